Source: an optimization exercise on an open RTL-to-GDS flow (aim: small area, a short achievable clock period and few clock cycles). Production flows keep margins and buffers that such runs may drop.
At most, simulation tests tie the RTL to the original design; equivalence was not proved.
Runs are listed by start time; runs that overlapped did not see each other's results, and the first one shown may already differ from the original design.
Not every run is shown, and edits may drop behaviour that the tests do not exercise.
No functional check of the RTL was part of runs 4 to 7, 10 to 12, 15 to 18, 20 and 27 to 29.
Power and IR drop assume default switching activity.

===== config.mk =====
export PLATFORM = sky130hd
export DESIGN_NAME = dfwt_core
export DESIGN_NICKNAME = dfwt_core
export VERILOG_FILES = /design/flow/design.v
export SDC_FILE = /design/flow/constraint.sdc
export NUM_CORES = 4
export LEC_CHECK = 0
export CAP_MARGIN = 20
export CORE_MARGIN = 2
export CORE_UTILIZATION = 40
export SLEW_MARGIN = 20

===== constraint.sdc =====
create_clock -name core_clock -period 9.0 [get_ports {clk}]
set_input_delay 1.8000 -clock core_clock [delete_from_list [all_inputs] [get_ports {clk}]]
set_output_delay 1.8000 -clock core_clock [all_outputs]
set_load 0.01 [all_outputs]

===== design.v =====
module dfwt_ser (
    input  wire        clk,
    input  wire        rst,
    input  wire        ld_flux,
    input  wire        ld_byte,
    input  wire        ld_widx,
    input  wire [31:0] ld_val,
    input  wire        gate,
    output wire        idle,
    output wire        out_valid,
    input  wire        out_ready,
    output reg  [7:0]  out_byte
);
    localparam M_IDLE = 2'd0, M_FLUX = 2'd1, M_BYTE = 2'd2, M_WIDX = 2'd3;
    reg [1:0]  mode;
    reg [31:0] t;      
    assign idle      = (mode == M_IDLE);
    assign out_valid = !idle;
    wire [5:0] widx_k = (t > 32'd63) ? 6'd63 : t[5:0];
    always @(*) begin
        case (mode)
            M_FLUX: begin
                if (t > 32'd129)     out_byte = 8'hFF;
                else if (t >= 32'd2) out_byte = 8'h80 | (t[7:0] - 8'd2);
                else if (t == 32'd1) out_byte = {7'd0, gate};
                else                 out_byte = 8'h02;
            end
            M_BYTE:  out_byte = t[7:0];
            M_WIDX:  out_byte = {2'b01, widx_k};
            default: out_byte = 8'h00;
        endcase
    end
    always @(posedge clk) begin
        if (rst) begin
            mode <= M_IDLE;
            t    <= 32'd0;
        end else if (idle) begin
            if (ld_flux) begin
                mode <= M_FLUX;
                t    <= ld_val;
            end else if (ld_byte) begin
                mode <= M_BYTE;
                t    <= ld_val;
            end else if (ld_widx) begin
                mode <= M_WIDX;
                t    <= ld_val;
            end
        end else if (out_ready) begin
            case (mode)
                M_FLUX: begin
                    if (t > 32'd129)     t <= t - 32'd129;
                    else if (t >= 32'd1) t <= 32'd0;
                    else                 mode <= M_IDLE;
                end
                M_BYTE: mode <= M_IDLE;
                M_WIDX: begin
                    t <= t - {26'd0, widx_k};
                    if (t <= 32'd63) mode <= M_IDLE;
                end
                default: mode <= M_IDLE;
            endcase
        end
    end
endmodule
module dfwt_core (
    input  wire        clk,
    input  wire        rst,
    input  wire        op_valid,
    output wire        op_ready,
    input  wire [3:0]  op_code,
    input  wire [31:0] op_arg,
    input  wire [5:0]  op_len,
    output wire        out_valid,
    input  wire        out_ready,
    output wire [7:0]  out_byte,
    output wire        busy,
    output wire [15:0] crc,
    output wire [31:0] timestep,
    output wire        gate
);
    localparam OP_CRC_INIT  = 4'h0, OP_CRC_RESET = 4'h1, OP_CRC_BYTE = 4'h2,
               OP_MFM       = 4'h3, OP_FM        = 4'h4, OP_RAW      = 4'h5,
               OP_MFM_CRC   = 4'h6, OP_CONFIG    = 4'h7, OP_FLUSH    = 4'h8,
               OP_BT_RESET  = 4'h9, OP_WRGATE    = 4'hA, OP_FLUX     = 4'hB,
               OP_WAIT_IDX  = 4'hC, OP_STOP      = 4'hD, OP_TR_RESET = 4'hE;
    localparam S_IDLE = 2'd0, S_CELLS = 2'd1, S_PAD = 2'd2, S_EXEC = 2'd3;
    function [15:0] crc_byte(input [15:0] c, input [7:0] b);
        integer i;
        reg [15:0] x;
        begin
            x = c ^ {b, 8'h00};
            for (i = 0; i < 8; i = i + 1)
                x = x[15] ? ((x << 1) ^ 16'h1021) : (x << 1);
            crc_byte = x;
        end
    endfunction
    function [15:0] mfm16(input [7:0] b, input last);
        integer i;
        reg p;
        begin
            p = last;
            for (i = 7; i >= 0; i = i - 1) begin
                mfm16[2*i+1] = ~(p | b[i]);
                mfm16[2*i]   = b[i];
                p = b[i];
            end
        end
    endfunction
    function [15:0] fm16(input [7:0] b);
        integer i;
        begin
            for (i = 7; i >= 0; i = i - 1) begin
                fm16[2*i+1] = 1'b1;
                fm16[2*i]   = b[i];
            end
        end
    endfunction
    reg [1:0]  state;
    reg [15:0] crc_cur, crc_init;
    reg        last_bit;
    reg        gate_r;
    reg [31:0] ts_r;
    reg [14:0] half_r;
    reg [7:0]  precomp_r;
    reg [31:0] cell_buf;
    reg [5:0]  cell_cnt;
    reg [1:0]  pad_cnt;
    reg [3:0]  sr;
    reg [1:0]  warm;
    reg [31:0] acc;
    reg        pend;      
    reg [3:0]  x_code;
    reg [31:0] x_arg;
    reg        ld_flux, ld_byte, ld_widx;
    reg [31:0] ld_val;
    wire       ser_idle;
    dfwt_ser u_ser (
        .clk(clk), .rst(rst),
        .ld_flux(ld_flux), .ld_byte(ld_byte), .ld_widx(ld_widx), .ld_val(ld_val),
        .gate(gate_r), .idle(ser_idle),
        .out_valid(out_valid), .out_ready(out_ready), .out_byte(out_byte)
    );
    assign op_ready = (state == S_IDLE);
    assign busy     = (state != S_IDLE) || !ser_idle;
    assign crc      = crc_cur;
    assign timestep = ts_r;
    assign gate     = gate_r;
    wire op_fire = op_valid && op_ready;
    wire       step  = ((state == S_CELLS) || (state == S_PAD)) && ser_idle;
    wire       cbit  = (state == S_CELLS) ? cell_buf[31] : 1'b0;
    wire [4:0] sr_n  = {sr, cbit};
    wire       cur   = sr_n[2];
    wire       mul_p = (sr_n == 5'b00101);
    wire       mul_m = (sr_n == 5'b10100);
    wire [31:0] wait_t = acc + {17'd0, half_r}
                       + (mul_p ? {24'd0, precomp_r} : 32'd0)
                       - (mul_m ? {24'd0, precomp_r} : 32'd0);
    wire flush_op = (op_code == OP_CONFIG)  || (op_code == OP_FLUSH)   ||
                    (op_code == OP_BT_RESET)|| (op_code == OP_WRGATE)  ||
                    (op_code == OP_FLUX)    || (op_code == OP_WAIT_IDX)||
                    (op_code == OP_STOP)    || (op_code == OP_TR_RESET);
    always @(*) begin
        ld_flux = 1'b0;
        ld_byte = 1'b0;
        ld_widx = 1'b0;
        ld_val  = 32'd0;
        if (step && (warm == 2'd2) && cur) begin
            ld_flux = 1'b1;
            ld_val  = wait_t;
        end else if ((state == S_EXEC) && ser_idle) begin
            case (x_code)
                OP_WRGATE:   begin ld_byte = 1'b1; ld_val = {31'd0, x_arg[0]}; end
                OP_FLUX:     begin ld_flux = 1'b1; ld_val = x_arg; end
                OP_WAIT_IDX: begin ld_widx = (x_arg[15:0] != 16'd0); ld_val = {16'd0, x_arg[15:0]}; end
                OP_STOP:     begin ld_byte = 1'b1; ld_val = 32'h3F; end
                default: ;
            endcase
        end
    end
    always @(posedge clk) begin
        if (rst) begin
            state     <= S_IDLE;
            crc_cur   <= 16'hFFFF;
            crc_init  <= 16'hFFFF;
            last_bit  <= 1'b0;
            gate_r    <= 1'b0;
            ts_r      <= 32'd0;
            half_r    <= 15'd200;
            precomp_r <= 8'd0;
            cell_cnt  <= 6'd0;
            pad_cnt   <= 2'd0;
            sr        <= 4'd0;
            warm      <= 2'd0;
            acc       <= 32'd0;
            pend      <= 1'b0;
            x_code    <= 4'd0;
            x_arg     <= 32'd0;
            cell_buf  <= 32'd0;
        end else begin
            case (state)
                S_IDLE: if (op_fire) begin
                    case (op_code)
                        OP_CRC_INIT: begin
                            crc_cur  <= op_arg[15:0];
                            crc_init <= op_arg[15:0];
                        end
                        OP_CRC_RESET: crc_cur <= crc_init;
                        OP_CRC_BYTE:  crc_cur <= crc_byte(crc_cur, op_arg[7:0]);
                        OP_MFM: begin
                            cell_buf <= {mfm16(op_arg[7:0], last_bit), 16'd0};
                            cell_cnt <= 6'd16;
                            last_bit <= op_arg[0];
                            if (op_arg[8]) crc_cur <= crc_byte(crc_cur, op_arg[7:0]);
                            state    <= S_CELLS;
                        end
                        OP_FM: begin
                            cell_buf <= {fm16(op_arg[7:0]), 16'd0};
                            cell_cnt <= 6'd16;
                            last_bit <= op_arg[0];
                            if (op_arg[8]) crc_cur <= crc_byte(crc_cur, op_arg[7:0]);
                            state    <= S_CELLS;
                        end
                        OP_RAW: if (op_len <= 6'd32) begin
                            cell_buf <= (op_len == 6'd0) ? 32'd0 : (op_arg << (6'd32 - op_len));
                            cell_cnt <= op_len;
                            last_bit <= op_arg[0];
                            if (op_len != 6'd0) state <= S_CELLS;
                        end
                        OP_MFM_CRC: begin
                            cell_buf <= {mfm16(crc_cur[15:8], last_bit), mfm16(crc_cur[7:0], crc_cur[8])};
                            cell_cnt <= 6'd32;
                            last_bit <= crc_cur[0];
                            state    <= S_CELLS;
                        end
                        default: if (flush_op) begin
                            x_code  <= op_code;
                            x_arg   <= op_arg;
                            pad_cnt <= 2'd2;
                            state   <= pend ? S_PAD : S_EXEC;
                        end
                    endcase
                end
                S_EXEC: if (ser_idle) begin
                    case (x_code)
                        OP_CONFIG: begin
                            half_r    <= x_arg[15:1];
                            precomp_r <= x_arg[23:16];
                        end
                        OP_BT_RESET: last_bit <= 1'b0;
                        OP_WRGATE: begin
                            gate_r <= x_arg[0];
                            ts_r   <= ts_r + 32'd1;
                        end
                        OP_FLUX: ts_r <= ts_r + x_arg + 32'd1;
                        OP_TR_RESET: begin
                            gate_r <= 1'b0;
                            ts_r   <= 32'd0;
                        end
                        default: ;
                    endcase
                    state <= S_IDLE;
                end
                default: ;
            endcase
            if (step) begin
                sr   <= sr_n[3:0];
                pend <= 1'b1;
                if (warm != 2'd2)
                    warm <= warm + 2'd1;
                else if (cur) begin
                    acc  <= 32'd0;
                    ts_r <= ts_r + wait_t + 32'd1;
                end else
                    acc  <= acc + {17'd0, half_r};
                if (state == S_CELLS) begin
                    cell_buf <= {cell_buf[30:0], 1'b0};
                    cell_cnt <= cell_cnt - 6'd1;
                    if (cell_cnt == 6'd1) state <= S_IDLE;
                end else begin
                    pad_cnt <= pad_cnt - 2'd1;
                    if (pad_cnt == 2'd1) begin
                        sr    <= 4'd0;
                        warm  <= 2'd0;
                        acc   <= 32'd0;
                        pend  <= 1'b0;
                        state <= S_EXEC;
                    end
                end
            end
        end
    end
endmodule

===== run.sh =====
#!/bin/bash
# synth_recipe.tcl (not shown) runs the flow's synth.tcl, then flattens the netlist and writes it again
# the make line also repeats each setting of config.mk as NAME=value (left out here)
make -C /OpenROAD-flow-scripts/flow DESIGN_CONFIG=/design/flow/config.mk WORK_HOME=/design/flow/orfs CLKGATE_MAP_FILE= SYNTH_SCRIPT=/design/flow/synth_recipe.tcl finish

==> results of run 1 <==
## power by group
part	leakage [nW]	total [mW]	internal, mW	switching (mW)
logic	6.88	3.06	1.11	1.95
clock network	0.552	1.37	0.834	0.540
registers	1.95	1.35	1.16	0.189
total	9.38	5.79	3.11	2.68
## final cells by class
cell class / instances / area (sq um) / area share [%]
multi-input combinational: 2424 / 15400 / 64.4
inverter: 105 / 399 / 1.67
clock inverter: 16 / 211 / 0.882
timing repair buffer: 146 / 1360 / 5.65
clock buffer: 41 / 893 / 3.73
tap: 688 / 861 / 3.59
sequential: 240 / 4800 / 20.0
## per-layer routing
layer	part of all wire, %	vias up	track usage (%)
met2	47	895	47.9
met5	0.017	-	0
li1	-	10806	-
met4	4.9	2	13.4
met3	6.0	175	3.28
met1	42	10937	37.4
## cells by family after synthesis
group	count (synthesis)
flops	240
simple gates	1105
xor+xnor	163
compound gates	968
fa+ha+maj	136
mux	52
buf+inv	299
## critical path: cells and delay by family (launching register included)
kind | cells | cell delay, ps
AOI/OAI and AO/OA | 18 | 3490
adders and majority gates | 4 | 1520
and+or+nand+nor | 6 | 1430
xor gates and xnor gates | 3 | 640
DFF | 1 | 360
buffers and inverters | 1 | 70
## registers in the layout (all words and copies together) (netlist names), 15 cells and up
name / flops
crc_init: 16
cell_buf: 32
ts_r: 32
acc: 32
u_ser.t: 32
crc_cur: 16
x_arg: 32
half_r: 15
## cell usage after synthesis (11+ instances only)
library cell	instances
nor2b_1	22
mux2i_1	31
mux4_2	18
nor4_1	23
or3_1	16
a221oi_1	82
clkbuf_1	174
and2_1	36
inv_1	103
nand2b_1	29
or2_2	12
a21oi_1	281
xnor2_1	100
a211oi_1	38
o21bai_1	14
and3_1	42
xor2_1	61
o22ai_1	18
o32ai_1	22
a22oi_1	25
nand3_1	114
a31oi_1	18
ha_1	125
o211ai_1	45
nand2_1	448
o21ai_0	213
nor2_1	231
a21boi_0	12
dfxtp_1	240
o21a_1	16
fa_1	11
a221o_1	21
a21o_1	52
nor3_1	91
## per-stage QoR
| stage | std cells | utilization [%] | hold WS [ps] | power (mW) |
|---|---|---|---|---|
| global route | 3660 | 45.5 | 475 | 6.15 |
| CTS | 3660 | 45.5 | 463 | 5.73 |
| global placement | 3603 | 43.4 | 441 | 4.32 |
| detailed placement | 3603 | 43.4 | 453 | 4.34 |
| floorplan | 2963 | - | 432 | 3.48 |
| finish | 3660 | 45.5 | 461 | 5.79 |
## worst min path at each step
stage,start,to,slack (ps)
2_1_floorplan,warm[0]$_SDFFE_PP0P_,warm[0]$_SDFFE_PP0P_,430
3_3_place_gp,warm[0]$_SDFFE_PP0P_,warm[0]$_SDFFE_PP0P_,440
3_5_place_dp,warm[0]$_SDFFE_PP0P_,warm[0]$_SDFFE_PP0P_,450
4_1_cts,half_r[4]$_SDFFE_PP0P_,half_r[4]$_SDFFE_PP0P_,460
5_1_grt,half_r[12]$_SDFFE_PP0P_,half_r[12]$_SDFFE_PP0P_,470
6_report,half_r[4]$_SDFFE_PP0P_,half_r[4]$_SDFFE_PP0P_,460
==> results.sh, run 1 <==
export IMPL_grt_max_degree=84
export IMPL_root_buffer="clkbuf_16"
export IMPL_first_pass_iters=9
export IMPL_synth_main_ff_cell="dfxtp_1"
export IMPL_critPathMaxStageDelay_ps=770
export IMPL_crit_start="state[1]$_SDFF_PP0_"
export IMPL_synth_edff_count=0
export IMPL_cts_sinks=240
export IMPL_yosysUniqueCellTypes=97
export IMPL_ant_nets=0
export IMPL_synth_async_reset_ratio_pct=0
export IMPL_post_place_ws_ps=1480
export IMPL_timing_final_ws_setup_ps=1420
export IMPL_maxSlewViolCount=0
export IMPL_crit_end="ts_r[31]$_SDFF_PP0_"
export IMPL_crit_required_ps=9530
export IMPL_mostFrequentLayoutCell="nand2_1"
export IMPL_hold_path_class="reg -> reg"
export IMPL_post_cts_buffers=0
export IMPL_syn2layout_area_growth_pct=12.4
export IMPL_hpwl_mm=61.0
export IMPL_reg2reg_to="ts_r[31]$_SDFF_PP0_"
export IMPL_numCtsBuffers=31
export IMPL_vias_per_cell=6.23
export IMPL_fp_dieW_um=235
export IMPL_tritoncts="done"
export IMPL_netlist_area_sq_um=21300
export IMPL_fmax_ghz=0.132
export IMPL_yosys_warnings=2
export IMPL_vias=22815
export IMPL_synthCells=2963
export IMPL_cpMostUsedCell="o21ai_0"
export IMPL_placed_area_sq_um=22900
export IMPL_antenna_cells=0
export IMPL_initial_utilization_pct=40.5
export IMPL_ir_worst_vdd_mv=0.196
export IMPL_slew_headroom_pct=24.8
export IMPL_start_kind="flip-flop"
export IMPL_grtUsageTotal_pct=28.8
export IMPL_wl_mm=83.3
export IMPL_p_leak_nw=9.38
export IMPL_portBuffers=105
export IMPL_synthSimpleGateAreaFrac_pct=23.6
export IMPL_gr_total_overflow=0
export IMPL_tightestPinTransition_ps=1120
export IMPL_avgSynthCellArea_sq_um=7.20
export IMPL_min_period_ps=7580
export IMPL_min_period_over_period_pct=84.3
export IMPL_io_pins=106
export IMPL_arrival_ps=8120
export IMPL_reg2reg_setup_slack_ps=1420
export IMPL_power_density_nw_per_um2=242
export IMPL_grt_pass1_vias=21472
export IMPL_synth_xor_area_share_pct=6.79
export IMPL_synthTopCellsByArea="dfxtp_1, nand2_1, ha_1"
export IMPL_fillCellCount=5347
export IMPL_crit_slowest_cell="nor3_1"
export IMPL_synth_area_leader_cell="dfxtp_1"
export IMPL_ys_seq_area_share_pct=22.5
export IMPL_die_area_sq_um=55200
export IMPL_clk_pin_slew_ps=70
export IMPL_hold_violations=0
export IMPL_dr_first_iter_drc_count=2030
export IMPL_finalSetupViolations=0
export IMPL_synth_fp_nets=3145
export IMPL_cts_hold_buffers=0
export IMPL_endpoint_kind="flip-flop"
export IMPL_grt_pass1_wl_mm=127
export IMPL_fin_nets=3130
export IMPL_critPathKind="reg -> reg"
export IMPL_maxCapViolCount=0
export IMPL_synth_seq_cells=240
export IMPL_reg2reg_depth=32
export IMPL_h_tree_depth=1
export IMPL_rsz0062_at_grt="no"
export IMPL_num_rows=84
export IMPL_synthAdderAreaFrac_pct=8.37
export IMPL_min_path_cells=2
export IMPL_r2r_start="state[1]$_SDFF_PP0_"
export IMPL_coreArea_sq_um=52700
export IMPL_muxShareOfSynthArea_pct=3.51
export IMPL_synth_top_area_share_pct=22.5
export IMPL_cts_resized=0
export IMPL_clock_skew_ps=11.5
export IMPL_antenna_found_initial=1
export IMPL_setup_tns_ps=0
export IMPL_routedWlPerCell_um=22.8
export IMPL_critPathMaxFanout=8
export IMPL_drc=0
export IMPL_synth_compound_area_share_pct=29.8
export IMPL_clk_insertion_delay_late_ps=600
export IMPL_synth_comb_area_leader="compound AO/OA/AOI/OAI gates"
export IMPL_status="finished clean"
export IMPL_fin_area_sq_um=24000
export IMPL_layout_drive_gt1_share_pct=5.82
export IMPL_globalplace_congestion=0.989
export IMPL_cts_buffer_depth=3
export IMPL_final_cell_mix="nand2_1, a21oi_1, dfxtp_1, nor2_1, o21ai_0"
export IMPL_die_h_um=235
Testbench counts, summed over its fixed seeds: cycles 313,169.
==> run 2, diff against run 1 <==
==> design.v (replaced) <==
module dfwt_ser (
    input  wire        clk,
    input  wire        rst,
    input  wire        push,
    input  wire [1:0]  push_kind,
    input  wire [31:0] push_val,
    output reg         q_full,
    output wire        idle,       
    input  wire        tr_reset,   
    output reg         gate,
    output reg  [31:0] timestep,
    output wire        out_valid,
    input  wire        out_ready,
    output reg  [7:0]  out_byte
);
    localparam M_IDLE = 2'd0, M_FLUX = 2'd1, M_BYTE = 2'd2, M_WIDX = 2'd3;
    reg [1:0]  q_kind;
    reg [31:0] q_val;
    reg [1:0]  mode;
    reg [31:0] t;
    assign out_valid = (mode != M_IDLE);
    assign idle      = (mode == M_IDLE) && !q_full;
    wire       hi_z   = (t[31:8] == 24'd0);
    wire       big    = !hi_z || (t[7:0] > 8'd129);    
    wire       t_ge2  = !hi_z || (t[7:1] != 7'd0);     
    wire       t_nz   = t_ge2 || t[0];
    wire       w_big  = (t[15:6] != 10'd0);            
    wire [5:0] widx_k = w_big ? 6'd63 : t[5:0];
    reg [7:0] inc;
    always @(*) begin
        case (mode)
            M_FLUX: begin
                if (big)        out_byte = 8'hFF;
                else if (t_ge2) out_byte = 8'h80 | (t[7:0] - 8'd2);
                else if (t[0])  out_byte = {7'd0, gate};
                else            out_byte = 8'h02;
            end
            M_BYTE:  out_byte = t[7:0];
            M_WIDX:  out_byte = {2'b01, widx_k};
            default: out_byte = 8'h00;
        endcase
        case (mode)
            M_FLUX:  inc = big ? 8'd129 : (t_nz ? t[7:0] : 8'd1);
            M_BYTE:  inc = {7'd0, ~t[5]};
            default: inc = 8'd0;
        endcase
    end
    wire take = out_valid && out_ready;
    wire last = (mode == M_FLUX) ? !t_nz :
                (mode == M_WIDX) ? !w_big : 1'b1;
    wire load = q_full && (!out_valid || (take && last));
    always @(posedge clk) begin
        if (rst) begin
            mode     <= M_IDLE;
            q_full   <= 1'b0;
            gate     <= 1'b0;
            timestep <= 32'd0;
        end else begin
            if (take) begin
                timestep <= timestep + {24'd0, inc};
                if (mode == M_BYTE && !t[5]) gate <= t[0];
            end
            if (tr_reset) begin
                gate     <= 1'b0;
                timestep <= 32'd0;
            end
            if (push) begin
                q_full <= 1'b1;
            end else if (load) begin
                q_full <= 1'b0;
            end
            if (load) begin
                mode <= q_kind;
            end else if (take && last) begin
                mode <= M_IDLE;
            end
        end
        if (push) begin
            q_kind <= push_kind;
            q_val  <= push_val;
        end
        if (load) begin
            t <= q_val;
        end else if (take) begin
            if (mode == M_FLUX)
                t <= big ? (t - 32'd129) : 32'd0;
            else if (mode == M_WIDX)
                t <= {16'd0, t[15:0] - {10'd0, widx_k}};
        end
    end
endmodule
module dfwt_core (
    input  wire        clk,
    input  wire        rst,
    input  wire        op_valid,
    output wire        op_ready,
    input  wire [3:0]  op_code,
    input  wire [31:0] op_arg,
    input  wire [5:0]  op_len,
    output wire        out_valid,
    input  wire        out_ready,
    output wire [7:0]  out_byte,
    output wire        busy,
    output wire [15:0] crc,
    output wire [31:0] timestep,
    output wire        gate
);
    localparam OP_CRC_INIT  = 4'h0, OP_CRC_RESET = 4'h1, OP_CRC_BYTE = 4'h2,
               OP_MFM       = 4'h3, OP_FM        = 4'h4, OP_RAW      = 4'h5,
               OP_MFM_CRC   = 4'h6, OP_CONFIG    = 4'h7, OP_FLUSH    = 4'h8,
               OP_BT_RESET  = 4'h9, OP_WRGATE    = 4'hA, OP_FLUX     = 4'hB,
               OP_WAIT_IDX  = 4'hC, OP_STOP      = 4'hD, OP_TR_RESET = 4'hE;
    localparam S_IDLE = 2'd0, S_CELLS = 2'd1, S_PAD = 2'd2, S_EXEC = 2'd3;
    localparam K_FLUX = 2'd1, K_BYTE = 2'd2, K_WIDX = 2'd3;
    function [15:0] crc_byte(input [15:0] c, input [7:0] b);
        integer i;
        reg [15:0] x;
        begin
            x = c ^ {b, 8'h00};
            for (i = 0; i < 8; i = i + 1)
                x = x[15] ? ((x << 1) ^ 16'h1021) : (x << 1);
            crc_byte = x;
        end
    endfunction
    function [15:0] mfm16(input [7:0] b, input last);
        integer i;
        reg p;
        begin
            p = last;
            for (i = 7; i >= 0; i = i - 1) begin
                mfm16[2*i+1] = ~(p | b[i]);
                mfm16[2*i]   = b[i];
                p = b[i];
            end
        end
    endfunction
    function [15:0] fm16(input [7:0] b);
        integer i;
        begin
            for (i = 7; i >= 0; i = i - 1) begin
                fm16[2*i+1] = 1'b1;
                fm16[2*i]   = b[i];
            end
        end
    endfunction
    reg [1:0]  state;
    reg [15:0] crc_cur, crc_init;
    reg        last_bit;
    reg [14:0] half_r;
    reg [7:0]  precomp_r;
    reg [31:0] cell_buf;
    reg [4:0]  idx;
    reg        pad_cnt;
    reg [3:0]  x_code;
    reg [3:0]  sr;
    reg [1:0]  warm;
    reg [31:0] acch;
    reg        pend;      
    wire       q_full, ser_idle;
    reg        push, tr_reset;
    reg [1:0]  push_kind;
    reg [31:0] push_val;
    dfwt_ser u_ser (
        .clk(clk), .rst(rst),
        .push(push), .push_kind(push_kind), .push_val(push_val),
        .q_full(q_full), .idle(ser_idle), .tr_reset(tr_reset),
        .gate(gate), .timestep(timestep),
        .out_valid(out_valid), .out_ready(out_ready), .out_byte(out_byte)
    );
    assign op_ready = (state == S_IDLE);
    assign busy     = (state != S_IDLE) || !ser_idle;
    assign crc      = crc_cur;
    wire op_fire = op_valid && op_ready;
    wire       lowering = (state == S_CELLS) || (state == S_PAD);
    wire       judge    = (warm == 2'd2) && sr[1];
    wire       step     = lowering && !(judge && q_full);
    wire       cbit     = (state == S_CELLS) ? cell_buf[idx] : 1'b0;
    wire [4:0] w        = {sr, cbit};
    wire       mul_p    = (w == 5'b00101);
    wire       mul_m    = (w == 5'b10100);
    wire [31:0] wait_t  = mul_p ? acch + {24'd0, precomp_r} :
                          mul_m ? acch - {24'd0, precomp_r} : acch;
    wire flush_op = (op_code[3] && (op_code != 4'hF)) || (op_code == OP_CONFIG);
    always @(*) begin
        push      = 1'b0;
        push_kind = K_FLUX;
        push_val  = cell_buf;
        tr_reset  = 1'b0;
        if (step && judge) begin
            push     = 1'b1;
            push_val = wait_t;
        end else if (state == S_EXEC && !q_full) begin
            case (x_code)
                OP_WRGATE:   begin push = 1'b1; push_kind = K_BYTE; push_val = {31'd0, cell_buf[0]}; end
                OP_FLUX:     push = 1'b1;
                OP_WAIT_IDX: begin push = (cell_buf[15:0] != 16'd0); push_kind = K_WIDX; push_val = {16'd0, cell_buf[15:0]}; end
                OP_STOP:     begin push = 1'b1; push_kind = K_BYTE; push_val = 32'h3F; end
                OP_TR_RESET: tr_reset = ser_idle;
                default: ;
            endcase
        end
    end
    always @(posedge clk) begin
        if (rst) begin
            state     <= S_IDLE;
            crc_cur   <= 16'hFFFF;
            crc_init  <= 16'hFFFF;
            last_bit  <= 1'b0;
            half_r    <= 15'd200;
            precomp_r <= 8'd0;
            sr        <= 4'd0;
            warm      <= 2'd0;
            acch      <= 32'd200;
            pend      <= 1'b0;
        end else begin
            case (state)
                S_IDLE: if (op_fire) begin
                    case (op_code)
                        OP_CRC_INIT: begin
                            crc_cur  <= op_arg[15:0];
                            crc_init <= op_arg[15:0];
                        end
                        OP_CRC_RESET: crc_cur <= crc_init;
                        OP_CRC_BYTE:  crc_cur <= crc_byte(crc_cur, op_arg[7:0]);
                        OP_MFM, OP_FM: begin
                            last_bit <= op_arg[0];
                            if (op_arg[8]) crc_cur <= crc_byte(crc_cur, op_arg[7:0]);
                            state    <= S_CELLS;
                        end
                        OP_RAW: if (!op_len[5] || (op_len[4:0] == 5'd0)) begin
                            last_bit <= op_arg[0];
                            if (op_len != 6'd0) state <= S_CELLS;
                        end
                        OP_MFM_CRC: begin
                            last_bit <= crc_cur[0];
                            state    <= S_CELLS;
                        end
                        OP_BT_RESET: begin
                            last_bit <= 1'b0;
                            state    <= pend ? S_PAD : S_EXEC;
                        end
                        default: if (flush_op)
                            state <= pend ? S_PAD : S_EXEC;
                    endcase
                end
                S_EXEC: begin
                    case (x_code)
                        OP_CONFIG: begin
                            half_r    <= cell_buf[15:1];
                            precomp_r <= cell_buf[23:16];
                            acch      <= {17'd0, cell_buf[15:1]};
                            state     <= S_IDLE;
                        end
                        OP_WRGATE, OP_FLUX, OP_STOP:
                            if (!q_full) state <= S_IDLE;
                        OP_WAIT_IDX:
                            if (!q_full || cell_buf[15:0] == 16'd0) state <= S_IDLE;
                        OP_TR_RESET:
                            if (ser_idle) state <= S_IDLE;
                        default: state <= S_IDLE;
                    endcase
                end
                default: ;
            endcase
            if (step) begin
                sr   <= w[3:0];
                pend <= 1'b1;
                if (warm != 2'd2)
                    warm <= warm + 2'd1;
                else if (sr[1])
                    acch <= {17'd0, half_r};
                else
                    acch <= acch + {17'd0, half_r};
                if (state == S_CELLS) begin
                    if (idx == 5'd0) state <= S_IDLE;
                end else begin
                    if (pad_cnt) begin
                        sr    <= 4'd0;
                        warm  <= 2'd0;
                        acch  <= {17'd0, half_r};
                        pend  <= 1'b0;
                        state <= S_EXEC;
                    end
                end
            end
        end
        if (state == S_IDLE && op_fire) begin
            x_code  <= op_code;
            pad_cnt <= 1'b0;
            case (op_code)
                OP_MFM: begin
                    cell_buf <= {16'd0, mfm16(op_arg[7:0], last_bit)};
                    idx      <= 5'd15;
                end
                OP_FM: begin
                    cell_buf <= {16'd0, fm16(op_arg[7:0])};
                    idx      <= 5'd15;
                end
                OP_RAW: begin
                    cell_buf <= op_arg;
                    idx      <= op_len[4:0] - 5'd1;
                end
                OP_MFM_CRC: begin
                    cell_buf <= {mfm16(crc_cur[15:8], last_bit), mfm16(crc_cur[7:0], crc_cur[8])};
                    idx      <= 5'd31;
                end
                default: cell_buf <= op_arg;
            endcase
        end else if (step) begin
            idx     <= idx - 5'd1;
            pad_cnt <= 1'b1;
        end
    end
endmodule
==> results.sh, run 2 <==
export IMPL_clk_insertion_delay_late_ps=560
export IMPL_clock_power_share_pct=35.1
export IMPL_grt_pass1_wl_mm=76.9
export IMPL_synth_async_reset_ratio_pct=0
export IMPL_coreArea_sq_um=38900
export IMPL_cts_hold_buffers=0
export IMPL_h_tree_depth=1
export IMPL_critPathKind="reg -> out"
export IMPL_endpoint_kind="primary output"
export IMPL_dr_first_iter_drc_count=1054
export IMPL_synth_edff_count=107
export IMPL_grtUsageTotal_pct=23.1
export IMPL_min_period_ps=6240
export IMPL_synth_fp_nets=2026
export IMPL_syn2layout_area_growth_pct=14.6
export IMPL_crit_family="simple AND/OR/NAND/NOR gates"
export IMPL_swShare_pct=32.7
export IMPL_placed_cells=2450
export IMPL_crit_required_ps=7200
export IMPL_vias_per_cell=5.84
export IMPL_fin_util_pct=46.7
export IMPL_p_leak_nw=6.48
export IMPL_crit_slowest_cell="nor2b_1"
export IMPL_fp_dieW_um=203
export IMPL_gr_total_overflow=0
export IMPL_maxSlewViolCount=0
export IMPL_p_switching_mw=1.12
export IMPL_antenna_cells=0
export IMPL_vias=14640
export IMPL_globalplace_congestion=0.954
export IMPL_finalNonFillerCells=2505
export IMPL_routedWlPerCell_um=19.4
export IMPL_clk_pin_slew_ps=60
export IMPL_critPathMaxStageDelay_ps=850
export IMPL_hold_violations=0
export IMPL_initial_utilization_pct=40.8
export IMPL_drc=0
export IMPL_cts_resized=0
export IMPL_root_buffer="clkbuf_16"
export IMPL_die_area_sq_um=41300
export IMPL_status="finished clean"
export IMPL_final_cell_mix="nand2_1, nor2_1, a21oi_1, dfxtp_1, o21ai_0"
export IMPL_ant_nets=0
export IMPL_start_kind="flip-flop"
export IMPL_num_rows=72
export IMPL_first_pass_iters=6
export IMPL_yosys_warnings=2
export IMPL_portBuffers=105
export IMPL_critPathMaxFanout=10
export IMPL_yosysMostFrequentCell="nand2_1"
export IMPL_hold_path_class="reg -> reg"
export IMPL_maxCapViolCount=0
export IMPL_min_period_over_period_pct=69.3
export IMPL_setup_tns_ps=0
export IMPL_synth_top_area_share_pct=20.2
export IMPL_fin_nets=2069
export IMPL_wl_mm=48.6
export IMPL_internal_power_mw=2.30
export IMPL_arrival_ps=4440
export IMPL_netlist_top_cells_count="nand2_1, nor2_1, a21oi_1, dfxtp_1, o21ai_0"
export IMPL_slew_headroom_pct=29.0
export IMPL_tritoncts="done"
export IMPL_ir_worst_vdd_mv=0.145
export IMPL_mostFrequentLayoutCell="nand2_1"
export IMPL_pwr_share_comb_pct=23.5
export IMPL_synth_area_leader_cell="edfxtp_1"
export IMPL_power_density_nw_per_um2=188
export IMPL_finalSetupViolations=0
export IMPL_avgSynthCellArea_sq_um=8.26
export IMPL_cts_sinks=241
export IMPL_grt_pass1_vias=13764
export IMPL_grt_max_degree=66
export IMPL_clock_skew_ps=16.5
export IMPL_power_frac_seq_pct=41.4
export IMPL_hpwl_mm=36.0
export IMPL_cts_buffer_depth=3
export IMPL_layout_drive_gt1_share_pct=5.84
export IMPL_tightestPinTransition_ps=1060
export IMPL_antenna_found_initial=1
export IMPL_yosysUniqueCellTypes=91
export IMPL_die_h_um=203
export IMPL_reg2reg_setup_slack_ps=3230
export IMPL_ys_seq_area_share_pct=37.2
export IMPL_synthTopCellsByArea="edfxtp_1, dfxtp_1, nand2_1"
export IMPL_synthCells=1921
export IMPL_fmax_ghz=0.160
export IMPL_netlist_area_sq_um=15900
export IMPL_worstPathCellList="or3_1 > nor4_2 > nand4_1 > nor2b_1 > nor2_1 > nor2_1 > a31oi_1 > clkdlybuf4s50_1"
export IMPL_rsz0062_at_grt="no"
export IMPL_numCtsBuffers=29
export IMPL_post_cts_buffers=0
export IMPL_io_pins=106
export IMPL_path_buf_inv=1
export IMPL_cpMostUsedCell="nor2_1"
export IMPL_synth_main_ff_cell="dfxtp_1"
export IMPL_synth_seq_cells=241
run 2: cell count changes after synthesis, moves of 92 or more:
cell	before	now
edfxtp_1	0	107
a21oi_1	281	139
o21ai_0	213	121
clkbuf_1	174	80
nand2_1	448	322
dfxtp_1	240	134
run 2: final timing paths:
kind | start | endpoint | depth (start not counted)
max | u_ser.t[10]$_DFFE_PP_ | out_byte[1] | 8
min | warm[0]$_SDFFE_PP0P_ | warm[0]$_SDFFE_PP0P_ | 2
max reg2reg | u_ser.t[10]$_DFFE_PP_ | u_ser.timestep[14]$_SDFFE_PP0P_ | 15
min reg2reg | warm[0]$_SDFFE_PP0P_ | warm[0]$_SDFFE_PP0P_ | 2
run 2: worst reg2reg max path: stages (launching register included):
cell and delay [ps]:
edfxtp_1 440, or3_1 490, nor4_2 480, nand4_1 450
nor2b_1 850, nand4_1 360, nor2_1 190, ha_1 280
a21o_1 170, a21oi_1 200, o21ai_0 130, a2111oi_0 850
nor3_1 280, and4_1 300, xnor2_1 130, nor2_1 50
run 2: metrics by stage:
stage	cell area, sq um	worst slack (ps)	hold slack [ps]	power, mW
2_1_floorplan	15900	4440	432	1.94
3_3_place_gp	17200	3450	441	2.21
3_5_place_dp	17200	3420	449	2.22
4_1_cts	18200	2820	460	3.42
5_1_grt	18200	2420	495	3.56
6_report	18200	2760	455	3.42
run 2: per-layer routing:
layer	GRT usage, %	wire length, um	part of all wire (%)	vias up
li1	-	-	-	7062
met1	31.5	21600	44	6940
met2	37.8	22200	46	536
met3	3.00	3190	6.6	100
met4	7.61	1650	3.4	2
met5	0	12	0.025	-
run 2: cells by family (layout without fill, tap and decap cells):
family | Yosys count | in the layout | synth area share (%)
and+or+nand+nor | 786 | 786 | 23.1
AOI/OAI and AO/OA | 528 | 528 | 21.8
DFF | 241 | 241 | 37.2
buffers and inverters | 178 | 244 | 5.10
xor gates and xnor gates | 110 | 110 | 6.07
adders and majority gates | 59 | 59 | 4.84
muxes | 19 | 19 | 1.92
run 2: power groups by stage:
stage | Clock, mW | Combinational, mW | Sequential [mW]
final | 1.20 | 0.804 | 1.42
after CTS | 1.22 | 0.793 | 1.41
after global placement | 0 | 0.779 | 1.43
after global routing | 1.27 | 0.876 | 1.42
after detailed placement | 0 | 0.788 | 1.43
after floorplan | 0 | 0.601 | 1.34
run 2: final cells by class:
cell class | count | area, sq um
fillers | 3825 | 20700
multi-input cells | 1502 | 9200
flip-flops and latches | 241 | 5900
repair buffers | 126 | 1220
clock buffers | 46 | 860
well taps | 518 | 648
inverters | 64 | 240
clock inverters | 8 | 119
Testbench counts for the RTL of run 2, summed over its fixed seeds: cycles 203,677.
==> run 3, diff against run 2 <==
==> design.v (replaced) <==
module dfwt_ser (
    input  wire        clk,
    input  wire        rst,
    input  wire        push,
    input  wire [1:0]  push_kind,
    input  wire [31:0] push_val,
    output wire        free,       
    output wire        idle,       
    input  wire        tr_reset,   
    output reg         gate,
    output reg  [31:0] timestep,
    output reg         out_valid,
    input  wire        out_ready,
    output reg  [7:0]  out_byte
);
    localparam K_NONE = 2'd0, K_FLUX = 2'd1, K_BYTE = 2'd2, K_WIDX = 2'd3;
    reg [1:0]  kind;
    reg [31:0] t;
    wire       hi_z   = (t[31:8] == 24'd0);
    wire       big    = !hi_z || (t[7] && (t[6:1] != 6'd0));   
    wire       t_ge2  = !hi_z || (t[7:1] != 7'd0);             
    wire       t_nz   = t_ge2 || t[0];
    wire       w_big  = (t[15:6] != 10'd0);                    
    wire [5:0] widx_k = w_big ? 6'd63 : t[5:0];
    reg [7:0] nbyte, inc;
    always @(*) begin
        case (kind)
            K_FLUX: begin
                if (big)        nbyte = 8'hFF;
                else if (t_ge2) nbyte = {1'b1, t[6:0] - 7'd2};
                else if (t[0])  nbyte = {7'd0, gate};
                else            nbyte = 8'h02;
            end
            K_BYTE:  nbyte = t[7:0];
            default: nbyte = {2'b01, widx_k};
        endcase
        case (kind)
            K_FLUX:  inc = big ? 8'd129 : (t_nz ? t[7:0] : 8'd1);
            K_BYTE:  inc = {7'd0, ~t[5]};
            default: inc = 8'd0;
        endcase
    end
    wire ld_out = !out_valid || out_ready;
    wire last   = (kind == K_FLUX) ? !t_nz :
                  (kind == K_WIDX) ? !w_big : 1'b1;
    wire has    = (kind != K_NONE);
    assign free = !has || (ld_out && last);
    assign idle = !has && !out_valid;
    always @(posedge clk) begin
        if (rst) begin
            kind      <= K_NONE;
            out_valid <= 1'b0;
            gate      <= 1'b0;
            timestep  <= 32'd0;
        end else begin
            if (ld_out) begin
                out_valid <= has;
                if (has) begin
                    timestep <= timestep + {24'd0, inc};
                    if (kind == K_BYTE && !t[5]) gate <= t[0];
                end
            end
            if (tr_reset) begin
                gate     <= 1'b0;
                timestep <= 32'd0;
            end
            if (push)
                kind <= push_kind;
            else if (ld_out && last)
                kind <= K_NONE;
        end
        if (ld_out && has)
            out_byte <= nbyte;
        if (push) begin
            t <= push_val;
        end else if (ld_out) begin
            if (kind == K_FLUX)
                t <= big ? (t - 32'd129) : 32'd0;
            else if (kind == K_WIDX)
                t <= {16'd0, t[15:0] - {10'd0, widx_k}};
        end
    end
endmodule
module dfwt_core (
    input  wire        clk,
    input  wire        rst,
    input  wire        op_valid,
    output wire        op_ready,
    input  wire [3:0]  op_code,
    input  wire [31:0] op_arg,
    input  wire [5:0]  op_len,
    output wire        out_valid,
    input  wire        out_ready,
    output wire [7:0]  out_byte,
    output wire        busy,
    output wire [15:0] crc,
    output wire [31:0] timestep,
    output wire        gate
);
    localparam OP_CRC_INIT  = 4'h0, OP_CRC_RESET = 4'h1, OP_CRC_BYTE = 4'h2,
               OP_MFM       = 4'h3, OP_FM        = 4'h4, OP_RAW      = 4'h5,
               OP_MFM_CRC   = 4'h6, OP_CONFIG    = 4'h7, OP_FLUSH    = 4'h8,
               OP_BT_RESET  = 4'h9, OP_WRGATE    = 4'hA, OP_FLUX     = 4'hB,
               OP_WAIT_IDX  = 4'hC, OP_STOP      = 4'hD, OP_TR_RESET = 4'hE;
    localparam S_IDLE = 2'd0, S_CELLS = 2'd1, S_PAD = 2'd2, S_EXEC = 2'd3;
    localparam K_FLUX = 2'd1, K_BYTE = 2'd2, K_WIDX = 2'd3;
    function [15:0] crc_byte(input [15:0] c, input [7:0] b);
        integer i;
        reg [15:0] x;
        begin
            x = c ^ {b, 8'h00};
            for (i = 0; i < 8; i = i + 1)
                x = x[15] ? ((x << 1) ^ 16'h1021) : (x << 1);
            crc_byte = x;
        end
    endfunction
    reg [1:0]  state;
    reg [15:0] crc_cur, crc_init;
    reg        last_bit;
    reg [14:0] half_r;
    reg [7:0]  precomp_r;
    reg [31:0] cell_buf;
    reg [4:0]  idx;       
    reg        enc;       
    reg        fm;
    reg        pad_cnt;
    reg [3:0]  x_code;
    reg [3:0]  sr;
    reg [1:0]  warm;
    reg [31:0] acch;
    reg        pend;      
    wire       ser_free, ser_idle;
    reg        push, tr_reset;
    reg [1:0]  push_kind;
    reg [31:0] push_val;
    dfwt_ser u_ser (
        .clk(clk), .rst(rst),
        .push(push), .push_kind(push_kind), .push_val(push_val),
        .free(ser_free), .idle(ser_idle), .tr_reset(tr_reset),
        .gate(gate), .timestep(timestep),
        .out_valid(out_valid), .out_ready(out_ready), .out_byte(out_byte)
    );
    assign op_ready = (state == S_IDLE);
    assign busy     = (state != S_IDLE) || !ser_idle;
    assign crc      = crc_cur;
    wire op_fire = op_valid && op_ready;
    wire [4:0] sel   = enc ? {1'b0, idx[4:1]} : idx;
    wire       d     = cell_buf[sel];
    wire       clkc  = fm | ~(last_bit | d);
    wire       cbit  = (state == S_CELLS) && ((enc && idx[0]) ? clkc : d);
    wire       lowering = (state == S_CELLS) || (state == S_PAD);
    wire       judge    = (warm == 2'd2) && sr[1];
    wire       step     = lowering && !(judge && !ser_free);
    wire       pat_p    = (sr == 4'b0010);
    wire       pat_m    = (sr == 4'b1010);
    wire [31:0] acc_pm  = pat_p ? acch + {24'd0, precomp_r} : acch - {24'd0, precomp_r};
    wire       use_pm   = (pat_p && cbit) || (pat_m && !cbit);
    wire [31:0] wait_t  = use_pm ? acc_pm : acch;
    wire flush_op = (op_code[3] && (op_code != 4'hF)) || (op_code == OP_CONFIG);
    always @(*) begin
        push      = 1'b0;
        push_kind = K_FLUX;
        push_val  = cell_buf;
        tr_reset  = 1'b0;
        if (state == S_EXEC) begin
            case (x_code)
                OP_WRGATE:   begin push = ser_free; push_kind = K_BYTE; push_val = {31'd0, cell_buf[0]}; end
                OP_FLUX:     push = ser_free;
                OP_WAIT_IDX: begin push = ser_free && (cell_buf[15:0] != 16'd0); push_kind = K_WIDX; push_val = {16'd0, cell_buf[15:0]}; end
                OP_STOP:     begin push = ser_free; push_kind = K_BYTE; push_val = 32'h3F; end
                OP_TR_RESET: tr_reset = ser_idle;
                default: ;
            endcase
        end else if (step && judge) begin
            push     = 1'b1;
            push_val = wait_t;
        end
    end
    always @(posedge clk) begin
        if (rst) begin
            state     <= S_IDLE;
            crc_cur   <= 16'hFFFF;
            crc_init  <= 16'hFFFF;
            last_bit  <= 1'b0;
            half_r    <= 15'd200;
            precomp_r <= 8'd0;
            sr        <= 4'd0;
            warm      <= 2'd0;
            acch      <= 32'd200;
            pend      <= 1'b0;
        end else begin
            case (state)
                S_IDLE: if (op_fire) begin
                    case (op_code)
                        OP_CRC_INIT: begin
                            crc_cur  <= op_arg[15:0];
                            crc_init <= op_arg[15:0];
                        end
                        OP_CRC_RESET: crc_cur <= crc_init;
                        OP_CRC_BYTE:  crc_cur <= crc_byte(crc_cur, op_arg[7:0]);
                        OP_MFM, OP_FM: begin
                            if (op_arg[8]) crc_cur <= crc_byte(crc_cur, op_arg[7:0]);
                            state <= S_CELLS;
                        end
                        OP_RAW: if (!op_len[5] || (op_len[4:0] == 5'd0)) begin
                            last_bit <= op_arg[0];
                            if (op_len != 6'd0) state <= S_CELLS;
                        end
                        OP_MFM_CRC: state <= S_CELLS;
                        OP_BT_RESET: begin
                            last_bit <= 1'b0;
                            state    <= pend ? S_PAD : S_EXEC;
                        end
                        default: if (flush_op)
                            state <= pend ? S_PAD : S_EXEC;
                    endcase
                end
                S_EXEC: begin
                    case (x_code)
                        OP_CONFIG: begin
                            half_r    <= cell_buf[15:1];
                            precomp_r <= cell_buf[23:16];
                            acch      <= {17'd0, cell_buf[15:1]};
                            state     <= S_IDLE;
                        end
                        OP_WRGATE, OP_FLUX, OP_STOP:
                            if (ser_free) state <= S_IDLE;
                        OP_WAIT_IDX:
                            if (ser_free || cell_buf[15:0] == 16'd0) state <= S_IDLE;
                        OP_TR_RESET:
                            if (ser_idle) state <= S_IDLE;
                        default: state <= S_IDLE;
                    endcase
                end
                default: ;
            endcase
            if (step) begin
                sr   <= {sr[2:0], cbit};
                pend <= 1'b1;
                if (warm != 2'd2)
                    warm <= warm + 2'd1;
                else if (sr[1])
                    acch <= {17'd0, half_r};
                else
                    acch <= acch + {17'd0, half_r};
                if (state == S_CELLS) begin
                    if (enc && !idx[0]) last_bit <= d;
                    if (idx == 5'd0) state <= S_IDLE;
                end else begin
                    if (pad_cnt) begin
                        sr    <= 4'd0;
                        warm  <= 2'd0;
                        acch  <= {17'd0, half_r};
                        pend  <= 1'b0;
                        state <= S_EXEC;
                    end
                end
            end
        end
        if (state == S_IDLE && op_fire) begin
            x_code   <= op_code;
            pad_cnt  <= 1'b0;
            enc      <= (op_code != OP_RAW);
            fm       <= (op_code == OP_FM);
            cell_buf <= (op_code == OP_MFM_CRC) ? {16'd0, crc_cur} : op_arg;
            idx      <= (op_code == OP_RAW) ? op_len[4:0] - 5'd1 :
                        (op_code == OP_MFM_CRC) ? 5'd31 : 5'd15;
        end else if (step) begin
            idx     <= idx - 5'd1;
            pad_cnt <= 1'b1;
        end
    end
endmodule
==> results.sh, run 3 <==
export IMPL_min_path_cells=2
export IMPL_synth_seq_cells=217
export IMPL_routedWlPerCell_um=19.5
export IMPL_timing_final_ws_setup_ps=3710
export IMPL_tritoncts="done"
export IMPL_reg2reg_setup_slack_ps=3710
export IMPL_crit_start="u_ser.t[23]$_DFFE_PP_"
export IMPL_gr_total_overflow=0
export IMPL_finalSetupViolations=0
export IMPL_crit_required_ps=9400
export IMPL_synth_async_reset_ratio_pct=0
export IMPL_first_pass_iters=6
export IMPL_ant_nets=0
export IMPL_min_period_over_period_pct=58.8
export IMPL_maxSlewViolCount=0
export IMPL_reg2reg_to="u_ser.timestep[21]$_SDFFE_PP0P_"
export IMPL_die_area_sq_um=39500
export IMPL_globalplace_congestion=0.911
export IMPL_synthTopCellsByArea="dfxtp_1, edfxtp_1, nand2_1"
export IMPL_fin_nets=2028
export IMPL_h_tree_depth=1
export IMPL_cts_hold_buffers=0
export IMPL_yosysMostFrequentCell="nand2_1"
export IMPL_synth_main_ff_cell="dfxtp_1"
export IMPL_tightestPinTransition_ps=1010
export IMPL_layout_drive_gt1_share_pct=5.71
export IMPL_vias_per_cell=5.88
export IMPL_syn2layout_area_growth_pct=15.6
export IMPL_start_kind="flip-flop"
export IMPL_status="finished clean"
export IMPL_hold_path_class="reg -> reg"
export IMPL_avgSynthCellArea_sq_um=8.16
export IMPL_synth_area_leader_cell="dfxtp_1"
export IMPL_yosys_warnings=2
export IMPL_hpwl_mm=35.3
export IMPL_antenna_found_initial=3
export IMPL_min_period_ps=5290
export IMPL_grt_pass1_wl_mm=74.1
export IMPL_wl_mm=47.7
export IMPL_critPathKind="reg -> reg"
export IMPL_initial_utilization_pct=40.5
export IMPL_setup_tns_ps=0
export IMPL_coreArea_sq_um=37500
export IMPL_netlist_area_sq_um=15200
export IMPL_clock_skew_ps=32.8
export IMPL_final_cell_mix="nand2_1, a21oi_1, nor2_1, dfxtp_1, o21ai_0"
export IMPL_netlist_top_cells_count="nand2_1, a21oi_1, nor2_1, dfxtp_1, o21ai_0"
export IMPL_fp_dieW_um=199
export IMPL_dr_first_iter_drc_count=1217
export IMPL_root_buffer="clkbuf_16"
export IMPL_post_place_ws_ps=3760
export IMPL_ir_worst_vdd_mv=0.189
export IMPL_mostFrequentLayoutCell="nand2_1"
export IMPL_clk_pin_slew_ps=60
export IMPL_p_leak_nw=6.54
export IMPL_io_pins=106
export IMPL_synth_edff_count=83
export IMPL_synth_comb_area_leader="compound AO/OA/AOI/OAI gates"
export IMPL_reg2reg_depth=16
export IMPL_critPathMaxFanout=16
export IMPL_drc=0
export IMPL_clk_insertion_delay_late_ps=560
export IMPL_cts_buffer_depth=3
export IMPL_finalNonFillerCells=2439
export IMPL_synthCells=1861
export IMPL_portBuffers=105
export IMPL_placed_cells=2391
export IMPL_rsz0062_at_grt="no"
export IMPL_synth_xor_area_share_pct=6.17
export IMPL_synth_top_area_share_pct=17.7
export IMPL_power_density_nw_per_um2=186
export IMPL_cts_resized=0
export IMPL_cts_sinks=217
export IMPL_synth_compound_area_share_pct=24.6
export IMPL_arrival_ps=5690
export IMPL_num_rows=71
export IMPL_muxShareOfSynthArea_pct=3.47
export IMPL_fin_util_pct=46.8
export IMPL_hold_violations=0
export IMPL_crit_end="u_ser.timestep[21]$_SDFFE_PP0P_"
export IMPL_r2r_start="u_ser.t[23]$_DFFE_PP_"
export IMPL_holdWs_ps=459
export IMPL_post_cts_buffers=0
export IMPL_synthSimpleGateAreaFrac_pct=21.6
export IMPL_grtUsageTotal_pct=23.7
export IMPL_die_h_um=199
export IMPL_maxCapViolCount=0
export IMPL_synth_fp_nets=1981
export IMPL_ys_seq_area_share_pct=34.1
export IMPL_fillCellCount=3739
export IMPL_numCtsBuffers=26
export IMPL_fmax_ghz=0.189
export IMPL_yosysUniqueCellTypes=79
export IMPL_synthAdderAreaFrac_pct=6.25
export IMPL_antenna_cells=0
export IMPL_vias=14342
export IMPL_endpoint_kind="flip-flop"
export IMPL_grt_pass1_vias=13453
export IMPL_grt_max_degree=61
export IMPL_min_from="warm[0]$_SDFFE_PP0P_"
export IMPL_slew_headroom_pct=32.6
run 3: power breakdown:
part	switching, mW	internal [mW]	leakage (nW)
clock network	0.423	0.690	0.444
logic	0.507	0.319	4.20
registers	0.188	1.14	1.90
total	1.12	2.15	6.54
run 3: layer usage:
layer | vias to the layer above | share of wire [%] | track usage (%)
li1 | 6968 | - | -
met1 | 6784 | 44 | 31.9
met2 | 482 | 45 | 38.3
met3 | 106 | 6.5 | 3.37
met4 | 2 | 4.1 | 9.70
met5 | - | 0.027 | 0
run 3: worst min-delay path by stage:
stage | to | slack, ps
2_1_floorplan | warm[0]$_SDFFE_PP0P_ | 430
3_3_place_gp | warm[0]$_SDFFE_PP0P_ | 440
3_5_place_dp | warm[0]$_SDFFE_PP0P_ | 460
4_1_cts | warm[0]$_SDFFE_PP0P_ | 460
5_1_grt | warm[0]$_SDFFE_PP0P_ | 480
6_report | warm[0]$_SDFFE_PP0P_ | 460
run 3: cell type report:
type	instances	area (sq um)	share of cell area, %
multi-input combinational	1493	9460	53.9
clock buffer	33	697	3.97
clock inverter	15	218	1.24
timing repair buffer	122	1170	6.69
inverter	48	180	1.03
tap	511	639	3.64
sequential	217	5170	29.5
run 3: cells by family (layout without fill, tap and decap cells):
group	after synthesis	after routing
AND/OR/NAND/NOR	690	690
flip-flops	217	217
adder cells (fa/ha/maj)	74	74
multiplexers	48	48
XOR/XNOR	107	107
AO/OA/AOI/OAI	574	574
buffers and inverters	151	218
run 3: worst max-delay path, stage by stage (launching register included):
cell and delay [ps]:
edfxtp_1 440, or4_1 620, nor2_1 230, nand4_1 370, a21o_1 480, nor4_1 530, ha_1 330, a21o_1 160
a21oi_1 220, o21bai_1 90, a21oi_1 230, o21bai_1 90, a21o_1 200, a21oi_1 580, or4_1 360, xor2_1 170
nor2_1 50
run 3: through the flow:
step	total power, mW	area (sq um)
3_3_place_gp	2.15	16600
6_report	3.26	17500
4_1_cts	3.27	17500
2_1_floorplan	1.81	15200
3_5_place_dp	2.15	16600
5_1_grt	3.40	17500
Testbench counts for the RTL of run 3, summed over its fixed seeds: cycles 205,656.
==> run 4, diff against run 3 <==
--- a/design.v
+++ b/design.v
@@ -18,2 +18,3 @@
     reg [31:0] t;
+    wire       is_flux = (kind == K_FLUX);
     wire       hi_z   = (t[31:8] == 24'd0);
@@ -24,3 +25,4 @@
     wire [5:0] widx_k = w_big ? 6'd63 : t[5:0];
-    reg [7:0] nbyte, inc;
+    wire [31:0] t_dec = t + (is_flux ? 32'hFFFF_FF7F : {26'h3FF_FFFF, ~widx_k} + 32'd1);
+    reg [7:0] nbyte;
     always @(*) begin
@@ -36,11 +38,7 @@
         endcase
-        case (kind)
-            K_FLUX:  inc = big ? 8'd129 : (t_nz ? t[7:0] : 8'd1);
-            K_BYTE:  inc = {7'd0, ~t[5]};
-            default: inc = 8'd0;
-        endcase
-    end
+    end
+    wire [7:0] inc = out_byte[7] ? {1'b0, out_byte[6:0]} + 8'd2
+                                 : {7'd0, (out_byte[7:2] == 6'd0)};
     wire ld_out = !out_valid || out_ready;
-    wire last   = (kind == K_FLUX) ? !t_nz :
-                  (kind == K_WIDX) ? !w_big : 1'b1;
+    wire last   = is_flux ? !t_nz : (kind == K_WIDX) ? !w_big : 1'b1;
     wire has    = (kind != K_NONE);
@@ -55,8 +53,7 @@
         end else begin
+            if (out_valid && out_ready)
+                timestep <= timestep + {24'd0, inc};
             if (ld_out) begin
                 out_valid <= has;
-                if (has) begin
-                    timestep <= timestep + {24'd0, inc};
-                    if (kind == K_BYTE && !t[5]) gate <= t[0];
-                end
+                if (has && kind == K_BYTE && !t[5]) gate <= t[0];
             end
@@ -73,10 +70,6 @@
             out_byte <= nbyte;
-        if (push) begin
+        if (push)
             t <= push_val;
-        end else if (ld_out) begin
-            if (kind == K_FLUX)
-                t <= big ? (t - 32'd129) : 32'd0;
-            else if (kind == K_WIDX)
-                t <= {16'd0, t[15:0] - {10'd0, widx_k}};
-        end
+        else if (ld_out && has)
+            t <= (is_flux && !big) ? 32'd0 : t_dec;
     end
@@ -125,6 +118,6 @@
     reg        fm;
-    reg        pad_cnt;
+    reg [1:0]  pad_cnt;
     reg [3:0]  x_code;
-    reg [3:0]  sr;
-    reg [1:0]  warm;
+    reg [4:0]  sr;
+    reg [1:0]  warm;      
     reg [31:0] acch;
@@ -151,9 +144,10 @@
     wire       lowering = (state == S_CELLS) || (state == S_PAD);
-    wire       judge    = (warm == 2'd2) && sr[1];
+    wire       judge    = (warm == 2'd3) && sr[2];
     wire       step     = lowering && !(judge && !ser_free);
-    wire       pat_p    = (sr == 4'b0010);
-    wire       pat_m    = (sr == 4'b1010);
-    wire [31:0] acc_pm  = pat_p ? acch + {24'd0, precomp_r} : acch - {24'd0, precomp_r};
-    wire       use_pm   = (pat_p && cbit) || (pat_m && !cbit);
-    wire [31:0] wait_t  = use_pm ? acc_pm : acch;
+    wire       mul_p    = (sr == 5'b00101);
+    wire       mul_m    = (sr == 5'b10100);
+    wire [31:0] addend  = !sr[2] ? {17'd0, half_r} :
+                          mul_p  ? {24'd0, precomp_r} :
+                          mul_m  ? {24'hFF_FFFF, ~precomp_r} : 32'd0;
+    wire [31:0] acc_sum = acch + addend + {31'd0, sr[2] && mul_m};
     wire flush_op = (op_code[3] && (op_code != 4'hF)) || (op_code == OP_CONFIG);
@@ -175,3 +169,3 @@
             push     = 1'b1;
-            push_val = wait_t;
+            push_val = acc_sum;
         end
@@ -186,3 +180,3 @@
             precomp_r <= 8'd0;
-            sr        <= 4'd0;
+            sr        <= 5'd0;
             warm      <= 2'd0;
@@ -237,10 +231,10 @@
             if (step) begin
-                sr   <= {sr[2:0], cbit};
+                sr   <= {sr[3:0], cbit};
                 pend <= 1'b1;
-                if (warm != 2'd2)
+                if (warm != 2'd3)
                     warm <= warm + 2'd1;
-                else if (sr[1])
+                else if (sr[2])
                     acch <= {17'd0, half_r};
                 else
-                    acch <= acch + {17'd0, half_r};
+                    acch <= acc_sum;
                 if (state == S_CELLS) begin
@@ -249,4 +243,4 @@
                 end else begin
-                    if (pad_cnt) begin
-                        sr    <= 4'd0;
+                    if (pad_cnt == 2'd2) begin
+                        sr    <= 5'd0;
                         warm  <= 2'd0;
@@ -261,3 +255,3 @@
             x_code   <= op_code;
-            pad_cnt  <= 1'b0;
+            pad_cnt  <= 2'd0;
             enc      <= (op_code != OP_RAW);
@@ -269,3 +263,3 @@
             idx     <= idx - 5'd1;
-            pad_cnt <= 1'b1;
+            pad_cnt <= pad_cnt + 2'd1;
         end
==> results.sh, run 4 <==
export IMPL_root_buffer="clkbuf_16"
export IMPL_maxCapViolCount=0
export IMPL_start_kind="flip-flop"
export IMPL_yosys_warnings=2
export IMPL_critPathKind="reg -> reg"
export IMPL_p_leak_nw=6.41
export IMPL_finalSetupViolations=0
export IMPL_final_cell_mix="nand2_1, nor2_1, a21oi_1, dfxtp_1, clkdlybuf4s50_1"
export IMPL_synthCells=1744
export IMPL_globalplace_congestion=0.920
export IMPL_grt_pass1_vias=12889
export IMPL_crit_slowest_cell="nand2_1"
export IMPL_clock_skew_ps=15.6
export IMPL_cpMostUsedCell="nor3_1"
export IMPL_numCtsBuffers=27
export IMPL_routedWlPerCell_um=19.5
export IMPL_worstPathCellList="or3_4 > or3_1 > nor3_1 > nand2_1 > ha_1 > a21oi_1 > inv_1 > o311ai_1 > o21ai_1 > a211oi_1 > nor2_1 > a2111oi_0 > nor3_1 > a221o_1"
export IMPL_fin_nets=1946
export IMPL_arrival_ps=5710
export IMPL_synth_async_reset_ratio_pct=0
export IMPL_netlist_top_cells_count="nand2_1, nor2_1, a21oi_1, dfxtp_1, ha_1"
export IMPL_hold_path_class="reg -> reg"
export IMPL_cts_hold_buffers=0
export IMPL_min_period_ps=5400
export IMPL_antenna_cells=0
export IMPL_syn2layout_area_growth_pct=16.0
export IMPL_maxSlewViolCount=0
export IMPL_synth_seq_cells=219
export IMPL_synthTopCellsByArea="dfxtp_1, edfxtp_1, ha_1"
export IMPL_tritoncts="done"
export IMPL_portBuffers=105
export IMPL_ir_worst_vdd_mv=0.176
export IMPL_netlist_area_sq_um=15000
export IMPL_ant_nets=0
export IMPL_layout_drive_gt1_share_pct=7.15
export IMPL_grt_max_degree=47
export IMPL_cts_resized=0
export IMPL_holdWs_ps=456
export IMPL_coreArea_sq_um=36700
export IMPL_tightestPinTransition_ps=1130
export IMPL_gr_total_overflow=0
export IMPL_mostFrequentLayoutCell="nand2_1"
export IMPL_num_rows=70
export IMPL_drc=0
export IMPL_hold_violations=0
export IMPL_critPathMaxStageDelay_ps=640
export IMPL_clk_pin_slew_ps=70
export IMPL_power_density_nw_per_um2=190
export IMPL_slew_headroom_pct=24.1
export IMPL_ys_seq_area_share_pct=34.9
export IMPL_grt_pass1_wl_mm=71.0
export IMPL_vias_per_cell=5.94
export IMPL_die_area_sq_um=38900
export IMPL_hpwl_mm=32.5
export IMPL_dr_first_iter_drc_count=1103
export IMPL_io_pins=106
export IMPL_min_period_over_period_pct=60.0
export IMPL_cts_sinks=219
export IMPL_rsz0062_at_grt="no"
export IMPL_endpoint_kind="flip-flop"
export IMPL_power_total_mw=3.29
export IMPL_status="finished clean"
export IMPL_first_pass_iters=5
export IMPL_crit_required_ps=9310
export IMPL_avgSynthCellArea_sq_um=8.57
export IMPL_synth_fp_nets=1878
export IMPL_vias=13659
export IMPL_yosysMostFrequentCell="nand2_1"
export IMPL_synth_main_ff_cell="dfxtp_1"
export IMPL_die_h_um=197
export IMPL_synth_edff_count=83
export IMPL_antenna_found_initial=1
export IMPL_critPathMaxFanout=24
export IMPL_fmax_ghz=0.185
export IMPL_yosysUniqueCellTypes=93
export IMPL_initial_utilization_pct=40.7
export IMPL_clk_insertion_delay_late_ps=570
export IMPL_h_tree_depth=1
export IMPL_post_cts_buffers=0
export IMPL_synth_area_leader_cell="dfxtp_1"
export IMPL_synth_top_area_share_pct=18.2
export IMPL_fp_dieW_um=197
export IMPL_wl_mm=45.0
export IMPL_cts_buffer_depth=3
export IMPL_grtUsageTotal_pct=22.7
export IMPL_setup_tns_ps=0
-- run 4: changes by cell type after synthesis, moves of 12 or more --
cell      delta
xor2_1      -19
ha_1        +13
nand2_1     -48
nor2_1      -17
inv_1       +24
xnor2_1     +12
o21ai_1     +12
a31oi_1     -25
o21ai_0     -35
a21oi_1     -24
clkbuf_1    -13
-- run 4: layout make-up --
| type | count | area, sq um |
|---|---|---|
| timing repair buffer | 125 | 1200 |
| clock buffer | 32 | 734 |
| multi-input combinational | 1365 | 9130 |
| tap | 468 | 586 |
| clock inverter | 18 | 193 |
| inverter | 74 | 278 |
| fill | 3527 | 19400 |
| sequential | 219 | 5220 |
-- run 4: worst paths after layout --
kind                                start                       to  slack [ps]  depth (start not counted)
setup / recovery     u_ser.t[3]$_DFFE_PP_    u_ser.t[25]$_DFFE_PP_        3600                         14
setup reg to reg     u_ser.t[3]$_DFFE_PP_    u_ser.t[25]$_DFFE_PP_        3600                         14
hold / removal    half_r[10]$_SDFFE_PP0P_  half_r[10]$_SDFFE_PP0P_         460                          2
hold reg to reg   half_r[10]$_SDFFE_PP0P_  half_r[10]$_SDFFE_PP0P_         460                          2
-- run 4: report_power, final --
part / internal [mW] / total (mW) / switching (mW)
clock network: 0.673 / 1.14 / 0.466
registers: 1.16 / 1.29 / 0.130
logic: 0.338 / 0.860 / 0.522
-- run 4: cells by family after synthesis --
kind of cell / synth area share (%)
compound gates: 23.6
fa+ha+maj: 7.63
mux: 4.76
xor+xnor: 5.86
simple gates: 19.0
flops: 34.9
buf+inv: 4.25
-- run 4: per-layer routing --
metal | track usage, % | part of all wire (%) | up-vias | wire, um
li1 | - | - | 6595 | -
met1 | 31.3 | 45 | 6569 | 20400
met2 | 36.7 | 46 | 418 | 20600
met3 | 3.02 | 6.0 | 77 | 2680
met4 | 7.16 | 2.8 | 0 | 1240
met5 | 0 | 0 | - | 0
-- run 4: worst max-delay path, delay by kind of cell, from the launching register on --
| kind | cells | cell delay, ps |
|---|---|---|
| compound gates | 6 | 1990 |
| flops | 1 | 520 |
| fa+ha+maj | 1 | 610 |
| buf+inv | 1 | 70 |
| simple gates | 6 | 1940 |
-- run 4: through the flow --
step                      worst slack, ps  utilization [%]  cell area, sq um  instances
after global routing                 2930             47.3             17300       2301
after CTS                            3590             47.2             17300       2300
after global placement               3750             44.7             16400       2250
after floorplan                      4190                -             15000       1744
after detailed placement             3610             44.7             16400       2250
final                                3600             47.3             17300       2301
==> run 5, diff against run 4 <==
--- a/config.mk
+++ b/config.mk
@@ -10,2 +10,3 @@
 export CORE_UTILIZATION = 40
+export SETUP_SLACK_MARGIN = 5
 export SLEW_MARGIN = 20
==> results.sh, run 5 <==
export IMPL_grt_pass1_vias=13227
export IMPL_initial_utilization_pct=40.7
export IMPL_dr_first_iter_drc_count=1043
export IMPL_first_pass_iters=5
export IMPL_fp_dieW_um=197
export IMPL_ir_worst_vdd_mv=0.199
export IMPL_fmax_ghz=0.234
export IMPL_power_total_mw=3.25
export IMPL_antenna_found_initial=0
export IMPL_numCtsBuffers=27
export IMPL_grt_pass1_wl_mm=73.6
export IMPL_die_area_sq_um=38900
export IMPL_root_buffer="clkbuf_16"
export IMPL_hold_violations=0
export IMPL_routedWlPerCell_um=20.0
export IMPL_synth_main_ff_cell="dfxtp_1"
export IMPL_maxCapViolCount=0
export IMPL_holdWs_ps=458
export IMPL_synth_async_reset_ratio_pct=0
export IMPL_grt_max_degree=69
export IMPL_grtUsageTotal_pct=23.7
export IMPL_layout_drive_gt1_share_pct=14.5
export IMPL_vias_per_cell=5.94
export IMPL_mostFrequentLayoutCell="nand2_1"
export IMPL_power_density_nw_per_um2=176
export IMPL_synth_area_leader_cell="dfxtp_1"
export IMPL_syn2layout_area_growth_pct=23.4
export IMPL_clock_skew_ps=30.0
export IMPL_p_leak_nw=6.76
export IMPL_coreArea_sq_um=36700
export IMPL_crit_required_ps=9310
export IMPL_synthCells=1744
export IMPL_antenna_cells=0
export IMPL_ys_seq_area_share_pct=34.9
export IMPL_ant_nets=0
export IMPL_placed_area_sq_um=16500
export IMPL_min_period_over_period_pct=47.4
export IMPL_cts_buffer_depth=3
export IMPL_yosys_warnings=2
export IMPL_finalSetupViolations=0
export IMPL_die_h_um=197
export IMPL_fin_nets=2006
export IMPL_slew_headroom_pct=37.1
export IMPL_netlist_top_cells_count="nand2_1, nor2_1, a21oi_1, dfxtp_1, ha_1"
export IMPL_synthTopCellsByArea="dfxtp_1, edfxtp_1, ha_1"
export IMPL_setup_tns_ps=0
export IMPL_synth_fp_nets=1878
export IMPL_arrival_ps=4580
export IMPL_hpwl_mm=32.7
export IMPL_netlist_area_sq_um=15000
export IMPL_final_cell_mix="nand2_1, nor2_1, a21oi_1, dfxtp_1, clkdlybuf4s50_1"
export IMPL_drc=0
export IMPL_tightestPinTransition_ps=925
export IMPL_clk_pin_slew_ps=60
export IMPL_h_tree_depth=1
export IMPL_synth_top_area_share_pct=18.2
export IMPL_globalplace_congestion=0.881
export IMPL_fin_util_pct=50.3
export IMPL_start_kind="flip-flop"
export IMPL_fin_area_sq_um=18400
export IMPL_avgSynthCellArea_sq_um=8.57
export IMPL_status="finished clean"
export IMPL_num_rows=70
export IMPL_cts_sinks=219
export IMPL_critPathMaxFanout=4
export IMPL_rsz0062_at_grt="yes"
export IMPL_tritoncts="done"
export IMPL_synth_edff_count=83
export IMPL_wl_mm=47.2
export IMPL_critPathKind="reg -> reg"
export IMPL_fillCellCount=3400
export IMPL_yosysMostFrequentCell="nand2_1"
export IMPL_clk_insertion_delay_late_ps=580
export IMPL_gr_total_overflow=0
export IMPL_maxSlewViolCount=0
export IMPL_hold_path_class="reg -> reg"
export IMPL_yosysUniqueCellTypes=93
export IMPL_io_pins=106
export IMPL_endpoint_kind="flip-flop"
export IMPL_min_period_ps=4270
export IMPL_vias=14030
export IMPL_portBuffers=105
export IMPL_synth_seq_cells=219
[run 5: worst paths after layout]
check	endpoint	cells past startpoint	slack [ps]	from
min	half_r[11]$_SDFFE_PP0P_	2	460	half_r[11]$_SDFFE_PP0P_
max	u_ser.t[31]$_DFFE_PP_	19	4730	u_ser.t[15]$_DFFE_PP_
max reg2reg	u_ser.t[31]$_DFFE_PP_	19	4730	u_ser.t[15]$_DFFE_PP_
min reg2reg	half_r[11]$_SDFFE_PP0P_	2	460	half_r[11]$_SDFFE_PP0P_
[run 5: cell type report]
cell class | instances | area, sq um | area share (%)
multi-input combinational | 1368 | 9810 | 53.2
sequential | 219 | 5220 | 28.3
timing repair buffer | 182 | 1670 | 9.06
clock buffer | 41 | 811 | 4.40
tap | 468 | 586 | 3.17
inverter | 74 | 290 | 1.57
clock inverter | 9 | 57.6 | 0.312
[run 5: what timing repair did]
action	4_1_cts	5_1_grt
gates cloned	3	0
hold buffers	0	0
setup buffers	41	19
gates resized for setup	67	68
pin swaps	40	40
endpoints found under the setup margin	63	87
[run 5: where the power goes]
group / leakage, nW / internal (mW) / switching [mW]
sequential: 1.86 / 1.16 / 0.140
combinational: 4.48 / 0.356 / 0.532
clock: 0.426 / 0.622 / 0.439
[run 5: layer usage]
metal | routed length (um) | track usage (%) | up-vias | share of wire [%]
met3 | 2970 | 2.94 | 87 | 6.3
met1 | 21200 | 32.6 | 6722 | 45
met2 | 21600 | 38.4 | 495 | 46
li1 | - | - | 6726 | -
met4 | 1440 | 8.10 | 0 | 3.0
met5 | 0 | 0 | - | 0
[run 5: cell families (layout without fill, tap and decap cells)]
family | Yosys count | count (layout) | share of synthesized area (%)
flip-flops | 219 | 219 | 34.9
AO/OA/AOI/OAI | 526 | 526 | 23.6
buffers and inverters | 160 | 306 | 4.25
XOR/XNOR | 100 | 100 | 5.86
AND/OR/NAND/NOR | 592 | 595 | 19.0
adder cells (fa/ha/maj) | 89 | 89 | 7.63
multiplexers | 58 | 58 | 4.76
[run 5: through the flow]
step,worst slack [ps],cells
finish,4730,2361
global route,4600,2361
CTS,4870,2342
detailed placement,3970,2248
global placement,4090,2248
floorplan,4930,1744
[run 5: critical path: stages (launching register included)]
cell and delay (ps):
edfxtp_1 430, nor4_4 360, nand3_2 170, nor2_2 160, ha_2 200, nand2_2 60
nor2_2 100, xor2_1 210, o21ai_1 100, ha_2 400, nand3_4 90, o2111ai_4 230
o311ai_4 150, o21ai_4 230, a211oi_4 110, buf_4 160, nor4_2 310, mux2i_1 240
o21ai_1 90, a31o_2 220
==> run 6, diff against run 5 <==
--- a/design.v
+++ b/design.v
@@ -25,3 +25,8 @@
     wire [5:0] widx_k = w_big ? 6'd63 : t[5:0];
-    wire [31:0] t_dec = t + (is_flux ? 32'hFFFF_FF7F : {26'h3FF_FFFF, ~widx_k} + 32'd1);
+    wire        lo_z   = (t[6:0] == 7'd0);
+    wire [6:0]  dec_lo = t[6:0] - 7'd1;
+    wire [23:0] dec_hi = t[31:8] - 24'd1;
+    wire [31:0] t_129  = lo_z ? {dec_hi, t[7], 7'h7F}
+                              : (t[7] ? {t[31:8], 1'b0, dec_lo} : {dec_hi, 1'b1, dec_lo});
+    wire [15:0] t_widx = t[15:0] - {10'd0, widx_k};
     reg [7:0] nbyte;
@@ -41,2 +46,4 @@
                                  : {7'd0, (out_byte[7:2] == 6'd0)};
+    wire [8:0] ts_lo = {1'b0, timestep[7:0]} + {1'b0, inc};
+    reg        ts_c;
     wire ld_out = !out_valid || out_ready;
@@ -45,3 +52,3 @@
     assign free = !has || (ld_out && last);
-    assign idle = !has && !out_valid;
+    assign idle = !has && !out_valid && !ts_c;
     always @(posedge clk) begin
@@ -52,5 +59,11 @@
             timestep  <= 32'd0;
+            ts_c      <= 1'b0;
         end else begin
-            if (out_valid && out_ready)
-                timestep <= timestep + {24'd0, inc};
+            if (ts_c)
+                timestep[31:8] <= timestep[31:8] + 24'd1;
+            ts_c <= 1'b0;
+            if (out_valid && out_ready) begin
+                timestep[7:0] <= ts_lo[7:0];
+                ts_c          <= ts_lo[8];
+            end
             if (ld_out) begin
@@ -73,3 +86,3 @@
         else if (ld_out && has)
-            t <= (is_flux && !big) ? 32'd0 : t_dec;
+            t <= is_flux ? (big ? t_129 : 32'd0) : {16'd0, t_widx};
     end
==> results.sh, run 6 <==
export IMPL_maxCapViolCount=0
export IMPL_tightestPinTransition_ps=863
export IMPL_arrival_ps=4340
export IMPL_crit_required_ps=9280
export IMPL_worstPathCellList="clkinvlp_4 > or3_4 > or3b_4 > clkinvlp_4 > buf_12 > ha_1 > a21o_1 > a21o_1 > a31oi_2 > o21ai_0 > a2111oi_4 > nor2_1 > a21oi_2 > xor2_1 > o211ai_1"
export IMPL_gr_total_overflow=0
export IMPL_grt_pass1_vias=12130
export IMPL_num_rows=68
export IMPL_clk_pin_slew_ps=60
export IMPL_synth_fp_nets=1726
export IMPL_finalSetupViolations=0
export IMPL_min_period_over_period_pct=45.2
export IMPL_synth_top_area_share_pct=19.3
export IMPL_die_h_um=192
export IMPL_drc=0
export IMPL_critPathMaxFanout=8
export IMPL_routedWlPerCell_um=19.4
export IMPL_crit_family="compound AO/OA/AOI/OAI gates"
export IMPL_rsz0062_at_grt="yes"
export IMPL_synth_async_reset_ratio_pct=0
export IMPL_grtUsageMet2_pct=35.8
export IMPL_critPathMaxStageDelay_ps=470
export IMPL_ys_seq_area_share_pct=36.9
export IMPL_hold_path_class="reg -> reg"
export IMPL_antenna_found_initial=0
export IMPL_synth_seq_cells=220
export IMPL_yosys_warnings=2
export IMPL_grtUsageTotal_pct=22.3
export IMPL_dr_first_iter_drc_count=1005
export IMPL_synthCells=1620
export IMPL_synth_main_ff_cell="dfxtp_1"
export IMPL_layout_drive_gt1_share_pct=12.2
export IMPL_ir_worst_vdd_mv=0.147
export IMPL_busiest_layer="met2"
export IMPL_synth_area_leader_cell="dfxtp_1"
export IMPL_min_period_ps=4070
export IMPL_netlist_top_cells_count="nand2_1, nor2_1, dfxtp_1, a21oi_1, edfxtp_1"
export IMPL_h_tree_depth=1
export IMPL_reg2reg_to="u_ser.t[28]$_DFFE_PP_"
export IMPL_coreArea_sq_um=34700
export IMPL_setup_tns_ps=0
export IMPL_final_cell_mix="nand2_1, nor2_1, dfxtp_1, a21oi_1, clkdlybuf4s50_1"
export IMPL_holdWs_ps=450
export IMPL_netlist_area_sq_um=14200
export IMPL_start_kind="flip-flop"
export IMPL_cts_buffer_depth=3
export IMPL_power_density_nw_per_um2=189
export IMPL_cts_hold_buffers=0
export IMPL_path_buf_inv=3
export IMPL_grt_util_met3_pct=3.55
export IMPL_vias_per_cell=5.88
export IMPL_avgSynthCellArea_sq_um=8.75
export IMPL_portBuffers=105
export IMPL_mostFrequentLayoutCell="nand2_1"
export IMPL_io_pins=106
export IMPL_endpoint_kind="flip-flop"
export IMPL_clk_insertion_delay_late_ps=570
export IMPL_ant_nets=0
export IMPL_holdPathEnd="acch[30]$_SDFF_PP0_"
export IMPL_hpwl_mm=29.7
export IMPL_reg2reg_setup_slack_ps=4930
export IMPL_yosysUniqueCellTypes=101
export IMPL_hold_violations=0
export IMPL_reg2reg_depth=15
export IMPL_slew_headroom_pct=42.3
export IMPL_use_met1_pct=30.9
export IMPL_status="finished clean"
export IMPL_die_area_sq_um=37000
export IMPL_first_pass_iters=6
export IMPL_fin_nets=1814
export IMPL_maxSlewViolCount=0
export IMPL_root_buffer="clkbuf_16"
export IMPL_p_leak_nw=6.34
export IMPL_vias=12839
export IMPL_crit_slowest_cell="or3b_4"
export IMPL_antenna_cells=0
export IMPL_clock_skew_ps=35.6
export IMPL_min_path_cells=2
export IMPL_numCtsBuffers=26
export IMPL_cts_sinks=220
export IMPL_min_from="acch[30]$_SDFF_PP0_"
export IMPL_initial_utilization_pct=40.8
export IMPL_synthTopCellsByArea="dfxtp_1, edfxtp_1, ha_1"
export IMPL_synth_edff_count=83
export IMPL_fp_dieW_um=192
export IMPL_wl_mm=42.3
export IMPL_grt_pass1_wl_mm=65.7
export IMPL_r2r_start="sr[2]$_SDFFE_PP0P_"
export IMPL_fmax_ghz=0.246
export IMPL_globalplace_congestion=0.917
export IMPL_grt_max_degree=51
export IMPL_yosysMostFrequentCell="nand2_1"
export IMPL_tritoncts="done"
export IMPL_syn2layout_area_growth_pct=20.1
export IMPL_critPathKind="reg -> reg"
## run 6: how the worst max path moves through the flow
stage	start	end	slack, ps	cells past startpoint
after floorplan	sr[2]$_SDFFE_PP0P_	u_ser.t[31]$_DFFE_PP_	5000	17
final	sr[2]$_SDFFE_PP0P_	u_ser.t[28]$_DFFE_PP_	4930	15
after global placement	out_ready	acch[22]$_SDFF_PP0_	3930	9
after CTS	sr[2]$_SDFFE_PP0P_	u_ser.t[30]$_DFFE_PP_	4910	15
after global routing	sr[2]$_SDFFE_PP0P_	u_ser.t[26]$_DFFE_PP_	4800	18
after detailed placement	out_ready	acch[19]$_SDFF_PP0_	3970	10
## run 6: layout make-up
cell class / count / area [sq um]
clock buffer: 35 / 736
clock inverter: 13 / 144
fill: 3284 / 17700
inverter: 50 / 195
multi-input combinational: 1264 / 8740
sequential: 220 / 5240
tap: 455 / 569
timing repair buffer: 145 / 1400
timing repair inverter: 1 / 7.51
## run 6: where the power goes
group	leakage (nW)	switching [mW]	internal, mW
clock network	0.431	0.443	0.634
registers	1.87	0.150	1.16
logic	4.04	0.485	0.340
## run 6: logic make-up after synthesis
kind of cell / count (synthesis) / share of synthesized area (%)
AND/OR/NAND/NOR: 602 / 21.2
AO/OA/AOI/OAI: 446 / 21.7
flip-flops: 220 / 36.9
buffers and inverters: 136 / 4.01
XOR/XNOR: 111 / 6.86
adder cells (fa/ha/maj): 60 / 5.45
multiplexers: 45 / 3.86
## run 6: routing by layer
| layer | up-vias | wire [um] |
|---|---|---|
| met3 | 86 | 3110 |
| met5 | - | 0 |
| met1 | 6188 | 18900 |
| li1 | 6096 | - |
| met2 | 469 | 19200 |
| met4 | 0 | 1110 |
## run 6: worst register-to-register path: cells and delay by family, from the launching register on
family	cells	cell delay (ps)
DFF	1	360
xor gates and xnor gates	1	250
adders and majority gates	1	290
buffers and inverters	3	410
and+or+nand+nor	3	970
AOI/OAI and AO/OA	7	1520
## run 6: what timing repair did
item	CTS	global route
endpoints found under the setup margin	108	63
hold endpoints to repair	0	0
setup buffers	14	15
pin swaps	10	33
gates resized for setup	26	51
gates cloned	1	0
## run 6: per-stage QoR
step	power, mW	cells	utilization [%]	worst slack [ps]	instance area (sq um)
detailed placement	2.12	2105	44.7	3970	15500
global placement	2.11	2105	44.7	3930	15500
floorplan	1.83	1620	-	5000	14200
global route	3.34	2183	49.1	4800	17000
CTS	3.21	2168	47.9	4910	16600
finish	3.21	2183	49.1	4930	17000
==> run 7, diff against run 6 <==
--- a/design.v
+++ b/design.v
@@ -18,9 +18,6 @@
     reg [31:0] t;
-    wire       is_flux = (kind == K_FLUX);
-    wire       hi_z   = (t[31:8] == 24'd0);
-    wire       big    = !hi_z || (t[7] && (t[6:1] != 6'd0));   
-    wire       t_ge2  = !hi_z || (t[7:1] != 7'd0);             
-    wire       t_nz   = t_ge2 || t[0];
-    wire       w_big  = (t[15:6] != 10'd0);                    
-    wire [5:0] widx_k = w_big ? 6'd63 : t[5:0];
+    reg        big, ge2, nz;
+    wire is_flux = (kind == K_FLUX);
+    wire is_widx = (kind == K_WIDX);
+    wire has     = (kind != K_NONE);
     wire        lo_z   = (t[6:0] == 7'd0);
@@ -30,3 +27,13 @@
                               : (t[7] ? {t[31:8], 1'b0, dec_lo} : {dec_hi, 1'b1, dec_lo});
+    wire        hi9_nz = (t[31:9] != 23'd0);
+    wire        gt258  = hi9_nz || (t[8] && (t[7:2] != 6'd0 || t[1:0] == 2'd3));   
+    wire        ge131  = hi9_nz || t[8] || (t[7] && (t[6:2] != 5'd0 || t[1:0] == 2'd3));  
+    wire [5:0]  widx_k = big ? 6'd63 : t[5:0];
     wire [15:0] t_widx = t[15:0] - {10'd0, widx_k};
+    wire        gt126  = (t[15:7] != 9'd0) || (t[6:0] == 7'h7F);                 
+    wire        p_hi_z = (push_val[31:8] == 24'd0);
+    wire        p_big  = (push_kind == K_WIDX) ? (push_val[15:6] != 10'd0)
+                                               : (!p_hi_z || (push_val[7] && push_val[6:1] != 6'd0));
+    wire        p_ge2  = !p_hi_z || (push_val[7:1] != 7'd0);
+    wire        p_nz   = p_ge2 || push_val[0];
     reg [7:0] nbyte;
@@ -35,6 +42,6 @@
             K_FLUX: begin
-                if (big)        nbyte = 8'hFF;
-                else if (t_ge2) nbyte = {1'b1, t[6:0] - 7'd2};
-                else if (t[0])  nbyte = {7'd0, gate};
-                else            nbyte = 8'h02;
+                if (big)      nbyte = 8'hFF;
+                else if (ge2) nbyte = {1'b1, t[6:0] - 7'd2};
+                else if (nz)  nbyte = {7'd0, gate};
+                else          nbyte = 8'h02;
             end
@@ -49,4 +56,3 @@
     wire ld_out = !out_valid || out_ready;
-    wire last   = is_flux ? !t_nz : (kind == K_WIDX) ? !w_big : 1'b1;
-    wire has    = (kind != K_NONE);
+    wire last   = is_flux ? !nz : is_widx ? !big : 1'b1;
     assign free = !has || (ld_out && last);
@@ -83,6 +89,22 @@
             out_byte <= nbyte;
-        if (push)
-            t <= push_val;
-        else if (ld_out && has)
-            t <= is_flux ? (big ? t_129 : 32'd0) : {16'd0, t_widx};
+        if (push) begin
+            t   <= push_val;
+            big <= p_big;
+            ge2 <= p_ge2;
+            nz  <= p_nz;
+        end else if (ld_out && has) begin
+            if (is_widx) begin
+                t   <= {16'd0, t_widx};
+                big <= gt126;
+            end else if (big) begin
+                t   <= t_129;
+                big <= gt258;
+                ge2 <= ge131;
+                nz  <= 1'b1;
+            end else begin
+                t   <= 32'd0;
+                ge2 <= 1'b0;
+                nz  <= 1'b0;
+            end
+        end
     end
@@ -133,5 +155,5 @@
     reg [3:0]  x_code;
-    reg [4:0]  sr;
-    reg [1:0]  warm;      
-    reg [31:0] acch;
+    reg [5:0]  sr;
+    reg [2:0]  warm;      
+    reg [31:0] fw;
     reg        pend;      
@@ -157,10 +179,14 @@
     wire       lowering = (state == S_CELLS) || (state == S_PAD);
-    wire       judge    = (warm == 2'd3) && sr[2];
+    wire       real_x   = warm[2];
+    wire       judge    = real_x && sr[3];
     wire       step     = lowering && !(judge && !ser_free);
-    wire       mul_p    = (sr == 5'b00101);
-    wire       mul_m    = (sr == 5'b10100);
-    wire [31:0] addend  = !sr[2] ? {17'd0, half_r} :
-                          mul_p  ? {24'd0, precomp_r} :
-                          mul_m  ? {24'hFF_FFFF, ~precomp_r} : 32'd0;
-    wire [31:0] acc_sum = acch + addend + {31'd0, sr[2] && mul_m};
+    wire       mul_p    = (sr[4:0] == 5'b00101);
+    wire       mul_m    = (sr[4:0] == 5'b10100);
+    wire [31:0] base    = (judge || !real_x) ? 32'd0 : fw;
+    wire [31:0] pm      = mul_p ? {24'd0, precomp_r} :
+                          mul_m ? {24'hFF_FFFF, ~precomp_r} : 32'd0;
+    wire [31:0] hf      = {17'd0, half_r};
+    wire [31:0] cs_s    = base ^ pm ^ hf;
+    wire [31:0] cs_c    = (base & pm) | (base & hf) | (pm & hf);
+    wire [31:0] fw_next = cs_s + {cs_c[30:0], mul_m};
     wire flush_op = (op_code[3] && (op_code != 4'hF)) || (op_code == OP_CONFIG);
@@ -182,3 +208,3 @@
             push     = 1'b1;
-            push_val = acc_sum;
+            push_val = fw;
         end
@@ -193,5 +219,4 @@
             precomp_r <= 8'd0;
-            sr        <= 5'd0;
-            warm      <= 2'd0;
-            acch      <= 32'd200;
+            sr        <= 6'd0;
+            warm      <= 3'd0;
             pend      <= 1'b0;
@@ -229,3 +254,2 @@
                             precomp_r <= cell_buf[23:16];
-                            acch      <= {17'd0, cell_buf[15:1]};
                             state     <= S_IDLE;
@@ -244,10 +268,6 @@
             if (step) begin
-                sr   <= {sr[3:0], cbit};
+                sr   <= {sr[4:0], cbit};
                 pend <= 1'b1;
-                if (warm != 2'd3)
-                    warm <= warm + 2'd1;
-                else if (sr[2])
-                    acch <= {17'd0, half_r};
-                else
-                    acch <= acc_sum;
+                if (!real_x)
+                    warm <= warm + 3'd1;
                 if (state == S_CELLS) begin
@@ -255,10 +275,7 @@
                     if (idx == 5'd0) state <= S_IDLE;
-                end else begin
-                    if (pad_cnt == 2'd2) begin
-                        sr    <= 5'd0;
-                        warm  <= 2'd0;
-                        acch  <= {17'd0, half_r};
-                        pend  <= 1'b0;
-                        state <= S_EXEC;
-                    end
+                end else if (pad_cnt == 2'd3) begin
+                    sr    <= 6'd0;
+                    warm  <= 3'd0;
+                    pend  <= 1'b0;
+                    state <= S_EXEC;
                 end
@@ -266,2 +283,4 @@
         end
+        if (step)
+            fw <= fw_next;
         if (state == S_IDLE && op_fire) begin
==> results.sh, run 7 <==
export IMPL_status="finished clean"
export IMPL_wl_met2_mm=19.1
export IMPL_p_switching_uw=856
export IMPL_power_density_nw_per_um2=164
export IMPL_die_h_um=195
export IMPL_grt_max_degree=73
export IMPL_min_period_over_period_pct=45.4
export IMPL_cts_buffer_depth=3
export IMPL_wl_mm=41.6
export IMPL_initial_utilization_pct=40.8
export IMPL_mostFrequentLayoutCell="nand2_1"
export IMPL_crit_start="sr[3]$_SDFFE_PP0N_"
export IMPL_root_buffer="clkbuf_16"
export IMPL_holdPathEnd="pad_cnt[1]$_SDFFE_PP0N_"
export IMPL_numCtsBuffers=27
export IMPL_slew_headroom_pct=38.4
export IMPL_endpoint_kind="flip-flop"
export IMPL_r2r_start="sr[3]$_SDFFE_PP0N_"
export IMPL_ant_nets=0
export IMPL_antenna_cells=0
export IMPL_post_place_ws_ps=3920
export IMPL_grtUsageTotal_pct=21.1
export IMPL_ys_seq_area_share_pct=38.9
export IMPL_finalSetupViolations=0
export IMPL_min_path_cells=2
export IMPL_antenna_found_initial=2
export IMPL_grt_pass1_wl_mm=65.1
export IMPL_synthTopCellsByArea="edfxtp_1, dfxtp_1, ha_1"
export IMPL_start_kind="flip-flop"
export IMPL_portBuffers=105
export IMPL_synth_edff_count=118
export IMPL_tritoncts="done"
export IMPL_fmax_ghz=0.245
export IMPL_hpwl_mm=28.9
export IMPL_netlist_area_sq_um=14600
export IMPL_die_area_sq_um=38000
export IMPL_clk_insertion_delay_late_ps=560
export IMPL_routed_top_layer="met4"
export IMPL_ir_worst_vdd_mv=0.141
export IMPL_fillCellCount=3407
export IMPL_clk_pin_slew_ps=60
export IMPL_internal_power_mw=2.04
export IMPL_coreArea_sq_um=35700
export IMPL_num_rows=69
export IMPL_wl_met1_mm=19.0
export IMPL_yosysUniqueCellTypes=76
export IMPL_crit_required_ps=9290
export IMPL_yosys_warnings=2
export IMPL_tightestPinTransition_ps=924
export IMPL_dr_wl_met3_mm=2.35
export IMPL_fp_dieW_um=195
export IMPL_synthCells=1621
export IMPL_hold_violations=0
export IMPL_vias_per_cell=5.75
export IMPL_p_leak_nw=6.69
export IMPL_regArea_sq_um=5670
export IMPL_syn2layout_area_growth_pct=21.0
export IMPL_setup_tns_ps=0
export IMPL_fin_nets=1862
export IMPL_synth_seq_cells=224
export IMPL_critPathMaxFanout=7
export IMPL_clock_power_share_pct=38.4
export IMPL_min_period_ps=4090
export IMPL_yosysMostFrequentCell="nand2_1"
export IMPL_first_pass_iters=6
export IMPL_arrival_ps=4380
export IMPL_timing_final_ws_setup_ps=4910
export IMPL_min_from="pad_cnt[1]$_SDFFE_PP0N_"
export IMPL_routedWlPerCell_um=18.9
export IMPL_power_frac_seq_pct=45.9
export IMPL_power_total_mw=2.90
export IMPL_swShare_pct=29.6
export IMPL_reg2reg_setup_slack_ps=4910
export IMPL_maxCapViolCount=0
export IMPL_gr_total_overflow=0
export IMPL_h_tree_depth=1
export IMPL_clock_skew_ps=12.1
export IMPL_layout_drive_gt1_share_pct=11.2
export IMPL_io_pins=106
export IMPL_dr_first_iter_drc_count=1043
export IMPL_rsz0062_at_grt="yes"
export IMPL_final_cell_mix="nand2_1, nor2_1, a21oi_1, edfxtp_1"
export IMPL_cts_sinks=224
export IMPL_synth_area_leader_cell="edfxtp_1"
export IMPL_vias=12681
export IMPL_critPathKind="reg -> reg"
export IMPL_drc=0
export IMPL_pwr_share_comb_pct=15.7
export IMPL_netlist_top_cells_count="nand2_1, nor2_1, a21oi_1, edfxtp_1, dfxtp_1"
export IMPL_hold_path_class="reg -> reg"
export IMPL_synth_fp_nets=1760
export IMPL_multi_input_area_sq_um=8840
export IMPL_reg2reg_to="fw[31]$_DFFE_PN_"
export IMPL_maxSlewViolCount=0
export IMPL_synth_main_ff_cell="edfxtp_1"
export IMPL_avgSynthCellArea_sq_um=8.99
export IMPL_grt_pass1_vias=12020
export IMPL_globalplace_congestion=0.867
export IMPL_synth_async_reset_ratio_pct=0
export IMPL_synth_top_area_share_pct=24.3
export IMPL_reg2reg_depth=14
## run 7: per-stage QoR
step | hold WS [ps] | cells | utilization [%] | instance area [sq um]
floorplan | 437 | 1621 | - | 14700
global placement | 448 | 2120 | 45.0 | 16100
detailed placement | 453 | 2120 | 45.0 | 16100
CTS | 462 | 2191 | 48.5 | 17300
global route | 481 | 2205 | 49.4 | 17600
finish | 459 | 2205 | 49.4 | 17600
## run 7: power by group through the flow
| stage | sequential (mW) | combinational (mW) | clock, mW |
|---|---|---|---|
| after CTS | 1.32 | 0.443 | 1.13 |
| after floorplan | 1.27 | 0.307 | 0 |
| after global routing | 1.33 | 0.494 | 1.17 |
| after global placement | 1.34 | 0.431 | 0 |
| after detailed placement | 1.34 | 0.436 | 0 |
| final | 1.33 | 0.454 | 1.11 |
## run 7: cell type report
type                       count  share of cell area, %
inverter                      54                   1.24
sequential                   224                   32.1
clock inverter                16                  0.929
tap                          461                   3.27
timing repair buffer         148                   7.95
timing repair inverter         3                  0.135
clock buffer                  34                   4.21
multi-input combinational   1265                   50.1
## run 7: routing by layer
metal  up-vias  global-route usage [%]
li1       6093                       -
met1      6077                    29.7
met4         0                    6.79
met3        82                    2.74
met2       429                    33.6
met5         -                       0
## run 7: critical path, stage by stage, from the launching register on
cell	delay [ps]
dfxtp_2	340
or3b_4	400
or3b_4	470
buf_12	160
clkinvlp_4	130
fa_2	490
ha_4	320
nand4_1	170
a211oi_2	340
o31ai_4	140
a21oi_2	230
a221oi_4	110
o21ai_2	210
mux2i_1	230
nand3_1	90
## run 7: worst max-delay path by stage
stage / to / slack, ps / cells past startpoint
2_1_floorplan: u_ser.t[10]$_DFFE_PP_ / 5020 / 8
3_3_place_gp: state[1]$_SDFF_PP0_ / 4000 / 11
3_5_place_dp: state[1]$_SDFF_PP0_ / 3920 / 11
4_1_cts: fw[24]$_DFFE_PN_ / 4910 / 14
5_1_grt: fw[31]$_DFFE_PN_ / 4740 / 14
6_report: fw[31]$_DFFE_PN_ / 4910 / 14
## run 7: kinds of logic (layout without fill, tap and decap cells)
| kind of cell | count (synthesis) | after routing | synth area share, % |
|---|---|---|---|
| compound gates | 380 | 381 | 16.8 |
| fa+ha+maj | 93 | 93 | 8.86 |
| flops | 224 | 224 | 38.9 |
| buf+inv | 135 | 255 | 3.66 |
| mux | 40 | 40 | 3.95 |
| simple gates | 642 | 644 | 21.4 |
| xor+xnor | 107 | 107 | 6.43 |
## run 7: what timing repair did
action / 4_1_cts / 5_1_grt
pin swaps: 12 / 17
hold buffers: 0 / 0
resized for setup: 41 / 44
setup endpoints to repair: 36 / 81
cloned: 3 / 3
setup buffers: 18 / 11
==> run 8, diff against run 7 <==
--- a/design.v
+++ b/design.v
@@ -11,6 +11,10 @@
     output reg  [31:0] timestep,
-    output reg         out_valid,
+    output wire        out_valid,
     input  wire        out_ready,
-    output reg  [7:0]  out_byte
+    output wire [7:0]  out_byte
 );
+    reg        qv0, qv1;
+    reg [7:0]  q0, q1;
+    assign out_valid = qv0;
+    assign out_byte  = q0;
     localparam K_NONE = 2'd0, K_FLUX = 2'd1, K_BYTE = 2'd2, K_WIDX = 2'd3;
@@ -51,10 +55,11 @@
     end
-    wire [7:0] inc = out_byte[7] ? {1'b0, out_byte[6:0]} + 8'd2
-                                 : {7'd0, (out_byte[7:2] == 6'd0)};
+    wire [7:0] inc = q0[7] ? {1'b0, q0[6:0]} + 8'd2
+                           : {7'd0, (q0[7:2] == 6'd0)};
     wire [8:0] ts_lo = {1'b0, timestep[7:0]} + {1'b0, inc};
     reg        ts_c;
-    wire ld_out = !out_valid || out_ready;
+    wire take   = qv0 && out_ready;
+    wire ld_out = has && !qv1;           
     wire last   = is_flux ? !nz : is_widx ? !big : 1'b1;
     assign free = !has || (ld_out && last);
-    assign idle = !has && !out_valid && !ts_c;
+    assign idle = !has && !qv0 && !ts_c;
     always @(posedge clk) begin
@@ -62,3 +67,4 @@
             kind      <= K_NONE;
-            out_valid <= 1'b0;
+            qv0       <= 1'b0;
+            qv1       <= 1'b0;
             gate      <= 1'b0;
@@ -70,3 +76,3 @@
             ts_c <= 1'b0;
-            if (out_valid && out_ready) begin
+            if (take) begin
                 timestep[7:0] <= ts_lo[7:0];
@@ -74,6 +80,11 @@
             end
-            if (ld_out) begin
-                out_valid <= has;
-                if (has && kind == K_BYTE && !t[5]) gate <= t[0];
+            if (take) begin
+                qv1 <= 1'b0;
+                if (!qv1) qv0 <= ld_out;
+                else      qv1 <= ld_out;
+            end else if (ld_out) begin
+                if (!qv0) qv0 <= 1'b1;
+                else      qv1 <= 1'b1;
             end
+            if (ld_out && kind == K_BYTE && !t[5]) gate <= t[0];
             if (tr_reset) begin
@@ -87,4 +98,6 @@
         end
-        if (ld_out && has)
-            out_byte <= nbyte;
+        if (take || !qv0)
+            q0 <= qv1 ? q1 : nbyte;
+        if (qv0 && (take ? qv1 : !qv1))
+            q1 <= nbyte;
         if (push) begin
@@ -94,3 +107,3 @@
             nz  <= p_nz;
-        end else if (ld_out && has) begin
+        end else if (ld_out) begin
             if (is_widx) begin
@@ -159,2 +172,5 @@
     reg        pend;      
+    reg        zb;        
+    reg        mp, mm;    
+    reg        busy_r;
     wire       ser_free, ser_idle;
@@ -171,3 +187,3 @@
     assign op_ready = (state == S_IDLE);
-    assign busy     = (state != S_IDLE) || !ser_idle;
+    assign busy     = busy_r;
     assign crc      = crc_cur;
@@ -182,7 +198,7 @@
     wire       step     = lowering && !(judge && !ser_free);
-    wire       mul_p    = (sr[4:0] == 5'b00101);
-    wire       mul_m    = (sr[4:0] == 5'b10100);
-    wire [31:0] base    = (judge || !real_x) ? 32'd0 : fw;
-    wire [31:0] pm      = mul_p ? {24'd0, precomp_r} :
-                          mul_m ? {24'hFF_FFFF, ~precomp_r} : 32'd0;
+    wire [31:0] base    = zb ? 32'd0 : fw;
+    wire [31:0] pm      = mp ? {24'd0, precomp_r} :
+                          mm ? {24'hFF_FFFF, ~precomp_r} : 32'd0;
+    wire [4:0]  w_next  = {sr[3:0], cbit};
+    wire        real_n  = warm[2] || (warm[1:0] == 2'd3);
     wire [31:0] hf      = {17'd0, half_r};
@@ -190,3 +206,3 @@
     wire [31:0] cs_c    = (base & pm) | (base & hf) | (pm & hf);
-    wire [31:0] fw_next = cs_s + {cs_c[30:0], mul_m};
+    wire [31:0] fw_next = cs_s + {cs_c[30:0], mm};
     wire flush_op = (op_code[3] && (op_code != 4'hF)) || (op_code == OP_CONFIG);
@@ -222,3 +238,8 @@
             pend      <= 1'b0;
+            zb        <= 1'b1;
+            mp        <= 1'b0;
+            mm        <= 1'b0;
+            busy_r    <= 1'b0;
         end else begin
+            busy_r <= (state != S_IDLE) || op_fire || !ser_idle;
             case (state)
@@ -270,2 +291,5 @@
                 pend <= 1'b1;
+                zb   <= !real_n || sr[2];
+                mp   <= (w_next == 5'b00101);
+                mm   <= (w_next == 5'b10100);
                 if (!real_x)
@@ -279,2 +303,5 @@
                     pend  <= 1'b0;
+                    zb    <= 1'b1;
+                    mp    <= 1'b0;
+                    mm    <= 1'b0;
                     state <= S_EXEC;
==> results.sh, run 8 <==
export IMPL_status="finished clean"
export IMPL_p_leak_nw=6.80
export IMPL_ys_seq_area_share_pct=39.0
export IMPL_fp_dieW_um=200
export IMPL_die_h_um=200
export IMPL_cts_hold_buffers=0
export IMPL_yosys_warnings=2
export IMPL_rsz0062_at_grt="no"
export IMPL_yosysMostFrequentCell="nand2_1"
export IMPL_antenna_found_initial=0
export IMPL_hold_path_class="reg -> reg"
export IMPL_hpwl_mm=30.9
export IMPL_maxSlewViolCount=0
export IMPL_fmax_ghz=0.263
export IMPL_h_tree_depth=1
export IMPL_holdPathEnd="half_r[8]$_SDFFE_PP0P_"
export IMPL_min_period_over_period_pct=42.3
export IMPL_clk_insertion_delay_late_ps=540
export IMPL_ir_worst_vdd_mv=0.177
export IMPL_start_kind="primary input"
export IMPL_avgSynthCellArea_sq_um=8.93
export IMPL_slew_headroom_pct=34.0
export IMPL_synthCells=1719
export IMPL_critPathKind="in -> reg"
export IMPL_arrival_ps=4230
export IMPL_min_period_ps=3810
export IMPL_first_pass_iters=5
export IMPL_grt_max_degree=76
export IMPL_root_buffer="clkbuf_16"
export IMPL_numCtsBuffers=28
export IMPL_mostFrequentLayoutCell="nand2_1"
export IMPL_min_path_cells=2
export IMPL_globalplace_congestion=0.889
export IMPL_power_density_nw_per_um2=170
export IMPL_synth_main_ff_cell="edfxtp_1"
export IMPL_synth_top_area_share_pct=24.7
export IMPL_maxCapViolCount=0
export IMPL_r2r_start="zb$_SDFFE_PP1N_"
export IMPL_cts_buffer_depth=3
export IMPL_coreArea_sq_um=37800
export IMPL_finalSetupViolations=0
export IMPL_timing_final_ws_setup_ps=5190
export IMPL_grtUsageTotal_pct=21.2
export IMPL_setup_tns_ps=0
export IMPL_cts_sinks=236
export IMPL_layout_drive_gt1_share_pct=6.59
export IMPL_vias=12972
export IMPL_syn2layout_area_growth_pct=16.6
export IMPL_finalNonFillerCells=2318
export IMPL_tightestPinTransition_ps=987
export IMPL_wl_mm=42.2
export IMPL_fillCellCount=3626
export IMPL_fin_area_sq_um=17900
export IMPL_portBuffers=105
export IMPL_placed_cells=2264
export IMPL_clock_skew_ps=7.46
export IMPL_reg2reg_setup_slack_ps=5190
export IMPL_synth_fp_nets=1858
export IMPL_num_rows=71
export IMPL_synth_async_reset_ratio_pct=0
export IMPL_vias_per_cell=5.60
export IMPL_die_area_sq_um=39900
export IMPL_power_frac_seq_pct=44.3
export IMPL_crit_required_ps=9420
export IMPL_endpoint_kind="flip-flop"
export IMPL_internal_power_mw=2.19
export IMPL_dr_first_iter_drc_count=851
export IMPL_critPathMaxFanout=47
export IMPL_grt_pass1_wl_mm=68.0
export IMPL_synth_edff_count=126
export IMPL_antenna_cells=0
export IMPL_netlist_top_cells_count="nand2_1, nor2_1, edfxtp_1, a21oi_1, dfxtp_1"
export IMPL_io_pins=106
export IMPL_min_from="half_r[8]$_SDFFE_PP0P_"
export IMPL_reg2reg_to="fw[27]$_DFFE_PN_"
export IMPL_holdWs_ps=456
export IMPL_final_cell_mix="nand2_1, nor2_1, edfxtp_1, a21oi_1, dfxtp_1"
export IMPL_synthTopCellsByArea="edfxtp_1, dfxtp_1, ha_1"
export IMPL_grt_pass1_vias=12653
export IMPL_reg2reg_depth=12
export IMPL_pwr_share_comb_pct=16.7
export IMPL_hold_violations=0
export IMPL_synth_area_leader_cell="edfxtp_1"
export IMPL_fin_nets=1924
export IMPL_netlist_area_sq_um=15300
export IMPL_ant_nets=0
export IMPL_initial_utilization_pct=40.6
export IMPL_gr_total_overflow=0
export IMPL_tritoncts="done"
export IMPL_routedWlPerCell_um=18.2
export IMPL_clk_pin_slew_ps=60
export IMPL_drc=0
export IMPL_swShare_pct=28.2
export IMPL_yosysUniqueCellTypes=76
export IMPL_p_switching_uw=862
export IMPL_placed_area_sq_um=16800
export IMPL_clock_power_share_pct=39.0
export IMPL_synth_seq_cells=236
export IMPL_post_place_ws_ps=4220
[run 8: cell count changes after synthesis, moves of 10 or more]
cell and change:
and2_1 -20, nor2b_1 +18, nor3_1 +12, nor2_1 -19, or3_1 +12, inv_1 +29
o21ai_0 +17, a31oi_1 +10
[run 8: power by group through the flow]
stage               Combinational, mW  Clock (mW)  Sequential [mW]
floorplan                       0.360           0             1.31
global placement                0.499           0             1.37
detailed placement              0.507           0             1.37
CTS                             0.510        1.21             1.35
global route                    0.567        1.24             1.36
finish                          0.509        1.19             1.35
[run 8: worst max path at each step]
stage	startpoint	end	slack [ps]	depth (start not counted)
after global routing	op_code[2]	crc_cur[0]$_SDFFE_PP1P_	5000	9
after detailed placement	op_code[0]	crc_cur[4]$_SDFFE_PP1P_	4220	9
after global placement	op_code[0]	crc_cur[4]$_SDFFE_PP1P_	4260	9
after CTS	mp$_SDFFE_PP0N_	fw[27]$_DFFE_PN_	5010	12
after floorplan	mp$_SDFFE_PP0N_	fw[27]$_DFFE_PN_	5290	13
final	op_valid	state[0]$_SDFF_PP0_	5190	6
[run 8: timing repair]
action | in CTS | in global routing
endpoints found under the hold margin | 0 | 0
resized for setup | 2 | 9
setup endpoints to repair | 17 | 27
setup buffers | 0 | 1
[run 8: cells by family after synthesis]
family / share of synthesized area, %
compound gates: 17.1
xor+xnor: 5.94
fa+ha+maj: 8.41
buf+inv: 4.24
flops: 39.0
mux: 4.26
simple gates: 21.1
[run 8: metal layers]
metal | vias up | track usage, % | share of wire, %
met5 | - | 0 | 0
li1 | 6345 | - | -
met3 | 65 | 2.67 | 4.9
met2 | 371 | 35.3 | 47
met1 | 6191 | 29.3 | 46
met4 | 0 | 5.38 | 2.3
[run 8: metrics by stage]
step | util (%) | power (mW)
final | 47.4 | 3.05
after global routing | 47.4 | 3.17
after CTS | 47.3 | 3.07
after detailed placement | 44.6 | 1.88
after global placement | 44.6 | 1.87
after floorplan | - | 1.67
[run 8: cell type report]
class | count | area (sq um) | area share (%)
clock buffers | 44 | 958 | 5.36
clock inverters | 8 | 43.8 | 0.245
inverters | 85 | 324 | 1.81
multi-input cells | 1312 | 8760 | 48.9
flip-flops and latches | 236 | 5990 | 33.5
well taps | 511 | 639 | 3.57
repair buffers | 122 | 1180 | 6.61
[run 8: worst max-delay path, cell delays in order]
cell             delay (ps)
clkdlybuf4s50_1         420
nand2_1                 360
clkinv_2                740
o2111a_1                440
o41ai_1                 350
a21oi_1                 110
Testbench counts for the RTL of run 8, summed over its fixed seeds: cycles 205,357.
==> run 9, diff against run 8 <==
==> flow/run.sh (new file) <==
#!/bin/bash
set -euo pipefail
bash standard.sh SETUP_SLACK_MARGIN=5.7 finish > standard.log 2>&1
==> standard.sh (new file) <==
#!/bin/bash
# synth_recipe.tcl (not shown) runs the flow's synth.tcl, then flattens the netlist and writes it again
# the make line also repeats each setting of config.mk as NAME=value (left out here)
make -C /OpenROAD-flow-scripts/flow DESIGN_CONFIG=/design/flow/config.mk WORK_HOME=/design/flow/orfs CLKGATE_MAP_FILE= SYNTH_SCRIPT=/design/flow/synth_recipe.tcl "${@:-finish}"
removed: run.sh
==> results.sh, run 9 <==
export IMPL_synthCells=1719
export IMPL_ys_seq_area_share_pct=39.0
export IMPL_hold_path_class="reg -> reg"
export IMPL_numCtsBuffers=27
export IMPL_regArea_sq_um=6030
export IMPL_die_area_sq_um=39900
export IMPL_io_pins=106
export IMPL_first_pass_iters=6
export IMPL_worstPathCellList="nand2b_4 > buf_12 > buf_8 > fa_2 > inv_2 > ha_4 > a21oi_2 > o21ai_2 > a222oi_1 > buf_4 > nand3b_1 > buf_4 > buf_6 > nor2_4 > o31a_1 > o211ai_1"
export IMPL_synthTopCellsByArea="edfxtp_1, dfxtp_1, ha_1"
export IMPL_grtUsageTotal_pct=21.5
export IMPL_netlist_area_sq_um=15300
export IMPL_synth_async_reset_ratio_pct=0
export IMPL_layout_drive_gt1_share_pct=15.1
export IMPL_vias_per_cell=5.60
export IMPL_antenna_cells=0
export IMPL_synthAdderAreaFrac_pct=8.41
export IMPL_tritoncts="done"
export IMPL_avgSynthCellArea_sq_um=8.93
export IMPL_gr_total_overflow=0
export IMPL_power_density_nw_per_um2=165
export IMPL_ant_nets=0
export IMPL_min_period_over_period_pct=36.6
export IMPL_muxShareOfSynthArea_pct=4.26
export IMPL_synth_area_leader_cell="edfxtp_1"
export IMPL_status="finished clean"
export IMPL_synth_compound_area_share_pct=17.1
export IMPL_synth_fp_nets=1858
export IMPL_slew_headroom_pct=28.4
export IMPL_clk_insertion_delay_late_ps=550
export IMPL_grt_pass1_wl_mm=68.8
export IMPL_setup_tns_ps=0
export IMPL_synth_main_ff_cell="edfxtp_1"
export IMPL_globalplace_congestion=0.858
export IMPL_min_period_ps=3290
export IMPL_tightestPinTransition_ps=1070
export IMPL_clock_skew_ps=18.1
export IMPL_finalSetupViolations=0
export IMPL_maxCapViolCount=0
export IMPL_cts_sinks=236
export IMPL_dr_first_iter_drc_count=849
export IMPL_critPathMaxFanout=8
export IMPL_path_buf_inv=6
export IMPL_synth_seq_cells=236
export IMPL_clk_pin_slew_ps=60
export IMPL_fmax_ghz=0.304
export IMPL_endpoint_kind="flip-flop"
export IMPL_routedWlPerCell_um=18.6
export IMPL_portBuffers=105
export IMPL_h_tree_depth=1
export IMPL_die_h_um=200
export IMPL_hpwl_mm=30.9
export IMPL_fillCellCount=3487
export IMPL_post_place_ws_ps=4260
export IMPL_critPathMaxStageDelay_ps=530
export IMPL_timing_final_ws_setup_ps=5710
export IMPL_fin_area_sq_um=19000
export IMPL_vias=13157
export IMPL_fin_nets=1957
export IMPL_yosysMostFrequentCell="nand2_1"
export IMPL_grt_max_degree=76
export IMPL_antenna_found_initial=0
export IMPL_multi_input_area_sq_um=9510
export IMPL_critPathKind="reg -> reg"
export IMPL_maxSlewViolCount=0
export IMPL_yosys_warnings=2
export IMPL_rsz0062_at_grt="yes"
export IMPL_crit_slowest_cell="fa_2"
export IMPL_final_cell_mix="nand2_1, nor2_1, edfxtp_1, a21oi_1, dfxtp_1"
export IMPL_synth_comb_area_leader="simple AND/OR/NAND/NOR gates"
export IMPL_wl_mm=43.8
export IMPL_p_leak_nw=7.24
export IMPL_fp_dieW_um=200
export IMPL_netlist_top_cells_count="nand2_1, nor2_1, edfxtp_1, a21oi_1, dfxtp_1"
export IMPL_cpMostUsedCell="buf_4"
export IMPL_synth_edff_count=126
export IMPL_mostFrequentLayoutCell="nand2_1"
export IMPL_crit_required_ps=9270
export IMPL_num_rows=71
export IMPL_root_buffer="clkbuf_16"
export IMPL_syn2layout_area_growth_pct=23.6
export IMPL_synth_xor_area_share_pct=5.94
export IMPL_drc=0
export IMPL_synthSimpleGateAreaFrac_pct=21.1
export IMPL_hold_violations=0
export IMPL_cts_buffer_depth=3
export IMPL_placed_area_sq_um=16900
export IMPL_start_kind="flip-flop"
export IMPL_crit_family="buffers and inverters"
export IMPL_arrival_ps=3560
export IMPL_grt_pass1_vias=12883
export IMPL_yosysUniqueCellTypes=76
export IMPL_synth_top_area_share_pct=24.7
export IMPL_coreArea_sq_um=37800
export IMPL_ir_worst_vdd_mv=0.117
export IMPL_initial_utilization_pct=40.6
==> run 9: area by class of cell <==
type,count,area share (%)
Clock buffer,37,4.15
Clock inverter,13,0.930
Sequential cell,236,31.8
Timing Repair Buffer,155,7.87
Inverter,85,1.77
Multi-Input combinational cell,1313,50.1
Tap cell,511,3.37
==> run 9: power breakdown <==
group | total, mW | switching (mW) | internal [mW]
Clock | 1.19 | 0.460 | 0.729
Sequential | 1.36 | 0.111 | 1.24
Combinational | 0.585 | 0.322 | 0.263
Total | 3.13 | 0.894 | 2.24
==> run 9: stage by stage <==
step / hold slack [ps] / utilization (%) / std cells / power [mW]
final: 458 / 50.2 / 2350 / 3.13
after global routing: 479 / 50.2 / 2350 / 3.25
after CTS: 457 / 48.9 / 2335 / 3.11
after detailed placement: 448 / 44.9 / 2260 / 1.88
after global placement: 446 / 44.9 / 2260 / 1.87
after floorplan: 436 / - / 1719 / 1.68
==> run 9: cells by family after synthesis <==
| group | after synthesis |
|---|---|
| adders and majority gates | 93 |
| muxes | 51 |
| and+or+nand+nor | 658 |
| xor gates and xnor gates | 104 |
| buffers and inverters | 171 |
| AOI/OAI and AO/OA | 406 |
| DFF | 236 |
==> run 9: worst paths after layout <==
| path | startpoint | end | slack [ps] | cells after the start |
|---|---|---|---|---|
| hold / removal | half_r[14]$_SDFFE_PP0P_ | half_r[14]$_SDFFE_PP0P_ | 460 | 2 |
| setup / recovery | mp$_SDFFE_PP0N_ | fw[31]$_DFFE_PN_ | 5710 | 16 |
| setup reg to reg | mp$_SDFFE_PP0N_ | fw[31]$_DFFE_PN_ | 5710 | 16 |
| hold reg to reg | half_r[14]$_SDFFE_PP0P_ | half_r[14]$_SDFFE_PP0P_ | 460 | 2 |
==> run 9: worst register-to-register path, delay by kind of cell (launching register included) <==
family	cells	cell delay (ps)
compound gates	5	770
fa+ha+maj	2	680
buf+inv	6	790
flops	1	360
simple gates	3	420
==> run 9: routing by layer <==
layer / GRT usage [%] / routed length [um] / up-vias
met2: 36.7 / 20600 / 354
met5: 0 / 0 / -
met1: 29.2 / 20000 / 6326
li1: - / - / 6417
met4: 4.69 / 844 / 0
met3: 2.96 / 2270 / 60
==> run 9: repair_timing <==
action | in CTS | in global routing
endpoints found under the setup margin | 127 | 53
pin swaps | 19 | 27
hold buffers | 0 | 0
setup buffers | 23 | 14
resized for setup | 132 | 102
gates cloned | 2 | 0
==> run 10, diff against run 9 <==
--- a/design.v
+++ b/design.v
@@ -23,2 +23,32 @@
     reg        big, ge2, nz;
+    function [23:0] inc24(input [23:0] x);
+        integer i, j;
+        reg c, p;
+        begin
+            c = 1'b1;
+            for (j = 0; j < 6; j = j + 1) begin
+                p = c;
+                for (i = 0; i < 4; i = i + 1) begin
+                    inc24[4*j+i] = x[4*j+i] ^ p;
+                    p = p & x[4*j+i];
+                end
+                c = c & (&x[4*j +: 4]);
+            end
+        end
+    endfunction
+    function [23:0] dec24(input [23:0] x);
+        integer i, j;
+        reg c, p;
+        begin
+            c = 1'b1;
+            for (j = 0; j < 6; j = j + 1) begin
+                p = c;
+                for (i = 0; i < 4; i = i + 1) begin
+                    dec24[4*j+i] = x[4*j+i] ^ p;
+                    p = p & ~x[4*j+i];
+                end
+                c = c & ~(|x[4*j +: 4]);
+            end
+        end
+    endfunction
     wire is_flux = (kind == K_FLUX);
@@ -28,3 +58,3 @@
     wire [6:0]  dec_lo = t[6:0] - 7'd1;
-    wire [23:0] dec_hi = t[31:8] - 24'd1;
+    wire [23:0] dec_hi = dec24(t[31:8]);
     wire [31:0] t_129  = lo_z ? {dec_hi, t[7], 7'h7F}
@@ -74,3 +104,3 @@
             if (ts_c)
-                timestep[31:8] <= timestep[31:8] + 24'd1;
+                timestep[31:8] <= inc24(timestep[31:8]);
             ts_c <= 1'b0;
@@ -170,3 +200,4 @@
     reg [2:0]  warm;      
-    reg [31:0] fw;
+    reg [15:0] fw_lo, fw_hi;
+    reg [1:0]  fw_c;
     reg        pend;      
@@ -175,2 +206,3 @@
     reg        busy_r;
+    reg        crc_pend;  
     wire       ser_free, ser_idle;
@@ -190,2 +222,4 @@
     wire op_fire = op_valid && op_ready;
+    wire [15:0] crc_nx  = crc_byte(crc_cur, cell_buf[7:0]);
+    wire [15:0] crc_now = crc_pend ? crc_nx : crc_cur;
     wire [4:0] sel   = enc ? {1'b0, idx[4:1]} : idx;
@@ -198,11 +232,13 @@
     wire       step     = lowering && !(judge && !ser_free);
-    wire [31:0] base    = zb ? 32'd0 : fw;
-    wire [31:0] pm      = mp ? {24'd0, precomp_r} :
-                          mm ? {24'hFF_FFFF, ~precomp_r} : 32'd0;
+    wire [15:0] fw_hr   = fw_hi + {{14{fw_c[1]}}, fw_c};
+    wire [31:0] fw_val  = {fw_hr, fw_lo};
+    wire [16:0] neg_pc  = 17'h10000 - {9'd0, precomp_r};
+    wire [16:0] pmx     = mm ? neg_pc : mp ? {9'd0, precomp_r} : 17'd0;
+    wire [16:0] lo_b    = zb ? 17'd0 : {1'b0, fw_lo};
+    wire [16:0] hf      = {2'd0, half_r};
+    wire [16:0] cs_s    = lo_b ^ pmx ^ hf;
+    wire [16:0] cs_c    = (lo_b & pmx) | (lo_b & hf) | (pmx & hf);
+    wire [17:0] lo_sum  = {1'b0, cs_s} + {cs_c, 1'b0};
     wire [4:0]  w_next  = {sr[3:0], cbit};
     wire        real_n  = warm[2] || (warm[1:0] == 2'd3);
-    wire [31:0] hf      = {17'd0, half_r};
-    wire [31:0] cs_s    = base ^ pm ^ hf;
-    wire [31:0] cs_c    = (base & pm) | (base & hf) | (pm & hf);
-    wire [31:0] fw_next = cs_s + {cs_c[30:0], mm};
     wire flush_op = (op_code[3] && (op_code != 4'hF)) || (op_code == OP_CONFIG);
@@ -224,3 +260,3 @@
             push     = 1'b1;
-            push_val = fw;
+            push_val = fw_val;
         end
@@ -242,3 +278,6 @@
             busy_r    <= 1'b0;
+            crc_pend  <= 1'b0;
         end else begin
+            if (crc_pend) crc_cur <= crc_nx;
+            crc_pend <= 1'b0;
             busy_r <= (state != S_IDLE) || op_fire || !ser_idle;
@@ -252,6 +291,6 @@
                         OP_CRC_RESET: crc_cur <= crc_init;
-                        OP_CRC_BYTE:  crc_cur <= crc_byte(crc_cur, op_arg[7:0]);
+                        OP_CRC_BYTE:  crc_pend <= 1'b1;
                         OP_MFM, OP_FM: begin
-                            if (op_arg[8]) crc_cur <= crc_byte(crc_cur, op_arg[7:0]);
-                            state <= S_CELLS;
+                            crc_pend <= op_arg[8];
+                            state    <= S_CELLS;
                         end
@@ -310,4 +349,7 @@
         end
-        if (step)
-            fw <= fw_next;
+        if (step) begin
+            fw_lo <= lo_sum[15:0];
+            fw_hi <= zb ? 16'd0 : fw_hr;
+            fw_c  <= lo_sum[17:16] - {1'b0, mm};
+        end
         if (state == S_IDLE && op_fire) begin
@@ -317,3 +359,3 @@
             fm       <= (op_code == OP_FM);
-            cell_buf <= (op_code == OP_MFM_CRC) ? {16'd0, crc_cur} : op_arg;
+            cell_buf <= (op_code == OP_MFM_CRC) ? {16'd0, crc_now} : op_arg;
             idx      <= (op_code == OP_RAW) ? op_len[4:0] - 5'd1 :
==> flow/run.sh (replaced) <==
#!/bin/bash
set -euo pipefail
bash standard.sh SETUP_SLACK_MARGIN=5.8 finish > standard.log 2>&1
==> results.sh, run 10 <==
export IMPL_status="finished clean"
export IMPL_yosysUniqueCellTypes=79
export IMPL_netlist_top_cells_count="nand2_1, nor2_1, edfxtp_1, a21oi_1, dfxtp_1"
export IMPL_gr_total_overflow=0
export IMPL_tritoncts="done"
export IMPL_synthSimpleGateAreaFrac_pct=18.8
export IMPL_arrival_ps=4090
export IMPL_power_density_nw_per_um2=171
export IMPL_endpoint_kind="flip-flop"
export IMPL_wl_mm=41.6
export IMPL_reg2reg_setup_slack_ps=5280
export IMPL_finalSetupViolations=0
export IMPL_synth_fp_nets=1821
export IMPL_crit_required_ps=9370
export IMPL_grtUsageTotal_pct=20.6
export IMPL_min_period_ps=3720
export IMPL_antenna_found_initial=0
export IMPL_coreArea_sq_um=37700
export IMPL_mostFrequentLayoutCell="nand2_1"
export IMPL_synth_async_reset_ratio_pct=0
export IMPL_synth_comb_area_leader="simple AND/OR/NAND/NOR gates"
export IMPL_tightestPinTransition_ps=997
export IMPL_start_kind="flip-flop"
export IMPL_slew_headroom_pct=33.5
export IMPL_vias_per_cell=5.49
export IMPL_avgSynthCellArea_sq_um=9.19
export IMPL_clk_pin_slew_ps=60
export IMPL_synth_area_leader_cell="edfxtp_1"
export IMPL_synth_compound_area_share_pct=16.3
export IMPL_clock_skew_ps=31.7
export IMPL_timing_final_ws_setup_ps=5280
export IMPL_top_regs="cell_buf: 32 flops, u_ser.t: 32 flops, u_ser.timestep: 32 flops"
export IMPL_synthAdderAreaFrac_pct=10.2
export IMPL_initial_utilization_pct=40.5
export IMPL_routedWlPerCell_um=18.0
export IMPL_drc=0
export IMPL_root_buffer="clkbuf_16"
export IMPL_cts_buffer_depth=3
export IMPL_io_pins=106
export IMPL_synthCells=1661
export IMPL_fmax_ghz=0.269
export IMPL_post_place_ws_ps=4340
export IMPL_dr_wl_met3_mm=2.39
export IMPL_setup_tns_ps=0
export IMPL_cts_sinks=239
export IMPL_synthTopCellsByArea="edfxtp_1, dfxtp_1, ha_1"
export IMPL_grt_pass1_wl_mm=65.5
export IMPL_dr_first_iter_drc_count=845
export IMPL_critPathKind="reg -> reg"
export IMPL_portBuffers=105
export IMPL_netlist_area_sq_um=15300
export IMPL_antenna_cells=0
export IMPL_fp_dieW_um=199
export IMPL_maxCapViolCount=0
export IMPL_fin_nets=1945
export IMPL_maxSlewViolCount=0
export IMPL_wl_met2_mm=19.8
export IMPL_ir_worst_vdd_mv=0.152
export IMPL_yosysMostFrequentCell="nand2_1"
export IMPL_die_h_um=199
export IMPL_num_rows=71
export IMPL_h_tree_depth=1
export IMPL_min_period_over_period_pct=41.4
export IMPL_p_leak_nw=7.24
export IMPL_synth_top_area_share_pct=25.2
export IMPL_cts_hold_buffers=0
export IMPL_yosys_warnings=2
export IMPL_final_cell_mix="nand2_1, nor2_1, edfxtp_1, a21oi_1, dfxtp_1"
export IMPL_numCtsBuffers=28
export IMPL_hold_violations=0
export IMPL_ant_nets=0
export IMPL_clk_insertion_delay_late_ps=570
export IMPL_routed_top_layer="met4"
export IMPL_ys_seq_area_share_pct=39.7
export IMPL_synth_edff_count=128
export IMPL_syn2layout_area_growth_pct=22.6
export IMPL_globalplace_congestion=0.832
export IMPL_wl_met1_mm=18.3
export IMPL_synth_xor_area_share_pct=5.56
export IMPL_critPathMaxFanout=4
export IMPL_die_area_sq_um=39800
export IMPL_grt_max_degree=76
export IMPL_rsz0062_at_grt="yes"
export IMPL_synth_main_ff_cell="edfxtp_1"
export IMPL_hold_path_class="reg -> reg"
export IMPL_first_pass_iters=6
export IMPL_muxShareOfSynthArea_pct=5.48
export IMPL_layout_drive_gt1_share_pct=13.6
export IMPL_grt_pass1_vias=12363
export IMPL_vias=12731
export IMPL_hpwl_mm=29.1
export IMPL_synth_seq_cells=239
[run 10: cell count changes after synthesis, sizes merged, moves of 14 or more]
cell / previous run / this run
mux2i: 19 / 60
nand3: 50 / 27
ha: 76 / 96
a221oi: 19 / 2
mux2: 26 / 9
nand2: 197 / 180
a311oi: 0 / 16
nor2: 140 / 154
xor2: 45 / 31
[run 10: area by class of cell]
class | instances | area [sq um]
clock buffers | 43 | 870
flip-flops and latches | 239 | 6090
fillers | 3584 | 18900
inverters | 75 | 292
well taps | 511 | 639
repair inverters | 1 | 7.51
clock inverters | 8 | 51.3
multi-input cells | 1267 | 9180
repair buffers | 173 | 1590
[run 10: power by group]
part | internal, mW | total (mW) | switching (mW)
combinational | 0.323 | 0.741 | 0.418
clock | 0.663 | 1.13 | 0.464
sequential | 1.24 | 1.33 | 0.0889
[run 10: metrics by stage]
| stage | std cells | hold slack (ps) | util [%] | instance area, sq um | total power, mW |
|---|---|---|---|---|---|
| CTS | 2301 | 471 | 48.8 | 18400 | 3.16 |
| global route | 2317 | 504 | 49.7 | 18700 | 3.34 |
| floorplan | 1661 | 440 | - | 15400 | 1.78 |
| finish | 2317 | 466 | 49.7 | 18700 | 3.20 |
| global placement | 2212 | 446 | 44.9 | 16900 | 1.98 |
| detailed placement | 2212 | 462 | 44.9 | 16900 | 1.98 |
[run 10: critical path, cell delays in order, from the launching register on]
cell      delay, ps
dfxtp_4         360
inv_2            90
ha_4            200
a22o_4          280
fa_1            490
ha_2            180
inv_1            50
fa_2            350
nor2b_1         160
o21a_1          160
o21ai_1         100
a21oi_2         220
a311oi_2        130
nor3_2          240
and2_1          210
o21ai_1          80
a221oi_2        250
[run 10: repair_timing]
| item | CTS | global route |
|---|---|---|
| pin swaps | 35 | 24 |
| setup endpoints to repair | 266 | 71 |
| setup buffers | 35 | 15 |
| gates cloned | 3 | 1 |
| gates resized for setup | 144 | 48 |
[run 10: worst paths after layout]
path,start,to,cells after the start
hold / removal,pad_cnt[1]$_SDFFE_PP0N_,pad_cnt[1]$_SDFFE_PP0N_,2
setup reg to reg,precomp_r[0]$_SDFFE_PP0P_,fw_lo[15]$_DFFE_PN_,16
hold reg to reg,pad_cnt[1]$_SDFFE_PP0N_,pad_cnt[1]$_SDFFE_PP0N_,2
setup / recovery,precomp_r[0]$_SDFFE_PP0P_,fw_lo[15]$_DFFE_PN_,16
[run 10: kinds of logic (layout without fill, tap and decap cells)]
| logic type | after synthesis | count (layout) |
|---|---|---|
| buf+inv | 156 | 300 |
| fa+ha+maj | 114 | 114 |
| flops | 239 | 239 |
| mux | 74 | 74 |
| simple gates | 602 | 603 |
| xor+xnor | 97 | 97 |
| compound gates | 379 | 379 |
[run 10: metal layers]
layer  global-route usage, %  up-vias
met5                       0        -
met4                    6.42        0
met3                    3.46       80
met2                    34.8      328
met1                    26.8     6082
li1                        -     6241
==> run 11, diff against run 10 <==
--- a/design.v
+++ b/design.v
@@ -202,2 +202,3 @@
     reg [1:0]  fw_c;
+    reg        fw_b;
     reg        pend;      
@@ -232,6 +233,6 @@
     wire       step     = lowering && !(judge && !ser_free);
-    wire [15:0] fw_hr   = fw_hi + {{14{fw_c[1]}}, fw_c};
+    wire [1:0]  fw_d    = fw_c - {1'b0, fw_b};
+    wire [15:0] fw_hr   = fw_hi + {{14{fw_d[1]}}, fw_d};
     wire [31:0] fw_val  = {fw_hr, fw_lo};
-    wire [16:0] neg_pc  = 17'h10000 - {9'd0, precomp_r};
-    wire [16:0] pmx     = mm ? neg_pc : mp ? {9'd0, precomp_r} : 17'd0;
+    wire [16:0] pmx     = mm ? {9'h0FF, ~precomp_r} : mp ? {9'd0, precomp_r} : 17'd0;
     wire [16:0] lo_b    = zb ? 17'd0 : {1'b0, fw_lo};
@@ -240,3 +241,3 @@
     wire [16:0] cs_c    = (lo_b & pmx) | (lo_b & hf) | (pmx & hf);
-    wire [17:0] lo_sum  = {1'b0, cs_s} + {cs_c, 1'b0};
+    wire [17:0] lo_sum  = {1'b0, cs_s} + {cs_c, mm};
     wire [4:0]  w_next  = {sr[3:0], cbit};
@@ -352,3 +353,4 @@
             fw_hi <= zb ? 16'd0 : fw_hr;
-            fw_c  <= lo_sum[17:16] - {1'b0, mm};
+            fw_c  <= lo_sum[17:16];
+            fw_b  <= mm;
         end
==> flow/run.sh (replaced) <==
#!/bin/bash
set -euo pipefail
bash standard.sh SETUP_SLACK_MARGIN=5.7 finish > standard.log 2>&1
--- a/config.mk
+++ b/config.mk
@@ -9,3 +9,5 @@
 export CORE_MARGIN = 2
-export CORE_UTILIZATION = 40
+export CORE_UTILIZATION = 55
+export CTS_BUF_LIST = sky130_fd_sc_hd__clkbuf_8
+export CTS_CLUSTER_SIZE = 30
 export SETUP_SLACK_MARGIN = 5
==> results.sh, run 11 <==
export IMPL_io_pins=106
export IMPL_start_kind="flip-flop"
export IMPL_power_total_mw=3.35
export IMPL_gr_total_overflow=0
export IMPL_ir_worst_vdd_mv=0.120
export IMPL_min_period_over_period_pct=38.2
export IMPL_power_density_nw_per_um2=179
export IMPL_yosysMostFrequentCell="nand2_1"
export IMPL_synth_top_area_share_pct=25.5
export IMPL_synthCells=1649
export IMPL_synthTopCellsByArea="edfxtp_1, dfxtp_1, ha_1"
export IMPL_synth_area_leader_cell="edfxtp_1"
export IMPL_yosys_warnings=2
export IMPL_globalplace_congestion=0.858
export IMPL_synth_main_ff_cell="edfxtp_1"
export IMPL_vias_per_cell=5.91
export IMPL_synth_seq_cells=240
export IMPL_crit_required_ps=9270
export IMPL_avgSynthCellArea_sq_um=9.20
export IMPL_die_h_um=170
export IMPL_initial_utilization_pct=56.1
export IMPL_netlist_area_sq_um=15200
export IMPL_hold_path_class="reg -> reg"
export IMPL_rsz0062_at_grt="yes"
export IMPL_endpoint_kind="flip-flop"
export IMPL_placed_cells=2020
export IMPL_synth_edff_count=129
export IMPL_netlist_top_cells_count="nand2_1, edfxtp_1, nor2_1, a21oi_1, dfxtp_1"
export IMPL_wl_met1_mm=18.6
export IMPL_dr_first_iter_drc_count=1139
export IMPL_synth_fp_nets=1808
export IMPL_finalNonFillerCells=2160
export IMPL_coreArea_sq_um=27000
export IMPL_critPathMaxFanout=7
export IMPL_slew_headroom_pct=34.3
export IMPL_maxSlewViolCount=0
export IMPL_hpwl_mm=27.4
export IMPL_wl_mm=40.7
export IMPL_p_leak_nw=7.34
export IMPL_layout_drive_gt1_share_pct=16.0
export IMPL_clk_insertion_delay_late_ps=560
export IMPL_tightestPinTransition_ps=984
export IMPL_critPathKind="reg -> reg"
export IMPL_h_tree_depth=2
export IMPL_dr_wl_met3_mm=2.29
export IMPL_cts_sinks=240
export IMPL_syn2layout_area_growth_pct=23.0
export IMPL_tritoncts="done"
export IMPL_setup_tns_ps=0
export IMPL_ys_seq_area_share_pct=40.2
export IMPL_antenna_cells=0
export IMPL_clk_pin_slew_ps=60
export IMPL_wl_met2_mm=18.9
export IMPL_clock_skew_ps=23.3
export IMPL_antenna_found_initial=0
export IMPL_num_rows=60
export IMPL_ant_nets=0
export IMPL_maxCapViolCount=0
export IMPL_cts_buffer_depth=3
export IMPL_first_pass_iters=5
export IMPL_routed_top_layer="met4"
export IMPL_status="finished clean"
export IMPL_cts_hold_buffers=0
export IMPL_portBuffers=105
export IMPL_finalSetupViolations=0
export IMPL_root_buffer="clkbuf_8"
export IMPL_numCtsBuffers=44
export IMPL_fin_nets=1942
export IMPL_grt_pass1_vias=12119
export IMPL_top_regs="cell_buf: 32 flops, u_ser.t: 32 flops, u_ser.timestep: 32 flops"
export IMPL_grt_max_degree=55
export IMPL_fmax_ghz=0.291
export IMPL_mostFrequentLayoutCell="nand2_1"
export IMPL_arrival_ps=3710
export IMPL_die_area_sq_um=28900
export IMPL_fp_dieW_um=170
export IMPL_min_period_ps=3440
export IMPL_vias=12775
export IMPL_synth_async_reset_ratio_pct=0
export IMPL_hold_violations=0
export IMPL_grt_pass1_wl_mm=63.6
export IMPL_routedWlPerCell_um=18.8
export IMPL_drc=0
export IMPL_final_cell_mix="nand2_1, edfxtp_1, nor2_1, a21oi_1, dfxtp_1"
export IMPL_yosysUniqueCellTypes=78
export IMPL_grtUsageTotal_pct=27.4
## run 11: cell count changes in the layout (fill, tap and decap cells not counted), moves of 25 or more
cell             delta
inv_1              +32
nor2b_1            -25
o21ai_0            +27
clkbuf_8           +39
clkdlybuf4s50_1    +25
nor2_1             -36
dlygate4sd2_1      -37
clkbuf_16          -30
## run 11: power breakdown
part,switching [mW],internal [mW]
Clock,0.472,0.504
Combinational,0.562,0.473
Sequential,0.0816,1.25
Total,1.12,2.23
## run 11: cells by family after synthesis
logic type | after synthesis | share of synthesized area [%]
AO/OA/AOI/OAI | 359 | 14.6
XOR/XNOR | 98 | 5.66
adder cells (fa/ha/maj) | 113 | 10.2
buffers and inverters | 179 | 4.53
flip-flops | 240 | 40.2
multiplexers | 76 | 6.25
AND/OR/NAND/NOR | 584 | 18.6
## run 11: area by class of cell
cell class              instances  area, sq um
multi-input cells            1231         9250
flip-flops and latches        240         6120
clock inverters                36          179
inverters                      93          357
well taps                     341          427
fillers                      2136         8380
repair buffers                171         1670
repair inverters                2         12.5
clock buffers                  46          633
## run 11: routing by layer
metal	up-vias	GRT usage, %
met3	70	4.65
met4	0	8.44
li1	6182	-
met1	6161	38.4
met5	-	0
met2	362	43.7
## run 11: worst paths after layout
path | from | to | slack (ps) | cells past startpoint
min | half_r[5]$_SDFFE_PP0P_ | half_r[5]$_SDFFE_PP0P_ | 460 | 2
max | fw_c[0]$_DFFE_PN_ | u_ser.nz$_DFFE_PP_ | 5560 | 13
max reg2reg | fw_c[0]$_DFFE_PN_ | u_ser.nz$_DFFE_PP_ | 5560 | 13
min reg2reg | half_r[5]$_SDFFE_PP0P_ | half_r[5]$_SDFFE_PP0P_ | 460 | 2
## run 11: stage by stage
step	util (%)	setup slack, ps	hold WS [ps]	cell area, sq um
global placement	61.0	4110	433	16500
CTS	66.6	5440	456	18000
detailed placement	61.0	4070	448	16500
floorplan	-	5540	421	15300
finish	69.0	5560	460	18700
global route	69.0	5470	484	18700
## run 11: what timing repair did
item                                    CTS  global route
gates cloned                              3             2
resized for setup                       119            96
setup buffers                            33            20
pin swaps                                25            36
endpoints found under the setup margin  183           113
## run 11: worst max-delay path, cell delays in order, from the launching register on
cell and delay [ps]:
edfxtp_1 400, inv_2 90, ha_4 150, xor2_4 220, buf_12 170, ha_1 320, and3_4 240, or4_4 520
xnor2_4 190, mux2_4 200, o2111ai_4 110, nor4_4 260, buf_4 180, a32oi_1 100
==> run 12, diff against run 11 <==
--- a/config.mk
+++ b/config.mk
@@ -9,5 +9,3 @@
 export CORE_MARGIN = 2
-export CORE_UTILIZATION = 55
-export CTS_BUF_LIST = sky130_fd_sc_hd__clkbuf_8
-export CTS_CLUSTER_SIZE = 30
+export CORE_UTILIZATION = 40
 export SETUP_SLACK_MARGIN = 5
==> results.sh, run 12 <==
export IMPL_synthCells=1649
export IMPL_hpwl_mm=28.3
export IMPL_antenna_found_initial=0
export IMPL_maxCapViolCount=0
export IMPL_syn2layout_area_growth_pct=23.3
export IMPL_root_buffer="clkbuf_16"
export IMPL_synth_top_area_share_pct=25.5
export IMPL_netlist_area_sq_um=15200
export IMPL_wl_mm=41.2
export IMPL_cts_sinks=240
export IMPL_p_leak_nw=7.30
export IMPL_drc=0
export IMPL_globalplace_congestion=0.822
export IMPL_synthTopCellsByArea="edfxtp_1, dfxtp_1, ha_1"
export IMPL_min_path_cells=2
export IMPL_cts_buffer_depth=3
export IMPL_reg2reg_to="u_ser.nz$_DFFE_PP_"
export IMPL_finalSetupViolations=0
export IMPL_synth_seq_cells=240
export IMPL_critPathMaxFanout=7
export IMPL_ant_nets=0
export IMPL_slew_headroom_pct=34.9
export IMPL_crit_required_ps=9280
export IMPL_min_from="half_r[5]$_SDFFE_PP0P_"
export IMPL_vias=12578
export IMPL_ir_worst_vdd_mv=0.139
export IMPL_dr_first_iter_drc_count=748
export IMPL_power_density_nw_per_um2=187
export IMPL_top_regs="cell_buf: 32 flops, u_ser.t: 32 flops, u_ser.timestep: 32 flops"
export IMPL_holdPathEnd="half_r[5]$_SDFFE_PP0P_"
export IMPL_maxSlewViolCount=0
export IMPL_h_tree_depth=1
export IMPL_synth_area_leader_cell="edfxtp_1"
export IMPL_synth_main_ff_cell="edfxtp_1"
export IMPL_coreArea_sq_um=37500
export IMPL_endpoint_kind="flip-flop"
export IMPL_min_period_ps=3660
export IMPL_synth_edff_count=129
export IMPL_grt_max_degree=55
export IMPL_gr_total_overflow=0
export IMPL_arrival_ps=3940
export IMPL_die_area_sq_um=39500
export IMPL_tritoncts="done"
export IMPL_timing_final_ws_setup_ps=5340
export IMPL_antenna_cells=0
export IMPL_reg2reg_depth=15
export IMPL_vias_per_cell=5.48
export IMPL_hold_path_class="reg -> reg"
export IMPL_yosysMostFrequentCell="nand2_1"
export IMPL_clk_insertion_delay_late_ps=570
export IMPL_min_period_over_period_pct=40.7
export IMPL_r2r_start="fw_c[0]$_DFFE_PN_"
export IMPL_yosysUniqueCellTypes=78
export IMPL_die_h_um=199
export IMPL_start_kind="flip-flop"
export IMPL_grtUsageTotal_pct=20.4
export IMPL_portBuffers=105
export IMPL_netlist_top_cells_count="nand2_1, edfxtp_1, nor2_1, a21oi_1, dfxtp_1"
export IMPL_routedWlPerCell_um=17.9
export IMPL_fin_nets=1921
export IMPL_ys_seq_area_share_pct=40.2
export IMPL_num_rows=71
export IMPL_tightestPinTransition_ps=969
export IMPL_mostFrequentLayoutCell="nand2_1"
export IMPL_clock_skew_ps=26.4
export IMPL_clk_pin_slew_ps=60
export IMPL_setup_tns_ps=0
export IMPL_first_pass_iters=5
export IMPL_fmax_ghz=0.273
export IMPL_io_pins=106
export IMPL_layout_drive_gt1_share_pct=13.3
export IMPL_post_place_ws_ps=4000
export IMPL_critPathKind="reg -> reg"
export IMPL_synth_fp_nets=1808
export IMPL_fp_dieW_um=199
export IMPL_grt_pass1_wl_mm=64.8
export IMPL_hold_violations=0
export IMPL_grt_pass1_vias=12095
export IMPL_numCtsBuffers=30
export IMPL_initial_utilization_pct=40.5
export IMPL_holdWs_ps=458
export IMPL_final_cell_mix="nand2_1, edfxtp_1, nor2_1, a21oi_1, dfxtp_1"
export IMPL_avgSynthCellArea_sq_um=9.20
export IMPL_reg2reg_setup_slack_ps=5340
export IMPL_status="finished clean"
export IMPL_yosys_warnings=2
export IMPL_rsz0062_at_grt="yes"
export IMPL_synth_async_reset_ratio_pct=0
==> run 12: area by class of cell <==
cell class	count	area, sq um
timing repair buffer	164	1560
tap	511	639
sequential	240	6110
timing repair inverter	2	12.5
multi-input combinational	1231	9040
fill	3507	18800
inverter	93	357
clock buffer	38	821
clock inverter	18	170
==> run 12: per-stage QoR <==
step | cells | util (%) | power, mW | cell area, sq um
finish | 2297 | 49.9 | 3.49 | 18700
global route | 2297 | 49.9 | 3.65 | 18700
CTS | 2279 | 48.6 | 3.40 | 18200
detailed placement | 2193 | 44.6 | 2.11 | 16700
global placement | 2193 | 44.6 | 2.10 | 16700
floorplan | 1649 | - | 1.88 | 15300
==> run 12: metal layers <==
metal / vias to the layer above / wire length [um] / track usage (%)
li1: 6139 / - / -
met1: 6036 / 18300 / 27.4
met2: 344 / 19900 / 34.7
met3: 59 / 2100 / 2.46
met4: 0 / 971 / 5.58
met5: - / 0 / 0
==> run 12: power breakdown <==
part           switching, mW  internal (mW)
combinational          0.525          0.430
sequential            0.0806           1.25
clock                  0.478          0.725
total                   1.08           2.41
==> run 12: how the worst max path moves through the flow <==
stage	endpoint	cells past startpoint	start
6_report	u_ser.nz$_DFFE_PP_	15	fw_c[0]$_DFFE_PN_
5_1_grt	u_ser.nz$_DFFE_PP_	15	fw_c[0]$_DFFE_PN_
4_1_cts	u_ser.nz$_DFFE_PP_	14	fw_c[0]$_DFFE_PN_
3_5_place_dp	crc_init[0]$_SDFFE_PP1P_	7	op_valid
3_3_place_gp	crc_init[2]$_SDFFE_PP1P_	7	op_valid
2_1_floorplan	fw_c[0]$_DFFE_PN_	17	mm$_SDFFE_PP0N_
==> run 12: critical path: stages (launching register included) <==
cell and delay [ps]:
edfxtp_1 410, inv_2 60, ha_4 170, xor2_4 170, buf_12 160, buf_6 110
fa_2 340, a21o_4 260, a21oi_2 180, xnor2_2 110, or3_1 340, o211ai_1 280
o2111ai_2 200, nor4_4 300, buf_4 180, a32oi_1 100
==> run 12: cell families after synthesis <==
family	after synthesis	synth area share, %
muxes	76	6.25
adders and majority gates	113	10.2
DFF	240	40.2
AOI/OAI and AO/OA	359	14.6
buffers and inverters	179	4.53
and+or+nand+nor	584	18.6
xor gates and xnor gates	98	5.66
==> run 12: repair_timing <==
action | CTS | global route
resized for setup | 113 | 64
setup buffers | 27 | 16
endpoints found under the setup margin | 214 | 95
hold buffers | 0 | 0
pin swaps | 30 | 34
gates cloned | 3 | 2
hold endpoints to repair | 0 | 0
==> run 13, diff against run 12 <==
--- a/design.v
+++ b/design.v
@@ -6,2 +6,5 @@
     input  wire [31:0] push_val,
+    input  wire        push_big,   
+    input  wire        push_ge2,   
+    input  wire        push_nz,    
     output wire        free,       
@@ -67,7 +70,2 @@
     wire        gt126  = (t[15:7] != 9'd0) || (t[6:0] == 7'h7F);                 
-    wire        p_hi_z = (push_val[31:8] == 24'd0);
-    wire        p_big  = (push_kind == K_WIDX) ? (push_val[15:6] != 10'd0)
-                                               : (!p_hi_z || (push_val[7] && push_val[6:1] != 6'd0));
-    wire        p_ge2  = !p_hi_z || (push_val[7:1] != 7'd0);
-    wire        p_nz   = p_ge2 || push_val[0];
     reg [7:0] nbyte;
@@ -134,5 +132,5 @@
             t   <= push_val;
-            big <= p_big;
-            ge2 <= p_ge2;
-            nz  <= p_nz;
+            big <= push_big;
+            ge2 <= push_ge2;
+            nz  <= push_nz;
         end else if (ld_out) begin
@@ -147,3 +145,2 @@
             end else begin
-                t   <= 32'd0;
                 ge2 <= 1'b0;
@@ -212,2 +209,3 @@
     reg [31:0] push_val;
+    reg        push_big, push_ge2, push_nz;
     dfwt_ser u_ser (
@@ -215,2 +213,3 @@
         .push(push), .push_kind(push_kind), .push_val(push_val),
+        .push_big(push_big), .push_ge2(push_ge2), .push_nz(push_nz),
         .free(ser_free), .idle(ser_idle), .tr_reset(tr_reset),
@@ -244,2 +243,12 @@
     wire        real_n  = warm[2] || (warm[1:0] == 2'd3);
+    wire        hr_z    = (fw_d == 2'd0) ? (fw_hi == 16'h0000) :
+                          (fw_d == 2'd1) ? (fw_hi == 16'hFFFF) :
+                          (fw_d == 2'd3) ? (fw_hi == 16'h0001) : 1'b0;
+    wire        fw_hz   = hr_z && (fw_lo[15:8] == 8'd0);
+    wire        fw_big  = !fw_hz || (fw_lo[7] && fw_lo[6:1] != 6'd0);
+    wire        fw_ge2  = !fw_hz || (fw_lo[7:1] != 7'd0);
+    wire        cb_hz   = (cell_buf[31:8] == 24'd0);
+    wire        cb_big  = !cb_hz || (cell_buf[7] && cell_buf[6:1] != 6'd0);
+    wire        cb_ge2  = !cb_hz || (cell_buf[7:1] != 7'd0);
+    wire        cb_wbig = (cell_buf[15:6] != 10'd0);
     wire flush_op = (op_code[3] && (op_code != 4'hF)) || (op_code == OP_CONFIG);
@@ -250,2 +259,5 @@
         tr_reset  = 1'b0;
+        push_big  = cb_big;
+        push_ge2  = cb_ge2;
+        push_nz   = cb_ge2 || cell_buf[0];
         if (state == S_EXEC) begin
@@ -254,3 +266,3 @@
                 OP_FLUX:     push = ser_free;
-                OP_WAIT_IDX: begin push = ser_free && (cell_buf[15:0] != 16'd0); push_kind = K_WIDX; push_val = {16'd0, cell_buf[15:0]}; end
+                OP_WAIT_IDX: begin push = ser_free && (cell_buf[15:0] != 16'd0); push_kind = K_WIDX; push_val = {16'd0, cell_buf[15:0]}; push_big = cb_wbig; end
                 OP_STOP:     begin push = ser_free; push_kind = K_BYTE; push_val = 32'h3F; end
@@ -262,2 +274,5 @@
             push_val = fw_val;
+            push_big = fw_big;
+            push_ge2 = fw_ge2;
+            push_nz  = fw_ge2 || fw_lo[0];
         end
==> flow/run.sh (replaced) <==
#!/bin/bash
set -euo pipefail
bash standard.sh SETUP_SLACK_MARGIN=6.0 "BUFFER_PORTS_ARGS=-buffer_cell sky130_fd_sc_hd__buf_1" finish > standard.log 2>&1
--- a/config.mk
+++ b/config.mk
@@ -9,3 +9,3 @@
 export CORE_MARGIN = 2
-export CORE_UTILIZATION = 40
+export CORE_UTILIZATION = 55
 export SETUP_SLACK_MARGIN = 5
==> results.sh, run 13 <==
export IMPL_antenna_found_initial=0
export IMPL_clk_pin_slew_ps=60
export IMPL_io_pins=106
export IMPL_swShare_pct=30.6
export IMPL_synthTopCellsByArea="edfxtp_1, dfxtp_1, ha_1"
export IMPL_vias=12714
export IMPL_syn2layout_area_growth_pct=18.6
export IMPL_synth_area_leader_cell="edfxtp_1"
export IMPL_ir_worst_vdd_mv=0.167
export IMPL_internal_power_mw=2.43
export IMPL_ys_seq_area_share_pct=40.3
export IMPL_die_h_um=170
export IMPL_timing_final_ws_setup_ps=5740
export IMPL_yosys_warnings=2
export IMPL_dr_first_iter_drc_count=1039
export IMPL_num_rows=60
export IMPL_fp_dieW_um=170
export IMPL_min_period_ps=3260
export IMPL_synth_main_ff_cell="edfxtp_1"
export IMPL_min_from="half_r[8]$_SDFFE_PP0P_"
export IMPL_top_regs="cell_buf: 32 flops, u_ser.t: 32 flops, u_ser.timestep: 32 flops"
export IMPL_numCtsBuffers=28
export IMPL_yosysMostFrequentCell="nand2_1"
export IMPL_path_buf_inv=3
export IMPL_worstPathCellList="nor2b_4 > mux2i_2 > fa_1 > inv_2 > ha_4 > buf_6 > a21o_1 > and4_4 > o311a_4 > o2111ai_4 > buf_6 > a31oi_1 > nor3_1 > nor2_1"
export IMPL_routedWlPerCell_um=19.5
export IMPL_p_switching_mw=1.07
export IMPL_r2r_start="mm$_SDFFE_PP0N_"
export IMPL_synthCells=1646
export IMPL_h_tree_depth=1
export IMPL_final_cell_mix="nand2_1, nor2_1, edfxtp_1, dfxtp_1, buf_1"
export IMPL_finalSetupViolations=0
export IMPL_clk_insertion_delay_late_ps=570
export IMPL_arrival_ps=3560
export IMPL_post_place_ws_ps=5130
export IMPL_ant_nets=0
export IMPL_layout_drive_gt1_share_pct=14.3
export IMPL_fin_nets=1934
export IMPL_clock_skew_ps=20.7
export IMPL_cts_buffer_depth=3
export IMPL_power_frac_seq_pct=39.0
export IMPL_clock_power_share_pct=36.7
export IMPL_hold_path_class="reg -> reg"
export IMPL_cts_hold_buffers=0
export IMPL_cts_sinks=240
export IMPL_tightestPinTransition_ps=1060
export IMPL_vias_per_cell=5.94
export IMPL_critPathMaxStageDelay_ps=560
export IMPL_hold_violations=0
export IMPL_maxCapViolCount=0
export IMPL_synth_seq_cells=240
export IMPL_reg2reg_setup_slack_ps=5740
export IMPL_gr_total_overflow=0
export IMPL_crit_slowest_cell="fa_1"
export IMPL_min_period_over_period_pct=36.2
export IMPL_synth_fp_nets=1804
export IMPL_yosysUniqueCellTypes=74
export IMPL_pwr_share_comb_pct=24.3
export IMPL_rsz0062_at_grt="yes"
export IMPL_initial_utilization_pct=56.2
export IMPL_die_area_sq_um=28900
export IMPL_grt_max_degree=80
export IMPL_avgSynthCellArea_sq_um=9.20
export IMPL_maxSlewViolCount=0
export IMPL_synth_top_area_share_pct=25.6
export IMPL_power_total_mw=3.50
export IMPL_setup_tns_ps=0
export IMPL_slew_headroom_pct=29.0
export IMPL_critPathMaxFanout=6
export IMPL_power_density_nw_per_um2=195
export IMPL_globalplace_congestion=0.890
export IMPL_portBuffers=105
export IMPL_start_kind="flip-flop"
export IMPL_critPathKind="reg -> reg"
export IMPL_p_leak_nw=6.79
export IMPL_synth_async_reset_ratio_pct=0
export IMPL_hpwl_mm=28.6
export IMPL_cpMostUsedCell="buf_6"
export IMPL_crit_required_ps=9300
export IMPL_endpoint_kind="flip-flop"
export IMPL_root_buffer="clkbuf_16"
export IMPL_coreArea_sq_um=27000
export IMPL_crit_family="compound AO/OA/AOI/OAI gates"
export IMPL_first_pass_iters=5
export IMPL_status="finished clean"
export IMPL_netlist_area_sq_um=15100
export IMPL_grtUsageTotal_pct=28.5
export IMPL_wl_mm=41.7
export IMPL_grt_pass1_vias=11991
export IMPL_mostFrequentLayoutCell="nand2_1"
export IMPL_netlist_top_cells_count="nand2_1, nor2_1, edfxtp_1, dfxtp_1, ha_1"
export IMPL_grt_pass1_wl_mm=65.0
export IMPL_synth_edff_count=129
export IMPL_tritoncts="done"
export IMPL_fmax_ghz=0.307
export IMPL_antenna_cells=0
export IMPL_crit_start="mm$_SDFFE_PP0N_"
export IMPL_fin_util_pct=66.6
export IMPL_drc=0
[run 13: cell types whose count changed after synthesis, moves of 17 or more]
cell and delta:
o211ai_1 -18, o21ai_0 -24, nor2_1 +35, a21oi_1 -34
nor2b_1 +22, nand2b_1 -17
[run 13: through the flow]
| stage | instances | hold slack (ps) | instance area, sq um |
|---|---|---|---|
| after floorplan | 1646 | 436 | 15400 |
| after global placement | 2022 | 444 | 15900 |
| after detailed placement | 2022 | 449 | 15900 |
| after CTS | 2117 | 459 | 17600 |
| after global routing | 2139 | 478 | 18000 |
| final | 2139 | 457 | 18000 |
[run 13: cell type report]
cell class / instances / area [sq um]
clock buffer: 37 / 776
clock inverter: 15 / 272
fill: 2232 / 9000
inverter: 92 / 358
multi-input combinational: 1237 / 8960
sequential: 240 / 6110
tap: 341 / 427
timing repair buffer: 175 / 1030
timing repair inverter: 2 / 12.5
[run 13: routing by layer]
layer / global-route usage [%] / up-vias / wire length [um]
met3: 3.95 / 76 / 2750
met5: 0 / - / 0
met4: 9.10 / 0 / 1250
met1: 39.8 / 6056 / 18400
met2: 45.9 / 408 / 19300
li1: - / 6174 / -
[run 13: worst register-to-register path: stages (launching register included)]
cell and delay, ps:
dfxtp_4 380, nor2b_4 200, mux2i_2 110, fa_1 560
inv_2 50, ha_4 160, buf_6 110, a21o_1 160
and4_4 160, o311a_4 390, o2111ai_4 240, buf_6 140
a31oi_1 80, nor3_1 170, nor2_1 80
[run 13: cell families after synthesis]
family / count (synthesis) / synth area share, %
DFF: 240 / 40.3
buffers and inverters: 173 / 4.55
adders and majority gates: 112 / 10.2
and+or+nand+nor: 627 / 19.9
muxes: 75 / 5.39
xor gates and xnor gates: 89 / 5.15
AOI/OAI and AO/OA: 330 / 14.6
[run 13: power groups by stage]
| stage | Sequential (mW) | Combinational [mW] | Clock, mW |
|---|---|---|---|
| after floorplan | 1.33 | 0.529 | 0 |
| after global placement | 1.38 | 0.675 | 0 |
| after detailed placement | 1.38 | 0.676 | 0 |
| after CTS | 1.36 | 0.775 | 1.30 |
| after global routing | 1.37 | 0.923 | 1.34 |
| final | 1.36 | 0.848 | 1.28 |
[run 13: worst paths after layout]
| check | end | depth (start not counted) |
|---|---|---|
| min | half_r[8]$_SDFFE_PP0P_ | 2 |
| min reg2reg | half_r[8]$_SDFFE_PP0P_ | 2 |
| max | fw_lo[13]$_DFFE_PN_ | 14 |
| max reg2reg | fw_lo[13]$_DFFE_PN_ | 14 |
[run 13: timing repair]
item                                    CTS  global route
resized for setup                        67            56
pin swaps                                31            36
endpoints found under the setup margin  136            97
setup buffers                            39            20
cloned                                    4             2
Testbench counts for the RTL of run 13, summed over its fixed seeds: cycles 205,357.
==> run 14, diff against run 13 <==
==> flow/run.sh (replaced) <==
#!/bin/bash
set -euo pipefail
bash standard.sh SETUP_SLACK_MARGIN=5.7 "BUFFER_PORTS_ARGS=-buffer_cell sky130_fd_sc_hd__buf_1" finish > standard.log 2>&1
==> results.sh, run 14 <==
export IMPL_netlist_area_sq_um=15100
export IMPL_synth_fp_nets=1804
export IMPL_cts_buffer_depth=3
export IMPL_synth_top_area_share_pct=25.6
export IMPL_hold_path_class="reg -> reg"
export IMPL_maxSlewViolCount=0
export IMPL_clock_skew_ps=21.8
export IMPL_critPathMaxFanout=6
export IMPL_drc=0
export IMPL_status="finished clean"
export IMPL_rsz0062_at_grt="yes"
export IMPL_layout_drive_gt1_share_pct=8.90
export IMPL_netlist_top_cells_count="nand2_1, nor2_1, edfxtp_1, dfxtp_1, ha_1"
export IMPL_dr_first_iter_drc_count=980
export IMPL_antenna_cells=0
export IMPL_routedWlPerCell_um=19.1
export IMPL_worstPathCellList="inv_1 > ha_1 > buf_1"
export IMPL_critPathMaxStageDelay_ps=320
export IMPL_hpwl_mm=28.8
export IMPL_reg2reg_depth=13
export IMPL_first_pass_iters=5
export IMPL_power_density_nw_per_um2=187
export IMPL_maxCapViolCount=0
export IMPL_min_from="half_r[2]$_SDFFE_PP0P_"
export IMPL_die_h_um=170
export IMPL_crit_required_ps=7200
export IMPL_synth_seq_cells=240
export IMPL_setup_tns_ps=0
export IMPL_fin_nets=1890
export IMPL_grtUsageTotal_pct=27.4
export IMPL_ir_worst_vdd_mv=0.155
export IMPL_antenna_found_initial=0
export IMPL_root_buffer="clkbuf_16"
export IMPL_clk_pin_slew_ps=60
export IMPL_crit_family="flip-flops"
export IMPL_arrival_ps=1430
export IMPL_wl_mm=40.1
export IMPL_num_rows=60
export IMPL_die_area_sq_um=28900
export IMPL_power_total_mw=3.18
export IMPL_tritoncts="done"
export IMPL_grt_pass1_wl_mm=62.6
export IMPL_initial_utilization_pct=56.2
export IMPL_synth_main_ff_cell="edfxtp_1"
export IMPL_min_period_over_period_pct=35.9
export IMPL_grt_max_degree=45
export IMPL_finalSetupViolations=0
export IMPL_numCtsBuffers=27
export IMPL_io_pins=106
export IMPL_gr_total_overflow=0
export IMPL_mostFrequentLayoutCell="nand2_1"
export IMPL_min_path_cells=2
export IMPL_vias_per_cell=5.90
export IMPL_critPathKind="reg -> out"
export IMPL_start_kind="flip-flop"
export IMPL_syn2layout_area_growth_pct=12.7
export IMPL_crit_slowest_cell="dfxtp_1"
export IMPL_fmax_ghz=0.310
export IMPL_min_period_ps=3230
export IMPL_avgSynthCellArea_sq_um=9.20
export IMPL_coreArea_sq_um=27000
export IMPL_timing_final_ws_setup_ps=5770
export IMPL_tightestPinTransition_ps=1050
export IMPL_p_leak_nw=6.41
export IMPL_final_cell_mix="nand2_1, nor2_1, edfxtp_1, dfxtp_1, buf_1"
export IMPL_vias=12351
export IMPL_synthCells=1646
export IMPL_portBuffers=105
export IMPL_placed_cells=2023
export IMPL_fp_dieW_um=170
export IMPL_globalplace_congestion=0.935
export IMPL_top_regs="cell_buf: 32 flops, u_ser.t: 32 flops, u_ser.timestep: 32 flops"
export IMPL_finalNonFillerCells=2093
export IMPL_synthTopCellsByArea="edfxtp_1, dfxtp_1, ha_1"
export IMPL_synth_area_leader_cell="edfxtp_1"
export IMPL_ant_nets=0
export IMPL_h_tree_depth=1
export IMPL_endpoint_kind="primary output"
export IMPL_cts_hold_buffers=0
export IMPL_crit_cells=3
export IMPL_yosysMostFrequentCell="nand2_1"
export IMPL_reg2reg_setup_slack_ps=5780
export IMPL_cts_sinks=240
export IMPL_post_place_ws_ps=4660
export IMPL_holdPathEnd="half_r[2]$_SDFFE_PP0P_"
export IMPL_slew_headroom_pct=29.2
export IMPL_synth_edff_count=129
export IMPL_clk_insertion_delay_late_ps=540
export IMPL_reg2reg_to="fw_lo[15]$_DFFE_PN_"
export IMPL_yosysUniqueCellTypes=74
export IMPL_synth_async_reset_ratio_pct=0
export IMPL_grt_pass1_vias=11439
export IMPL_r2r_start="mp$_SDFFE_PP0N_"
export IMPL_path_buf_inv=2
export IMPL_hold_violations=0
export IMPL_ys_seq_area_share_pct=40.3
export IMPL_yosys_warnings=2
==> run 14: cell counts after synthesis <==
No cell type changed its count.
==> run 14: logic make-up after synthesis <==
kind of cell / share of synthesized area, %
buf+inv: 4.55
flops: 40.3
fa+ha+maj: 10.2
simple gates: 19.9
mux: 5.39
compound gates: 14.6
xor+xnor: 5.15
==> run 14: timing repair <==
| action | CTS | global route |
|---|---|---|
| setup buffers | 8 | 12 |
| gates resized for setup | 23 | 45 |
| cloned | 1 | 0 |
| pin swaps | 4 | 21 |
| endpoints found under the setup margin | 96 | 79 |
==> run 14: worst max-delay path by stage <==
stage / from / end / slack [ps]
2_1_floorplan: op_valid / crc_cur[6]$_SDFF_PP1_ / 5670
3_3_place_gp: u_ser.kind[1]$_SDFFE_PP0P_ / u_ser.t[29]$_DFFE_PP_ / 4840
3_5_place_dp: u_ser.big$_DFFE_PP_ / u_ser.t[28]$_DFFE_PP_ / 4660
4_1_cts: mp$_SDFFE_PP0N_ / fw_c[0]$_DFFE_PN_ / 5700
5_1_grt: mp$_SDFFE_PP0N_ / fw_c[0]$_DFFE_PN_ / 5610
6_report: state[1]$_SDFF_PP0_ / op_ready / 5770
==> run 14: cell type report <==
class,instances,area (sq um)
sequential,240,6100
clock inverter,10,75.1
tap,341,427
timing repair inverter,1,7.51
clock buffer,39,782
multi-input combinational,1233,8670
fill,2305,9890
timing repair buffer,137,647
inverter,92,353
==> run 14: worst reg2reg max path: stages (launching register included) <==
cell	delay, ps
dfxtp_2	350
nor2b_4	260
buf_6	140
nand2_1	40
o21ai_1	110
fa_1	460
ha_4	320
a21oi_1	60
nor2b_1	270
o311a_4	250
o2111ai_4	150
a31oi_4	280
mux2i_1	220
nand2_1	60
==> run 14: stage by stage <==
stage | util (%) | instance area [sq um] | hold WS [ps]
floorplan | - | 15200 | 436
CTS | 62.2 | 16800 | 458
global route | 63.3 | 17100 | 473
detailed placement | 58.5 | 15800 | 450
global placement | 58.5 | 15800 | 443
finish | 63.3 | 17100 | 454
==> run 14: routing by layer <==
| layer | vias to the layer above | global-route usage, % | routed length [um] |
|---|---|---|---|
| met5 | - | 0 | 0 |
| met4 | 0 | 7.06 | 828 |
| met3 | 45 | 3.58 | 2360 |
| met2 | 357 | 43.4 | 18400 |
| met1 | 5878 | 39.8 | 18500 |
| li1 | 6071 | - | - |
==> run 14: power by group <==
part           switching [mW]  internal, mW
logic                   0.445         0.298
clock network           0.444         0.629
registers               0.113          1.25
total                    1.00          2.18
==> run 15, diff against run 14 <==
--- a/design.v
+++ b/design.v
@@ -6,5 +6,2 @@
     input  wire [31:0] push_val,
-    input  wire        push_big,   
-    input  wire        push_ge2,   
-    input  wire        push_nz,    
     output wire        free,       
@@ -25,3 +22,7 @@
     reg [31:0] t;
-    reg        big, ge2, nz;
+    wire       hi_z = (t[31:8] == 24'd0);
+    wire       big  = (kind == K_WIDX) ? (t[15:6] != 10'd0)
+                                       : (!hi_z || (t[7] && t[6:1] != 6'd0));
+    wire       ge2  = !hi_z || (t[7:1] != 7'd0);
+    wire       nz   = ge2 || t[0];
     function [23:0] inc24(input [23:0] x);
@@ -64,8 +65,4 @@
                               : (t[7] ? {t[31:8], 1'b0, dec_lo} : {dec_hi, 1'b1, dec_lo});
-    wire        hi9_nz = (t[31:9] != 23'd0);
-    wire        gt258  = hi9_nz || (t[8] && (t[7:2] != 6'd0 || t[1:0] == 2'd3));   
-    wire        ge131  = hi9_nz || t[8] || (t[7] && (t[6:2] != 5'd0 || t[1:0] == 2'd3));  
     wire [5:0]  widx_k = big ? 6'd63 : t[5:0];
     wire [15:0] t_widx = t[15:0] - {10'd0, widx_k};
-    wire        gt126  = (t[15:7] != 9'd0) || (t[6:0] == 7'h7F);                 
     reg [7:0] nbyte;
@@ -130,20 +127,11 @@
             q1 <= nbyte;
-        if (push) begin
-            t   <= push_val;
-            big <= push_big;
-            ge2 <= push_ge2;
-            nz  <= push_nz;
-        end else if (ld_out) begin
-            if (is_widx) begin
-                t   <= {16'd0, t_widx};
-                big <= gt126;
-            end else if (big) begin
-                t   <= t_129;
-                big <= gt258;
-                ge2 <= ge131;
-                nz  <= 1'b1;
-            end else begin
-                ge2 <= 1'b0;
-                nz  <= 1'b0;
-            end
+        if (push)
+            t <= push_val;
+        else if (ld_out) begin
+            if (is_widx)
+                t <= {16'd0, t_widx};
+            else if (big)
+                t <= t_129;
+            else
+                t <= 32'd0;
         end
@@ -209,3 +197,2 @@
     reg [31:0] push_val;
-    reg        push_big, push_ge2, push_nz;
     dfwt_ser u_ser (
@@ -213,3 +200,2 @@
         .push(push), .push_kind(push_kind), .push_val(push_val),
-        .push_big(push_big), .push_ge2(push_ge2), .push_nz(push_nz),
         .free(ser_free), .idle(ser_idle), .tr_reset(tr_reset),
@@ -243,12 +229,2 @@
     wire        real_n  = warm[2] || (warm[1:0] == 2'd3);
-    wire        hr_z    = (fw_d == 2'd0) ? (fw_hi == 16'h0000) :
-                          (fw_d == 2'd1) ? (fw_hi == 16'hFFFF) :
-                          (fw_d == 2'd3) ? (fw_hi == 16'h0001) : 1'b0;
-    wire        fw_hz   = hr_z && (fw_lo[15:8] == 8'd0);
-    wire        fw_big  = !fw_hz || (fw_lo[7] && fw_lo[6:1] != 6'd0);
-    wire        fw_ge2  = !fw_hz || (fw_lo[7:1] != 7'd0);
-    wire        cb_hz   = (cell_buf[31:8] == 24'd0);
-    wire        cb_big  = !cb_hz || (cell_buf[7] && cell_buf[6:1] != 6'd0);
-    wire        cb_ge2  = !cb_hz || (cell_buf[7:1] != 7'd0);
-    wire        cb_wbig = (cell_buf[15:6] != 10'd0);
     wire flush_op = (op_code[3] && (op_code != 4'hF)) || (op_code == OP_CONFIG);
@@ -259,5 +235,2 @@
         tr_reset  = 1'b0;
-        push_big  = cb_big;
-        push_ge2  = cb_ge2;
-        push_nz   = cb_ge2 || cell_buf[0];
         if (state == S_EXEC) begin
@@ -266,3 +239,3 @@
                 OP_FLUX:     push = ser_free;
-                OP_WAIT_IDX: begin push = ser_free && (cell_buf[15:0] != 16'd0); push_kind = K_WIDX; push_val = {16'd0, cell_buf[15:0]}; push_big = cb_wbig; end
+                OP_WAIT_IDX: begin push = ser_free && (cell_buf[15:0] != 16'd0); push_kind = K_WIDX; push_val = {16'd0, cell_buf[15:0]}; end
                 OP_STOP:     begin push = ser_free; push_kind = K_BYTE; push_val = 32'h3F; end
@@ -274,5 +247,2 @@
             push_val = fw_val;
-            push_big = fw_big;
-            push_ge2 = fw_ge2;
-            push_nz  = fw_ge2 || fw_lo[0];
         end
==> results.sh, run 15 <==
export IMPL_start_kind="flip-flop"
export IMPL_swShare_pct=31.7
export IMPL_antenna_found_initial=1
export IMPL_netlist_area_sq_um=14400
export IMPL_min_period_over_period_pct=36.4
export IMPL_cts_buffer_depth=3
export IMPL_clk_pin_slew_ps=60
export IMPL_netlist_top_cells_count="nand2_1, edfxtp_1, a21oi_1, nor2_1, dfxtp_1"
export IMPL_clk_insertion_delay_late_ps=540
export IMPL_arrival_ps=3560
export IMPL_grt_max_degree=52
export IMPL_io_pins=106
export IMPL_hold_path_class="reg -> reg"
export IMPL_mostFrequentLayoutCell="nand2_1"
export IMPL_grt_pass1_vias=11398
export IMPL_internal_power_mw=2.42
export IMPL_grtUsageTotal_pct=26.8
export IMPL_fmax_ghz=0.305
export IMPL_numCtsBuffers=27
export IMPL_maxCapViolCount=0
export IMPL_globalplace_congestion=0.958
export IMPL_syn2layout_area_growth_pct=17.3
export IMPL_cts_hold_buffers=0
export IMPL_synth_async_reset_ratio_pct=0
export IMPL_first_pass_iters=6
export IMPL_synth_fp_nets=1695
export IMPL_layout_drive_gt1_share_pct=12.7
export IMPL_critPathMaxFanout=5
export IMPL_tightestPinTransition_ps=919
export IMPL_ant_nets=0
export IMPL_h_tree_depth=1
export IMPL_top_regs="cell_buf: 32 flops, u_ser.t: 32 flops, u_ser.timestep: 32 flops"
export IMPL_rsz0062_at_grt="yes"
export IMPL_initial_utilization_pct=55.6
export IMPL_root_buffer="clkbuf_16"
export IMPL_avgSynthCellArea_sq_um=9.37
export IMPL_tritoncts="done"
export IMPL_min_period_ps=3270
export IMPL_vias=11755
export IMPL_gr_total_overflow=0
export IMPL_endpoint_kind="flip-flop"
export IMPL_hold_violations=0
export IMPL_min_from="crc_init[4]$_SDFFE_PP1P_"
export IMPL_portBuffers=105
export IMPL_placed_area_sq_um=15100
export IMPL_critPathKind="reg -> reg"
export IMPL_reg2reg_depth=14
export IMPL_grt_pass1_wl_mm=60.6
export IMPL_power_density_nw_per_um2=209
export IMPL_cts_sinks=237
export IMPL_pwr_share_comb_pct=26.5
export IMPL_ir_worst_vdd_mv=0.191
export IMPL_r2r_start="mm$_SDFFE_PP0N_"
export IMPL_yosysUniqueCellTypes=80
export IMPL_synth_top_area_share_pct=26.2
export IMPL_synth_edff_count=126
export IMPL_drc=0
export IMPL_coreArea_sq_um=25900
export IMPL_setup_tns_ps=0
export IMPL_reg2reg_to="fw_lo[15]$_DFFE_PN_"
export IMPL_maxSlewViolCount=0
export IMPL_yosys_warnings=2
export IMPL_status="finished clean"
export IMPL_ys_seq_area_share_pct=41.7
export IMPL_routedWlPerCell_um=18.7
export IMPL_clock_power_share_pct=34.6
export IMPL_clock_skew_ps=12.1
export IMPL_vias_per_cell=5.85
export IMPL_num_rows=59
export IMPL_power_frac_seq_pct=38.8
export IMPL_die_area_sq_um=27500
export IMPL_hpwl_mm=26.5
export IMPL_synth_seq_cells=237
export IMPL_fin_nets=1808
export IMPL_synth_area_leader_cell="edfxtp_1"
export IMPL_reg2reg_setup_slack_ps=5730
export IMPL_final_cell_mix="nand2_1, edfxtp_1, nor2_1, a21oi_1, dfxtp_1"
export IMPL_wl_mm=37.5
export IMPL_synth_main_ff_cell="edfxtp_1"
export IMPL_fp_dieW_um=166
export IMPL_p_leak_nw=6.63
export IMPL_antenna_cells=0
export IMPL_yosysMostFrequentCell="nand2_1"
export IMPL_die_h_um=166
export IMPL_crit_required_ps=9280
export IMPL_finalSetupViolations=0
export IMPL_holdPathEnd="crc_init[4]$_SDFFE_PP1P_"
export IMPL_slew_headroom_pct=38.7
export IMPL_min_path_cells=2
export IMPL_p_switching_mw=1.12
export IMPL_synthTopCellsByArea="edfxtp_1, dfxtp_1, ha_1"
export IMPL_fin_area_sq_um=16900
export IMPL_dr_first_iter_drc_count=767
export IMPL_synthCells=1539
[run 15: cell count changes in the layout (fill, tap and decap cells not counted), moves of 9 or more]
cell      previous run  this run
nor3_1              47        32
nor4_1              22         7
a211oi_1            12         3
a21oi_1             77       111
nand3_1             43        21
o211ai_1             5        25
buf_4               30        49
mux2i_1             58        43
nor2_1             152       114
a211o_1             17         3
nor2b_1             44        27
or3_1               17         5
[run 15: cells by family after synthesis]
family	share of synthesized area, %
buffers and inverters	4.44
xor gates and xnor gates	5.53
AOI/OAI and AO/OA	16.2
adders and majority gates	10.5
and+or+nand+nor	16.9
muxes	4.84
DFF	41.7
[run 15: worst max path at each step]
stage	startpoint	end	slack (ps)	cells after the start
after floorplan	mm$_SDFFE_PP0N_	fw_lo[15]$_DFFE_PN_	5650	15
after global placement	u_ser.t[1]$_DFFE_PP_	state[0]$_SDFF_PP0_	4980	11
after detailed placement	u_ser.t[1]$_DFFE_PP_	state[0]$_SDFF_PP0_	4840	11
after CTS	mp$_SDFFE_PP0N_	fw_lo[14]$_DFFE_PN_	5700	15
after global routing	mm$_SDFFE_PP0N_	fw_lo[14]$_DFFE_PN_	5590	15
final	mm$_SDFFE_PP0N_	fw_lo[15]$_DFFE_PN_	5730	14
[run 15: timing repair]
action                                  CTS  global route
endpoints found under the setup margin  122            90
pin swaps                                13            17
resized for setup                        32            60
setup buffers                            21            20
cloned                                    1             2
[run 15: worst max-delay path, cell delays in order (launching register included)]
cell     delay, ps
dfxtp_4        370
nor2b_4        190
buf_4          150
buf_4          100
buf_4          110
mux2i_4         70
fa_1           480
inv_1           40
ha_1           360
a21oi_2        140
o21ai_1         90
a21o_1         230
a311o_1        380
a31oi_1        220
xnor2_1         90
[run 15: metal layers]
metal	wire [um]	vias to the layer above	global-route usage (%)
met5	13	-	0
met4	556	2	6.20
met3	2190	48	3.77
met2	17800	329	44.4
met1	17000	5639	37.4
li1	-	5737	-
[run 15: stage by stage]
stage | power (mW) | util, % | setup slack [ps] | std cells | hold slack, ps
global placement | 2.19 | 58.2 | 4980 | 1914 | 432
CTS | 3.50 | 63.4 | 5700 | 1986 | 444
floorplan | 1.96 | - | 5650 | 1539 | 423
global route | 3.71 | 65.3 | 5590 | 2008 | 462
finish | 3.54 | 65.3 | 5730 | 2008 | 444
detailed placement | 2.21 | 58.2 | 4840 | 1914 | 434
[run 15: power groups by stage]
stage	Sequential (mW)	Clock (mW)	Combinational, mW
2_1_floorplan	1.34	0	0.626
3_3_place_gp	1.38	0	0.810
3_5_place_dp	1.39	0	0.821
4_1_cts	1.37	1.24	0.889
5_1_grt	1.38	1.29	1.03
6_report	1.37	1.22	0.938
[run 15: cell type report]
class	count	area, sq um
well taps	335	419
fillers	2187	9000
repair inverters	2	16.3
repair buffers	161	878
multi-input cells	1135	8220
inverters	88	350
clock inverters	16	214
clock buffers	34	796
flip-flops and latches	237	6010
==> run 16, diff against run 15 <==
--- a/config.mk
+++ b/config.mk
@@ -10,2 +10,4 @@
 export CORE_UTILIZATION = 55
+export CTS_CLUSTER_DIAMETER = 60
+export CTS_CLUSTER_SIZE = 30
 export SETUP_SLACK_MARGIN = 5
==> results.sh, run 16 <==
export IMPL_drc=0
export IMPL_crit_family="compound AO/OA/AOI/OAI gates"
export IMPL_crit_slowest_cell="fa_1"
export IMPL_num_rows=59
export IMPL_ant_nets=0
export IMPL_multi_input_area_sq_um=8190
export IMPL_slew_headroom_pct=39.4
export IMPL_synth_edff_count=126
export IMPL_critPathMaxFanout=4
export IMPL_yosys_warnings=2
export IMPL_vias_per_cell=5.84
export IMPL_post_place_ws_ps=4840
export IMPL_netlist_area_sq_um=14400
export IMPL_grt_pass1_vias=11189
export IMPL_final_cell_mix="nand2_1, edfxtp_1, nor2_1, a21oi_1, dfxtp_1"
export IMPL_layout_drive_gt1_share_pct=11.8
export IMPL_ir_worst_vdd_mv=0.185
export IMPL_yosysMostFrequentCell="nand2_1"
export IMPL_finalSetupViolations=0
export IMPL_top_regs="cell_buf: 32 flops, u_ser.t: 32 flops, u_ser.timestep: 32 flops"
export IMPL_grt_pass1_wl_mm=59.6
export IMPL_status="finished clean"
export IMPL_netlist_top_cells_count="nand2_1, edfxtp_1, a21oi_1, nor2_1, dfxtp_1"
export IMPL_regArea_sq_um=6010
export IMPL_fin_nets=1799
export IMPL_clock_skew_ps=39.6
export IMPL_hpwl_mm=26.5
export IMPL_synth_area_leader_cell="edfxtp_1"
export IMPL_synth_seq_cells=237
export IMPL_fin_util_pct=63.9
export IMPL_antenna_found_initial=2
export IMPL_synth_main_ff_cell="edfxtp_1"
export IMPL_gr_total_overflow=0
export IMPL_cpMostUsedCell="buf_4"
export IMPL_mostFrequentLayoutCell="nand2_1"
export IMPL_io_pins=106
export IMPL_tritoncts="done"
export IMPL_min_period_ps=3360
export IMPL_fmax_ghz=0.298
export IMPL_wl_mm=36.9
export IMPL_avgSynthCellArea_sq_um=9.37
export IMPL_synth_async_reset_ratio_pct=0
export IMPL_fp_dieW_um=166
export IMPL_arrival_ps=3590
export IMPL_dr_first_iter_drc_count=765
export IMPL_root_buffer="clkbuf_16"
export IMPL_cts_sinks=237
export IMPL_power_density_nw_per_um2=199
export IMPL_endpoint_kind="flip-flop"
export IMPL_first_pass_iters=6
export IMPL_synthTopCellsByArea="edfxtp_1, dfxtp_1, ha_1"
export IMPL_routedWlPerCell_um=18.5
export IMPL_cts_hold_buffers=0
export IMPL_hold_path_class="reg -> reg"
export IMPL_fillCellCount=2223
export IMPL_critPathKind="reg -> reg"
export IMPL_die_h_um=166
export IMPL_hold_violations=0
export IMPL_maxSlewViolCount=0
export IMPL_syn2layout_area_growth_pct=14.9
export IMPL_maxCapViolCount=0
export IMPL_critPathMaxStageDelay_ps=490
export IMPL_timing_final_ws_setup_ps=5640
export IMPL_cts_buffer_depth=3
export IMPL_setup_tns_ps=0
export IMPL_ys_seq_area_share_pct=41.7
export IMPL_grtUsageTotal_pct=26.3
export IMPL_worstPathCellList="nor2b_4 > buf_4 > buf_4 > mux2i_1 > fa_1 > inv_1 > ha_1 > o21a_1 > nor2_2 > o21bai_1 > a31o_2 > a311oi_2 > buf_4 > nand4b_1 > o311ai_1"
export IMPL_yosysUniqueCellTypes=80
export IMPL_antenna_cells=0
export IMPL_die_area_sq_um=27500
export IMPL_synth_fp_nets=1695
export IMPL_coreArea_sq_um=25900
export IMPL_synth_top_area_share_pct=26.2
export IMPL_initial_utilization_pct=55.6
export IMPL_grt_max_degree=52
export IMPL_vias=11648
export IMPL_clk_insertion_delay_late_ps=530
export IMPL_start_kind="flip-flop"
export IMPL_clk_pin_slew_ps=80
export IMPL_p_leak_nw=6.45
export IMPL_rsz0062_at_grt="yes"
export IMPL_crit_required_ps=9230
export IMPL_path_buf_inv=4
export IMPL_globalplace_congestion=0.958
export IMPL_min_period_over_period_pct=37.3
export IMPL_portBuffers=105
export IMPL_numCtsBuffers=21
export IMPL_tightestPinTransition_ps=908
export IMPL_synthCells=1539
export IMPL_h_tree_depth=1
## run 16: cell counts after synthesis
Identical to the previous run, type by type.
## run 16: area by class of cell
cell class              instances  area share (%)
clock buffers                  24            3.43
clock inverters                14            1.04
inverters                      88            2.12
multi-input cells            1136            49.4
flip-flops and latches        237            36.3
well taps                     335            2.53
repair buffers                157            5.05
repair inverters                2          0.0831
## run 16: repair_timing
action / in CTS / in global routing
endpoints found under the setup margin: 126 / 94
cloned: 1 / 2
setup buffers: 21 / 17
gates resized for setup: 29 / 54
pin swaps: 13 / 18
## run 16: path summary, 6_finish.rpt
check,startpoint,endpoint,slack [ps],depth (start not counted)
worst max register to register,mm$_SDFFE_PP0N_,fw_lo[14]$_DFFE_PN_,5640,15
worst max-delay path,mm$_SDFFE_PP0N_,fw_lo[14]$_DFFE_PN_,5640,15
worst min-delay path,crc_init[4]$_SDFFE_PP1P_,crc_init[4]$_SDFFE_PP1P_,450,2
worst min register to register,crc_init[4]$_SDFFE_PP1P_,crc_init[4]$_SDFFE_PP1P_,450,2
## run 16: power by group
group / leakage (nW) / internal [mW] / switching, mW
registers: 2.06 / 1.26 / 0.106
clock network: 0.359 / 0.509 / 0.458
logic: 4.03 / 0.405 / 0.560
total: 6.45 / 2.18 / 1.12
## run 16: per-stage QoR
step	instances	power [mW]	instance area (sq um)	hold WS [ps]
after floorplan	1539	1.96	14500	423
after global placement	1914	2.19	15100	432
after detailed placement	1914	2.21	15100	434
after CTS	1974	3.23	16100	446
after global routing	1993	3.47	16600	463
final	1993	3.30	16600	448
## run 16: cells by family (layout without fill, tap and decap cells)
logic type	after synthesis	after routing	share of synthesized area, %
simple gates	513	513	16.9
compound gates	359	360	16.2
flops	237	237	41.7
buf+inv	167	285	4.44
fa+ha+maj	110	110	10.5
xor+xnor	91	91	5.53
mux	62	62	4.84
## run 16: routing by layer
metal | GRT usage [%] | part of all wire (%) | up-vias
met5 | 0 | 0.073 | -
met2 | 43.2 | 46 | 329
met1 | 37.1 | 46 | 5546
li1 | - | - | 5720
met4 | 5.97 | 2.1 | 4
met3 | 3.81 | 6.0 | 49
## run 16: worst reg2reg max path, cell delays in order, from the launching register on
cell and delay, ps:
dfxtp_4 380, nor2b_4 170, buf_4 140, buf_4 110
mux2i_1 90, fa_1 490, inv_1 40, ha_1 340
o21a_1 140, nor2_2 110, o21bai_1 110, a31o_2 250
a311oi_2 310, buf_4 170, nand4b_1 100, o311ai_1 110
==> run 17, diff against run 16 <==
--- a/design.v
+++ b/design.v
@@ -66,3 +66,3 @@
     wire [5:0]  widx_k = big ? 6'd63 : t[5:0];
-    wire [15:0] t_widx = t[15:0] - {10'd0, widx_k};
+    wire [15:0] t_widx = t[15:0] - 16'd63;    
     reg [7:0] nbyte;
--- a/config.mk
+++ b/config.mk
@@ -10,4 +10,2 @@
 export CORE_UTILIZATION = 55
-export CTS_CLUSTER_DIAMETER = 60
-export CTS_CLUSTER_SIZE = 30
 export SETUP_SLACK_MARGIN = 5
==> results.sh, run 17 <==
export IMPL_endpoint_kind="flip-flop"
export IMPL_numCtsBuffers=26
export IMPL_reg2reg_depth=14
export IMPL_p_leak_nw=6.46
export IMPL_arrival_ps=3600
export IMPL_ys_seq_area_share_pct=41.8
export IMPL_synth_fp_nets=1700
export IMPL_cts_sinks=237
export IMPL_hold_violations=0
export IMPL_reg2reg_to="fw_c[1]$_DFFE_PN_"
export IMPL_syn2layout_area_growth_pct=17.3
export IMPL_rsz0062_at_grt="yes"
export IMPL_tritoncts="done"
export IMPL_setup_tns_ps=0
export IMPL_critPathKind="reg -> reg"
export IMPL_num_rows=59
export IMPL_top_regs="cell_buf: 32 flops, u_ser.t: 32 flops, u_ser.timestep: 32 flops"
export IMPL_root_buffer="clkbuf_16"
export IMPL_post_place_ws_ps=4750
export IMPL_power_total_mw=3.56
export IMPL_avgSynthCellArea_sq_um=9.30
export IMPL_drc=0
export IMPL_initial_utilization_pct=55.5
export IMPL_yosysMostFrequentCell="nand2_1"
export IMPL_cts_buffer_depth=3
export IMPL_die_area_sq_um=27400
export IMPL_antenna_cells=0
export IMPL_hpwl_mm=26.0
export IMPL_synthCells=1543
export IMPL_cts_hold_buffers=0
export IMPL_critPathMaxStageDelay_ps=530
export IMPL_coreArea_sq_um=25800
export IMPL_layout_drive_gt1_share_pct=12.6
export IMPL_path_buf_inv=2
export IMPL_yosysUniqueCellTypes=70
export IMPL_io_pins=106
export IMPL_grt_pass1_vias=10961
export IMPL_grtUsageTotal_pct=27.2
export IMPL_grt_max_degree=60
export IMPL_synth_main_ff_cell="edfxtp_1"
export IMPL_slew_headroom_pct=22.8
export IMPL_fin_util_pct=65.2
export IMPL_clk_pin_slew_ps=60
export IMPL_finalNonFillerCells=2017
export IMPL_yosys_warnings=2
export IMPL_vias_per_cell=5.84
export IMPL_dr_first_iter_drc_count=918
export IMPL_synth_edff_count=126
export IMPL_critPathMaxFanout=6
export IMPL_holdPathEnd="crc_init[4]$_SDFFE_PP1P_"
export IMPL_synth_top_area_share_pct=26.4
export IMPL_gr_total_overflow=0
export IMPL_hold_path_class="reg -> reg"
export IMPL_min_from="crc_init[4]$_SDFFE_PP1P_"
export IMPL_maxCapViolCount=0
export IMPL_placed_cells=1918
export IMPL_ant_nets=0
export IMPL_netlist_top_cells_count="nand2_1, nor2_1, edfxtp_1, a21oi_1, dfxtp_1"
export IMPL_routedWlPerCell_um=18.9
export IMPL_fmax_ghz=0.301
export IMPL_netlist_area_sq_um=14400
export IMPL_tightestPinTransition_ps=1150
export IMPL_start_kind="flip-flop"
export IMPL_ir_worst_vdd_mv=0.162
export IMPL_synth_seq_cells=237
export IMPL_final_cell_mix="nand2_1, nor2_1, edfxtp_1, a21oi_1, dfxtp_1"
export IMPL_fillCellCount=2231
export IMPL_power_density_nw_per_um2=211
export IMPL_status="finished clean"
export IMPL_min_path_cells=2
export IMPL_vias=11781
export IMPL_synthTopCellsByArea="edfxtp_1, dfxtp_1, ha_1"
export IMPL_crit_slowest_cell="fa_2"
export IMPL_synth_async_reset_ratio_pct=0
export IMPL_portBuffers=105
export IMPL_r2r_start="mp$_SDFFE_PP0N_"
export IMPL_fp_dieW_um=166
export IMPL_crit_family="compound AO/OA/AOI/OAI gates"
export IMPL_crit_required_ps=9280
export IMPL_globalplace_congestion=0.885
export IMPL_first_pass_iters=5
export IMPL_timing_final_ws_setup_ps=5670
export IMPL_die_h_um=166
export IMPL_fin_nets=1819
export IMPL_synth_area_leader_cell="edfxtp_1"
export IMPL_clock_skew_ps=11.9
export IMPL_min_period_over_period_pct=36.9
export IMPL_reg2reg_setup_slack_ps=5670
export IMPL_h_tree_depth=1
export IMPL_maxSlewViolCount=0
export IMPL_finalSetupViolations=0
export IMPL_grt_pass1_wl_mm=58.1
export IMPL_antenna_found_initial=0
export IMPL_worstPathCellList="nor2b_4 > buf_6 > mux2i_2 > fa_2 > inv_2 > ha_4 > a211o_1 > o211ai_1 > a211oi_2 > o41ai_2 > a21oi_1 > o21ai_1 > a21boi_1 > o21a_1"
export IMPL_wl_mm=38.1
export IMPL_clk_insertion_delay_late_ps=530
export IMPL_min_period_ps=3330
export IMPL_mostFrequentLayoutCell="nand2_1"
[run 17: changes by cell type in the layout (fill, tap and decap cells not counted), sizes merged, moves of 9 or more]
cell | previous run | this run
a211oi | 4 | 16
clkbuf | 27 | 40
or3 | 6 | 19
nor3 | 36 | 47
inv | 95 | 83
nor2 | 119 | 132
nor2b | 29 | 20
[run 17: power by group]
part	leakage, nW	internal [mW]	total (mW)	switching (mW)
Sequential	2.06	1.28	1.40	0.121
Combinational	3.99	0.462	1.09	0.625
Clock	0.406	0.630	1.07	0.435
[run 17: how the worst max path moves through the flow]
stage / depth (start not counted) / slack, ps / endpoint / from
floorplan: 10 / 5600 / state[1]$_SDFF_PP0_ / op_len[1]
global placement: 9 / 4770 / last_bit$_SDFF_PP0_ / u_ser.t[11]$_DFFE_PP_
detailed placement: 9 / 4750 / last_bit$_SDFF_PP0_ / u_ser.t[10]$_DFFE_PP_
CTS: 16 / 5620 / fw_c[0]$_DFFE_PN_ / mp$_SDFFE_PP0N_
global route: 16 / 5590 / fw_c[0]$_DFFE_PN_ / mp$_SDFFE_PP0N_
finish: 14 / 5670 / fw_c[1]$_DFFE_PN_ / mp$_SDFFE_PP0N_
[run 17: stage by stage]
stage	hold WS, ps	area [sq um]
after floorplan	423	14500
after global placement	430	15100
after detailed placement	434	15100
after CTS	445	16400
after global routing	465	16800
final	444	16800
[run 17: what timing repair did]
action	in CTS	in global routing
resized for setup	52	45
cloned	4	2
setup endpoints to repair	165	105
setup buffers	26	19
pin swaps	14	31
[run 17: tightest hold or removal path: cells and delay by family, from the launching register on]
| kind | cells | cell delay, ps |
|---|---|---|
| flip-flops | 1 | 310 |
| AND/OR/NAND/NOR | 2 | 90 |
[run 17: logic make-up after synthesis]
logic type | Yosys count | synth area share (%)
muxes | 59 | 4.93
AOI/OAI and AO/OA | 342 | 15.0
xor gates and xnor gates | 92 | 5.61
buffers and inverters | 158 | 4.29
and+or+nand+nor | 543 | 17.6
adders and majority gates | 112 | 10.7
DFF | 237 | 41.8
[run 17: routing by layer]
layer | wire length, um | up-vias | share of wire (%) | track usage, %
met2 | 17800 | 386 | 47 | 44.5
met3 | 2760 | 54 | 7.2 | 3.42
li1 | - | 5744 | - | -
met1 | 16800 | 5597 | 44 | 38.2
met5 | 0 | - | 0 | 0
met4 | 801 | 0 | 2.1 | 7.25
[run 17: final cells by class]
| class | instances | area, sq um | area share (%) |
|---|---|---|---|
| repair buffers | 161 | 898 | 5.34 |
| clock buffers | 38 | 748 | 4.44 |
| inverters | 83 | 362 | 2.15 |
| flip-flops and latches | 237 | 6020 | 35.7 |
| well taps | 335 | 419 | 2.49 |
| repair inverters | 4 | 30.0 | 0.178 |
| multi-input cells | 1149 | 8270 | 49.1 |
| clock inverters | 10 | 91.3 | 0.543 |
==> run 18, diff against run 17 <==
==> flow/run.sh (replaced) <==
#!/bin/bash
set -euo pipefail
bash standard.sh SETUP_SLACK_MARGIN=5.5 "BUFFER_PORTS_ARGS=-buffer_cell sky130_fd_sc_hd__buf_1" finish > standard.log 2>&1
==> results.sh, run 18 <==
export IMPL_synth_async_reset_ratio_pct=0
export IMPL_arrival_ps=3820
export IMPL_synth_top_area_share_pct=26.4
export IMPL_fin_area_sq_um=16400
export IMPL_p_leak_nw=6.29
export IMPL_setup_tns_ps=0
export IMPL_fin_util_pct=63.3
export IMPL_fin_nets=1792
export IMPL_syn2layout_area_growth_pct=14.0
export IMPL_numCtsBuffers=27
export IMPL_power_density_nw_per_um2=213
export IMPL_finalNonFillerCells=1991
export IMPL_post_place_ws_ps=4910
export IMPL_synth_seq_cells=237
export IMPL_vias=11588
export IMPL_fp_dieW_um=166
export IMPL_synth_main_ff_cell="edfxtp_1"
export IMPL_clk_insertion_delay_late_ps=530
export IMPL_layout_drive_gt1_share_pct=9.00
export IMPL_vias_per_cell=5.82
export IMPL_min_period_ps=3450
export IMPL_mostFrequentLayoutCell="nand2_1"
export IMPL_hold_violations=0
export IMPL_globalplace_congestion=0.870
export IMPL_ir_worst_vdd_mv=0.201
export IMPL_hpwl_mm=25.8
export IMPL_cts_sinks=237
export IMPL_grtUsageTotal_pct=26.2
export IMPL_holdWs_ps=440
export IMPL_clk_pin_slew_ps=60
export IMPL_netlist_area_sq_um=14400
export IMPL_routedWlPerCell_um=18.4
export IMPL_yosysMostFrequentCell="nand2_1"
export IMPL_path_buf_inv=0
export IMPL_p_switching_mw=1.18
export IMPL_synth_edff_count=126
export IMPL_num_rows=59
export IMPL_critPathMaxFanout=36
export IMPL_synth_area_leader_cell="edfxtp_1"
export IMPL_grt_max_degree=60
export IMPL_portBuffers=105
export IMPL_slew_headroom_pct=37.9
export IMPL_maxCapViolCount=0
export IMPL_endpoint_kind="flip-flop"
export IMPL_timing_final_ws_setup_ps=5550
export IMPL_grt_pass1_vias=10839
export IMPL_internal_power_mw=2.30
export IMPL_critPathMaxStageDelay_ps=620
export IMPL_finalSetupViolations=0
export IMPL_yosysUniqueCellTypes=70
export IMPL_crit_required_ps=9360
export IMPL_fmax_ghz=0.289
export IMPL_initial_utilization_pct=55.5
export IMPL_status="finished clean"
export IMPL_placed_cells=1921
export IMPL_first_pass_iters=5
export IMPL_final_cell_mix="nand2_1, nor2_1, edfxtp_1, a21oi_1, dfxtp_1"
export IMPL_synthCells=1543
export IMPL_power_total_mw=3.48
export IMPL_swShare_pct=33.9
export IMPL_power_frac_seq_pct=40.3
export IMPL_placed_area_sq_um=15000
export IMPL_dr_first_iter_drc_count=890
export IMPL_antenna_found_initial=0
export IMPL_crit_family="simple AND/OR/NAND/NOR gates"
export IMPL_worstPathCellList="or4_4 > or3_4 > or3_1 > a31o_4 > nand2b_4 > or4_1 > o21ai_0"
export IMPL_min_period_over_period_pct=38.4
export IMPL_coreArea_sq_um=25800
export IMPL_start_kind="flip-flop"
export IMPL_clock_power_share_pct=29.6
export IMPL_wl_mm=36.6
export IMPL_avgSynthCellArea_sq_um=9.30
export IMPL_h_tree_depth=1
export IMPL_netlist_top_cells_count="nand2_1, nor2_1, edfxtp_1, a21oi_1, dfxtp_1"
export IMPL_io_pins=106
export IMPL_ant_nets=0
export IMPL_die_h_um=166
export IMPL_grt_pass1_wl_mm=56.9
export IMPL_maxSlewViolCount=0
export IMPL_synth_fp_nets=1700
export IMPL_cts_buffer_depth=3
export IMPL_rsz0062_at_grt="yes"
export IMPL_yosys_warnings=2
export IMPL_gr_total_overflow=0
export IMPL_die_area_sq_um=27400
export IMPL_tritoncts="done"
export IMPL_crit_slowest_cell="or4_1"
export IMPL_root_buffer="clkbuf_16"
export IMPL_hold_path_class="reg -> reg"
export IMPL_clock_skew_ps=12.2
export IMPL_critPathKind="reg -> reg"
export IMPL_pwr_share_comb_pct=30.1
export IMPL_antenna_cells=0
export IMPL_synthTopCellsByArea="edfxtp_1, dfxtp_1, ha_1"
export IMPL_drc=0
export IMPL_top_regs="cell_buf: 32 flops, u_ser.t: 32 flops, u_ser.timestep: 32 flops"
export IMPL_ys_seq_area_share_pct=41.8
export IMPL_tightestPinTransition_ps=931
[run 18: cell types whose count changed in the layout (fill, tap and decap cells not counted), moves of 3 or more]
cell,change
ha_4,-6
clkinv_1,-5
a21oi_1,+3
mux2i_2,-3
clkinv_2,+4
buf_12,+3
inv_1,+8
buf_6,-3
mux2i_1,+3
ha_1,+4
buf_4,-21
inv_2,-5
clkbuf_1,+3
a21oi_2,-3
[run 18: repair_timing]
| item | CTS | global route |
|---|---|---|
| setup buffers | 7 | 12 |
| hold buffers | 0 | 0 |
| cloned | 0 | 1 |
| endpoints found under the setup margin | 94 | 36 |
| pin swaps | 6 | 16 |
| resized for setup | 26 | 37 |
[run 18: area by class of cell]
class | count | area [sq um]
timing repair buffer | 138 | 727
clock inverter | 10 | 80.1
sequential | 237 | 6010
multi-input combinational | 1148 | 8060
clock buffer | 40 | 734
fill | 2224 | 9480
tap | 335 | 419
inverter | 83 | 324
[run 18: final timing paths]
kind | startpoint | end | slack [ps] | depth (start not counted)
max reg2reg | u_ser.t[11]$_DFFE_PP_ | u_ser.t[4]$_DFFE_PP_ | 5550 | 7
min | crc_init[6]$_SDFFE_PP1P_ | crc_init[6]$_SDFFE_PP1P_ | 440 | 2
min reg2reg | crc_init[6]$_SDFFE_PP1P_ | crc_init[6]$_SDFFE_PP1P_ | 440 | 2
max | u_ser.t[11]$_DFFE_PP_ | u_ser.t[4]$_DFFE_PP_ | 5550 | 7
[run 18: worst min-delay path, delay by kind of cell, from the launching register on]
kind / cells / cell delay, ps
flip-flops: 1 / 310
AND/OR/NAND/NOR: 2 / 90
[run 18: cells by family after synthesis]
family                   count (synthesis)  synth area share [%]
AO/OA/AOI/OAI                          342                  15.0
XOR/XNOR                                92                  5.61
adder cells (fa/ha/maj)                112                  10.7
buffers and inverters                  158                  4.29
flip-flops                             237                  41.8
multiplexers                            59                  4.93
AND/OR/NAND/NOR                        543                  17.6
[run 18: layer usage]
| layer | track usage [%] | routed length [um] | vias to the layer above |
|---|---|---|---|
| li1 | - | - | 5688 |
| met1 | 38.0 | 17100 | 5537 |
| met2 | 41.3 | 16600 | 312 |
| met3 | 3.17 | 2000 | 51 |
| met4 | 7.29 | 884 | 0 |
| met5 | 0 | 0 | - |
[run 18: power groups by stage]
stage	Clock [mW]	Combinational, mW	Sequential, mW
after CTS	1.05	0.970	1.40
after global routing	1.09	1.14	1.41
final	1.03	1.05	1.40
after global placement	0	0.927	1.42
after floorplan	0	0.707	1.36
after detailed placement	0	0.934	1.42
==> run 19, diff against run 18 <==
==> design.v: back to that of run 13 <==
==> flow/run.sh (replaced) <==
#!/bin/bash
set -euo pipefail
bash standard.sh SETUP_SLACK_MARGIN=5.7 \
  "BUFFER_PORTS_ARGS=-buffer_cell sky130_fd_sc_hd__buf_1" \
  "CTS_ARGS=-sink_clustering_enable -repair_clock_nets -dont_use_dummy_load" \
  finish > standard.log 2>&1
==> results.sh, run 19 <==
export IMPL_globalplace_congestion=0.935
export IMPL_synth_fp_nets=1804
export IMPL_drc=0
export IMPL_tritoncts="done"
export IMPL_status="finished clean"
export IMPL_clk_insertion_delay_late_ps=540
export IMPL_netlist_top_cells_count="nand2_1, nor2_1, edfxtp_1, dfxtp_1, ha_1"
export IMPL_grt_util_met3_pct=3.63
export IMPL_cts_buffer_depth=3
export IMPL_gr_total_overflow=0
export IMPL_numCtsBuffers=27
export IMPL_slew_headroom_pct=23.7
export IMPL_initial_utilization_pct=56.2
export IMPL_power_density_nw_per_um2=180
export IMPL_min_period_over_period_pct=35.9
export IMPL_root_buffer="clkbuf_16"
export IMPL_grtUsageTotal_pct=27.2
export IMPL_final_cell_mix="nand2_1, nor2_1, edfxtp_1, dfxtp_1, buf_1"
export IMPL_use_met1_pct=39.4
export IMPL_h_tree_depth=1
export IMPL_crit_required_ps=7200
export IMPL_mostFrequentLayoutCell="nand2_1"
export IMPL_clk_pin_slew_ps=60
export IMPL_tightestPinTransition_ps=1140
export IMPL_synthCells=1646
export IMPL_holdWs_ps=453
export IMPL_layout_drive_gt1_share_pct=8.66
export IMPL_avgSynthCellArea_sq_um=9.20
export IMPL_first_pass_iters=5
export IMPL_critPathMaxFanout=6
export IMPL_antenna_cells=0
export IMPL_vias=12400
export IMPL_maxSlewViolCount=0
export IMPL_netlist_area_sq_um=15100
export IMPL_p_leak_nw=6.33
export IMPL_arrival_ps=1430
export IMPL_die_h_um=170
export IMPL_dr_first_iter_drc_count=1076
export IMPL_fillCellCount=2321
export IMPL_synth_top_area_share_pct=25.6
export IMPL_vias_per_cell=5.98
export IMPL_grtUsageMet2_pct=43.0
export IMPL_syn2layout_area_growth_pct=11.8
export IMPL_synth_main_ff_cell="edfxtp_1"
export IMPL_ir_worst_vdd_mv=0.144
export IMPL_synth_seq_cells=240
export IMPL_min_period_ps=3230
export IMPL_busiest_layer="met2"
export IMPL_yosys_warnings=2
export IMPL_hpwl_mm=28.8
export IMPL_wl_mm=40.0
export IMPL_io_pins=106
export IMPL_hold_path_class="reg -> reg"
export IMPL_die_area_sq_um=28900
export IMPL_endpoint_kind="primary output"
export IMPL_ant_nets=0
export IMPL_power_total_mw=3.04
export IMPL_num_rows=60
export IMPL_routedWlPerCell_um=19.3
export IMPL_start_kind="flip-flop"
export IMPL_grt_pass1_vias=11423
export IMPL_clock_skew_ps=17.2
export IMPL_finalSetupViolations=0
export IMPL_antenna_found_initial=0
export IMPL_synthTopCellsByArea="edfxtp_1, dfxtp_1, ha_1"
export IMPL_critPathKind="reg -> out"
export IMPL_rsz0062_at_grt="yes"
export IMPL_grt_pass1_wl_mm=62.0
export IMPL_portBuffers=105
export IMPL_yosysMostFrequentCell="nand2_1"
export IMPL_synth_async_reset_ratio_pct=0
export IMPL_synth_area_leader_cell="edfxtp_1"
export IMPL_coreArea_sq_um=27000
export IMPL_grt_max_degree=45
export IMPL_ys_seq_area_share_pct=40.3
export IMPL_fmax_ghz=0.309
export IMPL_yosysUniqueCellTypes=74
export IMPL_maxCapViolCount=0
export IMPL_hold_violations=0
export IMPL_fin_nets=1893
export IMPL_cts_sinks=240
export IMPL_synth_edff_count=129
export IMPL_fp_dieW_um=170
export IMPL_top_regs="cell_buf: 32 flops, u_ser.t: 32 flops, u_ser.timestep: 32 flops"
export IMPL_setup_tns_ps=0
run 19: cell types whose count changed in the layout (fill, tap and decap cells not counted), sizes merged, moves of 8 or more:
cell | previous run | this run
a211o | 2 | 17
a21oi | 120 | 82
a31oi | 9 | 18
clkbuf | 42 | 30
clkinv | 9 | 0
mux2i | 40 | 59
nand2b | 27 | 16
nand3 | 22 | 44
nor2 | 132 | 153
nor2b | 20 | 46
o211ai | 24 | 8
o21a | 6 | 14
run 19: stage by stage:
| step | setup WS, ps | cell area, sq um | utilization, % | cells |
|---|---|---|---|---|
| 3_5_place_dp | 4660 | 15800 | 58.5 | 2023 |
| 3_3_place_gp | 4840 | 15800 | 58.5 | 2023 |
| 5_1_grt | 5600 | 16900 | 62.8 | 2074 |
| 6_report | 5770 | 16900 | 62.8 | 2074 |
| 4_1_cts | 5690 | 16600 | 61.5 | 2058 |
| 2_1_floorplan | 5670 | 15200 | - | 1646 |
run 19: cell families after synthesis:
| family | Yosys count | share of synthesized area [%] |
|---|---|---|
| AO/OA/AOI/OAI | 330 | 14.6 |
| flip-flops | 240 | 40.3 |
| multiplexers | 75 | 5.39 |
| AND/OR/NAND/NOR | 627 | 19.9 |
| adder cells (fa/ha/maj) | 112 | 10.2 |
| XOR/XNOR | 89 | 5.15 |
| buffers and inverters | 173 | 4.55 |
run 19: cell type report:
cell class | instances | area [sq um] | share of cell area [%]
tap | 341 | 427 | 2.52
sequential | 240 | 6100 | 36.1
timing repair buffer | 140 | 677 | 4.00
inverter | 92 | 353 | 2.09
multi-input combinational | 1233 | 8680 | 51.3
clock buffer | 27 | 676 | 3.99
timing repair inverter | 1 | 5.00 | 0.0296
run 19: repair_timing:
action / 4_1_cts / 5_1_grt
cloned: 1 / 0
endpoints found under the setup margin: 96 / 75
setup buffers: 7 / 15
hold buffers: 0 / 0
pin swaps: 6 / 24
resized for setup: 24 / 48
run 19: power breakdown:
group          total (mW)  internal, mW  switching [mW]  leakage [nW]
sequential           1.37          1.25           0.112          2.10
clock               0.929         0.522           0.407         0.333
combinational       0.746         0.300           0.445          3.90
total                3.04          2.08           0.964          6.33
run 19: worst paths after layout:
path	from	end	slack (ps)	cells past startpoint
setup / recovery	state[1]$_SDFF_PP0_	op_ready	5770	3
hold / removal	half_r[2]$_SDFFE_PP0P_	half_r[2]$_SDFFE_PP0P_	450	2
setup reg to reg	mp$_SDFFE_PP0N_	fw_lo[14]$_DFFE_PN_	5770	14
hold reg to reg	half_r[2]$_SDFFE_PP0P_	half_r[2]$_SDFFE_PP0P_	450	2
run 19: per-layer routing:
metal  up-vias  routed length [um]
met5         -                   0
met4         0                 918
met3        55                2450
met2       369               18200
met1      5925               18500
li1       6051                   -
run 19: worst max-delay path, stage by stage (launching register included):
cell     delay [ps]
dfxtp_1         320
inv_1            80
ha_1            310
buf_1           190
Testbench counts for the RTL of run 19, summed over its fixed seeds: cycles 205,357.
==> run 20, diff against run 19 <==
==> design.v: back to that of run 17 <==
==> results.sh, run 20 <==
export IMPL_status="finished clean"
export IMPL_synthAdderAreaFrac_pct=10.7
export IMPL_synthTopCellsByArea="edfxtp_1, dfxtp_1, ha_1"
export IMPL_netlist_area_sq_um=14400
export IMPL_grt_pass1_wl_mm=58.1
export IMPL_h_tree_depth=1
export IMPL_yosys_warnings=2
export IMPL_min_from="crc_init[15]$_SDFFE_PP1P_"
export IMPL_hpwl_mm=26.0
export IMPL_yosysMostFrequentCell="nand2_1"
export IMPL_muxShareOfSynthArea_pct=4.93
export IMPL_grtUsageTotal_pct=27.2
export IMPL_pwr_share_comb_pct=31.9
export IMPL_synth_top_area_share_pct=26.4
export IMPL_synth_seq_cells=237
export IMPL_start_kind="flip-flop"
export IMPL_layout_drive_gt1_share_pct=12.0
export IMPL_arrival_ps=3640
export IMPL_root_buffer="clkbuf_16"
export IMPL_r2r_start="mp$_SDFFE_PP0N_"
export IMPL_synth_edff_count=126
export IMPL_fin_util_pct=64.1
export IMPL_wl_mm=37.9
export IMPL_power_density_nw_per_um2=204
export IMPL_antenna_cells=0
export IMPL_critPathMaxStageDelay_ps=580
export IMPL_fmax_ghz=0.296
export IMPL_p_switching_mw=1.14
export IMPL_synth_main_ff_cell="edfxtp_1"
export IMPL_critPathKind="reg -> reg"
export IMPL_clk_pin_slew_ps=60
export IMPL_synth_fp_nets=1700
export IMPL_cts_buffer_depth=3
export IMPL_die_area_sq_um=27400
export IMPL_endpoint_kind="flip-flop"
export IMPL_routedWlPerCell_um=19.0
export IMPL_crit_slowest_cell="fa_1"
export IMPL_rsz0062_at_grt="yes"
export IMPL_min_path_cells=2
export IMPL_portBuffers=105
export IMPL_avgSynthCellArea_sq_um=9.30
export IMPL_drc=0
export IMPL_hold_path_class="reg -> reg"
export IMPL_crit_family="compound AO/OA/AOI/OAI gates"
export IMPL_fp_dieW_um=166
export IMPL_p_leak_nw=6.36
export IMPL_ir_worst_vdd_mv=0.161
export IMPL_clock_power_share_pct=26.7
export IMPL_power_total_mw=3.38
export IMPL_yosysUniqueCellTypes=70
export IMPL_synth_compound_area_share_pct=15.0
export IMPL_tightestPinTransition_ps=1210
export IMPL_setup_tns_ps=0
export IMPL_critPathMaxFanout=6
export IMPL_first_pass_iters=5
export IMPL_crit_required_ps=9260
export IMPL_synthCells=1543
export IMPL_maxSlewViolCount=0
export IMPL_path_buf_inv=1
export IMPL_mostFrequentLayoutCell="nand2_1"
export IMPL_ant_nets=0
export IMPL_reg2reg_setup_slack_ps=5620
export IMPL_tritoncts="done"
export IMPL_min_period_over_period_pct=37.6
export IMPL_synth_async_reset_ratio_pct=0
export IMPL_synth_comb_area_leader="simple AND/OR/NAND/NOR gates"
export IMPL_synthSimpleGateAreaFrac_pct=17.6
export IMPL_globalplace_congestion=0.885
export IMPL_placed_area_sq_um=15100
export IMPL_clk_insertion_delay_late_ps=530
export IMPL_die_h_um=166
export IMPL_coreArea_sq_um=25800
export IMPL_final_cell_mix="nand2_1, nor2_1, edfxtp_1, a21oi_1, dfxtp_1"
export IMPL_initial_utilization_pct=55.5
export IMPL_fin_nets=1817
export IMPL_reg2reg_to="fw_c[1]$_DFFE_PN_"
export IMPL_antenna_found_initial=0
export IMPL_gr_total_overflow=0
export IMPL_reg2reg_depth=13
export IMPL_vias_per_cell=5.90
export IMPL_netlist_top_cells_count="nand2_1, nor2_1, edfxtp_1, a21oi_1, dfxtp_1"
export IMPL_maxCapViolCount=0
export IMPL_worstPathCellList="nor2b_4 > mux2i_2 > fa_1 > inv_2 > ha_4 > a211o_1 > o211ai_1 > a211oi_2 > o41ai_2 > a21oi_1 > o21ai_1 > a21boi_1 > o21a_1"
export IMPL_vias=11762
export IMPL_min_period_ps=3380
export IMPL_syn2layout_area_growth_pct=15.5
export IMPL_power_frac_seq_pct=41.4
export IMPL_numCtsBuffers=26
export IMPL_swShare_pct=33.8
export IMPL_clock_skew_ps=14.7
export IMPL_fin_area_sq_um=16600
export IMPL_grt_max_degree=60
export IMPL_synth_xor_area_share_pct=5.61
export IMPL_io_pins=106
export IMPL_internal_power_mw=2.24
export IMPL_ys_seq_area_share_pct=41.8
export IMPL_finalSetupViolations=0
export IMPL_cts_sinks=237
export IMPL_hold_violations=0
export IMPL_top_regs="cell_buf: 32 flops, u_ser.t: 32 flops, u_ser.timestep: 32 flops"
export IMPL_cts_hold_buffers=0
export IMPL_dr_first_iter_drc_count=913
export IMPL_crit_cells=13
export IMPL_slew_headroom_pct=18.6
export IMPL_synth_area_leader_cell="edfxtp_1"
export IMPL_grt_pass1_vias=10946
export IMPL_holdPathEnd="crc_init[15]$_SDFFE_PP1P_"
export IMPL_num_rows=59
[run 20: changes by cell type in the layout (fill, tap and decap cells not counted), moves of 15 or more]
cell      before  now
nor2_1       152  129
nand3_1       43   22
a211o_1       17    2
a21oi_1       77  115
mux2i_1       58   36
o211ai_1       5   24
nor2b_1       44   17
[run 20: metal layers]
layer / vias to the layer above / track usage [%] / routed length, um
met2: 371 / 44.7 / 17700
li1: 5723 / - / -
met5: - / 0 / 0
met3: 60 / 3.32 / 2260
met1: 5608 / 38.4 / 17200
met4: 0 / 6.54 / 811
[run 20: kinds of logic after synthesis]
family,after synthesis
AO/OA/AOI/OAI,342
XOR/XNOR,92
adder cells (fa/ha/maj),112
buffers and inverters,158
flip-flops,237
multiplexers,59
AND/OR/NAND/NOR,543
[run 20: layout make-up]
cell class / instances / area (sq um)
fillers: 2250 / 9270
multi-input cells: 1149 / 8220
flip-flops and latches: 237 / 6010
repair buffers: 159 / 881
clock buffers: 26 / 651
well taps: 335 / 419
inverters: 83 / 362
repair inverters: 4 / 30.0
[run 20: power groups by stage]
stage,sequential (mW),combinational (mW),clock (mW)
after CTS,1.40,1.03,0.922
final,1.40,1.08,0.903
after global routing,1.41,1.18,0.960
after global placement,1.42,0.903,0
after detailed placement,1.42,0.910,0
after floorplan,1.36,0.714,0
[run 20: worst max path at each step]
stage	start	endpoint	slack (ps)
6_report	mp$_SDFFE_PP0N_	fw_c[1]$_DFFE_PN_	5620
5_1_grt	mp$_SDFFE_PP0N_	fw_c[1]$_DFFE_PN_	5500
4_1_cts	mp$_SDFFE_PP0N_	fw_c[1]$_DFFE_PN_	5630
3_5_place_dp	u_ser.t[10]$_DFFE_PP_	last_bit$_SDFF_PP0_	4750
3_3_place_gp	u_ser.t[11]$_DFFE_PP_	last_bit$_SDFF_PP0_	4770
2_1_floorplan	op_len[1]	state[1]$_SDFF_PP0_	5600
[run 20: metrics by stage]
stage,hold WS [ps],setup WS [ps],cells
after floorplan,423,5600,1543
after global placement,430,4770,1918
after detailed placement,434,4750,1918
after CTS,444,5630,1979
after global routing,465,5500,1993
final,444,5620,1993
[run 20: repair_timing]
action | 4_1_cts | 5_1_grt
setup buffers | 30 | 13
endpoints found under the setup margin | 165 | 99
pin swaps | 17 | 27
resized for setup | 51 | 38
gates cloned | 5 | 1
[run 20: tightest hold or removal path, stage by stage (launching register included)]
cell and delay (ps):
dfxtp_1 310, nand2_1 50, nand2_1 40
==> run 21, diff against run 20 <==
==> design.v: back to that of run 13 <==
--- a/config.mk
+++ b/config.mk
@@ -12 +12,2 @@
 export SLEW_MARGIN = 20
+export TNS_END_PERCENT = 30
==> results.sh, run 21 <==
export IMPL_cts_buffer_depth=3
export IMPL_post_place_ws_ps=4720
export IMPL_use_met1_pct=39.0
export IMPL_routedWlPerCell_um=19.2
export IMPL_grtUsageMet2_pct=43.3
export IMPL_pwr_share_comb_pct=23.7
export IMPL_mostFrequentLayoutCell="nand2_1"
export IMPL_crit_slowest_cell="fa_1"
export IMPL_coreArea_sq_um=27000
export IMPL_vias=12425
export IMPL_ir_worst_vdd_mv=0.152
export IMPL_path_buf_inv=3
export IMPL_finalSetupViolations=0
export IMPL_grt_pass1_wl_mm=62.0
export IMPL_ant_nets=0
export IMPL_gr_total_overflow=0
export IMPL_timing_final_ws_setup_ps=5620
export IMPL_slew_headroom_pct=21.4
export IMPL_drc=0
export IMPL_yosysUniqueCellTypes=74
export IMPL_p_leak_nw=6.39
export IMPL_clk_pin_slew_ps=60
export IMPL_fin_nets=1898
export IMPL_netlist_area_sq_um=15100
export IMPL_min_period_ps=3380
export IMPL_ys_seq_area_share_pct=40.3
export IMPL_tightestPinTransition_ps=1170
export IMPL_synthCells=1646
export IMPL_antenna_cells=0
export IMPL_synth_area_leader_cell="edfxtp_1"
export IMPL_yosysMostFrequentCell="nand2_1"
export IMPL_netlist_top_cells_count="nand2_1, nor2_1, edfxtp_1, dfxtp_1, ha_1"
export IMPL_vias_per_cell=5.98
export IMPL_dr_first_iter_drc_count=1026
export IMPL_clock_skew_ps=22.0
export IMPL_num_rows=60
export IMPL_status="finished clean"
export IMPL_synth_fp_nets=1804
export IMPL_regArea_sq_um=6100
export IMPL_layout_drive_gt1_share_pct=8.06
export IMPL_synth_top_area_share_pct=25.6
export IMPL_crit_family="compound AO/OA/AOI/OAI gates"
export IMPL_hold_path_class="reg -> reg"
export IMPL_cpMostUsedCell="inv_1"
export IMPL_synth_edff_count=129
export IMPL_yosys_warnings=2
export IMPL_crit_cells=15
export IMPL_critPathMaxStageDelay_ps=480
export IMPL_globalplace_congestion=0.926
export IMPL_min_path_cells=2
export IMPL_cts_hold_buffers=0
export IMPL_busiest_layer="met2"
export IMPL_grt_pass1_vias=11517
export IMPL_holdWs_ps=455
export IMPL_grtUsageTotal_pct=27.0
export IMPL_crit_required_ps=9280
export IMPL_fmax_ghz=0.296
export IMPL_hold_violations=0
export IMPL_multi_input_area_sq_um=8610
export IMPL_synth_seq_cells=240
export IMPL_power_frac_seq_pct=45.0
export IMPL_wl_mm=39.8
export IMPL_fillCellCount=2338
export IMPL_portBuffers=105
export IMPL_critPathKind="reg -> reg"
export IMPL_final_cell_mix="nand2_1, nor2_1, edfxtp_1, dfxtp_1, buf_1"
export IMPL_clk_insertion_delay_late_ps=540
export IMPL_h_tree_depth=1
export IMPL_root_buffer="clkbuf_16"
export IMPL_initial_utilization_pct=56.2
export IMPL_maxSlewViolCount=0
export IMPL_synth_async_reset_ratio_pct=0
export IMPL_die_area_sq_um=28900
export IMPL_power_density_nw_per_um2=180
export IMPL_fp_dieW_um=170
export IMPL_min_period_over_period_pct=37.5
export IMPL_reg2reg_depth=15
export IMPL_p_switching_uw=959
export IMPL_tritoncts="done"
export IMPL_io_pins=106
export IMPL_cts_sinks=240
export IMPL_endpoint_kind="flip-flop"
export IMPL_first_pass_iters=5
export IMPL_worstPathCellList="nor2b_4 > mux2i_1 > fa_1 > inv_1 > ha_1 > inv_1 > fa_2 > nor2b_2 > o31a_1 > o21a_1 > o31ai_4 > buf_4 > a211oi_2 > o21ai_1 > nand3b_1"
export IMPL_numCtsBuffers=28
export IMPL_die_h_um=170
export IMPL_syn2layout_area_growth_pct=11.8
export IMPL_synth_main_ff_cell="edfxtp_1"
export IMPL_antenna_found_initial=1
export IMPL_rsz0062_at_grt="yes"
export IMPL_arrival_ps=3660
export IMPL_hpwl_mm=28.7
export IMPL_critPathMaxFanout=7
export IMPL_top_regs="cell_buf: 32 flops, u_ser.t: 32 flops, u_ser.timestep: 32 flops"
export IMPL_internal_power_mw=2.08
export IMPL_grt_util_met3_pct=3.77
export IMPL_grt_max_degree=71
export IMPL_synthTopCellsByArea="edfxtp_1, dfxtp_1, ha_1"
export IMPL_swShare_pct=31.5
export IMPL_setup_tns_ps=0
export IMPL_start_kind="flip-flop"
export IMPL_avgSynthCellArea_sq_um=9.20
export IMPL_clock_power_share_pct=31.3
export IMPL_maxCapViolCount=0
-- run 21: changes by cell type in the layout (fill, tap and decap cells not counted), sizes merged, moves of 16 or more --
cell and change:
nand3 +22, nor2 +21, nor2b +26, o211ai -16, mux2i +19, a21oi -38
-- run 21: worst register-to-register path: stages (launching register included) --
cell and delay (ps):
dfxtp_2 360, nor2b_4 240, mux2i_1 120, fa_1 480
inv_1 40, ha_1 180, inv_1 70, fa_2 220
nor2b_2 50, o31a_1 310, o21a_1 220, o31ai_4 320
buf_4 170, a211oi_2 80, o21ai_1 150, nand3b_1 80
-- run 21: cell families after synthesis --
logic type / count (synthesis) / share of synthesized area (%)
buf+inv: 173 / 4.55
mux: 75 / 5.39
compound gates: 330 / 14.6
simple gates: 627 / 19.9
flops: 240 / 40.3
fa+ha+maj: 112 / 10.2
xor+xnor: 89 / 5.15
-- run 21: layout make-up --
type / instances / share of cell area (%)
Multi-Input combinational cell: 1233 / 50.9
Clock buffer: 28 / 4.14
Inverter: 92 / 2.11
Timing Repair inverter: 1 / 0.0296
Sequential cell: 240 / 36.1
Timing Repair Buffer: 144 / 4.26
Tap cell: 341 / 2.52
-- run 21: what timing repair did --
item / CTS / global route
gates cloned: 0 / 2
pin swaps: 1 / 25
resized for setup: 11 / 47
setup buffers: 3 / 23
setup endpoints to repair: 102 / 111
-- run 21: metrics by stage --
stage / util [%] / instances / power (mW) / area [sq um]
after floorplan: - / 1646 / 1.84 / 15200
after global placement: 58.5 / 2023 / 2.04 / 15800
after detailed placement: 58.5 / 2023 / 2.05 / 15800
after CTS: 61.3 / 2054 / 3.01 / 16500
after global routing: 62.8 / 2079 / 3.17 / 16900
final: 62.8 / 2079 / 3.04 / 16900
-- run 21: layer usage --
metal | up-vias | share of wire [%]
met5 | - | 0
met4 | 0 | 2.0
met3 | 58 | 6.9
met1 | 5885 | 45
met2 | 406 | 46
li1 | 6076 | -
-- run 21: worst paths after layout --
check / slack [ps] / to / from
hold reg to reg: 450 / half_r[0]$_SDFFE_PP0P_ / half_r[0]$_SDFFE_PP0P_
setup reg to reg: 5620 / fw_c[0]$_DFFE_PN_ / mp$_SDFFE_PP0N_
setup / recovery: 5620 / fw_c[0]$_DFFE_PN_ / mp$_SDFFE_PP0N_
hold / removal: 450 / half_r[0]$_SDFFE_PP0P_ / half_r[0]$_SDFFE_PP0P_
-- run 21: power groups by stage --
| stage | combinational, mW | sequential, mW | clock (mW) |
|---|---|---|---|
| final | 0.721 | 1.37 | 0.953 |
| after global placement | 0.659 | 1.38 | 0 |
| after floorplan | 0.513 | 1.33 | 0 |
| after detailed placement | 0.665 | 1.39 | 0 |
| after CTS | 0.677 | 1.36 | 0.971 |
| after global routing | 0.794 | 1.37 | 1.01 |
Testbench counts for the RTL of run 21, summed over its fixed seeds: cycles 205,357.
==> run 22, diff against run 21 <==
--- a/design.v
+++ b/design.v
@@ -68,3 +68,3 @@
     wire [5:0]  widx_k = big ? 6'd63 : t[5:0];
-    wire [15:0] t_widx = t[15:0] - {10'd0, widx_k};
+    wire [15:0] t_widx = t[15:0] - 16'd63;    
     wire        gt126  = (t[15:7] != 9'd0) || (t[6:0] == 7'h7F);                 
@@ -204,3 +204,4 @@
     reg        busy_r;
-    reg        crc_pend;  
+    reg [1:0]  crc_op;
+    reg        rdy;       
     wire       ser_free, ser_idle;
@@ -218,3 +219,3 @@
     );
-    assign op_ready = (state == S_IDLE);
+    assign op_ready = rdy;
     assign busy     = busy_r;
@@ -223,3 +224,6 @@
     wire [15:0] crc_nx  = crc_byte(crc_cur, cell_buf[7:0]);
-    wire [15:0] crc_now = crc_pend ? crc_nx : crc_cur;
+    localparam C_NONE = 2'd0, C_INIT = 2'd1, C_RESET = 2'd2, C_BYTE = 2'd3;
+    wire [15:0] crc_now = (crc_op == C_INIT)  ? cell_buf[15:0] :
+                          (crc_op == C_RESET) ? crc_init :
+                          (crc_op == C_BYTE)  ? crc_nx : crc_cur;
     wire [4:0] sel   = enc ? {1'b0, idx[4:1]} : idx;
@@ -294,6 +298,8 @@
             busy_r    <= 1'b0;
-            crc_pend  <= 1'b0;
+            crc_op    <= C_NONE;
+            rdy       <= 1'b1;
         end else begin
-            if (crc_pend) crc_cur <= crc_nx;
-            crc_pend <= 1'b0;
+            crc_cur <= crc_now;
+            if (crc_op == C_INIT) crc_init <= cell_buf[15:0];
+            crc_op <= C_NONE;
             busy_r <= (state != S_IDLE) || op_fire || !ser_idle;
@@ -302,11 +308,9 @@
                     case (op_code)
-                        OP_CRC_INIT: begin
-                            crc_cur  <= op_arg[15:0];
-                            crc_init <= op_arg[15:0];
-                        end
-                        OP_CRC_RESET: crc_cur <= crc_init;
-                        OP_CRC_BYTE:  crc_pend <= 1'b1;
+                        OP_CRC_INIT:  crc_op <= C_INIT;
+                        OP_CRC_RESET: crc_op <= C_RESET;
+                        OP_CRC_BYTE:  crc_op <= C_BYTE;
                         OP_MFM, OP_FM: begin
-                            crc_pend <= op_arg[8];
+                            if (op_arg[8]) crc_op <= C_BYTE;
                             state    <= S_CELLS;
+                            rdy      <= 1'b0;
                         end
@@ -314,5 +318,11 @@
                             last_bit <= op_arg[0];
-                            if (op_len != 6'd0) state <= S_CELLS;
+                            if (op_len != 6'd0) begin
+                                state <= S_CELLS;
+                                rdy   <= 1'b0;
+                            end
+                        end
+                        OP_MFM_CRC: begin
+                            state <= S_CELLS;
+                            rdy   <= 1'b0;
                         end
-                        OP_MFM_CRC: state <= S_CELLS;
                         OP_BT_RESET: begin
@@ -320,5 +330,8 @@
                             state    <= pend ? S_PAD : S_EXEC;
+                            rdy      <= 1'b0;
                         end
-                        default: if (flush_op)
+                        default: if (flush_op) begin
                             state <= pend ? S_PAD : S_EXEC;
+                            rdy   <= 1'b0;
+                        end
                     endcase
@@ -331,10 +344,23 @@
                             state     <= S_IDLE;
+                            rdy       <= 1'b1;
                         end
                         OP_WRGATE, OP_FLUX, OP_STOP:
-                            if (ser_free) state <= S_IDLE;
+                            if (ser_free) begin
+                                state <= S_IDLE;
+                                rdy   <= 1'b1;
+                            end
                         OP_WAIT_IDX:
-                            if (ser_free || cell_buf[15:0] == 16'd0) state <= S_IDLE;
+                            if (ser_free || cell_buf[15:0] == 16'd0) begin
+                                state <= S_IDLE;
+                                rdy   <= 1'b1;
+                            end
                         OP_TR_RESET:
-                            if (ser_idle) state <= S_IDLE;
-                        default: state <= S_IDLE;
+                            if (ser_idle) begin
+                                state <= S_IDLE;
+                                rdy   <= 1'b1;
+                            end
+                        default: begin
+                            state <= S_IDLE;
+                            rdy   <= 1'b1;
+                        end
                     endcase
@@ -353,3 +379,6 @@
                     if (enc && !idx[0]) last_bit <= d;
-                    if (idx == 5'd0) state <= S_IDLE;
+                    if (idx == 5'd0) begin
+                        state <= S_IDLE;
+                        rdy   <= 1'b1;
+                    end
                 end else if (pad_cnt == 2'd3) begin
@@ -371,3 +400,3 @@
         end
-        if (state == S_IDLE && op_fire) begin
+        if (rdy) begin
             x_code   <= op_code;
--- a/config.mk
+++ b/config.mk
@@ -12,2 +12 @@
 export SLEW_MARGIN = 20
-export TNS_END_PERCENT = 30
==> results.sh, run 22 <==
export IMPL_status="finished clean"
export IMPL_routedWlPerCell_um=19.1
export IMPL_grt_util_met3_pct=3.16
export IMPL_synth_main_ff_cell="edfxtp_1"
export IMPL_vias=12229
export IMPL_holdWs_ps=439
export IMPL_synth_fp_nets=1792
export IMPL_synth_area_leader_cell="edfxtp_1"
export IMPL_p_leak_nw=6.31
export IMPL_placed_area_sq_um=15600
export IMPL_r2r_start="zb$_SDFFE_PP1N_"
export IMPL_netlist_top_cells_count="nand2_1, a21oi_1, nor2_1, edfxtp_1, dfxtp_1"
export IMPL_use_met1_pct=40.1
export IMPL_grtUsageMet2_pct=42.9
export IMPL_io_pins=106
export IMPL_cts_buffer_depth=3
export IMPL_initial_utilization_pct=55.8
export IMPL_grt_pass1_vias=11424
export IMPL_mostFrequentLayoutCell="nand2_1"
export IMPL_coreArea_sq_um=26900
export IMPL_endpoint_kind="flip-flop"
export IMPL_synth_edff_count=129
export IMPL_hpwl_mm=28.3
export IMPL_avgSynthCellArea_sq_um=9.18
export IMPL_critPathKind="reg -> reg"
export IMPL_dr_first_iter_drc_count=999
export IMPL_clock_skew_ps=56.2
export IMPL_maxSlewViolCount=0
export IMPL_drc=0
export IMPL_h_tree_depth=1
export IMPL_first_pass_iters=5
export IMPL_grt_max_degree=61
export IMPL_synth_seq_cells=242
export IMPL_power_total_mw=3.69
export IMPL_fmax_ghz=0.309
export IMPL_reg2reg_setup_slack_ps=5760
export IMPL_start_kind="flip-flop"
export IMPL_clk_insertion_delay_late_ps=560
export IMPL_synthCells=1634
export IMPL_globalplace_congestion=0.893
export IMPL_worstPathCellList="buf_12 > nand2b_1 > fa_1 > inv_1 > ha_1 > nor2b_1 > o21ai_1 > a21boi_2 > o41ai_4 > o211ai_1 > a31o_2 > a21oi_2 > xnor2_1"
export IMPL_slew_headroom_pct=37.0
export IMPL_yosysUniqueCellTypes=74
export IMPL_wl_mm=39.1
export IMPL_yosysMostFrequentCell="nand2_1"
export IMPL_crit_slowest_cell="fa_1"
export IMPL_synth_top_area_share_pct=25.8
export IMPL_finalSetupViolations=0
export IMPL_yosys_warnings=2
export IMPL_ant_nets=0
export IMPL_die_area_sq_um=28600
export IMPL_top_regs="cell_buf: 32 flops, u_ser.t: 32 flops, u_ser.timestep: 32 flops"
export IMPL_layout_drive_gt1_share_pct=6.78
export IMPL_crit_family="compound AO/OA/AOI/OAI gates"
export IMPL_cts_sinks=242
export IMPL_grt_pass1_wl_mm=61.9
export IMPL_final_cell_mix="nand2_1, nor2_1, a21oi_1, edfxtp_1, dfxtp_1"
export IMPL_critPathMaxFanout=16
export IMPL_busiest_layer="met2"
export IMPL_reg2reg_to="fw_c[0]$_DFFE_PN_"
export IMPL_placed_cells=2012
export IMPL_ys_seq_area_share_pct=40.9
export IMPL_die_h_um=169
export IMPL_rsz0062_at_grt="yes"
export IMPL_synth_async_reset_ratio_pct=0
export IMPL_finalNonFillerCells=2052
export IMPL_min_period_over_period_pct=35.9
export IMPL_fin_nets=1871
export IMPL_power_density_nw_per_um2=222
export IMPL_clk_pin_slew_ps=60
export IMPL_arrival_ps=3490
export IMPL_syn2layout_area_growth_pct=10.5
export IMPL_numCtsBuffers=27
export IMPL_hold_path_class="reg -> reg"
export IMPL_crit_cells=13
export IMPL_fp_dieW_um=169
export IMPL_tritoncts="done"
export IMPL_num_rows=60
export IMPL_netlist_area_sq_um=15000
export IMPL_root_buffer="clkbuf_16"
export IMPL_gr_total_overflow=0
export IMPL_path_buf_inv=2
export IMPL_cts_hold_buffers=0
export IMPL_grtUsageTotal_pct=27.1
export IMPL_hold_violations=0
export IMPL_maxCapViolCount=0
export IMPL_fillCellCount=2379
export IMPL_fin_area_sq_um=16600
export IMPL_vias_per_cell=5.96
export IMPL_crit_end="fw_c[0]$_DFFE_PN_"
export IMPL_reg2reg_depth=13
export IMPL_antenna_found_initial=0
export IMPL_tightestPinTransition_ps=938
export IMPL_ir_worst_vdd_mv=0.313
export IMPL_synthTopCellsByArea="edfxtp_1, dfxtp_1, ha_1"
export IMPL_crit_required_ps=9260
export IMPL_min_period_ps=3240
export IMPL_crit_start="zb$_SDFFE_PP1N_"
export IMPL_portBuffers=105
export IMPL_setup_tns_ps=0
export IMPL_critPathMaxStageDelay_ps=510
export IMPL_antenna_cells=0
[run 22: changes by cell type in the layout (fill, tap and decap cells not counted), sizes merged, moves of 13 or more]
cell	delta
nand2b	+19
a21oi	+80
nand3	-14
and2	-18
nand2	-25
o21ai	-13
o22ai	+18
a211o	-17
or3	-13
[run 22: layer usage]
| metal | wire [um] | share of wire (%) |
|---|---|---|
| met1 | 18100 | 46 |
| met5 | 0 | 0 |
| met3 | 2330 | 5.9 |
| met4 | 790 | 2.0 |
| met2 | 17900 | 46 |
[run 22: logic make-up (layout without fill, tap and decap cells)]
group	Yosys count	count (layout)	share of synthesized area (%)
simple gates	581	582	18.6
flops	242	242	40.9
mux	65	65	5.12
compound gates	376	376	15.3
xor+xnor	97	97	5.67
fa+ha+maj	112	112	10.2
buf+inv	161	237	4.19
[run 22: what timing repair did]
action | 4_1_cts | 5_1_grt
cloned | 0 | 2
setup endpoints to repair | 127 | 80
resized for setup | 26 | 18
setup buffers | 6 | 5
pin swaps | 3 | 10
hold endpoints to repair | 0 | 0
[run 22: layout make-up]
cell class | count | area (sq um) | area share (%)
flip-flops and latches | 242 | 6140 | 37.1
multi-input cells | 1232 | 8410 | 50.7
repair buffers | 131 | 621 | 3.74
well taps | 341 | 427 | 2.57
inverters | 79 | 299 | 1.80
clock buffers | 27 | 676 | 4.08
[run 22: worst min path at each step]
stage                                   from                  endpoint  slack, ps  cells past startpoint
finish              crc_init[6]$_SDFFE_PP1P_  crc_init[6]$_SDFFE_PP1P_        440                      2
global route        crc_init[5]$_SDFFE_PP1P_  crc_init[5]$_SDFFE_PP1P_        460                      2
CTS                 crc_init[6]$_SDFFE_PP1P_  crc_init[6]$_SDFFE_PP1P_        440                      2
detailed placement  crc_init[6]$_SDFFE_PP1P_  crc_init[6]$_SDFFE_PP1P_        430                      2
global placement    crc_init[0]$_SDFFE_PP1P_  crc_init[0]$_SDFFE_PP1P_        430                      2
floorplan           crc_init[0]$_SDFFE_PP1P_  crc_init[0]$_SDFFE_PP1P_        420                      2
[run 22: stage by stage]
step,utilization (%),setup WS (ps)
after floorplan,-,5620
after global placement,58.1,4470
after detailed placement,58.1,4350
after CTS,61.1,5700
after global routing,61.7,5630
final,61.7,5760
[run 22: report_power, final]
part / switching [mW] / internal [mW]
combinational: 0.769 / 0.460
clock: 0.405 / 0.522
sequential: 0.176 / 1.36
[run 22: worst reg2reg max path: cells and delay by family (launching register included)]
kind / cells / cell delay, ps
adders and majority gates: 2 / 850
AOI/OAI and AO/OA: 6 / 1190
xor gates and xnor gates: 1 / 70
DFF: 1 / 350
buffers and inverters: 2 / 190
and+or+nand+nor: 2 / 340
Testbench counts for the RTL of run 22, summed over its fixed seeds: cycles 205,357.
==> run 23, diff against run 22 <==
==> flow/run.sh (replaced) <==
#!/bin/bash
set -euo pipefail
bash standard.sh SETUP_SLACK_MARGIN=5.7 \
  "BUFFER_PORTS_ARGS=-buffer_cell sky130_fd_sc_hd__buf_1" \
  "CTS_ARGS=-sink_clustering_enable -repair_clock_nets -dont_use_dummy_load -sink_clustering_buffer sky130_fd_sc_hd__clkbuf_4" \
  finish > standard.log 2>&1
==> results.sh, run 23 <==
export IMPL_clk_insertion_delay_late_ps=510
export IMPL_root_buffer="clkbuf_16"
export IMPL_synth_area_leader_cell="edfxtp_1"
export IMPL_p_switching_mw=1.37
export IMPL_worstPathCellList="buf_4 > mux2i_1 > fa_1 > inv_1 > ha_2 > inv_2 > fa_2 > nor2b_1 > o21ai_1 > a21boi_2 > o41ai_4 > o211ai_1 > a31o_2 > a21oi_2 > xnor2_1"
export IMPL_numCtsBuffers=66
export IMPL_wl_mm=39.6
export IMPL_netlist_area_sq_um=15000
export IMPL_grt_max_degree=61
export IMPL_clock_power_share_pct=24.4
export IMPL_status="finished clean"
export IMPL_critPathMaxStageDelay_ps=430
export IMPL_drc=0
export IMPL_min_period_over_period_pct=36.3
export IMPL_cts_sinks=242
export IMPL_crit_family="adder cells"
export IMPL_globalplace_congestion=0.893
export IMPL_grt_pass1_vias=11806
export IMPL_crit_required_ps=9230
export IMPL_netlist_top_cells_count="nand2_1, a21oi_1, nor2_1, edfxtp_1, dfxtp_1"
export IMPL_synth_async_reset_ratio_pct=0
export IMPL_synthTopCellsByArea="edfxtp_1, dfxtp_1, ha_1"
export IMPL_io_pins=106
export IMPL_top_regs="cell_buf: 32 flops, u_ser.t: 32 flops, u_ser.timestep: 32 flops"
export IMPL_path_buf_inv=3
export IMPL_die_h_um=169
export IMPL_slew_headroom_pct=31.7
export IMPL_critPathMaxFanout=5
export IMPL_tightestPinTransition_ps=1020
export IMPL_clock_skew_ps=38.2
export IMPL_endpoint_kind="flip-flop"
export IMPL_setup_tns_ps=0
export IMPL_synth_fp_nets=1792
export IMPL_routedWlPerCell_um=18.9
export IMPL_die_area_sq_um=28600
export IMPL_antenna_found_initial=0
export IMPL_synthCells=1634
export IMPL_hpwl_mm=28.3
export IMPL_clk_pin_slew_ps=60
export IMPL_internal_power_mw=2.28
export IMPL_maxCapViolCount=0
export IMPL_yosysUniqueCellTypes=74
export IMPL_tritoncts="done"
export IMPL_reg2reg_setup_slack_ps=5730
export IMPL_fin_nets=1918
export IMPL_syn2layout_area_growth_pct=10.8
export IMPL_first_pass_iters=6
export IMPL_cts_buffer_depth=3
export IMPL_yosysMostFrequentCell="nand2_1"
export IMPL_rsz0062_at_grt="yes"
export IMPL_vias_per_cell=5.98
export IMPL_gr_total_overflow=0
export IMPL_fp_dieW_um=169
export IMPL_critPathKind="reg -> reg"
export IMPL_power_frac_seq_pct=42.0
export IMPL_hold_violations=0
export IMPL_grt_pass1_wl_mm=62.3
export IMPL_maxSlewViolCount=0
export IMPL_num_rows=60
export IMPL_synth_edff_count=129
export IMPL_finalSetupViolations=0
export IMPL_start_kind="flip-flop"
export IMPL_arrival_ps=3500
export IMPL_p_leak_nw=6.38
export IMPL_ys_seq_area_share_pct=40.9
export IMPL_yosys_warnings=2
export IMPL_pwr_share_comb_pct=33.7
export IMPL_mostFrequentLayoutCell="nand2_1"
export IMPL_avgSynthCellArea_sq_um=9.18
export IMPL_initial_utilization_pct=55.8
export IMPL_hold_path_class="reg -> reg"
export IMPL_synth_main_ff_cell="edfxtp_1"
export IMPL_portBuffers=105
export IMPL_ir_worst_vdd_mv=0.335
export IMPL_holdWs_ps=439
export IMPL_h_tree_depth=3
export IMPL_coreArea_sq_um=26900
export IMPL_power_density_nw_per_um2=220
export IMPL_min_period_ps=3270
export IMPL_ant_nets=0
export IMPL_vias=12559
export IMPL_swShare_pct=37.5
export IMPL_crit_slowest_cell="fa_1"
export IMPL_fmax_ghz=0.306
export IMPL_cts_hold_buffers=0
export IMPL_layout_drive_gt1_share_pct=9.22
export IMPL_antenna_cells=0
export IMPL_final_cell_mix="nand2_1, a21oi_1, nor2_1, edfxtp_1, dfxtp_1"
export IMPL_synth_top_area_share_pct=25.8
export IMPL_grtUsageTotal_pct=27.3
export IMPL_synth_seq_cells=242
export IMPL_dr_first_iter_drc_count=1012
[run 23: routing by layer]
layer / track usage, % / wire, um / vias to the layer above
li1: - / - / 6100
met1: 39.3 / 18200 / 5961
met2: 42.2 / 17700 / 428
met3: 4.68 / 2810 / 70
met4: 8.84 / 865 / 0
met5: 0 / 0 / -
[run 23: path summary, 6_finish.rpt]
kind	startpoint	to	depth (start not counted)
worst max-delay path	mm$_SDFFE_PP0N_	fw_c[0]$_DFFE_PN_	15
worst min-delay path	crc_init[6]$_SDFFE_PP1P_	crc_init[6]$_SDFFE_PP1P_	2
worst max register to register	mm$_SDFFE_PP0N_	fw_c[0]$_DFFE_PN_	15
worst min register to register	crc_init[6]$_SDFFE_PP1P_	crc_init[6]$_SDFFE_PP1P_	2
[run 23: what timing repair did]
action,4_1_cts,5_1_grt
resized for setup,26,21
gates cloned,0,3
setup buffers,6,12
endpoints found under the setup margin,145,49
pin swaps,3,12
[run 23: layout make-up]
class / instances / area, sq um
repair buffers: 138 / 673
inverters: 79 / 299
well taps: 341 / 427
multi-input cells: 1233 / 8420
flip-flops and latches: 242 / 6150
fillers: 2402 / 10300
clock buffers: 66 / 653
[run 23: power groups by stage]
stage	Combinational, mW	Sequential, mW	Clock [mW]
global placement	1.18	1.54	0
CTS	1.21	1.53	0.912
global route	1.35	1.54	0.958
finish	1.23	1.53	0.888
detailed placement	1.19	1.55	0
floorplan	0.870	1.49	0
[run 23: stage by stage]
| step | area [sq um] | util [%] | setup WS, ps | instances | total power, mW |
|---|---|---|---|---|---|
| 2_1_floorplan | 15000 | - | 5620 | 1634 | 2.36 |
| 3_3_place_gp | 15600 | 58.1 | 4470 | 2012 | 2.73 |
| 3_5_place_dp | 15600 | 58.1 | 4350 | 2012 | 2.74 |
| 4_1_cts | 16400 | 61.1 | 5680 | 2084 | 3.64 |
| 5_1_grt | 16600 | 61.8 | 5610 | 2099 | 3.86 |
| 6_report | 16600 | 61.8 | 5730 | 2099 | 3.65 |
[run 23: cells by family after synthesis]
| logic type | after synthesis | synth area share (%) |
|---|---|---|
| AO/OA/AOI/OAI | 376 | 15.3 |
| adder cells (fa/ha/maj) | 112 | 10.2 |
| multiplexers | 65 | 5.12 |
| flip-flops | 242 | 40.9 |
| AND/OR/NAND/NOR | 581 | 18.6 |
| buffers and inverters | 161 | 4.19 |
| XOR/XNOR | 97 | 5.67 |
[run 23: worst reg2reg max path: stages, from the launching register on]
cell and delay [ps]:
dfxtp_4 370, buf_4 140, mux2i_1 160, fa_1 430, inv_1 60, ha_2 180, inv_2 40, fa_2 390
nor2b_1 120, o21ai_1 110, a21boi_2 250, o41ai_4 100, o211ai_1 250, a31o_2 200, a21oi_2 60, xnor2_1 110
==> run 24, diff against run 23 <==
==> flow/run.sh (replaced) <==
#!/bin/bash
set -euo pipefail
bash standard.sh SETUP_SLACK_MARGIN=5.7 \
  "BUFFER_PORTS_ARGS=-buffer_cell sky130_fd_sc_hd__buf_1" \
  "CTS_ARGS=-sink_clustering_enable -repair_clock_nets -dont_use_dummy_load" \
  finish > standard.log 2>&1
--- a/config.mk
+++ b/config.mk
@@ -9,3 +9,3 @@
 export CORE_MARGIN = 2
-export CORE_UTILIZATION = 55
+export CORE_UTILIZATION = 70
 export SETUP_SLACK_MARGIN = 5
==> results.sh, run 24 <==
export IMPL_ant_nets=0
export IMPL_globalplace_congestion=0.923
export IMPL_io_pins=106
export IMPL_yosysMostFrequentCell="nand2_1"
export IMPL_reg2reg_setup_slack_ps=5670
export IMPL_synthTopCellsByArea="edfxtp_1, dfxtp_1, ha_1"
export IMPL_gr_total_overflow=0
export IMPL_synth_seq_cells=242
export IMPL_die_h_um=150
export IMPL_layout_drive_gt1_share_pct=7.14
export IMPL_initial_utilization_pct=71.3
export IMPL_grt_max_degree=61
export IMPL_clock_skew_ps=25.8
export IMPL_hold_path_class="reg -> reg"
export IMPL_setup_tns_ps=0
export IMPL_fin_util_pct=78.5
export IMPL_path_buf_inv=2
export IMPL_fp_dieW_um=150
export IMPL_synth_async_reset_ratio_pct=0
export IMPL_first_pass_iters=5
export IMPL_mostFrequentLayoutCell="nand2_1"
export IMPL_holdWs_ps=440
export IMPL_clk_insertion_delay_late_ps=530
export IMPL_maxSlewViolCount=0
export IMPL_wl_mm=38.6
export IMPL_num_rows=53
export IMPL_synth_edff_count=129
export IMPL_worstPathCellList="nor2b_4 > mux2i_2 > fa_1 > inv_1 > ha_1 > nor2b_2 > o21ai_2 > a21boi_2 > o41ai_2 > buf_4 > o211ai_1 > a31o_2 > a21oi_2 > xnor2_1"
export IMPL_cts_hold_buffers=0
export IMPL_antenna_cells=0
export IMPL_numCtsBuffers=27
export IMPL_avgSynthCellArea_sq_um=9.18
export IMPL_fin_area_sq_um=16500
export IMPL_syn2layout_area_growth_pct=10.0
export IMPL_synthCells=1634
export IMPL_arrival_ps=3600
export IMPL_netlist_area_sq_um=15000
export IMPL_start_kind="flip-flop"
export IMPL_r2r_start="mm$_SDFFE_PP0N_"
export IMPL_clock_power_share_pct=25.0
export IMPL_grt_pass1_vias=11837
export IMPL_h_tree_depth=1
export IMPL_grtUsageTotal_pct=33.8
export IMPL_grt_pass1_wl_mm=60.7
export IMPL_pwr_share_comb_pct=33.6
export IMPL_power_density_nw_per_um2=223
export IMPL_min_from="crc_init[1]$_SDFFE_PP1P_"
export IMPL_dr_first_iter_drc_count=1179
export IMPL_hold_violations=0
export IMPL_ir_worst_vdd_mv=0.226
export IMPL_yosys_warnings=2
export IMPL_min_period_over_period_pct=37.0
export IMPL_vias=12574
export IMPL_top_regs="cell_buf: 32 flops, u_ser.t: 32 flops, u_ser.timestep: 32 flops"
export IMPL_critPathKind="reg -> reg"
export IMPL_min_path_cells=2
export IMPL_antenna_found_initial=0
export IMPL_reg2reg_depth=14
export IMPL_finalNonFillerCells=1984
export IMPL_cts_buffer_depth=3
export IMPL_vias_per_cell=6.34
export IMPL_slew_headroom_pct=37.9
export IMPL_min_period_ps=3330
export IMPL_placed_cells=1943
export IMPL_crit_slowest_cell="fa_1"
export IMPL_ys_seq_area_share_pct=40.9
export IMPL_root_buffer="clkbuf_16"
export IMPL_synth_main_ff_cell="edfxtp_1"
export IMPL_netlist_top_cells_count="nand2_1, a21oi_1, nor2_1, edfxtp_1, dfxtp_1"
export IMPL_finalSetupViolations=0
export IMPL_critPathMaxFanout=5
export IMPL_critPathMaxStageDelay_ps=500
export IMPL_reg2reg_to="fw_c[0]$_DFFE_PN_"
export IMPL_yosysUniqueCellTypes=74
export IMPL_portBuffers=105
export IMPL_placed_area_sq_um=15500
export IMPL_synth_fp_nets=1792
export IMPL_fin_nets=1869
export IMPL_rsz0062_at_grt="yes"
export IMPL_tritoncts="done"
export IMPL_crit_required_ps=9270
export IMPL_die_area_sq_um=22600
export IMPL_synth_top_area_share_pct=25.8
export IMPL_routedWlPerCell_um=19.4
export IMPL_final_cell_mix="nand2_1, a21oi_1, nor2_1, edfxtp_1, dfxtp_1"
export IMPL_status="finished clean"
export IMPL_drc=0
export IMPL_fmax_ghz=0.300
export IMPL_crit_family="compound AO/OA/AOI/OAI gates"
export IMPL_coreArea_sq_um=21000
export IMPL_swShare_pct=36.4
export IMPL_p_switching_mw=1.34
export IMPL_cts_sinks=242
export IMPL_endpoint_kind="flip-flop"
export IMPL_synth_area_leader_cell="edfxtp_1"
export IMPL_clk_pin_slew_ps=60
export IMPL_maxCapViolCount=0
export IMPL_hpwl_mm=27.8
export IMPL_power_frac_seq_pct=41.4
export IMPL_p_leak_nw=6.29
export IMPL_holdPathEnd="crc_init[1]$_SDFFE_PP1P_"
export IMPL_internal_power_mw=2.34
export IMPL_tightestPinTransition_ps=924
-- run 24: power by group through the flow --
| stage | Clock [mW] | Sequential (mW) | Combinational (mW) |
|---|---|---|---|
| after floorplan | 0 | 1.49 | 0.870 |
| after detailed placement | 0 | 1.54 | 1.17 |
| after CTS | 0.926 | 1.52 | 1.20 |
| after global placement | 0 | 1.53 | 1.14 |
| final | 0.920 | 1.53 | 1.24 |
| after global routing | 0.956 | 1.54 | 1.36 |
-- run 24: cells by family (layout without fill, tap and decap cells) --
logic type,after synthesis,count (layout),share of synthesized area (%)
XOR/XNOR,97,97,5.67
flip-flops,242,242,40.9
AND/OR/NAND/NOR,581,583,18.6
adder cells (fa/ha/maj),112,112,10.2
multiplexers,65,65,5.12
buffers and inverters,161,234,4.19
AO/OA/AOI/OAI,376,376,15.3
-- run 24: area by class of cell --
class,instances,area [sq um]
multi-input combinational,1233,8440
sequential,242,6140
fill,1516,4530
clock buffer,27,676
timing repair buffer,128,589
tap,275,344
inverter,79,303
-- run 24: worst max-delay path by stage --
stage / from / to / slack (ps) / depth (start not counted)
floorplan: mm$_SDFFE_PP0N_ / fw_c[0]$_DFFE_PN_ / 5620 / 16
global placement: u_ser.kind[0]$_SDFFE_PP0P_ / u_ser.t[21]$_DFFE_PP_ / 4680 / 8
detailed placement: u_ser.kind[1]$_SDFFE_PP0P_ / u_ser.t[30]$_DFFE_PP_ / 4520 / 8
CTS: u_ser.kind[1]$_SDFFE_PP0P_ / u_ser.t[16]$_DFFE_PP_ / 5670 / 9
global route: mm$_SDFFE_PP0N_ / fw_c[0]$_DFFE_PN_ / 5550 / 16
finish: mm$_SDFFE_PP0N_ / fw_c[0]$_DFFE_PN_ / 5670 / 14
-- run 24: tightest hold or removal path: stages, from the launching register on --
cell and delay (ps):
dfxtp_1 310, nand2_1 50, nand2_1 40
-- run 24: stage by stage --
step / setup WS, ps / power, mW
after floorplan: 5620 / 2.36
after global placement: 4680 / 2.67
after detailed placement: 4520 / 2.71
after CTS: 5670 / 3.64
after global routing: 5550 / 3.86
final: 5670 / 3.68
-- run 24: routing by layer --
| metal | wire (um) | vias up | global-route usage (%) |
|---|---|---|---|
| met5 | 0 | - | 0 |
| met4 | 969 | 0 | 8.35 |
| met3 | 3380 | 75 | 6.21 |
| met2 | 18000 | 559 | 54.9 |
| met1 | 16200 | 5966 | 47.0 |
| li1 | - | 5974 | - |
-- run 24: timing repair --
action	in CTS	in global routing
endpoints found under the setup margin	140	64
endpoints found under the hold margin	0	0
pin swaps	6	10
gates cloned	0	2
gates resized for setup	25	30
setup buffers	8	4
==> run 25, diff against run 24 <==
==> flow/run.sh (replaced) <==
#!/bin/bash
set -euo pipefail
bash standard.sh SETUP_SLACK_MARGIN=5.7 \
  "BUFFER_PORTS_ARGS=-buffer_cell sky130_fd_sc_hd__buf_1" \
  "CTS_ARGS=-sink_clustering_enable -repair_clock_nets -dont_use_dummy_load -sink_clustering_buffer sky130_fd_sc_hd__clkbuf_8" \
  finish > standard.log 2>&1
--- a/config.mk
+++ b/config.mk
@@ -9,3 +9,3 @@
 export CORE_MARGIN = 2
-export CORE_UTILIZATION = 70
+export CORE_UTILIZATION = 55
 export SETUP_SLACK_MARGIN = 5
==> results.sh, run 25 <==
export IMPL_yosysMostFrequentCell="nand2_1"
export IMPL_die_h_um=169
export IMPL_antenna_found_initial=0
export IMPL_critPathMaxFanout=16
export IMPL_dr_first_iter_drc_count=1119
export IMPL_avgSynthCellArea_sq_um=9.18
export IMPL_timing_final_ws_setup_ps=5750
export IMPL_cts_buffer_depth=3
export IMPL_min_period_ps=3250
export IMPL_synth_top_area_share_pct=25.8
export IMPL_ys_seq_area_share_pct=40.9
export IMPL_synth_main_ff_cell="edfxtp_1"
export IMPL_synth_seq_cells=242
export IMPL_fmax_ghz=0.308
export IMPL_ant_nets=0
export IMPL_numCtsBuffers=43
export IMPL_grt_max_degree=61
export IMPL_synthTopCellsByArea="edfxtp_1, dfxtp_1, ha_1"
export IMPL_critPathMaxStageDelay_ps=510
export IMPL_fp_dieW_um=169
export IMPL_yosysUniqueCellTypes=74
export IMPL_globalplace_congestion=0.893
export IMPL_portBuffers=105
export IMPL_antenna_cells=0
export IMPL_synth_edff_count=129
export IMPL_hold_path_class="reg -> reg"
export IMPL_hpwl_mm=28.3
export IMPL_power_density_nw_per_um2=220
export IMPL_path_buf_inv=2
export IMPL_cts_sinks=242
export IMPL_tritoncts="done"
export IMPL_post_place_ws_ps=4350
export IMPL_routedWlPerCell_um=19.2
export IMPL_setup_tns_ps=0
export IMPL_h_tree_depth=2
export IMPL_synth_async_reset_ratio_pct=0
export IMPL_yosys_warnings=2
export IMPL_mostFrequentLayoutCell="nand2_1"
export IMPL_crit_required_ps=9220
export IMPL_top_regs="cell_buf: 32 flops, u_ser.t: 32 flops, u_ser.timestep: 32 flops"
export IMPL_arrival_ps=3470
export IMPL_maxSlewViolCount=0
export IMPL_start_kind="flip-flop"
export IMPL_synthCells=1634
export IMPL_tightestPinTransition_ps=1020
export IMPL_p_leak_nw=6.33
export IMPL_wl_mm=39.7
export IMPL_critPathKind="reg -> reg"
export IMPL_coreArea_sq_um=26900
export IMPL_grt_pass1_wl_mm=62.1
export IMPL_maxCapViolCount=0
export IMPL_synth_area_leader_cell="edfxtp_1"
export IMPL_syn2layout_area_growth_pct=10.7
export IMPL_netlist_area_sq_um=15000
export IMPL_gr_total_overflow=0
export IMPL_final_cell_mix="nand2_1, nor2_1, a21oi_1, edfxtp_1, dfxtp_1"
export IMPL_clk_insertion_delay_late_ps=500
export IMPL_endpoint_kind="flip-flop"
export IMPL_crit_slowest_cell="fa_1"
export IMPL_io_pins=106
export IMPL_worstPathCellList="buf_12 > nand2b_1 > fa_1 > inv_1 > ha_1 > nor2b_1 > o21ai_1 > a21boi_2 > o41ai_4 > o211ai_1 > a31o_2 > a21oi_2 > xnor2_1"
export IMPL_num_rows=60
export IMPL_root_buffer="clkbuf_16"
export IMPL_finalSetupViolations=0
export IMPL_netlist_top_cells_count="nand2_1, a21oi_1, nor2_1, edfxtp_1, dfxtp_1"
export IMPL_first_pass_iters=5
export IMPL_status="finished clean"
export IMPL_initial_utilization_pct=55.8
export IMPL_slew_headroom_pct=31.3
export IMPL_grtUsageTotal_pct=27.2
export IMPL_hold_violations=0
export IMPL_die_area_sq_um=28600
export IMPL_layout_drive_gt1_share_pct=7.98
export IMPL_ir_worst_vdd_mv=0.294
export IMPL_grt_pass1_vias=11587
export IMPL_rsz0062_at_grt="yes"
export IMPL_crit_family="compound AO/OA/AOI/OAI gates"
export IMPL_vias=12414
export IMPL_min_period_over_period_pct=36.1
export IMPL_fin_nets=1890
export IMPL_vias_per_cell=5.99
export IMPL_drc=0
export IMPL_clock_skew_ps=41.9
export IMPL_synth_fp_nets=1792
export IMPL_clk_pin_slew_ps=60
export IMPL_fillCellCount=2393
run 25: cell families after synthesis:
kind of cell / count (synthesis) / share of synthesized area, %
DFF: 242 / 40.9
muxes: 65 / 5.12
adders and majority gates: 112 / 10.2
buffers and inverters: 161 / 4.19
xor gates and xnor gates: 97 / 5.67
AOI/OAI and AO/OA: 376 / 15.3
and+or+nand+nor: 581 / 18.6
run 25: worst paths after layout:
kind                            startpoint                        to  slack (ps)  cells past startpoint
setup / recovery           zb$_SDFFE_PP1N_         fw_c[0]$_DFFE_PN_        5750                     13
hold / removal    crc_init[6]$_SDFFE_PP1P_  crc_init[6]$_SDFFE_PP1P_         440                      2
setup reg to reg           zb$_SDFFE_PP1N_         fw_c[0]$_DFFE_PN_        5750                     13
hold reg to reg   crc_init[6]$_SDFFE_PP1P_  crc_init[6]$_SDFFE_PP1P_         440                      2
run 25: stage by stage:
stage | instance area, sq um | hold slack (ps) | utilization (%) | std cells | power [mW]
final | 16600 | 439 | 61.8 | 2071 | 3.65
after global routing | 16600 | 461 | 61.8 | 2071 | 3.85
after CTS | 16400 | 443 | 61.1 | 2062 | 3.64
after detailed placement | 15600 | 434 | 58.1 | 2012 | 2.74
after global placement | 15600 | 431 | 58.1 | 2012 | 2.73
after floorplan | 15000 | 422 | - | 1634 | 2.36
run 25: tightest hold or removal path, cell delays in order, from the launching register on:
cell and delay [ps]:
dfxtp_1 300, nand2_1 50, nand2_1 40
run 25: routing by layer:
layer,global-route usage (%),vias to the layer above,part of all wire [%],wire (um)
met1,40.0,5954,46,18400
met3,4.26,61,6.7,2640
met4,7.10,0,1.9,746
met5,0,-,0,0
met2,42.2,385,45,17800
li1,-,6014,-,-
run 25: layout make-up:
class                           instances  area, sq um  area share (%)
Clock buffer                           43          648            3.91
Inverter                               79          303            1.82
Multi-Input combinational cell       1233         8440            50.8
Sequential cell                       242         6150            37.0
Tap cell                              341          427            2.57
Timing Repair Buffer                  133          637            3.84
run 25: power breakdown:
part	leakage (nW)	switching, mW	total, mW	internal [mW]
combinational	3.86	0.775	1.24	0.461
sequential	2.13	0.175	1.53	1.36
clock	0.335	0.414	0.886	0.472
run 25: what timing repair did:
item                                    in CTS  in global routing
resized for setup                           26                 27
pin swaps                                    3                 13
endpoints found under the setup margin     141                 55
hold buffers                                 0                  0
cloned                                       0                  3
setup buffers                                7                  6
==> run 26, diff against run 25 <==
==> flow/run.sh (replaced) <==
#!/bin/bash
set -euo pipefail
bash standard.sh SETUP_SLACK_MARGIN=5.7 \
  "BUFFER_PORTS_ARGS=-buffer_cell sky130_fd_sc_hd__buf_1" \
  "CTS_ARGS=-sink_clustering_enable -repair_clock_nets -dont_use_dummy_load" \
  finish > standard.log 2>&1
--- a/config.mk
+++ b/config.mk
@@ -10,2 +10,3 @@
 export CORE_UTILIZATION = 55
+export PLACE_DENSITY = 0.85
 export SETUP_SLACK_MARGIN = 5
==> results.sh, run 26 <==
export IMPL_rsz0062_at_grt="yes"
export IMPL_power_density_nw_per_um2=226
export IMPL_die_h_um=169
export IMPL_drc=0
export IMPL_grt_max_degree=61
export IMPL_synth_seq_cells=242
export IMPL_grt_pass1_wl_mm=62.6
export IMPL_p_leak_nw=6.32
export IMPL_coreArea_sq_um=26900
export IMPL_maxSlewViolCount=0
export IMPL_internal_power_mw=2.37
export IMPL_syn2layout_area_growth_pct=11.1
export IMPL_cts_sinks=242
export IMPL_synth_area_leader_cell="edfxtp_1"
export IMPL_fp_dieW_um=169
export IMPL_top_regs="cell_buf: 32 flops, u_ser.t: 32 flops, u_ser.timestep: 32 flops"
export IMPL_gr_total_overflow=0
export IMPL_hpwl_mm=27.9
export IMPL_start_kind="flip-flop"
export IMPL_vias_per_cell=6.35
export IMPL_setup_tns_ps=0
export IMPL_mostFrequentLayoutCell="nand2_1"
export IMPL_endpoint_kind="flip-flop"
export IMPL_placed_cells=2009
export IMPL_cts_buffer_depth=3
export IMPL_power_total_mw=3.76
export IMPL_cpMostUsedCell="inv_1"
export IMPL_portBuffers=105
export IMPL_netlist_area_sq_um=15000
export IMPL_synth_main_ff_cell="edfxtp_1"
export IMPL_io_pins=106
export IMPL_min_period_over_period_pct=38.4
export IMPL_crit_required_ps=9270
export IMPL_crit_slowest_cell="fa_1"
export IMPL_wl_mm=39.7
export IMPL_yosysMostFrequentCell="nand2_1"
export IMPL_h_tree_depth=1
export IMPL_pwr_share_comb_pct=34.4
export IMPL_power_frac_seq_pct=40.9
export IMPL_hold_violations=0
export IMPL_grt_pass1_vias=12460
export IMPL_ir_worst_vdd_mv=0.266
export IMPL_yosys_warnings=2
export IMPL_vias=13047
export IMPL_swShare_pct=36.9
export IMPL_clk_insertion_delay_late_ps=530
export IMPL_clock_power_share_pct=24.7
export IMPL_synth_top_area_share_pct=25.8
export IMPL_final_cell_mix="nand2_1, nor2_1, a21oi_1, edfxtp_1, dfxtp_1"
export IMPL_grtUsageTotal_pct=27.0
export IMPL_ant_nets=0
export IMPL_slew_headroom_pct=30.6
export IMPL_synthCells=1634
export IMPL_routed_top_layer="met4"
export IMPL_synth_edff_count=129
export IMPL_avgSynthCellArea_sq_um=9.18
export IMPL_post_place_ws_ps=4830
export IMPL_yosysUniqueCellTypes=74
export IMPL_tightestPinTransition_ps=1040
export IMPL_first_pass_iters=8
export IMPL_clk_pin_slew_ps=60
export IMPL_wl_met2_mm=19.1
export IMPL_routedWlPerCell_um=19.3
export IMPL_worstPathCellList="nor2b_4 > buf_12 > mux2i_4 > fa_1 > inv_1 > ha_2 > inv_1 > fa_2 > nor2b_2 > o21ai_2 > a21boi_2 > o41ai_4 > o211ai_1 > a31o_2 > a21oi_2 > xnor2_1"
export IMPL_numCtsBuffers=27
export IMPL_min_period_ps=3460
export IMPL_hold_path_class="reg -> reg"
export IMPL_status="finished clean"
export IMPL_tritoncts="done"
export IMPL_ys_seq_area_share_pct=40.9
export IMPL_dr_first_iter_drc_count=1393
export IMPL_p_switching_mw=1.39
export IMPL_netlist_top_cells_count="nand2_1, a21oi_1, nor2_1, edfxtp_1, dfxtp_1"
export IMPL_layout_drive_gt1_share_pct=7.46
export IMPL_synth_fp_nets=1792
export IMPL_root_buffer="clkbuf_16"
export IMPL_holdWs_ps=446
export IMPL_finalSetupViolations=0
export IMPL_num_rows=60
export IMPL_maxCapViolCount=0
export IMPL_dr_wl_met3_mm=3.87
export IMPL_critPathMaxStageDelay_ps=450
export IMPL_wl_met1_mm=15.3
export IMPL_initial_utilization_pct=55.8
export IMPL_fmax_ghz=0.289
export IMPL_antenna_found_initial=0
export IMPL_synthTopCellsByArea="edfxtp_1, dfxtp_1, ha_1"
export IMPL_arrival_ps=3730
export IMPL_critPathMaxFanout=5
export IMPL_timing_final_ws_setup_ps=5540
export IMPL_clock_skew_ps=20.2
export IMPL_antenna_cells=0
export IMPL_fin_nets=1875
export IMPL_critPathKind="reg -> reg"
export IMPL_synth_async_reset_ratio_pct=0
export IMPL_finalNonFillerCells=2056
export IMPL_die_area_sq_um=28600
export IMPL_globalplace_congestion=0.994
[run 26: cell counts after synthesis]
No cell type changed its count.
[run 26: what timing repair did]
item                                    in CTS  in global routing
resized for setup                           27                 27
hold buffers                                 0                  0
endpoints found under the hold margin        0                  0
pin swaps                                    7                 10
endpoints found under the setup margin     102                 69
setup buffers                               14                  6
[run 26: path summary, 6_finish.rpt]
check,start,depth (start not counted),slack [ps],to
max,mm$_SDFFE_PP0N_,16,5540,fw_c[0]$_DFFE_PN_
min,crc_init[3]$_SDFFE_PP1P_,2,450,crc_init[3]$_SDFFE_PP1P_
max reg2reg,mm$_SDFFE_PP0N_,16,5540,fw_c[0]$_DFFE_PN_
min reg2reg,crc_init[3]$_SDFFE_PP1P_,2,450,crc_init[3]$_SDFFE_PP1P_
[run 26: per-layer routing]
| metal | vias to the layer above | global-route usage [%] |
|---|---|---|
| met5 | - | 0 |
| met4 | 0 | 11.1 |
| met3 | 141 | 4.54 |
| met2 | 764 | 46.0 |
| met1 | 6141 | 34.4 |
| li1 | 6001 | - |
[run 26: metrics by stage]
step | instance area, sq um | utilization [%]
after floorplan | 15000 | -
after global placement | 15600 | 58.0
after detailed placement | 15600 | 58.0
after CTS | 16500 | 61.3
after global routing | 16700 | 62.0
final | 16700 | 62.0
[run 26: layout make-up]
type,count,area [sq um]
timing repair buffer,136,658
multi-input combinational,1231,8450
clock buffer,27,676
fill,2108,10200
tap,341,427
sequential,242,6150
inverter,79,303
[run 26: cell families (layout without fill, tap and decap cells)]
family                   Yosys count  in the layout  synth area share (%)
AND/OR/NAND/NOR                  581            581                  18.6
AO/OA/AOI/OAI                    376            376                  15.3
flip-flops                       242            242                  40.9
buffers and inverters            161            242                  4.19
adder cells (fa/ha/maj)          112            112                  10.2
XOR/XNOR                          97             97                  5.67
multiplexers                      65             65                  5.12
[run 26: power by group through the flow]
stage	Sequential [mW]	Combinational, mW	Clock (mW)
6_report	1.54	1.30	0.929
5_1_grt	1.55	1.40	0.971
4_1_cts	1.52	1.21	0.933
3_5_place_dp	1.54	1.16	0
3_3_place_gp	1.54	1.12	0
2_1_floorplan	1.49	0.870	0
[run 26: worst max-delay path: cells and delay by family (launching register included)]
kind / cells / cell delay (ps)
AO/OA/AOI/OAI: 6 / 1000
XOR/XNOR: 1 / 120
adder cells (fa/ha/maj): 3 / 1020
buffers and inverters: 3 / 270
flip-flops: 1 / 380
multiplexers: 1 / 60
AND/OR/NAND/NOR: 2 / 340
==> run 27, diff against run 26 <==
--- a/design.v
+++ b/design.v
@@ -202,3 +202,4 @@
     reg        zb;        
-    reg        mp, mm;    
+    reg        mm;        
+    reg [16:0] pmx;       
     reg        busy_r;
@@ -239,3 +240,2 @@
     wire [31:0] fw_val  = {fw_hr, fw_lo};
-    wire [16:0] pmx     = mm ? {9'h0FF, ~precomp_r} : mp ? {9'd0, precomp_r} : 17'd0;
     wire [16:0] lo_b    = zb ? 17'd0 : {1'b0, fw_lo};
@@ -295,4 +295,4 @@
             zb        <= 1'b1;
-            mp        <= 1'b0;
             mm        <= 1'b0;
+            pmx       <= 17'd0;
             busy_r    <= 1'b0;
@@ -373,4 +373,5 @@
                 zb   <= !real_n || sr[2];
-                mp   <= (w_next == 5'b00101);
                 mm   <= (w_next == 5'b10100);
+                pmx  <= (w_next == 5'b10100) ? {9'h0FF, ~precomp_r} :
+                        (w_next == 5'b00101) ? {9'd0, precomp_r} : 17'd0;
                 if (!real_x)
@@ -388,4 +389,4 @@
                     zb    <= 1'b1;
-                    mp    <= 1'b0;
                     mm    <= 1'b0;
+                    pmx   <= 17'd0;
                     state <= S_EXEC;
--- a/config.mk
+++ b/config.mk
@@ -10,3 +10,2 @@
 export CORE_UTILIZATION = 55
-export PLACE_DENSITY = 0.85
 export SETUP_SLACK_MARGIN = 5
==> results.sh, run 27 <==
export IMPL_fillCellCount=2424
export IMPL_finalSetupViolations=0
export IMPL_fin_nets=1876
export IMPL_maxCapViolCount=0
export IMPL_num_rows=60
export IMPL_grt_pass1_vias=11571
export IMPL_ys_seq_area_share_pct=41.3
export IMPL_min_from="crc_init[14]$_SDFFE_PP1P_"
export IMPL_netlist_area_sq_um=15200
export IMPL_clock_power_share_pct=25.5
export IMPL_maxSlewViolCount=0
export IMPL_wl_mm=39.5
export IMPL_drc=0
export IMPL_endpoint_kind="flip-flop"
export IMPL_root_buffer="clkbuf_16"
export IMPL_hold_path_class="reg -> reg"
export IMPL_ir_worst_vdd_mv=0.332
export IMPL_layout_drive_gt1_share_pct=7.63
export IMPL_dr_first_iter_drc_count=1150
export IMPL_synth_edff_count=129
export IMPL_gr_total_overflow=0
export IMPL_critPathMaxFanout=33
export IMPL_internal_power_mw=2.40
export IMPL_p_leak_nw=6.43
export IMPL_die_h_um=170
export IMPL_tritoncts="done"
export IMPL_clock_skew_ps=19.0
export IMPL_routedWlPerCell_um=19.2
export IMPL_setup_tns_ps=0
export IMPL_synthCells=1635
export IMPL_netlist_top_cells_count="nand2_1, nor2_1, a21oi_1, edfxtp_1, dfxtp_1"
export IMPL_clk_insertion_delay_late_ps=540
export IMPL_antenna_cells=0
export IMPL_hpwl_mm=27.9
export IMPL_synth_seq_cells=249
export IMPL_grtUsageTotal_pct=27.3
export IMPL_r2r_start="u_ser.kind[0]$_SDFFE_PP0P_"
export IMPL_start_kind="flip-flop"
export IMPL_arrival_ps=3420
export IMPL_first_pass_iters=6
export IMPL_fin_area_sq_um=16900
export IMPL_cts_hold_buffers=0
export IMPL_h_tree_depth=1
export IMPL_final_cell_mix="nand2_1, nor2_1, a21oi_1, edfxtp_1, dfxtp_1"
export IMPL_syn2layout_area_growth_pct=11.0
export IMPL_crit_start="u_ser.kind[0]$_SDFFE_PP0P_"
export IMPL_numCtsBuffers=28
export IMPL_vias=12268
export IMPL_coreArea_sq_um=27000
export IMPL_fin_util_pct=62.4
export IMPL_swShare_pct=36.4
export IMPL_p_switching_mw=1.37
export IMPL_yosys_warnings=2
export IMPL_globalplace_congestion=0.899
export IMPL_synth_fp_nets=1793
export IMPL_synth_main_ff_cell="edfxtp_1"
export IMPL_crit_required_ps=9200
export IMPL_critPathKind="reg -> reg"
export IMPL_avgSynthCellArea_sq_um=9.29
export IMPL_top_regs="cell_buf: 32 flops, u_ser.t: 32 flops, u_ser.timestep: 32 flops"
export IMPL_yosysMostFrequentCell="nand2_1"
export IMPL_placed_cells=2012
export IMPL_placed_area_sq_um=15800
export IMPL_mostFrequentLayoutCell="nand2_1"
export IMPL_rsz0062_at_grt="yes"
export IMPL_slew_headroom_pct=37.5
export IMPL_synth_area_leader_cell="edfxtp_1"
export IMPL_cts_buffer_depth=3
export IMPL_fmax_ghz=0.311
export IMPL_cts_sinks=249
export IMPL_die_area_sq_um=29000
export IMPL_portBuffers=105
export IMPL_initial_utilization_pct=56.2
export IMPL_synth_top_area_share_pct=25.5
export IMPL_tightestPinTransition_ps=930
export IMPL_synth_async_reset_ratio_pct=0
export IMPL_grt_pass1_wl_mm=62.3
export IMPL_min_period_ps=3210
export IMPL_power_frac_seq_pct=42.0
export IMPL_min_period_over_period_pct=35.7
export IMPL_power_density_nw_per_um2=224
export IMPL_ant_nets=0
export IMPL_finalNonFillerCells=2057
export IMPL_synthTopCellsByArea="edfxtp_1, dfxtp_1, ha_1"
export IMPL_antenna_found_initial=0
export IMPL_hold_violations=0
export IMPL_status="finished clean"
export IMPL_pwr_share_comb_pct=32.5
export IMPL_clk_pin_slew_ps=60
export IMPL_grt_max_degree=64
export IMPL_vias_per_cell=5.96
export IMPL_fp_dieW_um=170
export IMPL_yosysUniqueCellTypes=73
export IMPL_io_pins=106
## run 27: changes by cell type after synthesis, sizes merged, moves of 11 or more
cell    change
a21oi      -23
inv        +20
nor2       -11
o21ai      -16
o221ai     +13
## run 27: timing repair
| item | 4_1_cts | 5_1_grt |
|---|---|---|
| pin swaps | 5 | 13 |
| cloned | 1 | 0 |
| setup endpoints to repair | 104 | 59 |
| setup buffers | 7 | 9 |
| resized for setup | 20 | 26 |
## run 27: kinds of logic after synthesis
kind of cell	synth area share, %
AO/OA/AOI/OAI	15.2
XOR/XNOR	5.88
adder cells (fa/ha/maj)	10.1
buffers and inverters	4.74
flip-flops	41.3
multiplexers	4.89
AND/OR/NAND/NOR	17.8
## run 27: per-stage QoR
step	hold slack, ps	power [mW]	setup slack (ps)
6_report	438	3.77	5790
3_5_place_dp	433	2.71	4070
3_3_place_gp	430	2.70	4210
5_1_grt	457	3.96	5650
2_1_floorplan	422	2.33	5720
4_1_cts	442	3.72	5690
## run 27: final timing paths
path | cells past startpoint | slack, ps | endpoint
hold / removal | 2 | 440 | crc_init[14]$_SDFFE_PP1P_
setup reg to reg | 9 | 5790 | u_ser.t[9]$_DFFE_PP_
setup / recovery | 9 | 5790 | u_ser.t[9]$_DFFE_PP_
hold reg to reg | 2 | 440 | crc_init[14]$_SDFFE_PP1P_
## run 27: layout make-up
type / instances / area [sq um] / area share (%)
tap: 341 / 427 / 2.53
timing repair buffer: 136 / 652 / 3.87
clock buffer: 28 / 701 / 4.16
sequential: 249 / 6280 / 37.3
multi-input combinational: 1204 / 8420 / 50.0
inverter: 99 / 372 / 2.20
## run 27: power groups by stage
stage	Clock [mW]	Combinational (mW)	Sequential, mW
3_3_place_gp	0	1.11	1.59
3_5_place_dp	0	1.11	1.60
4_1_cts	0.981	1.16	1.58
6_report	0.964	1.23	1.58
2_1_floorplan	0	0.822	1.51
5_1_grt	1.02	1.34	1.60
## run 27: per-layer routing
| layer | track usage [%] | wire length (um) | vias up |
|---|---|---|---|
| met1 | 39.6 | 18200 | 5829 |
| met3 | 3.23 | 2420 | 64 |
| met5 | 0 | 0 | - |
| met4 | 6.99 | 847 | 0 |
| li1 | - | - | 5991 |
| met2 | 43.4 | 18100 | 384 |
## run 27: worst max-delay path, cell delays in order, from the launching register on
cell,delay [ps]
dfxtp_1,340
ha_1,200
buf_4,240
and3b_1,230
o31ai_2,370
and4_1,370
nor2b_4,260
buf_4,200
or2_2,280
o31a_2,400
==> run 28, diff against run 27 <==
--- a/design.v
+++ b/design.v
@@ -130,3 +130,3 @@
             q1 <= nbyte;
-        if (push) begin
+        if (free) begin
             t   <= push_val;
@@ -202,4 +202,3 @@
     reg        zb;        
-    reg        mm;        
-    reg [16:0] pmx;       
+    reg        mp, mm;    
     reg        busy_r;
@@ -240,2 +239,3 @@
     wire [31:0] fw_val  = {fw_hr, fw_lo};
+    wire [16:0] pmx     = mm ? {9'h0FF, ~precomp_r} : mp ? {9'd0, precomp_r} : 17'd0;
     wire [16:0] lo_b    = zb ? 17'd0 : {1'b0, fw_lo};
@@ -295,4 +295,4 @@
             zb        <= 1'b1;
+            mp        <= 1'b0;
             mm        <= 1'b0;
-            pmx       <= 17'd0;
             busy_r    <= 1'b0;
@@ -373,5 +373,4 @@
                 zb   <= !real_n || sr[2];
+                mp   <= (w_next == 5'b00101);
                 mm   <= (w_next == 5'b10100);
-                pmx  <= (w_next == 5'b10100) ? {9'h0FF, ~precomp_r} :
-                        (w_next == 5'b00101) ? {9'd0, precomp_r} : 17'd0;
                 if (!real_x)
@@ -389,4 +388,4 @@
                     zb    <= 1'b1;
+                    mp    <= 1'b0;
                     mm    <= 1'b0;
-                    pmx   <= 17'd0;
                     state <= S_EXEC;
==> results.sh, run 28 <==
export IMPL_status="finished clean"
export IMPL_holdWs_ps=443
export IMPL_h_tree_depth=1
export IMPL_setup_tns_ps=0
export IMPL_reg2reg_setup_slack_ps=5530
export IMPL_maxSlewViolCount=0
export IMPL_crit_family="adder cells"
export IMPL_hpwl_mm=27.5
export IMPL_pwr_share_comb_pct=27.0
export IMPL_globalplace_congestion=0.866
export IMPL_p_leak_nw=6.33
export IMPL_numCtsBuffers=27
export IMPL_rsz0062_at_grt="yes"
export IMPL_synthCells=1607
export IMPL_r2r_start="mm$_SDFFE_PP0P_"
export IMPL_synth_edff_count=129
export IMPL_grt_max_degree=58
export IMPL_top_regs="cell_buf: 32 flops, u_ser.t: 32 flops, u_ser.timestep: 32 flops"
export IMPL_ys_seq_area_share_pct=41.3
export IMPL_syn2layout_area_growth_pct=12.6
export IMPL_drc=0
export IMPL_synth_async_reset_ratio_pct=0
export IMPL_p_switching_mw=1.10
export IMPL_cts_sinks=242
export IMPL_hold_path_class="reg -> reg"
export IMPL_fp_dieW_um=168
export IMPL_synth_area_leader_cell="edfxtp_1"
export IMPL_num_rows=60
export IMPL_tritoncts="done"
export IMPL_endpoint_kind="flip-flop"
export IMPL_gr_total_overflow=0
export IMPL_synthTopCellsByArea="edfxtp_1, dfxtp_1, ha_1"
export IMPL_synth_seq_cells=242
export IMPL_io_pins=106
export IMPL_final_cell_mix="nand2_1, a21oi_1, nor2_1, edfxtp_1, dfxtp_1"
export IMPL_dr_first_iter_drc_count=905
export IMPL_holdPathEnd="crc_init[0]$_SDFFE_PP1P_"
export IMPL_grtUsageTotal_pct=27.0
export IMPL_finalSetupViolations=0
export IMPL_vias_per_cell=5.98
export IMPL_ir_worst_vdd_mv=0.178
export IMPL_slew_headroom_pct=33.2
export IMPL_min_period_over_period_pct=38.5
export IMPL_routedWlPerCell_um=19.1
export IMPL_crit_required_ps=9250
export IMPL_yosys_warnings=2
export IMPL_portBuffers=105
export IMPL_antenna_found_initial=0
export IMPL_clock_power_share_pct=27.7
export IMPL_reg2reg_depth=17
export IMPL_tightestPinTransition_ps=995
export IMPL_wl_mm=38.9
export IMPL_yosysMostFrequentCell="nand2_1"
export IMPL_min_from="crc_init[0]$_SDFFE_PP1P_"
export IMPL_crit_slowest_cell="fa_1"
export IMPL_min_path_cells=2
export IMPL_synth_fp_nets=1765
export IMPL_min_period_ps=3470
export IMPL_fin_nets=1859
export IMPL_avgSynthCellArea_sq_um=9.23
export IMPL_coreArea_sq_um=26700
export IMPL_initial_utilization_pct=55.5
export IMPL_start_kind="flip-flop"
export IMPL_timing_final_ws_setup_ps=5530
export IMPL_layout_drive_gt1_share_pct=8.00
export IMPL_arrival_ps=3710
export IMPL_clock_skew_ps=47.5
export IMPL_antenna_cells=0
export IMPL_grt_pass1_wl_mm=61.3
export IMPL_power_frac_seq_pct=45.3
export IMPL_die_area_sq_um=28300
export IMPL_hold_violations=0
export IMPL_clk_pin_slew_ps=60
export IMPL_post_place_ws_ps=4990
export IMPL_clk_insertion_delay_late_ps=550
export IMPL_critPathKind="reg -> reg"
export IMPL_internal_power_mw=2.23
export IMPL_netlist_top_cells_count="nand2_1, a21oi_1, nor2_1, edfxtp_1, dfxtp_1"
export IMPL_fmax_ghz=0.288
export IMPL_grt_pass1_vias=11303
export IMPL_power_density_nw_per_um2=199
export IMPL_mostFrequentLayoutCell="nand2_1"
export IMPL_netlist_area_sq_um=14800
export IMPL_synth_main_ff_cell="edfxtp_1"
export IMPL_synth_top_area_share_pct=26.1
export IMPL_swShare_pct=33.0
export IMPL_root_buffer="clkbuf_16"
export IMPL_critPathMaxFanout=5
export IMPL_die_h_um=168
export IMPL_first_pass_iters=8
export IMPL_fin_util_pct=62.5
export IMPL_yosysUniqueCellTypes=70
export IMPL_maxCapViolCount=0
export IMPL_reg2reg_to="fw_c[0]$_DFFE_PP_"
export IMPL_path_buf_inv=4
export IMPL_worstPathCellList="nor2b_4 > mux2i_2 > fa_1 > inv_2 > ha_4 > inv_2 > fa_2 > nor2b_2 > o31a_1 > o211ai_1 > buf_4 > a21oi_4 > nor3_4 > nor3_2 > buf_4 > o21ai_2 > nand3b_1"
export IMPL_critPathMaxStageDelay_ps=570
export IMPL_vias=12205
export IMPL_ant_nets=0
export IMPL_cts_buffer_depth=3
run 28: cell count changes after synthesis, sizes merged, moves of 9 or more:
cell	delta
clkbuf	+10
inv	-16
xor2	-11
o211ai	-16
o21ai	+11
nand2b	-11
o221ai	-9
nor2	-15
nor4	+9
nor2b	+10
run 28: metal layers:
layer / vias up / global-route usage, % / share of wire [%]
li1: 5932 / - / -
met1: 5812 / 40.3 / 47
met2: 396 / 41.3 / 44
met3: 65 / 3.69 / 6.4
met4: 0 / 7.16 / 2.6
met5: - / 0 / 0
run 28: cell type report:
type	instances	area, sq um
fill	2357	10000
multi-input combinational	1195	8290
sequential	242	6140
timing repair buffer	151	842
clock buffer	27	676
tap	341	427
inverter	84	323
run 28: stage by stage:
stage / power [mW] / area [sq um] / std cells
6_report: 3.33 / 16700 / 2040
5_1_grt: 3.50 / 16700 / 2040
4_1_cts: 3.31 / 16400 / 2025
3_5_place_dp: 2.36 / 15500 / 1985
3_3_place_gp: 2.35 / 15500 / 1983
2_1_floorplan: 2.11 / 14900 / 1607
run 28: worst max path at each step:
stage,from,end,cells past startpoint
2_1_floorplan,fw_b$_DFFE_PP_,u_ser.t[31]$_DFFE_PP_,10
3_3_place_gp,op_code[2],cell_buf[1]$_DFFE_PP_,5
3_5_place_dp,mm$_SDFFE_PP0P_,fw_c[0]$_DFFE_PP_,15
4_1_cts,mm$_SDFFE_PP0P_,fw_c[0]$_DFFE_PP_,15
5_1_grt,mm$_SDFFE_PP0P_,fw_lo[14]$_DFFE_PP_,16
6_report,mm$_SDFFE_PP0P_,fw_c[0]$_DFFE_PP_,17
run 28: worst reg2reg max path, stage by stage, from the launching register on:
cell      delay (ps)
dfxtp_4          380
nor2b_4          190
mux2i_2          110
fa_1             570
inv_2             50
ha_4             160
inv_2             50
fa_2             200
nor2b_2           50
o31a_1           310
o211ai_1         180
buf_4            160
a21oi_4           60
nor3_4           260
nor3_2           100
buf_4            150
o21ai_2           90
nand3b_1          90
run 28: power by group through the flow:
stage,clock [mW],combinational (mW),sequential [mW]
after global placement,0,0.832,1.52
after global routing,0.981,0.995,1.52
final,0.923,0.900,1.51
after floorplan,0,0.670,1.44
after CTS,0.945,0.867,1.50
after detailed placement,0,0.838,1.52
run 28: repair_timing:
action / CTS / global route
setup endpoints to repair: 50 / 38
hold buffers: 0 / 0
setup buffers: 12 / 13
resized for setup: 31 / 33
gates cloned: 1 / 2
pin swaps: 13 / 13
hold endpoints to repair: 0 / 0
run 28: logic make-up (layout without fill, tap and decap cells):
kind of cell | after synthesis | count (layout) | synth area share (%)
AO/OA/AOI/OAI | 358 | 358 | 14.7
XOR/XNOR | 94 | 94 | 5.55
adder cells (fa/ha/maj) | 112 | 112 | 10.4
buffers and inverters | 170 | 262 | 4.36
flip-flops | 242 | 242 | 41.3
multiplexers | 64 | 64 | 5.31
AND/OR/NAND/NOR | 567 | 567 | 18.4
==> run 29, diff against run 28 <==
--- a/design.v
+++ b/design.v
@@ -202,3 +202,4 @@
     reg        zb;        
-    reg        mp, mm;    
+    reg        mm;        
+    reg [16:0] pmx;       
     reg        busy_r;
@@ -239,3 +240,2 @@
     wire [31:0] fw_val  = {fw_hr, fw_lo};
-    wire [16:0] pmx     = mm ? {9'h0FF, ~precomp_r} : mp ? {9'd0, precomp_r} : 17'd0;
     wire [16:0] lo_b    = zb ? 17'd0 : {1'b0, fw_lo};
@@ -295,4 +295,4 @@
             zb        <= 1'b1;
-            mp        <= 1'b0;
             mm        <= 1'b0;
+            pmx       <= 17'd0;
             busy_r    <= 1'b0;
@@ -373,4 +373,5 @@
                 zb   <= !real_n || sr[2];
-                mp   <= (w_next == 5'b00101);
                 mm   <= (w_next == 5'b10100);
+                pmx  <= (w_next == 5'b10100) ? {9'h0FF, ~precomp_r} :
+                        (w_next == 5'b00101) ? {9'd0, precomp_r} : 17'd0;
                 if (!real_x)
@@ -388,4 +389,4 @@
                     zb    <= 1'b1;
-                    mp    <= 1'b0;
                     mm    <= 1'b0;
+                    pmx   <= 17'd0;
                     state <= S_EXEC;
==> results.sh, run 29 <==
export IMPL_status="finished clean"
export IMPL_h_tree_depth=1
export IMPL_reg2reg_depth=13
export IMPL_netlist_top_cells_count="nand2_1, a21oi_1, nor2_1, edfxtp_1, dfxtp_1"
export IMPL_pwr_share_comb_pct=26.8
export IMPL_mostFrequentLayoutCell="nand2_1"
export IMPL_min_path_cells=2
export IMPL_internal_power_mw=2.27
export IMPL_crit_cells=13
export IMPL_root_buffer="clkbuf_16"
export IMPL_fillCellCount=2373
export IMPL_timing_final_ws_setup_ps=5640
export IMPL_yosysMostFrequentCell="nand2_1"
export IMPL_ir_worst_vdd_mv=0.142
export IMPL_synth_async_reset_ratio_pct=0
export IMPL_slew_headroom_pct=28.4
export IMPL_rsz0062_at_grt="yes"
export IMPL_routedWlPerCell_um=19.0
export IMPL_synth_edff_count=129
export IMPL_fp_dieW_um=170
export IMPL_grtUsageTotal_pct=27.2
export IMPL_min_period_ps=3360
export IMPL_clock_power_share_pct=28.4
export IMPL_critPathMaxStageDelay_ps=490
export IMPL_synth_fp_nets=1804
export IMPL_routed_top_layer="met4"
export IMPL_yosysUniqueCellTypes=68
export IMPL_avgSynthCellArea_sq_um=9.24
export IMPL_finalSetupViolations=0
export IMPL_io_pins=106
export IMPL_synth_seq_cells=249
export IMPL_swShare_pct=33.4
export IMPL_dr_wl_met3_mm=2.41
export IMPL_synth_top_area_share_pct=25.5
export IMPL_synth_area_leader_cell="edfxtp_1"
export IMPL_maxCapViolCount=0
export IMPL_p_switching_mw=1.14
export IMPL_fmax_ghz=0.298
export IMPL_die_h_um=170
export IMPL_portBuffers=105
export IMPL_clk_insertion_delay_late_ps=530
export IMPL_num_rows=60
export IMPL_layout_drive_gt1_share_pct=8.87
export IMPL_grt_max_degree=57
export IMPL_antenna_found_initial=0
export IMPL_coreArea_sq_um=27000
export IMPL_post_place_ws_ps=4450
export IMPL_synthCells=1646
export IMPL_synthTopCellsByArea="edfxtp_1, dfxtp_1, ha_1"
export IMPL_dr_first_iter_drc_count=866
export IMPL_final_cell_mix="nand2_1, nor2_1, a21oi_1, edfxtp_1, dfxtp_1"
export IMPL_cts_buffer_depth=3
export IMPL_antenna_cells=0
export IMPL_gr_total_overflow=0
export IMPL_worstPathCellList="nand2b_4 > fa_1 > inv_2 > ha_4 > fa_2 > a21oi_2 > o21ai_2 > o41a_1 > a31o_4 > o41ai_4 > o2111ai_2 > a21oi_2 > xnor2_1"
export IMPL_crit_required_ps=9290
export IMPL_critPathMaxFanout=5
export IMPL_die_area_sq_um=29000
export IMPL_globalplace_congestion=0.893
export IMPL_clock_skew_ps=16.1
export IMPL_p_leak_nw=6.49
export IMPL_ys_seq_area_share_pct=41.3
export IMPL_crit_slowest_cell="fa_1"
export IMPL_start_kind="flip-flop"
export IMPL_endpoint_kind="flip-flop"
export IMPL_crit_family="compound AO/OA/AOI/OAI gates"
export IMPL_crit_start="zb$_SDFFE_PP1P_"
export IMPL_cts_sinks=249
export IMPL_regArea_sq_um=6280
export IMPL_tritoncts="done"
export IMPL_numCtsBuffers=28
export IMPL_clk_pin_slew_ps=60
export IMPL_min_from="crc_init[4]$_SDFFE_PP1P_"
export IMPL_arrival_ps=3640
export IMPL_syn2layout_area_growth_pct=12.5
export IMPL_vias=12380
export IMPL_vias_per_cell=5.96
export IMPL_critPathKind="reg -> reg"
export IMPL_hold_path_class="reg -> reg"
export IMPL_netlist_area_sq_um=15200
export IMPL_power_density_nw_per_um2=199
export IMPL_wl_mm=39.5
export IMPL_r2r_start="zb$_SDFFE_PP1P_"
export IMPL_hpwl_mm=27.8
export IMPL_grt_pass1_wl_mm=62.9
export IMPL_fin_nets=1896
export IMPL_maxSlewViolCount=0
export IMPL_power_frac_seq_pct=44.9
export IMPL_multi_input_area_sq_um=8570
export IMPL_cpMostUsedCell="a21oi_2"
export IMPL_first_pass_iters=5
export IMPL_min_period_over_period_pct=37.3
export IMPL_path_buf_inv=1
export IMPL_yosys_warnings=2
export IMPL_initial_utilization_pct=56.3
export IMPL_synth_main_ff_cell="edfxtp_1"
export IMPL_hold_violations=0
export IMPL_setup_tns_ps=0
export IMPL_wl_met2_mm=18.5
export IMPL_wl_met1_mm=17.6
export IMPL_ant_nets=0
export IMPL_top_regs="cell_buf: 32 flops, u_ser.t: 32 flops, u_ser.timestep: 32 flops"
export IMPL_drc=0
export IMPL_grt_pass1_vias=12106
export IMPL_tightestPinTransition_ps=1070
-- run 29: cell count changes after synthesis, sizes merged, moves of 6 or more --
cell | before | now
nor2 | 133 | 139
inv | 83 | 97
o31a | 1 | 9
a31oi | 22 | 28
nor4 | 29 | 21
nand2b | 32 | 43
a21oi | 147 | 140
dfxtp | 113 | 120
a211oi | 11 | 18
nand4b | 0 | 8
-- run 29: repair_timing --
item                       4_1_cts  5_1_grt
setup buffers                   16       12
hold buffers                     0        0
cloned                           1        0
pin swaps                       14        9
gates resized for setup         25       44
setup endpoints to repair       79       39
-- run 29: kinds of logic (layout without fill, tap and decap cells) --
group | Yosys count | count (layout) | synth area share, %
mux | 63 | 63 | 5.02
fa+ha+maj | 112 | 112 | 10.1
buf+inv | 181 | 271 | 4.53
flops | 249 | 249 | 41.3
simple gates | 583 | 583 | 18.4
xor+xnor | 94 | 94 | 5.42
compound gates | 364 | 364 | 15.2
-- run 29: per-stage QoR --
stage / area [sq um] / std cells / power, mW / hold slack [ps] / utilization, %
final: 17100 / 2077 / 3.40 / 439 / 63.3
after CTS: 16800 / 2065 / 3.37 / 442 / 62.2
after detailed placement: 15900 / 2020 / 2.37 / 433 / 58.7
after floorplan: 15300 / 1646 / 2.11 / 422 / -
after global placement: 15900 / 2020 / 2.35 / 432 / 58.7
after global routing: 17100 / 2077 / 3.57 / 464 / 63.3
-- run 29: tightest hold or removal path, cell delays in order (launching register included) --
cell	delay (ps)
dfxtp_1	300
nand2_1	50
nand2_1	40
-- run 29: worst paths after layout --
path | to | slack, ps
hold / removal | crc_init[4]$_SDFFE_PP1P_ | 440
setup reg to reg | fw_c[0]$_DFFE_PP_ | 5640
setup / recovery | fw_c[0]$_DFFE_PP_ | 5640
hold reg to reg | crc_init[4]$_SDFFE_PP1P_ | 440
-- run 29: per-layer routing --
layer / GRT usage (%) / up-vias
met3: 4.21 / 74
met4: 8.21 / 0
met1: 37.4 / 5924
met5: 0 / -
met2: 44.5 / 348
li1: - / 6034
-- run 29: power groups by stage --
stage	registers, mW	logic, mW	clock network (mW)
after floorplan	1.46	0.648	0
after global placement	1.54	0.813	0
after detailed placement	1.54	0.825	0
after CTS	1.52	0.870	0.982
after global routing	1.54	1.01	1.02
final	1.53	0.911	0.964
-- run 29: final cells by class --
class	instances	area share (%)
Clock buffer	28	4.10
Inverter	97	2.17
Timing Repair inverter	1	0.0366
Sequential cell	249	36.7
Tap cell	341	2.49
Multi-Input combinational cell	1216	50.1
Timing Repair Buffer	145	4.35
==> run 30, diff against run 29 <==
--- a/design.v
+++ b/design.v
@@ -130,3 +130,3 @@
             q1 <= nbyte;
-        if (free) begin
+        if (push) begin
             t   <= push_val;
@@ -202,4 +202,3 @@
     reg        zb;        
-    reg        mm;        
-    reg [16:0] pmx;       
+    reg        mp, mm;    
     reg        busy_r;
@@ -240,2 +239,3 @@
     wire [31:0] fw_val  = {fw_hr, fw_lo};
+    wire [16:0] pmx     = mm ? {9'h0FF, ~precomp_r} : mp ? {9'd0, precomp_r} : 17'd0;
     wire [16:0] lo_b    = zb ? 17'd0 : {1'b0, fw_lo};
@@ -295,4 +295,4 @@
             zb        <= 1'b1;
+            mp        <= 1'b0;
             mm        <= 1'b0;
-            pmx       <= 17'd0;
             busy_r    <= 1'b0;
@@ -373,5 +373,4 @@
                 zb   <= !real_n || sr[2];
+                mp   <= (w_next == 5'b00101);
                 mm   <= (w_next == 5'b10100);
-                pmx  <= (w_next == 5'b10100) ? {9'h0FF, ~precomp_r} :
-                        (w_next == 5'b00101) ? {9'd0, precomp_r} : 17'd0;
                 if (!real_x)
@@ -389,4 +388,4 @@
                     zb    <= 1'b1;
+                    mp    <= 1'b0;
                     mm    <= 1'b0;
-                    pmx   <= 17'd0;
                     state <= S_EXEC;
--- a/flow/run.sh
+++ b/flow/run.sh
@@ -2,3 +2,3 @@
 set -euo pipefail
-bash standard.sh SETUP_SLACK_MARGIN=5.7 \
+bash standard.sh SETUP_SLACK_MARGIN=5.6 \
   "BUFFER_PORTS_ARGS=-buffer_cell sky130_fd_sc_hd__buf_1" \
==> results.sh, run 30 <==
export IMPL_status="finished clean"
export IMPL_cts_hold_buffers=0
export IMPL_arrival_ps=3520
export IMPL_rsz0062_at_grt="yes"
export IMPL_vias=12213
export IMPL_tritoncts="done"
export IMPL_cts_buffer_depth=3
export IMPL_min_from="crc_init[6]$_SDFFE_PP1P_"
export IMPL_r2r_start="mm$_SDFFE_PP0N_"
export IMPL_min_period_ps=3260
export IMPL_setup_tns_ps=0
export IMPL_netlist_top_cells_count="nand2_1, a21oi_1, nor2_1, edfxtp_1, dfxtp_1"
export IMPL_h_tree_depth=1
export IMPL_multi_input_area_sq_um=8360
export IMPL_initial_utilization_pct=55.8
export IMPL_critPathMaxStageDelay_ps=480
export IMPL_ir_worst_vdd_mv=0.314
export IMPL_antenna_found_initial=0
export IMPL_root_buffer="clkbuf_16"
export IMPL_grtUsageMet2_pct=42.7
export IMPL_placed_area_sq_um=15600
export IMPL_yosysMostFrequentCell="nand2_1"
export IMPL_vias_per_cell=5.95
export IMPL_num_rows=60
export IMPL_avgSynthCellArea_sq_um=9.18
export IMPL_fmax_ghz=0.307
export IMPL_p_switching_mw=1.34
export IMPL_tightestPinTransition_ps=956
export IMPL_crit_slowest_cell="fa_1"
export IMPL_synthTopCellsByArea="edfxtp_1, dfxtp_1, ha_1"
export IMPL_reg2reg_to="fw_lo[15]$_DFFE_PN_"
export IMPL_die_area_sq_um=28600
export IMPL_hpwl_mm=28.3
export IMPL_mostFrequentLayoutCell="nand2_1"
export IMPL_numCtsBuffers=27
export IMPL_coreArea_sq_um=26900
export IMPL_grtUsageTotal_pct=27.0
export IMPL_yosysUniqueCellTypes=74
export IMPL_synthCells=1634
export IMPL_portBuffers=105
export IMPL_p_leak_nw=6.29
export IMPL_internal_power_mw=2.33
export IMPL_min_path_cells=2
export IMPL_hold_violations=0
export IMPL_critPathMaxFanout=5
export IMPL_maxSlewViolCount=0
export IMPL_use_met1_pct=40.0
export IMPL_holdPathEnd="crc_init[6]$_SDFFE_PP1P_"
export IMPL_layout_drive_gt1_share_pct=6.32
export IMPL_wl_mm=39.1
export IMPL_grt_max_degree=61
export IMPL_fin_nets=1870
export IMPL_ant_nets=0
export IMPL_first_pass_iters=5
export IMPL_ys_seq_area_share_pct=40.9
export IMPL_antenna_cells=0
export IMPL_yosys_warnings=2
export IMPL_cts_sinks=242
export IMPL_fin_area_sq_um=16500
export IMPL_synth_main_ff_cell="edfxtp_1"
export IMPL_crit_required_ps=9260
export IMPL_reg2reg_depth=14
export IMPL_dr_first_iter_drc_count=1094
export IMPL_regArea_sq_um=6150
export IMPL_netlist_area_sq_um=15000
export IMPL_synth_seq_cells=242
export IMPL_gr_total_overflow=0
export IMPL_pwr_share_comb_pct=33.0
export IMPL_synth_edff_count=129
export IMPL_grt_util_met3_pct=3.16
export IMPL_clk_pin_slew_ps=60
export IMPL_clk_insertion_delay_late_ps=560
export IMPL_globalplace_congestion=0.893
export IMPL_endpoint_kind="flip-flop"
export IMPL_syn2layout_area_growth_pct=10.3
export IMPL_power_density_nw_per_um2=222
export IMPL_clock_skew_ps=54.3
export IMPL_grt_pass1_vias=11406
export IMPL_start_kind="flip-flop"
export IMPL_swShare_pct=36.6
export IMPL_worstPathCellList="nor2b_4 > buf_4 > mux2i_1 > fa_1 > inv_1 > ha_1 > o21a_1 > o21ai_0 > nand2b_1 > a41oi_2 > o21ai_0 > o21a_1 > nor2_1 > xnor2_1"
export IMPL_slew_headroom_pct=35.8
export IMPL_finalSetupViolations=0
export IMPL_maxCapViolCount=0
export IMPL_fp_dieW_um=169
export IMPL_power_frac_seq_pct=41.7
export IMPL_holdWs_ps=440
export IMPL_crit_family="compound AO/OA/AOI/OAI gates"
export IMPL_synth_fp_nets=1792
export IMPL_die_h_um=169
export IMPL_fillCellCount=2369
export IMPL_synth_top_area_share_pct=25.8
export IMPL_synth_area_leader_cell="edfxtp_1"
export IMPL_power_total_mw=3.67
export IMPL_routedWlPerCell_um=19.1
export IMPL_final_cell_mix="nand2_1, a21oi_1, nor2_1, edfxtp_1, dfxtp_1"
export IMPL_busiest_layer="met2"
export IMPL_grt_pass1_wl_mm=61.8
export IMPL_path_buf_inv=2
export IMPL_hold_path_class="reg -> reg"
export IMPL_drc=0
export IMPL_top_regs="cell_buf: 32 flops, u_ser.t: 32 flops, u_ser.timestep: 32 flops"
export IMPL_io_pins=106
export IMPL_reg2reg_setup_slack_ps=5740
export IMPL_synth_async_reset_ratio_pct=0
export IMPL_clock_power_share_pct=25.3
export IMPL_min_period_over_period_pct=36.2
export IMPL_critPathKind="reg -> reg"
==> run 30: layout make-up <==
class,instances,area share (%)
clock buffers,27,4.09
repair buffers,131,3.75
flip-flops and latches,242,37.2
well taps,341,2.58
multi-input cells,1231,50.6
inverters,79,1.83
==> run 30: worst max-delay path by stage <==
stage	depth (start not counted)	start	to
final	14	mm$_SDFFE_PP0N_	fw_lo[15]$_DFFE_PN_
after CTS	9	u_ser.kind[0]$_SDFFE_PP0P_	u_ser.t[2]$_DFFE_PP_
after global placement	8	u_ser.kind[0]$_SDFFE_PP0P_	u_ser.t[20]$_DFFE_PP_
after detailed placement	8	u_ser.kind[0]$_SDFFE_PP0P_	u_ser.t[20]$_DFFE_PP_
after floorplan	16	mm$_SDFFE_PP0N_	fw_c[0]$_DFFE_PN_
after global routing	14	mm$_SDFFE_PP0N_	fw_lo[15]$_DFFE_PN_
==> run 30: per-stage QoR <==
step                utilization [%]  instances  worst slack (ps)
CTS                            60.9       2043              5600
global placement               58.1       2012              4470
detailed placement             58.1       2012              4350
global route                   61.5       2051              5560
floorplan                         -       1634              5620
finish                         61.5       2051              5740
==> run 30: cells by family after synthesis <==
kind of cell	after synthesis	synth area share (%)
AOI/OAI and AO/OA	376	15.3
xor gates and xnor gates	97	5.67
adders and majority gates	112	10.2
buffers and inverters	161	4.19
DFF	242	40.9
muxes	65	5.12
and+or+nand+nor	581	18.6
==> run 30: power groups by stage <==
stage	clock (mW)	combinational [mW]	sequential, mW
2_1_floorplan	0	0.870	1.49
3_3_place_gp	0	1.18	1.54
3_5_place_dp	0	1.19	1.55
4_1_cts	0.942	1.20	1.52
5_1_grt	0.977	1.34	1.54
6_report	0.928	1.21	1.53
==> run 30: tightest hold or removal path: stages (launching register included) <==
cell     delay, ps
dfxtp_1        310
nand2_1         50
nand2_1         40
==> run 30: what timing repair did <==
item / in CTS / in global routing
setup buffers: 4 / 7
gates cloned: 0 / 1
endpoints found under the setup margin: 112 / 81
resized for setup: 17 / 20
pin swaps: 2 / 6
==> run 30: per-layer routing <==
layer,wire length [um],share of wire (%)
met1,18200,47
met2,17800,45
met3,2350,6.0
met4,788,2.0
met5,0,0
Testbench counts for the RTL of run 30, summed over its fixed seeds: cycles 205,357.
==> run 31, diff against run 30 <==
--- a/flow/run.sh
+++ b/flow/run.sh
@@ -2,3 +2,3 @@
 set -euo pipefail
-bash standard.sh SETUP_SLACK_MARGIN=5.6 \
+bash standard.sh SETUP_SLACK_MARGIN=5.8 \
   "BUFFER_PORTS_ARGS=-buffer_cell sky130_fd_sc_hd__buf_1" \
==> results.sh, run 31 <==
export IMPL_grtUsageTotal_pct=27.3
export IMPL_root_buffer="clkbuf_16"
export IMPL_dr_first_iter_drc_count=1025
export IMPL_ant_nets=0
export IMPL_regArea_sq_um=6140
export IMPL_numCtsBuffers=27
export IMPL_globalplace_congestion=0.934
export IMPL_clock_skew_ps=25.5
export IMPL_synth_fp_nets=1792
export IMPL_critPathKind="reg -> reg"
export IMPL_p_leak_nw=6.43
export IMPL_grt_pass1_wl_mm=62.3
export IMPL_cts_buffer_depth=3
export IMPL_top_regs="cell_buf: 32 flops, u_ser.t: 32 flops, u_ser.timestep: 32 flops"
export IMPL_finalNonFillerCells=2073
export IMPL_hold_violations=0
export IMPL_routedWlPerCell_um=19.5
export IMPL_vias=12398
export IMPL_synth_async_reset_ratio_pct=0
export IMPL_endpoint_kind="flip-flop"
export IMPL_holdPathEnd="crc_init[5]$_SDFFE_PP1P_"
export IMPL_antenna_found_initial=0
export IMPL_h_tree_depth=1
export IMPL_yosysUniqueCellTypes=74
export IMPL_r2r_start="mp$_SDFFE_PP0N_"
export IMPL_fp_dieW_um=169
export IMPL_clk_pin_slew_ps=60
export IMPL_yosys_warnings=2
export IMPL_start_kind="flip-flop"
export IMPL_reg2reg_depth=13
export IMPL_die_h_um=169
export IMPL_coreArea_sq_um=26900
export IMPL_min_period_over_period_pct=36.9
export IMPL_ir_worst_vdd_mv=0.277
export IMPL_synth_seq_cells=242
export IMPL_tritoncts="done"
export IMPL_ys_seq_area_share_pct=40.9
export IMPL_rsz0062_at_grt="yes"
export IMPL_yosysMostFrequentCell="nand2_1"
export IMPL_holdWs_ps=442
export IMPL_setup_tns_ps=0
export IMPL_mostFrequentLayoutCell="nand2_1"
export IMPL_timing_final_ws_setup_ps=5680
export IMPL_power_total_mw=3.77
export IMPL_status="finished clean"
export IMPL_synthCells=1634
export IMPL_arrival_ps=3600
export IMPL_slew_headroom_pct=35.3
export IMPL_synthTopCellsByArea="edfxtp_1, dfxtp_1, ha_1"
export IMPL_critPathMaxFanout=5
export IMPL_first_pass_iters=5
export IMPL_synth_top_area_share_pct=25.8
export IMPL_post_place_ws_ps=5150
export IMPL_crit_slowest_cell="fa_1"
export IMPL_syn2layout_area_growth_pct=12.5
export IMPL_layout_drive_gt1_share_pct=8.90
export IMPL_critPathMaxStageDelay_ps=480
export IMPL_io_pins=106
export IMPL_crit_family="compound AO/OA/AOI/OAI gates"
export IMPL_fillCellCount=2315
export IMPL_clk_insertion_delay_late_ps=540
export IMPL_synth_area_leader_cell="edfxtp_1"
export IMPL_fmax_ghz=0.301
export IMPL_min_from="crc_init[5]$_SDFFE_PP1P_"
export IMPL_placed_cells=2011
export IMPL_reg2reg_to="fw_lo[15]$_DFFE_PN_"
export IMPL_grt_max_degree=61
export IMPL_wl_mm=40.4
export IMPL_drc=0
export IMPL_initial_utilization_pct=55.8
export IMPL_tightestPinTransition_ps=962
export IMPL_synth_main_ff_cell="edfxtp_1"
export IMPL_worstPathCellList="nor2b_4 > buf_4 > nand2_1 > o21ai_0 > fa_1 > ha_1 > a211oi_1 > o211ai_1 > a41oi_2 > o21ai_1 > o21a_1 > nor2_1 > xnor2_1"
export IMPL_fin_nets=1891
export IMPL_reg2reg_setup_slack_ps=5680
export IMPL_min_period_ps=3320
export IMPL_crit_required_ps=9280
export IMPL_netlist_top_cells_count="nand2_1, a21oi_1, nor2_1, edfxtp_1, dfxtp_1"
export IMPL_portBuffers=105
export IMPL_num_rows=60
export IMPL_final_cell_mix="nand2_1, nor2_1, a21oi_1, edfxtp_1, dfxtp_1"
export IMPL_netlist_area_sq_um=15000
export IMPL_path_buf_inv=1
export IMPL_multi_input_area_sq_um=8540
export IMPL_cts_sinks=242
export IMPL_maxCapViolCount=0
export IMPL_die_area_sq_um=28600
export IMPL_maxSlewViolCount=0
export IMPL_vias_per_cell=5.98
export IMPL_avgSynthCellArea_sq_um=9.18
export IMPL_synth_edff_count=129
export IMPL_grt_pass1_vias=11566
export IMPL_hold_path_class="reg -> reg"
export IMPL_power_density_nw_per_um2=223
export IMPL_hpwl_mm=28.8
export IMPL_min_path_cells=2
export IMPL_finalSetupViolations=0
export IMPL_gr_total_overflow=0
[run 31: cell counts after synthesis]
No cell type changed its count.
[run 31: report_power, final]
group | switching, mW | internal, mW
logic | 0.786 | 0.502
clock network | 0.411 | 0.522
registers | 0.189 | 1.36
[run 31: kinds of logic (layout without fill, tap and decap cells)]
group | after synthesis | after routing | synth area share, %
AOI/OAI and AO/OA | 376 | 376 | 15.3
xor gates and xnor gates | 97 | 97 | 5.67
adders and majority gates | 112 | 112 | 10.2
buffers and inverters | 161 | 256 | 4.19
DFF | 242 | 242 | 40.9
muxes | 65 | 65 | 5.12
other | 0 | 1 | 0
and+or+nand+nor | 581 | 583 | 18.6
[run 31: worst max path at each step]
stage               cells past startpoint                    end       startpoint  slack (ps)
detailed placement                      5  cell_buf[1]$_DFFE_PP_       op_code[2]        5150
global placement                       15      fw_c[0]$_DFFE_PN_  mm$_SDFFE_PP0N_        5260
global route                           13      fw_c[1]$_DFFE_PN_  mp$_SDFFE_PP0N_        5460
CTS                                    16      fw_c[0]$_DFFE_PN_  mp$_SDFFE_PP0N_        5700
floorplan                              16      fw_c[0]$_DFFE_PN_  mm$_SDFFE_PP0N_        5660
finish                                 13    fw_lo[15]$_DFFE_PN_  mp$_SDFFE_PP0N_        5680
[run 31: per-stage QoR]
step	area (sq um)	utilization, %
after floorplan	15000	-
final	16900	62.8
after global placement	15600	58.1
after detailed placement	15600	58.1
after global routing	16900	62.8
after CTS	16500	61.4
[run 31: final cells by class]
cell class	count	share of cell area (%)
clock buffer	27	4.00
antenna	1	0.0148
inverter	79	1.81
tap	341	2.53
multi-input combinational	1233	50.6
sequential	242	36.4
timing repair buffer	150	4.61
[run 31: what timing repair did]
item / 4_1_cts / 5_1_grt
resized for setup: 27 / 42
hold buffers: 0 / 0
endpoints found under the setup margin: 114 / 67
setup buffers: 9 / 22
pin swaps: 5 / 20
cloned: 2 / 1
[run 31: per-layer routing]
layer / up-vias / global-route usage [%] / part of all wire [%]
met2: 345 / 42.4 / 45
met3: 61 / 4.51 / 6.1
met5: - / 0 / 0
met4: 0 / 6.35 / 2.2
li1: 6024 / - / -
met1: 5968 / 40.2 / 47
[run 31: tightest hold or removal path, cell delays in order, from the launching register on]
cell,delay (ps)
dfxtp_1,300
nand2_1,50
nand2_1,40
==> run 32, diff against run 31 <==
==> flow/run.sh (replaced) <==
#!/bin/bash
set -euo pipefail
bash standard.sh SETUP_SLACK_MARGIN=5.7 \
  "BUFFER_PORTS_ARGS=-buffer_cell sky130_fd_sc_hd__buf_1" \
  "CTS_ARGS=-sink_clustering_enable -repair_clock_nets -dont_use_dummy_load -sink_clustering_size 30 -sink_clustering_max_diameter 60" \
  finish > standard.log 2>&1
==> results.sh, run 32 <==
export IMPL_yosysMostFrequentCell="nand2_1"
export IMPL_p_switching_mw=1.34
export IMPL_grt_max_degree=61
export IMPL_avgSynthCellArea_sq_um=9.18
export IMPL_crit_start="mm$_SDFFE_PP0N_"
export IMPL_first_pass_iters=5
export IMPL_mostFrequentLayoutCell="nand2_1"
export IMPL_ir_worst_vdd_mv=0.298
export IMPL_endpoint_kind="flip-flop"
export IMPL_synth_fp_nets=1792
export IMPL_coreArea_sq_um=26900
export IMPL_synth_compound_area_share_pct=15.3
export IMPL_power_density_nw_per_um2=219
export IMPL_reg2reg_setup_slack_ps=5710
export IMPL_top_regs="cell_buf: 32 flops, u_ser.t: 32 flops, u_ser.timestep: 32 flops"
export IMPL_antenna_cells=0
export IMPL_synth_edff_count=129
export IMPL_dr_first_iter_drc_count=1121
export IMPL_antenna_found_initial=0
export IMPL_fin_area_sq_um=16500
export IMPL_grtUsageTotal_pct=27.0
export IMPL_placed_cells=2012
export IMPL_multi_input_area_sq_um=8420
export IMPL_crit_required_ps=9270
export IMPL_r2r_start="mm$_SDFFE_PP0N_"
export IMPL_numCtsBuffers=24
export IMPL_layout_drive_gt1_share_pct=6.83
export IMPL_hpwl_mm=28.3
export IMPL_root_buffer="clkbuf_16"
export IMPL_ys_seq_area_share_pct=40.9
export IMPL_hold_violations=0
export IMPL_synth_xor_area_share_pct=5.67
export IMPL_vias_per_cell=6.01
export IMPL_maxCapViolCount=0
export IMPL_start_kind="flip-flop"
export IMPL_placed_area_sq_um=15600
export IMPL_portBuffers=105
export IMPL_tightestPinTransition_ps=930
export IMPL_synthCells=1634
export IMPL_clk_pin_slew_ps=60
export IMPL_fp_dieW_um=169
export IMPL_reg2reg_depth=14
export IMPL_p_leak_nw=6.30
export IMPL_swShare_pct=37.0
export IMPL_routedWlPerCell_um=19.2
export IMPL_synthAdderAreaFrac_pct=10.2
export IMPL_die_h_um=169
export IMPL_clock_skew_ps=33.3
export IMPL_pwr_share_comb_pct=34.1
export IMPL_synth_main_ff_cell="edfxtp_1"
export IMPL_critPathKind="reg -> reg"
export IMPL_synthTopCellsByArea="edfxtp_1, dfxtp_1, ha_1"
export IMPL_arrival_ps=3560
export IMPL_synth_area_leader_cell="edfxtp_1"
export IMPL_status="finished clean"
export IMPL_clock_power_share_pct=23.6
export IMPL_setup_tns_ps=0
export IMPL_hold_path_class="reg -> reg"
export IMPL_yosysUniqueCellTypes=74
export IMPL_reg2reg_to="fw_c[0]$_DFFE_PN_"
export IMPL_maxSlewViolCount=0
export IMPL_cts_buffer_depth=3
export IMPL_io_pins=106
export IMPL_min_from="crc_init[6]$_SDFFE_PP1P_"
export IMPL_fillCellCount=2376
export IMPL_min_path_cells=2
export IMPL_fmax_ghz=0.304
export IMPL_synthSimpleGateAreaFrac_pct=18.6
export IMPL_die_area_sq_um=28600
export IMPL_synth_async_reset_ratio_pct=0
export IMPL_synth_top_area_share_pct=25.8
export IMPL_h_tree_depth=1
export IMPL_tritoncts="done"
export IMPL_vias=12353
export IMPL_drc=0
export IMPL_cts_sinks=242
export IMPL_globalplace_congestion=0.893
export IMPL_slew_headroom_pct=37.6
export IMPL_synth_comb_area_leader="simple AND/OR/NAND/NOR gates"
export IMPL_clk_insertion_delay_late_ps=530
export IMPL_finalNonFillerCells=2054
export IMPL_final_cell_mix="nand2_1, nor2_1, a21oi_1, edfxtp_1, dfxtp_1"
export IMPL_finalSetupViolations=0
export IMPL_min_period_ps=3290
export IMPL_synth_seq_cells=242
export IMPL_regArea_sq_um=6140
export IMPL_initial_utilization_pct=55.8
export IMPL_yosys_warnings=2
export IMPL_grt_pass1_wl_mm=61.9
export IMPL_grt_pass1_vias=11479
export IMPL_ant_nets=0
export IMPL_wl_mm=39.4
export IMPL_gr_total_overflow=0
export IMPL_rsz0062_at_grt="yes"
export IMPL_fin_nets=1873
export IMPL_internal_power_mw=2.28
export IMPL_num_rows=60
export IMPL_syn2layout_area_growth_pct=10.3
export IMPL_critPathMaxFanout=5
export IMPL_crit_end="fw_c[0]$_DFFE_PN_"
export IMPL_netlist_top_cells_count="nand2_1, a21oi_1, nor2_1, edfxtp_1, dfxtp_1"
export IMPL_muxShareOfSynthArea_pct=5.12
export IMPL_netlist_area_sq_um=15000
export IMPL_power_frac_seq_pct=42.3
export IMPL_min_period_over_period_pct=36.5
-- run 32: cell counts after synthesis --
No cell type changed its count.
-- run 32: cell families (layout without fill, tap and decap cells) --
family / after synthesis / count (layout)
simple gates: 581 / 583
compound gates: 376 / 376
buf+inv: 161 / 238
mux: 65 / 65
fa+ha+maj: 112 / 112
flops: 242 / 242
xor+xnor: 97 / 97
-- run 32: metal layers --
metal  up-vias  share of wire, %  global-route usage, %
li1       5988                 -                      -
met1      5962                47                   40.1
met2       348                45                   43.0
met3        55               5.7                   2.74
met4         0               1.8                   5.91
met5         -                 0                      0
-- run 32: final cells by class --
cell class / count / share of cell area [%]
Tap cell: 341 / 2.58
Clock buffer: 24 / 3.63
Timing Repair Buffer: 135 / 3.93
Multi-Input combinational cell: 1233 / 50.9
Inverter: 79 / 1.83
Sequential cell: 242 / 37.1
-- run 32: repair_timing --
item | 4_1_cts | 5_1_grt
endpoints found under the setup margin | 131 | 49
setup buffers | 6 | 9
pin swaps | 3 | 10
gates cloned | 0 | 3
gates resized for setup | 26 | 19
hold buffers | 0 | 0
-- run 32: worst min-delay path by stage --
stage | to | slack (ps)
after detailed placement | crc_init[6]$_SDFFE_PP1P_ | 430
final | crc_init[6]$_SDFFE_PP1P_ | 440
after global routing | crc_init[5]$_SDFFE_PP1P_ | 460
after CTS | crc_init[6]$_SDFFE_PP1P_ | 440
after global placement | crc_init[0]$_SDFFE_PP1P_ | 430
after floorplan | crc_init[0]$_SDFFE_PP1P_ | 420
-- run 32: power groups by stage --
stage               Clock (mW)  Combinational [mW]  Sequential [mW]
floorplan                    0               0.870             1.49
global placement             0                1.18             1.54
detailed placement           0                1.19             1.55
CTS                      0.879                1.20             1.52
global route             0.911                1.36             1.54
finish                   0.857                1.24             1.53
-- run 32: metrics by stage --
step	hold WS, ps	total power [mW]	utilization, %	worst slack (ps)
6_report	443	3.62	61.6	5710
4_1_cts	445	3.61	60.9	5700
3_3_place_gp	431	2.73	58.1	4470
3_5_place_dp	434	2.74	58.1	4350
5_1_grt	460	3.82	61.6	5600
2_1_floorplan	422	2.36	-	5620
-- run 32: worst max-delay path, stage by stage, from the launching register on --
cell      delay (ps)
dfxtp_4          380
nor2b_4          170
buf_4            130
mux2i_1           70
fa_1             480
inv_1             40
ha_1             360
nor2b_1          160
o21ai_1          190
a21boi_2         120
o41ai_4          280
o211ai_1         180
a31o_2           270
a21oi_2          140
xnor2_1           70
==> run 33, diff against run 32 <==
==> flow/run.sh (replaced) <==
#!/bin/bash
set -euo pipefail
bash standard.sh SETUP_SLACK_MARGIN=5.7 \
  "BUFFER_PORTS_ARGS=-buffer_cell sky130_fd_sc_hd__buf_1" \
  "CTS_ARGS=-sink_clustering_enable -repair_clock_nets -dont_use_dummy_load" \
  finish > standard.log 2>&1
--- a/config.mk
+++ b/config.mk
@@ -9,3 +9,3 @@
 export CORE_MARGIN = 2
-export CORE_UTILIZATION = 55
+export CORE_UTILIZATION = 60
 export SETUP_SLACK_MARGIN = 5
==> results.sh, run 33 <==
export IMPL_cts_buffer_depth=3
export IMPL_rsz0062_at_grt="yes"
export IMPL_endpoint_kind="flip-flop"
export IMPL_cts_hold_buffers=0
export IMPL_critPathMaxFanout=6
export IMPL_globalplace_congestion=0.879
export IMPL_swShare_pct=36.6
export IMPL_antenna_found_initial=0
export IMPL_critPathKind="reg -> reg"
export IMPL_p_switching_mw=1.36
export IMPL_maxSlewViolCount=0
export IMPL_numCtsBuffers=27
export IMPL_finalNonFillerCells=2035
export IMPL_hold_path_class="reg -> reg"
export IMPL_die_area_sq_um=26300
export IMPL_power_frac_seq_pct=41.6
export IMPL_io_pins=106
export IMPL_clk_insertion_delay_late_ps=550
export IMPL_vias_per_cell=6.10
export IMPL_fp_dieW_um=162
export IMPL_antenna_cells=0
export IMPL_top_regs="cell_buf: 32 flops, u_ser.t: 32 flops, u_ser.timestep: 32 flops"
export IMPL_setup_tns_ps=0
export IMPL_initial_utilization_pct=61.5
export IMPL_clk_pin_slew_ps=60
export IMPL_root_buffer="clkbuf_16"
export IMPL_synthTopCellsByArea="edfxtp_1, dfxtp_1, ha_1"
export IMPL_num_rows=57
export IMPL_die_h_um=162
export IMPL_ant_nets=0
export IMPL_clock_skew_ps=58.6
export IMPL_synth_main_ff_cell="edfxtp_1"
export IMPL_synth_fp_nets=1792
export IMPL_synth_seq_cells=242
export IMPL_placed_cells=1991
export IMPL_dr_first_iter_drc_count=1081
export IMPL_syn2layout_area_growth_pct=10.5
export IMPL_grt_pass1_wl_mm=60.8
export IMPL_portBuffers=105
export IMPL_grt_max_degree=61
export IMPL_ys_seq_area_share_pct=40.9
export IMPL_final_cell_mix="nand2_1, a21oi_1, nor2_1, edfxtp_1, dfxtp_1"
export IMPL_tritoncts="done"
export IMPL_pwr_share_comb_pct=33.7
export IMPL_yosysUniqueCellTypes=74
export IMPL_grt_pass1_vias=11566
export IMPL_yosysMostFrequentCell="nand2_1"
export IMPL_h_tree_depth=1
export IMPL_yosys_warnings=2
export IMPL_layout_drive_gt1_share_pct=6.95
export IMPL_mostFrequentLayoutCell="nand2_1"
export IMPL_wl_mm=38.5
export IMPL_power_total_mw=3.72
export IMPL_status="finished clean"
export IMPL_maxCapViolCount=0
export IMPL_synth_area_leader_cell="edfxtp_1"
export IMPL_fmax_ghz=0.298
export IMPL_hold_violations=0
export IMPL_start_kind="flip-flop"
export IMPL_timing_final_ws_setup_ps=5650
export IMPL_arrival_ps=3600
export IMPL_p_leak_nw=6.28
export IMPL_routedWlPerCell_um=18.9
export IMPL_hpwl_mm=27.7
export IMPL_min_period_over_period_pct=37.2
export IMPL_ir_worst_vdd_mv=0.237
export IMPL_first_pass_iters=5
export IMPL_slew_headroom_pct=33.2
export IMPL_grtUsageTotal_pct=28.8
export IMPL_netlist_top_cells_count="nand2_1, a21oi_1, nor2_1, edfxtp_1, dfxtp_1"
export IMPL_coreArea_sq_um=24400
export IMPL_crit_required_ps=9250
export IMPL_internal_power_mw=2.36
export IMPL_drc=0
export IMPL_synth_top_area_share_pct=25.8
export IMPL_min_period_ps=3350
export IMPL_vias=12420
export IMPL_power_density_nw_per_um2=224
export IMPL_holdWs_ps=442
export IMPL_netlist_area_sq_um=15000
export IMPL_tightestPinTransition_ps=994
export IMPL_synthCells=1634
export IMPL_post_place_ws_ps=4400
export IMPL_clock_power_share_pct=24.8
export IMPL_finalSetupViolations=0
export IMPL_synth_edff_count=129
export IMPL_synth_async_reset_ratio_pct=0
export IMPL_fin_nets=1871
export IMPL_cts_sinks=242
export IMPL_gr_total_overflow=0
export IMPL_avgSynthCellArea_sq_um=9.18
run 33: cell counts after synthesis:
Identical to the previous run, type by type.
run 33: final cells by class:
cell class	count	area, sq um
Tap cell	324	405
Fill cell	2047	7830
Inverter	79	299
Multi-Input combinational cell	1232	8430
Timing Repair Buffer	131	607
Sequential cell	242	6140
Clock buffer	27	676
run 33: per-layer routing:
layer,vias up,share of wire [%],GRT usage (%)
li1,5975,-,-
met1,5956,46,42.1
met2,422,45,45.7
met3,67,6.7,4.03
met4,0,2.1,6.48
met5,-,0,0
run 33: what timing repair did:
| action | in CTS | in global routing |
|---|---|---|
| gates cloned | 0 | 1 |
| gates resized for setup | 25 | 23 |
| pin swaps | 9 | 11 |
| endpoints found under the setup margin | 133 | 90 |
| setup buffers | 11 | 5 |
run 33: cell families (layout without fill, tap and decap cells):
kind of cell,count (synthesis),count (layout),synth area share (%)
XOR/XNOR,97,97,5.67
AND/OR/NAND/NOR,581,582,18.6
multiplexers,65,65,5.12
AO/OA/AOI/OAI,376,376,15.3
flip-flops,242,242,40.9
buffers and inverters,161,237,4.19
adder cells (fa/ha/maj),112,112,10.2
run 33: power by group through the flow:
| stage | Combinational, mW | Clock (mW) | Sequential (mW) |
|---|---|---|---|
| after floorplan | 0.870 | 0 | 1.49 |
| after global placement | 1.15 | 0 | 1.55 |
| after detailed placement | 1.17 | 0 | 1.55 |
| after CTS | 1.20 | 0.932 | 1.53 |
| after global routing | 1.38 | 0.973 | 1.56 |
| final | 1.25 | 0.921 | 1.54 |
run 33: final timing paths:
kind	from	end	slack [ps]	cells past startpoint
setup / recovery	mp$_SDFFE_PP0N_	fw_c[0]$_DFFE_PN_	5650	16
hold / removal	crc_init[7]$_SDFFE_PP1P_	crc_init[7]$_SDFFE_PP1P_	440	2
setup reg to reg	mp$_SDFFE_PP0N_	fw_c[0]$_DFFE_PN_	5650	16
hold reg to reg	crc_init[7]$_SDFFE_PP1P_	crc_init[7]$_SDFFE_PP1P_	440	2
run 33: critical path: stages (launching register included):
cell and delay [ps]:
dfxtp_2 340, nor2b_4 220, mux2i_1 120, fa_1 430, inv_1 110, ha_4 140, inv_2 40, fa_2 390
nor2b_2 140, o21ai_2 80, a21boi_2 180, o41ai_2 90, buf_4 150, o211ai_1 250, a31o_2 200, a21oi_2 60
xnor2_1 120
run 33: per-stage QoR:
stage	area [sq um]	util [%]
final	16600	67.9
after global routing	16600	67.9
after CTS	16400	67.3
after detailed placement	15600	63.8
after global placement	15600	63.8
after floorplan	15000	-
==> run 34, diff against run 33 <==
--- a/config.mk
+++ b/config.mk
@@ -9,3 +9,3 @@
 export CORE_MARGIN = 2
-export CORE_UTILIZATION = 60
+export CORE_UTILIZATION = 50
 export SETUP_SLACK_MARGIN = 5
==> results.sh, run 34 <==
export IMPL_status="finished clean"
export IMPL_fin_util_pct=56.9
export IMPL_crit_required_ps=9280
export IMPL_vias_per_cell=5.83
export IMPL_synth_fp_nets=1792
export IMPL_crit_slowest_cell="fa_1"
export IMPL_syn2layout_area_growth_pct=12.1
export IMPL_synth_async_reset_ratio_pct=0
export IMPL_placed_area_sq_um=15700
export IMPL_coreArea_sq_um=29600
export IMPL_min_period_over_period_pct=36.4
export IMPL_timing_final_ws_setup_ps=5720
export IMPL_maxCapViolCount=0
export IMPL_synth_edff_count=129
export IMPL_placed_cells=2060
export IMPL_portBuffers=105
export IMPL_cts_buffer_depth=3
export IMPL_globalplace_congestion=0.941
export IMPL_hold_violations=0
export IMPL_finalSetupViolations=0
export IMPL_grt_pass1_vias=11265
export IMPL_die_h_um=177
export IMPL_rsz0062_at_grt="yes"
export IMPL_holdWs_ps=439
export IMPL_fillCellCount=2739
export IMPL_crit_family="adder cells"
export IMPL_multi_input_area_sq_um=8450
export IMPL_regArea_sq_um=6150
export IMPL_antenna_cells=0
export IMPL_endpoint_kind="flip-flop"
export IMPL_post_place_ws_ps=4480
export IMPL_gr_total_overflow=0
export IMPL_synth_area_leader_cell="edfxtp_1"
export IMPL_ant_nets=0
export IMPL_grt_max_degree=61
export IMPL_yosysUniqueCellTypes=74
export IMPL_synthCells=1634
export IMPL_yosys_warnings=2
export IMPL_synth_main_ff_cell="edfxtp_1"
export IMPL_power_total_mw=3.72
export IMPL_synth_seq_cells=242
export IMPL_fmax_ghz=0.305
export IMPL_final_cell_mix="nand2_1, a21oi_1, nor2_1, edfxtp_1, dfxtp_1"
export IMPL_power_density_nw_per_um2=221
export IMPL_tritoncts="done"
export IMPL_io_pins=106
export IMPL_ir_worst_vdd_mv=0.178
export IMPL_tightestPinTransition_ps=1030
export IMPL_fin_area_sq_um=16800
export IMPL_cts_hold_buffers=0
export IMPL_start_kind="flip-flop"
export IMPL_setup_tns_ps=0
export IMPL_num_rows=63
export IMPL_p_leak_nw=6.42
export IMPL_fp_dieW_um=177
export IMPL_numCtsBuffers=28
export IMPL_top_regs="cell_buf: 32 flops, u_ser.t: 32 flops, u_ser.timestep: 32 flops"
export IMPL_mostFrequentLayoutCell="nand2_1"
export IMPL_clk_insertion_delay_late_ps=550
export IMPL_path_buf_inv=3
export IMPL_clock_skew_ps=26.2
export IMPL_routedWlPerCell_um=18.9
export IMPL_grt_pass1_wl_mm=62.3
export IMPL_maxSlewViolCount=0
export IMPL_root_buffer="clkbuf_16"
export IMPL_vias=12347
export IMPL_cpMostUsedCell="buf_4"
export IMPL_hpwl_mm=29.1
export IMPL_initial_utilization_pct=50.7
export IMPL_antenna_found_initial=0
export IMPL_synth_top_area_share_pct=25.8
export IMPL_first_pass_iters=5
export IMPL_synthTopCellsByArea="edfxtp_1, dfxtp_1, ha_1"
export IMPL_avgSynthCellArea_sq_um=9.18
export IMPL_cts_sinks=242
export IMPL_finalNonFillerCells=2119
export IMPL_critPathMaxFanout=5
export IMPL_netlist_top_cells_count="nand2_1, a21oi_1, nor2_1, edfxtp_1, dfxtp_1"
export IMPL_critPathKind="reg -> reg"
export IMPL_layout_drive_gt1_share_pct=8.27
export IMPL_grtUsageTotal_pct=25.0
export IMPL_yosysMostFrequentCell="nand2_1"
export IMPL_netlist_area_sq_um=15000
export IMPL_critPathMaxStageDelay_ps=580
export IMPL_worstPathCellList="nor2b_4 > buf_4 > nand2_4 > o21ai_4 > fa_1 > inv_2 > fa_2 > nor2b_1 > o21ai_2 > a21boi_2 > o41ai_2 > buf_4 > o211ai_1 > a31o_2 > a21oi_2 > xnor2_1"
export IMPL_fin_nets=1889
export IMPL_drc=0
export IMPL_ys_seq_area_share_pct=40.9
export IMPL_arrival_ps=3550
export IMPL_wl_mm=40.1
export IMPL_die_area_sq_um=31400
export IMPL_min_period_ps=3280
export IMPL_slew_headroom_pct=30.9
export IMPL_hold_path_class="reg -> reg"
export IMPL_dr_first_iter_drc_count=961
export IMPL_clk_pin_slew_ps=60
export IMPL_h_tree_depth=1
[run 34: cell type report]
class	instances	share of cell area [%]
multi-input combinational	1233	50.2
sequential	242	36.6
timing repair buffer	147	4.32
clock buffer	28	4.17
tap	390	2.90
inverter	79	1.79
[run 34: cells by family after synthesis]
logic type | Yosys count | synth area share [%]
and+or+nand+nor | 581 | 18.6
AOI/OAI and AO/OA | 376 | 15.3
DFF | 242 | 40.9
buffers and inverters | 161 | 4.19
adders and majority gates | 112 | 10.2
xor gates and xnor gates | 97 | 5.67
muxes | 65 | 5.12
[run 34: layer usage]
layer	wire length, um	GRT usage [%]
met1	18500	36.7
met2	18600	39.4
met3	2430	3.57
met4	555	4.96
met5	0	0
[run 34: repair_timing]
item                                    CTS  global route
setup buffers                             9            20
pin swaps                                 7            17
gates resized for setup                  28            31
gates cloned                              0             2
hold endpoints to repair                  0             0
endpoints found under the setup margin  127            87
[run 34: power by group]
group          internal [mW]  switching [mW]
clock                  0.541           0.413
sequential              1.36           0.170
combinational          0.460           0.778
total                   2.36            1.36
[run 34: final timing paths]
path | from | end | slack (ps) | cells past startpoint
setup / recovery | mp$_SDFFE_PP0N_ | fw_c[0]$_DFFE_PN_ | 5720 | 16
hold reg to reg | crc_init[7]$_SDFFE_PP1P_ | crc_init[7]$_SDFFE_PP1P_ | 440 | 2
hold / removal | crc_init[7]$_SDFFE_PP1P_ | crc_init[7]$_SDFFE_PP1P_ | 440 | 2
setup reg to reg | mp$_SDFFE_PP0N_ | fw_c[0]$_DFFE_PN_ | 5720 | 16
[run 34: worst register-to-register path: cells and delay by family, from the launching register on]
| kind | cells | cell delay, ps |
|---|---|---|
| adders and majority gates | 2 | 970 |
| xor gates and xnor gates | 1 | 120 |
| DFF | 1 | 330 |
| and+or+nand+nor | 3 | 360 |
| buffers and inverters | 3 | 340 |
| AOI/OAI and AO/OA | 7 | 900 |
==> run 35, diff against run 34 <==
==> flow/run.sh (replaced) <==
#!/bin/bash
set -euo pipefail
bash standard.sh SETUP_SLACK_MARGIN=5.7 \
  "BUFFER_PORTS_ARGS=-buffer_cell sky130_fd_sc_hd__buf_1" \
  "CTS_ARGS=-sink_clustering_enable -repair_clock_nets -dont_use_dummy_load -sink_clustering_buffer sky130_fd_sc_hd__clkbuf_8 -sink_clustering_size 12" \
  finish > standard.log 2>&1
--- a/config.mk
+++ b/config.mk
@@ -9,3 +9,3 @@
 export CORE_MARGIN = 2
-export CORE_UTILIZATION = 50
+export CORE_UTILIZATION = 55
 export SETUP_SLACK_MARGIN = 5
==> results.sh, run 35 <==
export IMPL_wl_mm=39.7
export IMPL_min_period_ps=3250
export IMPL_grt_pass1_vias=11587
export IMPL_fin_nets=1890
export IMPL_ir_worst_vdd_mv=0.294
export IMPL_root_buffer="clkbuf_16"
export IMPL_endpoint_kind="flip-flop"
export IMPL_gr_total_overflow=0
export IMPL_rsz0062_at_grt="yes"
export IMPL_path_buf_inv=2
export IMPL_layout_drive_gt1_share_pct=7.98
export IMPL_yosys_warnings=2
export IMPL_mostFrequentLayoutCell="nand2_1"
export IMPL_grt_max_degree=61
export IMPL_globalplace_congestion=0.893
export IMPL_portBuffers=105
export IMPL_synth_area_leader_cell="edfxtp_1"
export IMPL_busiest_layer="met2"
export IMPL_critPathKind="reg -> reg"
export IMPL_synth_async_reset_ratio_pct=0
export IMPL_synth_top_area_share_pct=25.8
export IMPL_yosysMostFrequentCell="nand2_1"
export IMPL_cts_buffer_depth=3
export IMPL_reg2reg_depth=13
export IMPL_antenna_found_initial=0
export IMPL_power_total_mw=3.65
export IMPL_min_period_over_period_pct=36.1
export IMPL_h_tree_depth=2
export IMPL_maxCapViolCount=0
export IMPL_die_area_sq_um=28600
export IMPL_slew_headroom_pct=31.3
export IMPL_synth_seq_cells=242
export IMPL_avgSynthCellArea_sq_um=9.18
export IMPL_crit_slowest_cell="fa_1"
export IMPL_synth_main_ff_cell="edfxtp_1"
export IMPL_use_met1_pct=40.0
export IMPL_initial_utilization_pct=55.8
export IMPL_hold_path_class="reg -> reg"
export IMPL_worstPathCellList="buf_12 > nand2b_1 > fa_1 > inv_1 > ha_1 > nor2b_1 > o21ai_1 > a21boi_2 > o41ai_4 > o211ai_1 > a31o_2 > a21oi_2 > xnor2_1"
export IMPL_power_density_nw_per_um2=220
export IMPL_netlist_top_cells_count="nand2_1, a21oi_1, nor2_1, edfxtp_1, dfxtp_1"
export IMPL_crit_family="compound AO/OA/AOI/OAI gates"
export IMPL_first_pass_iters=5
export IMPL_numCtsBuffers=43
export IMPL_placed_cells=2012
export IMPL_fmax_ghz=0.308
export IMPL_cts_sinks=242
export IMPL_syn2layout_area_growth_pct=10.7
export IMPL_fp_dieW_um=169
export IMPL_vias_per_cell=5.99
export IMPL_finalSetupViolations=0
export IMPL_status="finished clean"
export IMPL_min_path_cells=2
export IMPL_p_leak_nw=6.33
export IMPL_tightestPinTransition_ps=1020
export IMPL_synthCells=1634
export IMPL_reg2reg_setup_slack_ps=5750
export IMPL_grt_util_met3_pct=4.26
export IMPL_routedWlPerCell_um=19.2
export IMPL_die_h_um=169
export IMPL_reg2reg_to="fw_c[0]$_DFFE_PN_"
export IMPL_grtUsageTotal_pct=27.2
export IMPL_r2r_start="zb$_SDFFE_PP1N_"
export IMPL_hold_violations=0
export IMPL_vias=12414
export IMPL_cts_hold_buffers=0
export IMPL_yosysUniqueCellTypes=74
export IMPL_synth_fp_nets=1792
export IMPL_final_cell_mix="nand2_1, nor2_1, a21oi_1, edfxtp_1, dfxtp_1"
export IMPL_critPathMaxFanout=16
export IMPL_fillCellCount=2393
export IMPL_clk_insertion_delay_late_ps=500
export IMPL_ys_seq_area_share_pct=40.9
export IMPL_coreArea_sq_um=26900
export IMPL_maxSlewViolCount=0
export IMPL_num_rows=60
export IMPL_placed_area_sq_um=15600
export IMPL_holdPathEnd="crc_init[6]$_SDFFE_PP1P_"
export IMPL_io_pins=106
export IMPL_antenna_cells=0
export IMPL_arrival_ps=3470
export IMPL_critPathMaxStageDelay_ps=510
export IMPL_synthTopCellsByArea="edfxtp_1, dfxtp_1, ha_1"
export IMPL_tritoncts="done"
export IMPL_dr_first_iter_drc_count=1119
export IMPL_fin_area_sq_um=16600
export IMPL_setup_tns_ps=0
export IMPL_synth_edff_count=129
export IMPL_grtUsageMet2_pct=42.2
export IMPL_crit_required_ps=9220
export IMPL_start_kind="flip-flop"
export IMPL_finalNonFillerCells=2071
export IMPL_hpwl_mm=28.3
export IMPL_ant_nets=0
export IMPL_clock_skew_ps=41.9
export IMPL_netlist_area_sq_um=15000
export IMPL_grt_pass1_wl_mm=62.1
export IMPL_min_from="crc_init[6]$_SDFFE_PP1P_"
export IMPL_top_regs="cell_buf: 32 flops, u_ser.t: 32 flops, u_ser.timestep: 32 flops"
export IMPL_drc=0
export IMPL_clk_pin_slew_ps=60
==> run 35: worst max path at each step <==
stage                                    start               endpoint  slack, ps  depth (start not counted)
global route                   mm$_SDFFE_PP0N_      fw_c[0]$_DFFE_PN_       5570                         15
floorplan                      mm$_SDFFE_PP0N_      fw_c[0]$_DFFE_PN_       5620                         16
detailed placement  u_ser.kind[0]$_SDFFE_PP0P_  u_ser.t[20]$_DFFE_PP_       4350                          8
global placement    u_ser.kind[0]$_SDFFE_PP0P_  u_ser.t[20]$_DFFE_PP_       4470                          8
CTS                            zb$_SDFFE_PP1N_      fw_c[0]$_DFFE_PN_       5660                         15
finish                         zb$_SDFFE_PP1N_      fw_c[0]$_DFFE_PN_       5750                         13
==> run 35: cell type report <==
cell class                 count  area [sq um]  share of cell area [%]
sequential                   242          6150                    37.0
clock buffer                  43           648                    3.91
timing repair buffer         133           637                    3.84
tap                          341           427                    2.57
inverter                      79           303                    1.82
multi-input combinational   1233          8440                    50.8
==> run 35: per-layer routing <==
layer  wire length [um]  share of wire (%)
met5                  0                  0
met4                746                1.9
met3               2640                6.7
met2              17800                 45
met1              18400                 46
==> run 35: repair_timing <==
| action | CTS | global route |
|---|---|---|
| cloned | 0 | 3 |
| gates resized for setup | 26 | 27 |
| pin swaps | 3 | 13 |
| endpoints found under the hold margin | 0 | 0 |
| setup buffers | 7 | 6 |
| setup endpoints to repair | 141 | 55 |
==> run 35: worst register-to-register path, cell delays in order, from the launching register on <==
cell and delay, ps:
dfxtp_4 360, buf_12 150, nand2b_1 180, fa_1 510
inv_1 40, ha_1 360, nor2b_1 160, o21ai_1 190
a21boi_2 110, o41ai_4 280, o211ai_1 200, a31o_2 240
a21oi_2 140, xnor2_1 70
==> run 35: logic make-up (layout without fill, tap and decap cells) <==
logic type | count (synthesis) | count (layout) | synth area share [%]
simple gates | 581 | 583 | 18.6
compound gates | 376 | 376 | 15.3
flops | 242 | 242 | 40.9
buf+inv | 161 | 255 | 4.19
fa+ha+maj | 112 | 112 | 10.2
xor+xnor | 97 | 97 | 5.67
mux | 65 | 65 | 5.12
==> run 35: where the power goes <==
group          switching [mW]  total (mW)  internal, mW  leakage (nW)
clock network           0.414       0.886         0.472         0.335
registers               0.175        1.53          1.36          2.13
logic                   0.775        1.24         0.461          3.86
==> run 35: metrics by stage <==
step / hold WS (ps) / worst slack, ps / util, %
floorplan: 422 / 5620 / -
global placement: 431 / 4470 / 58.1
detailed placement: 434 / 4350 / 58.1
CTS: 443 / 5660 / 61.1
global route: 461 / 5570 / 61.8
finish: 439 / 5750 / 61.8
==> run 36, diff against run 35 <==
==> flow/run.sh (replaced) <==
#!/bin/bash
set -euo pipefail
bash standard.sh SETUP_SLACK_MARGIN=5.7 \
  "BUFFER_PORTS_ARGS=-buffer_cell sky130_fd_sc_hd__buf_1" \
  "CTS_ARGS=-sink_clustering_enable -repair_clock_nets -dont_use_dummy_load -sink_clustering_buffer sky130_fd_sc_hd__clkbuf_8 -sink_buffer_max_cap_derate 0.5" \
  finish > standard.log 2>&1
==> results.sh, run 36 <==
export IMPL_die_area_sq_um=28600
export IMPL_yosysMostFrequentCell="nand2_1"
export IMPL_die_h_um=169
export IMPL_fmax_ghz=0.272
export IMPL_io_pins=106
export IMPL_coreArea_sq_um=26900
export IMPL_power_density_nw_per_um2=204
export IMPL_yosys_warnings=2
export IMPL_endpoint_kind="primary output"
export IMPL_antenna_found_initial=1
export IMPL_routedWlPerCell_um=19.0
export IMPL_min_period_ps=3680
export IMPL_ir_worst_vdd_mv=0.290
export IMPL_swShare_pct=37.9
export IMPL_internal_power_mw=2.22
export IMPL_fin_util_pct=65.1
export IMPL_hpwl_mm=28.3
export IMPL_crit_slowest_cell="dfxtp_4"
export IMPL_ant_nets=0
export IMPL_pwr_share_comb_pct=35.4
export IMPL_synth_top_area_share_pct=25.8
export IMPL_slew_headroom_pct=28.8
export IMPL_gr_total_overflow=0
export IMPL_p_switching_mw=1.36
export IMPL_fin_nets=1956
export IMPL_clock_power_share_pct=21.9
export IMPL_crit_required_ps=7200
export IMPL_worstPathCellList="buf_6"
export IMPL_grtUsageTotal_pct=28.1
export IMPL_hold_path_class="reg -> reg"
export IMPL_regArea_sq_um=6230
export IMPL_maxSlewViolCount=0
export IMPL_clk_pin_slew_ps=80
export IMPL_clock_skew_ps=206
export IMPL_netlist_area_sq_um=15000
export IMPL_dr_first_iter_drc_count=992
export IMPL_tightestPinTransition_ps=1060
export IMPL_netlist_top_cells_count="nand2_1, a21oi_1, nor2_1, edfxtp_1, dfxtp_1"
export IMPL_rsz0062_at_grt="yes"
export IMPL_critPathMaxFanout=3
export IMPL_clk_insertion_delay_late_ps=1400
export IMPL_first_pass_iters=5
export IMPL_synth_edff_count=129
export IMPL_synth_fp_nets=1792
export IMPL_mostFrequentLayoutCell="nand2_1"
export IMPL_synth_main_ff_cell="edfxtp_1"
export IMPL_cts_sinks=242
export IMPL_hold_violations=0
export IMPL_vias=12673
export IMPL_avgSynthCellArea_sq_um=9.18
export IMPL_grt_pass1_wl_mm=64.0
export IMPL_numCtsBuffers=43
export IMPL_final_cell_mix="nand2_1, nor2_1, a21oi_1, edfxtp_1, buf_4"
export IMPL_ys_seq_area_share_pct=40.9
export IMPL_min_period_over_period_pct=40.9
export IMPL_p_leak_nw=6.87
export IMPL_globalplace_congestion=0.893
export IMPL_top_regs="cell_buf: 32 flops, u_ser.t: 32 flops, u_ser.timestep: 32 flops"
export IMPL_synthTopCellsByArea="edfxtp_1, dfxtp_1, ha_1"
export IMPL_drc=0
export IMPL_synthCells=1634
export IMPL_grt_max_degree=61
export IMPL_critPathMaxStageDelay_ps=370
export IMPL_layout_drive_gt1_share_pct=17.5
export IMPL_fp_dieW_um=169
export IMPL_yosysUniqueCellTypes=74
export IMPL_finalSetupViolations=0
export IMPL_fillCellCount=2277
export IMPL_num_rows=60
export IMPL_vias_per_cell=5.92
export IMPL_tritoncts="done"
export IMPL_grt_pass1_vias=12003
export IMPL_portBuffers=105
export IMPL_cts_buffer_depth=3
export IMPL_status="finished clean"
export IMPL_critPathKind="reg -> out"
export IMPL_path_buf_inv=1
export IMPL_initial_utilization_pct=55.8
export IMPL_multi_input_area_sq_um=8470
export IMPL_synth_seq_cells=242
export IMPL_syn2layout_area_growth_pct=16.7
export IMPL_setup_tns_ps=0
export IMPL_wl_mm=40.7
export IMPL_synth_area_leader_cell="edfxtp_1"
export IMPL_h_tree_depth=2
export IMPL_crit_family="flip-flops"
export IMPL_synth_async_reset_ratio_pct=0
export IMPL_root_buffer="clkbuf_1"
export IMPL_power_frac_seq_pct=42.7
export IMPL_maxCapViolCount=0
export IMPL_start_kind="flip-flop"
export IMPL_arrival_ps=1880
## run 36: cell families after synthesis
logic type | Yosys count | synth area share, %
multiplexers | 65 | 5.12
adder cells (fa/ha/maj) | 112 | 10.2
XOR/XNOR | 97 | 5.67
AO/OA/AOI/OAI | 376 | 15.3
buffers and inverters | 161 | 4.19
flip-flops | 242 | 40.9
AND/OR/NAND/NOR | 581 | 18.6
## run 36: area by class of cell
cell class,instances,area share (%)
Sequential cell,242,35.6
Multi-Input combinational cell,1232,48.4
Timing Repair Buffer,200,8.71
Tap cell,341,2.44
Clock buffer,43,3.10
Antenna cell,2,0.0286
Inverter,79,1.73
## run 36: metrics by stage
| stage | hold slack [ps] | std cells | worst slack [ps] | instance area [sq um] | power, mW |
|---|---|---|---|---|---|
| floorplan | 422 | 1634 | 5620 | 15000 | 2.36 |
| global placement | 431 | 2012 | 4470 | 15600 | 2.73 |
| detailed placement | 434 | 2012 | 4350 | 15600 | 2.74 |
| CTS | 447 | 2114 | 5160 | 17100 | 3.55 |
| global route | 464 | 2139 | 5160 | 17500 | 3.78 |
| finish | 443 | 2139 | 5320 | 17500 | 3.58 |
## run 36: worst paths after layout
path	cells past startpoint	start	endpoint	slack, ps
worst max-delay path	1	crc_cur[3]$_SDFF_PP1_	crc[3]	5320
worst max register to register	13	mp$_SDFFE_PP0N_	fw_c[0]$_DFFE_PN_	5690
worst min register to register	2	crc_init[6]$_SDFFE_PP1P_	crc_init[6]$_SDFFE_PP1P_	440
worst min-delay path	2	crc_init[6]$_SDFFE_PP1P_	crc_init[6]$_SDFFE_PP1P_	440
## run 36: routing by layer
metal | vias up | share of wire [%] | track usage [%] | wire (um)
li1 | 6147 | - | - | -
met1 | 6059 | 46 | 40.8 | 18700
met2 | 404 | 46 | 44.0 | 18600
met3 | 63 | 6.4 | 4.42 | 2610
met4 | 0 | 2.0 | 7.54 | 812
met5 | - | 0 | 0 | 0
## run 36: what timing repair did
action,in CTS,in global routing
endpoints found under the setup margin,188,116
setup buffers,59,22
hold buffers,0,0
gates cloned,0,1
pin swaps,5,15
resized for setup,185,43
## run 36: power by group through the flow
| stage | registers (mW) | logic, mW | clock network (mW) |
|---|---|---|---|
| floorplan | 1.49 | 0.870 | 0 |
| global placement | 1.54 | 1.18 | 0 |
| detailed placement | 1.55 | 1.19 | 0 |
| CTS | 1.52 | 1.23 | 0.803 |
| global route | 1.54 | 1.40 | 0.843 |
| finish | 1.53 | 1.27 | 0.784 |

-- afterwards: timing with drivers on the ports --
In the flow no input, the clock included, has a driving cell. The finished layouts below were timed again as built, in two steps. Step 1 assumes that a clkbuf_16 drives the clock port and a buf_2 every other input. Step 2 times the ports against the registers' clock, not the clock port: input delays grow and output delays shrink by t, the midpoint of the rising clock arrivals with the driver on. Three values: no drivers, after step 1, after step 2; two values: the first two.
| run | shift t [ns] | setup slack, ns | worst setup path at the end | worst slew at a driven data input, ns |
|---|---|---|---|---|
| run 1 | 0.657 | 1.415 / 1.415 / 1.415 | register to register | 0.04 |
| run 2 | 0.605 | 2.764 / 2.711 / 3.228 | register to register | 0.05 |
| run 3 | 0.595 | 3.708 / 3.708 / 3.708 | register to register | 0.05 |
| run 4 | 0.614 | 3.604 / 3.604 / 3.604 | register to register | 0.05 |
| run 5 | 0.615 | 4.734 / 4.734 / 4.428 | input to register | 0.04 |
| run 6 | 0.607 | 4.934 / 4.934 / 4.447 | input to register | 0.04 |
| run 7 | 0.603 | 4.913 / 4.913 / 4.521 | input to register | 0.04 |
| run 8 | 0.591 | 5.193 / 5.194 / 4.633 | input to register | 0.04 |
| run 9 | 0.593 | 5.710 / 5.675 / 5.179 | input to register | 0.04 |
| run 10 | 0.605 | 5.276 / 5.276 / 5.276 | register to register | 0.04 |
| run 11 | 0.595 | 5.559 / 5.559 / 5.241 | input to register | 0.04 |
| run 12 | 0.611 | 5.339 / 5.339 / 5.230 | input to register | 0.04 |
| run 13 | 0.607 | 5.741 / 5.741 / 5.533 | input to register | 0.04 |
| run 14 | 0.580 | 5.771 / 5.722 / 5.341 | input to register | 0.04 |
| run 15 | 0.586 | 5.726 / 5.726 / 5.208 | input to register | 0.04 |
| run 16 | 0.561 | 5.639 / 5.639 / 5.319 | input to register | 0.04 |
| run 17 | 0.576 | 5.675 / 5.675 / 5.282 | input to register | 0.04 |
| run 18 | 0.577 | 5.546 / 5.546 / 5.196 | input to register | 0.07 |
| run 19 | 0.577 | 5.768 / 5.718 / 5.314 | input to register | 0.04 |
| run 20 | 0.569 | 5.620 / 5.620 / 5.270 | input to register | 0.04 |
| run 21 | 0.576 | 5.624 / 5.624 / 5.089 | input to register | 0.04 |
| run 22 | 0.579 | 5.765 / 5.765 / 5.390 | input to register | 0.04 |
| run 23 | 0.540 | 5.732 / 5.732 / 5.327 | input to register | 0.04 |
| run 24 | 0.569 | 5.667 / 5.667 / 5.325 | input to register | 0.04 |
| run 25 | 0.526 | 5.751 / 5.751 / 5.432 | input to register | 0.04 |
| run 26 | 0.571 | 5.542 / 5.542 / 5.423 | input to register | 0.04 |
| run 27 | 0.579 | 5.786 / 5.786 / 5.294 | input to register | 0.04 |
| run 28 | 0.577 | 5.534 / 5.534 / 5.319 | input to register | 0.05 |
| run 29 | 0.575 | 5.643 / 5.643 / 5.257 | input to register | 0.05 |
| run 30 | 0.578 | 5.738 / 5.738 / 5.393 | input to register | 0.04 |
| run 31 | 0.574 | 5.682 / 5.682 / 5.310 | input to register | 0.05 |
| run 32 | 0.565 | 5.711 / 5.711 / 5.346 | input to register | 0.04 |
| run 33 | 0.568 | 5.649 / 5.649 / 5.448 | input to register | 0.05 |
| run 34 | 0.586 | 5.720 / 5.720 / 5.280 | input to register | 0.06 |
| run 35 | 0.526 | 5.751 / 5.751 / 5.432 | input to register | 0.04 |
| run 36 | 1.341 | 5.317 / 5.271 / 5.069 | input to register | 0.05 |
After both steps setup and hold are still met in every run listed. For run 8, which loses most, drivers alone change the setup slack by +0.001 ns; drivers and shift together by -0.560 ns.
